Background: an optimization exercise with open tools, aiming at small area, a short achievable clock period and few clock cycles per item. Do not read the settings as production practice.
Where RTL was checked, it was by simulation tests only, not by an equivalence proof against the original.
Runs are listed by start time; runs that overlapped did not see each other's results, and the first one shown may already differ from the original design.
Some runs may be left out. An edit can pass the tests and still lose a function that they never use.
Function not checked in runs 1 to 8, 11 to 20, 22, 23 and 25 to 33: the RTL went through the layout flow alone.

## flow/run.sh

```bash
#!/bin/bash
# synth_recipe.tcl (not shown) runs the flow's synth.tcl, then flattens the netlist and writes it again
# the make line also repeats each setting of config.mk as NAME=value (left out here)
make -C /OpenROAD-flow-scripts/flow DESIGN_CONFIG=/design/flow/config.mk WORK_HOME=/design/flow/orfs CLKGATE_MAP_FILE= SYNTH_SCRIPT=/design/flow/synth_recipe.tcl finish
```

## flow/config.mk

```make
export PLATFORM = sky130hd
export DESIGN_NAME = aes256_cbc
export DESIGN_NICKNAME = aes256_cbc
export VERILOG_FILES = /design/flow/design.v
export SDC_FILE = /design/flow/constraint.sdc
export NUM_CORES = 8
export LEC_CHECK = 0
export CAP_MARGIN = 20
export CORE_MARGIN = 2
export CORE_UTILIZATION = 25
export PLACE_DENSITY = 0.5
export SLEW_MARGIN = 20
```

## flow/constraint.sdc

```tcl
create_clock -name core_clock -period 11.0 [get_ports {clk}]
set_input_delay 2.2000 -clock core_clock [delete_from_list [all_inputs] [get_ports {clk}]]
set_output_delay 2.2000 -clock core_clock [all_outputs]
set_load 0.01 [all_outputs]
```

## flow/design.v

```verilog
module aes_sbox (
  input  wire [7:0] a,
  output reg  [7:0] y
);
  always @(*) begin
    case (a)
      8'h00: y = 8'h63;
      8'h01: y = 8'h7c;
      8'h02: y = 8'h77;
      8'h03: y = 8'h7b;
      8'h04: y = 8'hf2;
      8'h05: y = 8'h6b;
      8'h06: y = 8'h6f;
      8'h07: y = 8'hc5;
      8'h08: y = 8'h30;
      8'h09: y = 8'h01;
      8'h0a: y = 8'h67;
      8'h0b: y = 8'h2b;
      8'h0c: y = 8'hfe;
      8'h0d: y = 8'hd7;
      8'h0e: y = 8'hab;
      8'h0f: y = 8'h76;
      8'h10: y = 8'hca;
      8'h11: y = 8'h82;
      8'h12: y = 8'hc9;
      8'h13: y = 8'h7d;
      8'h14: y = 8'hfa;
      8'h15: y = 8'h59;
      8'h16: y = 8'h47;
      8'h17: y = 8'hf0;
      8'h18: y = 8'had;
      8'h19: y = 8'hd4;
      8'h1a: y = 8'ha2;
      8'h1b: y = 8'haf;
      8'h1c: y = 8'h9c;
      8'h1d: y = 8'ha4;
      8'h1e: y = 8'h72;
      8'h1f: y = 8'hc0;
      8'h20: y = 8'hb7;
      8'h21: y = 8'hfd;
      8'h22: y = 8'h93;
      8'h23: y = 8'h26;
      8'h24: y = 8'h36;
      8'h25: y = 8'h3f;
      8'h26: y = 8'hf7;
      8'h27: y = 8'hcc;
      8'h28: y = 8'h34;
      8'h29: y = 8'ha5;
      8'h2a: y = 8'he5;
      8'h2b: y = 8'hf1;
      8'h2c: y = 8'h71;
      8'h2d: y = 8'hd8;
      8'h2e: y = 8'h31;
      8'h2f: y = 8'h15;
      8'h30: y = 8'h04;
      8'h31: y = 8'hc7;
      8'h32: y = 8'h23;
      8'h33: y = 8'hc3;
      8'h34: y = 8'h18;
      8'h35: y = 8'h96;
      8'h36: y = 8'h05;
      8'h37: y = 8'h9a;
      8'h38: y = 8'h07;
      8'h39: y = 8'h12;
      8'h3a: y = 8'h80;
      8'h3b: y = 8'he2;
      8'h3c: y = 8'heb;
      8'h3d: y = 8'h27;
      8'h3e: y = 8'hb2;
      8'h3f: y = 8'h75;
      8'h40: y = 8'h09;
      8'h41: y = 8'h83;
      8'h42: y = 8'h2c;
      8'h43: y = 8'h1a;
      8'h44: y = 8'h1b;
      8'h45: y = 8'h6e;
      8'h46: y = 8'h5a;
      8'h47: y = 8'ha0;
      8'h48: y = 8'h52;
      8'h49: y = 8'h3b;
      8'h4a: y = 8'hd6;
      8'h4b: y = 8'hb3;
      8'h4c: y = 8'h29;
      8'h4d: y = 8'he3;
      8'h4e: y = 8'h2f;
      8'h4f: y = 8'h84;
      8'h50: y = 8'h53;
      8'h51: y = 8'hd1;
      8'h52: y = 8'h00;
      8'h53: y = 8'hed;
      8'h54: y = 8'h20;
      8'h55: y = 8'hfc;
      8'h56: y = 8'hb1;
      8'h57: y = 8'h5b;
      8'h58: y = 8'h6a;
      8'h59: y = 8'hcb;
      8'h5a: y = 8'hbe;
      8'h5b: y = 8'h39;
      8'h5c: y = 8'h4a;
      8'h5d: y = 8'h4c;
      8'h5e: y = 8'h58;
      8'h5f: y = 8'hcf;
      8'h60: y = 8'hd0;
      8'h61: y = 8'hef;
      8'h62: y = 8'haa;
      8'h63: y = 8'hfb;
      8'h64: y = 8'h43;
      8'h65: y = 8'h4d;
      8'h66: y = 8'h33;
      8'h67: y = 8'h85;
      8'h68: y = 8'h45;
      8'h69: y = 8'hf9;
      8'h6a: y = 8'h02;
      8'h6b: y = 8'h7f;
      8'h6c: y = 8'h50;
      8'h6d: y = 8'h3c;
      8'h6e: y = 8'h9f;
      8'h6f: y = 8'ha8;
      8'h70: y = 8'h51;
      8'h71: y = 8'ha3;
      8'h72: y = 8'h40;
      8'h73: y = 8'h8f;
      8'h74: y = 8'h92;
      8'h75: y = 8'h9d;
      8'h76: y = 8'h38;
      8'h77: y = 8'hf5;
      8'h78: y = 8'hbc;
      8'h79: y = 8'hb6;
      8'h7a: y = 8'hda;
      8'h7b: y = 8'h21;
      8'h7c: y = 8'h10;
      8'h7d: y = 8'hff;
      8'h7e: y = 8'hf3;
      8'h7f: y = 8'hd2;
      8'h80: y = 8'hcd;
      8'h81: y = 8'h0c;
      8'h82: y = 8'h13;
      8'h83: y = 8'hec;
      8'h84: y = 8'h5f;
      8'h85: y = 8'h97;
      8'h86: y = 8'h44;
      8'h87: y = 8'h17;
      8'h88: y = 8'hc4;
      8'h89: y = 8'ha7;
      8'h8a: y = 8'h7e;
      8'h8b: y = 8'h3d;
      8'h8c: y = 8'h64;
      8'h8d: y = 8'h5d;
      8'h8e: y = 8'h19;
      8'h8f: y = 8'h73;
      8'h90: y = 8'h60;
      8'h91: y = 8'h81;
      8'h92: y = 8'h4f;
      8'h93: y = 8'hdc;
      8'h94: y = 8'h22;
      8'h95: y = 8'h2a;
      8'h96: y = 8'h90;
      8'h97: y = 8'h88;
      8'h98: y = 8'h46;
      8'h99: y = 8'hee;
      8'h9a: y = 8'hb8;
      8'h9b: y = 8'h14;
      8'h9c: y = 8'hde;
      8'h9d: y = 8'h5e;
      8'h9e: y = 8'h0b;
      8'h9f: y = 8'hdb;
      8'ha0: y = 8'he0;
      8'ha1: y = 8'h32;
      8'ha2: y = 8'h3a;
      8'ha3: y = 8'h0a;
      8'ha4: y = 8'h49;
      8'ha5: y = 8'h06;
      8'ha6: y = 8'h24;
      8'ha7: y = 8'h5c;
      8'ha8: y = 8'hc2;
      8'ha9: y = 8'hd3;
      8'haa: y = 8'hac;
      8'hab: y = 8'h62;
      8'hac: y = 8'h91;
      8'had: y = 8'h95;
      8'hae: y = 8'he4;
      8'haf: y = 8'h79;
      8'hb0: y = 8'he7;
      8'hb1: y = 8'hc8;
      8'hb2: y = 8'h37;
      8'hb3: y = 8'h6d;
      8'hb4: y = 8'h8d;
      8'hb5: y = 8'hd5;
      8'hb6: y = 8'h4e;
      8'hb7: y = 8'ha9;
      8'hb8: y = 8'h6c;
      8'hb9: y = 8'h56;
      8'hba: y = 8'hf4;
      8'hbb: y = 8'hea;
      8'hbc: y = 8'h65;
      8'hbd: y = 8'h7a;
      8'hbe: y = 8'hae;
      8'hbf: y = 8'h08;
      8'hc0: y = 8'hba;
      8'hc1: y = 8'h78;
      8'hc2: y = 8'h25;
      8'hc3: y = 8'h2e;
      8'hc4: y = 8'h1c;
      8'hc5: y = 8'ha6;
      8'hc6: y = 8'hb4;
      8'hc7: y = 8'hc6;
      8'hc8: y = 8'he8;
      8'hc9: y = 8'hdd;
      8'hca: y = 8'h74;
      8'hcb: y = 8'h1f;
      8'hcc: y = 8'h4b;
      8'hcd: y = 8'hbd;
      8'hce: y = 8'h8b;
      8'hcf: y = 8'h8a;
      8'hd0: y = 8'h70;
      8'hd1: y = 8'h3e;
      8'hd2: y = 8'hb5;
      8'hd3: y = 8'h66;
      8'hd4: y = 8'h48;
      8'hd5: y = 8'h03;
      8'hd6: y = 8'hf6;
      8'hd7: y = 8'h0e;
      8'hd8: y = 8'h61;
      8'hd9: y = 8'h35;
      8'hda: y = 8'h57;
      8'hdb: y = 8'hb9;
      8'hdc: y = 8'h86;
      8'hdd: y = 8'hc1;
      8'hde: y = 8'h1d;
      8'hdf: y = 8'h9e;
      8'he0: y = 8'he1;
      8'he1: y = 8'hf8;
      8'he2: y = 8'h98;
      8'he3: y = 8'h11;
      8'he4: y = 8'h69;
      8'he5: y = 8'hd9;
      8'he6: y = 8'h8e;
      8'he7: y = 8'h94;
      8'he8: y = 8'h9b;
      8'he9: y = 8'h1e;
      8'hea: y = 8'h87;
      8'heb: y = 8'he9;
      8'hec: y = 8'hce;
      8'hed: y = 8'h55;
      8'hee: y = 8'h28;
      8'hef: y = 8'hdf;
      8'hf0: y = 8'h8c;
      8'hf1: y = 8'ha1;
      8'hf2: y = 8'h89;
      8'hf3: y = 8'h0d;
      8'hf4: y = 8'hbf;
      8'hf5: y = 8'he6;
      8'hf6: y = 8'h42;
      8'hf7: y = 8'h68;
      8'hf8: y = 8'h41;
      8'hf9: y = 8'h99;
      8'hfa: y = 8'h2d;
      8'hfb: y = 8'h0f;
      8'hfc: y = 8'hb0;
      8'hfd: y = 8'h54;
      8'hfe: y = 8'hbb;
      8'hff: y = 8'h16;
      default: y = 8'h00;
    endcase
  end
endmodule
module aes_inv_sbox (
  input  wire [7:0] a,
  output reg  [7:0] y
);
  always @(*) begin
    case (a)
      8'h00: y = 8'h52;
      8'h01: y = 8'h09;
      8'h02: y = 8'h6a;
      8'h03: y = 8'hd5;
      8'h04: y = 8'h30;
      8'h05: y = 8'h36;
      8'h06: y = 8'ha5;
      8'h07: y = 8'h38;
      8'h08: y = 8'hbf;
      8'h09: y = 8'h40;
      8'h0a: y = 8'ha3;
      8'h0b: y = 8'h9e;
      8'h0c: y = 8'h81;
      8'h0d: y = 8'hf3;
      8'h0e: y = 8'hd7;
      8'h0f: y = 8'hfb;
      8'h10: y = 8'h7c;
      8'h11: y = 8'he3;
      8'h12: y = 8'h39;
      8'h13: y = 8'h82;
      8'h14: y = 8'h9b;
      8'h15: y = 8'h2f;
      8'h16: y = 8'hff;
      8'h17: y = 8'h87;
      8'h18: y = 8'h34;
      8'h19: y = 8'h8e;
      8'h1a: y = 8'h43;
      8'h1b: y = 8'h44;
      8'h1c: y = 8'hc4;
      8'h1d: y = 8'hde;
      8'h1e: y = 8'he9;
      8'h1f: y = 8'hcb;
      8'h20: y = 8'h54;
      8'h21: y = 8'h7b;
      8'h22: y = 8'h94;
      8'h23: y = 8'h32;
      8'h24: y = 8'ha6;
      8'h25: y = 8'hc2;
      8'h26: y = 8'h23;
      8'h27: y = 8'h3d;
      8'h28: y = 8'hee;
      8'h29: y = 8'h4c;
      8'h2a: y = 8'h95;
      8'h2b: y = 8'h0b;
      8'h2c: y = 8'h42;
      8'h2d: y = 8'hfa;
      8'h2e: y = 8'hc3;
      8'h2f: y = 8'h4e;
      8'h30: y = 8'h08;
      8'h31: y = 8'h2e;
      8'h32: y = 8'ha1;
      8'h33: y = 8'h66;
      8'h34: y = 8'h28;
      8'h35: y = 8'hd9;
      8'h36: y = 8'h24;
      8'h37: y = 8'hb2;
      8'h38: y = 8'h76;
      8'h39: y = 8'h5b;
      8'h3a: y = 8'ha2;
      8'h3b: y = 8'h49;
      8'h3c: y = 8'h6d;
      8'h3d: y = 8'h8b;
      8'h3e: y = 8'hd1;
      8'h3f: y = 8'h25;
      8'h40: y = 8'h72;
      8'h41: y = 8'hf8;
      8'h42: y = 8'hf6;
      8'h43: y = 8'h64;
      8'h44: y = 8'h86;
      8'h45: y = 8'h68;
      8'h46: y = 8'h98;
      8'h47: y = 8'h16;
      8'h48: y = 8'hd4;
      8'h49: y = 8'ha4;
      8'h4a: y = 8'h5c;
      8'h4b: y = 8'hcc;
      8'h4c: y = 8'h5d;
      8'h4d: y = 8'h65;
      8'h4e: y = 8'hb6;
      8'h4f: y = 8'h92;
      8'h50: y = 8'h6c;
      8'h51: y = 8'h70;
      8'h52: y = 8'h48;
      8'h53: y = 8'h50;
      8'h54: y = 8'hfd;
      8'h55: y = 8'hed;
      8'h56: y = 8'hb9;
      8'h57: y = 8'hda;
      8'h58: y = 8'h5e;
      8'h59: y = 8'h15;
      8'h5a: y = 8'h46;
      8'h5b: y = 8'h57;
      8'h5c: y = 8'ha7;
      8'h5d: y = 8'h8d;
      8'h5e: y = 8'h9d;
      8'h5f: y = 8'h84;
      8'h60: y = 8'h90;
      8'h61: y = 8'hd8;
      8'h62: y = 8'hab;
      8'h63: y = 8'h00;
      8'h64: y = 8'h8c;
      8'h65: y = 8'hbc;
      8'h66: y = 8'hd3;
      8'h67: y = 8'h0a;
      8'h68: y = 8'hf7;
      8'h69: y = 8'he4;
      8'h6a: y = 8'h58;
      8'h6b: y = 8'h05;
      8'h6c: y = 8'hb8;
      8'h6d: y = 8'hb3;
      8'h6e: y = 8'h45;
      8'h6f: y = 8'h06;
      8'h70: y = 8'hd0;
      8'h71: y = 8'h2c;
      8'h72: y = 8'h1e;
      8'h73: y = 8'h8f;
      8'h74: y = 8'hca;
      8'h75: y = 8'h3f;
      8'h76: y = 8'h0f;
      8'h77: y = 8'h02;
      8'h78: y = 8'hc1;
      8'h79: y = 8'haf;
      8'h7a: y = 8'hbd;
      8'h7b: y = 8'h03;
      8'h7c: y = 8'h01;
      8'h7d: y = 8'h13;
      8'h7e: y = 8'h8a;
      8'h7f: y = 8'h6b;
      8'h80: y = 8'h3a;
      8'h81: y = 8'h91;
      8'h82: y = 8'h11;
      8'h83: y = 8'h41;
      8'h84: y = 8'h4f;
      8'h85: y = 8'h67;
      8'h86: y = 8'hdc;
      8'h87: y = 8'hea;
      8'h88: y = 8'h97;
      8'h89: y = 8'hf2;
      8'h8a: y = 8'hcf;
      8'h8b: y = 8'hce;
      8'h8c: y = 8'hf0;
      8'h8d: y = 8'hb4;
      8'h8e: y = 8'he6;
      8'h8f: y = 8'h73;
      8'h90: y = 8'h96;
      8'h91: y = 8'hac;
      8'h92: y = 8'h74;
      8'h93: y = 8'h22;
      8'h94: y = 8'he7;
      8'h95: y = 8'had;
      8'h96: y = 8'h35;
      8'h97: y = 8'h85;
      8'h98: y = 8'he2;
      8'h99: y = 8'hf9;
      8'h9a: y = 8'h37;
      8'h9b: y = 8'he8;
      8'h9c: y = 8'h1c;
      8'h9d: y = 8'h75;
      8'h9e: y = 8'hdf;
      8'h9f: y = 8'h6e;
      8'ha0: y = 8'h47;
      8'ha1: y = 8'hf1;
      8'ha2: y = 8'h1a;
      8'ha3: y = 8'h71;
      8'ha4: y = 8'h1d;
      8'ha5: y = 8'h29;
      8'ha6: y = 8'hc5;
      8'ha7: y = 8'h89;
      8'ha8: y = 8'h6f;
      8'ha9: y = 8'hb7;
      8'haa: y = 8'h62;
      8'hab: y = 8'h0e;
      8'hac: y = 8'haa;
      8'had: y = 8'h18;
      8'hae: y = 8'hbe;
      8'haf: y = 8'h1b;
      8'hb0: y = 8'hfc;
      8'hb1: y = 8'h56;
      8'hb2: y = 8'h3e;
      8'hb3: y = 8'h4b;
      8'hb4: y = 8'hc6;
      8'hb5: y = 8'hd2;
      8'hb6: y = 8'h79;
      8'hb7: y = 8'h20;
      8'hb8: y = 8'h9a;
      8'hb9: y = 8'hdb;
      8'hba: y = 8'hc0;
      8'hbb: y = 8'hfe;
      8'hbc: y = 8'h78;
      8'hbd: y = 8'hcd;
      8'hbe: y = 8'h5a;
      8'hbf: y = 8'hf4;
      8'hc0: y = 8'h1f;
      8'hc1: y = 8'hdd;
      8'hc2: y = 8'ha8;
      8'hc3: y = 8'h33;
      8'hc4: y = 8'h88;
      8'hc5: y = 8'h07;
      8'hc6: y = 8'hc7;
      8'hc7: y = 8'h31;
      8'hc8: y = 8'hb1;
      8'hc9: y = 8'h12;
      8'hca: y = 8'h10;
      8'hcb: y = 8'h59;
      8'hcc: y = 8'h27;
      8'hcd: y = 8'h80;
      8'hce: y = 8'hec;
      8'hcf: y = 8'h5f;
      8'hd0: y = 8'h60;
      8'hd1: y = 8'h51;
      8'hd2: y = 8'h7f;
      8'hd3: y = 8'ha9;
      8'hd4: y = 8'h19;
      8'hd5: y = 8'hb5;
      8'hd6: y = 8'h4a;
      8'hd7: y = 8'h0d;
      8'hd8: y = 8'h2d;
      8'hd9: y = 8'he5;
      8'hda: y = 8'h7a;
      8'hdb: y = 8'h9f;
      8'hdc: y = 8'h93;
      8'hdd: y = 8'hc9;
      8'hde: y = 8'h9c;
      8'hdf: y = 8'hef;
      8'he0: y = 8'ha0;
      8'he1: y = 8'he0;
      8'he2: y = 8'h3b;
      8'he3: y = 8'h4d;
      8'he4: y = 8'hae;
      8'he5: y = 8'h2a;
      8'he6: y = 8'hf5;
      8'he7: y = 8'hb0;
      8'he8: y = 8'hc8;
      8'he9: y = 8'heb;
      8'hea: y = 8'hbb;
      8'heb: y = 8'h3c;
      8'hec: y = 8'h83;
      8'hed: y = 8'h53;
      8'hee: y = 8'h99;
      8'hef: y = 8'h61;
      8'hf0: y = 8'h17;
      8'hf1: y = 8'h2b;
      8'hf2: y = 8'h04;
      8'hf3: y = 8'h7e;
      8'hf4: y = 8'hba;
      8'hf5: y = 8'h77;
      8'hf6: y = 8'hd6;
      8'hf7: y = 8'h26;
      8'hf8: y = 8'he1;
      8'hf9: y = 8'h69;
      8'hfa: y = 8'h14;
      8'hfb: y = 8'h63;
      8'hfc: y = 8'h55;
      8'hfd: y = 8'h21;
      8'hfe: y = 8'h0c;
      8'hff: y = 8'h7d;
      default: y = 8'h00;
    endcase
  end
endmodule
module aes256_cbc #(
  parameter [127:0] IV0 = 128'h0102030405060708090a0b0c0d0e0f10
) (
  input  wire         clk,
  input  wire         rst,         
  input  wire         in_valid,
  output wire         in_ready,
  input  wire [1:0]   in_op,
  input  wire         in_first,
  input  wire [127:0] in_data,
  input  wire [255:0] in_key,
  output wire         out_valid,
  input  wire         out_ready,
  output reg  [127:0] out_data,
  output reg  [1:0]   out_err
);
  localparam [1:0] OP_KEXP = 2'd0, OP_ENC = 2'd1, OP_DEC = 2'd2;
  localparam [1:0] E_NONE = 2'd0, E_ILLEGAL = 2'd1, E_NOKEY = 2'd2;
  localparam [1:0] S_IDLE = 2'd0, S_KEXP = 2'd1, S_RUN = 2'd2, S_DONE = 2'd3;
  reg [1:0]   st;
  reg         aesv;           
  reg         dec;            
  reg [3:0]   rnd;            
  reg [127:0] state;
  reg [127:0] chain;
  reg [127:0] mask;           
  reg [127:0] rk [0:14];      
  assign in_ready  = (st == S_IDLE);
  assign out_valid = (st == S_DONE);
  wire accept = in_valid && in_ready;
  wire [127:0] chain_in = in_first ? IV0 : chain;
  function automatic [7:0] xtime(input [7:0] a);
    xtime = {a[6:0], 1'b0} ^ (a[7] ? 8'h1b : 8'h00);
  endfunction
  function automatic [31:0] mix_col(input [31:0] c);
    reg [7:0] a0, a1, a2, a3;
    begin
      a0 = c[31:24]; a1 = c[23:16]; a2 = c[15:8]; a3 = c[7:0];
      mix_col[31:24] = xtime(a0) ^ (xtime(a1) ^ a1) ^ a2 ^ a3;
      mix_col[23:16] = a0 ^ xtime(a1) ^ (xtime(a2) ^ a2) ^ a3;
      mix_col[15:8]  = a0 ^ a1 ^ xtime(a2) ^ (xtime(a3) ^ a3);
      mix_col[7:0]   = (xtime(a0) ^ a0) ^ a1 ^ a2 ^ xtime(a3);
    end
  endfunction
  function automatic [31:0] inv_mix_col(input [31:0] c);
    reg [7:0] a0, a1, a2, a3;
    reg [7:0] b0, b1, b2, b3, d0, d1, d2, d3, e0, e1, e2, e3;
    begin
      a0 = c[31:24]; a1 = c[23:16]; a2 = c[15:8]; a3 = c[7:0];
      b0 = xtime(a0); b1 = xtime(a1); b2 = xtime(a2); b3 = xtime(a3);    
      d0 = xtime(b0); d1 = xtime(b1); d2 = xtime(b2); d3 = xtime(b3);    
      e0 = xtime(d0); e1 = xtime(d1); e2 = xtime(d2); e3 = xtime(d3);    
      inv_mix_col[31:24] = (e0^d0^b0) ^ (e1^b1^a1) ^ (e2^d2^a2) ^ (e3^a3);
      inv_mix_col[23:16] = (e0^a0) ^ (e1^d1^b1) ^ (e2^b2^a2) ^ (e3^d3^a3);
      inv_mix_col[15:8]  = (e0^d0^a0) ^ (e1^a1) ^ (e2^d2^b2) ^ (e3^b3^a3);
      inv_mix_col[7:0]   = (e0^b0^a0) ^ (e1^d1^a1) ^ (e2^a2) ^ (e3^d3^b3);
    end
  endfunction
  function automatic [127:0] shift_rows(input [127:0] s);
    integer r, c;
    begin
      for (r = 0; r < 4; r = r + 1)
        for (c = 0; c < 4; c = c + 1)
          shift_rows[127 - 8*(r + 4*c) -: 8] = s[127 - 8*(r + 4*((c + r) % 4)) -: 8];
    end
  endfunction
  function automatic [127:0] inv_shift_rows(input [127:0] s);
    integer r, c;
    begin
      for (r = 0; r < 4; r = r + 1)
        for (c = 0; c < 4; c = c + 1)
          inv_shift_rows[127 - 8*(r + 4*((c + r) % 4)) -: 8] = s[127 - 8*(r + 4*c) -: 8];
    end
  endfunction
  function automatic [127:0] mix_columns(input [127:0] s);
    mix_columns = {mix_col(s[127:96]), mix_col(s[95:64]), mix_col(s[63:32]), mix_col(s[31:0])};
  endfunction
  function automatic [127:0] inv_mix_columns(input [127:0] s);
    inv_mix_columns = {inv_mix_col(s[127:96]), inv_mix_col(s[95:64]),
                       inv_mix_col(s[63:32]), inv_mix_col(s[31:0])};
  endfunction
  wire [127:0] inv_sr = inv_shift_rows(state);
  wire [127:0] sub_fwd;
  wire [127:0] sub_inv;
  genvar g;
  generate
    for (g = 0; g < 16; g = g + 1) begin : g_sbox
      aes_sbox     u_sb  (.a(state[8*g +: 8]), .y(sub_fwd[8*g +: 8]));
      aes_inv_sbox u_isb (.a(inv_sr[8*g +: 8]), .y(sub_inv[8*g +: 8]));
    end
  endgenerate
  wire [127:0] fwd_sr = shift_rows(sub_fwd);
  wire [127:0] rkey   = rk[rnd];
  wire         last_enc = (rnd == 4'd14);
  wire         last_dec = (rnd == 4'd0);
  wire [127:0] enc_next = last_enc ? (fwd_sr ^ rkey) : (mix_columns(fwd_sr) ^ rkey);
  wire [127:0] dec_ark  = sub_inv ^ rkey;
  wire [127:0] dec_next = last_dec ? (dec_ark ^ mask) : inv_mix_columns(dec_ark);
  wire [127:0] kprev2 = rk[rnd - 4'd2];
  wire [127:0] kprev1 = rk[rnd - 4'd1];
  wire [31:0]  klast  = kprev1[31:0];
  wire [31:0]  ksub_in = rnd[0] ? klast : {klast[23:0], klast[31:24]};
  wire [31:0]  ksub;
  generate
    for (g = 0; g < 4; g = g + 1) begin : g_ksbox
      aes_sbox u_ksb (.a(ksub_in[8*g +: 8]), .y(ksub[8*g +: 8]));
    end
  endgenerate
  reg [7:0] rcon;
  always @(*) begin
    case (rnd[3:1])
      3'd1:    rcon = 8'h01;
      3'd2:    rcon = 8'h02;
      3'd3:    rcon = 8'h04;
      3'd4:    rcon = 8'h08;
      3'd5:    rcon = 8'h10;
      3'd6:    rcon = 8'h20;
      3'd7:    rcon = 8'h40;
      default: rcon = 8'h00;
    endcase
  end
  wire [31:0] kt  = rnd[0] ? ksub : (ksub ^ {rcon, 24'h0});
  wire [31:0] kw0 = kprev2[127:96] ^ kt;
  wire [31:0] kw1 = kprev2[95:64]  ^ kw0;
  wire [31:0] kw2 = kprev2[63:32]  ^ kw1;
  wire [31:0] kw3 = kprev2[31:0]   ^ kw2;
  always @(posedge clk) begin
    if (rst) begin
      st       <= S_IDLE;
      aesv     <= 1'b0;
      chain    <= IV0;
      out_data <= 128'h0;
      out_err  <= E_NONE;
    end else begin
      case (st)
        S_IDLE: if (accept) begin
          out_data <= 128'h0;
          out_err  <= E_NONE;
          case (in_op)
            OP_KEXP: begin
              rk[0] <= in_key[255:128];
              rk[1] <= in_key[127:0];
              rnd   <= 4'd2;
              aesv  <= 1'b0;
              st    <= S_KEXP;
            end
            OP_ENC, OP_DEC: begin
              if (!aesv) begin
                out_err <= E_NOKEY;
                st      <= S_DONE;
              end else if (in_op == OP_ENC) begin
                dec   <= 1'b0;
                state <= in_data ^ chain_in ^ rk[0];
                rnd   <= 4'd1;
                st    <= S_RUN;
              end else begin
                dec   <= 1'b1;
                state <= in_data ^ rk[14];
                mask  <= chain_in;
                chain <= in_data;
                rnd   <= 4'd13;
                st    <= S_RUN;
              end
            end
            default: begin
              out_err <= E_ILLEGAL;
              st      <= S_DONE;
            end
          endcase
        end
        S_KEXP: begin
          rk[rnd] <= {kw0, kw1, kw2, kw3};
          rnd     <= rnd + 4'd1;
          if (rnd == 4'd14) begin
            aesv <= 1'b1;
            st   <= S_DONE;
          end
        end
        S_RUN: begin
          if (!dec) begin
            state <= enc_next;
            rnd   <= rnd + 4'd1;
            if (last_enc) begin
              out_data <= enc_next;
              chain    <= enc_next;
              st       <= S_DONE;
            end
          end else begin
            state <= dec_next;
            rnd   <= rnd - 4'd1;
            if (last_dec) begin
              out_data <= dec_next;
              st       <= S_DONE;
            end
          end
        end
        S_DONE: if (out_ready) st <= S_IDLE;
        default: st <= S_IDLE;
      endcase
    end
  end
endmodule
```

==> results of run 1 <==
[stage by stage]
step                      instance area, um^2  setup TNS [ns]  hold WS, ns
after global routing                   295000               0        0.475
after detailed placement               283000               0        0.442
after floorplan                        257000         -397.86        0.428
final                                  295000               0        0.454
after global placement                 282000               0        0.434
after CTS                              294000               0        0.456
[cell type report]
type,count,share of cell area (%)
inverter,228,0.306
tap,13700,5.79
multi-input combinational,22600,56.1
clock buffer,412,3.09
antenna,203,0.172
sequential,2830,27.1
clock inverter,217,0.858
timing repair buffer,2236,6.59
[placed cells by master (no fill, tap or decap), types with 94 or more instances in the layout]
cell type,netlist,routed
a211o_1,99,99
a211oi_1,618,615
a21oi_1,2567,2552
a221oi_1,292,291
a22oi_1,177,177
a311oi_1,322,321
a31oi_1,615,607
and2_1,191,170
and3_1,95,94
buf_12,7,107
buf_4,153,1603
clkbuf_16,0,348
clkdlybuf4s50_1,0,519
dfxtp_1,521,510
diode_2,0,203
edfxtp_1,2309,2309
ha_1,460,450
inv_1,192,182
mux2_2,246,246
mux2i_1,430,381
mux4_2,1285,1285
nand2_1,2889,2874
nand2b_1,196,196
nand3_1,864,863
nand4_1,101,101
nor2_1,2583,2539
nor2b_1,159,155
nor3_1,877,872
nor4_1,113,112
o2111ai_1,121,121
o211ai_1,524,524
o21ai_0,2332,2318
o21ai_1,102,101
o221ai_1,277,275
o22ai_1,324,314
o311ai_0,267,265
o31ai_1,138,135
xnor2_1,1010,967
xnor3_1,152,152
xor2_1,580,547
[layer usage]
metal | vias to the layer above | GRT usage (%)
li1 | 109000 | -
met1 | 140000 | 42.0
met2 | 24900 | 46.6
met3 | 5161 | 13.4
met4 | 140 | 21.7
met5 | - | 0
[how the worst min path moves through the flow]
stage | slack [ns] | from | endpoint | cells after the start
5_1_grt | 0.47 | out_data[12] | out_data[12] | 2
3_3_place_gp | 0.43 | chain[35] | chain[35] | 1
4_1_cts | 0.46 | chain[51] | chain[51] | 1
2_1_floorplan | 0.43 | chain[98] | chain[98] | 1
3_5_place_dp | 0.44 | chain[51] | chain[51] | 1
6_report | 0.45 | out_data[106] | out_data[106] | 2
[worst max-delay path, cell delays in order (launching register included)]
cell and delay (ns):
dfxtp_4 0.81, buf_12 0.45, mux4_2 0.59, mux4_2 0.64
xor2_2 0.25, xnor2_2 0.66, xnor3_1 0.41, xnor2_1 0.18
xnor2_1 0.57, xnor2_1 0.29, o21ai_0 0.67, buf_4 0.28
nand2_1 0.14, o21a_1 0.47, inv_1 0.14, buf_4 0.21
ha_1 0.90, nand2_2 0.48, o21ai_1 0.76, o21bai_1 0.27
a221oi_1 0.12, a2111oi_0 0.55, nor3_1 0.09, o221ai_1 0.26
[kinds of logic (layout without fill, tap and decap cells)]
kind of cell | count (synthesis) | after routing | synth area share (%)
compound gates | 9815 | 9815 | 24.7
xor+xnor | 1884 | 1884 | 7.80
fa+ha+maj | 460 | 460 | 2.24
buf+inv | 3059 | 3093 | 5.55
flops | 2830 | 2830 | 31.0
mux | 1980 | 1980 | 14.1
other cells | 0 | 203 | 0
simple gates | 8459 | 8459 | 14.6
[state kept, by name (all words and copies together) (netlist names), named ones only]
signal and count:
mask 128, state 128, rk 2048, dec 1, rnd 4, aesv 1
chain 128, g_sbox.u_isb.y 128, out_data 128, st 2, out_err 2, g_sbox.u_sb.y 128
==> impl_results.md, run 1 <==
* Async S/R FF share, synth at 0%
* Commonest cells post-synth: nand2_1, nor2_1, a21oi_1
* Highest Signal Layer: met5
* IO buf count at 522
* CTS Buf Count at 343
* Met3 routed WL at roughly 270 mm
* DR WL met2 at 722 mm
* Utilization after layout at about 29%
* Tcrit/Tclk final at between 90% and 100%
* Iter 0 DRT Violations at 53300
* Yosys warns at 3
* Sequential-to-total area share from yosys stat at 31.0%
* Worst Tran Pin Value at 1.38 ns
* Number of synthesized flops with an enable pin at 2309
* Pin count of the biggest net entering global routing at ~140
* Die height at 1.02 mm
* Main synth FF type: edfxtp_1
* Clock latency (worst-skew pair) at 1.05 ns
* Final Skew at 0.121 ns
* Final Setup Violations at 0
* Die area at around 1.0 mm^2
* Fillers at 108000
* Final std cells w/o fill at between 40000 and 50000
* DIE WIDTH at between 1 and 1.5 mm
* Critical R2R Capture: g_sbox[12].u_isb.y[0]
* Total track usage at 33.3%
* Final Slew Violations at 0
* Multi-input combinational cell area at 0.165 mm^2
* Status: complete, no violations
* DRC violations left at 0
* Routed Antenna Nets at 0
* Leading area contributor after synthesis: edfxtp_1
* Worst setup margin at roughly 0.32 ns
* Root buf cell: clkbuf_16
* GPL Wtd Cong at 1.07
* Crit Path Max Fanout at 69
* Core footprint at about 1 mm^2
* Mean cell area of the mapped netlist at 9.02 um^2
* Headroom to the max-slew limit at between 7 and 8%
* Placed cell count at 41500
* Fmax at 0.0937 GHz
* Clock Tree Buf Depth at 4
* Reg2reg setup slack at between 0.3 and 0.4 ns
* Htree depth at 5
* Sink Count at between 2000 and 3000
* Crit path to: g_sbox[12].u_isb.y[0]
* 1st-pass router iterations at 11
* Crit end category: flip-flop
* Crit Path Class: flip-flop to flip-flop
* Share of the synthesized area in the top cell type at a little over a quarter
* Vias per cell at around 6.6
* Initial antenna violation count at ~250
* Worst hold path class: flip-flop to flip-flop
* HPWL Detailed at 1350 mm
* Worst setup SP type: flip-flop
* Cell with the most instances after synthesis: nand2_1
* Wire length on met1 at just under 700 mm
* Worst path arrival time at 11.55 ns
* Synth area leaders: edfxtp_1, mux4_2, a21oi_1, o21ai_0, nand2_1
* First-pass GRT wire length at between 2000 and 2500 mm
* Max_cap viols at 0
* Resize count post-CTS at 0
* Ports at 523
* CTS clk-pin slew, worst paths at 0.07 ns
* Share of layout cells above drive strength 1 at 16.0%
* Row count at ~370
* Grt total ovfl at 0
* Flops & latches, synth at between 2000 and 3000
* CTS Hold Bufs at 0
* Final WL at 1820 mm
* Count of cell types in the netlist at 141
* R2R cell count at 23
* NumNets Final at 29100
* Via count at 280000
* Postcts setup bufs at 0
* Worst Path Required at roughly 12 ns
* Vias in the first global route at 257000
* Starting Density at 25.1%
* Reg area at 0.0798 mm^2
* Tmin final at 10.68 ns
* Hold Vio Cnt, Final at 0
* Syn nets at 29300
* Layout overhead on the synthesized area at 14.7%
* RSZ-0062 raised after global routing: no
* Setup Slack @ Placement at 1.03 ns
* Synthesized instance count at between 20000 and 30000
* CTS tree: done
* Routed WL per cell at 43.0 um
* Post-Syn Area at ~0.26 mm^2
Power of run 1 is not shown: default switching activity piles up to over one toggle a cycle in this logic, so the estimate is an artifact.
## Run 2: large edit since run 1, in outline
flow/design.v: 734 -> 474 lines; modules unchanged: 0
  sb_xor: new, 1 line
  sb_xnor: new, 1 line
  sb_and: new, 1 line, not shown
  aes_sbox: edited, 266 -> 141 lines, not shown
  aes_sbox_ed: new, 145 lines, not shown
  aes256_cbc: edited, 202 -> 185 lines, not shown
  removed: aes_inv_sbox
==> module sb_xor as of run 2 <==
module sb_xor  (input wire a, input wire b, output wire y); assign y = a ^ b;    endmodule
==> module sb_xnor as of run 2 <==
module sb_xnor (input wire a, input wire b, output wire y); assign y = ~(a ^ b); endmodule
--- a/flow/config.mk
+++ b/flow/config.mk
@@ -7,6 +7,8 @@
 export LEC_CHECK = 0
 export CAP_MARGIN = 20
 export CORE_MARGIN = 2
-export CORE_UTILIZATION = 25
-export PLACE_DENSITY = 0.5
+export CORE_UTILIZATION = 45
+export PLACE_DENSITY = 0.6
 export SLEW_MARGIN = 20
+export SYNTH_HIERARCHICAL = 1
+export SYNTH_MINIMUM_KEEP_SIZE = 0
==> run 2 against run 1 <==
- global-route usage grew 5.0 points
- still clean on timing, DRC and antenna
- routed wire length shrank 74%
- register-to-register slack gained 0.09 ns
- critical path type unchanged
- synthesized cell count shrank 62%
==> impl_results.md, run 2 <==
* Tmin final at 10.58 ns
* Pin count of the biggest net entering global routing at slightly above 200
* Tcrit/Tclk final at 96.2%
* Die area at 0.239 mm^2
* Htree depth at 4
* 1st-pass router iterations at 6
* Routed Antenna Nets at 0
* Share of the synthesized area in the top cell type at 22.1%
* Simple logic cell fraction of the synthesized area at between 10% and 20%
* Sequential-to-total area share from yosys stat at 31.8%
* Grt total ovfl at 0
* Status: complete, no violations
* Async S/R FF share, synth at 0%
* HPWL Detailed at about 370 mm
* Worst hold path class: flip-flop to flip-flop
* Compound-gate portion of the synthesized area at 10.2%
* RSZ-0062 raised after global routing: no
* Row count at 178
* Largest regs: k0 (256), kn (256), w (256)
* Worst setup SP type: flip-flop
* Worst Path Required at ~12 ns
* First-pass GRT wire length at approximately 640 mm
* Main combinational cell family by area after synthesis: XOR/XNOR gates
* Mean cell area of the mapped netlist at 9.89 um^2
* Worst Tran Pin Value at 1.35 ns
* DIE WIDTH at 489 um
* Adder-cell share of the synthesized area at 0.118%
* Mux cell area share after synthesis at 5.11%
* Via count at roughly 85000
* Vias in the first global route at ~80000
* Total track usage at 38.3%
* Syn nets at 11100
* Final Setup Violations at 0
* CP max-delay cell: xor3_1
* Final Slew Violations at 0
* Crit end category: flip-flop
* Share of layout cells above drive strength 1 at 10.6%
* Synthesized instance count at 10700
* Final WL at 473 mm
* Headroom to the max-slew limit at 7.63%
* CTS Buf Count at 153
* Count of cell types in the netlist at 80
* Flops & latches, synth at approximately 1300
* Final TNS setup at 0 ns
* Core footprint at ~0.23 mm^2
* Number of synthesized flops with an enable pin at approximately 780
* Yosys warns at 7
* Main synth FF type: edfxtp_1
* GPL Wtd Cong at 1.06
* Clock Tree Buf Depth at 3
* Clock latency (worst-skew pair) at 0.85 ns
* Ports at about 520
* IO buf count at 522
* Iter 0 DRT Violations at 11900
* CTS clk-pin slew, worst paths at 0.06 ns
* Post-Syn Area at 0.106 mm^2
* Crit-path most repeated cell: xor2_1
* Layout overhead on the synthesized area at 15.9%
* Worst path arrival time at around 11 ns
* Die height at around 490 um
* Crit Path Class: flip-flop to flip-flop
* Cell with the most instances after synthesis: xor2_1
* Sink Count at 1294
* Leading area contributor after synthesis: edfxtp_1
* Commonest non-fill, non-tap cells in the layout: xor2_1, xnor2_1, and2_1
* Max_cap viols at 0
* Initial antenna violation count at 31
* Hold Vio Cnt, Final at 0
* Routed WL per cell at 32.2 um
* Vias per cell at 5.79
* Commonest cells post-synth: xor2_1, xnor2_1, and2_1
* CTS tree: done
* Xor and xnor fraction of the mapped netlist area at 37.5%
* Fmax at 0.0945 GHz
* NumNets Final at ~12000
* Worst path max stage delay at ~0.50 ns
* Synth area leaders: edfxtp_1, xor2_1, dfxtp_1, xnor2_1, xor3_1
* Crit Path Max Fanout at 31
* Root buf cell: clkbuf_16
* DRC violations left at 0
* Commonest non-fill, non-tap cell in the layout: xor2_1
* Final Skew at roughly 0.030 ns
* Starting Density at a little under half
==> run 2: cell count changes after synthesis, sizes merged, moves of 992 or more <==
cell	change
edfxtp	-1531
o21ai	-2157
mux4	-1284
nand2	-2084
buf	-1268
a21oi	-1921
xor2	+1750
clkbuf	-992
nor2	-1964
==> run 2: repair_timing <==
action / CTS / global route
resized for setup: 2 / 21
cloned: 0 / 0
hold buffers: 0 / 0
pin swaps: 0 / 1
setup buffers: 0 / 5
endpoints found under the setup margin: 3 / 103
==> run 2: final cells by class <==
| type | count | area, um^2 |
|---|---|---|
| sequential | 1294 | 33700 |
| multi-input combinational | 8776 | 69800 |
| inverter | 69 | 269 |
| clock buffer | 201 | 4190 |
| tap | 3150 | 3940 |
| antenna | 30 | 75.1 |
| fill | 21600 | 112000 |
| timing repair buffer | 1100 | 9840 |
| clock inverter | 85 | 1070 |
==> run 2: stage by stage <==
stage	cell area (um^2)	utilization, %	hold WS [ns]	worst slack [ns]	instances
after floorplan	106000	-	0.406	1.90	10700
after global placement	117000	49.9	0.459	0.117	14400
after detailed placement	117000	50.0	0.460	-0.0803	14400
after CTS	123000	52.2	0.474	0.0948	14700
after global routing	123000	52.3	0.482	0.00810	14700
final	123000	52.3	0.482	0.418	14700
==> run 2: worst max-delay path: cells and delay by family (launching register included) <==
kind	cells	cell delay (ns)
DFF	1	0.43
buffers and inverters	3	0.76
muxes	4	1.65
AOI/OAI and AO/OA	2	0.56
and+or+nand+nor	4	0.76
adders and majority gates	1	0.34
xor gates and xnor gates	18	5.87
==> run 2: final timing paths <==
kind | slack, ns | cells past startpoint | endpoint | start
min reg2reg | 0.48 | 0 | kn[150] | w[22]
min | 0.48 | 0 | kn[150] | w[22]
max | 0.42 | 32 | state[68] | op[0]
max reg2reg | 0.42 | 32 | state[68] | op[0]
==> run 2: cell families (layout without fill, tap and decap cells) <==
| group | after synthesis | after routing |
|---|---|---|
| adders and majority gates | 10 | 10 |
| AOI/OAI and AO/OA | 1725 | 1725 |
| xor gates and xnor gates | 3831 | 3831 |
| other | 0 | 30 |
| muxes | 473 | 473 |
| and+or+nand+nor | 2737 | 2737 |
| buffers and inverters | 640 | 1455 |
| DFF | 1294 | 1294 |
==> run 2: modules after synthesis, one instance, submodules excluded <==
module	copies in the design	flip-flops and latches	cell area, um^2
aes256_cbc	1	1294	76000
aes_sbox_ed	16	0	563
aes_sbox	4	0	60.1
sb_xnor	80	0	8.76
sb_xor	1800	0	8.76
sb_and	680	0	6.26
==> run 2: metal layers <==
layer  vias to the layer above  wire length, um  GRT usage, %
met3                       779            61100          13.4
met1                     41900           196000          53.0
met2                      4830           186000          51.5
met5                         -              129         0.584
met4                        18            30000          20.5
li1                      37600                -             -
Power of run 2 is left out for the same reason.
==> run 3: changes to the inputs <==
--- a/flow/design.v
+++ b/flow/design.v
@@ -142,7 +142,7 @@
   wire [7:0] s = {S0, S1, S2, S3, S4, S5, S6, S7};
   assign y = s;
 endmodule
-module aes_sbox_ed (input wire [7:0] a, input wire dec, output wire [7:0] y);
+module aes_sbox_ed (input wire [7:0] a, input wire dec, output wire [7:0] y, output wire [7:0] yi);
   wire [7:0] ai = {a[6] ^ a[4] ^ a[1], a[5] ^ a[3] ^ a[0], a[7] ^ a[4] ^ a[2], a[6] ^ a[3] ^ a[1],
                    a[5] ^ a[2] ^ a[0], ~(a[7] ^ a[4] ^ a[1]), a[6] ^ a[3] ^ a[0], ~(a[7] ^ a[5] ^ a[2])};
   wire [7:0] x = dec ? ai : a;
@@ -285,7 +285,8 @@
   wire [7:0] s = {S0, S1, S2, S3, S4, S5, S6, S7};
   wire [7:0] si = {s[6] ^ s[4] ^ s[1], s[5] ^ s[3] ^ s[0], s[7] ^ s[4] ^ s[2], s[6] ^ s[3] ^ s[1],
                    s[5] ^ s[2] ^ s[0], ~(s[7] ^ s[4] ^ s[1]), s[6] ^ s[3] ^ s[0], ~(s[7] ^ s[5] ^ s[2])};
-  assign y = dec ? si : s;
+  assign y = s;
+  assign yi = si;
 endmodule
 module aes256_cbc #(
   parameter [127:0] IV0 = 128'h0102030405060708090a0b0c0d0e0f10
@@ -303,10 +304,9 @@
   output wire [127:0] out_data,
   output wire [1:0]   out_err
 );
-  localparam [1:0] OP_KEXP = 2'd0, OP_ENC = 2'd1, OP_DEC = 2'd2, OP_ERR = 2'd3;
+  localparam [1:0] OP_KEXP = 2'd0, OP_ENC = 2'd1, OP_DEC = 2'd2, OP_ILL = 2'd3;
   localparam [1:0] E_NONE = 2'd0, E_ILLEGAL = 2'd1, E_NOKEY = 2'd2;
   reg         busy;           
-  reg [1:0]   op;             
   reg [1:0]   err;            
   reg [3:0]   rnd;            
   reg         aesv;           
@@ -319,9 +319,10 @@
   reg [255:0] k0;             
   reg [255:0] kn;             
   reg [255:0] w;              
-  wire is_enc  = (op == OP_ENC);
-  wire is_dec  = (op == OP_DEC);
-  wire is_kexp = (op == OP_KEXP);
+  reg  enc, dec, kexp;        
+  wire is_enc  = enc;
+  wire is_dec  = dec;
+  wire is_kexp = kexp;
   reg         parked;         
   wire at_end  = busy && !parked &&
                  (is_enc ? (rnd == 4'd14) : is_dec ? (rnd == 4'd0) :
@@ -338,14 +339,14 @@
     xtime = {a[6:0], 1'b0} ^ (a[7] ? 8'h1b : 8'h00);
   endfunction
   function automatic [31:0] mix_col(input [31:0] c);
-    reg [7:0] a0, a1, a2, a3, t;
+    reg [7:0] a0, a1, a2, a3, s01, s12, s23, s30;
     begin
       a0 = c[31:24]; a1 = c[23:16]; a2 = c[15:8]; a3 = c[7:0];
-      t = a0 ^ a1 ^ a2 ^ a3;
-      mix_col[31:24] = a0 ^ t ^ xtime(a0 ^ a1);
-      mix_col[23:16] = a1 ^ t ^ xtime(a1 ^ a2);
-      mix_col[15:8]  = a2 ^ t ^ xtime(a2 ^ a3);
-      mix_col[7:0]   = a3 ^ t ^ xtime(a3 ^ a0);
+      s01 = a0 ^ a1; s12 = a1 ^ a2; s23 = a2 ^ a3; s30 = a3 ^ a0;
+      mix_col[31:24] = xtime(s01) ^ a1 ^ s23;
+      mix_col[23:16] = xtime(s12) ^ a2 ^ s30;
+      mix_col[15:8]  = xtime(s23) ^ a3 ^ s01;
+      mix_col[7:0]   = xtime(s30) ^ a0 ^ s12;
     end
   endfunction
   function automatic [31:0] pre_col(input [31:0] c, input en);
@@ -357,31 +358,31 @@
       pre_col = {a0 ^ u, a1 ^ v, a2 ^ u, a3 ^ v};
     end
   endfunction
-  wire [127:0] sb;
+  wire [127:0] sb, sbi;
   genvar g;
   generate
     for (g = 0; g < 16; g = g + 1) begin : g_sbox
-      aes_sbox_ed u_sb (.a(state[8*g +: 8]), .dec(is_dec), .y(sb[8*g +: 8]));
+      aes_sbox_ed u_sb (.a(state[8*g +: 8]), .dec(dec), .y(sb[8*g +: 8]), .yi(sbi[8*g +: 8]));
     end
   endgenerate
-  reg [127:0] sr;
+  reg [127:0] sr, isr;
   integer r, c;
   always @(*) begin
     for (r = 0; r < 4; r = r + 1)
-      for (c = 0; c < 4; c = c + 1)
-        sr[127 - 8*(r + 4*c) -: 8] = is_dec ? sb[127 - 8*(r + 4*((c + 4 - r) % 4)) -: 8]
-                                              : sb[127 - 8*(r + 4*((c + r) % 4)) -: 8];
+      for (c = 0; c < 4; c = c + 1) begin
+        sr[127 - 8*(r + 4*c) -: 8]  = sb[127 - 8*(r + 4*((c + r) % 4)) -: 8];
+        isr[127 - 8*(r + 4*c) -: 8] = sbi[127 - 8*(r + 4*((c + 4 - r) % 4)) -: 8];
+      end
   end
   wire [127:0] wa   = w[255:128];
-  wire [127:0] wb   = w[127:0];
-  wire [127:0] rkey = is_dec ? wa : wb;
-  wire [127:0] x1 = sr ^ (rkey & {128{is_dec}});
-  wire [127:0] x2 = {pre_col(x1[127:96], is_dec), pre_col(x1[95:64], is_dec),
-                     pre_col(x1[63:32], is_dec),  pre_col(x1[31:0], is_dec)};
+  wire [127:0] rkey = w[127:0];       
+  wire [127:0] x1 = dec ? (isr ^ rkey) : sr;
+  wire [127:0] x2 = {pre_col(x1[127:96], dec), pre_col(x1[95:64], dec),
+                     pre_col(x1[63:32], dec),  pre_col(x1[31:0], dec)};
   wire [127:0] q_norm = {mix_col(x2[127:96]), mix_col(x2[95:64]),
-                         mix_col(x2[63:32]),  mix_col(x2[31:0])} ^ (rkey & {128{!is_dec}});
-  wire [127:0] q_last = x1 ^ (is_dec ? mask : rkey);
-  wire [31:0] ks_in  = is_dec ? wa[31:0] : wb[31:0];
+                         mix_col(x2[63:32]),  mix_col(x2[31:0])} ^ (rkey & {128{!dec}});
+  wire [127:0] q_last = x1 ^ (dec ? mask : rkey);
+  wire [31:0] ks_in  = rkey[31:0];
   wire [31:0] ks_rot = rnd[0] ? {ks_in[23:0], ks_in[31:24]} : ks_in;
   wire [31:0] ks_sub;
   generate
@@ -402,27 +403,24 @@
       default: rcon = 8'h00;
     endcase
   end
-  wire [31:0]  kt  = ks_sub ^ {rcon, 24'h0};
-  wire [31:0]  f0  = wa[127:96] ^ kt;
-  wire [31:0]  f1  = wa[95:64]  ^ f0;
-  wire [31:0]  f2  = wa[63:32]  ^ f1;
-  wire [31:0]  f3  = wa[31:0]   ^ f2;
-  wire [255:0] w_fwd  = {wb, f0, f1, f2, f3};
-  wire [255:0] w_back = {wb[127:96] ^ kt, wb[95:64] ^ wb[127:96], wb[63:32] ^ wb[95:64],
-                         wb[31:0] ^ wb[63:32], wa};
+  wire [31:0]  kt = ks_sub ^ {rcon, 24'h0};
+  wire [31:0]  e0 = wa[127:96] ^ kt;
+  wire [31:0]  e1 = wa[95:64] ^ (dec ? wa[127:96] : e0);
+  wire [31:0]  e2 = wa[63:32] ^ (dec ? wa[95:64]  : e1);
+  wire [31:0]  e3 = wa[31:0]  ^ (dec ? wa[63:32]  : e2);
+  wire [255:0] w_step = {rkey, e0, e1, e2, e3};
   wire [127:0] cv     = (fin && is_enc && !parked) ? q_last : chain;     
   wire [127:0] xin    = in_first ? IV0 : cv;
   wire         new_enc = (in_op == OP_ENC) && aesv;
   wire         new_dec = (in_op == OP_DEC) && aesv;
-  wire [127:0] init   = in_data ^ (new_enc ? (xin ^ k0[255:128]) : kn[127:0]);
+  wire [255:0] kstart = (new_dec && !(busy && is_kexp)) ? kn : k0;
+  wire [127:0] init   = in_data ^ (xin & {128{new_enc}}) ^ kstart[255:128];
   wire         load_w = (accept && (new_enc || new_dec)) || (busy && is_kexp && rnd == 4'd0);
   always @(posedge clk) begin
     state <= accept ? init : q_norm;
-    if (load_w)      w <= new_dec && accept ? kn : k0;
-    else if (is_dec) w <= w_back;
-    else             w <= w_fwd;
+    w <= load_w ? kstart : w_step;
     if (accept && in_op == OP_KEXP) k0 <= in_key;
-    if (at_end && is_kexp)          kn <= w_fwd;
+    if (at_end && is_kexp)          kn <= {e0, e1, e2, e3, rkey};
     if (accept && new_dec)          mask <= xin;
     else if (park)                  mask <= q_last;
   end
@@ -437,7 +435,7 @@
       if (fin) begin
         ovalid <= 1'b1;
         obuf   <= !(is_enc || is_dec) ? 128'h0 : parked ? mask : q_last;
-        oerr   <= (op == OP_ERR) ? err : E_NONE;
+        oerr   <= err;
       end else if (out_ready) begin
         ovalid <= 1'b0;
       end
@@ -450,22 +448,13 @@
       rnd <= is_dec ? rnd - 4'd1 : rnd + 4'd1;
       if (accept) begin
         busy <= 1'b1;
-        if (in_op == OP_ERR) begin
-          op  <= OP_ERR;
-          err <= E_ILLEGAL;
-        end else if (in_op == OP_KEXP) begin
-          op   <= OP_KEXP;
-          aesv <= 1'b1;
-          rnd  <= 4'd0;
-        end else if (!aesv) begin
-          op  <= OP_ERR;
-          err <= E_NOKEY;
-        end else if (in_op == OP_ENC) begin
-          op  <= OP_ENC;
-          rnd <= 4'd1;
-        end else begin
-          op    <= OP_DEC;
-          rnd   <= 4'd13;
+        enc  <= new_enc;
+        dec  <= new_dec;
+        kexp <= (in_op == OP_KEXP);
+        err  <= (in_op == OP_ILL) ? E_ILLEGAL : (in_op != OP_KEXP && !aesv) ? E_NOKEY : E_NONE;
+        if (in_op == OP_KEXP) aesv <= 1'b1;
+        rnd  <= (in_op == OP_KEXP) ? 4'd0 : (in_op == OP_ENC) ? 4'd1 : 4'd13;
+        if (new_dec) begin
           chain <= in_data;
         end
       end
--- a/flow/config.mk
+++ b/flow/config.mk
@@ -9,6 +9,7 @@
 export CORE_MARGIN = 2
 export CORE_UTILIZATION = 45
 export PLACE_DENSITY = 0.6
+export SETUP_SLACK_MARGIN = 3
 export SLEW_MARGIN = 20
 export SYNTH_HIERARCHICAL = 1
 export SYNTH_MINIMUM_KEEP_SIZE = 0
==> run 3 against run 2 <==
- critical endpoint is now state[116]
- global-route usage decreased by 1.0 points
- cell area increased by 10%
- flip-flop and latch count increased by 1
- setup slack improved by 2.3 ns
- register-to-register slack improved by 2.3 ns
- count of clock-buffer cells in the layout increased by 5
- sequential share of layout area decreased by 2.5 points
- highest routed layer unchanged
- critical path depth increased by 7
- still clean
- die area decreased by 7.1%
- non-clock buffer count increased by 640
- synthesized cell count decreased by 6.3%
- worst hold slack got worse by 0.062 ns
==> impl_results.md, run 3 <==
* Critical R2R Capture: state[116]
* Root buf cell: clkbuf_16
* Grt total ovfl at 0
* Crit end category: flip-flop
* Main combinational cell family by area after synthesis: XOR/XNOR gates
* Tmin final at 8.31 ns
* IO buf count at ~520
* DRC violations left at 0
* Critical path origin: dec
* Hold Vio Cnt, Final at 0
* Starting Density at 45.3%
* Commonest cells post-synth: xor2_1, xnor2_1, nor2_1
* Hold path startpoint: err[1]
* Count of cell types in the netlist at 67
* Die height at roughly 470 um
* Share of layout cells above drive strength 1 at 29.8%
* CTS Buf Count at 150
* RSZ-0062 raised after global routing: yes
* CTS clk-pin slew, worst paths at ~0.06 ns
* Synthesized instance count at 10000
* Die area at 0.222 mm^2
* Main synth FF type: edfxtp_1
* Layout overhead on the synthesized area at 38.0%
* Routed Antenna Nets at 0
* Vias in the first global route at 75800
* 1st-pass router iterations at 8
* Worst path max stage delay at 0.41 ns
* Status: complete, no violations
* DIE WIDTH at 472 um
* Adder-cell share of the synthesized area at 0.0636%
* Post-Syn Area at about 0.098 mm^2
* Post-route cell area at 0.136 mm^2
* Final WL at 437 mm
* Total track usage at 37.2%
* Sequential-to-total area share from yosys stat at 34.3%
* Number of synthesized flops with an enable pin at 779
* Commonest non-fill, non-tap cell in the layout: xor2_1
* Compound-gate portion of the synthesized area at 8.82%
* Placed inst area at 0.107 mm^2
* Async S/R FF share, synth at 0%
* Crit Path Class: flip-flop to flip-flop
* Xor and xnor fraction of the mapped netlist area at 37.6%
* Headroom to the max-slew limit at 7.30%
* Tcrit/Tclk final at about 76%
* Leading area contributor after synthesis: edfxtp_1
* Via count at roughly 80000
* Commonest non-fill, non-tap cells in the layout: xor2_1, nor2_1, buf_4
* Flops & latches, synth at 1295
* HPWL Detailed at between 300 and 400 mm
* Initial antenna violation count at 36
* Final TNS setup at 0 ns
* CTS tree: done
* Mux cell area share after synthesis at 5.37%
* Clock latency (worst-skew pair) at 0.86 ns
* Routed WL per cell at 30.5 um
* Placed cell count at 13100
* CP max-delay cell: edfxtp_1
* Worst r2r src: dec
* Share of the synthesized area in the top cell type at a little under a quarter
* Ports at ~520
* Hold Crit Depth at 0
* Hold endpoint: oerr[1]
* Max_cap viols at 0
* Worst Path Required at 11.75 ns
* Pin count of the biggest net entering global routing at 234
* Core footprint at 0.217 mm^2
* Simple logic cell fraction of the synthesized area at 10.5%
* Yosys warns at 7
* Final Skew at ~0.067 ns
* Worst hold path class: flip-flop to flip-flop
* Synth area leaders: edfxtp_1, xor2_1, xnor2_1, dfxtp_1, a21oi_1
* Iter 0 DRT Violations at 8893
* CTS Hold Bufs at 0
* Row count at 171
* Sink Count at around 1300
* Htree depth at 4
* R2R cell count at 39
* Vias per cell at 5.58
* Cell with the most instances after synthesis: xor2_1
* Reg2reg setup slack at 2.69 ns
* GPL Wtd Cong at approximately 1.0
* NumNets Final at between 10000 and 15000
* Worst Tran Pin Value at 1.35 ns
* Worst path arrival time at 9.06 ns
* Worst setup SP type: flip-flop
* Syn nets at 10400
* Largest regs: k0 (256), kn (256), w (256)
* Clock Tree Buf Depth at 3
* Final std cells w/o fill at approximately 14000
* Mean cell area of the mapped netlist at 9.80 um^2
* Crit Path Max Fanout at 15
* Fillers at 17300
* Final Slew Violations at 0
* Final Setup Violations at 0
* Fmax at about 0.12 GHz
* First-pass GRT wire length at roughly 580 mm
[run 3: per-module statistics from Yosys, one instance, submodules excluded]
module,area [um^2],copies in the design,cells,flops+latches
aes256_cbc,70300,1,6821,1295
sb_xor,8.76,1800,1,0
sb_xnor,8.76,80,1,0
sb_and,6.26,680,1,0
aes_sbox_ed,444,16,39,0
aes_sbox,60.1,4,8,0
[run 3: stage by stage]
step	utilization [%]	setup WS [ns]	hold slack, ns
6_report	62.5	2.69	0.420
5_1_grt	62.5	2.37	0.429
4_1_cts	56.6	2.83	0.420
3_5_place_dp	49.1	0.245	0.405
3_3_place_gp	49.1	0.191	0.409
2_1_floorplan	-	2.16	0.400
[run 3: what timing repair did]
action / 4_1_cts / 5_1_grt
pin swaps: 334 / 531
cloned: 6 / 6
setup buffers: 379 / 522
endpoints found under the setup margin: 591 / 221
resized for setup: 1095 / 1297
[run 3: routing by layer]
metal | GRT usage, % | wire length, um | vias to the layer above
met2 | 56.5 | 192000 | 3949
met4 | 20.4 | 31000 | 18
met1 | 49.4 | 172000 | 40000
met3 | 8.00 | 41700 | 862
met5 | 0 | 108 | -
li1 | - | - | 35100
[run 3: cell families (layout without fill, tap and decap cells)]
family                   after synthesis  count (layout)
AO/OA/AOI/OAI                       1556            1556
XOR/XNOR                            3806            3806
adder cells (fa/ha/maj)                5               5
buffers and inverters                662            2077
flip-flops                          1295            1295
multiplexers                         491             491
other                                  0              14
AND/OR/NAND/NOR                     2222            2222
[run 3: worst max path at each step]
stage	end	slack, ns	depth (start not counted)
final	state[116]	2.69	39
after global routing	state[123]	2.37	38
after CTS	state[28]	2.83	33
after detailed placement	state[12]	0.25	29
after global placement	state[12]	0.19	29
after floorplan	k0[0]	2.16	2
[run 3: critical path: cells and delay by family, from the launching register on]
| family | cells | cell delay [ns] |
|---|---|---|
| AOI/OAI and AO/OA | 2 | 0.30 |
| xor gates and xnor gates | 21 | 4.47 |
| buffers and inverters | 12 | 2.06 |
| DFF | 1 | 0.41 |
| muxes | 1 | 0.38 |
| and+or+nand+nor | 3 | 0.55 |
[run 3: final cells by class]
class / instances / area [um^2] / share of cell area [%]
clock buffers: 206 / 4150 / 3.06
well taps: 2854 / 3570 / 2.63
clock inverters: 75 / 1160 / 0.852
diodes: 14 / 35.0 / 0.0258
inverters: 56 / 213 / 0.157
flip-flops and latches: 1295 / 33800 / 24.9
repair buffers: 1740 / 15600 / 11.5
multi-input cells: 8080 / 77200 / 56.9
Power of run 3 is left out for the same reason.
==> run 4: changes to the inputs <==
--- a/flow/config.mk
+++ b/flow/config.mk
@@ -9,7 +9,7 @@
 export CORE_MARGIN = 2
 export CORE_UTILIZATION = 45
 export PLACE_DENSITY = 0.6
-export SETUP_SLACK_MARGIN = 3
+export SETUP_SLACK_MARGIN = 2
 export SLEW_MARGIN = 20
 export SYNTH_HIERARCHICAL = 1
 export SYNTH_MINIMUM_KEEP_SIZE = 0
==> run 4 against run 3 <==
- global-route usage is 2.0 points lower
- critical path depth is 2 lower
- via count is 4.7% lower
- cell area is 13% lower
- die area stayed put
- critical path type unchanged
==> impl_results.md, run 4 <==
* Number of synthesized flops with an enable pin at 779
* Met2 Usage GRT at 53.5%
* Max_cap viols at 0
* Placed cell count at 13200
* Total track usage at roughly a third
* Crit Path Class: flip-flop to flip-flop
* Final Skew at 0.0601 ns
* Met3 Resource Use GR at 6.52%
* Commonest non-fill, non-tap cell in the layout: xor2_1
* Vias per cell at 5.60
* RSZ-0062 raised after global routing: yes
* Starting Density at between 40% and 50%
* Fmax at around 0.11 GHz
* Cell with the most instances after synthesis: xor2_1
* Tcrit/Tclk final at around four fifths
* Final TNS setup at 0 ns
* Hold path startpoint: err[1]
* Root buf cell: clkbuf_16
* Worst path max stage delay at 0.45 ns
* Ports at 523
* Final std cells w/o fill at 13600
* Async S/R FF share, synth at 0%
* GRT met1 Usage at 48.1%
* Commonest cells post-synth: xor2_1, xnor2_1, nor2_1
* Worst setup SP type: flip-flop
* CTS tree: done
* Sink Count at 1295
* CTS clk-pin slew, worst paths at ~0.060 ns
* Sequential-to-total area share from yosys stat at ~34%
* Clock latency (worst-skew pair) at between 0.8 and 0.9 ns
* Synth area leaders: edfxtp_1, xor2_1, xnor2_1, dfxtp_1, a21oi_1
* Vias in the first global route at 72800
* R2R cell count at 37
* GPL Wtd Cong at ~1.0
* DIE WIDTH at 472 um
* Iter 0 DRT Violations at 8901
* Syn nets at ~10000
* Headroom to the max-slew limit at 10.5%
* Row count at 171
* Flops & latches, synth at 1295
* HPWL Detailed at approximately 320 mm
* Hold Crit Depth at 0
* IO buf count at 522
* Crit Path Max Fanout at 24
* Worst hold path class: flip-flop to flip-flop
* DRC violations left at 0
* CTS Buf Count at 154
* Tmin final at between 8 and 9 ns
* Reg2reg setup slack at 2.19 ns
* Final Setup Violations at 0
* Yosys warns at 7
* Share of layout cells above drive strength 1 at about 14%
* Final Slew Violations at 0
* Layout overhead on the synthesized area at 19.9%
* Share of the synthesized area in the top cell type at a little under a quarter
* Mean cell area of the mapped netlist at 9.80 um^2
* Routed WL per cell at 29.9 um
* Hold Slack at 0.425 ns
* CP max-delay cell: mux2_2
* Die area at 0.222 mm^2
* Grt total ovfl at 0
* NumNets Final at between 10000 and 15000
* Critical R2R Capture: state[21]
* Leading area contributor after synthesis: edfxtp_1
* Main synth FF type: edfxtp_1
* First-pass GRT wire length at 554 mm
* Routed Antenna Nets at 0
* Core footprint at 0.217 mm^2
* 1st-pass router iterations at 8
* Largest regs: k0 (256), kn (256), w (256)
* Hold Vio Cnt, Final at 0
* Synthesized instance count at 10000
* Initial antenna violation count at 33
* Count of cell types in the netlist at 67
* Die height at 472 um
* Final WL at 406 mm
* Hold endpoint: oerr[1]
* Busiest grt layer: met2
* Placed inst area at 0.107 mm^2
* Commonest non-fill, non-tap cells in the layout: xor2_1, xnor2_1, nor2_1
* Worst Tran Pin Value at approximately 1.3 ns
* Pin count of the biggest net entering global routing at 221
* Clock Tree Buf Depth at 3
* Htree depth at 4
* Worst path arrival time at 9.50 ns
* CTS Hold Bufs at 0
* Via count at 76200
* Worst Path Required at 11.69 ns
* Worst r2r src: dec
* Post-route cell area at 0.118 mm^2
* Crit end category: flip-flop
* Status: complete, no violations
* Crit-path most repeated cell: xor2_1
* Post-Syn Area at approximately 0.098 mm^2
run 4: kinds of logic (layout without fill, tap and decap cells):
group | count (synthesis) | after routing | synth area share (%)
AND/OR/NAND/NOR | 2222 | 2222 | 10.5
multiplexers | 491 | 491 | 5.37
XOR/XNOR | 3806 | 3806 | 37.6
AO/OA/AOI/OAI | 1556 | 1556 | 8.82
flip-flops | 1295 | 1295 | 34.3
buffers and inverters | 662 | 1354 | 3.32
other | 0 | 8 | 0
adder cells (fa/ha/maj) | 5 | 5 | 0.0636
run 4: layer usage:
metal / up-vias / wire length [um]
li1: 34200 / -
met1: 37700 / 169000
met2: 3675 / 177000
met3: 651 / 35900
met4: 6 / 23800
met5: - / 40
run 4: worst max-delay path by stage:
| stage | end | cells after the start | startpoint | slack, ns |
|---|---|---|---|---|
| after CTS | state[44] | 30 | dec | 1.98 |
| after global routing | state[101] | 31 | dec | 1.81 |
| after detailed placement | state[41] | 29 | dec | 1.01 |
| final | state[21] | 37 | dec | 2.19 |
| after floorplan | kn[0] | 13 | dec | 1.46 |
| after global placement | state[85] | 31 | dec | 1.06 |
run 4: cell type report:
type                       count  area (um^2)
sequential                  1295        33700
multi-input combinational   8080        65700
antenna                        8         20.0
fill                       19300        99200
timing repair buffer        1009         9120
clock buffer                 181         4120
inverter                      56          213
clock inverter               108         1510
tap                         2854         3570
run 4: Yosys stat by module (local to each module, per instance):
module,cell area (um^2),copies in the design,cells inside
aes_sbox_ed,444,16,39
sb_xor,8.76,1800,1
aes_sbox,60.1,4,8
sb_xnor,8.76,80,1
aes256_cbc,70300,1,6821
sb_and,6.26,680,1
run 4: repair_timing:
action                     in CTS  in global routing
setup endpoints to repair     128                160
pin swaps                      13                 82
resized for setup             197                361
cloned                          2                  0
setup buffers                  17                119
run 4: critical path: cells and delay by family, from the launching register on:
kind	cells	cell delay (ns)
buffers and inverters	9	1.80
AOI/OAI and AO/OA	1	0.20
xor gates and xnor gates	22	4.99
DFF	1	0.37
muxes	2	0.77
and+or+nand+nor	3	0.47
run 4: metrics by stage:
stage	setup slack (ns)	utilization [%]
global placement	1.06	49.3
finish	2.19	54.3
detailed placement	1.01	49.3
CTS	1.98	52.6
floorplan	1.46	-
global route	1.81	54.3
Power of run 4 is left out for the same reason.
==> run 5: changes to the inputs <==
--- a/flow/design.v
+++ b/flow/design.v
@@ -142,10 +142,8 @@
   wire [7:0] s = {S0, S1, S2, S3, S4, S5, S6, S7};
   assign y = s;
 endmodule
-module aes_sbox_ed (input wire [7:0] a, input wire dec, output wire [7:0] y, output wire [7:0] yi);
-  wire [7:0] ai = {a[6] ^ a[4] ^ a[1], a[5] ^ a[3] ^ a[0], a[7] ^ a[4] ^ a[2], a[6] ^ a[3] ^ a[1],
-                   a[5] ^ a[2] ^ a[0], ~(a[7] ^ a[4] ^ a[1]), a[6] ^ a[3] ^ a[0], ~(a[7] ^ a[5] ^ a[2])};
-  wire [7:0] x = dec ? ai : a;
+module aes_sbox_ed (input wire [7:0] a, output wire [7:0] y, output wire [7:0] yi);
+  wire [7:0] x = a;
   wire U0 = x[7];
   wire U1 = x[6];
   wire U2 = x[5];
@@ -283,10 +281,9 @@
   wire S6; sb_xnor g126 (.a(L13), .b(L27), .y(S6));
   wire S7; sb_xnor g127 (.a(L6), .b(L23), .y(S7));
   wire [7:0] s = {S0, S1, S2, S3, S4, S5, S6, S7};
-  wire [7:0] si = {s[6] ^ s[4] ^ s[1], s[5] ^ s[3] ^ s[0], s[7] ^ s[4] ^ s[2], s[6] ^ s[3] ^ s[1],
-                   s[5] ^ s[2] ^ s[0], ~(s[7] ^ s[4] ^ s[1]), s[6] ^ s[3] ^ s[0], ~(s[7] ^ s[5] ^ s[2])};
   assign y = s;
-  assign yi = si;
+  assign yi = {s[6] ^ s[4] ^ s[1], s[5] ^ s[3] ^ s[0], s[7] ^ s[4] ^ s[2], s[6] ^ s[3] ^ s[1],
+               s[5] ^ s[2] ^ s[0], ~(s[7] ^ s[4] ^ s[1]), s[6] ^ s[3] ^ s[0], ~(s[7] ^ s[5] ^ s[2])};
 endmodule
 module aes256_cbc #(
   parameter [127:0] IV0 = 128'h0102030405060708090a0b0c0d0e0f10
@@ -349,20 +346,33 @@
       mix_col[7:0]   = xtime(s30) ^ a0 ^ s12;
     end
   endfunction
-  function automatic [31:0] pre_col(input [31:0] c, input en);
+  function automatic [31:0] pre_col(input [31:0] c);
     reg [7:0] a0, a1, a2, a3, u, v;
     begin
       a0 = c[31:24]; a1 = c[23:16]; a2 = c[15:8]; a3 = c[7:0];
-      u = xtime(xtime(a0 ^ a2)) & {8{en}};
-      v = xtime(xtime(a1 ^ a3)) & {8{en}};
+      u = xtime(xtime(a0 ^ a2));
+      v = xtime(xtime(a1 ^ a3));
       pre_col = {a0 ^ u, a1 ^ v, a2 ^ u, a3 ^ v};
     end
   endfunction
+  function automatic [31:0] inv_mix_col(input [31:0] c);
+    inv_mix_col = mix_col(pre_col(c));
+  endfunction
+  function automatic [7:0] ainv(input [7:0] b);
+    ainv = {b[6] ^ b[4] ^ b[1], b[5] ^ b[3] ^ b[0], b[7] ^ b[4] ^ b[2], b[6] ^ b[3] ^ b[1],
+            b[5] ^ b[2] ^ b[0], ~(b[7] ^ b[4] ^ b[1]), b[6] ^ b[3] ^ b[0], ~(b[7] ^ b[5] ^ b[2])};
+  endfunction
+  function automatic [127:0] ainv_all(input [127:0] v);
+    integer i;
+    begin
+      for (i = 0; i < 16; i = i + 1) ainv_all[8*i +: 8] = ainv(v[8*i +: 8]);
+    end
+  endfunction
   wire [127:0] sb, sbi;
   genvar g;
   generate
     for (g = 0; g < 16; g = g + 1) begin : g_sbox
-      aes_sbox_ed u_sb (.a(state[8*g +: 8]), .dec(dec), .y(sb[8*g +: 8]), .yi(sbi[8*g +: 8]));
+      aes_sbox_ed u_sb (.a(state[8*g +: 8]), .y(sb[8*g +: 8]), .yi(sbi[8*g +: 8]));
     end
   endgenerate
   reg [127:0] sr, isr;
@@ -376,12 +386,13 @@
   end
   wire [127:0] wa   = w[255:128];
   wire [127:0] rkey = w[127:0];       
-  wire [127:0] x1 = dec ? (isr ^ rkey) : sr;
-  wire [127:0] x2 = {pre_col(x1[127:96], dec), pre_col(x1[95:64], dec),
-                     pre_col(x1[63:32], dec),  pre_col(x1[31:0], dec)};
-  wire [127:0] q_norm = {mix_col(x2[127:96]), mix_col(x2[95:64]),
-                         mix_col(x2[63:32]),  mix_col(x2[31:0])} ^ (rkey & {128{!dec}});
-  wire [127:0] q_last = x1 ^ (dec ? mask : rkey);
+  wire [127:0] z     = isr ^ rkey;
+  wire [127:0] q_enc = {mix_col(sr[127:96]), mix_col(sr[95:64]),
+                        mix_col(sr[63:32]),  mix_col(sr[31:0])} ^ rkey;
+  wire [127:0] q_dec = ainv_all({inv_mix_col(z[127:96]), inv_mix_col(z[95:64]),
+                                 inv_mix_col(z[63:32]),  inv_mix_col(z[31:0])});
+  wire [127:0] q_norm = dec ? q_dec : q_enc;
+  wire [127:0] q_last = dec ? (z ^ mask) : (sr ^ rkey);
   wire [31:0] ks_in  = rkey[31:0];
   wire [31:0] ks_rot = rnd[0] ? {ks_in[23:0], ks_in[31:24]} : ks_in;
   wire [31:0] ks_sub;
@@ -414,7 +425,8 @@
   wire         new_enc = (in_op == OP_ENC) && aesv;
   wire         new_dec = (in_op == OP_DEC) && aesv;
   wire [255:0] kstart = (new_dec && !(busy && is_kexp)) ? kn : k0;
-  wire [127:0] init   = in_data ^ (xin & {128{new_enc}}) ^ kstart[255:128];
+  wire [127:0] init_x = in_data ^ (xin & {128{new_enc}}) ^ kstart[255:128];
+  wire [127:0] init   = new_dec ? ainv_all(init_x) : init_x;
   wire         load_w = (accept && (new_enc || new_dec)) || (busy && is_kexp && rnd == 4'd0);
   always @(posedge clk) begin
     state <= accept ? init : q_norm;
==> run 5 against run 4 <==
- flip-flop and latch count unchanged
- setup slack better by 0.078 ns
- core utilization down 1.6 points
- critical path depth down 9
- final cell count grew 4.5%
- via count up 6.5%
- maximum frequency rose by 0.89%
- global-route usage is 2.5 points higher
- area after synthesis grew 4.7%
- critical endpoint is now state[22]
- highest routed layer unchanged
==> impl_results.md, run 5 <==
* GPL Wtd Cong at 1.06
* Async S/R FF share, synth at 0%
* Crit end category: flip-flop
* Count of cell types in the netlist at 62
* Via count at about 81000
* Synthesized instance count at approximately 11000
* Final std cells w/o fill at 14200
* Met2 Usage GRT at 54.5%
* Sink Count at about 1300
* Final TNS setup at 0 ns
* Core footprint at between 0.2 and 0.25 mm^2
* Die height at slightly below 500 um
* Iter 0 DRT Violations at 10300
* Hold Vio Cnt, Final at 0
* Cell with the most instances after synthesis: xor2_1
* Utilization after layout at 52.7%
* Vias per cell at 5.71
* CP max-delay cell: xor3_1
* Post-route cell area at around 0.12 mm^2
* Status: complete, no violations
* Routed Antenna Nets at 0
* First-pass GRT wire length at between 600 and 700 mm
* Commonest cells post-synth: xor2_1, xnor2_1, nor2_1
* Commonest non-fill, non-tap cells in the layout: xor2_1, xnor2_1, nor2_1
* Met3 Resource Use GR at 11.8%
* CTS clk-pin slew, worst paths at 0.06 ns
* Number of synthesized flops with an enable pin at 779
* NumNets Final at 11500
* Share of the synthesized area in the top cell type at around 23%
* Grt total ovfl at 0
* HPWL Detailed at 356 mm
* Row count at ~180
* Placed inst area at approximately 0.11 mm^2
* Layout overhead on the synthesized area at 16.4%
* GRT met1 Usage at 50.1%
* Initial antenna violation count at 43
* Share of layout cells above drive strength 1 at a little over 9%
* Busiest grt layer: met2
* CTS tree: done
* Largest regs: k0 (256), kn (256), w (256)
* Max_cap viols at 0
* Final WL at between 400 and 500 mm
* Starting Density at 45.3%
* Root buf cell: clkbuf_16
* Final Slew Violations at 0
* Die area at 0.233 mm^2
* IO buf count at 522
* Fmax at 0.114 GHz
* Tmin final at ~8.7 ns
* Mean cell area of the mapped netlist at 9.67 um^2
* Routed WL per cell at 31.8 um
* Commonest non-fill, non-tap cell in the layout: xor2_1
* Clock Tree Buf Depth at 3
* Synth area leaders: edfxtp_1, xor2_1, xnor2_1, dfxtp_1, and2_1
* Clock latency (worst-skew pair) at 0.86 ns
* Post-Syn Area at 0.103 mm^2
* Fillers at 20600
* Htree depth at 4
* Worst path max stage delay at 0.56 ns
* Yosys warns at 7
* Worst Path Required at approximately 12 ns
* Syn nets at 11100
* DRC violations left at 0
* Vias in the first global route at 77500
* Placed cell count at 13900
* Tcrit/Tclk final at 79.4%
* Headroom to the max-slew limit at 12.2%
* Worst setup SP type: flip-flop
* Final Setup Violations at 0
* Flops & latches, synth at around 1300
* Final Skew at 0.0459 ns
* Total track usage at 37.8%
* CTS Buf Count at between 100 and 150
* Worst hold path class: flip-flop to flip-flop
* Main synth FF type: edfxtp_1
* Crit Path Max Fanout at 7
* 1st-pass router iterations at 6
* Worst path arrival time at 9.44 ns
* RSZ-0062 raised after global routing: yes
* Ports at ~520
* CTS Hold Bufs at 0
* Crit Path Class: flip-flop to flip-flop
* Pin count of the biggest net entering global routing at 226
* Crit-path most repeated cell: xor2_1
* Leading area contributor after synthesis: edfxtp_1
* Worst Tran Pin Value at 1.28 ns
* Sequential-to-total area share from yosys stat at about a third
* DIE WIDTH at 482 um
-- run 5: worst paths after layout --
path	end	depth (start not counted)	from	slack (ns)
worst max register to register	state[22]	28	state[29]	2.26
worst min register to register	oerr[0]	0	err[0]	0.43
worst min-delay path	oerr[0]	0	err[0]	0.43
worst max-delay path	state[22]	28	state[29]	2.26
-- run 5: metal layers --
metal / wire length, um / share of wire (%)
met5: 288 / 0.064
met4: 30000 / 6.6
met3: 53900 / 12
met2: 187000 / 41
met1: 181000 / 40
-- run 5: logic make-up (layout without fill, tap and decap cells) --
| logic type | Yosys count | after routing | share of synthesized area (%) |
|---|---|---|---|
| flops | 1295 | 1295 | 32.7 |
| xor+xnor | 4385 | 4385 | 41.9 |
| simple gates | 2436 | 2436 | 10.8 |
| fa+ha+maj | 5 | 5 | 0.0607 |
| buf+inv | 696 | 1221 | 3.19 |
| other cells | 0 | 16 | 0 |
| compound gates | 1629 | 1629 | 9.15 |
| mux | 211 | 211 | 2.09 |
-- run 5: timing repair --
item | 4_1_cts | 5_1_grt
gates resized for setup | 88 | 247
pin swaps | 8 | 28
setup buffers | 10 | 30
endpoints found under the setup margin | 128 | 128
-- run 5: Yosys stat by module, one instance, submodules excluded --
module | cells inside | copies in the design | area (um^2)
sb_and | 1 | 680 | 6.26
sb_xnor | 1 | 80 | 8.76
sb_xor | 1 | 1800 | 8.76
aes256_cbc | 7809 | 1 | 78100
aes_sbox_ed | 16 | 16 | 248
aes_sbox | 8 | 4 | 60.1
-- run 5: layout make-up --
| type | instances | area [um^2] | area share (%) |
|---|---|---|---|
| Tap cell | 3009 | 3760 | 3.14 |
| Timing Repair Buffer | 894 | 8190 | 6.83 |
| Antenna cell | 16 | 40.0 | 0.0334 |
| Inverter | 49 | 190 | 0.159 |
| Clock inverter | 76 | 957 | 0.798 |
| Clock buffer | 202 | 4100 | 3.42 |
| Sequential cell | 1295 | 33700 | 28.2 |
| Multi-Input combinational cell | 8666 | 68900 | 57.5 |
-- run 5: worst max-delay path, delay by kind of cell (launching register included) --
kind | cells | cell delay [ns]
AO/OA/AOI/OAI | 2 | 0.48
XOR/XNOR | 22 | 6.79
buffers and inverters | 2 | 0.45
flip-flops | 1 | 0.43
AND/OR/NAND/NOR | 2 | 0.42
-- run 5: stage by stage --
step	setup slack [ns]	hold WS, ns
after floorplan	1.60	0.400
after global placement	0.161	0.414
after detailed placement	1.15	0.414
after CTS	1.99	0.424
after global routing	1.89	0.429
final	2.26	0.429
Power of run 5 is left out for the same reason.
==> run 6: changes to the inputs <==
--- a/flow/config.mk
+++ b/flow/config.mk
@@ -13,3 +13,4 @@
 export SLEW_MARGIN = 20
 export SYNTH_HIERARCHICAL = 1
 export SYNTH_MINIMUM_KEEP_SIZE = 0
+export TNS_END_PERCENT = 10
==> run 6 against run 5 <==
- still clean on timing, DRC and antenna
- synthesized cell count is the same
- non-clock buffer count decreased by 9
- final cell count about the same
- sequential share of layout area hardly changed
==> impl_results.md, run 6 <==
* Status: complete, no violations
* CTS clk-pin slew, worst paths at approximately 0.070 ns
* Commonest non-fill, non-tap cell in the layout: xor2_1
* Worst Path Required at 11.66 ns
* Final Skew at ~0.077 ns
* Total track usage at ~38%
* GPL Wtd Cong at between 1 and 1.5
* Syn nets at 11100
* CTS Hold Bufs at 0
* Grt total ovfl at 0
* Largest regs: k0 (256), kn (256), w (256)
* DIE WIDTH at 482 um
* Clock latency (worst-skew pair) at between 0.8 and 0.9 ns
* Via count at 80500
* Worst path max stage delay at 0.63 ns
* Die area at between 0.2 and 0.25 mm^2
* Final Setup Violations at 0
* Cell with the most instances after synthesis: xor2_1
* Tcrit/Tclk final at approximately 81%
* Row count at roughly 180
* Headroom to the max-slew limit at between 10 and 15%
* Tmin final at 8.94 ns
* Fmax at 0.112 GHz
* Htree depth at 4
* Clock Tree Buf Depth at 3
* Root buf cell: clkbuf_16
* RSZ-0062 raised after global routing: yes
* NumNets Final at between 10000 and 15000
* Reg2reg setup slack at approximately 2 ns
* Routed Antenna Nets at 0
* Worst setup margin at 2.06 ns
* Sequential-to-total area share from yosys stat at between 30 and 40%
* Setup Slack @ Placement at 0.912 ns
* Worst hold path class: flip-flop to flip-flop
* Crit Path Max Fanout at 7
* Commonest non-fill, non-tap cells in the layout: xor2_1, xnor2_1, nor2_1
* CTS Buf Count at 150
* Crit-path most repeated cell: xor2_1
* Flops & latches, synth at approximately 1300
* 1st-pass router iterations at 7
* Mean cell area of the mapped netlist at approximately 9.7 um^2
* Iter 0 DRT Violations at about 11000
* Share of the synthesized area in the top cell type at a little under a quarter
* Final TNS setup at 0 ns
* Layout overhead on the synthesized area at 16.5%
* Number of synthesized flops with an enable pin at 779
* Starting Density at 45.3%
* Worst r2r src: state[36]
* Buffers plus inverters on the worst setup path at 1
* HPWL Detailed at 358 mm
* DRC violations left at 0
* Post-route cell area at 0.120 mm^2
* Commonest cells post-synth: xor2_1, xnor2_1, nor2_1
* Top Family by Delay on Critical Path: XOR/XNOR gates
* Routed WL per cell at 31.9 um
* Final Slew Violations at 0
* Vias in the first global route at 76600
* Placed inst area at 0.112 mm^2
* CP max-delay cell: xor3_1
* Worst Tran Pin Value at 1.24 ns
* Critical path origin: state[36]
* Share of layout cells above drive strength 1 at 9.33%
* Crit Path Class: flip-flop to flip-flop
* Sink Count at 1295
* Initial antenna violation count at 35
* Core footprint at 0.227 mm^2
* CTS tree: done
* Crit end category: flip-flop
* Count of cell types in the netlist at between 60 and 70
* Yosys warns at 7
* Async S/R FF share, synth at 0%
* Leading area contributor after synthesis: edfxtp_1
* Synth area leaders: edfxtp_1, xor2_1, xnor2_1, dfxtp_1, and2_1
* Ports at approximately 520
* Worst path arrival time at roughly 9.6 ns
* Vias per cell at roughly 5.7
* IO buf count at ~520
* Hold path startpoint: w[44]
* Max_cap viols at 0
* Post-Syn Area at about 0.1 mm^2
* Main synth FF type: edfxtp_1
* Pin count of the biggest net entering global routing at 243
* Synthesized instance count at 10700
* Final WL at 452 mm
* Die height at 482 um
* First-pass GRT wire length at 610 mm
* Worst setup SP type: flip-flop
* Hold Vio Cnt, Final at 0
## run 6: cell counts after synthesis
Identical to the previous run, type by type.
## run 6: what timing repair did
item | in CTS | in global routing
setup buffers | 9 | 31
cloned | 0 | 0
endpoints found under the setup margin | 135 | 141
endpoints found under the hold margin | 0 | 0
pin swaps | 12 | 16
gates resized for setup | 116 | 219
## run 6: metrics by stage
stage | hold slack [ns] | cells | utilization, %
after floorplan | 0.400 | 10700 | -
after global placement | 0.414 | 13900 | 49.1
after detailed placement | 0.415 | 13900 | 49.2
after CTS | 0.433 | 14200 | 51.9
after global routing | 0.440 | 14200 | 52.8
final | 0.428 | 14200 | 52.8
## run 6: worst register-to-register path, delay by kind of cell (launching register included)
family | cells | cell delay, ns
AO/OA/AOI/OAI | 2 | 0.50
flip-flops | 1 | 0.50
buffers and inverters | 1 | 0.35
AND/OR/NAND/NOR | 3 | 0.68
XOR/XNOR | 20 | 6.72
## run 6: routing by layer
layer	GRT usage (%)	up-vias	wire length, um
met3	11.7	779	53100
met4	19.9	20	28100
met1	50.9	39400	184000
li1	-	35900	-
met5	0	-	134
met2	53.9	4377	186000
## run 6: cell families after synthesis
kind of cell             after synthesis  share of synthesized area (%)
XOR/XNOR                            4385                           41.9
AND/OR/NAND/NOR                     2436                           10.8
AO/OA/AOI/OAI                       1629                           9.15
flip-flops                          1295                           32.7
buffers and inverters                696                           3.19
multiplexers                         211                           2.09
adder cells (fa/ha/maj)                5                         0.0607
## run 6: area by class of cell
class | count | area [um^2]
Fill cell | 20500 | 107000
Multi-Input combinational cell | 8666 | 69000
Sequential cell | 1295 | 33700
Timing Repair Buffer | 885 | 8120
Clock buffer | 196 | 4100
Tap cell | 3009 | 3760
Clock inverter | 84 | 1080
Inverter | 49 | 190
Antenna cell | 12 | 30.0
## run 6: per-module statistics from Yosys, one instance, submodules excluded
module | cell area, um^2 | times used | flip-flops and latches | cells
aes256_cbc | 78100 | 1 | 1295 | 7809
aes_sbox | 60.1 | 4 | 0 | 8
sb_xnor | 8.76 | 80 | 0 | 1
aes_sbox_ed | 248 | 16 | 0 | 16
sb_and | 6.26 | 680 | 0 | 1
sb_xor | 8.76 | 1800 | 0 | 1
## run 6: path summary, 6_finish.rpt
path	endpoint	cells past startpoint
worst max-delay path	state[87]	26
worst min-delay path	kn[44]	0
worst max register to register	state[87]	26
worst min register to register	kn[44]	0
Power of run 6 is left out for the same reason.
==> run 7: too many edits to list; what changed since run 6 <==
flow/design.v: 475 -> 712 lines; modules unchanged: 5
  aes_dec_mix: new, 245 lines, not shown
  aes256_cbc: edited, 188 -> 180 lines, not shown
--- a/flow/config.mk
+++ b/flow/config.mk
@@ -9,8 +9,7 @@
 export CORE_MARGIN = 2
 export CORE_UTILIZATION = 45
 export PLACE_DENSITY = 0.6
-export SETUP_SLACK_MARGIN = 2
+export SETUP_SLACK_MARGIN = 3
 export SLEW_MARGIN = 20
 export SYNTH_HIERARCHICAL = 1
 export SYNTH_MINIMUM_KEEP_SIZE = 0
-export TNS_END_PERCENT = 10
==> run 7 against run 6 <==
- still clean on timing, DRC and antenna
- core utilization grew 3.1 points
- cell area rose by 5.6%
- clock skew decreased by 0.019 ns
- count of clock-buffer cells in the layout increased by 11
- flip-flop and latch count is the same
==> impl_results.md, run 7 <==
* Status: complete, no violations
* Fmax at between 0.1 and 0.15 GHz
* Worst setup SP type: flip-flop
* Flops & latches, synth at 1295
* NumNets Final at 11800
* CTS tree: done
* Grt total ovfl at 0
* Crit end category: flip-flop
* Ports at 523
* Worst r2r src: state[36]
* Number of synthesized flops with an enable pin at 779
* Starting Density at a little under half
* Worst Path Required at between 10 and 15 ns
* Hold Vio Cnt, Final at 0
* Crit Path Class: flip-flop to flip-flop
* Die height at between 400 and 500 um
* R2R cell count at 25
* Main synth FF type: edfxtp_1
* Clock latency (worst-skew pair) at 0.85 ns
* Share of layout cells above drive strength 1 at 16.0%
* Sequential-to-total area share from yosys stat at 32.9%
* Critical R2R Capture: state[86]
* Iter 0 DRT Violations at a little over 10000
* Worst Tran Pin Value at 1.36 ns
* Final Slew Violations at 0
* Core footprint at about 0.23 mm^2
* RSZ-0062 raised after global routing: yes
* Synthesized instance count at around 11000
* Hold Crit Depth at 0
* Initial antenna violation count at 38
* Routed Antenna Nets at 0
* CP max-delay cell: xor3_2
* Critical path origin: state[36]
* Commonest cells post-synth: xor2_1, xnor2_1, nor2_1
* DIE WIDTH at between 400 and 500 um
* CTS Buf Count at roughly 150
* Pin count of the biggest net entering global routing at approximately 220
* Utilization after layout at 55.9%
* Final WL at 472 mm
* Vias in the first global route at 79400
* HPWL Detailed at between 300 and 400 mm
* Hold path startpoint: err[1]
* Via count at 82700
* Layout overhead on the synthesized area at 23.9%
* Tmin final at approximately 8 ns
* Root buf cell: clkbuf_16
* Hold endpoint: oerr[1]
* Final Setup Violations at 0
* Commonest non-fill, non-tap cell in the layout: xor2_1
* Top Family by Delay on Critical Path: XOR/XNOR gates
* Worst path arrival time at 8.57 ns
* Final TNS setup at 0 ns
* Crit-path most repeated cell: xor2_1
* Vias per cell at 5.67
* Tcrit/Tclk final at a little under three quarters
* Max_cap viols at 0
* Yosys warns at 7
* Row count at 175
* Htree depth at 4
* GPL Wtd Cong at between 1 and 1.5
* CTS Hold Bufs at 0
* Commonest non-fill, non-tap cells in the layout: xor2_1, xnor2_1, nor2_1
* Final Skew at 0.0586 ns
* Worst path max stage delay at around 0.55 ns
* Hold Slack at 0.420 ns
* Largest regs: k0 (256), kn (256), w (256)
* Headroom to the max-slew limit at 6.63%
* Synth area leaders: xor2_1, edfxtp_1, dfxtp_1, xnor2_1, and2_1
* Count of cell types in the netlist at 74
* Total track usage at 39.4%
* Post-Syn Area at about 0.10 mm^2
* Worst hold path class: flip-flop to flip-flop
* Cell with the most instances after synthesis: xor2_1
* Crit Path Max Fanout at 4
* 1st-pass router iterations at 6
* CTS clk-pin slew, worst paths at 0.06 ns
* Leading area contributor after synthesis: xor2_1
* DRC violations left at 0
* Syn nets at 11300
* First-pass GRT wire length at 632 mm
* IO buf count at 522
* Sink Count at 1295
* Clock Tree Buf Depth at 3
* Reg2reg setup slack at 3.12 ns
* Mean cell area of the mapped netlist at 9.42 um^2
* Async S/R FF share, synth at 0%
* Routed WL per cell at 32.3 um
* Buffers plus inverters on the worst setup path at 1
* Die area at around 0.23 mm^2
* Share of the synthesized area in the top cell type at approximately 26%
run 7: cell type report:
class,count,area [um^2]
Sequential cell,1295,33800
Tap cell,3009,3760
Clock buffer,207,4180
Antenna cell,19,47.5
Fill cell,20200,100000
Timing Repair Buffer,1185,10700
Inverter,50,191
Clock inverter,77,1110
Multi-Input combinational cell,8757,73100
run 7: repair_timing:
action | in CTS | in global routing
gates resized for setup | 569 | 513
setup buffers | 88 | 188
endpoints found under the setup margin | 184 | 201
pin swaps | 88 | 168
run 7: cell families (layout without fill, tap and decap cells):
logic type               count (synthesis)  in the layout  share of synthesized area (%)
AO/OA/AOI/OAI                         1635           1635                           9.33
XOR/XNOR                              4371           4371                           39.8
adder cells (fa/ha/maj)                  5              5                         0.0611
buffers and inverters                  818           1519                           4.29
flip-flops                            1295           1295                           32.9
multiplexers                           199            199                           1.99
other                                    0             19                              0
AND/OR/NAND/NOR                       2547           2547                           11.6
run 7: worst max-delay path by stage:
stage / endpoint / cells after the start
2_1_floorplan: k0[0] / 3
3_3_place_gp: state[16] / 27
3_5_place_dp: state[6] / 25
4_1_cts: w[10] / 25
5_1_grt: state[118] / 30
6_report: state[86] / 25
run 7: metal layers:
metal	global-route usage [%]	up-vias	routed length (um)
li1	-	36400	-
met1	52.5	40900	191000
met2	57.8	4491	200000
met3	9.71	915	46800
met4	23.1	12	32700
met5	0	-	80
run 7: per-module statistics from Yosys, one instance, submodules excluded:
module	area [um^2]	flops+latches	cells
sb_and	6.26	0	1
aes_sbox	60.1	0	8
aes_dec_mix	240	0	32
aes_sbox_ed	248	0	16
sb_xnor	8.76	0	1
sb_xor	8.76	0	1
aes256_cbc	69100	1295	7050
run 7: through the flow:
step | cells | setup WS [ns] | cell area (um^2)
3_3_place_gp | 14000 | 0.581 | 111000
4_1_cts | 14400 | 2.85 | 121000
3_5_place_dp | 14000 | 1.03 | 111000
2_1_floorplan | 10900 | 2.04 | 102000
6_report | 14600 | 3.12 | 127000
5_1_grt | 14600 | 2.88 | 127000
Power of run 7 is left out for the same reason.
==> run 8: too many edits to list; what changed since run 7 <==
flow/design.v: 712 -> 602 lines; modules unchanged: 4
  aes_dec_mix: edited, 245 -> 257 lines, not shown
  aes256_cbc: edited, 180 -> 201 lines, not shown
  removed: aes_sbox_ed
==> run 8 against run 7 <==
- flip-flop and latch count up 1
- die area grew 5.2%
- core utilization decreased by 1.4 points
- register-to-register slack worse by 0.06 ns
- first-iteration DRC count is 15% higher
- largest cell class unchanged
- final cell count is 3.2% higher
==> impl_results.md, run 8 <==
* Tmin final at 7.93 ns
* Die height at 493 um
* Layout overhead on the synthesized area at 20.4%
* GPL Wtd Cong at 1.07
* Mux cell area share after synthesis at 2.40%
* Final TNS setup at 0 ns
* Compound-gate portion of the synthesized area at 8.69%
* First-pass GRT wire length at approximately 680 mm
* Ports at 523
* Final Setup Violations at 0
* Syn nets at 11800
* Worst Tran Pin Value at 1.31 ns
* Async S/R FF share, synth at 0%
* Initial antenna violation count at 37
* Largest regs: k0 (256), kn (256), w (256)
* Worst path arrival time at 8.59 ns
* Leading area contributor after synthesis: xor2_1
* Grt total ovfl at 0
* Die area at around 0.24 mm^2
* Placed cell count at 14500
* Headroom to the max-slew limit at 10.3%
* Final Skew at between 0.08 and 0.09 ns
* Via count at 87300
* Clock Tree Buf Depth at 3
* Sink Count at 1296
* Cell with the most instances after synthesis: xor2_1
* Hold Vio Cnt, Final at 0
* Count of cell types in the netlist at 96
* Core footprint at 0.238 mm^2
* Main synth FF type: edfxtp_1
* Sequential-to-total area share from yosys stat at 31.3%
* Worst hold path class: flip-flop to flip-flop
* Post-Syn Area at 0.108 mm^2
* Commonest cells post-synth: xor2_1, xnor2_1, nand2_1
* RSZ-0062 raised after global routing: yes
* Routed Antenna Nets at 0
* Final Slew Violations at 0
* Crit Path Class: flip-flop to flip-flop
* Flops & latches, synth at 1296
* Commonest non-fill, non-tap cell in the layout: xor2_1
* Utilization after layout at 54.5%
* Number of synthesized flops with an enable pin at 779
* 1st-pass router iterations at 6
* IO buf count at 522
* Xor and xnor fraction of the mapped netlist area at 41.1%
* Fmax at 0.126 GHz
* Clock latency (worst-skew pair) at 0.89 ns
* NumNets Final at 12100
* DIE WIDTH at 493 um
* Tcrit/Tclk final at 72.1%
* Final std cells w/o fill at 15100
* Share of the synthesized area in the top cell type at 25.1%
* Simple logic cell fraction of the synthesized area at between 10% and 20%
* Yosys warns at 7
* Main combinational cell family by area after synthesis: XOR/XNOR gates
* Starting Density at a little under half
* CTS Buf Count at 152
* Row count at 179
* Final WL at 508 mm
* Iter 0 DRT Violations at 11500
* Worst setup SP type: flip-flop
* Vias per cell at 5.79
* Root buf cell: clkbuf_16
* Worst Path Required at 11.65 ns
* Pin count of the biggest net entering global routing at 160
* Vias in the first global route at 82500
* Status: complete, no violations
* CTS tree: done
* Total track usage at 40.2%
* Hold Slack at roughly 0.39 ns
* Mean cell area of the mapped netlist at between 9 and 10 um^2
* Routed WL per cell at 33.7 um
* Share of layout cells above drive strength 1 at 15.3%
* Max_cap viols at 0
* Htree depth at 4
* Adder-cell share of the synthesized area at 0.0581%
* Crit end category: flip-flop
* Crit Path Max Fanout at 6
* HPWL Detailed at 396 mm
* CTS clk-pin slew, worst paths at 0.06 ns
* Synth area leaders: xor2_1, edfxtp_1, xnor2_1, dfxtp_1, and2_1
* DRC violations left at 0
* Commonest non-fill, non-tap cells in the layout: xor2_1, xnor2_1, nand2_1
* Synthesized instance count at 11400
run 8: cell types whose count changed after synthesis, moves of 55 or more:
cell	previous run	this run
a21oi_1	774	469
xnor2_1	1170	1330
clkbuf_1	337	452
nand2_1	781	877
o211ai_1	172	81
o21ai_0	261	344
xor2_1	3018	3090
a22oi_1	31	95
a2bb2oi_1	62	1
mux2i_1	161	222
a311oi_1	2	59
xnor3_1	60	115
xor3_1	99	44
run 8: cells by family (layout without fill, tap and decap cells):
logic type               count (synthesis)  in the layout
flip-flops                            1296           1296
other                                    0             15
buffers and inverters                 1035           1477
AO/OA/AOI/OAI                         1505           1505
multiplexers                           254            254
AND/OR/NAND/NOR                       2667           2667
XOR/XNOR                              4676           4676
adder cells (fa/ha/maj)                  5              5
run 8: modules after synthesis, one instance, submodules excluded:
module       copies in the design  area, um^2  flip-flops and latches
aes_dec_mix                     4         240                       0
aes_sbox                       20        60.1                       0
sb_xor                       2628        8.76                       0
sb_xnor                       144        8.76                       0
aes256_cbc                      1       77000                    1296
sb_and                        680        6.26                       0
run 8: cell type report:
cell class,count,area [um^2]
fillers,21400,108000
multi-input cells,9107,75900
flip-flops and latches,1296,33800
repair buffers,1118,10300
clock buffers,205,4260
well taps,3167,3960
clock inverters,80,1120
inverters,74,328
diodes,15,37.5
run 8: path summary, 6_finish.rpt:
check | start | end | slack, ns | cells past startpoint
setup / recovery | state[4] | state[32] | 3.07 | 27
hold / removal | err[0] | oerr[0] | 0.39 | 0
setup reg to reg | state[4] | state[32] | 3.07 | 27
hold reg to reg | err[0] | oerr[0] | 0.39 | 0
run 8: worst max-delay path: stages (launching register included):
cell	delay, ns
dfxtp_1	0.48
xor2_4	0.33
xor2_4	0.27
xor2_1	0.28
and2_1	0.19
xor2_1	0.25
xor2_1	0.28
xor2_2	0.32
xor2_1	0.27
and2_1	0.22
xor2_2	0.24
xor2_1	0.25
and2_1	0.36
xor2_1	0.29
xor2_2	0.27
buf_4	0.22
xor2_4	0.33
xnor2_1	0.16
xnor3_1	0.26
buf_4	0.30
xor2_4	0.30
xnor2_1	0.21
a211oi_1	0.34
o21ai_0	0.21
xnor2_2	0.30
xnor2_1	0.19
mux2i_2	0.43
o221ai_1	0.20
run 8: layer usage:
layer | track usage, % | vias to the layer above | routed length, um
met5 | 0.763 | - | 392
met4 | 26.5 | 20 | 41800
met3 | 12.1 | 1097 | 62100
met2 | 56.5 | 5460 | 204000
met1 | 53.3 | 43100 | 199000
li1 | - | 37600 | -
run 8: metrics by stage:
stage,setup slack (ns),cell area (um^2)
after detailed placement,1.67,115000
after global placement,1.60,115000
after global routing,2.81,130000
after floorplan,1.45,108000
final,3.07,130000
after CTS,2.99,124000
run 8: repair_timing:
item | 4_1_cts | 5_1_grt
hold buffers | 0 | 0
gates resized for setup | 366 | 581
endpoints found under the setup margin | 245 | 198
setup buffers | 50 | 215
pin swaps | 37 | 157
Power of run 8 is left out for the same reason.
--- run 9: outline of the changes from run 8 ---
flow/design.v: 602 -> 927 lines; modules unchanged: 5
  aes_sbox_k: new, 146 lines, not shown
  aes_enc_mix: new, 174 lines, shown in part
  aes256_cbc: edited, 201 -> 206 lines, not shown
==> module aes_enc_mix as of run 9, first 8 of 174 lines <==
module aes_enc_mix (input wire [31:0] x, input wire [31:0] k, output wire [31:0] y);
  wire t64; sb_xor g64 (.a(x[7]), .b(x[15]), .y(t64));
  wire t65; sb_xor g65 (.a(x[23]), .b(x[31]), .y(t65));
  wire t66; sb_xor g66 (.a(x[7]), .b(x[31]), .y(t66));
  wire t67; sb_xor g67 (.a(x[15]), .b(x[23]), .y(t67));
  wire t68; sb_xor g68 (.a(x[21]), .b(x[29]), .y(t68));
  wire t69; sb_xor g69 (.a(x[14]), .b(x[22]), .y(t69));
  wire t70; sb_xor g70 (.a(x[12]), .b(x[20]), .y(t70));
--- a/flow/config.mk
+++ b/flow/config.mk
@@ -9,7 +9,7 @@
 export CORE_MARGIN = 2
 export CORE_UTILIZATION = 45
 export PLACE_DENSITY = 0.6
-export SETUP_SLACK_MARGIN = 3
+export SETUP_SLACK_MARGIN = 2.5
 export SLEW_MARGIN = 20
 export SYNTH_HIERARCHICAL = 1
 export SYNTH_MINIMUM_KEEP_SIZE = 0
==> run 9 against run 8 <==
- still clean
- area after synthesis grew 1.9%
- global-route usage shrank 2.4 points
- largest cell class unchanged
- register-to-register slack worse by 0.29 ns
- critical path depth down 1
- first-iteration DRC count down 17%
- setup slack got worse by 0.29 ns
- synthesized cell count rose by 2.4%
==> impl_results.md, run 9 <==
* Status: complete, no violations
* Clock Tree Buf Depth at 3
* Pin count of the biggest net entering global routing at 210
* Crit end category: flip-flop
* Worst path arrival time at 8.74 ns
* Core footprint at 0.243 mm^2
* IO buf count at 522
* Worst Tran Pin Value at 1.29 ns
* Async S/R FF share, synth at 0%
* Synth area leaders: xor2_1, edfxtp_1, dfxtp_1, xnor2_1, mux2i_1
* Htree depth at 4
* Root buf cell: clkbuf_16
* Share of layout cells above drive strength 1 at a little under a tenth
* Grt total ovfl at 0
* Synthesized instance count at 11700
* Flops & latches, synth at 1296
* Vias in the first global route at around 84000
* Final Setup Violations at 0
* Multi-input combinational cell area at 0.0720 mm^2
* NumNets Final at ~12000
* Worst hold path class: flip-flop to flip-flop
* Final Skew at around 0.058 ns
* Yosys warns at 7
* Max_cap viols at 0
* HPWL Detailed at 371 mm
* First-pass GRT wire length at 662 mm
* DIE WIDTH at 498 um
* Worst setup margin at 2.77 ns
* Fmax at 0.122 GHz
* Row count at 181
* Die height at 498 um
* Sink Count at 1296
* Routed WL per cell at 32.3 um
* Die area at roughly 0.25 mm^2
* Final Slew Violations at 0
* Leading area contributor after synthesis: xor2_1
* Initial antenna violation count at 47
* Share of the synthesized area in the top cell type at between 20% and 30%
* RSZ-0062 raised after global routing: yes
* Xor and xnor fraction of the mapped netlist area at 37.8%
* Worst setup SP type: flip-flop
* Starting Density at 45.2%
* Crit Path Max Fanout at 14
* Largest regs: k0 (256), kn (256), w (256)
* DRC violations left at 0
* CP max-delay cell: dfxtp_1
* Commonest cells post-synth: xor2_1, xnor2_1, nor2_1
* Clock latency (worst-skew pair) at 0.85 ns
* Ports at 523
* Crit-path most repeated cell: xor2_1
* Hold Vio Cnt, Final at 0
* Reg2reg setup slack at about 2.8 ns
* Tcrit/Tclk final at 74.8%
* Compound-gate portion of the synthesized area at 8.24%
* Iter 0 DRT Violations at 9537
* Number of synthesized flops with an enable pin at roughly 780
* Fillers at 22500
* Mean cell area of the mapped netlist at around 9.4 um^2
* Tmin final at 8.23 ns
* Worst Path Required at roughly 12 ns
* Commonest non-fill, non-tap cells in the layout: xor2_1, nor2_1, xnor2_1
* Main combinational cell family by area after synthesis: XOR/XNOR gates
* Worst path max stage delay at 0.53 ns
* Syn nets at 12100
* GPL Wtd Cong at 1.05
* Hold Slack at 0.432 ns
* Mux cell area share after synthesis at 6.45%
* Routed Antenna Nets at 0
* Layout overhead on the synthesized area at 12.4%
* 1st-pass router iterations at 6
* Post-Syn Area at 0.110 mm^2
* Buffers plus inverters on the worst setup path at 1
* Count of cell types in the netlist at 76
* Crit Path Class: flip-flop to flip-flop
* Final TNS setup at 0 ns
* Setup Slack @ Placement at 1.89 ns
* Sequential-to-total area share from yosys stat at about 31%
* Top Family by Delay on Critical Path: XOR/XNOR gates
* Via count at 85600
* Reg area at 0.0337 mm^2
* Total track usage at 37.8%
* Adder-cell share of the synthesized area at 0.0570%
* Vias per cell at 5.70
* Main synth FF type: edfxtp_1
* Commonest non-fill, non-tap cell in the layout: xor2_1
* Simple logic cell fraction of the synthesized area at 11.3%
* Final WL at 484 mm
* Cell with the most instances after synthesis: xor2_1
* CTS Buf Count at around 160
* CTS clk-pin slew, worst paths at 0.06 ns
* CTS tree: done
* CTS Hold Bufs at 0
* Headroom to the max-slew limit at 11.7%
## run 9: cell families (layout without fill, tap and decap cells)
kind of cell / after synthesis / in the layout
adder cells (fa/ha/maj): 5 / 5
buffers and inverters: 1104 / 1195
multiplexers: 639 / 639
flip-flops: 1296 / 1296
other: 0 / 11
AO/OA/AOI/OAI: 1419 / 1419
XOR/XNOR: 4639 / 4639
AND/OR/NAND/NOR: 2609 / 2609
## run 9: per-layer routing
layer	part of all wire (%)	GRT usage [%]
met4	7.2	22.6
met5	0.027	0
met1	40	48.3
met3	10	11.1
met2	42	56.5
## run 9: final cells by class
| class | count | area share (%) |
|---|---|---|
| diodes | 11 | 0.0223 |
| clock buffers | 189 | 3.36 |
| clock inverters | 102 | 1.12 |
| inverters | 42 | 0.143 |
| multi-input cells | 9311 | 58.3 |
| flip-flops and latches | 1296 | 27.3 |
| well taps | 3202 | 3.25 |
| repair buffers | 862 | 6.46 |
## run 9: metrics by stage
step	area, um^2	utilization [%]	instances
global route	123000	50.8	15000
detailed placement	117000	48.1	14700
finish	123000	50.8	15000
floorplan	110000	-	11700
CTS	123000	50.5	15000
global placement	117000	48.1	14700
## run 9: worst paths after layout
path,endpoint,depth (start not counted),startpoint
hold / removal,kn[80],0,w[80]
hold reg to reg,kn[80],0,w[80]
setup reg to reg,state[118],26,state[44]
setup / recovery,state[118],26,state[44]
## run 9: Yosys stat by module (local to each module, per instance)
module       cell area (um^2)  flops+latches  copies in the design
aes_dec_mix               240              0                     4
sb_xor                   8.76              0                  3284
aes256_cbc              72400           1296                     1
sb_xnor                  8.76              0                   144
sb_and                   6.26              0                   680
aes_enc_mix               240              0                     4
aes_sbox                 60.1              0                     4
aes_sbox_k               60.1              0                    16
## run 9: repair_timing
item                                    CTS  global route
pin swaps                                 1             4
setup buffers                             1             3
endpoints found under the setup margin   40           125
hold endpoints to repair                  0             0
cloned                                    0             0
gates resized for setup                  19            96
Testbench counts for the RTL of run 9, summed over its fixed seeds: cycles 11,896, items 842.
Power of run 9 is left out for the same reason.
==> run 10: changes to the inputs <==
--- a/flow/config.mk
+++ b/flow/config.mk
@@ -9,7 +9,7 @@
 export CORE_MARGIN = 2
 export CORE_UTILIZATION = 45
 export PLACE_DENSITY = 0.6
-export SETUP_SLACK_MARGIN = 2.5
+export SETUP_SLACK_MARGIN = 3
 export SLEW_MARGIN = 20
 export SYNTH_HIERARCHICAL = 1
 export SYNTH_MINIMUM_KEEP_SIZE = 0
==> run 10 against run 9 <==
- critical endpoint is now w[22]
- area after synthesis stayed put
- critical path depth is 2 lower
- via count is 0.67% higher
==> impl_results.md, run 10 <==
* Status: complete, no violations
* Worst path cell trace: mux2_2, xor2_1, xor2_2, xor2_1, and2_1, xor2_1, xor2_1, xor2_1, xor2_1, xor2_1, xor2_1, xor2_1, xor2_1, and2_1, xor2_1, xor2_1, xnor2_1, xor2_1, nand2_1, xnor2_1, o21ai_0, xor2_1, nor2_1, a31oi_1
* Worst hold path class: flip-flop to flip-flop
* Tmin final at around 7.7 ns
* Starting Density at about 45%
* Sink Count at 1296
* Max_cap viols at 0
* Sequential-to-total area share from yosys stat at 30.7%
* Total track usage at 38.1%
* DRC violations left at 0
* Top Family by Delay on Critical Path: XOR/XNOR gates
* RSZ-0062 raised after global routing: yes
* Grt total ovfl at 0
* Worst setup margin at between 3 and 4 ns
* GPL Wtd Cong at approximately 1.0
* Clock latency (worst-skew pair) at 0.87 ns
* Worst Tran Pin Value at 1.30 ns
* Utilization after layout at 51.3%
* Largest regs: k0 (256), kn (256), w (256)
* Vias in the first global route at ~84000
* CP max-delay cell: dfxtp_1
* Initial antenna violation count at 39
* Final WL at 489 mm
* Commonest cells post-synth: xor2_1, xnor2_1, nor2_1
* Worst Path Required at between 10 and 15 ns
* Row count at 181
* Clock Tree Buf Depth at 3
* Crit Path Class: flip-flop to flip-flop
* Worst path max stage delay at 0.85 ns
* Crit-path most repeated cell: xor2_1
* Synth area leaders: xor2_1, edfxtp_1, dfxtp_1, xnor2_1, mux2i_1
* Worst setup SP type: flip-flop
* CTS tree: done
* DIE WIDTH at 498 um
* Number of synthesized flops with an enable pin at 779
* CTS clk-pin slew, worst paths at 0.06 ns
* Main synth FF type: edfxtp_1
* Commonest non-fill, non-tap cells in the layout: xor2_1, nor2_1, xnor2_1
* CTS Buf Count at 158
* Final Skew at 0.0664 ns
* Flops & latches, synth at 1296
* Vias per cell at 5.74
* IO buf count at approximately 520
* Routed Antenna Nets at 0
* Via count at 86200
* Share of layout cells above drive strength 1 at approximately a tenth
* Worst path arrival time at 8.50 ns
* Crit Path Max Fanout at 8
* Routed WL per cell at 32.5 um
* Iter 0 DRT Violations at 9793
* Synthesized instance count at 11700
* Tcrit/Tclk final at a little over two thirds
* Root buf cell: clkbuf_16
* Htree depth at 4
* First-pass GRT wire length at 666 mm
* Crit end category: flip-flop
* Busiest grt layer: met2
* Layout overhead on the synthesized area at 13.6%
* Final Setup Violations at 0
* NumNets Final at 12100
* Leading area contributor after synthesis: xor2_1
* Core footprint at 0.243 mm^2
* Fmax at 0.130 GHz
* 1st-pass router iterations at 6
* Async S/R FF share, synth at 0%
* Pin count of the biggest net entering global routing at ~240
* Headroom to the max-slew limit at between 10% and 20%
* Syn nets at 12100
* Mean cell area of the mapped netlist at 9.38 um^2
* Setup Slack @ Placement at 2.14 ns
* HPWL Detailed at 372 mm
* Share of the synthesized area in the top cell type at 29.0%
* Cell with the most instances after synthesis: xor2_1
* CTS Hold Bufs at 0
* Met3 Resource Use GR at ~8.8%
* Yosys warns at 7
* Commonest non-fill, non-tap cell in the layout: xor2_1
* GRT met1 Usage at 50.3%
* Buffers plus inverters on the worst setup path at 0
* Final TNS setup at 0 ns
* Post-Syn Area at about 0.11 mm^2
* Hold Vio Cnt, Final at 0
* Die height at 498 um
* Final Slew Violations at 0
* Met2 Usage GRT at 56.2%
* Ports at about 520
* Die area at 0.248 mm^2
* Count of cell types in the netlist at between 70 and 80
## run 10: cell counts after synthesis
No cell type changed its count.
## run 10: layer usage
| layer | share of wire, % | vias up |
|---|---|---|
| li1 | - | 38100 |
| met1 | 41 | 42500 |
| met2 | 42 | 4639 |
| met3 | 9.5 | 975 |
| met4 | 7.5 | 6 |
| met5 | 0.0068 | - |
## run 10: per-module statistics from Yosys, one instance, submodules excluded
module / copies in the design / area, um^2 / cells inside / flops+latches
aes_enc_mix: 4 / 240 / 32 / 0
sb_xnor: 144 / 8.76 / 1 / 0
aes_sbox: 4 / 60.1 / 8 / 0
aes256_cbc: 1 / 72400 / 7187 / 1296
sb_xor: 3284 / 8.76 / 1 / 0
aes_sbox_k: 16 / 60.1 / 8 / 0
aes_dec_mix: 4 / 240 / 32 / 0
sb_and: 680 / 6.26 / 1 / 0
## run 10: final timing paths
check             cells past startpoint      to  slack (ns)  startpoint
setup / recovery                     24   w[22]        3.29        w[9]
hold / removal                        0  kn[63]        0.42       w[63]
setup reg to reg                     24   w[22]        3.29        w[9]
hold reg to reg                       0  kn[63]        0.42       w[63]
## run 10: cell type report
cell class,count,area (um^2)
fill,22300,118000
multi-input combinational,9311,73300
sequential,1296,33700
timing repair buffer,865,8070
clock buffer,212,4310
tap,3202,4010
clock inverter,80,1120
inverter,42,178
antenna,17,42.5
## run 10: kinds of logic after synthesis
kind of cell / after synthesis / share of synthesized area (%)
adder cells (fa/ha/maj): 5 / 0.0570
XOR/XNOR: 4639 / 37.8
AO/OA/AOI/OAI: 1419 / 8.24
AND/OR/NAND/NOR: 2609 / 11.3
multiplexers: 639 / 6.45
flip-flops: 1296 / 30.7
buffers and inverters: 1104 / 5.43
## run 10: what timing repair did
item	CTS	global route
pin swaps	4	8
resized for setup	101	201
setup buffers	5	6
setup endpoints to repair	156	197
gates cloned	0	0
## run 10: through the flow
step           std cells  cell area (um^2)  hold slack [ns]
4_1_cts            15000            123000            0.429
3_3_place_gp       14700            117000            0.412
5_1_grt            15000            125000            0.439
2_1_floorplan      11700            110000            0.400
6_report           15000            125000            0.421
3_5_place_dp       14700            117000            0.419
Power of run 10 is left out for the same reason.
--- run 11: outline of the changes from run 10 ---
flow/design.v: 927 -> 907 lines; modules unchanged: 6
  sb_inv4: new, 26 lines, not shown
  aes_sbox: edited, 141 -> 116 lines, not shown
  aes_sbox_k: edited, 146 -> 125 lines, not shown
==> run 11 against run 10 <==
- non-clock buffer count up 26
- register-to-register slack worse by 0.097 ns
- cell area about the same
- global-route usage up 0.46 points
- die area up 0.74%
- first-iteration DRC count up 13%
- critical path depth down 1
- highest routed layer unchanged
==> impl_results.md, run 11 <==
* Total track usage at 38.6%
* CP max-delay cell: o221ai_1
* Placed inst area at ~0.12 mm^2
* HPWL Detailed at about 380 mm
* Worst path cell trace: xor2_2, xor2_1, xor2_1, and2_1, xor2_1, xor2_1, xor2_2, nand2_1, o2111ai_1, nand2_1, and2_1, xor2_1, xor2_2, xor2_1, xor2_2, buf_4, xor2_1, xor2_1, xor2_2, xor2_1, xor2_1, mux2i_1, o221ai_1
* Die area at 0.250 mm^2
* Crit Path Class: flip-flop to flip-flop
* CTS clk-pin slew, worst paths at about 0.06 ns
* Ports at roughly 520
* Final Slew Violations at 0
* Hold Vio Cnt, Final at 0
* Count of cell types in the netlist at just over 80
* Core footprint at roughly 0.25 mm^2
* Final TNS setup at 0 ns
* Synthesized instance count at 12000
* Crit Path Max Fanout at 11
* Worst path arrival time at roughly 8.5 ns
* Crit end category: flip-flop
* Simple logic cell fraction of the synthesized area at approximately an eighth
* Headroom to the max-slew limit at 12.8%
* Grt total ovfl at 0
* Tcrit/Tclk final at 70.9%
* Setup Slack @ Placement at between 2 and 2.5 ns
* Routed WL per cell at 32.8 um
* Buffers plus inverters on the worst setup path at 1
* Xor and xnor fraction of the mapped netlist area at 35.0%
* CTS Buf Count at 158
* CTS Hold Bufs at 0
* IO buf count at around 520
* Worst Path Required at 11.68 ns
* Worst Tran Pin Value at about 1.3 ns
* Yosys warns at 7
* Final WL at 499 mm
* Vias in the first global route at between 80000 and 90000
* Crit-path most repeated cell: xor2_1
* Main combinational cell family by area after synthesis: XOR/XNOR gates
* Mux cell area share after synthesis at 6.40%
* 1st-pass router iterations at 6
* Tmin final at around 7.8 ns
* GPL Wtd Cong at around 1.0
* Worst path max stage delay at just under 0.6 ns
* Final Skew at between 0.05 and 0.06 ns
* First-pass GRT wire length at 676 mm
* Post-Syn Area at 0.111 mm^2
* DRC violations left at 0
* Worst setup margin at 3.20 ns
* Share of the synthesized area in the top cell type at around a quarter
* Fmax at 0.128 GHz
* Via count at 89100
* Worst r2r src: state[52]
* Commonest cells post-synth: xor2_1, xnor2_1, nor2_1
* Worst hold path class: flip-flop to flip-flop
* Commonest non-fill, non-tap cell in the layout: xor2_1
* Number of synthesized flops with an enable pin at approximately 800
* Top Family by Delay on Critical Path: XOR/XNOR gates
* Share of layout cells above drive strength 1 at around a tenth
* Commonest non-fill, non-tap cells in the layout: xor2_1, nor2_1, xnor2_1
* Layout overhead on the synthesized area at 12.7%
* Flops & latches, synth at 1296
* Sequential-to-total area share from yosys stat at 30.5%
* Compound-gate portion of the synthesized area at 10.1%
* Vias per cell at between 5 and 6
* Syn nets at 12400
* Utilization after layout at 50.9%
* Iter 0 DRT Violations at ~11000
* CTS tree: done
* Post-route cell area at between 0.1 and 0.15 mm^2
* Clock Tree Buf Depth at 3
* Clock latency (worst-skew pair) at 0.88 ns
* DIE WIDTH at around 500 um
* Hold path startpoint: err[1]
* Die height at 500 um
* Root buf cell: clkbuf_16
* Routed Antenna Nets at 0
* RSZ-0062 raised after global routing: yes
* Final Setup Violations at 0
* Htree depth at 4
* Initial antenna violation count at 35
* Status: complete, no violations
* Critical path origin: state[52]
* Synth area leaders: xor2_1, edfxtp_1, dfxtp_1, xnor2_1, mux2i_1
* Row count at 182
* Adder-cell share of the synthesized area at 0.0565%
* Sink Count at 1296
* Mean cell area of the mapped netlist at between 9 and 10 um^2
* Worst setup SP type: flip-flop
* Async S/R FF share, synth at 0%
* Main synth FF type: edfxtp_1
* Cell with the most instances after synthesis: xor2_1
* Starting Density at about 45%
* Max_cap viols at 0
* Leading area contributor after synthesis: xor2_1
* Largest regs: k0 (256), kn (256), w (256)
* NumNets Final at 12300
* Pin count of the biggest net entering global routing at between 150 and 200
-- run 11: cell families (layout without fill, tap and decap cells) --
family                   Yosys count  count (layout)
multiplexers                     639             639
AO/OA/AOI/OAI                   1739            1739
flip-flops                      1296            1296
adder cells (fa/ha/maj)            5               5
other                              0               9
buffers and inverters           1244            1290
AND/OR/NAND/NOR                 2709            2709
XOR/XNOR                        4327            4327
-- run 11: final cells by class --
type | instances | area (um^2)
clock buffers | 202 | 4300
clock inverters | 95 | 1180
multi-input cells | 9419 | 72800
flip-flops and latches | 1296 | 33800
inverters | 102 | 402
repair buffers | 891 | 8230
diodes | 9 | 22.5
fillers | 22700 | 121000
well taps | 3220 | 4030
-- run 11: per-layer routing --
metal,track usage [%],wire (um),vias to the layer above
li1,-,-,39200
met3,11.1,56100,970
met2,55.5,205000,5080
met5,0,13,-
met1,51.8,206000,43900
met4,21.3,32100,2
-- run 11: what timing repair did --
item | 4_1_cts | 5_1_grt
pin swaps | 1 | 10
endpoints found under the setup margin | 116 | 165
resized for setup | 85 | 145
setup buffers | 2 | 9
cloned | 0 | 0
-- run 11: per-stage QoR --
stage | hold WS [ns] | cells
after CTS | 0.429 | 15200
after global placement | 0.409 | 14900
after detailed placement | 0.415 | 14900
after global routing | 0.439 | 15200
after floorplan | 0.400 | 12000
final | 0.428 | 15200
-- run 11: worst paths after layout --
kind / to / slack [ns] / cells after the start
max reg2reg: state[12] / 3.20 / 23
max: state[12] / 3.20 / 23
min reg2reg: oerr[1] / 0.43 / 0
min: oerr[1] / 0.43 / 0
-- run 11: per-module statistics from Yosys, one instance, submodules excluded --
module	cell area, um^2	copies in the design
aes256_cbc	72400	1
aes_dec_mix	240	4
aes_enc_mix	240	4
sb_inv4	230	20
aes_sbox	60.1	4
aes_sbox_k	60.1	16
sb_xnor	8.76	144
sb_xor	8.76	2952
sb_and	6.26	540
Power of run 11 is left out for the same reason.
==> run 12: changes to the inputs <==
--- a/flow/config.mk
+++ b/flow/config.mk
@@ -9,7 +9,7 @@
 export CORE_MARGIN = 2
 export CORE_UTILIZATION = 45
 export PLACE_DENSITY = 0.6
-export SETUP_SLACK_MARGIN = 3
+export SETUP_SLACK_MARGIN = 4
 export SLEW_MARGIN = 20
 export SYNTH_HIERARCHICAL = 1
 export SYNTH_MINIMUM_KEEP_SIZE = 0
==> run 12 against run 11 <==
- final cell count increased by 0.83%
- still clean on timing, DRC and antenna
- highest routed layer unchanged
- critical path type unchanged
- cell area grew 4.1%
- first-iteration DRC count up 3.6%
- via count grew 0.53%
==> impl_results.md, run 12 <==
* Root buf cell: clkbuf_16
* Highest Signal Layer: met5
* Main synth FF type: edfxtp_1
* Worst Path Required at 11.62 ns
* Vias per cell at between 5 and 6
* CTS Hold Bufs at 0
* Iter 0 DRT Violations at 11400
* RSZ-0062 raised after global routing: yes
* Layout overhead on the synthesized area at 17.4%
* Row count at between 150 and 200
* Final Setup Violations at 0
* Headroom to the max-slew limit at 19.1%
* Final WL at between 400 and 500 mm
* Grt total ovfl at 0
* Status: complete, no violations
* HPWL Detailed at 370 mm
* Crit Path Class: flip-flop to flip-flop
* First-pass GRT wire length at 664 mm
* Wire length on met1 at ~190 mm
* Commonest non-fill, non-tap cell in the layout: xor2_1
* CTS clk-pin slew, worst paths at 0.06 ns
* Vias in the first global route at about 85000
* Pin count of the biggest net entering global routing at 150
* Routed WL per cell at 31.7 um
* Met3 routed WL at 56.4 mm
* Initial antenna violation count at 40
* Mean cell area of the mapped netlist at 9.25 um^2
* Routed Antenna Nets at 0
* Worst setup SP type: flip-flop
* Worst Tran Pin Value at roughly 1.2 ns
* Hold Vio Cnt, Final at 0
* Commonest cells post-synth: xor2_1, xnor2_1, nor2_1
* Clock Tree Buf Depth at 3
* CTS tree: done
* Max_cap viols at 0
* Setup Slack @ Placement at 2.17 ns
* DIE WIDTH at around 500 um
* GPL Wtd Cong at 1.04
* IO buf count at 522
* Final Slew Violations at 0
* Reg2reg setup slack at between 4 and 5 ns
* Crit end category: flip-flop
* Crit Path Max Fanout at 11
* Total track usage at 37.6%
* Synth area leaders: xor2_1, edfxtp_1, dfxtp_1, xnor2_1, mux2i_1
* Commonest non-fill, non-tap cells in the layout: xor2_1, nor2_1, xnor2_1
* Via count at roughly 90000
* Hold endpoint: kn[82]
* Htree depth at 4
* Die height at 500 um
* 1st-pass router iterations at 7
* Synthesized instance count at 12000
* Worst r2r src: state[65]
* R2R cell count at 24
* Placed cell count at 14900
* Count of cell types in the netlist at 81
* DR WL met2 at 201 mm
* Final std cells w/o fill at about 15000
* CTS Buf Count at between 150 and 200
* Cell with the most instances after synthesis: xor2_1
* Worst hold path class: flip-flop to flip-flop
* Worst path arrival time at 7.59 ns
* Sink Count at 1296
* Number of synthesized flops with an enable pin at roughly 780
* Syn nets at 12400
* Share of layout cells above drive strength 1 at 14.3%
* Tmin final at 6.97 ns
* Async S/R FF share, synth at 0%
* DRC violations left at 0
* Die area at between 0.2 and 0.25 mm^2
* Final TNS setup at 0 ns
* Worst setup margin at about 4 ns
* Ports at about 520
* Sequential-to-total area share from yosys stat at 30.5%
* NumNets Final at 12400
* Core footprint at about 0.25 mm^2
* Largest regs: k0 (256), kn (256), w (256)
* Starting Density at a little under half
* Clock latency (worst-skew pair) at 0.88 ns
* Hold Crit Depth at 0
* Yosys warns at 7
* Share of the synthesized area in the top cell type at roughly a quarter
* Hold path startpoint: w[82]
* Final Skew at 0.0728 ns
* Tcrit/Tclk final at 63.4%
* Leading area contributor after synthesis: xor2_1
* Post-Syn Area at 0.111 mm^2
* Flops & latches, synth at 1296
* Critical R2R Capture: state[119]
* Hold Slack at 0.434 ns
* Fmax at 0.143 GHz
==> run 12: cell counts after synthesis <==
No cell type changed its count.
==> run 12: routing by layer <==
layer  vias to the layer above  track usage (%)
met3                      1052             10.9
li1                      39300                -
met1                     44000             49.5
met4                         6             22.9
met2                      5234             54.0
met5                         -                0
==> run 12: cells by family (layout without fill, tap and decap cells) <==
| kind of cell | count (synthesis) | after routing | share of synthesized area, % |
|---|---|---|---|
| XOR/XNOR | 4327 | 4328 | 35.0 |
| AND/OR/NAND/NOR | 2709 | 2709 | 11.8 |
| AO/OA/AOI/OAI | 1739 | 1739 | 10.1 |
| flip-flops | 1296 | 1296 | 30.5 |
| buffers and inverters | 1244 | 1406 | 6.16 |
| multiplexers | 639 | 639 | 6.40 |
| adder cells (fa/ha/maj) | 5 | 5 | 0.0565 |
| other | 0 | 18 | 0 |
==> run 12: repair_timing <==
action                                  CTS  global route
endpoints found under the setup margin  357           206
setup buffers                            54            95
resized for setup                       405           406
pin swaps                                44           104
gates cloned                              0             2
==> run 12: layout make-up <==
| type | count | area, um^2 |
|---|---|---|
| tap | 3220 | 4030 |
| clock inverter | 76 | 940 |
| sequential | 1296 | 33800 |
| antenna | 18 | 45.0 |
| timing repair buffer | 1018 | 9470 |
| clock buffer | 210 | 4240 |
| fill | 22200 | 115000 |
| multi-input combinational | 9420 | 77000 |
| inverter | 102 | 402 |
==> run 12: per-stage QoR <==
step                area (um^2)  util (%)
CTS                      126000      51.3
floorplan                111000         -
global route             130000      53.0
finish                   130000      53.0
detailed placement       117000      47.8
global placement         117000      47.7
==> run 12: critical path, cell delays in order (launching register included) <==
cell and delay [ns]:
dfxtp_1 0.59, xor2_2 0.32, xor2_1 0.49, xor2_1 0.31, and2_1 0.19, xor2_1 0.20
xor2_1 0.25, xor2_2 0.09, buf_4 0.17, or2_4 0.27, a32oi_1 0.23, and2_1 0.23
xor2_1 0.28, xor2_1 0.22, xor2_1 0.44, xor2_2 0.43, buf_4 0.44, xor2_2 0.29
xor2_1 0.21, xor2_1 0.24, xor2_1 0.10, mux2i_1 0.25, nor2_1 0.09, a21oi_1 0.18
o21ai_0 0.24
==> run 12: modules after synthesis (local to each module, per instance) <==
module       copies in the design  flops+latches  area [um^2]
aes_sbox                        4              0         60.1
sb_xnor                       144              0         8.76
sb_and                        540              0         6.26
aes_dec_mix                     4              0          240
aes_enc_mix                     4              0          240
sb_xor                       2952              0         8.76
aes256_cbc                      1           1296        72400
sb_inv4                        20              0          230
aes_sbox_k                     16              0         60.1
==> run 12: how the worst max path moves through the flow <==
stage               start         end  slack [ns]  cells after the start
2_1_floorplan         dec       kn[0]        3.05                      5
3_3_place_gp   state[116]   state[92]        1.92                     25
3_5_place_dp   state[116]   state[92]        2.17                     25
4_1_cts        state[116]   state[92]        3.88                     27
5_1_grt            rnd[0]       w[27]        3.90                     28
6_report        state[65]  state[119]        4.03                     24
Power of run 12 is left out for the same reason.
==> run 13: changes to the inputs <==
--- a/flow/design.v
+++ b/flow/design.v
@@ -1,6 +1,10 @@
 module sb_xor  (input wire a, input wire b, output wire y); assign y = a ^ b;    endmodule
 module sb_xnor (input wire a, input wire b, output wire y); assign y = ~(a ^ b); endmodule
 module sb_and  (input wire a, input wire b, output wire y); assign y = a & b;    endmodule
+module sb_ao21 (input wire a, input wire b, input wire c, output wire y); assign y = (a & b) | c; endmodule
+module sb_ao22 (input wire a, input wire b, input wire c, input wire d, output wire y);
+  assign y = (a & b) | (c & d);
+endmodule
 module sb_inv4 (input wire m20, input wire m21, input wire m22, input wire m23,
                 output wire m37, output wire m38, output wire m39, output wire m40, output wire m41,
                 output wire m42, output wire m43, output wire m44, output wire m45);
@@ -809,12 +813,10 @@
     end
   endgenerate
   wire [127:0] q_last = dec ? (z ^ mask) : (sr ^ rkey);
-  wire [31:0] ks_in  = rkey[31:0];
-  wire [31:0] ks_rot = rnd[0] ? {ks_in[23:0], ks_in[31:24]} : ks_in;
   wire [31:0] ks_sub;
   generate
     for (g = 0; g < 4; g = g + 1) begin : g_ksbox
-      aes_sbox u_ksb (.a(ks_rot[8*g +: 8]), .y(ks_sub[8*g +: 8]));
+      aes_sbox u_ksb (.a(rkey[8*g +: 8]), .y(ks_sub[8*g +: 8]));
     end
   endgenerate
   reg [7:0] rcon;
@@ -830,11 +832,15 @@
       default: rcon = 8'h00;
     endcase
   end
-  wire [31:0]  kt = ks_sub ^ {rcon, 24'h0};
-  wire [31:0]  e0 = wa[127:96] ^ kt;
-  wire [31:0]  e1 = wa[95:64] ^ (dec ? wa[127:96] : e0);
-  wire [31:0]  e2 = wa[63:32] ^ (dec ? wa[95:64]  : e1);
-  wire [31:0]  e3 = wa[31:0]  ^ (dec ? wa[63:32]  : e2);
+  wire [31:0]  kt = rnd[0] ? {ks_sub[23:0], ks_sub[31:24]} : ks_sub;    
+  wire [31:0]  p0 = wa[127:96] ^ {rcon, 24'h0};
+  wire [31:0]  p1 = wa[95:64] ^ p0;
+  wire [31:0]  p2 = wa[63:32] ^ p1;
+  wire [31:0]  p3 = wa[31:0]  ^ p2;
+  wire [31:0]  e0 = p0 ^ kt;
+  wire [31:0]  e1 = dec ? (wa[95:64] ^ wa[127:96]) : (p1 ^ kt);
+  wire [31:0]  e2 = dec ? (wa[63:32] ^ wa[95:64])  : (p2 ^ kt);
+  wire [31:0]  e3 = dec ? (wa[31:0]  ^ wa[63:32])  : (p3 ^ kt);
   wire [255:0] w_step = {rkey, e0, e1, e2, e3};
   wire         chain_now = fin && is_enc && !parked;    
   wire [127:0] cv     = chain_now ? q_last : chain;      
@@ -846,15 +852,23 @@
   wire [127:0] init_d = ainv_all(kin);                   
   wire         use_sr = chain_now && !in_first;
   wire [127:0] qe     = kin ^ (in_first ? IV0 : chain_now ? rkey : chain);
-  wire [127:0] init_e = qe ^ (sr & {128{use_sr}});
   wire         s_d    = dec && !accept;
   wire         s_e    = !dec && !accept;
   wire         s_id   = accept && new_dec;
   wire         s_ie   = accept && !new_dec;
+  wire [127:0] sr_use, init_e, st_a, st_b, st_next;
+  generate
+    for (g = 0; g < 128; g = g + 1) begin : g_next
+      sb_and  u_su (.a(sr[g]), .b(use_sr), .y(sr_use[g]));
+      sb_xor  u_ie (.a(sr_use[g]), .b(qe[g]), .y(init_e[g]));
+      sb_ao22 u_sa (.a(s_id), .b(init_d[g]), .c(s_ie), .d(init_e[g]), .y(st_a[g]));
+      sb_ao21 u_sb (.a(s_e), .b(q_enc[g]), .c(st_a[g]), .y(st_b[g]));
+      sb_ao21 u_sc (.a(s_d), .b(q_dec[g]), .c(st_b[g]), .y(st_next[g]));
+    end
+  endgenerate
   wire         load_w = (accept && (new_enc || new_dec)) || (busy && is_kexp && rnd == 4'd0);
   always @(posedge clk) begin
-    state <= ({128{s_d}} & q_dec) | ({128{s_e}} & q_enc) | ({128{s_id}} & init_d) |
-             ({128{s_ie}} & init_e);
+    state <= st_next;
     w <= load_w ? kstart : w_step;
     if (accept && in_op == OP_KEXP) k0 <= in_key;
     if (kn_pending && !is_dec && rnd == 4'd13) kn <= {e0, e1, e2, e3, rkey};
==> flow/config.mk (replaced) <==
export PLATFORM = sky130hd
export DESIGN_NAME = aes256_cbc
export DESIGN_NICKNAME = aes256_cbc
export VERILOG_FILES = /design/flow/design.v
export SDC_FILE = /design/flow/constraint.sdc
export NUM_CORES = 8
export LEC_CHECK = 0
export CAP_MARGIN = 30
export CORE_MARGIN = 2
export CORE_UTILIZATION = 45
export PLACE_DENSITY = 0.6
export SETUP_SLACK_MARGIN = 4.5
export SLEW_MARGIN = 35
export SYNTH_HIERARCHICAL = 1
export SYNTH_MINIMUM_KEEP_SIZE = 0
==> run 13 against run 12 <==
- first-iteration DRC count is 5.5% higher
- critical path type is now input pin to flip-flop
- critical endpoint is now state[107]
- setup slack better by 0.55 ns
- still clean on timing, DRC and antenna
- sequential share of layout area is 0.17 points lower
==> impl_results.md, run 13 <==
* Vias in the first global route at ~87000
* Clock latency (worst-skew pair) at between 0.8 and 0.9 ns
* Layout overhead on the synthesized area at 17.2%
* Max_cap viols at 0
* Crit end category: flip-flop
* Simple logic cell fraction of the synthesized area at 15.1%
* DRC violations left at 0
* Worst Tran Pin Value at 1.09 ns
* CTS Buf Count at 155
* Mux cell area share after synthesis at 2.76%
* Routed Antenna Nets at 0
* Async S/R FF share, synth at 0%
* IO buf count at ~520
* CTS Hold Bufs at 0
* Share of layout cells above drive strength 1 at 11.5%
* Hold Vio Cnt, Final at 0
* CTS clk-pin slew, worst paths at 0.06 ns
* DIE WIDTH at 502 um
* Multi-input combinational cell area at between 0.07 and 0.08 mm^2
* Yosys warns at 7
* Final Slew Violations at 0
* NumNets Final at 12700
* Headroom to the max-slew limit at 26.7%
* Commonest non-fill, non-tap cell in the layout: xor2_1
* Buffers plus inverters on the worst setup path at 4
* Fillers at 22300
* Worst Path Required at 11.75 ns
* Reg area at 0.0338 mm^2
* Worst path arrival time at just over 7 ns
* Initial antenna violation count at 44
* GPL Wtd Cong at 1.01
* Largest regs: k0 (256), kn (256), w (256)
* Via count at 91600
* Die height at 502 um
* Tmin final at 6.43 ns
* Iter 0 DRT Violations at 12000
* Tcrit/Tclk final at between 50 and 60%
* DR WL met2 at 207 mm
* Htree depth at 4
* Number of synthesized flops with an enable pin at 779
* Syn nets at 12600
* Core footprint at ~0.25 mm^2
* Die area at 0.252 mm^2
* CTS tree: done
* Hold endpoint: kn[52]
* Ports at 523
* Top Family by Delay on Critical Path: buffers and inverters
* Synth area leaders: xor2_1, edfxtp_1, dfxtp_1, xnor2_1, and2_1
* Reg2reg setup slack at between 4 and 5 ns
* Xor and xnor fraction of the mapped netlist area at a little over a third
* Root buf cell: clkbuf_16
* Pin count of the biggest net entering global routing at roughly 170
* Leading area contributor after synthesis: xor2_1
* Worst r2r src: state[13]
* Total track usage at 37.0%
* Main synth FF type: edfxtp_1
* Wire length on met1 at 197 mm
* Post-Syn Area at 0.112 mm^2
* Routed WL per cell at 30.8 um
* Worst setup SP type: input pin
* Worst path cell trace: clkdlybuf4s50_1, nand3b_1, buf_12, inv_6, nand2_8, buf_4, mux2i_1, xnor2_1, xor3_1, a22o_1, a21o_1, a21o_1
* Post-route cell area at roughly 0.13 mm^2
* Clock Tree Buf Depth at 3
* Crit-path most repeated cell: a21o_1
* Grt total ovfl at 0
* Worst hold path class: flip-flop to flip-flop
* Status: complete, no violations
* 1st-pass router iterations at 9
* RSZ-0062 raised after global routing: yes
* Crit Path Max Fanout at 98
* Highest Signal Layer: met5
* Cell with the most instances after synthesis: xor2_1
* Commonest non-fill, non-tap cells in the layout: xor2_1, nand2_1, xnor2_1
* Flops & latches, synth at 1296
* Count of cell types in the netlist at 67
* Utilization after layout at 53.1%
* Row count at 182
* Placed inst area at 0.119 mm^2
* CP max-delay cell: clkdlybuf4s50_1
* Critical R2R Capture: state[78]
* Main combinational cell family by area after synthesis: XOR/XNOR gates
* Met3 routed WL at 49.9 mm
* HPWL Detailed at 362 mm
* Final Setup Violations at 0
* Worst path max stage delay at 0.61 ns
* Compound-gate portion of the synthesized area at 10.0%
* Final Skew at 0.0773 ns
* Hold path startpoint: w[52]
* Sink Count at around 1300
* First-pass GRT wire length at 666 mm
* Adder-cell share of the synthesized area at 0.0561%
* Synthesized instance count at 12200
* Fmax at 0.156 GHz
* Crit Path Class: input pin to flip-flop
* Vias per cell at 5.82
* Final WL at 485 mm
* Commonest cells post-synth: xor2_1, nand2_1, xnor2_1
* Hold Crit Depth at 0
* Final TNS setup at 0 ns
* Mean cell area of the mapped netlist at 9.15 um^2
* R2R cell count at 23
* Starting Density at 45.3%
* Share of the synthesized area in the top cell type at 27.9%
* Sequential-to-total area share from yosys stat at 30.2%
==> run 13: cell types whose count changed after synthesis, moves of 81 or more <==
cell      change
and2_1      +257
nand3_1     +106
xor2_1      +248
o21ai_0     -197
a21o_1      +243
xnor2_2      -81
nand2_1     +204
a311oi_1     +83
nand4b_1    +173
a211oi_1    -113
nor2_1      -199
nor2b_1     +104
clkbuf_1    -170
mux2i_1     -245
==> run 13: per-layer routing <==
| metal | GRT usage (%) | up-vias |
|---|---|---|
| li1 | - | 40100 |
| met1 | 50.3 | 45200 |
| met2 | 54.9 | 5292 |
| met3 | 7.49 | 1033 |
| met4 | 20.5 | 16 |
| met5 | 0 | - |
==> run 13: cell type report <==
class | instances | area share, %
multi-input cells | 9814 | 59.7
flip-flops and latches | 1296 | 25.8
repair buffers | 935 | 6.97
clock buffers | 197 | 3.17
well taps | 3312 | 3.17
clock inverters | 94 | 0.941
inverters | 68 | 0.206
diodes | 19 | 0.0364
==> run 13: metrics by stage <==
step | cells | hold slack [ns] | setup slack (ns)
floorplan | 12200 | 0.400 | 3.05
global placement | 15300 | 0.416 | 2.89
detailed placement | 15300 | 0.422 | 3.06
CTS | 15600 | 0.411 | 4.48
global route | 15700 | 0.448 | 4.34
finish | 15700 | 0.435 | 4.57
==> run 13: how the worst max path moves through the flow <==
stage / endpoint / cells past startpoint / slack, ns / start
2_1_floorplan: kn[0] / 6 / 3.05 / dec
3_3_place_gp: state[0] / 22 / 2.89 / state[52]
3_5_place_dp: state[96] / 22 / 3.06 / state[20]
4_1_cts: state[96] / 24 / 4.48 / state[17]
5_1_grt: state[108] / 22 / 4.34 / state[42]
6_report: state[107] / 12 / 4.57 / in_op[0]
==> run 13: timing repair <==
item / CTS / global route
endpoints found under the setup margin: 423 / 322
hold endpoints to repair: 0 / 0
pin swaps: 31 / 84
setup buffers: 49 / 65
cloned: 0 / 3
resized for setup: 337 / 380
==> run 13: logic make-up (layout without fill, tap and decap cells) <==
logic type,count (synthesis),after routing
AO/OA/AOI/OAI,1675,1675
XOR/XNOR,4550,4552
adder cells (fa/ha/maj),5,5
buffers and inverters,1083,1294
flip-flops,1296,1296
multiplexers,296,296
other,0,19
AND/OR/NAND/NOR,3285,3286
==> run 13: per-module statistics from Yosys (local to each module, per instance), a selection <==
| module | copies in the design | cell area (um^2) | flops+latches |
|---|---|---|---|
| sb_ao21 | 256 | 7.51 | 0 |
| aes_dec_mix | 4 | 240 | 0 |
| sb_xnor | 144 | 8.76 | 0 |
| aes_sbox_k | 16 | 60.1 | 0 |
| sb_and | 668 | 6.26 | 0 |
| aes_sbox | 4 | 60.1 | 0 |
| aes256_cbc | 1 | 68400 | 1296 |
| sb_ao22 | 128 | 8.76 | 0 |
| sb_inv4 | 20 | 230 | 0 |
| sb_xor | 3080 | 8.76 | 0 |
==> run 13: worst reg2reg max path: stages (launching register included) <==
cell and delay (ns):
dfxtp_1 0.54, xor2_2 0.30, xor2_2 0.31, xor2_1 0.28, and2_1 0.20, xor2_1 0.18
xor2_1 0.25, xor2_2 0.32, buf_4 0.17, and2b_1 0.18, nor2_1 0.05, a21oi_1 0.21
and2_1 0.25, xor2_1 0.26, xor2_1 0.38, xor2_1 0.21, xor2_1 0.21, buf_6 0.26
xor2_4 0.31, xor2_4 0.33, xor2_4 0.35, xor2_4 0.26, xnor2_1 0.17, a21o_2 0.31
Power of run 13 is left out for the same reason.
==> run 14: changes to the inputs <==
--- a/flow/config.mk
+++ b/flow/config.mk
@@ -9,7 +9,7 @@
 export CORE_MARGIN = 2
 export CORE_UTILIZATION = 45
 export PLACE_DENSITY = 0.6
-export SETUP_SLACK_MARGIN = 4.5
+export SETUP_SLACK_MARGIN = 4
 export SLEW_MARGIN = 35
 export SYNTH_HIERARCHICAL = 1
 export SYNTH_MINIMUM_KEEP_SIZE = 0
==> run 14 against run 13 <==
- die area did not move
- synthesized cell count stayed put
- register-to-register slack got worse by 0.47 ns
- area after synthesis is the same
- flip-flop and latch count did not move
- non-clock buffer count decreased by 71
- routed wire length shrank 0.13%
- first-iteration DRC count shrank 1.2%
==> impl_results.md, run 14 <==
* Final Slew Violations at 0
* Root buf cell: clkbuf_16
* Crit Path Max Fanout at 11
* RSZ-0062 raised after global routing: yes
* Hold Vio Cnt, Final at 0
* Status: complete, no violations
* First-pass GRT wire length at 667 mm
* Pin count of the biggest net entering global routing at 176
* Leading area contributor after synthesis: xor2_1
* Yosys warns at 7
* Mean cell area of the mapped netlist at 9.15 um^2
* Tmin final at 6.87 ns
* IO buf count at 522
* Commonest non-fill, non-tap cell in the layout: xor2_1
* Share of the synthesized area in the top cell type at 27.9%
* NumNets Final at 12600
* Sequential-to-total area share from yosys stat at 30.2%
* Worst Path Required at 11.53 ns
* CTS Buf Count at 157
* Fillers at 22900
* CTS tree: done
* Flops & latches, synth at 1296
* Final WL at 484 mm
* Share of layout cells above drive strength 1 at a little under a tenth
* Async S/R FF share, synth at 0%
* Crit Path Class: flip-flop to flip-flop
* Die area at 0.252 mm^2
* Final Skew at about 0.068 ns
* Fmax at 0.146 GHz
* Worst path arrival time at 7.40 ns
* R2R cell count at 19
* Number of synthesized flops with an enable pin at 779
* Worst hold path class: flip-flop to flip-flop
* Starting Density at approximately 45%
* Total track usage at 37.2%
* GPL Wtd Cong at about 1.0
* DIE WIDTH at 502 um
* Crit end category: flip-flop
* Max_cap viols at 0
* Layout overhead on the synthesized area at 13.8%
* Die height at 502 um
* Htree depth at 4
* Largest regs: k0 (256), kn (256), w (256)
* Routed WL per cell at 30.9 um
* CTS clk-pin slew, worst paths at 0.06 ns
* Core footprint at 0.246 mm^2
* DRC violations left at 0
* Final TNS setup at 0 ns
* Final Setup Violations at 0
* Sink Count at 1296
* Vias in the first global route at 87200
* Count of cell types in the netlist at 67
* Commonest cells post-synth: xor2_1, nand2_1, xnor2_1
* Syn nets at around 13000
* 1st-pass router iterations at 6
* Worst Tran Pin Value at about 1.1 ns
* Initial antenna violation count at 52
* Cell with the most instances after synthesis: xor2_1
* Commonest non-fill, non-tap cells in the layout: xor2_1, nand2_1, xnor2_1
* Clock latency (worst-skew pair) at just under 0.9 ns
* Clock Tree Buf Depth at 3
* Worst setup SP type: flip-flop
* Synth area leaders: xor2_1, edfxtp_1, dfxtp_1, xnor2_1, and2_1
* HPWL Detailed at ~360 mm
* Vias per cell at 5.81
* Main synth FF type: edfxtp_1
* Post-Syn Area at 0.112 mm^2
* Headroom to the max-slew limit at 23.7%
* Iter 0 DRT Violations at 11900
* Row count at roughly 180
* Via count at 91200
* Grt total ovfl at 0
* Synthesized instance count at 12200
* Hold Crit Depth at 0
* Tcrit/Tclk final at 62.4%
* Routed Antenna Nets at 0
* Ports at 523
-- run 14: what timing repair did --
action | 4_1_cts | 5_1_grt
gates resized for setup | 156 | 160
setup endpoints to repair | 188 | 233
pin swaps | 11 | 16
setup buffers | 13 | 34
hold buffers | 0 | 0
gates cloned | 0 | 2
-- run 14: cell families (layout without fill, tap and decap cells) --
| family | Yosys count | after routing | synth area share, % |
|---|---|---|---|
| DFF | 1296 | 1296 | 30.2 |
| muxes | 296 | 296 | 2.76 |
| other | 0 | 35 | 0 |
| AOI/OAI and AO/OA | 1675 | 1675 | 10.0 |
| buffers and inverters | 1083 | 1225 | 5.56 |
| xor gates and xnor gates | 4550 | 4552 | 36.3 |
| and+or+nand+nor | 3285 | 3285 | 15.1 |
| adders and majority gates | 5 | 5 | 0.0561 |
-- run 14: metrics by stage --
stage | setup WS [ns] | instance area, um^2 | instances | util (%) | hold WS (ns)
finish | 4.13 | 127000 | 15700 | 51.6 | 0.430
global route | 3.91 | 127000 | 15700 | 51.6 | 0.446
CTS | 3.99 | 125000 | 15600 | 50.8 | 0.432
detailed placement | 2.98 | 118000 | 15300 | 48.1 | 0.414
global placement | 2.64 | 118000 | 15300 | 48.0 | 0.412
floorplan | 3.05 | 112000 | 12200 | - | 0.400
-- run 14: area by class of cell --
type | instances | area, um^2 | area share, %
antenna | 35 | 87.6 | 0.0690
clock buffer | 200 | 4180 | 3.29
clock inverter | 93 | 1200 | 0.942
inverter | 68 | 269 | 0.212
multi-input combinational | 9813 | 75200 | 59.2
sequential | 1296 | 33800 | 26.6
tap | 3312 | 4140 | 3.26
timing repair buffer | 864 | 8180 | 6.44
-- run 14: per-module statistics from Yosys, one instance, submodules excluded, excerpt --
module / times used / cells / flip-flops and latches
sb_xor: 3080 / 1 / 0
aes_enc_mix: 4 / 32 / 0
sb_xnor: 144 / 1 / 0
sb_inv4: 20 / 36 / 0
aes_sbox: 4 / 8 / 0
sb_ao22: 128 / 1 / 0
aes_dec_mix: 4 / 32 / 0
sb_ao21: 256 / 1 / 0
sb_and: 668 / 1 / 0
aes_sbox_k: 16 / 8 / 0
-- run 14: routing by layer --
layer	wire (um)	vias to the layer above	track usage [%]
li1	-	40000	-
met1	200000	44800	50.7
met2	203000	5362	54.4
met3	49300	1009	7.85
met4	31300	4	20.6
met5	34	-	0
-- run 14: worst paths after layout --
path | startpoint | slack [ns] | to
worst max-delay path | w[21] | 4.13 | kn[155]
worst min-delay path | w[43] | 0.43 | kn[43]
worst max register to register | w[21] | 4.13 | kn[155]
worst min register to register | w[43] | 0.43 | kn[43]
-- run 14: critical path, stage by stage, from the launching register on --
cell and delay [ns]:
dfxtp_2 0.60, xor2_1 0.44, xor2_1 0.38, xor2_1 0.30, and2_1 0.19, xor2_1 0.19, xor2_1 0.24, xor2_2 0.43
nand2_1 0.20, o2111ai_1 0.22, nand2_1 0.11, and2_1 0.20, xor2_1 0.36, xor2_1 0.32, xor2_1 0.27, xor2_1 0.50
mux2i_1 0.37, xnor3_1 0.43, nor2_1 0.33, xnor2_1 0.44
Power of run 14 is left out for the same reason.
==> run 15: changes to the inputs <==
--- a/flow/config.mk
+++ b/flow/config.mk
@@ -9,7 +9,7 @@
 export CORE_MARGIN = 2
 export CORE_UTILIZATION = 45
 export PLACE_DENSITY = 0.6
-export SETUP_SLACK_MARGIN = 4
+export SETUP_SLACK_MARGIN = 5
 export SLEW_MARGIN = 35
 export SYNTH_HIERARCHICAL = 1
 export SYNTH_MINIMUM_KEEP_SIZE = 0
==> run 15 against run 14 <==
- via count rose by 3.1%
- clock skew rose by 0.0063 ns
- still clean
- worst hold slack improved by 0.0037 ns
- cell area rose by 10%
- highest routed layer unchanged
==> impl_results.md, run 15 <==
* Status: complete, no violations
* Worst hold path class: flip-flop to flip-flop
* Clock latency (worst-skew pair) at 0.87 ns
* Share of layout cells above drive strength 1 at 18.4%
* Die height at around 500 um
* Max_cap viols at 0
* Tmin final at 6.01 ns
* Total track usage at a little under two fifths
* Vias per cell at 5.80
* Crit Path Class: flip-flop to flip-flop
* Layout overhead on the synthesized area at 25.1%
* Routed WL per cell at roughly 31 um
* GRT met1 Usage at 50.8%
* DIE WIDTH at 502 um
* Final TNS setup at 0 ns
* Initial antenna violation count at 49
* Busiest grt layer: met2
* Routed Antenna Nets at 0
* Die area at 0.252 mm^2
* R2R cell count at 21
* Main synth FF type: edfxtp_1
* Crit end category: flip-flop
* Worst path max stage delay at 0.46 ns
* Cell with the most instances after synthesis: xor2_1
* Synth area leaders: xor2_1, edfxtp_1, dfxtp_1, xnor2_1, and2_1
* Post-Syn Area at roughly 0.11 mm^2
* NumNets Final at 13100
* Worst Path Required at ~12 ns
* Via count at 94000
* Worst r2r src: w[13]
* Worst setup SP type: flip-flop
* Grt total ovfl at 0
* Headroom to the max-slew limit at between 20% and 30%
* Crit-path most repeated cell: xor2_2
* Final Setup Violations at 0
* Hold Vio Cnt, Final at 0
* IO buf count at 522
* CTS Hold Bufs at 0
* Syn nets at 12600
* 1st-pass router iterations at 9
* CTS clk-pin slew, worst paths at ~0.06 ns
* Hold Crit Depth at 0
* Final WL at 494 mm
* Critical R2R Capture: kn[179]
* Vias in the first global route at 88800
* Met2 Usage GRT at 55.5%
* Htree depth at 4
* Share of the synthesized area in the top cell type at between 20 and 30%
* Iter 0 DRT Violations at 12500
* CTS Buf Count at about 160
* Yosys warns at 7
* Final Skew at 0.0747 ns
* Count of cell types in the netlist at 67
* Sink Count at 1296
* GPL Wtd Cong at between 1 and 1.5
* Worst path cell trace: buf_8, xor2_4, xor2_2, xor2_1, and2_1, xor2_1, xor2_2, xor2_2, nand2_1, o2111ai_1, nand2_1, and2_1, xor2_4, xor2_2, xor2_2, xor2_2, mux2i_1, xnor2_2, buf_4, nor2b_1, xnor2_2
* Root buf cell: clkbuf_16
* Tcrit/Tclk final at 54.6%
* Final Slew Violations at 0
* Synthesized instance count at 12200
* CTS tree: done
* Core footprint at 0.246 mm^2
* Top Family by Delay on Critical Path: XOR/XNOR gates
* Ports at 523
* Met3 Resource Use GR at 7.48%
* Commonest non-fill, non-tap cell in the layout: xor2_1
* Commonest non-fill, non-tap cells in the layout: xor2_1, nand2_1, xnor2_1
* Sequential-to-total area share from yosys stat at 30.2%
* Starting Density at 45.3%
* Number of synthesized flops with an enable pin at 779
* Commonest cells post-synth: xor2_1, nand2_1, xnor2_1
* Leading area contributor after synthesis: xor2_1
* Crit path to: kn[179]
* CP max-delay cell: xnor2_2
* Fmax at 0.167 GHz
* Reg2reg setup slack at 4.99 ns
* Clock Tree Buf Depth at 3
* DRC violations left at 0
* Critical path origin: w[13]
* Worst path arrival time at 6.60 ns
* Worst Tran Pin Value at 1.08 ns
* HPWL Detailed at 362 mm
* Pin count of the biggest net entering global routing at 169
* Buffers plus inverters on the worst setup path at 2
* First-pass GRT wire length at just under 700 mm
* Async S/R FF share, synth at 0%
* Flops & latches, synth at approximately 1300
* RSZ-0062 raised after global routing: yes
* Row count at 182
* WP depth at 21
* Crit Path Max Fanout at 7
* Largest regs: k0 (256), kn (256), w (256)
* Mean cell area of the mapped netlist at 9.15 um^2
-- run 15: cell types whose count changed in the layout (fill, tap and decap cells not counted), moves of 40 or more --
cell	before	now
xnor2_1	876	836
xor2_1	3276	2764
buf_12	18	80
xor2_2	249	510
dfxtp_2	11	91
dfxtp_1	505	405
buf_4	300	679
buf_6	20	82
xor2_4	38	287
-- run 15: area by class of cell --
type                            instances  area [um^2]
Fill cell                           21300       107000
Multi-Input combinational cell       9812        82400
Sequential cell                      1296        33900
Timing Repair Buffer                 1399        13500
Clock buffer                          197         4150
Tap cell                             3312         4140
Clock inverter                         94         1230
Inverter                               68          272
Antenna cell                           22         55.1
-- run 15: timing repair --
item | 4_1_cts | 5_1_grt
hold endpoints to repair | 0 | 0
cloned | 1 | 0
resized for setup | 770 | 718
endpoints found under the setup margin | 734 | 432
pin swaps | 148 | 250
setup buffers | 191 | 389
-- run 15: kinds of logic (layout without fill, tap and decap cells) --
family          after synthesis  after routing  share of synthesized area (%)
mux                         296            296                           2.76
fa+ha+maj                     5              5                         0.0561
flops                      1296           1296                           30.2
simple gates               3285           3286                           15.1
other cells                   0             22                              0
compound gates             1675           1675                           10.0
xor+xnor                   4550           4550                           36.3
buf+inv                    1083           1758                           5.56
-- run 15: Yosys stat by module (local to each module, per instance), a selection --
| module | area, um^2 | flops+latches | cells | times used |
|---|---|---|---|---|
| sb_and | 6.26 | 0 | 1 | 668 |
| sb_xor | 8.76 | 0 | 1 | 3080 |
| aes_sbox_k | 60.1 | 0 | 8 | 16 |
| aes_enc_mix | 240 | 0 | 32 | 4 |
| sb_ao21 | 7.51 | 0 | 1 | 256 |
| aes_dec_mix | 240 | 0 | 32 | 4 |
| aes256_cbc | 68400 | 1296 | 6778 | 1 |
| sb_xnor | 8.76 | 0 | 1 | 144 |
-- run 15: worst register-to-register path, cell delays in order (launching register included) --
cell       delay, ns
dfxtp_1         0.39
buf_8           0.23
xor2_4          0.34
xor2_2          0.27
xor2_1          0.27
and2_1          0.19
xor2_1          0.23
xor2_2          0.20
xor2_2          0.28
nand2_1         0.18
o2111ai_1       0.22
nand2_1         0.13
and2_1          0.24
xor2_4          0.25
xor2_2          0.28
xor2_2          0.28
xor2_2          0.38
mux2i_1         0.30
xnor2_2         0.26
buf_4           0.22
nor2b_1         0.18
xnor2_2         0.46
-- run 15: per-layer routing --
metal,part of all wire [%],up-vias
met4,7.0,12
li1,-,40700
met5,0.017,-
met1,40,46600
met2,43,5585
met3,11,1165
-- run 15: worst min-delay path by stage --
stage	endpoint	start
6_report	kn[54]	w[54]
3_3_place_gp	kn[52]	w[52]
5_1_grt	kn[48]	w[48]
2_1_floorplan	oerr[0]	err[0]
4_1_cts	kn[54]	w[54]
3_5_place_dp	kn[52]	w[52]
-- run 15: through the flow --
stage	util [%]	setup WS (ns)	std cells	cell area, um^2	hold slack, ns
6_report	56.7	4.99	16200	140000	0.434
5_1_grt	56.7	4.78	16200	140000	0.448
4_1_cts	53.4	4.88	15800	131000	0.411
3_5_place_dp	48.2	3.06	15300	119000	0.422
3_3_place_gp	48.0	2.89	15300	118000	0.416
2_1_floorplan	-	3.05	12200	112000	0.400
Power of run 15 is left out for the same reason.
==> run 16: changes to the inputs <==
--- a/flow/config.mk
+++ b/flow/config.mk
@@ -7,9 +7,9 @@
 export LEC_CHECK = 0
 export CAP_MARGIN = 30
 export CORE_MARGIN = 2
-export CORE_UTILIZATION = 45
-export PLACE_DENSITY = 0.6
-export SETUP_SLACK_MARGIN = 5
+export CORE_UTILIZATION = 55
+export PLACE_DENSITY = 0.7
+export SETUP_SLACK_MARGIN = 4.5
 export SLEW_MARGIN = 35
 export SYNTH_HIERARCHICAL = 1
 export SYNTH_MINIMUM_KEEP_SIZE = 0
==> run 16 against run 15 <==
- routed wire length fell by 4.4%
- first-iteration DRC count increased by 5.9%
- critical path type unchanged
- cell area is 7.1% lower
- sequential share of layout area grew 1.8 points
- still clean
- clock skew down 0.025 ns
- via count is 1.1% lower
- die area fell by 18%
- synthesized cell count is the same
- critical path depth is 1 lower
- setup slack worse by 0.51 ns
- maximum frequency fell by 7.8%
==> impl_results.md, run 16 <==
* Flops & latches, synth at 1296
* GPL Wtd Cong at 1.06
* First-pass GRT wire length at roughly 650 mm
* Crit end category: flip-flop
* Commonest cells post-synth: xor2_1, nand2_1, xnor2_1
* Yosys warns at 7
* Main synth FF type: edfxtp_1
* Crit path to: kn[216]
* Critical path origin: w[31]
* Grt total ovfl at 0
* Routed WL per cell at 31.3 um
* NumNets Final at approximately 13000
* Share of the synthesized area in the top cell type at ~28%
* Commonest non-fill, non-tap cell in the layout: xor2_1
* Fmax at roughly 0.15 GHz
* Htree depth at 4
* Fillers at 16600
* Worst Tran Pin Value at 1.14 ns
* Sink Count at 1296
* Vias per cell at around 6.2
* 1st-pass router iterations at 8
* Async S/R FF share, synth at 0%
* Hold Vio Cnt, Final at 0
* Layout overhead on the synthesized area at 16.3%
* IO buf count at 522
* Core footprint at a little over 0.2 mm^2
* Via count at 93000
* Crit Path Class: flip-flop to flip-flop
* Largest regs: k0 (256), kn (256), w (256)
* CTS Buf Count at 152
* Mean cell area of the mapped netlist at 9.15 um^2
* Clock latency (worst-skew pair) at 0.86 ns
* Die area at 0.206 mm^2
* RSZ-0062 raised after global routing: yes
* Ports at 523
* Synth area leaders: xor2_1, edfxtp_1, dfxtp_1, xnor2_1, and2_1
* Cell with the most instances after synthesis: xor2_1
* Worst path arrival time at 7.03 ns
* Final Setup Violations at 0
* Critical R2R Capture: kn[216]
* Total track usage at approximately 44%
* Initial antenna violation count at 48
* Worst r2r src: w[31]
* Vias in the first global route at around 89000
* Clock Tree Buf Depth at 3
* Reg area at 0.0338 mm^2
* CTS tree: done
* R2R cell count at 20
* DRC violations left at 0
* Worst setup SP type: flip-flop
* Status: complete, no violations
* Count of cell types in the netlist at 67
* Row count at ~170
* Multi-input combinational cell area at 0.0778 mm^2
* Pin count of the biggest net entering global routing at between 100 and 150
* Final TNS setup at 0 ns
* Crit Path Max Fanout at 10
* Die height at 454 um
* Starting Density at 55.3%
* Leading area contributor after synthesis: xor2_1
* Sequential-to-total area share from yosys stat at 30.2%
* Commonest non-fill, non-tap cells in the layout: xor2_1, nand2_1, xnor2_1
* DIE WIDTH at about 450 um
* Post-Syn Area at 0.112 mm^2
* CTS Hold Bufs at 0
* Syn nets at between 10000 and 15000
* Reg2reg setup slack at 4.49 ns
* Max_cap viols at 0
* Final Slew Violations at 0
* HPWL Detailed at 353 mm
* Routed Antenna Nets at 0
* Headroom to the max-slew limit at a little under a quarter
* CTS clk-pin slew, worst paths at about 0.060 ns
* Final WL at 473 mm
* Share of layout cells above drive strength 1 at 11.5%
* Final Skew at about 0.050 ns
* Worst hold path class: flip-flop to flip-flop
* Iter 0 DRT Violations at between 10000 and 15000
* Synthesized instance count at around 12000
* Tcrit/Tclk final at between 50% and 60%
* Tmin final at between 6 and 7 ns
* Root buf cell: clkbuf_16
* Worst Path Required at 11.52 ns
* Number of synthesized flops with an enable pin at approximately 780
run 16: cell counts after synthesis:
Identical to the previous run, type by type.
run 16: cells by family (layout without fill, tap and decap cells):
logic type | Yosys count | count (layout) | synth area share, %
other cells | 0 | 22 | 0
xor+xnor | 4550 | 4551 | 36.3
mux | 296 | 296 | 2.76
buf+inv | 1083 | 1291 | 5.56
fa+ha+maj | 5 | 5 | 0.0561
compound gates | 1675 | 1675 | 10.0
simple gates | 3285 | 3285 | 15.1
flops | 1296 | 1296 | 30.2
run 16: critical path, cell delays in order (launching register included):
cell and delay (ns):
dfxtp_1 0.31, buf_4 0.30, xor2_4 0.29, xor2_2 0.31
xor2_1 0.33, and2_1 0.23, xor2_2 0.32, xor2_1 0.29
xor2_2 0.10, buf_4 0.18, buf_4 0.14, and3_1 0.18
a21oi_1 0.18, and2_1 0.23, xor2_2 0.40, xor2_1 0.18
xnor2_2 0.56, mux2i_1 0.25, xnor3_1 0.66, mux2i_1 0.16
xnor2_1 0.61
run 16: worst min path at each step:
stage,depth (start not counted),start,to,slack (ns)
global route,0,w[45],kn[45],0.45
finish,0,w[45],kn[45],0.44
CTS,0,w[45],kn[45],0.44
detailed placement,0,w[45],kn[45],0.42
global placement,0,w[45],kn[45],0.42
floorplan,0,err[0],oerr[0],0.40
run 16: final cells by class:
class,instances,area share [%]
flip-flops and latches,1296,26.1
multi-input cells,9812,59.9
inverters,68,0.207
repair buffers,937,6.95
clock buffers,188,3.18
well taps,2672,2.58
clock inverters,98,1.04
diodes,22,0.0424
run 16: through the flow:
stage | hold WS [ns] | setup slack (ns) | instance area, um^2 | instances | util [%]
6_report | 0.442 | 4.49 | 130000 | 15100 | 64.3
5_1_grt | 0.454 | 4.37 | 130000 | 15100 | 64.3
4_1_cts | 0.439 | 4.40 | 126000 | 15000 | 62.5
3_5_place_dp | 0.421 | 2.65 | 117000 | 14600 | 58.2
3_3_place_gp | 0.419 | 2.69 | 117000 | 14600 | 58.0
2_1_floorplan | 0.400 | 3.05 | 112000 | 12200 | -
run 16: timing repair:
action / CTS / global route
resized for setup: 374 / 373
gates cloned: 1 / 0
setup endpoints to repair: 429 / 279
setup buffers: 61 / 75
hold endpoints to repair: 0 / 0
pin swaps: 31 / 79
run 16: modules after synthesis (local to each module, per instance):
module / area [um^2] / cells / flops+latches / times used
aes_dec_mix: 240 / 32 / 0 / 4
aes256_cbc: 68400 / 6778 / 1296 / 1
sb_ao21: 7.51 / 1 / 0 / 256
sb_ao22: 8.76 / 1 / 0 / 128
aes_sbox_k: 60.1 / 8 / 0 / 16
sb_xnor: 8.76 / 1 / 0 / 144
sb_xor: 8.76 / 1 / 0 / 3080
aes_enc_mix: 240 / 32 / 0 / 4
sb_inv4: 230 / 36 / 0 / 20
sb_and: 6.26 / 1 / 0 / 668
aes_sbox: 60.1 / 8 / 0 / 4
run 16: layer usage:
layer	wire, um	global-route usage, %
met2	196000	63.7
met1	179000	57.0
met4	39600	30.3
met5	133	0
met3	58400	12.9
Power of run 16 is left out for the same reason.
==> run 17: changes to the inputs <==
--- a/flow/design.v
+++ b/flow/design.v
@@ -5,6 +5,41 @@
 module sb_ao22 (input wire a, input wire b, input wire c, input wire d, output wire y);
   assign y = (a & b) | (c & d);
 endmodule
+module sb_mux2 (input wire s, input wire a, input wire b, output wire y); assign y = s ? b : a; endmodule
+module sb_ainvx (input wire [7:0] x, input wire [7:0] m, output wire [7:0] y);
+  wire t7, u7;
+  sb_xor g7a (.a(x[6]), .b(x[4]), .y(t7));
+  sb_xor  g7b (.a(x[1]), .b(m[7]), .y(u7));
+  sb_xor g7c (.a(t7), .b(u7), .y(y[7]));
+  wire t6, u6;
+  sb_xor g6a (.a(x[5]), .b(x[3]), .y(t6));
+  sb_xor  g6b (.a(x[0]), .b(m[6]), .y(u6));
+  sb_xor g6c (.a(t6), .b(u6), .y(y[6]));
+  wire t5, u5;
+  sb_xor g5a (.a(x[7]), .b(x[4]), .y(t5));
+  sb_xor  g5b (.a(x[2]), .b(m[5]), .y(u5));
+  sb_xor g5c (.a(t5), .b(u5), .y(y[5]));
+  wire t4, u4;
+  sb_xor g4a (.a(x[6]), .b(x[3]), .y(t4));
+  sb_xor  g4b (.a(x[1]), .b(m[4]), .y(u4));
+  sb_xor g4c (.a(t4), .b(u4), .y(y[4]));
+  wire t3, u3;
+  sb_xor g3a (.a(x[5]), .b(x[2]), .y(t3));
+  sb_xor  g3b (.a(x[0]), .b(m[3]), .y(u3));
+  sb_xor g3c (.a(t3), .b(u3), .y(y[3]));
+  wire t2, u2;
+  sb_xor g2a (.a(x[7]), .b(x[4]), .y(t2));
+  sb_xnor g2b (.a(x[1]), .b(m[2]), .y(u2));
+  sb_xor g2c (.a(t2), .b(u2), .y(y[2]));
+  wire t1, u1;
+  sb_xor g1a (.a(x[6]), .b(x[3]), .y(t1));
+  sb_xor  g1b (.a(x[0]), .b(m[1]), .y(u1));
+  sb_xor g1c (.a(t1), .b(u1), .y(y[1]));
+  wire t0, u0;
+  sb_xor g0a (.a(x[7]), .b(x[5]), .y(t0));
+  sb_xnor g0b (.a(x[2]), .b(m[0]), .y(u0));
+  sb_xor g0c (.a(t0), .b(u0), .y(y[0]));
+endmodule
 module sb_inv4 (input wire m20, input wire m21, input wire m22, input wire m23,
                 output wire m37, output wire m38, output wire m39, output wire m40, output wire m41,
                 output wire m42, output wire m43, output wire m44, output wire m45);
@@ -805,14 +840,21 @@
   endgenerate
   assign ka = alin_all(rkey);
   wire [127:0] xs    = isr;                       
-  wire [127:0] z     = ainv_all(xs);              
   wire [127:0] q_dec;
   generate
     for (g = 0; g < 4; g = g + 1) begin : g_dmix
       aes_dec_mix u_dm (.x(xs[32*g +: 32]), .y(q_dec[32*g +: 32]));
     end
   endgenerate
-  wire [127:0] q_last = dec ? (z ^ mask) : (sr ^ rkey);
+  wire [127:0] qe_l, qd_l;
+  generate
+    for (g = 0; g < 16; g = g + 1) begin : g_last
+      sb_ainvx u_ai (.x(xs[8*g +: 8]), .m(mask[8*g +: 8]), .y(qd_l[8*g +: 8]));
+    end
+    for (g = 0; g < 128; g = g + 1) begin : g_laste
+      sb_xor u_qe (.a(sr[g]), .b(rkey[g]), .y(qe_l[g]));
+    end
+  endgenerate
   wire [31:0] ks_sub;
   generate
     for (g = 0; g < 4; g = g + 1) begin : g_ksbox
@@ -832,19 +874,24 @@
       default: rcon = 8'h00;
     endcase
   end
-  wire [31:0]  kt = rnd[0] ? {ks_sub[23:0], ks_sub[31:24]} : ks_sub;    
+  wire [31:0]  kt;
+  wire [127:0] f;
   wire [31:0]  p0 = wa[127:96] ^ {rcon, 24'h0};
   wire [31:0]  p1 = wa[95:64] ^ p0;
   wire [31:0]  p2 = wa[63:32] ^ p1;
   wire [31:0]  p3 = wa[31:0]  ^ p2;
-  wire [31:0]  e0 = p0 ^ kt;
-  wire [31:0]  e1 = dec ? (wa[95:64] ^ wa[127:96]) : (p1 ^ kt);
-  wire [31:0]  e2 = dec ? (wa[63:32] ^ wa[95:64])  : (p2 ^ kt);
-  wire [31:0]  e3 = dec ? (wa[31:0]  ^ wa[63:32])  : (p3 ^ kt);
-  wire [255:0] w_step = {rkey, e0, e1, e2, e3};
+  wire [127:0] kp = {p0, p1, p2, p3};
+  wire [127:0] kc = {32'h0, wa[95:64] ^ wa[127:96], wa[63:32] ^ wa[95:64], wa[31:0] ^ wa[63:32]};
+  wire [31:0]  ks_rot = {ks_sub[23:0], ks_sub[31:24]};
+  generate
+    for (g = 0; g < 32; g = g + 1) begin : g_kt
+      sb_mux2 u_kt (.s(rnd[0]), .a(ks_sub[g]), .b(ks_rot[g]), .y(kt[g]));
+    end
+    for (g = 0; g < 128; g = g + 1) begin : g_kf
+      sb_xor u_kf (.a(kp[g]), .b(kt[g % 32]), .y(f[g]));
+    end
+  endgenerate
   wire         chain_now = fin && is_enc && !parked;    
-  wire [127:0] cv     = chain_now ? q_last : chain;      
-  wire [127:0] xin    = in_first ? IV0 : cv;
   wire         new_enc = (in_op == OP_ENC) && aesv;
   wire         new_dec = (in_op == OP_DEC) && aesv;
   wire [255:0] kstart = (new_dec && !(busy && is_kexp)) ? kn : k0;
@@ -867,13 +914,38 @@
     end
   endgenerate
   wire         load_w = (accept && (new_enc || new_dec)) || (busy && is_kexp && rnd == 4'd0);
+  wire [127:0] w_lo_e = load_w ? kstart[127:0] : (kc & {128{dec}});
+  wire         sel_f0 = !load_w;
+  wire         sel_f  = !load_w && !dec;
+  wire [127:0] w_lo;
+  generate
+    for (g = 0; g < 128; g = g + 1) begin : g_wlo
+      sb_ao21 u_w (.a(g >= 96 ? sel_f0 : sel_f), .b(f[g]), .c(w_lo_e[g]), .y(w_lo[g]));
+    end
+  endgenerate
+  wire         acc_dec = accept && new_dec;
+  wire         m_qe   = (acc_dec && !in_first && chain_now) || (park && is_enc);
+  wire         m_qd   = park && is_dec;
+  wire [127:0] m_e    = (IV0 & {128{acc_dec && in_first}}) | (chain & {128{acc_dec && !in_first && !chain_now}});
+  wire [127:0] m_a, m_next;
+  wire         o_pk   = parked && (is_enc || is_dec);
+  wire         o_d    = !parked && is_dec;
+  wire         o_e    = !parked && is_enc;
+  wire [127:0] o_a, o_next;
+  generate
+    for (g = 0; g < 128; g = g + 1) begin : g_mo
+      sb_ao21 u_ma (.a(m_qe), .b(qe_l[g]), .c(m_e[g]), .y(m_a[g]));
+      sb_ao21 u_mb (.a(m_qd), .b(qd_l[g]), .c(m_a[g]), .y(m_next[g]));
+      sb_ao22 u_oa (.a(o_d), .b(qd_l[g]), .c(o_e), .d(qe_l[g]), .y(o_a[g]));
+      sb_ao21 u_ob (.a(o_pk), .b(mask[g]), .c(o_a[g]), .y(o_next[g]));
+    end
+  endgenerate
   always @(posedge clk) begin
     state <= st_next;
-    w <= load_w ? kstart : w_step;
+    w <= {load_w ? kstart[255:128] : rkey, w_lo};
     if (accept && in_op == OP_KEXP) k0 <= in_key;
-    if (kn_pending && !is_dec && rnd == 4'd13) kn <= {e0, e1, e2, e3, rkey};
-    if (accept && new_dec)          mask <= xin;
-    else if (park)                  mask <= q_last;
+    if (kn_pending && !is_dec && rnd == 4'd13) kn <= {f, rkey};
+    if (acc_dec || park)            mask <= m_next;
   end
   always @(posedge clk) begin
     if (rst) begin
@@ -886,12 +958,12 @@
     end else begin
       if (fin) begin
         ovalid <= 1'b1;
-        obuf   <= !(is_enc || is_dec) ? 128'h0 : parked ? mask : q_last;
+        obuf   <= o_next;
         oerr   <= err;
       end else if (out_ready) begin
         ovalid <= 1'b0;
       end
-      if (at_end && is_enc) chain <= q_last;
+      if (at_end && is_enc) chain <= qe_l;
       if (park) parked <= 1'b1;
       if (fin) begin
         busy   <= 1'b0;
--- a/flow/config.mk
+++ b/flow/config.mk
@@ -7,9 +7,9 @@
 export LEC_CHECK = 0
 export CAP_MARGIN = 30
 export CORE_MARGIN = 2
-export CORE_UTILIZATION = 55
-export PLACE_DENSITY = 0.7
-export SETUP_SLACK_MARGIN = 4.5
+export CORE_UTILIZATION = 45
+export PLACE_DENSITY = 0.6
+export SETUP_SLACK_MARGIN = 5
 export SLEW_MARGIN = 35
 export SYNTH_HIERARCHICAL = 1
 export SYNTH_MINIMUM_KEEP_SIZE = 0
==> run 17 against run 16 <==
- setup slack improved by 0.48 ns
- via count grew 2.7%
- core utilization shrank 8.7 points
==> impl_results.md, run 17 <==
* Iter 0 DRT Violations at 12800
* Final Skew at 0.0916 ns
* Main synth FF type: edfxtp_1
* GPL Wtd Cong at 1.03
* Async S/R FF share, synth at 0%
* Worst Path Required at 11.73 ns
* Number of synthesized flops with an enable pin at 779
* Top Family by Delay on Critical Path: buffers and inverters
* Hold Vio Cnt, Final at 0
* Status: complete, no violations
* Tcrit/Tclk final at 54.9%
* Fmax at about 0.17 GHz
* Clock latency (worst-skew pair) at 0.89 ns
* Worst path max stage delay at 0.64 ns
* Layout overhead on the synthesized area at 22.9%
* Hold Slack at approximately 0.43 ns
* Ports at approximately 520
* Leading area contributor after synthesis: xor2_1
* Routed WL per cell at about 33 um
* Largest regs: k0 (256), kn (256), w (256)
* Worst path arrival time at 6.76 ns
* Syn nets at 12000
* Initial antenna violation count at 54
* DRC violations left at 0
* Crit-path most repeated cell: a21o_1
* CP max-delay cell: clkdlybuf4s50_1
* Tmin final at 6.03 ns
* Flops & latches, synth at ~1300
* CTS Buf Count at 154
* RSZ-0062 raised after global routing: yes
* Crit end category: flip-flop
* Clock Tree Buf Depth at 3
* Count of cell types in the netlist at 63
* Final Setup Violations at 0
* Final TNS setup at 0 ns
* CTS clk-pin slew, worst paths at 0.07 ns
* Post-Syn Area at 0.116 mm^2
* Grt total ovfl at 0
* Row count at 186
* Die area at 0.262 mm^2
* Sink Count at roughly 1300
* Worst Tran Pin Value at 1.06 ns
* Share of the synthesized area in the top cell type at between 30% and 40%
* Starting Density at 45.3%
* Commonest non-fill, non-tap cells in the layout: xor2_1, and2_1, edfxtp_1
* Yosys warns at 7
* Headroom to the max-slew limit at 29.3%
* IO buf count at ~520
* Crit Path Max Fanout at 126
* Core footprint at ~0.26 mm^2
* Vias per cell at 6.05
* Synthesized instance count at 11600
* HPWL Detailed at 381 mm
* DIE WIDTH at about 500 um
* Mean cell area of the mapped netlist at 10.0 um^2
* Crit Path Class: input pin to flip-flop
* Vias in the first global route at 90400
* NumNets Final at 12600
* Htree depth at 4
* Synth area leaders: xor2_1, edfxtp_1, dfxtp_1, a21o_1, and2_1
* Placed cell count at 15000
* Final std cells w/o fill at 15800
* Pin count of the biggest net entering global routing at 149
* Total track usage at 37.9%
* Routed Antenna Nets at 0
* Root buf cell: clkbuf_16
* Via count at 95500
* CTS tree: done
* Commonest cells post-synth: xor2_1, and2_1, edfxtp_1
* Final Slew Violations at 0
* Die height at 512 um
* Max_cap viols at 0
* Final WL at 520 mm
* Commonest non-fill, non-tap cell in the layout: xor2_1
* Cell with the most instances after synthesis: xor2_1
* Worst path cell trace: clkdlybuf4s50_1, nand3b_1, inv_6, buf_12, buf_8, nand4b_1, nand3_1, xor3_1, a22o_1, a21o_1, a21o_1
* Buffers plus inverters on the worst setup path at 4
* 1st-pass router iterations at 6
* Share of layout cells above drive strength 1 at 19.3%
* Worst hold path class: flip-flop to flip-flop
* Sequential-to-total area share from yosys stat at 29.0%
* Worst setup SP type: input pin
* First-pass GRT wire length at 707 mm
==> run 17: modules after synthesis (local to each module, per instance), excerpt <==
| module | times used | cells |
|---|---|---|
| sb_xor | 3688 | 1 |
| aes256_cbc | 1 | 4890 |
| sb_inv4 | 20 | 36 |
| sb_and | 668 | 1 |
| aes_sbox | 4 | 8 |
| aes_enc_mix | 4 | 32 |
| sb_xnor | 176 | 1 |
==> run 17: per-stage QoR <==
step                setup slack (ns)  instance area [um^2]  utilization (%)
floorplan                       4.01                116000                -
global placement                2.75                124000             48.3
detailed placement              2.68                125000             48.5
CTS                             4.94                136000             53.1
global route                    4.86                143000             55.6
finish                          4.97                143000             55.6
==> run 17: logic make-up after synthesis <==
family / count (synthesis) / synth area share [%]
xor gates and xnor gates: 4576 / 36.1
and+or+nand+nor: 2252 / 12.1
AOI/OAI and AO/OA: 1939 / 12.2
DFF: 1296 / 29.0
buffers and inverters: 938 / 4.85
muxes: 609 / 5.66
adders and majority gates: 4 / 0.0431
==> run 17: cell type report <==
| type | instances | area (um^2) |
|---|---|---|
| antenna | 30 | 75.1 |
| clock buffer | 186 | 4120 |
| clock inverter | 104 | 1470 |
| fill | 22000 | 114000 |
| inverter | 83 | 328 |
| multi-input combinational | 9383 | 86100 |
| sequential | 1296 | 33900 |
| tap | 3384 | 4230 |
| timing repair buffer | 1310 | 12500 |
==> run 17: final timing paths <==
path               endpoint      start  cells after the start  slack (ns)
setup / recovery  state[93]   in_op[1]                     11        4.97
hold / removal       kn[86]      w[86]                      0        0.43
setup reg to reg  state[44]  state[82]                     21        5.12
hold reg to reg      kn[86]      w[86]                      0        0.43
==> run 17: per-layer routing <==
| layer | track usage (%) | part of all wire (%) | routed length (um) |
|---|---|---|---|
| met1 | 52.2 | 41 | 211000 |
| met2 | 52.5 | 40 | 209000 |
| met3 | 11.5 | 13 | 66700 |
| met4 | 20.6 | 6.4 | 33100 |
| met5 | 0 | 0.022 | 116 |
==> run 17: repair_timing <==
| item | 4_1_cts | 5_1_grt |
|---|---|---|
| gates cloned | 1 | 2 |
| hold buffers | 0 | 0 |
| setup endpoints to repair | 433 | 358 |
| pin swaps | 140 | 201 |
| gates resized for setup | 634 | 617 |
| hold endpoints to repair | 0 | 0 |
| setup buffers | 192 | 254 |
==> run 17: worst register-to-register path, delay by kind of cell (launching register included) <==
kind,cells,cell delay (ns)
buf+inv,2,0.40
simple gates,3,0.71
compound gates,2,0.57
xor+xnor,14,3.63
flops,1,0.46
Power of run 17 is left out for the same reason.
==> run 18: changes to the inputs <==
--- a/flow/config.mk
+++ b/flow/config.mk
@@ -9,7 +9,7 @@
 export CORE_MARGIN = 2
 export CORE_UTILIZATION = 45
 export PLACE_DENSITY = 0.6
-export SETUP_SLACK_MARGIN = 5
+export SETUP_SLACK_MARGIN = 4.5
 export SLEW_MARGIN = 35
 export SYNTH_HIERARCHICAL = 1
 export SYNTH_MINIMUM_KEEP_SIZE = 0
==> run 18 against run 17 <==
- synthesized cell count unchanged
- largest cell class unchanged
- critical path depth increased by 12
- cell area decreased by 4.8%
- setup slack got worse by 0.29 ns
- clock skew decreased by 0.0065 ns
- final cell count decreased by 2.1%
- still clean on timing, DRC and antenna
==> impl_results.md, run 18 <==
* Grt total ovfl at 0
* Clock Tree Buf Depth at 3
* DIE WIDTH at 512 um
* Final Skew at 0.0852 ns
* Headroom to the max-slew limit at 31.6%
* HPWL Detailed at 380 mm
* R2R cell count at 23
* Syn nets at 12000
* 1st-pass router iterations at 6
* Crit Path Class: flip-flop to flip-flop
* Main synth FF type: edfxtp_1
* Yosys warns at 7
* Vias in the first global route at 89600
* Worst Tran Pin Value at 1.03 ns
* CP max-delay cell: dfxtp_1
* Final Slew Violations at 0
* Tcrit/Tclk final at 57.5%
* Pin count of the biggest net entering global routing at 164
* Mean cell area of the mapped netlist at 10.0 um^2
* Count of cell types in the netlist at 63
* Share of layout cells above drive strength 1 at 13.6%
* Status: complete, no violations
* Worst setup SP type: flip-flop
* Commonest non-fill, non-tap cell in the layout: xor2_1
* CTS Buf Count at ~160
* Reg area at 0.0338 mm^2
* Max_cap viols at 0
* Cell with the most instances after synthesis: xor2_1
* Worst path arrival time at 7.06 ns
* Worst Path Required at 11.73 ns
* Commonest non-fill, non-tap cells in the layout: xor2_1, and2_1, edfxtp_1
* Layout overhead on the synthesized area at 17.0%
* Row count at 186
* RSZ-0062 raised after global routing: yes
* Core footprint at 0.257 mm^2
* Post-Syn Area at around 0.12 mm^2
* Root buf cell: clkbuf_16
* Reg2reg setup slack at approximately 4.7 ns
* Routed Antenna Nets at 0
* Largest regs: k0 (256), kn (256), w (256)
* GPL Wtd Cong at ~1.0
* Crit end category: flip-flop
* CTS Hold Bufs at 0
* Final WL at 508 mm
* Worst path max stage delay at 0.49 ns
* Async S/R FF share, synth at 0%
* NumNets Final at between 10000 and 15000
* Final TNS setup at 0 ns
* Clock latency (worst-skew pair) at 0.89 ns
* Share of the synthesized area in the top cell type at ~30%
* Sink Count at 1296
* Flops & latches, synth at 1296
* Routed WL per cell at 32.9 um
* Setup Slack @ Placement at 3.15 ns
* Crit-path most repeated cell: xor2_1
* Critical path origin: state[80]
* Number of synthesized flops with an enable pin at 779
* Leading area contributor after synthesis: xor2_1
* Tmin final at 6.33 ns
* CTS clk-pin slew, worst paths at 0.06 ns
* Synth area leaders: xor2_1, edfxtp_1, dfxtp_1, a21o_1, and2_1
* Starting Density at a little under half
* Die height at 512 um
* Final Setup Violations at 0
* Initial antenna violation count at 54
* Sequential-to-total area share from yosys stat at 29.0%
* Ports at roughly 520
* Multi-input combinational cell area at 0.0824 mm^2
* First-pass GRT wire length at 695 mm
* Critical R2R Capture: state[54]
* Commonest cells post-synth: xor2_1, and2_1, edfxtp_1
* Die area at about 0.26 mm^2
* IO buf count at 522
* DRC violations left at 0
* Fillers at 22600
* Vias per cell at 6.08
* Htree depth at 4
* Fmax at 0.158 GHz
* Worst path cell trace: xor2_1, xor2_1, xor2_1, and2_1, xor2_1, xor2_1, xor2_2, buf_4, nor2b_1, o21a_1, a211oi_2, and2_1, xor2_1, xor2_1, xor2_2, xnor2_1, buf_6, xor2_4, xor2_2, xor2_1, xor2_1, xnor2_1, a21o_1
* CTS tree: done
* Worst setup margin at about 4.7 ns
* Total track usage at 37.2%
* Crit path to: state[54]
* Synthesized instance count at 11600
* Iter 0 DRT Violations at roughly 13000
* Hold Vio Cnt, Final at 0
* Worst r2r src: state[80]
* Crit Path Max Fanout at 12
* Via count at about 94000
* Worst hold path class: flip-flop to flip-flop
[run 18: cell counts after synthesis]
Identical to the previous run, type by type.
[run 18: logic make-up (layout without fill, tap and decap cells)]
| group | Yosys count | count (layout) | share of synthesized area [%] |
|---|---|---|---|
| fa+ha+maj | 4 | 4 | 0.0431 |
| flops | 1296 | 1296 | 29.0 |
| compound gates | 1939 | 1939 | 12.2 |
| simple gates | 2252 | 2252 | 12.1 |
| mux | 609 | 609 | 5.66 |
| xor+xnor | 4576 | 4578 | 36.1 |
| other cells | 0 | 32 | 0 |
| buf+inv | 938 | 1358 | 4.85 |
[run 18: modules after synthesis (local to each module, per instance), a selection]
module	copies in the design	cells inside	flip-flops and latches
sb_and	668	1	0
aes_dec_mix	4	32	0
aes256_cbc	1	4890	1296
sb_mux2	32	1	0
sb_ao22	256	1	0
sb_xor	3688	1	0
aes_sbox_k	16	8	0
aes_enc_mix	4	32	0
aes_sbox	4	8	0
sb_xnor	176	1	0
sb_inv4	20	36	0
sb_ao21	768	1	0
[run 18: final cells by class]
| type | count | area share (%) |
|---|---|---|
| sequential | 1296 | 24.8 |
| clock buffer | 194 | 3.05 |
| tap | 3384 | 3.12 |
| multi-input combinational | 9382 | 60.6 |
| clock inverter | 96 | 1.09 |
| inverter | 83 | 0.243 |
| timing repair buffer | 985 | 6.96 |
| antenna | 32 | 0.0589 |
[run 18: worst min path at each step]
| stage | from | endpoint | slack [ns] | cells past startpoint |
|---|---|---|---|---|
| floorplan | err[0] | oerr[0] | 0.40 | 0 |
| global placement | w[121] | kn[121] | 0.41 | 0 |
| detailed placement | w[60] | kn[60] | 0.42 | 0 |
| CTS | w[108] | kn[108] | 0.38 | 0 |
| global route | w[108] | kn[108] | 0.41 | 0 |
| finish | w[108] | kn[108] | 0.40 | 0 |
[run 18: per-layer routing]
metal | vias up | global-route usage [%] | wire [um] | share of wire (%)
met4 | 22 | 18.7 | 31000 | 6.1
met2 | 6133 | 51.7 | 204000 | 40
li1 | 40100 | - | - | -
met1 | 46600 | 51.1 | 207000 | 41
met3 | 1074 | 12.2 | 66200 | 13
met5 | - | 0 | 137 | 0.027
[run 18: worst max-delay path: cells and delay by family (launching register included)]
family,cells,cell delay (ns)
AO/OA/AOI/OAI,3,0.78
buffers and inverters,2,0.51
XOR/XNOR,15,3.94
AND/OR/NAND/NOR,3,0.46
flip-flops,1,0.49
[run 18: what timing repair did]
action / 4_1_cts / 5_1_grt
endpoints found under the hold margin: 0 / 0
setup endpoints to repair: 191 / 173
resized for setup: 287 / 311
cloned: 1 / 1
setup buffers: 42 / 74
pin swaps: 28 / 81
[run 18: per-stage QoR]
step	hold slack (ns)	instances	utilization, %	instance area [um^2]
floorplan	0.400	11600	-	116000
global placement	0.414	15000	48.3	124000
detailed placement	0.415	15000	48.5	124000
CTS	0.385	15300	51.7	133000
global route	0.407	15400	52.9	136000
finish	0.399	15500	53.0	136000
Power of run 18 is left out for the same reason.
==> run 19: changes to the inputs <==
--- a/flow/design.v
+++ b/flow/design.v
@@ -924,22 +924,9 @@
     end
   endgenerate
   wire         acc_dec = accept && new_dec;
-  wire         m_qe   = (acc_dec && !in_first && chain_now) || (park && is_enc);
-  wire         m_qd   = park && is_dec;
-  wire [127:0] m_e    = (IV0 & {128{acc_dec && in_first}}) | (chain & {128{acc_dec && !in_first && !chain_now}});
-  wire [127:0] m_a, m_next;
-  wire         o_pk   = parked && (is_enc || is_dec);
-  wire         o_d    = !parked && is_dec;
-  wire         o_e    = !parked && is_enc;
-  wire [127:0] o_a, o_next;
-  generate
-    for (g = 0; g < 128; g = g + 1) begin : g_mo
-      sb_ao21 u_ma (.a(m_qe), .b(qe_l[g]), .c(m_e[g]), .y(m_a[g]));
-      sb_ao21 u_mb (.a(m_qd), .b(qd_l[g]), .c(m_a[g]), .y(m_next[g]));
-      sb_ao22 u_oa (.a(o_d), .b(qd_l[g]), .c(o_e), .d(qe_l[g]), .y(o_a[g]));
-      sb_ao21 u_ob (.a(o_pk), .b(mask[g]), .c(o_a[g]), .y(o_next[g]));
-    end
-  endgenerate
+  wire [127:0] q_l    = is_dec ? qd_l : qe_l;
+  wire [127:0] m_next = acc_dec ? (in_first ? IV0 : chain_now ? qe_l : chain) : q_l;
+  wire [127:0] o_next = !(is_enc || is_dec) ? 128'h0 : parked ? mask : q_l;
   always @(posedge clk) begin
     state <= st_next;
     w <= {load_w ? kstart[255:128] : rkey, w_lo};
==> run 19 against run 18 <==
- area after synthesis down 2.7%
- setup slack worse by 0.11 ns
- die area fell by 2.6%
- critical endpoint is now state[21]
- highest routed layer unchanged
- still clean
- final cell count grew 3.4%
- core utilization down 0.36 points
- maximum frequency decreased by 1.6%
==> impl_results.md, run 19 <==
* Status: complete, no violations
* Met3 routed WL at 64.9 mm
* Crit Path Max Fanout at 43
* Wire length on met1 at 199 mm
* CTS Buf Count at between 150 and 200
* Hold Slack at 0.427 ns
* Tcrit/Tclk final at 58.5%
* Share of the synthesized area in the top cell type at 31.9%
* Max_cap viols at 0
* First-pass GRT wire length at between 600 and 700 mm
* Vias in the first global route at 89300
* Worst hold path class: flip-flop to flip-flop
* GPL Wtd Cong at between 1 and 1.5
* RSZ-0062 raised after global routing: yes
* Commonest non-fill, non-tap cell in the layout: xor2_1
* Starting Density at 45.1%
* Root buf cell: clkbuf_16
* Commonest cells post-synth: xor2_1, and2_1, edfxtp_1
* Top Family by Delay on Critical Path: buffers and inverters
* NumNets Final at 12900
* Main synth FF type: edfxtp_1
* Initial antenna violation count at 41
* Iter 0 DRT Violations at 12800
* Ports at ~520
* Die area at 0.255 mm^2
* Cell with the most instances after synthesis: xor2_1
* Utilization after layout at 52.6%
* Compound-gate portion of the synthesized area at 11.7%
* Hold endpoint: kn[87]
* Critical R2R Capture: state[20]
* Synth area leaders: xor2_1, edfxtp_1, dfxtp_1, and2_1, xnor2_1
* Yosys warns at 7
* Critical path origin: in_op[1]
* Core footprint at 0.251 mm^2
* Htree depth at 4
* Flops & latches, synth at 1296
* Buffers plus inverters on the worst setup path at 4
* Leading area contributor after synthesis: xor2_1
* Worst path arrival time at 7.17 ns
* Clock Tree Buf Depth at 3
* Via count at around 95000
* Sink Count at ~1300
* Commonest non-fill, non-tap cells in the layout: xor2_1, and2_1, edfxtp_1
* DIE WIDTH at 505 um
* Clock latency (worst-skew pair) at 0.90 ns
* CTS tree: done
* Routed WL per cell at slightly above 30 um
* Async S/R FF share, synth at 0%
* Crit Path Class: input pin to flip-flop
* Final WL at between 400 and 500 mm
* DR WL met2 at 197 mm
* Reg2reg setup slack at 4.59 ns
* Mux cell area share after synthesis at 3.12%
* Fmax at roughly 0.16 GHz
* Final Skew at approximately 0.077 ns
* Mean cell area of the mapped netlist at 9.20 um^2
* Main combinational cell family by area after synthesis: XOR/XNOR gates
* Vias per cell at 5.94
* Grt total ovfl at 0
* Final Slew Violations at 0
* Worst Path Required at about 12 ns
* CP max-delay cell: mux2i_1
* Die height at 505 um
* Post-Syn Area at 0.113 mm^2
* Final Setup Violations at 0
* DRC violations left at 0
* Total track usage at roughly 37%
* Number of synthesized flops with an enable pin at 779
* R2R cell count at 23
* Pin count of the biggest net entering global routing at 199
* Worst setup SP type: input pin
* Layout overhead on the synthesized area at 16.6%
* Count of cell types in the netlist at 53
* Fillers at approximately 23000
* CTS Hold Bufs at 0
* Xor and xnor fraction of the mapped netlist area at between 30% and 40%
* Share of layout cells above drive strength 1 at 10.3%
* Highest Signal Layer: met5
* Row count at 184
* IO buf count at 522
* Hold path startpoint: w[87]
* Crit end category: flip-flop
* Hold Crit Depth at 0
* CTS clk-pin slew, worst paths at 0.06 ns
* Worst path cell trace: clkdlybuf4s50_1, nand3b_1, buf_4, inv_6, nand2_8, buf_4, mux2i_1, xnor2_1, xor2_1, xor2_1, a22o_1, a21o_1, a21o_1
* Largest regs: k0 (256), kn (256), w (256)
* HPWL Detailed at 370 mm
* Hold Vio Cnt, Final at 0
* Sequential-to-total area share from yosys stat at 29.8%
* Tmin final at 6.44 ns
* Synthesized instance count at 12300
* Syn nets at 12700
* Worst path max stage delay at 0.83 ns
* 1st-pass router iterations at 7
* Worst Tran Pin Value at 1.08 ns
* Adder-cell share of the synthesized area at less than 1%
* Routed Antenna Nets at 0
* Final TNS setup at 0 ns
* Simple logic cell fraction of the synthesized area at 13.9%
* Headroom to the max-slew limit at 28.2%
* Worst r2r src: state[100]
==> run 19: cell types whose count changed after synthesis, moves of 96 or more <==
cell | before | now
a21o_1 | 768 | 417
a21oi_1 | 254 | 719
a22o_1 | 256 | 128
a31oi_1 | 41 | 250
and2_1 | 895 | 799
clkbuf_1 | 213 | 339
mux2_2 | 254 | 0
nand2_1 | 207 | 564
nor2_1 | 85 | 631
xnor2_1 | 436 | 546
xor2_1 | 4011 | 4113
==> run 19: through the flow <==
step	setup slack, ns	instance area [um^2]	std cells
5_1_grt	4.36	132000	16000
2_1_floorplan	4.09	113000	12300
4_1_cts	4.45	129000	15900
3_5_place_dp	3.04	121000	15500
6_report	4.56	132000	16000
3_3_place_gp	3.06	120000	15500
==> run 19: layer usage <==
layer | vias to the layer above | track usage [%]
met5 | - | 0
met1 | 46400 | 50.5
met2 | 5999 | 51.2
met3 | 1085 | 12.1
li1 | 41300 | -
met4 | 4 | 20.8
==> run 19: cell type report <==
type	instances	area [um^2]	area share (%)
repair buffers	970	9310	7.06
well taps	3348	4190	3.18
inverters	85	334	0.253
multi-input cells	9957	78600	59.6
clock buffers	210	4360	3.31
clock inverters	87	1200	0.909
flip-flops and latches	1296	33800	25.6
diodes	29	72.6	0.0550
==> run 19: repair_timing <==
| action | in CTS | in global routing |
|---|---|---|
| pin swaps | 32 | 56 |
| gates resized for setup | 287 | 290 |
| gates cloned | 0 | 2 |
| endpoints found under the setup margin | 223 | 259 |
| setup buffers | 41 | 68 |
==> run 19: worst max-delay path by stage <==
stage                      endpoint  slack [ns]  depth (start not counted)
after floorplan               k0[0]        4.09                          7
after global placement    state[60]        3.06                         22
after detailed placement  state[96]        3.04                         22
after CTS                 state[96]        4.45                         22
after global routing      state[28]        4.36                         23
final                     state[21]        4.56                         13
==> run 19: cells by family (layout without fill, tap and decap cells) <==
| logic type | count (synthesis) | after routing |
|---|---|---|
| AO/OA/AOI/OAI | 2049 | 2049 |
| XOR/XNOR | 4661 | 4663 |
| adder cells (fa/ha/maj) | 5 | 5 |
| buffers and inverters | 1043 | 1352 |
| flip-flops | 1296 | 1296 |
| multiplexers | 337 | 337 |
| other | 0 | 29 |
| AND/OR/NAND/NOR | 2903 | 2903 |
==> run 19: modules after synthesis, one instance, submodules excluded, excerpt <==
module / cells / flip-flops and latches
sb_mux2: 1 / 0
aes_enc_mix: 32 / 0
aes_sbox_k: 8 / 0
sb_xor: 1 / 0
aes_sbox: 8 / 0
sb_and: 1 / 0
aes_dec_mix: 32 / 0
sb_ao22: 1 / 0
sb_inv4: 36 / 0
sb_ao21: 1 / 0
sb_xnor: 1 / 0
aes256_cbc: 6082 / 1296
==> run 19: worst register-to-register path, stage by stage (launching register included) <==
cell       delay [ns]
dfxtp_1          0.48
xor2_4           0.28
xor2_2           0.28
xor2_1           0.32
and2_1           0.27
xor2_4           0.29
xor2_2           0.26
xor2_2           0.27
nand2_1          0.15
o2111ai_1        0.23
nand2_1          0.10
and2_1           0.20
xor2_1           0.31
xor2_2           0.26
xor2_2           0.22
buf_4            0.20
xor2_2           0.44
buf_4            0.42
xor2_1           0.32
xor2_1           0.21
xor2_1           0.21
xor2_1           0.23
xor2_1           0.16
a21o_1           0.20
Power of run 19 is left out for the same reason.
==> run 20: changes to the inputs <==
--- a/flow/config.mk
+++ b/flow/config.mk
@@ -9,7 +9,7 @@
 export CORE_MARGIN = 2
 export CORE_UTILIZATION = 45
 export PLACE_DENSITY = 0.6
-export SETUP_SLACK_MARGIN = 4.5
+export SETUP_SLACK_MARGIN = 5
 export SLEW_MARGIN = 35
 export SYNTH_HIERARCHICAL = 1
 export SYNTH_MINIMUM_KEEP_SIZE = 0
==> run 20 against run 19 <==
- sequential share of layout area decreased by 1.2 points
- maximum frequency up 5.2%
- synthesized cell count did not move
- worst hold slack hardly changed
- via count is 2.8% higher
- routed wire length grew 4.5%
- critical path type unchanged
- largest cell class unchanged
==> impl_results.md, run 20 <==
* Status: complete, no violations
* Tmin final at 6.12 ns
* Leading area contributor after synthesis: xor2_1
* Share of the synthesized area in the top cell type at 31.9%
* Worst path cell trace: clkdlybuf4s50_1, nand2b_4, nand3_4, nor2_4, buf_6, buf_4, and2_1, xor2_1, a22o_1, a21o_1, a21o_1
* Ports at 523
* Highest Signal Layer: met5
* Worst Path Required at roughly 12 ns
* Syn nets at between 10000 and 15000
* Clock latency (worst-skew pair) at 0.89 ns
* Htree depth at 4
* Row count at 184
* Placed cell count at 15500
* Buffers plus inverters on the worst setup path at 3
* Commonest non-fill, non-tap cells in the layout: xor2_1, edfxtp_1, and2_1
* Crit-path most repeated cell: a21o_1
* Max_cap viols at 0
* Root buf cell: clkbuf_16
* Iter 0 DRT Violations at 13700
* Headroom to the max-slew limit at 28.3%
* Cell with the most instances after synthesis: xor2_1
* Final std cells w/o fill at 16300
* 1st-pass router iterations at 9
* Worst setup SP type: input pin
* Sink Count at about 1300
* Largest regs: k0 (256), kn (256), w (256)
* Top Family by Delay on Critical Path: simple AND/OR/NAND/NOR gates
* Final Setup Violations at 0
* Sequential-to-total area share from yosys stat at 29.8%
* Mean cell area of the mapped netlist at 9.20 um^2
* Die height at ~500 um
* Count of cell types in the netlist at 53
* Synthesized instance count at 12300
* Wire length on met1 at 206 mm
* RSZ-0062 raised after global routing: yes
* Core footprint at 0.251 mm^2
* Layout overhead on the synthesized area at 23.0%
* Yosys warns at 7
* CP max-delay cell: clkdlybuf4s50_1
* CTS clk-pin slew, worst paths at 0.06 ns
* Worst setup margin at 4.88 ns
* Routed WL per cell at 31.7 um
* Starting Density at 45.1%
* NumNets Final at 13200
* Fmax at 0.163 GHz
* Total track usage at about two fifths
* Commonest non-fill, non-tap cell in the layout: xor2_1
* Worst path arrival time at 6.85 ns
* Worst Tran Pin Value at between 1 and 1.5 ns
* Routed Antenna Nets at 0
* Setup Slack @ Placement at approximately 2.8 ns
* Commonest cells post-synth: xor2_1, and2_1, edfxtp_1
* CTS tree: done
* Crit Path Class: input pin to flip-flop
* Vias in the first global route at 91000
* CTS Buf Count at 157
* DIE WIDTH at 505 um
* Pin count of the biggest net entering global routing at 187
* Clock Tree Buf Depth at 3
* Grt total ovfl at 0
* Number of synthesized flops with an enable pin at 779
* Flops & latches, synth at 1296
* Hold Vio Cnt, Final at 0
* Final WL at ~520 mm
* IO buf count at 522
* Via count at 97500
* Worst path max stage delay at around 0.62 ns
* Worst hold path class: flip-flop to flip-flop
* Final Skew at 0.0667 ns
* First-pass GRT wire length at 701 mm
* Met3 routed WL at between 60 and 70 mm
* Vias per cell at 5.98
* Post-Syn Area at 0.113 mm^2
* Die area at 0.255 mm^2
* DR WL met2 at 204 mm
* Tcrit/Tclk final at 55.6%
* Final TNS setup at 0 ns
* GPL Wtd Cong at 1.03
* Main synth FF type: edfxtp_1
* Final Slew Violations at 0
* Share of layout cells above drive strength 1 at ~16%
* Synth area leaders: xor2_1, edfxtp_1, dfxtp_1, and2_1, xnor2_1
* HPWL Detailed at 379 mm
* Crit Path Max Fanout at 70
* Async S/R FF share, synth at 0%
* DRC violations left at 0
* Initial antenna violation count at 49
* Crit end category: flip-flop
==> run 20: cell count changes in the layout (fill, tap and decap cells not counted), sizes merged <==
cell	before	now
buf	447	766
bufinv	15	13
clkbuf	213	220
clkdlybuf4s50	520	519
clkinv	60	72
diode	29	23
dlygate4sd2	0	1
inv	88	85
nand2b	24	25
nand3	171	172
nor2	631	632
xor2	4115	4114
==> run 20: cell type report <==
cell class              instances  area (um^2)
flip-flops and latches       1296        33900
inverters                      85          334
clock buffers                 199         4200
multi-input cells            9959        82600
repair buffers               1307        12600
diodes                         23         57.6
repair inverters                1         5.00
fillers                     21900       112000
clock inverters                93         1170
well taps                    3348         4190
==> run 20: what timing repair did <==
action | in CTS | in global routing
hold buffers | 0 | 0
endpoints found under the setup margin | 549 | 440
endpoints found under the hold margin | 0 | 0
resized for setup | 678 | 609
cloned | 1 | 5
setup buffers | 159 | 301
pin swaps | 129 | 176
==> run 20: worst reg2reg max path: stages, from the launching register on <==
cell	delay, ns
dfxtp_1	0.47
xor2_2	0.25
xor2_2	0.28
xor2_1	0.25
and2_1	0.17
xor2_1	0.27
xor2_2	0.23
xor2_2	0.22
buf_4	0.18
nor2b_1	0.06
o21a_1	0.17
a211oi_2	0.24
and2_1	0.19
xor2_1	0.27
xor2_1	0.28
xor2_1	0.23
xnor2_1	0.16
buf_6	0.33
xor2_2	0.30
xor2_1	0.34
xor2_2	0.26
xor2_1	0.12
xnor2_1	0.34
a21o_1	0.28
==> run 20: final timing paths <==
kind                   start         end  slack (ns)  depth (start not counted)
setup / recovery   out_ready  state[103]        4.88                         11
hold / removal         w[72]      kn[72]        0.43                          0
setup reg to reg  state[122]   state[98]        5.02                         23
hold reg to reg        w[72]      kn[72]        0.43                          0
==> run 20: kinds of logic after synthesis <==
logic type	Yosys count	share of synthesized area [%]
simple gates	2903	13.9
xor+xnor	4661	36.1
compound gates	2049	11.7
buf+inv	1043	5.24
fa+ha+maj	5	0.0553
mux	337	3.12
flops	1296	29.8
==> run 20: metal layers <==
layer	track usage, %	vias to the layer above
li1	-	41700
met1	52.7	48000
met2	52.0	6568
met3	12.3	1200
met4	23.3	18
met5	0	-
==> run 20: modules after synthesis (local to each module, per instance), a selection <==
module,cells inside,times used
sb_xor,1,3688
sb_and,1,668
sb_ao22,1,128
aes256_cbc,6082,1
aes_dec_mix,32,4
aes_sbox_k,8,16
aes_enc_mix,32,4
sb_mux2,1,32
sb_xnor,1,176
aes_sbox,8,4
sb_inv4,36,20
sb_ao21,1,384
==> run 20: stage by stage <==
stage / utilization [%] / area, um^2 / hold slack (ns)
finish: 55.5 / 139000 / 0.427
global route: 55.5 / 139000 / 0.427
CTS: 52.8 / 132000 / 0.420
detailed placement: 48.1 / 121000 / 0.417
global placement: 48.0 / 120000 / 0.413
floorplan: - / 113000 / 0.400
Power of run 20 is left out for the same reason.
--- run 21: outline of the changes from run 20 ---
flow/design.v: 980 -> 985 lines; modules unchanged: 10
  sb_nand: new, 1 line
  sb_inv4: edited, 26 -> 30 lines, not shown
  aes_sbox: edited, 116 -> 116 lines, not shown
  aes_sbox_k: edited, 125 -> 125 lines, not shown
==> module sb_nand as of run 21 <==
module sb_nand (input wire a, input wire b, output wire y); assign y = ~(a & b); endmodule
--- a/flow/config.mk
+++ b/flow/config.mk
@@ -9,7 +9,7 @@
 export CORE_MARGIN = 2
 export CORE_UTILIZATION = 45
 export PLACE_DENSITY = 0.6
-export SETUP_SLACK_MARGIN = 5
+export SETUP_SLACK_MARGIN = 4.5
 export SLEW_MARGIN = 35
 export SYNTH_HIERARCHICAL = 1
 export SYNTH_MINIMUM_KEEP_SIZE = 0
==> run 21 against run 20 <==
- core utilization decreased by 2.8 points
- routed wire length decreased by 3.7%
- register-to-register slack worse by 0.37 ns
- first-iteration DRC count fell by 0.74%
- synthesized cell count stayed put
- area after synthesis down 1.2%
- flip-flop and latch count did not move
- cell area down 6.7%
- still clean on timing, DRC and antenna
- setup slack lost 0.24 ns
- highest routed layer unchanged
- worst hold slack better by 0.0044 ns
- final cell count down 2.4%
==> impl_results.md, run 21 <==
* Grt total ovfl at 0
* Worst Tran Pin Value at approximately 1.1 ns
* Final TNS setup at 0 ns
* 1st-pass router iterations at 6
* Total track usage at 38.0%
* Final Skew at 0.0804 ns
* Max_cap viols at 0
* Buffers plus inverters on the worst setup path at 2
* Crit-path most repeated cell: xor2_1
* CTS clk-pin slew, worst paths at 0.07 ns
* Critical R2R Capture: state[98]
* Main combinational cell family by area after synthesis: XOR/XNOR gates
* Xor and xnor fraction of the mapped netlist area at 36.6%
* Flops & latches, synth at 1296
* Die area at 0.252 mm^2
* CTS Buf Count at 154
* Compound-gate portion of the synthesized area at 11.9%
* Routed Antenna Nets at 0
* Reg2reg setup slack at 4.65 ns
* Crit end category: flip-flop
* Hold endpoint: kn[54]
* Mean cell area of the mapped netlist at approximately 9.1 um^2
* Vias per cell at 5.93
* RSZ-0062 raised after global routing: yes
* Synth area leaders: xor2_1, edfxtp_1, dfxtp_1, xnor2_1, nand2_1
* Number of synthesized flops with an enable pin at between 700 and 800
* Fillers at 22700
* Final Slew Violations at 0
* Ports at ~520
* Commonest non-fill, non-tap cell in the layout: xor2_1
* Crit Path Class: flip-flop to flip-flop
* Crit Path Max Fanout at 12
* Headroom to the max-slew limit at 27.2%
* Pin count of the biggest net entering global routing at 182
* First-pass GRT wire length at 682 mm
* Initial antenna violation count at 45
* Mux cell area share after synthesis at 3.16%
* Hold path startpoint: w[54]
* Tcrit/Tclk final at 57.8%
* Status: complete, no violations
* Share of layout cells above drive strength 1 at 9.98%
* HPWL Detailed at 373 mm
* Sequential-to-total area share from yosys stat at 30.2%
* IO buf count at 522
* DRC violations left at 0
* Clock Tree Buf Depth at 3
* Clock latency (worst-skew pair) at a little over 0.9 ns
* Worst path cell trace: xor2_4, xor2_4, xor2_1, nand2_1, xor2_4, xor2_1, xor2_2, buf_4, or2_4, a32oi_1, nand2_1, xor2_4, xor2_2, xor2_1, xor2_1, buf_6, xor2_4, xor2_2, xor2_1, xor2_1, xnor2_1, a21o_1
* Core footprint at 0.246 mm^2
* Iter 0 DRT Violations at 13600
* Count of cell types in the netlist at 53
* GPL Wtd Cong at slightly above 1
* CTS Hold Bufs at 0
* Sink Count at between 1000 and 1500
* Syn nets at 12700
* Share of the synthesized area in the top cell type at about a third
* Root buf cell: clkbuf_16
* R2R cell count at 22
* Synthesized instance count at 12300
* Met2 Usage GRT at 52.3%
* Die height at 502 um
* Async S/R FF share, synth at 0%
* Hold Crit Depth at 0
* Worst path arrival time at approximately 7 ns
* Hold Vio Cnt, Final at 0
* Vias in the first global route at 88200
* Htree depth at 4
* DIE WIDTH at 502 um
* Routed WL per cell at about 31 um
* Final Setup Violations at 0
* Met3 Resource Use GR at 11.3%
* NumNets Final at 12800
* Simple logic cell fraction of the synthesized area at 12.8%
* Worst hold path class: flip-flop to flip-flop
* Worst Path Required at 11.77 ns
* Leading area contributor after synthesis: xor2_1
* Adder-cell share of the synthesized area at 0.0560%
* Worst setup SP type: flip-flop
* Final WL at 498 mm
* Busiest grt layer: met1
* Worst r2r src: state[19]
* GRT met1 Usage at 53.0%
* Cell with the most instances after synthesis: xor2_1
* Starting Density at 45.3%
* Tmin final at 6.35 ns
* Largest regs: k0 (256), kn (256), w (256)
* Row count at 182
* CP max-delay cell: dfxtp_1
* Post-Syn Area at 0.112 mm^2
* Fmax at 0.157 GHz
* Yosys warns at 7
* Commonest non-fill, non-tap cells in the layout: xor2_1, nand2_1, edfxtp_1
* Worst path max stage delay at 0.48 ns
* Commonest cells post-synth: xor2_1, nand2_1, edfxtp_1
* CTS tree: done
* Via count at roughly 94000
* Main synth FF type: edfxtp_1
* Top Family by Delay on Critical Path: XOR/XNOR gates
* Layout overhead on the synthesized area at 16.2%
[run 21: cell types whose count changed in the layout (fill, tap and decap cells not counted), moves of 16 or more]
cell,delta
a21oi_1,+18
a21oi_2,-16
and2_1,-521
buf_12,-52
buf_4,-251
dfxtp_1,+80
dfxtp_2,-71
nand2_1,+541
xor2_1,+343
xor2_2,-255
xor2_4,-88
[run 21: kinds of logic after synthesis]
kind of cell               count (synthesis)
AOI/OAI and AO/OA                       2049
xor gates and xnor gates                4661
adders and majority gates                  5
buffers and inverters                   1043
DFF                                     1296
muxes                                    337
and+or+nand+nor                         2903
[run 21: through the flow]
stage	hold slack, ns	cell area (um^2)	util, %	instances	setup WS [ns]
global route	0.448	130000	52.7	15900	4.37
finish	0.432	130000	52.7	15900	4.65
global placement	0.416	119000	48.3	15500	2.89
detailed placement	0.416	119000	48.4	15500	2.87
CTS	0.431	127000	51.4	15800	4.45
floorplan	0.400	112000	-	12300	4.09
[run 21: what timing repair did]
action | CTS | global route
setup buffers | 32 | 56
pin swaps | 24 | 52
gates resized for setup | 246 | 304
gates cloned | 0 | 1
setup endpoints to repair | 217 | 209
[run 21: modules after synthesis, one instance, submodules excluded, excerpt]
module	flip-flops and latches	copies in the design
sb_inv4	0	20
aes_sbox_k	0	16
aes_sbox	0	4
aes256_cbc	1296	1
sb_ao21	0	384
sb_nand	0	540
sb_and	0	128
sb_xor	0	3688
sb_ao22	0	128
sb_mux2	0	32
aes_dec_mix	0	4
sb_xnor	0	176
[run 21: worst reg2reg max path: cells and delay by family, from the launching register on]
family	cells	cell delay (ns)
XOR/XNOR	15	4.01
AND/OR/NAND/NOR	3	0.69
AO/OA/AOI/OAI	2	0.60
flip-flops	1	0.48
buffers and inverters	2	0.48
[run 21: area by class of cell]
type	count	area (um^2)	area share, %
sequential	1296	33800	26.0
clock inverter	73	905	0.697
antenna	24	60.1	0.0463
clock buffer	216	4280	3.30
inverter	85	334	0.257
timing repair buffer	954	8940	6.89
multi-input combinational	9956	77400	59.6
tap	3312	4140	3.19
[run 21: how the worst max path moves through the flow]
stage,end,depth (start not counted),from,slack [ns]
3_5_place_dp,state[96],22,state[23],2.87
4_1_cts,state[96],22,state[23],4.45
5_1_grt,state[102],22,state[20],4.37
3_3_place_gp,state[96],22,state[23],2.89
2_1_floorplan,k0[0],7,rnd[0],4.09
6_report,state[98],22,state[19],4.65
[run 21: metal layers]
metal / wire [um] / share of wire (%) / vias to the layer above
met3: 62900 / 13 / 990
li1: - / - / 41200
met4: 30800 / 6.2 / 16
met2: 199000 / 40 / 5850
met1: 205000 / 41 / 46400
met5: 301 / 0.060 / -
Testbench counts for the RTL of run 21, summed over its fixed seeds: cycles 11,896, items 842.
Power of run 21 is left out for the same reason.
==> run 22: changes to the inputs <==
==> flow/design.v: back to that of run 13 <==
==> flow/flow/run.sh (new file) <==
#!/bin/bash
# The standard layout (standard.sh, ORFS synthesis to final), with one change: the port
# buffers that global placement inserts are the smallest buffer cell instead of ORFS's default
# pick (a 4-stage delay buffer). Every port still gets its buffer.
set -euo pipefail
bash standard.sh 'BUFFER_PORTS_ARGS=-buffer_cell sky130_fd_sc_hd__buf_1' finish > standard_flow.log 2>&1
==> flow/standard.sh (new file) <==
#!/bin/bash
# synth_recipe.tcl (not shown) runs the flow's synth.tcl, then flattens the netlist and writes it again
# the make line also repeats each setting of config.mk as NAME=value (left out here)
make -C /OpenROAD-flow-scripts/flow DESIGN_CONFIG=/design/flow/config.mk WORK_HOME=/design/flow/orfs CLKGATE_MAP_FILE= SYNTH_SCRIPT=/design/flow/synth_recipe.tcl "${@:-finish}"
--- a/flow/config.mk
+++ b/flow/config.mk
@@ -9,7 +9,7 @@
 export CORE_MARGIN = 2
 export CORE_UTILIZATION = 45
 export PLACE_DENSITY = 0.6
-export SETUP_SLACK_MARGIN = 4.5
+export SETUP_SLACK_MARGIN = 5
 export SLEW_MARGIN = 35
 export SYNTH_HIERARCHICAL = 1
 export SYNTH_MINIMUM_KEEP_SIZE = 0
removed: flow/run.sh
==> run 22 against run 21 <==
- flip-flop and latch count unchanged
- worst hold slack worse by 0.0051 ns
- maximum frequency up 4.6%
- largest cell class unchanged
- die area down 0.13%
==> impl_results.md, run 22 <==
* Crit Path Class: flip-flop to flip-flop
* Largest regs: k0 (256), kn (256), w (256)
* CTS Hold Bufs at 0
* RSZ-0062 raised after global routing: yes
* CP max-delay cell: dfxtp_1
* Row count at 182
* Post-Syn Area at roughly 0.11 mm^2
* Share of the synthesized area in the top cell type at between 20% and 30%
* Reg2reg setup slack at 4.92 ns
* DIE WIDTH at 502 um
* Initial antenna violation count at 47
* Hold Crit Depth at 0
* Compound-gate portion of the synthesized area at 10.0%
* Critical R2R Capture: state[76]
* Vias in the first global route at 89500
* Commonest cells post-synth: xor2_1, nand2_1, xnor2_1
* Final TNS setup at 0 ns
* Commonest non-fill, non-tap cell in the layout: xor2_1
* Yosys warns at 7
* Crit-path most repeated cell: xor2_1
* NumNets Final at 13100
* Core footprint at 0.246 mm^2
* Max_cap viols at 0
* Mean cell area of the mapped netlist at 9.15 um^2
* Cell with the most instances after synthesis: xor2_1
* Flops & latches, synth at 1296
* Simple logic cell fraction of the synthesized area at 15.1%
* Headroom to the max-slew limit at 28.3%
* R2R cell count at 23
* Status: complete, no violations
* Final Setup Violations at 0
* IO buf count at 522
* Worst path cell trace: xor2_4, xor2_4, xor2_2, and2_1, xor2_4, xor2_2, xor2_2, buf_4, and2b_1, nor2_1, a21oi_1, and2_1, xor2_1, xor2_2, xor2_1, xor2_1, buf_6, xor2_4, xor2_4, xor2_1, xor2_1, xor2_1, a21o_2
* Die height at 502 um
* Tcrit/Tclk final at 55.2%
* Worst r2r src: state[11]
* 1st-pass router iterations at 9
* Adder-cell share of the synthesized area at 0.0561%
* Synthesized instance count at 12200
* CTS Buf Count at 155
* Hold path startpoint: err[0]
* Hold Vio Cnt, Final at 0
* Grt total ovfl at 0
* Routed WL per cell at 30.7 um
* Clock Tree Buf Depth at 3
* Worst Tran Pin Value at ~1.1 ns
* Pin count of the biggest net entering global routing at 145
* Final WL at 498 mm
* Via count at 94100
* Root buf cell: clkbuf_16
* Worst setup SP type: flip-flop
* Vias per cell at 5.80
* Ports at 523
* Sink Count at ~1300
* DRC violations left at 0
* Leading area contributor after synthesis: xor2_1
* Share of layout cells above drive strength 1 at 18.9%
* Crit end category: flip-flop
* First-pass GRT wire length at 679 mm
* Final Skew at 0.0651 ns
* Hold endpoint: oerr[0]
* Total track usage at 37.9%
* Synth area leaders: xor2_1, edfxtp_1, dfxtp_1, xnor2_1, and2_1
* GPL Wtd Cong at about 1.0
* CTS tree: done
* HPWL Detailed at 367 mm
* Fillers at 21700
* Main synth FF type: edfxtp_1
* Worst path max stage delay at 0.42 ns
* Top Family by Delay on Critical Path: XOR/XNOR gates
* Tmin final at ~6.1 ns
* Fmax at 0.165 GHz
* Sequential-to-total area share from yosys stat at 30.2%
* Worst hold path class: flip-flop to flip-flop
* Async S/R FF share, synth at 0%
* Crit Path Max Fanout at 9
* Xor and xnor fraction of the mapped netlist area at 36.3%
* Worst Path Required at 11.74 ns
* Main combinational cell family by area after synthesis: XOR/XNOR gates
* Iter 0 DRT Violations at between 10000 and 15000
* Htree depth at 4
* Buffers plus inverters on the worst setup path at 2
* Count of cell types in the netlist at 67
* Layout overhead on the synthesized area at 22.6%
* Syn nets at ~13000
* CTS clk-pin slew, worst paths at ~0.070 ns
* Final Slew Violations at 0
* Number of synthesized flops with an enable pin at 779
* Die area at 0.252 mm^2
* Routed Antenna Nets at 0
* Worst path arrival time at 6.82 ns
* Starting Density at 45.3%
* Mux cell area share after synthesis at roughly 2.8%
* Commonest non-fill, non-tap cells in the layout: xor2_1, nand2_1, xnor2_1
* Clock latency (worst-skew pair) at 0.86 ns
[run 22: changes by cell type after synthesis, sizes merged, moves of 74 or more]
cell    previous run  this run
mux2i            305       229
nand2           1104       975
a211oi           149        25
a21o             417       256
a21oi            719       373
o21ai             75       237
buf              599       687
nand4             97         2
a311oi             0        92
and2             259       799
xor2            4113      3561
o21a              20        94
o31ai             95         0
xnor2            546       952
[run 22: metrics by stage]
stage                     area [um^2]  instances  setup slack (ns)  hold slack, ns  utilization, %
after floorplan                112000      12200              3.05           0.400               -
after global placement         115000      15300              2.46           0.417            46.7
after detailed placement       115000      15300              2.90           0.417            46.9
after CTS                      129000      15800              4.83           0.434            52.4
after global routing           137000      16200              4.86           0.442            55.5
final                          137000      16200              4.92           0.427            55.6
[run 22: cells by family (layout without fill, tap and decap cells)]
family                   after synthesis  count (layout)
multiplexers                         296             296
XOR/XNOR                            4550            4551
other                                  0              34
adder cells (fa/ha/maj)                5               5
AND/OR/NAND/NOR                     3285            3285
buffers and inverters               1083            1754
AO/OA/AOI/OAI                       1675            1675
flip-flops                          1296            1296
[run 22: layout make-up]
cell class | instances | area, um^2 | share of cell area (%)
multi-input cells | 9812 | 82800 | 60.6
clock buffers | 190 | 4120 | 3.02
repair buffers | 1394 | 10000 | 7.34
well taps | 3312 | 4140 | 3.03
flip-flops and latches | 1296 | 34000 | 24.8
clock inverters | 102 | 1330 | 0.974
diodes | 34 | 85.1 | 0.0622
inverters | 68 | 269 | 0.197
[run 22: timing repair]
item / CTS / global route
pin swaps: 162 / 219
endpoints found under the hold margin: 0 / 0
resized for setup: 859 / 692
endpoints found under the setup margin: 754 / 455
cloned: 0 / 1
setup buffers: 220 / 356
[run 22: worst max-delay path by stage]
stage                 to        from  cells past startpoint
5_1_grt        state[76]  state[113]                     26
3_3_place_gp   state[96]   state[20]                     22
3_5_place_dp   state[76]   state[39]                     22
2_1_floorplan      kn[0]         dec                      6
4_1_cts        state[76]   state[33]                     23
6_report       state[76]   state[11]                     23
[run 22: Yosys stat by module (local to each module, per instance), a selection]
module | times used | flip-flops and latches | area (um^2)
sb_inv4 | 20 | 0 | 230
aes_dec_mix | 4 | 0 | 240
aes_sbox_k | 16 | 0 | 60.1
sb_and | 668 | 0 | 6.26
aes_sbox | 4 | 0 | 60.1
sb_ao21 | 256 | 0 | 7.51
sb_ao22 | 128 | 0 | 8.76
aes_enc_mix | 4 | 0 | 240
aes256_cbc | 1 | 1296 | 68400
sb_xor | 3080 | 0 | 8.76
[run 22: layer usage]
metal  GRT usage, %  wire (um)  vias up
met5              0        153        -
met4           21.4      33200       22
met3           9.32      54800     1246
met2           56.2     214000     5660
met1           50.2     197000    46500
li1               -          -    40700
Power of run 22 is left out for the same reason.
## Run 23: large edit since run 22, in outline
flow/design.v: 921 -> 995 lines; modules unchanged: 7
  sb_nand: new, 1 line, not shown
  sb_mux2: new, 1 line, not shown
  sb_ainvx: new, 34 lines, not shown
  sb_inv4: edited, 26 -> 30 lines, not shown
  aes_sbox: edited, 116 -> 116 lines, not shown
  aes_sbox_k: edited, 125 -> 134 lines, not shown
  aes256_cbc: edited, 216 -> 241 lines, not shown
removed: flow/flow/run.sh
removed: flow/standard.sh
==> flow/run.sh (new file) <==
#!/bin/bash
# synth_recipe.tcl (not shown) runs the flow's synth.tcl, then flattens the netlist and writes it again
# the make line also repeats each setting of config.mk as NAME=value (left out here)
make -C /OpenROAD-flow-scripts/flow DESIGN_CONFIG=/design/flow/config.mk WORK_HOME=/design/flow/orfs CLKGATE_MAP_FILE= SYNTH_SCRIPT=/design/flow/synth_recipe.tcl finish
--- a/flow/config.mk
+++ b/flow/config.mk
@@ -9,7 +9,7 @@
 export CORE_MARGIN = 2
 export CORE_UTILIZATION = 45
 export PLACE_DENSITY = 0.6
-export SETUP_SLACK_MARGIN = 5
+export SETUP_SLACK_MARGIN = 4.5
 export SLEW_MARGIN = 35
 export SYNTH_HIERARCHICAL = 1
 export SYNTH_MINIMUM_KEEP_SIZE = 0
==> run 23 against run 22 <==
- still clean
- cell area fell by 3.1%
- sequential share of layout area rose by 0.64 points
- die area is 2.0% higher
- final cell count decreased by 0.25%
- flip-flop and latch count did not move
- worst hold slack better by 0.0042 ns
- critical endpoint unchanged
- highest routed layer unchanged
==> impl_results.md, run 23 <==
* Worst r2r src: state[36]
* Leading area contributor after synthesis: xor2_1
* Final Slew Violations at 0
* Die area at 0.257 mm^2
* Final TNS setup at 0 ns
* Core footprint at 0.251 mm^2
* Total track usage at 38.9%
* Vias per cell at between 5 and 6
* Routed WL per cell at 32.3 um
* CTS Hold Bufs at 0
* Synthesized instance count at approximately 13000
* First-pass GRT wire length at between 700 and 800 mm
* DRC violations left at 0
* Final Setup Violations at 0
* Worst path arrival time at 7.17 ns
* Final Skew at 0.0710 ns
* Root buf cell: clkbuf_16
* Placed inst area at 0.121 mm^2
* Row count at approximately 180
* Mean cell area of the mapped netlist at between 9 and 10 um^2
* Status: complete, no violations
* Hold Vio Cnt, Final at 0
* RSZ-0062 raised after global routing: yes
* Count of cell types in the netlist at 53
* Post-route cell area at between 0.1 and 0.15 mm^2
* Grt total ovfl at 0
* Commonest non-fill, non-tap cell in the layout: xor2_1
* Worst Tran Pin Value at 1.07 ns
* Share of layout cells above drive strength 1 at 11.2%
* Main synth FF type: edfxtp_1
* Clock Tree Buf Depth at 3
* Syn nets at roughly 13000
* Crit Path Class: flip-flop to flip-flop
* Clock latency (worst-skew pair) at between 0.8 and 0.9 ns
* Sequential-to-total area share from yosys stat at 29.6%
* Worst Path Required at 11.76 ns
* Headroom to the max-slew limit at 28.1%
* Via count at 96100
* Initial antenna violation count at 65
* Pin count of the biggest net entering global routing at 185
* Tcrit/Tclk final at 58.3%
* GPL Wtd Cong at 1.07
* HPWL Detailed at around 400 mm
* Hold path startpoint: w[110]
* Critical path origin: state[36]
* Die height at 507 um
* Number of synthesized flops with an enable pin at 779
* Final WL at 522 mm
* Flops & latches, synth at ~1300
* Tmin final at 6.41 ns
* Starting Density at between 40 and 50%
* Routed Antenna Nets at 0
* Commonest non-fill, non-tap cells in the layout: xor2_1, nand2_1, edfxtp_1
* Share of the synthesized area in the top cell type at 32.1%
* Sink Count at 1296
* Largest regs: k0 (256), kn (256), w (256)
* Fmax at 0.156 GHz
* Synth area leaders: xor2_1, edfxtp_1, dfxtp_1, xnor2_1, buf_4
* Cell with the most instances after synthesis: xor2_1
* Utilization after layout at 52.7%
* DIE WIDTH at around 510 um
* Htree depth at 4
* Post-Syn Area at 0.114 mm^2
* IO buf count at about 520
* Ports at 523
* CTS Buf Count at 156
* Crit Path Max Fanout at 9
* Layout overhead on the synthesized area at 16.5%
* CTS clk-pin slew, worst paths at 0.06 ns
* Vias in the first global route at 90400
* Iter 0 DRT Violations at 13200
* Worst hold path class: flip-flop to flip-flop
* Worst setup SP type: flip-flop
* NumNets Final at 13100
* Yosys warns at 7
* Commonest cells post-synth: xor2_1, nand2_1, edfxtp_1
* 1st-pass router iterations at 8
* Max_cap viols at 0
* Async S/R FF share, synth at 0%
* CTS tree: done
* Crit end category: flip-flop
[run 23: path summary, 6_finish.rpt]
check | endpoint | slack (ns) | cells past startpoint
max | state[76] | 4.59 | 24
min | kn[110] | 0.43 | 0
max reg2reg | state[76] | 4.59 | 24
min reg2reg | kn[110] | 0.43 | 0
[run 23: routing by layer]
| layer | global-route usage [%] | share of wire (%) | vias to the layer above |
|---|---|---|---|
| met3 | 12.5 | 12 | 1088 |
| li1 | - | - | 41800 |
| met4 | 22.3 | 6.6 | 30 |
| met2 | 53.8 | 40 | 6039 |
| met5 | 0 | 0.039 | - |
| met1 | 52.9 | 41 | 47200 |
[run 23: final cells by class]
| cell class | count | area, um^2 |
|---|---|---|
| diodes | 34 | 85.1 |
| clock buffers | 211 | 4290 |
| clock inverters | 77 | 1100 |
| fillers | 22800 | 119000 |
| inverters | 85 | 338 |
| multi-input cells | 10100 | 79300 |
| flip-flops and latches | 1296 | 33800 |
| well taps | 3348 | 4190 |
| repair buffers | 1033 | 9510 |
[run 23: modules after synthesis (local to each module, per instance), excerpt]
| module | cell area, um^2 | copies in the design | flip-flops and latches |
|---|---|---|---|
| aes256_cbc | 62800 | 1 | 1296 |
| aes_enc_mix | 240 | 4 | 0 |
| aes_dec_mix | 240 | 4 | 0 |
| sb_inv4 | 230 | 20 | 0 |
| aes_sbox | 60.1 | 4 | 0 |
| sb_mux2 | 15.0 | 32 | 0 |
| sb_xor | 8.76 | 3752 | 0 |
| sb_xnor | 8.76 | 240 | 0 |
| sb_ao21 | 7.51 | 384 | 0 |
| sb_and | 6.26 | 128 | 0 |
[run 23: cell families (layout without fill, tap and decap cells)]
| kind of cell | Yosys count | after routing | share of synthesized area (%) |
|---|---|---|---|
| flip-flops | 1296 | 1296 | 29.6 |
| AND/OR/NAND/NOR | 2903 | 2903 | 12.6 |
| other | 0 | 34 | 0 |
| XOR/XNOR | 4789 | 4789 | 36.9 |
| multiplexers | 337 | 337 | 3.10 |
| AO/OA/AOI/OAI | 2049 | 2049 | 11.7 |
| buffers and inverters | 1171 | 1406 | 6.05 |
| adder cells (fa/ha/maj) | 5 | 5 | 0.0550 |
[run 23: timing repair]
action                                  in CTS  in global routing
pin swaps                                   17                 83
gates resized for setup                    282                321
endpoints found under the setup margin     195                229
setup buffers                               29                 98
[run 23: through the flow]
step	setup WS (ns)	hold slack, ns	cells
2_1_floorplan	4.09	0.400	12600
3_5_place_dp	2.95	0.416	15700
5_1_grt	4.34	0.435	16200
3_3_place_gp	2.89	0.413	15700
4_1_cts	4.42	0.430	16000
6_report	4.59	0.431	16200
[run 23: critical path, cell delays in order, from the launching register on]
cell and delay [ns]:
dfxtp_1 0.52, xor2_4 0.30, xor2_2 0.34, xor2_1 0.33
nand2_1 0.21, xor2_4 0.27, xor2_1 0.25, xor2_2 0.15
buf_4 0.16, buf_4 0.12, and2b_1 0.17, nor2_1 0.05
a21oi_1 0.21, nand2_1 0.13, xor2_1 0.27, xor2_1 0.29
xor2_2 0.26, xor2_1 0.19, buf_4 0.29, xor2_4 0.30
xor2_4 0.27, xor2_4 0.27, xor2_1 0.29, xor2_1 0.36
a21o_1 0.26
Power of run 23 is left out for the same reason.
==> run 24: changes to the inputs <==
--- a/flow/design.v
+++ b/flow/design.v
@@ -187,7 +187,7 @@
   wire b51; sb_xnor h51 (.a(M53), .b(b44), .y(b51));
   assign y = {b47, b51, b42, b50, b49, b46, b48, b43};
 endmodule
-module aes_sbox_k (input wire [7:0] a, input wire [7:0] k, output wire [7:0] y, output wire [7:0] yd);
+module aes_sbox_k (input wire [7:0] a, input wire [7:0] k, output wire [7:0] y);
   wire U0 = a[7];
   wire U1 = a[6];
   wire U2 = a[5];
@@ -311,15 +311,6 @@
   wire b67; sb_xnor h67 (.a(b43), .b(b53), .y(b67));
   wire b68; sb_xnor h68 (.a(k[5]), .b(b55), .y(b68));
   assign y = {b64, b61, b68, b63, b65, b62, b66, b67};
-  wire d64; sb_xor hd64 (.a(b28), .b(b59), .y(d64));
-  wire d61; sb_xnor hd61 (.a(b28), .b(b60), .y(d61));
-  wire d68; sb_xnor hd68 (.a(k[5]), .b(b55), .y(d68));
-  wire d63; sb_xor hd63 (.a(b28), .b(b58), .y(d63));
-  wire d65; sb_xor hd65 (.a(b28), .b(b57), .y(d65));
-  wire d62; sb_xor hd62 (.a(b52), .b(b56), .y(d62));
-  wire d66; sb_xnor hd66 (.a(b41), .b(b54), .y(d66));
-  wire d67; sb_xnor hd67 (.a(b43), .b(b53), .y(d67));
-  assign yd = {d64, d61, d68, d63, d65, d62, d66, d67};
 endmodule
 module aes_dec_mix (input wire [31:0] x, output wire [31:0] y);
   wire t32; sb_xor g32 (.a(x[11]), .b(x[26]), .y(t32));
@@ -825,15 +816,14 @@
       for (i = 0; i < 16; i = i + 1) ainv_all[8*i +: 8] = ainv(v[8*i +: 8]);
     end
   endfunction
-  wire [127:0] sb, sbd;                                   
+  wire [127:0] sb;
   wire [127:0] ka;
   genvar g;
   generate
     for (g = 0; g < 16; g = g + 1) begin : g_sbox
       localparam integer I = 15 - g;                        
       localparam integer J = I % 4 + 4 * ((I / 4 + I % 4) % 4);
-      aes_sbox_k u_sb (.a(state[8*g +: 8]), .k(ka[127 - 8*J -: 8] & {8{dec}}), .y(sb[8*g +: 8]),
-                       .yd(sbd[8*g +: 8]));
+      aes_sbox_k u_sb (.a(state[8*g +: 8]), .k(ka[127 - 8*J -: 8] & {8{dec}}), .y(sb[8*g +: 8]));
     end
   endgenerate
   reg [127:0] sr, isr;
@@ -842,7 +832,7 @@
     for (r = 0; r < 4; r = r + 1)
       for (c = 0; c < 4; c = c + 1) begin
         sr[127 - 8*(r + 4*c) -: 8]  = sb[127 - 8*(r + 4*((c + r) % 4)) -: 8];
-        isr[127 - 8*(r + 4*c) -: 8] = sbd[127 - 8*(r + 4*((c + 4 - r) % 4)) -: 8];
+        isr[127 - 8*(r + 4*c) -: 8] = sb[127 - 8*(r + 4*((c + 4 - r) % 4)) -: 8];
       end
   end
   wire [127:0] wa   = w[255:128];
--- a/flow/config.mk
+++ b/flow/config.mk
@@ -8,6 +8,7 @@
 export CAP_MARGIN = 30
 export CORE_MARGIN = 2
 export CORE_UTILIZATION = 45
+export CTS_BUF_LIST = sky130_fd_sc_hd__clkbuf_8
 export PLACE_DENSITY = 0.6
 export SETUP_SLACK_MARGIN = 4.5
 export SLEW_MARGIN = 35
==> run 24 against run 23 <==
- worst hold slack better by 0.0036 ns
- via count down 1.3%
- critical path type unchanged
- synthesized cell count down 2.0%
==> impl_results.md, run 24 <==
* Post-Syn Area at 0.112 mm^2
* Crit Path Max Fanout at 13
* Compound-gate portion of the synthesized area at 11.9%
* Synthesized instance count at about 12000
* Busiest grt layer: met1
* Clock Tree Buf Depth at 3
* Simple logic cell fraction of the synthesized area at 12.8%
* GRT met1 Usage at 52.8%
* Main synth FF type: edfxtp_1
* Max_cap viols at 0
* Largest regs: k0 (256), kn (256), w (256)
* Hold Crit Depth at 0
* Worst setup margin at 4.69 ns
* DIE WIDTH at 502 um
* Count of cell types in the netlist at 53
* Worst Tran Pin Value at approximately 1.2 ns
* Yosys warns at 7
* Mean cell area of the mapped netlist at between 9 and 10 um^2
* Initial antenna violation count at between 40 and 50
* Hold Slack at about 0.43 ns
* Sequential-to-total area share from yosys stat at 30.2%
* Final Slew Violations at 0
* Flops & latches, synth at 1296
* Root buf cell: clkbuf_8
* Crit end category: flip-flop
* R2R cell count at 23
* Xor and xnor fraction of the mapped netlist area at 36.6%
* Tcrit/Tclk final at 57.4%
* Met3 Resource Use GR at between 10% and 20%
* Final Setup Violations at 0
* Htree depth at 4
* RSZ-0062 raised after global routing: yes
* Final TNS setup at 0 ns
* Via count at 94900
* CTS Buf Count at roughly 230
* Die height at 502 um
* CTS clk-pin slew, worst paths at 0.06 ns
* Status: complete, no violations
* Main combinational cell family by area after synthesis: XOR/XNOR gates
* Hold Vio Cnt, Final at 0
* Ports at 523
* Starting Density at 45.3%
* Commonest non-fill, non-tap cells in the layout: xor2_1, nand2_1, edfxtp_1
* Worst path cell trace: xor2_1, xor2_2, xor2_1, nand2_1, xor2_1, xor2_1, xor2_2, buf_4, buf_4, and3_1, a21oi_1, nand2_1, xor2_1, xor2_1, xor2_1, xnor2_4, buf_4, xor2_2, xor2_2, xor2_2, xor2_1, xor2_1, a21o_1
* Vias per cell at 5.90
* Worst path max stage delay at 0.51 ns
* Iter 0 DRT Violations at 13400
* Commonest cells post-synth: xor2_1, nand2_1, edfxtp_1
* Routed Antenna Nets at 0
* Number of synthesized flops with an enable pin at 779
* Commonest non-fill, non-tap cell in the layout: xor2_1
* 1st-pass router iterations at 6
* Tmin final at about 6.3 ns
* Vias in the first global route at 89200
* Worst hold path class: flip-flop to flip-flop
* Worst setup SP type: flip-flop
* Clock latency (worst-skew pair) at 1.10 ns
* Die area at 0.252 mm^2
* CTS tree: done
* Share of the synthesized area in the top cell type at approximately a third
* Final WL at around 500 mm
* First-pass GRT wire length at 683 mm
* Layout overhead on the synthesized area at 16.4%
* GPL Wtd Cong at 1.02
* Core footprint at 0.246 mm^2
* Share of layout cells above drive strength 1 at 11.2%
* Leading area contributor after synthesis: xor2_1
* Async S/R FF share, synth at 0%
* Setup Slack @ Placement at 2.87 ns
* Worst path arrival time at approximately 7.3 ns
* Pin count of the biggest net entering global routing at 182
* HPWL Detailed at 373 mm
* Met2 Usage GRT at 52.2%
* NumNets Final at approximately 13000
* DRC violations left at 0
* Routed WL per cell at 31.0 um
* Grt total ovfl at 0
* Fmax at 0.158 GHz
* Row count at between 150 and 200
* Mux cell area share after synthesis at 3.16%
* Syn nets at 12700
* IO buf count at 522
* Adder-cell share of the synthesized area at less than 1%
* CP max-delay cell: dfxtp_1
* Total track usage at 38.1%
* Headroom to the max-slew limit at 21.2%
* Sink Count at 1296
* Cell with the most instances after synthesis: xor2_1
* Final Skew at around 0.10 ns
* Synth area leaders: xor2_1, edfxtp_1, dfxtp_1, xnor2_1, nand2_1
* Crit Path Class: flip-flop to flip-flop
* Crit-path most repeated cell: xor2_1
* Worst Path Required at 12.00 ns
run 24: cell count changes in the layout (fill, tap and decap cells not counted), sizes merged, moves of 13 or more:
cell and change:
inv +43, xor2 -63, buf -64, diode -13, xnor2 -64, clkbuf +66, clkinv +33
run 24: final timing paths:
kind                  start         to  slack, ns
setup / recovery  state[50]  state[20]       4.69
hold / removal        w[84]     kn[84]       0.43
setup reg to reg  state[50]  state[20]       4.69
hold reg to reg       w[84]     kn[84]       0.43
run 24: kinds of logic (layout without fill, tap and decap cells):
kind of cell | after synthesis | in the layout
buf+inv | 1043 | 1498
flops | 1296 | 1296
compound gates | 2049 | 2049
xor+xnor | 4661 | 4662
simple gates | 2903 | 2903
fa+ha+maj | 5 | 5
other cells | 0 | 21
mux | 337 | 337
run 24: stage by stage:
| stage | utilization [%] | instances | area (um^2) |
|---|---|---|---|
| 2_1_floorplan | - | 12300 | 112000 |
| 3_3_place_gp | 48.3 | 15500 | 119000 |
| 3_5_place_dp | 48.4 | 15500 | 119000 |
| 4_1_cts | 51.5 | 16000 | 127000 |
| 5_1_grt | 52.8 | 16100 | 130000 |
| 6_report | 52.8 | 16100 | 130000 |
run 24: cell type report:
class                           count  area [um^2]
Inverter                           85          334
Sequential cell                  1296        33800
Fill cell                       22900       116000
Timing Repair Buffer              971         9030
Clock inverter                    165         1690
Tap cell                         3312         4140
Antenna cell                       21         52.6
Clock buffer                      277         3810
Multi-Input combinational cell   9956        77300
run 24: per-layer routing:
metal	vias to the layer above	share of wire (%)
met5	-	0.054
met1	46600	41
met2	5846	40
met4	12	6.4
met3	1027	12
li1	41500	-
run 24: worst max-delay path: cells and delay by family, from the launching register on:
kind	cells	cell delay (ns)
flops	1	0.51
xor+xnor	15	4.15
buf+inv	3	0.69
compound gates	2	0.45
simple gates	3	0.43
run 24: Yosys stat by module, one instance, submodules excluded, excerpt:
| module | flops+latches | area, um^2 | times used | cells inside |
|---|---|---|---|---|
| sb_xor | 0 | 8.76 | 3688 | 1 |
| sb_ao22 | 0 | 8.76 | 128 | 1 |
| sb_nand | 0 | 3.75 | 540 | 1 |
| aes_sbox_k | 0 | 60.1 | 16 | 8 |
| sb_and | 0 | 6.26 | 128 | 1 |
| sb_mux2 | 0 | 15.0 | 32 | 1 |
| aes_enc_mix | 0 | 240 | 4 | 32 |
| aes256_cbc | 1296 | 62800 | 1 | 6082 |
| aes_dec_mix | 0 | 240 | 4 | 32 |
| sb_ao21 | 0 | 7.51 | 384 | 1 |
| sb_inv4 | 0 | 230 | 20 | 36 |
run 24: timing repair:
action,in CTS,in global routing
gates cloned,0,1
hold buffers,0,0
hold endpoints to repair,0,0
setup buffers,37,68
gates resized for setup,250,292
endpoints found under the setup margin,218,208
pin swaps,24,58
Testbench counts for the RTL of run 24, summed over its fixed seeds: cycles 11,896, items 842.
Power of run 24 is left out for the same reason.
==> run 25: changes to the inputs <==
--- a/flow/design.v
+++ b/flow/design.v
@@ -41,9 +41,9 @@
   sb_xnor g0b (.a(x[2]), .b(m[0]), .y(u0));
   sb_xor g0c (.a(t0), .b(u0), .y(y[0]));
 endmodule
-module sb_inv4 (input wire m20i, input wire m21i, input wire m22i, input wire m23i,
-                output wire m37, output wire m38, output wire m39, output wire m40, output wire m41,
-                output wire m42, output wire m43, output wire m44, output wire m45);
+module sb_inv4p (input wire m20i, input wire m21i, input wire m22i, input wire m23i,
+                 input wire t1, t2, t3, t4, t6, t8, t9, t10, t13, t15, t16, t17, t19, t20, t22, t23, t27, u7,
+                 output wire n46, n47, n48, n49, n50, n51, n52, n53, n54, n55, n56, n57, n58, n59, n60, n61, n62, n63);
   wire m20 = m20i;
   wire m21 = m21i;
   wire m22 = m22i;
@@ -61,15 +61,33 @@
   wire m34 = m21 & m22;
   wire m35 = m24 & m34;
   wire m36 = m24 ^ m25;
-  assign m37 = m21 ^ m29;
-  assign m38 = m32 ^ m33;
-  assign m39 = m23 ^ m30;
-  assign m40 = m35 ^ m36;
-  assign m41 = m38 ^ m40;
-  assign m42 = m37 ^ m39;
-  assign m43 = m37 ^ m38;
-  assign m44 = m39 ^ m40;
-  assign m45 = m42 ^ m41;
+  wire m37 = m21 ^ m29;
+  wire m38 = m32 ^ m33;
+  wire m39 = m23 ^ m30;
+  wire m40 = m35 ^ m36;
+  wire m41 = m38 ^ m40;
+  wire m42 = m37 ^ m39;
+  wire m43 = m37 ^ m38;
+  wire m44 = m39 ^ m40;
+  wire m45 = m42 ^ m41;
+  assign n46 = ~(m44 & t6);
+  assign n47 = ~(m40 & t8);
+  assign n48 = ~(m39 & u7);
+  assign n49 = ~(m43 & t16);
+  assign n50 = ~(m38 & t9);
+  assign n51 = ~(m37 & t17);
+  assign n52 = ~(m42 & t15);
+  assign n53 = ~(m45 & t27);
+  assign n54 = ~(m41 & t10);
+  assign n55 = ~(m44 & t13);
+  assign n56 = ~(m40 & t23);
+  assign n57 = ~(m39 & t19);
+  assign n58 = ~(m43 & t3);
+  assign n59 = ~(m38 & t22);
+  assign n60 = ~(m37 & t20);
+  assign n61 = ~(m42 & t1);
+  assign n62 = ~(m45 & t4);
+  assign n63 = ~(m41 & t2);
 endmodule
 module aes_sbox (input wire [7:0] a, output wire [7:0] y);
   wire U0 = a[7];
@@ -130,27 +148,10 @@
   wire M21; sb_xor g47 (.a(M17), .b(M15), .y(M21));
   wire M22; sb_xor g48 (.a(M18), .b(M13), .y(M22));
   wire M23; sb_xor g49 (.a(M19), .b(T25), .y(M23));
-  wire M24, M25, M26, M27, M28, M29, M30, M31, M32, M33, M34, M35, M36, M37, M38, M39, M40, M41, M42, M43, M44, M45;
-  sb_inv4 u_inv (.m20i(M20), .m21i(M21), .m22i(M22), .m23i(M23), .m37(M37), .m38(M38), .m39(M39),
-                 .m40(M40), .m41(M41), .m42(M42), .m43(M43), .m44(M44), .m45(M45));
-  wire M46; sb_nand p0 (.a(M44), .b(T6), .y(M46));
-  wire M47; sb_nand p1 (.a(M40), .b(T8), .y(M47));
-  wire M48; sb_nand p2 (.a(M39), .b(U7), .y(M48));
-  wire M49; sb_nand p3 (.a(M43), .b(T16), .y(M49));
-  wire M50; sb_nand p4 (.a(M38), .b(T9), .y(M50));
-  wire M51; sb_nand p5 (.a(M37), .b(T17), .y(M51));
-  wire M52; sb_nand p6 (.a(M42), .b(T15), .y(M52));
-  wire M53; sb_nand p7 (.a(M45), .b(T27), .y(M53));
-  wire M54; sb_nand p8 (.a(M41), .b(T10), .y(M54));
-  wire M55; sb_nand p9 (.a(M44), .b(T13), .y(M55));
-  wire M56; sb_nand p10 (.a(M40), .b(T23), .y(M56));
-  wire M57; sb_nand p11 (.a(M39), .b(T19), .y(M57));
-  wire M58; sb_nand p12 (.a(M43), .b(T3), .y(M58));
-  wire M59; sb_nand p13 (.a(M38), .b(T22), .y(M59));
-  wire M60; sb_nand p14 (.a(M37), .b(T20), .y(M60));
-  wire M61; sb_nand p15 (.a(M42), .b(T1), .y(M61));
-  wire M62; sb_nand p16 (.a(M45), .b(T4), .y(M62));
-  wire M63; sb_nand p17 (.a(M41), .b(T2), .y(M63));
+  wire M46, M47, M48, M49, M50, M51, M52, M53, M54, M55, M56, M57, M58, M59, M60, M61, M62, M63;
+  sb_inv4p u_inv (.m20i(M20), .m21i(M21), .m22i(M22), .m23i(M23),
+                  .t1(T1), .t2(T2), .t3(T3), .t4(T4), .t6(T6), .t8(T8), .t9(T9), .t10(T10), .t13(T13), .t15(T15), .t16(T16), .t17(T17), .t19(T19), .t20(T20), .t22(T22), .t23(T23), .t27(T27), .u7(U7),
+                  .n46(M46), .n47(M47), .n48(M48), .n49(M49), .n50(M50), .n51(M51), .n52(M52), .n53(M53), .n54(M54), .n55(M55), .n56(M56), .n57(M57), .n58(M58), .n59(M59), .n60(M60), .n61(M61), .n62(M62), .n63(M63));
   wire b18; sb_xor h18 (.a(M61), .b(M62), .y(b18));
   wire b19; sb_xor h19 (.a(M50), .b(b18), .y(b19));
   wire b20; sb_xor h20 (.a(M55), .b(M56), .y(b20));
@@ -246,27 +247,10 @@
   wire M21; sb_xor g47 (.a(M17), .b(M15), .y(M21));
   wire M22; sb_xor g48 (.a(M18), .b(M13), .y(M22));
   wire M23; sb_xor g49 (.a(M19), .b(T25), .y(M23));
-  wire M24, M25, M26, M27, M28, M29, M30, M31, M32, M33, M34, M35, M36, M37, M38, M39, M40, M41, M42, M43, M44, M45;
-  sb_inv4 u_inv (.m20i(M20), .m21i(M21), .m22i(M22), .m23i(M23), .m37(M37), .m38(M38), .m39(M39),
-                 .m40(M40), .m41(M41), .m42(M42), .m43(M43), .m44(M44), .m45(M45));
-  wire M46; sb_nand p0 (.a(M44), .b(T6), .y(M46));
-  wire M47; sb_nand p1 (.a(M40), .b(T8), .y(M47));
-  wire M48; sb_nand p2 (.a(M39), .b(U7), .y(M48));
-  wire M49; sb_nand p3 (.a(M43), .b(T16), .y(M49));
-  wire M50; sb_nand p4 (.a(M38), .b(T9), .y(M50));
-  wire M51; sb_nand p5 (.a(M37), .b(T17), .y(M51));
-  wire M52; sb_nand p6 (.a(M42), .b(T15), .y(M52));
-  wire M53; sb_nand p7 (.a(M45), .b(T27), .y(M53));
-  wire M54; sb_nand p8 (.a(M41), .b(T10), .y(M54));
-  wire M55; sb_nand p9 (.a(M44), .b(T13), .y(M55));
-  wire M56; sb_nand p10 (.a(M40), .b(T23), .y(M56));
-  wire M57; sb_nand p11 (.a(M39), .b(T19), .y(M57));
-  wire M58; sb_nand p12 (.a(M43), .b(T3), .y(M58));
-  wire M59; sb_nand p13 (.a(M38), .b(T22), .y(M59));
-  wire M60; sb_nand p14 (.a(M37), .b(T20), .y(M60));
-  wire M61; sb_nand p15 (.a(M42), .b(T1), .y(M61));
-  wire M62; sb_nand p16 (.a(M45), .b(T4), .y(M62));
-  wire M63; sb_nand p17 (.a(M41), .b(T2), .y(M63));
+  wire M46, M47, M48, M49, M50, M51, M52, M53, M54, M55, M56, M57, M58, M59, M60, M61, M62, M63;
+  sb_inv4p u_inv (.m20i(M20), .m21i(M21), .m22i(M22), .m23i(M23),
+                  .t1(T1), .t2(T2), .t3(T3), .t4(T4), .t6(T6), .t8(T8), .t9(T9), .t10(T10), .t13(T13), .t15(T15), .t16(T16), .t17(T17), .t19(T19), .t20(T20), .t22(T22), .t23(T23), .t27(T27), .u7(U7),
+                  .n46(M46), .n47(M47), .n48(M48), .n49(M49), .n50(M50), .n51(M51), .n52(M52), .n53(M53), .n54(M54), .n55(M55), .n56(M56), .n57(M57), .n58(M58), .n59(M59), .n60(M60), .n61(M61), .n62(M62), .n63(M63));
   wire b26; sb_xor h26 (.a(M61), .b(M62), .y(b26));
   wire b27; sb_xor h27 (.a(M56), .b(b26), .y(b27));
   wire b28; sb_xor h28 (.a(M55), .b(b27), .y(b28));
==> run 25 against run 24 <==
- maximum frequency fell by 0.41%
- still clean
- setup slack worse by 0.026 ns
- routed wire length grew 1.3%
- final cell count up 0.37%
- critical path type unchanged
- global-route usage shrank 0.24 points
- critical endpoint is now state[2]
==> impl_results.md, run 25 <==
* Sequential-to-total area share from yosys stat at 29.9%
* Cell with the most instances after synthesis: xor2_1
* Layout overhead on the synthesized area at 16.6%
* Number of synthesized flops with an enable pin at 779
* Status: complete, no violations
* Reg2reg setup slack at 4.66 ns
* Hold Slack at between 0.3 and 0.4 ns
* Crit end category: flip-flop
* NumNets Final at around 13000
* Vias in the first global route at 89600
* Ports at 523
* Headroom to the max-slew limit at 25.5%
* Syn nets at roughly 13000
* CTS Buf Count at 236
* Clock latency (worst-skew pair) at 1.10 ns
* Final WL at 505 mm
* IO buf count at 522
* Yosys warns at 7
* CTS tree: done
* Pin count of the biggest net entering global routing at around 170
* Sink Count at about 1300
* Worst path arrival time at 7.26 ns
* Grt total ovfl at 0
* Crit Path Max Fanout at 12
* Commonest cells post-synth: xor2_1, nand2_1, edfxtp_1
* Routed WL per cell at 31.3 um
* First-pass GRT wire length at ~690 mm
* Post-Syn Area at 0.113 mm^2
* CTS clk-pin slew, worst paths at 0.07 ns
* Synthesized instance count at roughly 12000
* Flops & latches, synth at 1296
* Htree depth at 4
* Share of the synthesized area in the top cell type at 32.2%
* Row count at ~180
* Fmax at about 0.16 GHz
* DRC violations left at 0
* Placed inst area at 0.121 mm^2
* Final TNS setup at 0 ns
* Final Skew at about 0.13 ns
* Commonest non-fill, non-tap cell in the layout: xor2_1
* Total track usage at 37.9%
* Via count at between 90000 and 100k
* Synth area leaders: xor2_1, edfxtp_1, dfxtp_1, xnor2_1, nand2_1
* Root buf cell: clkbuf_8
* Starting Density at 45.4%
* RSZ-0062 raised after global routing: yes
* Final Slew Violations at 0
* 1st-pass router iterations at 8
* Iter 0 DRT Violations at 13100
* Routed Antenna Nets at 0
* Count of cell types in the netlist at 57
* Final Setup Violations at 0
* Main synth FF type: edfxtp_1
* Core footprint at about 0.25 mm^2
* Hold Vio Cnt, Final at 0
* Vias per cell at around 6
* Crit Path Class: flip-flop to flip-flop
* Fillers at 22800
* Max_cap viols at 0
* Async S/R FF share, synth at 0%
* GPL Wtd Cong at 1.02
* Placed cell count at around 16000
* Share of layout cells above drive strength 1 at 11.4%
* Initial antenna violation count at a little over 40
* Die height at 505 um
* Worst setup SP type: flip-flop
* Post-route cell area at approximately 0.13 mm^2
* Clock Tree Buf Depth at 3
* Worst Path Required at approximately 12 ns
* Die area at 0.255 mm^2
* Commonest non-fill, non-tap cells in the layout: xor2_1, nand2_1, edfxtp_1
* HPWL Detailed at 377 mm
* Worst hold path class: flip-flop to flip-flop
* Tcrit/Tclk final at 57.6%
* Largest regs: k0 (256), kn (256), w (256)
* Worst Tran Pin Value at 1.11 ns
* Leading area contributor after synthesis: xor2_1
* Final std cells w/o fill at 16100
* DIE WIDTH at slightly above 500 um
* Mean cell area of the mapped netlist at 9.15 um^2
* Tmin final at approximately 6.3 ns
## run 25: cell count changes after synthesis, sizes merged, moves of 40 or more
| cell | before | now |
|---|---|---|
| a21boi | 0 | 40 |
| and3 | 43 | 3 |
| buf | 599 | 659 |
| o21ai | 75 | 135 |
| nor2b | 248 | 288 |
| a21o | 417 | 457 |
| a21oi | 719 | 639 |
| nand2b | 24 | 64 |
| xor2 | 4113 | 4153 |
| nand2 | 1104 | 924 |
## run 25: cell families (layout without fill, tap and decap cells)
| group | Yosys count | in the layout | share of synthesized area [%] |
|---|---|---|---|
| XOR/XNOR | 4681 | 4681 | 36.3 |
| AND/OR/NAND/NOR | 2823 | 2823 | 12.6 |
| AO/OA/AOI/OAI | 2129 | 2129 | 12.4 |
| flip-flops | 1296 | 1296 | 29.9 |
| buffers and inverters | 1063 | 1500 | 5.48 |
| multiplexers | 357 | 357 | 3.33 |
| adder cells (fa/ha/maj) | 5 | 5 | 0.0554 |
| other | 0 | 22 | 0 |
## run 25: critical path, cell delays in order (launching register included)
cell and delay (ns):
dfxtp_1 0.55, xor2_4 0.32, xor2_2 0.32, xor2_1 0.32
nand2_1 0.16, xor2_2 0.38, xor2_2 0.28, xor2_4 0.27
buf_4 0.19, nand2b_1 0.07, o211ai_1 0.17, o2111ai_2 0.22
xor2_1 0.36, xor2_2 0.28, xor2_2 0.31, xor2_1 0.21
buf_6 0.29, xor2_4 0.34, xor2_2 0.33, xor2_1 0.26
xor2_1 0.31, xnor2_1 0.14, a21o_1 0.16
## run 25: cell type report
| type | count | area, um^2 | area share, % |
|---|---|---|---|
| multi-input cells | 9995 | 78900 | 59.9 |
| flip-flops and latches | 1296 | 33800 | 25.6 |
| clock inverters | 179 | 1500 | 1.14 |
| well taps | 3330 | 4170 | 3.16 |
| clock buffers | 275 | 3780 | 2.87 |
| repair buffers | 981 | 9350 | 7.09 |
| diodes | 22 | 55.1 | 0.0418 |
| inverters | 65 | 262 | 0.198 |
## run 25: worst paths after layout
path / from / endpoint / cells after the start
setup reg to reg: state[28] / state[2] / 22
setup / recovery: state[28] / state[2] / 22
hold / removal: w[48] / kn[48] / 0
hold reg to reg: w[48] / kn[48] / 0
## run 25: through the flow
stage / setup slack, ns / util (%)
global route: 4.40 / 52.9
CTS: 4.46 / 51.7
global placement: 2.73 / 48.2
detailed placement: 2.95 / 48.5
finish: 4.66 / 52.9
floorplan: 4.09 / -
## run 25: layer usage
layer | global-route usage (%) | vias up | wire length, um
met4 | 20.2 | 14 | 31900
met5 | 0 | - | 210
met3 | 11.7 | 1046 | 62900
met2 | 51.6 | 5908 | 200000
met1 | 52.9 | 46400 | 210000
li1 | - | 41700 | -
## run 25: timing repair
item,4_1_cts,5_1_grt
setup endpoints to repair,263,242
pin swaps,36,39
endpoints found under the hold margin,0,0
gates resized for setup,289,273
setup buffers,41,63
hold buffers,0,0
## run 25: modules after synthesis (local to each module, per instance), excerpt
module | cell area [um^2] | times used | flip-flops and latches | cells inside
sb_xnor | 8.76 | 176 | 0 | 1
aes_sbox_k | 60.1 | 16 | 0 | 8
sb_ao21 | 7.51 | 384 | 0 | 1
aes256_cbc | 62800 | 1 | 1296 | 6082
aes_sbox | 60.1 | 4 | 0 | 8
sb_nand | 3.75 | 180 | 0 | 1
sb_inv4p | 362 | 20 | 0 | 57
sb_xor | 8.76 | 3688 | 0 | 1
sb_mux2 | 15.0 | 32 | 0 | 1
aes_dec_mix | 240 | 4 | 0 | 32
aes_enc_mix | 240 | 4 | 0 | 32
sb_ao22 | 8.76 | 128 | 0 | 1
sb_and | 6.26 | 128 | 0 | 1
Power of run 25 is left out for the same reason.
==> run 26: changes to the inputs <==
--- a/flow/design.v
+++ b/flow/design.v
@@ -7,6 +7,58 @@
   assign y = (a & b) | (c & d);
 endmodule
 module sb_mux2 (input wire s, input wire a, input wire b, output wire y); assign y = s ? b : a; endmodule
+module sb_ainv (input wire [7:0] x, output wire [7:0] y);
+  wire t7;
+  sb_xor g7a (.a(x[6]), .b(x[4]), .y(t7));
+  sb_xor  g7b (.a(t7), .b(x[1]), .y(y[7]));
+  wire t6;
+  sb_xor g6a (.a(x[5]), .b(x[3]), .y(t6));
+  sb_xor  g6b (.a(t6), .b(x[0]), .y(y[6]));
+  wire t5;
+  sb_xor g5a (.a(x[7]), .b(x[4]), .y(t5));
+  sb_xor  g5b (.a(t5), .b(x[2]), .y(y[5]));
+  wire t4;
+  sb_xor g4a (.a(x[6]), .b(x[3]), .y(t4));
+  sb_xor  g4b (.a(t4), .b(x[1]), .y(y[4]));
+  wire t3;
+  sb_xor g3a (.a(x[5]), .b(x[2]), .y(t3));
+  sb_xor  g3b (.a(t3), .b(x[0]), .y(y[3]));
+  wire t2;
+  sb_xor g2a (.a(x[7]), .b(x[4]), .y(t2));
+  sb_xnor g2b (.a(t2), .b(x[1]), .y(y[2]));
+  wire t1;
+  sb_xor g1a (.a(x[6]), .b(x[3]), .y(t1));
+  sb_xor  g1b (.a(t1), .b(x[0]), .y(y[1]));
+  wire t0;
+  sb_xor g0a (.a(x[7]), .b(x[5]), .y(t0));
+  sb_xnor g0b (.a(t0), .b(x[2]), .y(y[0]));
+endmodule
+module sb_alin (input wire [7:0] x, output wire [7:0] y);
+  wire t8; sb_xor g8 (.a(x[2]), .b(x[3]), .y(t8));
+  wire t9; sb_xor g9 (.a(x[6]), .b(x[7]), .y(t9));
+  wire t10; sb_xor g10 (.a(x[4]), .b(x[5]), .y(t10));
+  wire t11; sb_xor g11 (.a(x[0]), .b(x[1]), .y(t11));
+  wire t12; sb_xor g12 (.a(t8), .b(t10), .y(t12));
+  wire t13; sb_xor g13 (.a(t9), .b(t11), .y(t13));
+  wire t14; sb_xor g14 (.a(t8), .b(t11), .y(t14));
+  wire t15; sb_xor g15 (.a(t9), .b(t10), .y(t15));
+  wire t16; sb_xor g16 (.a(x[1]), .b(t12), .y(t16));
+  wire t17; sb_xor g17 (.a(x[4]), .b(t14), .y(t17));
+  wire t18; sb_xor g18 (.a(x[5]), .b(t13), .y(t18));
+  wire t19; sb_xor g19 (.a(x[3]), .b(t15), .y(t19));
+  wire t20; sb_xor g20 (.a(x[2]), .b(t13), .y(t20));
+  wire t21; sb_xor g21 (.a(x[7]), .b(t14), .y(t21));
+  wire t22; sb_xor g22 (.a(x[0]), .b(t15), .y(t22));
+  wire t23; sb_xor g23 (.a(x[6]), .b(t12), .y(t23));
+  assign y[0] = t22;
+  assign y[1] = t18;
+  assign y[2] = t20;
+  assign y[3] = t21;
+  assign y[4] = t17;
+  assign y[5] = t16;
+  assign y[6] = t23;
+  assign y[7] = t19;
+endmodule
 module sb_ainvx (input wire [7:0] x, input wire [7:0] m, output wire [7:0] y);
   wire t7, u7;
   sb_xor g7a (.a(x[6]), .b(x[4]), .y(t7));
@@ -774,32 +826,6 @@
   assign out_data  = obuf;
   assign out_err   = oerr;
   wire accept = in_valid && in_ready;
-  function automatic [7:0] xtime(input [7:0] a);
-    xtime = {a[6:0], 1'b0} ^ (a[7] ? 8'h1b : 8'h00);
-  endfunction
-  function automatic [7:0] ainv(input [7:0] b);
-    ainv = {b[6] ^ b[4] ^ b[1], b[5] ^ b[3] ^ b[0], b[7] ^ b[4] ^ b[2], b[6] ^ b[3] ^ b[1],
-            b[5] ^ b[2] ^ b[0], ~(b[7] ^ b[4] ^ b[1]), b[6] ^ b[3] ^ b[0], ~(b[7] ^ b[5] ^ b[2])};
-  endfunction
-  function automatic [7:0] alin(input [7:0] b);
-    integer i;
-    begin
-      for (i = 0; i < 8; i = i + 1)
-        alin[i] = b[i] ^ b[(i + 4) % 8] ^ b[(i + 5) % 8] ^ b[(i + 6) % 8] ^ b[(i + 7) % 8];
-    end
-  endfunction
-  function automatic [127:0] alin_all(input [127:0] v);
-    integer i;
-    begin
-      for (i = 0; i < 16; i = i + 1) alin_all[8*i +: 8] = alin(v[8*i +: 8]);
-    end
-  endfunction
-  function automatic [127:0] ainv_all(input [127:0] v);
-    integer i;
-    begin
-      for (i = 0; i < 16; i = i + 1) ainv_all[8*i +: 8] = ainv(v[8*i +: 8]);
-    end
-  endfunction
   wire [127:0] sb;
   wire [127:0] ka;
   genvar g;
@@ -827,7 +853,11 @@
       aes_enc_mix u_em (.x(sr[32*g +: 32]), .k(rkey[32*g +: 32]), .y(q_enc[32*g +: 32]));
     end
   endgenerate
-  assign ka = alin_all(rkey);
+  generate
+    for (g = 0; g < 16; g = g + 1) begin : g_ka
+      sb_alin u_ka (.x(rkey[8*g +: 8]), .y(ka[8*g +: 8]));
+    end
+  endgenerate
   wire [127:0] xs    = isr;                       
   wire [127:0] q_dec;
   generate
@@ -885,7 +915,12 @@
   wire         new_dec = (in_op == OP_DEC) && aesv;
   wire [255:0] kstart = (new_dec && !(busy && is_kexp)) ? kn : k0;
   wire [127:0] kin    = in_data ^ kstart[255:128];
-  wire [127:0] init_d = ainv_all(kin);                   
+  wire [127:0] init_d;                                   
+  generate
+    for (g = 0; g < 16; g = g + 1) begin : g_initd
+      sb_ainv u_id (.x(kin[8*g +: 8]), .y(init_d[8*g +: 8]));
+    end
+  endgenerate
   wire         use_sr = chain_now && !in_first;
   wire [127:0] qe     = kin ^ (in_first ? IV0 : chain_now ? rkey : chain);
   wire         s_d    = dec && !accept;
==> run 26 against run 25 <==
- setup slack got worse by 0.017 ns
- final cell count fell by 6.8%
- critical path depth fell by 1
- sequential share of layout area rose by 0.86 points
- area after synthesis fell by 3.1%
- non-clock buffer count rose by 13
- critical path type unchanged
- largest cell class unchanged
==> impl_results.md, run 26 <==
* CTS clk-pin slew, worst paths at 0.07 ns
* Hold Vio Cnt, Final at 0
* Simple logic cell fraction of the synthesized area at 7.81%
* Die height at 497 um
* Share of layout cells above drive strength 1 at a little over an eighth
* Busiest grt layer: met2
* Main synth FF type: edfxtp_1
* Fillers at ~22000
* DIE WIDTH at 497 um
* Worst path arrival time at about 7.3 ns
* Final WL at 463 mm
* Worst Tran Pin Value at 1.07 ns
* HPWL Detailed at between 300 and 400 mm
* Htree depth at 4
* Commonest cells post-synth: xor2_1, edfxtp_1, nand2_1
* Pin count of the biggest net entering global routing at 179
* First-pass GRT wire length at about 640 mm
* Final Setup Violations at 0
* Post-Syn Area at 0.110 mm^2
* Xor and xnor fraction of the mapped netlist area at 39.0%
* Tcrit/Tclk final at 57.8%
* Cell with the most instances after synthesis: xor2_1
* Headroom to the max-slew limit at 28.2%
* Fmax at 0.157 GHz
* Crit Path Class: flip-flop to flip-flop
* Largest regs: k0 (256), kn (256), w (256)
* GRT met1 Usage at 49.3%
* Via count at 85900
* CP max-delay cell: dfxtp_1
* Adder-cell share of the synthesized area at 0.0571%
* Mean cell area of the mapped netlist at 9.62 um^2
* Vias per cell at about 5.7
* Die area at 0.247 mm^2
* Core footprint at 0.243 mm^2
* Flops & latches, synth at 1296
* Synth area leaders: xor2_1, edfxtp_1, dfxtp_1, buf_4, xnor2_1
* Yosys warns at 7
* Status: complete, no violations
* Buffers plus inverters on the worst setup path at 2
* CTS Buf Count at 230
* Crit Path Max Fanout at 10
* Worst path max stage delay at 0.50 ns
* Starting Density at 45.2%
* Top Family by Delay on Critical Path: XOR/XNOR gates
* NumNets Final at between 10000 and 15000
* Sequential-to-total area share from yosys stat at 30.8%
* Synthesized instance count at 11400
* Vias in the first global route at 82800
* Routed Antenna Nets at 0
* RSZ-0062 raised after global routing: yes
* Commonest non-fill, non-tap cell in the layout: xor2_1
* Met2 Usage GRT at 50.8%
* Met3 Resource Use GR at around 9%
* Initial antenna violation count at 34
* Ports at 523
* DRC violations left at 0
* Commonest non-fill, non-tap cells in the layout: xor2_1, edfxtp_1, nand2_1
* Crit end category: flip-flop
* Row count at 181
* Compound-gate portion of the synthesized area at 11.8%
* Worst Path Required at ~12 ns
* Share of the synthesized area in the top cell type at 34.9%
* GPL Wtd Cong at 1.04
* Worst setup SP type: flip-flop
* Tmin final at ~6.4 ns
* IO buf count at 522
* Mux cell area share after synthesis at 4.30%
* Total track usage at between 30 and 40%
* Final Slew Violations at 0
* 1st-pass router iterations at 8
* Final Skew at 0.116 ns
* Final TNS setup at 0 ns
* Root buf cell: clkbuf_8
* Layout overhead on the synthesized area at 16.5%
* Async S/R FF share, synth at 0%
* CTS tree: done
* Count of cell types in the netlist at 62
* Clock latency (worst-skew pair) at ~1.1 ns
* Main combinational cell family by area after synthesis: XOR/XNOR gates
* Clock Tree Buf Depth at 3
* Worst hold path class: flip-flop to flip-flop
* Max_cap viols at 0
* Routed WL per cell at between 30 and 40 um
* Leading area contributor after synthesis: xor2_1
* Crit-path most repeated cell: xor2_1
* Syn nets at 11800
* Grt total ovfl at 0
* Iter 0 DRT Violations at 10000
* Worst path cell trace: xor2_4, xor2_2, xor2_1, xor2_1, xor2_1, xor2_4, buf_4, nor2b_1, o21a_1, o21ai_1, xor2_1, xor2_1, xor2_2, xnor2_4, buf_4, xor2_4, xor2_4, xor2_2, xor2_1, xor2_1, a21o_1
* Number of synthesized flops with an enable pin at 779
* Sink Count at 1296
-- run 26: cell types whose count changed after synthesis, moves of 97 or more --
cell      before   now
clkbuf_1     339   161
xor2_1      4153  4365
nor2b_1      288    64
buf_4        428   570
nand4b_1     224     0
a31oi_1      230    96
nand3_1      191    69
a21oi_1      639   500
nand2_1      924   685
nand4_1       97     0
-- run 26: cell type report --
type | count | area [um^2] | share of cell area, %
repair buffers | 994 | 9300 | 7.29
clock inverters | 178 | 1480 | 1.16
inverters | 64 | 258 | 0.202
well taps | 3202 | 4010 | 3.14
clock buffers | 258 | 3550 | 2.78
diodes | 11 | 27.5 | 0.0216
multi-input cells | 9041 | 75200 | 58.9
flip-flops and latches | 1296 | 33800 | 26.5
-- run 26: cells by family after synthesis --
| kind of cell | count (synthesis) |
|---|---|
| buffers and inverters | 1050 |
| muxes | 429 |
| xor gates and xnor gates | 4850 |
| and+or+nand+nor | 1859 |
| AOI/OAI and AO/OA | 1898 |
| adders and majority gates | 5 |
| DFF | 1296 |
-- run 26: final timing paths --
check | slack, ns | cells after the start | from | endpoint
worst max-delay path | 4.64 | 21 | state[23] | state[108]
worst min-delay path | 0.43 | 0 | w[106] | kn[106]
worst max register to register | 4.64 | 21 | state[23] | state[108]
worst min register to register | 0.43 | 0 | w[106] | kn[106]
-- run 26: through the flow --
step                      hold slack (ns)  util [%]  setup WS, ns  cells  area (um^2)
after detailed placement            0.415      47.9          2.91  14500       116000
final                               0.434      52.6          4.64  15000       128000
after floorplan                     0.400         -          4.00  11400       110000
after CTS                           0.431      51.3          4.39  14900       124000
after global placement              0.406      47.6          2.53  14500       116000
after global routing                0.442      52.6          4.43  15000       128000
-- run 26: layer usage --
layer	vias to the layer above	share of wire [%]
li1	37900	-
met1	42600	42
met2	4469	41
met3	898	10
met4	16	7.0
met5	-	0.042
-- run 26: repair_timing --
item,CTS,global route
setup buffers,55,82
endpoints found under the setup margin,257,169
hold buffers,0,0
resized for setup,339,295
pin swaps,33,57
-- run 26: Yosys stat by module (local to each module, per instance), a selection --
module / flops+latches / cell area [um^2] / cells inside / times used
sb_and: 0 / 6.26 / 1 / 128
sb_ao22: 0 / 8.76 / 1 / 128
sb_inv4p: 0 / 362 / 57 / 20
sb_xnor: 0 / 8.76 / 1 / 208
sb_mux2: 0 / 15.0 / 1 / 32
aes256_cbc: 1296 / 53900 / 4475 / 1
sb_alin: 0 / 60.1 / 8 / 16
aes_sbox: 0 / 60.1 / 8 / 4
sb_nand: 0 / 3.75 / 1 / 180
sb_ao21: 0 / 7.51 / 1 / 384
Power of run 26 is left out for the same reason.
==> run 27: changes to the inputs <==
--- a/flow/design.v
+++ b/flow/design.v
@@ -93,9 +93,9 @@
   sb_xnor g0b (.a(x[2]), .b(m[0]), .y(u0));
   sb_xor g0c (.a(t0), .b(u0), .y(y[0]));
 endmodule
-module sb_inv4p (input wire m20i, input wire m21i, input wire m22i, input wire m23i,
-                 input wire t1, t2, t3, t4, t6, t8, t9, t10, t13, t15, t16, t17, t19, t20, t22, t23, t27, u7,
-                 output wire n46, n47, n48, n49, n50, n51, n52, n53, n54, n55, n56, n57, n58, n59, n60, n61, n62, n63);
+module sb_inv4 (input wire m20i, input wire m21i, input wire m22i, input wire m23i,
+                output wire m37, output wire m38, output wire m39, output wire m40, output wire m41,
+                output wire m42, output wire m43, output wire m44, output wire m45);
   wire m20 = m20i;
   wire m21 = m21i;
   wire m22 = m22i;
@@ -113,33 +113,15 @@
   wire m34 = m21 & m22;
   wire m35 = m24 & m34;
   wire m36 = m24 ^ m25;
-  wire m37 = m21 ^ m29;
-  wire m38 = m32 ^ m33;
-  wire m39 = m23 ^ m30;
-  wire m40 = m35 ^ m36;
-  wire m41 = m38 ^ m40;
-  wire m42 = m37 ^ m39;
-  wire m43 = m37 ^ m38;
-  wire m44 = m39 ^ m40;
-  wire m45 = m42 ^ m41;
-  assign n46 = ~(m44 & t6);
-  assign n47 = ~(m40 & t8);
-  assign n48 = ~(m39 & u7);
-  assign n49 = ~(m43 & t16);
-  assign n50 = ~(m38 & t9);
-  assign n51 = ~(m37 & t17);
-  assign n52 = ~(m42 & t15);
-  assign n53 = ~(m45 & t27);
-  assign n54 = ~(m41 & t10);
-  assign n55 = ~(m44 & t13);
-  assign n56 = ~(m40 & t23);
-  assign n57 = ~(m39 & t19);
-  assign n58 = ~(m43 & t3);
-  assign n59 = ~(m38 & t22);
-  assign n60 = ~(m37 & t20);
-  assign n61 = ~(m42 & t1);
-  assign n62 = ~(m45 & t4);
-  assign n63 = ~(m41 & t2);
+  assign m37 = m21 ^ m29;
+  assign m38 = m32 ^ m33;
+  assign m39 = m23 ^ m30;
+  assign m40 = m35 ^ m36;
+  assign m41 = m38 ^ m40;
+  assign m42 = m37 ^ m39;
+  assign m43 = m37 ^ m38;
+  assign m44 = m39 ^ m40;
+  assign m45 = m42 ^ m41;
 endmodule
 module aes_sbox (input wire [7:0] a, output wire [7:0] y);
   wire U0 = a[7];
@@ -200,10 +182,27 @@
   wire M21; sb_xor g47 (.a(M17), .b(M15), .y(M21));
   wire M22; sb_xor g48 (.a(M18), .b(M13), .y(M22));
   wire M23; sb_xor g49 (.a(M19), .b(T25), .y(M23));
-  wire M46, M47, M48, M49, M50, M51, M52, M53, M54, M55, M56, M57, M58, M59, M60, M61, M62, M63;
-  sb_inv4p u_inv (.m20i(M20), .m21i(M21), .m22i(M22), .m23i(M23),
-                  .t1(T1), .t2(T2), .t3(T3), .t4(T4), .t6(T6), .t8(T8), .t9(T9), .t10(T10), .t13(T13), .t15(T15), .t16(T16), .t17(T17), .t19(T19), .t20(T20), .t22(T22), .t23(T23), .t27(T27), .u7(U7),
-                  .n46(M46), .n47(M47), .n48(M48), .n49(M49), .n50(M50), .n51(M51), .n52(M52), .n53(M53), .n54(M54), .n55(M55), .n56(M56), .n57(M57), .n58(M58), .n59(M59), .n60(M60), .n61(M61), .n62(M62), .n63(M63));
+  wire M24, M25, M26, M27, M28, M29, M30, M31, M32, M33, M34, M35, M36, M37, M38, M39, M40, M41, M42, M43, M44, M45;
+  sb_inv4 u_inv (.m20i(M20), .m21i(M21), .m22i(M22), .m23i(M23), .m37(M37), .m38(M38), .m39(M39),
+                 .m40(M40), .m41(M41), .m42(M42), .m43(M43), .m44(M44), .m45(M45));
+  wire M46; sb_nand p0 (.a(M44), .b(T6), .y(M46));
+  wire M47; sb_nand p1 (.a(M40), .b(T8), .y(M47));
+  wire M48; sb_nand p2 (.a(M39), .b(U7), .y(M48));
+  wire M49; sb_nand p3 (.a(M43), .b(T16), .y(M49));
+  wire M50; sb_nand p4 (.a(M38), .b(T9), .y(M50));
+  wire M51; sb_nand p5 (.a(M37), .b(T17), .y(M51));
+  wire M52; sb_nand p6 (.a(M42), .b(T15), .y(M52));
+  wire M53; sb_nand p7 (.a(M45), .b(T27), .y(M53));
+  wire M54; sb_nand p8 (.a(M41), .b(T10), .y(M54));
+  wire M55; sb_nand p9 (.a(M44), .b(T13), .y(M55));
+  wire M56; sb_nand p10 (.a(M40), .b(T23), .y(M56));
+  wire M57; sb_nand p11 (.a(M39), .b(T19), .y(M57));
+  wire M58; sb_nand p12 (.a(M43), .b(T3), .y(M58));
+  wire M59; sb_nand p13 (.a(M38), .b(T22), .y(M59));
+  wire M60; sb_nand p14 (.a(M37), .b(T20), .y(M60));
+  wire M61; sb_nand p15 (.a(M42), .b(T1), .y(M61));
+  wire M62; sb_nand p16 (.a(M45), .b(T4), .y(M62));
+  wire M63; sb_nand p17 (.a(M41), .b(T2), .y(M63));
   wire b18; sb_xor h18 (.a(M61), .b(M62), .y(b18));
   wire b19; sb_xor h19 (.a(M50), .b(b18), .y(b19));
   wire b20; sb_xor h20 (.a(M55), .b(M56), .y(b20));
@@ -299,10 +298,27 @@
   wire M21; sb_xor g47 (.a(M17), .b(M15), .y(M21));
   wire M22; sb_xor g48 (.a(M18), .b(M13), .y(M22));
   wire M23; sb_xor g49 (.a(M19), .b(T25), .y(M23));
-  wire M46, M47, M48, M49, M50, M51, M52, M53, M54, M55, M56, M57, M58, M59, M60, M61, M62, M63;
-  sb_inv4p u_inv (.m20i(M20), .m21i(M21), .m22i(M22), .m23i(M23),
-                  .t1(T1), .t2(T2), .t3(T3), .t4(T4), .t6(T6), .t8(T8), .t9(T9), .t10(T10), .t13(T13), .t15(T15), .t16(T16), .t17(T17), .t19(T19), .t20(T20), .t22(T22), .t23(T23), .t27(T27), .u7(U7),
-                  .n46(M46), .n47(M47), .n48(M48), .n49(M49), .n50(M50), .n51(M51), .n52(M52), .n53(M53), .n54(M54), .n55(M55), .n56(M56), .n57(M57), .n58(M58), .n59(M59), .n60(M60), .n61(M61), .n62(M62), .n63(M63));
+  wire M24, M25, M26, M27, M28, M29, M30, M31, M32, M33, M34, M35, M36, M37, M38, M39, M40, M41, M42, M43, M44, M45;
+  sb_inv4 u_inv (.m20i(M20), .m21i(M21), .m22i(M22), .m23i(M23), .m37(M37), .m38(M38), .m39(M39),
+                 .m40(M40), .m41(M41), .m42(M42), .m43(M43), .m44(M44), .m45(M45));
+  wire M46; sb_nand p0 (.a(M44), .b(T6), .y(M46));
+  wire M47; sb_nand p1 (.a(M40), .b(T8), .y(M47));
+  wire M48; sb_nand p2 (.a(M39), .b(U7), .y(M48));
+  wire M49; sb_nand p3 (.a(M43), .b(T16), .y(M49));
+  wire M50; sb_nand p4 (.a(M38), .b(T9), .y(M50));
+  wire M51; sb_nand p5 (.a(M37), .b(T17), .y(M51));
+  wire M52; sb_nand p6 (.a(M42), .b(T15), .y(M52));
+  wire M53; sb_nand p7 (.a(M45), .b(T27), .y(M53));
+  wire M54; sb_nand p8 (.a(M41), .b(T10), .y(M54));
+  wire M55; sb_nand p9 (.a(M44), .b(T13), .y(M55));
+  wire M56; sb_nand p10 (.a(M40), .b(T23), .y(M56));
+  wire M57; sb_nand p11 (.a(M39), .b(T19), .y(M57));
+  wire M58; sb_nand p12 (.a(M43), .b(T3), .y(M58));
+  wire M59; sb_nand p13 (.a(M38), .b(T22), .y(M59));
+  wire M60; sb_nand p14 (.a(M37), .b(T20), .y(M60));
+  wire M61; sb_nand p15 (.a(M42), .b(T1), .y(M61));
+  wire M62; sb_nand p16 (.a(M45), .b(T4), .y(M62));
+  wire M63; sb_nand p17 (.a(M41), .b(T2), .y(M63));
   wire b26; sb_xor h26 (.a(M61), .b(M62), .y(b26));
   wire b27; sb_xor h27 (.a(M56), .b(b26), .y(b27));
   wire b28; sb_xor h28 (.a(M55), .b(b27), .y(b28));
==> run 27 against run 26 <==
- still clean on timing, DRC and antenna
- critical path depth increased by 1
- count of clock-buffer cells in the layout down 2
- synthesized cell count fell by 0.53%
- die area shrank 1.2%
- routed wire length increased by 0.18%
- sequential share of layout area is 0.39 points higher
- clock skew fell by 0.0023 ns
- register-to-register slack got worse by 0.02 ns
- maximum frequency is 0.30% lower
- non-clock buffer count shrank 34
- critical path type unchanged
==> impl_results.md, run 27 <==
* GPL Wtd Cong at 1.01
* Hold path startpoint: w[112]
* Worst hold path class: flip-flop to flip-flop
* Tcrit/Tclk final at 58.0%
* NumNets Final at 12000
* RSZ-0062 raised after global routing: yes
* Hold Crit Depth at 0
* Main synth FF type: edfxtp_1
* CTS Buf Count at around 230
* Routed WL per cell at 30.9 um
* Die area at 0.244 mm^2
* Sequential-to-total area share from yosys stat at 31.2%
* Simple logic cell fraction of the synthesized area at under 10%
* Setup Slack @ Placement at between 3 and 4 ns
* Adder-cell share of the synthesized area at 0.0578%
* Clock latency (worst-skew pair) at between 1 and 1.5 ns
* Vias per cell at 5.70
* Pin count of the biggest net entering global routing at between 150 and 200
* Final Slew Violations at 0
* Ports at 523
* Final Setup Violations at 0
* Worst r2r src: state[20]
* Worst setup SP type: flip-flop
* Grt total ovfl at 0
* Post-Syn Area at ~0.11 mm^2
* Row count at 180
* Crit Path Class: flip-flop to flip-flop
* CTS Hold Bufs at 0
* Share of the synthesized area in the top cell type at 35.0%
* Commonest cells post-synth: xor2_1, nand2_1, edfxtp_1
* Placed inst area at 0.115 mm^2
* Hold endpoint: kn[112]
* Initial antenna violation count at 35
* Yosys warns at 7
* Hold Vio Cnt, Final at 0
* Count of cell types in the netlist at between 50 and 60
* Mux cell area share after synthesis at 4.14%
* Critical path origin: state[20]
* Number of synthesized flops with an enable pin at between 700 and 800
* Commonest non-fill, non-tap cell in the layout: xor2_1
* CTS tree: done
* Sink Count at 1296
* Headroom to the max-slew limit at between 20 and 30%
* Xor and xnor fraction of the mapped netlist area at approximately two fifths
* Vias in the first global route at 82700
* DIE WIDTH at approximately 490 um
* Commonest non-fill, non-tap cells in the layout: xor2_1, nand2_1, edfxtp_1
* Fillers at 21700
* First-pass GRT wire length at 636 mm
* CTS clk-pin slew, worst paths at 0.07 ns
* Htree depth at 4
* Syn nets at between 10000 and 15000
* Worst Path Required at roughly 12 ns
* Post-route cell area at between 0.1 and 0.15 mm^2
* Max_cap viols at 0
* IO buf count at about 520
* Flops & latches, synth at 1296
* Crit end category: flip-flop
* Tmin final at ~6.4 ns
* Fmax at approximately 0.16 GHz
* Share of layout cells above drive strength 1 at about an eighth
* Synth area leaders: xor2_1, edfxtp_1, dfxtp_1, buf_4, xnor2_1
* Worst path arrival time at 7.38 ns
* Main combinational cell family by area after synthesis: XOR/XNOR gates
* Die height at 494 um
* Core footprint at ~0.24 mm^2
* Status: complete, no violations
* Synthesized instance count at 11300
* Via count at 85500
* Leading area contributor after synthesis: xor2_1
* Reg2reg setup slack at approximately 4.6 ns
* Critical R2R Capture: state[40]
* Routed Antenna Nets at 0
* 1st-pass router iterations at 8
* Worst setup margin at 4.62 ns
* Cell with the most instances after synthesis: xor2_1
* Largest regs: k0 (256), kn (256), w (256)
* Final WL at 464 mm
* Crit Path Max Fanout at 12
* DRC violations left at 0
* Mean cell area of the mapped netlist at approximately 9.6 um^2
* Compound-gate portion of the synthesized area at 11.2%
* Async S/R FF share, synth at 0%
* HPWL Detailed at 353 mm
* Total track usage at 36.7%
* Final TNS setup at 0 ns
* Starting Density at 45.1%
* Layout overhead on the synthesized area at 16.1%
* Iter 0 DRT Violations at slightly above 10000
* Final Skew at 0.114 ns
* Root buf cell: clkbuf_8
* Worst Tran Pin Value at between 1 and 1.5 ns
* R2R cell count at 22
* Clock Tree Buf Depth at 3
[run 27: modules after synthesis, one instance, submodules excluded, a selection]
module | copies in the design | cells inside | flip-flops and latches | area (um^2)
aes256_cbc | 1 | 4475 | 1296 | 53900
aes_sbox | 4 | 8 | 0 | 60.1
sb_xor | 4168 | 1 | 0 | 8.76
sb_alin | 16 | 8 | 0 | 60.1
sb_and | 128 | 1 | 0 | 6.26
sb_nand | 540 | 1 | 0 | 3.75
sb_ao22 | 128 | 1 | 0 | 8.76
sb_ao21 | 384 | 1 | 0 | 7.51
aes_enc_mix | 4 | 32 | 0 | 240
sb_inv4 | 20 | 36 | 0 | 230
sb_xnor | 208 | 1 | 0 | 8.76
aes_dec_mix | 4 | 32 | 0 | 240
sb_mux2 | 32 | 1 | 0 | 15.0
[run 27: how the worst max path moves through the flow]
stage                 endpoint  cells past startpoint  slack [ns]
floorplan                k0[0]                      6        4.00
global placement     state[73]                     22        2.84
detailed placement   state[25]                     22        3.07
CTS                  state[74]                     22        4.50
global route        state[116]                     27        4.41
finish               state[40]                     22        4.62
[run 27: timing repair]
action | 4_1_cts | 5_1_grt
endpoints found under the hold margin | 0 | 0
setup buffers | 36 | 79
pin swaps | 28 | 64
gates cloned | 0 | 2
endpoints found under the setup margin | 197 | 177
resized for setup | 257 | 297
[run 27: kinds of logic after synthesis]
family	count (synthesis)
and+or+nand+nor	1939
xor gates and xnor gates	4830
muxes	409
buffers and inverters	1030
adders and majority gates	5
AOI/OAI and AO/OA	1818
DFF	1296
[run 27: worst max-delay path, cell delays in order (launching register included)]
cell     delay, ns
dfxtp_1       0.49
xor2_4        0.29
xor2_2        0.31
xor2_1        0.30
nand2_1       0.15
xor2_2        0.31
xor2_1        0.26
xor2_2        0.09
buf_4         0.17
buf_4         0.14
and3_1        0.17
a21oi_1       0.26
nand2_1       0.20
xor2_1        0.38
xor2_1        0.21
xor2_1        0.37
xnor2_4       0.15
buf_4         0.42
xor2_1        0.80
xor2_1        0.21
xor2_1        0.21
a21o_1        0.27
a21o_1        0.19
[run 27: area by class of cell]
type | count | area, um^2 | area share, %
Sequential cell | 1296 | 33800 | 26.9
Multi-Input combinational cell | 9003 | 73300 | 58.3
Antenna cell | 24 | 60.1 | 0.0478
Clock buffer | 256 | 3520 | 2.80
Clock inverter | 187 | 1510 | 1.20
Inverter | 84 | 333 | 0.265
Tap cell | 3185 | 3990 | 3.17
Timing Repair Buffer | 960 | 9180 | 7.31
[run 27: routing by layer]
layer	global-route usage [%]	share of wire, %
met3	9.97	11
met5	0	0.024
met1	49.7	41
met4	21.6	7.0
met2	52.1	41
[run 27: through the flow]
stage | instances | hold WS [ns] | utilization, %
after floorplan | 11300 | 0.400 | -
after global placement | 14400 | 0.402 | 47.8
after detailed placement | 14400 | 0.412 | 47.9
after CTS | 14900 | 0.383 | 51.0
after global routing | 15000 | 0.395 | 52.4
final | 15000 | 0.388 | 52.4
Power of run 27 is left out for the same reason.
==> run 28: changes to the inputs <==
--- a/flow/config.mk
+++ b/flow/config.mk
@@ -10,7 +10,7 @@
 export CORE_UTILIZATION = 45
 export CTS_BUF_LIST = sky130_fd_sc_hd__clkbuf_8
 export PLACE_DENSITY = 0.6
-export SETUP_SLACK_MARGIN = 4.5
+export SETUP_SLACK_MARGIN = 5
 export SLEW_MARGIN = 35
 export SYNTH_HIERARCHICAL = 1
 export SYNTH_MINIMUM_KEEP_SIZE = 0
==> run 28 against run 27 <==
- non-clock buffer count increased by 369
- flip-flop and latch count is the same
- via count is 2.0% higher
- synthesized cell count is the same
- sequential share of layout area decreased by 1.4 points
- critical endpoint is now state[44]
- largest cell class unchanged
==> impl_results.md, run 28 <==
* Final Skew at approximately 0.12 ns
* DIE WIDTH at 494 um
* Hold Vio Cnt, Final at 0
* Commonest non-fill, non-tap cells in the layout: xor2_1, nand2_1, edfxtp_1
* CTS Buf Count at 232
* Tcrit/Tclk final at 54.3%
* Starting Density at 45.1%
* Final Setup Violations at 0
* Count of cell types in the netlist at 59
* CTS tree: done
* Hold path startpoint: w[111]
* Die height at about 490 um
* Commonest non-fill, non-tap cell in the layout: xor2_1
* Number of synthesized flops with an enable pin at 779
* Met3 routed WL at ~50 mm
* Synthesized instance count at 11300
* Share of layout cells above drive strength 1 at 18.7%
* Final WL at 469 mm
* Final Slew Violations at 0
* Buffers plus inverters on the worst setup path at 3
* Worst path max stage delay at approximately 0.45 ns
* Initial antenna violation count at 25
* Die area at 0.244 mm^2
* Worst path arrival time at ~6.9 ns
* Hold endpoint: kn[111]
* Mean cell area of the mapped netlist at roughly 9.6 um^2
* Yosys warns at 7
* Sequential-to-total area share from yosys stat at 31.2%
* DRC violations left at 0
* Root buf cell: clkbuf_8
* NumNets Final at 12300
* Post-Syn Area at 0.108 mm^2
* Fmax at 0.168 GHz
* GPL Wtd Cong at 1.01
* Highest Signal Layer: met5
* Reg2reg setup slack at approximately 5 ns
* Worst path cell trace: xor2_1, xor2_1, nand2_1, xor2_2, xor2_1, xor2_2, buf_4, nor2b_1, o21a_1, a211oi_2, nand2_1, xor2_2, xor2_1, xor2_1, xor2_2, buf_8, xor2_4, xor2_4, buf_4, xor2_1, xor2_1, xor2_1, a21o_1
* Max_cap viols at 0
* Share of the synthesized area in the top cell type at 35.0%
* Crit end category: flip-flop
* Worst r2r src: state[6]
* Worst Path Required at 11.97 ns
* Wire length on met1 at approximately 190 mm
* Crit Path Class: flip-flop to flip-flop
* Layout overhead on the synthesized area at 22.9%
* Syn nets at 11700
* First-pass GRT wire length at 637 mm
* Commonest cells post-synth: xor2_1, nand2_1, edfxtp_1
* HPWL Detailed at 351 mm
* Clock latency (worst-skew pair) at 1.11 ns
* R2R cell count at 23
* RSZ-0062 raised after global routing: yes
* Pin count of the biggest net entering global routing at 169
* Row count at 180
* Ports at 523
* Routed WL per cell at slightly above 30 um
* Largest regs: k0 (256), kn (256), w (256)
* Vias per cell at 5.68
* Htree depth at 4
* Leading area contributor after synthesis: xor2_1
* Worst hold path class: flip-flop to flip-flop
* Reg area at 0.0339 mm^2
* Iter 0 DRT Violations at around 11000
* Vias in the first global route at 84100
* Grt total ovfl at 0
* Worst Tran Pin Value at 1.19 ns
* Multi-input combinational cell area at 0.0770 mm^2
* Headroom to the max-slew limit at 18.5%
* Worst setup SP type: flip-flop
* Top Family by Delay on Critical Path: XOR/XNOR gates
* Total track usage at 36.8%
* Clock Tree Buf Depth at 3
* Cell with the most instances after synthesis: xor2_1
* Flops & latches, synth at 1296
* Fillers at 21100
* IO buf count at 522
* DR WL met2 at 194 mm
* 1st-pass router iterations at 7
* CP max-delay cell: dfxtp_1
* Core footprint at 0.240 mm^2
* Via count at 87200
* Synth area leaders: xor2_1, edfxtp_1, dfxtp_1, buf_4, xnor2_1
* Critical R2R Capture: state[44]
* Status: complete, no violations
* Hold Crit Depth at 0
* Tmin final at 5.97 ns
* Async S/R FF share, synth at 0%
* Sink Count at 1296
* Routed Antenna Nets at 0
* Crit-path most repeated cell: xor2_1
* Crit Path Max Fanout at 12
* Main synth FF type: edfxtp_1
* Final TNS setup at 0 ns
* CTS clk-pin slew, worst paths at 0.07 ns
run 28: cell count changes in the layout (fill, tap and decap cells not counted), moves of 16 or more:
cell,previous run,this run
buf_6,42,61
buf_4,356,654
clkbuf_8,258,283
a21oi_2,1,17
xor2_1,3942,3609
buf_12,29,56
dfxtp_2,19,98
xor2_2,242,486
xor2_4,143,231
dfxtp_1,497,413
diode_2,24,7
a21oi_1,579,562
run 28: final cells by class:
| type | count | area share [%] |
|---|---|---|
| Multi-Input combinational cell | 9002 | 57.9 |
| Clock buffer | 268 | 2.77 |
| Antenna cell | 7 | 0.0132 |
| Sequential cell | 1296 | 25.5 |
| Timing Repair Buffer | 1329 | 9.44 |
| Inverter | 84 | 0.250 |
| Tap cell | 3185 | 3.00 |
| Clock inverter | 177 | 1.19 |
run 28: Yosys stat by module, one instance, submodules excluded, a selection:
module / cells / area (um^2) / times used
sb_inv4: 36 / 230 / 20
aes_sbox_k: 8 / 60.1 / 16
sb_mux2: 1 / 15.0 / 32
aes_dec_mix: 32 / 240 / 4
aes256_cbc: 4475 / 53900 / 1
aes_sbox: 8 / 60.1 / 4
aes_enc_mix: 32 / 240 / 4
sb_nand: 1 / 3.75 / 540
sb_ao22: 1 / 8.76 / 128
sb_xor: 1 / 8.76 / 4168
sb_xnor: 1 / 8.76 / 208
sb_ao21: 1 / 7.51 / 384
sb_and: 1 / 6.26 / 128
sb_alin: 8 / 60.1 / 16
run 28: logic make-up after synthesis:
logic type | count (synthesis) | synth area share (%)
compound gates | 1818 | 11.2
xor+xnor | 4830 | 39.3
fa+ha+maj | 5 | 0.0578
buf+inv | 1030 | 6.08
flops | 1296 | 31.2
mux | 409 | 4.14
simple gates | 1939 | 8.04
run 28: worst register-to-register path: cells and delay by family (launching register included):
family | cells | cell delay (ns)
xor gates and xnor gates | 14 | 3.58
and+or+nand+nor | 3 | 0.44
buffers and inverters | 3 | 0.61
AOI/OAI and AO/OA | 3 | 0.76
DFF | 1 | 0.45
run 28: per-layer routing:
| metal | up-vias | track usage (%) |
|---|---|---|
| met2 | 4932 | 52.6 |
| li1 | 38100 | - |
| met1 | 43200 | 49.5 |
| met5 | - | 0.450 |
| met3 | 1034 | 9.63 |
| met4 | 20 | 22.0 |
run 28: how the worst max path moves through the flow:
stage	from	endpoint	depth (start not counted)
6_report	state[6]	state[44]	23
5_1_grt	state[10]	state[76]	21
4_1_cts	state[52]	state[0]	22
3_5_place_dp	state[52]	state[0]	22
3_3_place_gp	state[52]	state[0]	22
2_1_floorplan	in_op[1]	k0[0]	6
run 28: metrics by stage:
stage	cell area (um^2)	setup slack (ns)	hold WS, ns	cells	util (%)
final	133000	5.03	0.425	15300	55.5
after global routing	133000	4.84	0.435	15300	55.5
after CTS	126000	4.91	0.427	15000	52.6
after global placement	114000	2.94	0.414	14400	47.7
after floorplan	108000	4.00	0.400	11300	-
after detailed placement	115000	2.99	0.412	14400	47.9
run 28: timing repair:
item                                    4_1_cts  5_1_grt
hold buffers                                  0        0
endpoints found under the setup margin      421      359
gates resized for setup                     617      603
cloned                                        0        2
pin swaps                                   114      199
setup buffers                               173      318
Power of run 28 is left out for the same reason.
--- run 29: outline of the changes from run 28 ---
flow/design.v: 1020 -> 1121 lines; modules unchanged: 14
  aes_dec_mix: edited, 257 -> 355 lines, shown in part
  aes256_cbc: edited, 223 -> 226 lines, not shown
==> module aes_dec_mix as of run 29, first 8 of 355 lines <==
module aes_dec_mix (input wire [31:0] x, input wire [31:0] m, output wire [31:0] y, output wire [31:0] p);
  wire t64; sb_xor g64 (.a(x[2]), .b(x[7]), .y(t64));
  wire t65; sb_xor g65 (.a(x[26]), .b(x[31]), .y(t65));
  wire t66; sb_xor g66 (.a(x[18]), .b(x[23]), .y(t66));
  wire t67; sb_xor g67 (.a(x[10]), .b(x[15]), .y(t67));
  wire t68; sb_xor g68 (.a(x[8]), .b(x[11]), .y(t68));
  wire t69; sb_xor g69 (.a(x[24]), .b(x[27]), .y(t69));
  wire t70; sb_xor g70 (.a(x[0]), .b(x[3]), .y(t70));
--- a/flow/config.mk
+++ b/flow/config.mk
@@ -10,7 +10,7 @@
 export CORE_UTILIZATION = 45
 export CTS_BUF_LIST = sky130_fd_sc_hd__clkbuf_8
 export PLACE_DENSITY = 0.6
-export SETUP_SLACK_MARGIN = 5
+export SETUP_SLACK_MARGIN = 4.5
 export SLEW_MARGIN = 35
 export SYNTH_HIERARCHICAL = 1
 export SYNTH_MINIMUM_KEEP_SIZE = 0
==> run 29 against run 28 <==
- largest cell class unchanged
- area after synthesis increased by 5.9%
- critical endpoint is now state[27]
- count of clock-buffer cells in the layout fell by 13
- still clean on timing, DRC and antenna
- register-to-register slack worse by 0.45 ns
- flip-flop and latch count increased by 2
- synthesized cell count grew 6.0%
- critical path depth is 1 lower
- setup slack lost 0.45 ns
==> impl_results.md, run 29 <==
* Commonest non-fill, non-tap cell in the layout: xor2_1
* CTS tree: done
* CTS Buf Count at 237
* Hold path startpoint: w[96]
* IO buf count at 522
* Sequential-to-total area share from yosys stat at approximately 29%
* Share of layout cells above drive strength 1 at 13.3%
* Xor and xnor fraction of the mapped netlist area at 35.0%
* Worst r2r src: state[26]
* Yosys warns at 7
* Routed Antenna Nets at 0
* Simple logic cell fraction of the synthesized area at 11.2%
* Die height at roughly 510 um
* Vias per cell at between 5 and 6
* Total track usage at 38.2%
* Reg2reg setup slack at 4.58 ns
* Number of synthesized flops with an enable pin at 780
* HPWL Detailed at a little under 400 mm
* DIE WIDTH at 509 um
* Iter 0 DRT Violations at 11800
* Row count at 185
* Flops & latches, synth at 1298
* Final TNS setup at 0 ns
* Tmin final at about 6.4 ns
* Hold endpoint: kn[96]
* Utilization after layout at roughly 52%
* Mux cell area share after synthesis at 8.07%
* Synthesized instance count at between 10000 and 15000
* Synth area leaders: xor2_1, edfxtp_1, dfxtp_1, buf_4, mux2i_1
* Tcrit/Tclk final at between 50 and 60%
* Clock Tree Buf Depth at 3
* Die area at 0.259 mm^2
* Crit-path most repeated cell: xor2_1
* Worst Tran Pin Value at between 1 and 1.5 ns
* Adder-cell share of the synthesized area at less than 1%
* Worst Path Required at approximately 12 ns
* Fmax at 0.156 GHz
* Starting Density at 45.2%
* Critical R2R Capture: state[27]
* Hold Vio Cnt, Final at 0
* Final WL at 514 mm
* Ports at 523
* Share of the synthesized area in the top cell type at 32.2%
* Via count at 92700
* Pin count of the biggest net entering global routing at 153
* Vias in the first global route at 87700
* R2R cell count at 22
* DRC violations left at 0
* Mean cell area of the mapped netlist at around 9.6 um^2
* Initial antenna violation count at 82
* Hold Crit Depth at 0
* Compound-gate portion of the synthesized area at 9.49%
* CP max-delay cell: dfxtp_1
* Cell with the most instances after synthesis: xor2_1
* Clock latency (worst-skew pair) at 1.11 ns
* Final Slew Violations at 0
* GPL Wtd Cong at 1.06
* Layout overhead on the synthesized area at 14.4%
* Final Setup Violations at 0
* Main synth FF type: edfxtp_1
* Status: complete, no violations
* Async S/R FF share, synth at 0%
* Sink Count at 1298
* Post-Syn Area at ~0.11 mm^2
* Final Skew at 0.106 ns
* Commonest cells post-synth: xor2_1, edfxtp_1, nand2_1
* Crit end category: flip-flop
* Worst hold path class: flip-flop to flip-flop
* Htree depth at 4
* Headroom to the max-slew limit at 22.7%
* Fillers at 23400
* Main combinational cell family by area after synthesis: XOR/XNOR gates
* Critical path origin: state[26]
* Max_cap viols at 0
* CTS clk-pin slew, worst paths at 0.07 ns
* Worst setup SP type: flip-flop
* Grt total ovfl at 0
* CTS Hold Bufs at 0
* Crit Path Class: flip-flop to flip-flop
* Largest regs: k0 (256), kn (256), w (256)
* Syn nets at 12400
* RSZ-0062 raised after global routing: yes
* First-pass GRT wire length at 696 mm
* Worst path arrival time at between 7 and 8 ns
* Leading area contributor after synthesis: xor2_1
* Commonest non-fill, non-tap cells in the layout: xor2_1, edfxtp_1, nand2_1
* 1st-pass router iterations at 6
* Root buf cell: clkbuf_8
* Routed WL per cell at 32.6 um
* Count of cell types in the netlist at 60
* Crit Path Max Fanout at 13
* Worst path max stage delay at 0.57 ns
* NumNets Final at 12500
* Worst path cell trace: xor2_1, xor2_1, nand2_1, xor2_1, xor2_1, xor2_4, nand2_1, o2111ai_1, nand2_1, nand2_1, xor2_1, xor2_2, xor2_2, xor2_1, buf_4, xor2_2, buf_4, xor2_2, xor2_2, xor2_1, xor2_1, a21o_1
* Core footprint at ~0.25 mm^2
[run 29: cell types whose count changed in the layout (fill, tap and decap cells not counted), moves of 161 or more]
cell	before	now
nor2_1	559	333
mux2_2	0	269
xor2_1	3609	3828
o22ai_1	53	214
nand4b_1	0	256
nand3_1	48	247
a21oi_1	562	376
nor2b_1	23	374
buf_4	654	419
xor2_2	486	258
[run 29: worst max path at each step]
stage,to,cells after the start
2_1_floorplan,k0[0],7
3_3_place_gp,state[100],22
3_5_place_dp,state[68],22
4_1_cts,state[68],22
5_1_grt,state[76],24
6_report,state[27],22
[run 29: area by class of cell]
class                      count  area (um^2)  area share [%]
antenna                       98          245           0.187
clock buffer                 255         3510            2.67
clock inverter               197         1880            1.43
inverter                      85          348           0.265
multi-input combinational   9472        77900            59.3
sequential                  1298        33800            25.8
tap                         3366         4210            3.21
timing repair buffer         998         9320            7.11
[run 29: cell families after synthesis]
kind of cell	count (synthesis)
DFF	1298
and+or+nand+nor	2400
adders and majority gates	5
buffers and inverters	1231
AOI/OAI and AO/OA	1620
xor gates and xnor gates	4582
muxes	865
[run 29: per-stage QoR]
step | hold WS (ns) | std cells | instance area [um^2] | setup slack (ns)
after floorplan | 0.400 | 12000 | 115000 | 3.97
after global placement | 0.407 | 15100 | 120000 | 3.16
after detailed placement | 0.418 | 15100 | 120000 | 3.10
after CTS | 0.367 | 15600 | 128000 | 4.45
after global routing | 0.395 | 15700 | 131000 | 4.36
final | 0.373 | 15800 | 131000 | 4.58
[run 29: worst max-delay path: cells and delay by family, from the launching register on]
kind / cells / cell delay [ns]
AOI/OAI and AO/OA: 2 / 0.35
xor gates and xnor gates: 14 / 4.37
buffers and inverters: 2 / 0.49
DFF: 1 / 0.57
and+or+nand+nor: 4 / 0.55
[run 29: layer usage]
metal  routed length, um  track usage [%]  part of all wire [%]  vias to the layer above
met5                 342                0                 0.067                        -
met4               36900             24.0                   7.2                       23
met3               61300             12.6                    12                     1048
met2              204000             52.0                    40                     5555
met1              211000             51.4                    41                    45900
li1                    -                -                     -                    40200
[run 29: timing repair]
item,in CTS,in global routing
hold endpoints to repair,0,0
setup buffers,41,75
pin swaps,12,48
resized for setup,214,303
setup endpoints to repair,237,243
[run 29: modules after synthesis, one instance, submodules excluded, excerpt]
module       cells  flip-flops and latches
sb_alin          8                       0
sb_xor           1                       0
aes_enc_mix     32                       0
aes_sbox         8                       0
aes_sbox_k       8                       0
sb_ao21          1                       0
sb_xnor          1                       0
sb_and           1                       0
sb_mux2          1                       0
aes256_cbc    5141                    1298
sb_nand          1                       0
sb_inv4         36                       0
sb_ao22          1                       0
Power of run 29 is left out for the same reason.
==> run 30: changes to the inputs <==
--- a/flow/config.mk
+++ b/flow/config.mk
@@ -10,7 +10,7 @@
 export CORE_UTILIZATION = 45
 export CTS_BUF_LIST = sky130_fd_sc_hd__clkbuf_8
 export PLACE_DENSITY = 0.6
-export SETUP_SLACK_MARGIN = 4.5
+export SETUP_SLACK_MARGIN = 4.75
 export SLEW_MARGIN = 35
 export SYNTH_HIERARCHICAL = 1
 export SYNTH_MINIMUM_KEEP_SIZE = 0
==> run 30 against run 29 <==
- sequential share of layout area shrank 0.58 points
- cell area grew 2.5%
- count of clock-buffer cells in the layout grew 10
- worst hold slack gained 0.054 ns
- still clean
- final cell count grew 0.83%
- register-to-register slack gained 0.26 ns
- area after synthesis is the same
- core utilization grew 1.3 points
- highest routed layer unchanged
==> impl_results.md, run 30 <==
* Worst Tran Pin Value at 1.04 ns
* Sequential-to-total area share from yosys stat at 29.5%
* Ports at 523
* Worst Path Required at 8.80 ns
* NumNets Final at 12600
* Leading area contributor after synthesis: xor2_1
* Pin count of the biggest net entering global routing at 193
* DRC violations left at 0
* GPL Wtd Cong at 1.05
* Die height at 509 um
* Hold Vio Cnt, Final at 0
* Crit Path Max Fanout at 59
* Post-route cell area at 0.134 mm^2
* Final Setup Violations at 0
* Htree depth at 4
* Core footprint at 0.254 mm^2
* DIE WIDTH at approximately 510 um
* Share of layout cells above drive strength 1 at between 15 and 20%
* Routed Antenna Nets at 0
* Count of cell types in the netlist at 60
* Status: complete, no violations
* Crit end category: primary output
* Worst r2r src: state[117]
* Root buf cell: clkbuf_8
* Hold Crit Depth at 0
* Utilization after layout at between 50% and 60%
* Cell with the most instances after synthesis: xor2_1
* Clock latency (worst-skew pair) at ~1.1 ns
* IO buf count at 522
* Final Slew Violations at 0
* Mean cell area of the mapped netlist at 9.56 um^2
* R2R cell count at 23
* CTS clk-pin slew, worst paths at 0.07 ns
* Flops & latches, synth at 1298
* Hold path startpoint: err[0]
* Final WL at 519 mm
* RSZ-0062 raised after global routing: yes
* Final Skew at 0.0919 ns
* First-pass GRT wire length at 699 mm
* Largest regs: k0 (256), kn (256), w (256)
* Commonest non-fill, non-tap cells in the layout: xor2_1, edfxtp_1, nand2_1
* Tcrit/Tclk final at 56.6%
* Async S/R FF share, synth at 0%
* Commonest non-fill, non-tap cell in the layout: xor2_1
* Layout overhead on the synthesized area at 17.2%
* Max_cap viols at 0
* Routed WL per cell at 32.6 um
* Die area at 0.259 mm^2
* Clock Tree Buf Depth at 3
* Share of the synthesized area in the top cell type at between 30% and 40%
* Starting Density at 45.2%
* HPWL Detailed at 389 mm
* Syn nets at 12400
* Critical R2R Capture: state[76]
* Worst setup SP type: flip-flop
* Iter 0 DRT Violations at 12100
* Row count at 185
* Main synth FF type: edfxtp_1
* Commonest cells post-synth: xor2_1, edfxtp_1, nand2_1
* Tmin final at around 6.2 ns
* Fmax at roughly 0.16 GHz
* Synthesized instance count at around 12000
* Placed inst area at 0.120 mm^2
* Reg2reg setup slack at slightly below 5 ns
* Worst path arrival time at between 4 and 5 ns
* Hold endpoint: oerr[0]
* CTS tree: done
* Sink Count at 1298
* Synth area leaders: xor2_1, edfxtp_1, dfxtp_1, buf_4, mux2i_1
* Vias per cell at 5.87
* Number of synthesized flops with an enable pin at 780
* Crit Path Class: flip-flop to primary output
* Headroom to the max-slew limit at 30.4%
* Fillers at 23000
* Post-Syn Area at approximately 0.11 mm^2
* Vias in the first global route at between 80000 and 90000
* Grt total ovfl at 0
* Yosys warns at 7
* Initial antenna violation count at 96
* 1st-pass router iterations at 6
* Worst hold path class: flip-flop to flip-flop
* Final TNS setup at 0 ns
* Total track usage at between 30 and 40%
* CTS Buf Count at around 240
* Via count at 93300
## run 30: what timing repair did
action                     CTS  global route
resized for setup          367           441
setup buffers              106           156
hold buffers                 0             0
pin swaps                   45            96
cloned                       2             0
setup endpoints to repair  370           380
## run 30: kinds of logic (layout without fill, tap and decap cells)
kind of cell	after synthesis	count (layout)	synth area share, %
buffers and inverters	1231	1674	6.68
flip-flops	1298	1298	29.5
adder cells (fa/ha/maj)	5	5	0.0546
XOR/XNOR	4582	4582	35.0
AO/OA/AOI/OAI	1620	1620	9.49
multiplexers	865	865	8.07
other	0	88	0
AND/OR/NAND/NOR	2400	2402	11.2
## run 30: Yosys stat by module (local to each module, per instance), a selection
module	area, um^2	flip-flops and latches
aes_dec_mix	480	0
aes_enc_mix	240	0
aes_sbox	60.1	0
aes_sbox_k	60.1	0
sb_alin	60.1	0
sb_and	6.26	0
sb_ao21	7.51	0
sb_ao22	8.76	0
sb_inv4	230	0
sb_mux2	15.0	0
sb_nand	3.75	0
sb_xnor	8.76	0
sb_xor	8.76	0
## run 30: area by class of cell
cell class,instances,area [um^2],area share (%)
multi-input combinational,9474,79600,59.2
sequential,1298,33900,25.2
timing repair buffer,1127,10600,7.88
tap,3366,4210,3.13
clock buffer,265,3650,2.71
clock inverter,197,1950,1.45
inverter,85,348,0.259
antenna,88,220,0.164
## run 30: stage by stage
step	cells	hold slack (ns)	setup WS, ns
6_report	15900	0.427	4.77
5_1_grt	15900	0.429	4.64
4_1_cts	15600	0.427	4.70
3_5_place_dp	15100	0.411	3.22
3_3_place_gp	15100	0.410	3.16
2_1_floorplan	12000	0.400	3.97
## run 30: layer usage
metal | vias up | wire length (um) | track usage (%)
met2 | 5649 | 210000 | 53.0
met1 | 46200 | 211000 | 51.8
met5 | - | 159 | 0
met4 | 22 | 35800 | 23.6
met3 | 1061 | 62300 | 12.1
li1 | 40300 | - | -
## run 30: worst max path at each step
stage                     from        end  slack, ns
floorplan               rnd[0]      k0[0]       3.97
global placement     state[36]  state[70]       3.16
CTS                 state[115]  state[76]       4.70
finish                  parked   in_ready       4.77
detailed placement  state[116]  state[76]       3.22
global route         state[48]  state[28]       4.64
## run 30: critical path, stage by stage (launching register included)
cell	delay, ns
dfxtp_4	0.93
nand2b_4	0.58
nor4_4	0.16
nor2_1	0.60
clkdlybuf4s50_1	0.68
Power of run 30 is left out for the same reason.
==> run 31: changes to the inputs <==
--- a/flow/design.v
+++ b/flow/design.v
@@ -6,7 +6,7 @@
 module sb_ao22 (input wire a, input wire b, input wire c, input wire d, output wire y);
   assign y = (a & b) | (c & d);
 endmodule
-module sb_mux2 (input wire s, input wire a, input wire b, output wire y); assign y = s ? b : a; endmodule
+module sb_or   (input wire a, input wire b, output wire y); assign y = a | b;    endmodule
 module sb_ainv (input wire [7:0] x, output wire [7:0] y);
   wire t7;
   sb_xor g7a (.a(x[6]), .b(x[4]), .y(t7));
@@ -942,6 +942,9 @@
   assign out_data  = obuf;
   assign out_err   = oerr;
   wire accept = in_valid && in_ready;
+  wire last_e = is_enc && rnd == 4'd14;
+  wire [127:0] wa   = w[255:128];
+  wire [127:0] rkey = w[127:0];       
   wire [127:0] sb;
   wire [127:0] ka;
   genvar g;
@@ -949,7 +952,10 @@
     for (g = 0; g < 16; g = g + 1) begin : g_sbox
       localparam integer I = 15 - g;                        
       localparam integer J = I % 4 + 4 * ((I / 4 + I % 4) % 4);
-      aes_sbox_k u_sb (.a(state[8*g +: 8]), .k(ka[127 - 8*J -: 8] & {8{dec}}), .y(sb[8*g +: 8]));
+      localparam integer JE = I % 4 + 4 * ((I / 4 + 4 - I % 4) % 4);   
+      aes_sbox_k u_sb (.a(state[8*g +: 8]),
+                       .k((ka[127 - 8*J -: 8] & {8{dec}}) | (rkey[127 - 8*JE -: 8] & {8{last_e}})),
+                       .y(sb[8*g +: 8]));
     end
   endgenerate
   reg [127:0] sr, isr;
@@ -961,8 +967,6 @@
         isr[127 - 8*(r + 4*c) -: 8] = sb[127 - 8*(r + 4*((c + 4 - r) % 4)) -: 8];
       end
   end
-  wire [127:0] wa   = w[255:128];
-  wire [127:0] rkey = w[127:0];       
   wire [127:0] q_enc;
   generate
     for (g = 0; g < 4; g = g + 1) begin : g_emix
@@ -983,11 +987,7 @@
                         .p(qd_l[32*g +: 32]));
     end
   endgenerate
-  generate
-    for (g = 0; g < 128; g = g + 1) begin : g_laste
-      sb_xor u_qe (.a(sr[g]), .b(rkey[g]), .y(qe_l[g]));
-    end
-  endgenerate
+  assign qe_l = sr;
   wire [31:0] ks_sub;
   generate
     for (g = 0; g < 4; g = g + 1) begin : g_ksbox
@@ -1018,7 +1018,7 @@
   wire [31:0]  ks_rot = {ks_sub[23:0], ks_sub[31:24]};
   generate
     for (g = 0; g < 32; g = g + 1) begin : g_kt
-      sb_mux2 u_kt (.s(rnd[0]), .a(ks_sub[g]), .b(ks_rot[g]), .y(kt[g]));
+      sb_ao22 u_kt (.a(rnd[0]), .b(ks_rot[g]), .c(!rnd[0]), .d(ks_sub[g]), .y(kt[g]));
     end
     for (g = 0; g < 128; g = g + 1) begin : g_kf
       sb_xor u_kf (.a(kp[g]), .b(kt[g % 32]), .y(f[g]));
@@ -1027,8 +1027,9 @@
   wire         chain_now = fin && is_enc && !parked;    
   wire         new_enc = (in_op == OP_ENC) && aesv;
   wire         new_dec = (in_op == OP_DEC) && aesv;
-  wire [255:0] kstart = (new_dec && !(busy && is_kexp)) ? kn : k0;
-  wire [127:0] kin    = in_data ^ kstart[255:128];
+  wire         sel_kn = new_dec && !(busy && is_kexp);   
+  wire [127:0] kin;                                      
+  wire [127:0] w_hi;
   wire [127:0] init_d;                                   
   generate
     for (g = 0; g < 16; g = g + 1) begin : g_initd
@@ -1036,7 +1037,17 @@
     end
   endgenerate
   wire         use_sr = chain_now && !in_first;
-  wire [127:0] qe     = kin ^ (in_first ? IV0 : chain_now ? rkey : chain);
+  wire         q_nc   = !in_first && !chain_now;          
+  wire [127:0] qe;
+  generate
+    for (g = 0; g < 128; g = g + 1) begin : g_qe
+      if (IV0[g]) begin : g1
+        cbc_qe1 u_qe (.kin(kin[g]), .f(in_first), .nc(q_nc), .ch(chain[g]), .qe(qe[g]));
+      end else begin : g0
+        cbc_qe0 u_qe (.kin(kin[g]), .nc(q_nc), .ch(chain[g]), .qe(qe[g]));
+      end
+    end
+  endgenerate
   wire         s_d    = dec && !accept;
   wire         s_e    = !dec && !accept;
   wire         s_id   = accept && new_dec;
@@ -1052,7 +1063,21 @@
     end
   endgenerate
   wire         load_w = (accept && (new_enc || new_dec)) || (busy && is_kexp && rnd == 4'd0);
-  wire [127:0] w_lo_e = load_w ? kstart[127:0] : (kc & {128{dec}});
+  wire [127:0] w_lo_e;
+  wire         kc_sel = !load_w && dec;
+  generate
+    for (g = 0; g < 128; g = g + 1) begin : g_wk
+      cbc_ka u_ka (.s_kn(sel_kn), .ld(load_w), .k0(k0[128 + g]), .kn(kn[128 + g]), .rk(rkey[g]),
+                   .din(in_data[g]), .wn(w_hi[g]), .kin(kin[g]));
+      wire ks_b;
+      sb_ao22 u_kb (.a(sel_kn), .b(kn[g]), .c(!sel_kn), .d(k0[g]), .y(ks_b));
+      if (g >= 96) begin : g_w0                    
+        sb_and  u_ke (.a(load_w), .b(ks_b), .y(w_lo_e[g]));
+      end else begin : g_w13
+        sb_ao22 u_ke (.a(load_w), .b(ks_b), .c(kc_sel), .d(kc[g]), .y(w_lo_e[g]));
+      end
+    end
+  endgenerate
   wire         sel_f0 = !load_w;
   wire         sel_f  = !load_w && !dec;
   wire [127:0] w_lo;
@@ -1062,12 +1087,32 @@
     end
   endgenerate
   wire         acc_dec = accept && new_dec;
-  wire [127:0] q_l    = is_dec ? qd_l : qe_l;
-  wire [127:0] m_next = acc_dec ? (in_first ? IV0 : chain_now ? qe_l : chain) : q_l;
-  wire [127:0] o_next = !(is_enc || is_dec) ? 128'h0 : parked ? mask : q_l;
+  wire         c_d    = is_dec;                            
+  wire         c_nd   = !is_dec;                           
+  wire         c_f    = acc_dec && in_first;               
+  wire         c_qe   = acc_dec && !in_first && chain_now;  
+  wire         c_ch   = acc_dec && !in_first && !chain_now; 
+  wire         c_ql   = !acc_dec;                          
+  wire         c_pk   = (is_enc || is_dec) && parked;      
+  wire         c_po   = (is_enc || is_dec) && !parked;     
+  wire [127:0] m_next, o_next;
+  generate
+    for (g = 0; g < 128; g = g + 1) begin : g_mo
+      wire ql, mt, mu;
+      sb_ao22 u_ql (.a(c_d), .b(qd_l[g]), .c(c_nd), .d(qe_l[g]), .y(ql));
+      sb_ao22 u_mt (.a(c_qe), .b(qe_l[g]), .c(c_ch), .d(chain[g]), .y(mt));
+      sb_ao22 u_o  (.a(c_pk), .b(mask[g]), .c(c_po), .d(ql), .y(o_next[g]));
+      if (IV0[g]) begin : g1
+        sb_ao21 u_mu (.a(c_ql), .b(ql), .c(mt), .y(mu));
+        sb_or   u_m  (.a(mu), .b(c_f), .y(m_next[g]));
+      end else begin : g0
+        sb_ao21 u_m  (.a(c_ql), .b(ql), .c(mt), .y(m_next[g]));
+      end
+    end
+  endgenerate
   always @(posedge clk) begin
     state <= st_next;
-    w <= {load_w ? kstart[255:128] : rkey, w_lo};
+    w <= {w_hi, w_lo};
     if (accept && in_op == OP_KEXP) k0 <= in_key;
     if (kn_pending && !is_dec && rnd == 4'd13) kn <= {f, rkey};
     if (acc_dec || park)            mask <= m_next;
@@ -1119,3 +1164,15 @@
     end
   end
 endmodule
+module cbc_ka (input wire s_kn, input wire ld, input wire k0, input wire kn, input wire rk,
+               input wire din, output wire wn, output wire kin);
+  wire ks = s_kn ? kn : k0;
+  assign wn  = ld ? ks : rk;
+  assign kin = din ^ ks;
+endmodule
+module cbc_qe0 (input wire kin, input wire nc, input wire ch, output wire qe);
+  assign qe = kin ^ (nc & ch);
+endmodule
+module cbc_qe1 (input wire kin, input wire f, input wire nc, input wire ch, output wire qe);
+  assign qe = kin ^ (f | (nc & ch));
+endmodule
==> run 31 against run 30 <==
- final cell count decreased by 9.4%
- global-route usage decreased by 1.2 points
- cell area decreased by 6.3%
- register-to-register slack got worse by 0.02 ns
- flip-flop and latch count unchanged
- die area decreased by 7.7%
- critical path type is now input pin to flip-flop
==> impl_results.md, run 31 <==
* Routed WL per cell at between 30 and 40 um
* Flops & latches, synth at 1298
* Clock Tree Buf Depth at 3
* CTS tree: done
* Tcrit/Tclk final at 57.9%
* Number of synthesized flops with an enable pin at 780
* Syn nets at between 10000 and 15000
* Iter 0 DRT Violations at approximately 10000
* Crit Path Class: input pin to flip-flop
* RSZ-0062 raised after global routing: yes
* Clock latency (worst-skew pair) at 1.10 ns
* Synthesized instance count at 10700
* Initial antenna violation count at 25
* Total track usage at about 37%
* Crit Path Max Fanout at 92
* Crit path to: state[41]
* CP max-delay cell: mux2i_4
* Worst path max stage delay at 0.66 ns
* Worst path cell trace: clkdlybuf4s50_1, nor2b_4, and2_4, nand2_8, clkinvlp_4, buf_12, buf_8, mux2i_4, xnor2_1, xor2_1, xor2_1, a22o_1, a21o_1, a21o_1
* Post-Syn Area at 0.106 mm^2
* Vias in the first global route at roughly 82000
* Hold Vio Cnt, Final at 0
* Die area at 0.239 mm^2
* Status: complete, no violations
* Worst path arrival time at 7.27 ns
* Final Skew at 0.0980 ns
* Async S/R FF share, synth at 0%
* Main synth FF type: edfxtp_1
* Sink Count at 1298
* Worst setup SP type: input pin
* Row count at 177
* Synth area leaders: xor2_1, edfxtp_1, dfxtp_1, a22o_1, buf_4
* Yosys warns at 7
* Via count at 84300
* Final TNS setup at 0 ns
* Final Setup Violations at 0
* First-pass GRT wire length at between 600 and 700 mm
* Worst Path Required at 11.90 ns
* Vias per cell at 5.85
* Count of cell types in the netlist at 53
* DRC violations left at 0
* Pin count of the biggest net entering global routing at 145
* Cell with the most instances after synthesis: xor2_1
* R2R cell count at 22
* Final Slew Violations at 0
* Sequential-to-total area share from yosys stat at 32.0%
* Core footprint at approximately 0.23 mm^2
* Grt total ovfl at 0
* Commonest non-fill, non-tap cells in the layout: xor2_1, nand2_1, a22o_1
* Final WL at 462 mm
* Fillers at approximately 21000
* CTS Buf Count at ~240
* Worst Tran Pin Value at roughly 1.0 ns
* Worst r2r src: state[45]
* Share of layout cells above drive strength 1 at 15.9%
* 1st-pass router iterations at 8
* Routed Antenna Nets at 0
* Share of the synthesized area in the top cell type at 33.8%
* Reg area at 0.0339 mm^2
* Commonest cells post-synth: xor2_1, nand2_1, a22o_1
* Leading area contributor after synthesis: xor2_1
* Die height at about 490 um
* DIE WIDTH at 489 um
* Root buf cell: clkbuf_8
* IO buf count at 522
* Mean cell area of the mapped netlist at 9.91 um^2
* Critical path origin: in_op[1]
* Starting Density at 45.3%
* Critical R2R Capture: state[105]
* Largest regs: k0 (256), kn (256), w (256)
* CTS clk-pin slew, worst paths at 0.06 ns
* Fmax at 0.157 GHz
* Commonest non-fill, non-tap cell in the layout: xor2_1
* HPWL Detailed at 342 mm
* Layout overhead on the synthesized area at 19.2%
* Crit end category: flip-flop
* Reg2reg setup slack at 4.82 ns
* Headroom to the max-slew limit at 28.6%
* Htree depth at 4
* NumNets Final at between 10000 and 15000
* Multi-input combinational cell area at 0.0727 mm^2
* Max_cap viols at 0
* GPL Wtd Cong at 1.02
* Tmin final at between 6 and 7 ns
* Worst hold path class: flip-flop to flip-flop
* Ports at 523
[run 31: cells by family (layout without fill, tap and decap cells)]
kind of cell	after synthesis	after routing	share of synthesized area (%)
buffers and inverters	940	1533	6.14
flip-flops	1298	1298	32.0
AND/OR/NAND/NOR	1680	1680	7.14
multiplexers	129	129	1.22
other	0	15	0
AO/OA/AOI/OAI	2036	2036	15.5
adder cells (fa/ha/maj)	5	5	0.0592
XOR/XNOR	4582	4583	37.9
[run 31: metal layers]
metal / track usage (%) / share of wire (%) / vias up
li1: - / - / 36200
met1: 51.7 / 42 / 42200
met2: 53.7 / 42 / 4858
met3: 7.27 / 9.6 / 1052
met4: 21.1 / 6.9 / 10
met5: 0 / 0.014 / -
[run 31: how the worst min path moves through the flow]
stage | start | slack, ns | to | depth (start not counted)
2_1_floorplan | err[0] | 0.40 | oerr[0] | 0
3_3_place_gp | w[18] | 0.42 | kn[18] | 0
3_5_place_dp | w[57] | 0.43 | kn[57] | 0
4_1_cts | w[18] | 0.44 | kn[18] | 0
5_1_grt | w[88] | 0.45 | kn[88] | 0
6_report | w[18] | 0.44 | kn[18] | 0
[run 31: layout make-up]
| class | count | area share [%] |
|---|---|---|
| antenna | 15 | 0.0298 |
| inverter | 83 | 0.274 |
| clock buffer | 252 | 2.75 |
| clock inverter | 198 | 1.56 |
| multi-input combinational | 8433 | 57.7 |
| sequential | 1298 | 26.9 |
| tap | 3132 | 3.11 |
| timing repair buffer | 1000 | 7.65 |
[run 31: modules after synthesis (local to each module, per instance), a selection]
| module | times used | area (um^2) | flops+latches |
|---|---|---|---|
| aes_dec_mix | 4 | 480 | 0 |
| sb_ao22 | 768 | 8.76 | 0 |
| sb_nand | 540 | 3.75 | 0 |
| sb_xor | 3920 | 8.76 | 0 |
| sb_or | 33 | 6.26 | 0 |
| aes_sbox_k | 16 | 60.1 | 0 |
[run 31: worst max-delay path, delay by kind of cell]
kind                      cells  cell delay [ns]
buffers and inverters         4             1.84
and+or+nand+nor               3             0.66
xor gates and xnor gates      3             0.70
AOI/OAI and AO/OA             3             0.70
muxes                         1             0.66
[run 31: metrics by stage]
step / instances / hold slack [ns] / worst slack, ns / cell area [um^2] / utilization (%)
3_5_place_dp: 13700 / 0.426 / 3.11 / 112000 / 47.9
4_1_cts: 14300 / 0.439 / 4.58 / 121000 / 51.8
6_report: 14400 / 0.439 / 4.63 / 126000 / 54.0
3_3_place_gp: 13700 / 0.417 / 2.75 / 111000 / 47.8
5_1_grt: 14400 / 0.453 / 4.61 / 126000 / 54.0
2_1_floorplan: 10700 / 0.400 / 2.05 / 106000 / -
[run 31: what timing repair did]
item                       4_1_cts  5_1_grt
gates resized for setup        403      542
cloned                           1        0
pin swaps                       54       90
setup endpoints to repair      484      378
setup buffers                   82      137
hold buffers                     0        0
Power of run 31 is left out for the same reason.
==> run 32: changes to the inputs <==
--- a/flow/config.mk
+++ b/flow/config.mk
@@ -10,7 +10,7 @@
 export CORE_UTILIZATION = 45
 export CTS_BUF_LIST = sky130_fd_sc_hd__clkbuf_8
 export PLACE_DENSITY = 0.6
-export SETUP_SLACK_MARGIN = 4.75
+export SETUP_SLACK_MARGIN = 4.5
 export SLEW_MARGIN = 35
 export SYNTH_HIERARCHICAL = 1
 export SYNTH_MINIMUM_KEEP_SIZE = 0
==> run 32 against run 31 <==
- area after synthesis unchanged
- clock skew increased by 0.0033 ns
- non-clock buffer count decreased by 122
- setup slack got worse by 0.26 ns
- sequential share of layout area increased by 0.63 points
- global-route usage decreased by 0.11 points
- routed wire length decreased by 0.63%
- first-iteration DRC count increased by 3.9%
- synthesized cell count unchanged
- worst hold slack improved by 0.010 ns
- final cell count decreased by 0.90%
- register-to-register slack got worse by 0.21 ns
- critical path type unchanged
- critical endpoint is now state[43]
==> impl_results.md, run 32 <==
* Synth area leaders: xor2_1, edfxtp_1, dfxtp_1, a22o_1, buf_4
* First-pass GRT wire length at about 630 mm
* Worst path arrival time at 7.57 ns
* Total track usage at 37.1%
* Headroom to the max-slew limit at 26.1%
* Max_cap viols at 0
* Share of layout cells above drive strength 1 at 13.3%
* CP max-delay cell: mux2i_2
* Final WL at 459 mm
* Buffers plus inverters on the worst setup path at 4
* Hold Vio Cnt, Final at 0
* Crit Path Max Fanout at 92
* Layout overhead on the synthesized area at 16.2%
* CTS Buf Count at around 240
* Clock Tree Buf Depth at 3
* Commonest cells post-synth: xor2_1, nand2_1, a22o_1
* Tmin final at 6.63 ns
* HPWL Detailed at 342 mm
* IO buf count at 522
* NumNets Final at 11300
* Final Skew at 0.101 ns
* Vias in the first global route at 81200
* Sequential-to-total area share from yosys stat at 32.0%
* Count of cell types in the netlist at 53
* Top Family by Delay on Critical Path: buffers and inverters
* Leading area contributor after synthesis: xor2_1
* Fillers at 21000
* Row count at 177
* 1st-pass router iterations at 6
* Grt total ovfl at 0
* Share of the synthesized area in the top cell type at between 30% and 40%
* Via count at 83900
* Final Slew Violations at 0
* Routed Antenna Nets at 0
* Syn nets at ~11000
* Pin count of the biggest net entering global routing at between 100 and 150
* Final Setup Violations at 0
* Worst path cell trace: clkdlybuf4s50_1, nor2b_4, and2_4, nand2_8, clkinvlp_4, buf_12, buf_6, mux2i_2, xnor2_1, xor2_1, xor2_1, a22o_1, a21o_1, a21o_1
* Tcrit/Tclk final at 60.3%
* Final TNS setup at 0 ns
* Cell with the most instances after synthesis: xor2_1
* Crit Path Class: input pin to flip-flop
* Number of synthesized flops with an enable pin at 780
* Ports at 523
* Worst Path Required at 11.94 ns
* CTS tree: done
* Yosys warns at 7
* Worst setup SP type: input pin
* GPL Wtd Cong at 1.02
* Sink Count at 1298
* Worst Tran Pin Value at 1.10 ns
* DIE WIDTH at roughly 490 um
* RSZ-0062 raised after global routing: yes
* Worst path max stage delay at 0.86 ns
* Starting Density at around 45%
* Crit end category: flip-flop
* Commonest non-fill, non-tap cells in the layout: xor2_1, nand2_1, a22o_1
* Main synth FF type: edfxtp_1
* Status: complete, no violations
* Mean cell area of the mapped netlist at slightly below 10 um^2
* Clock latency (worst-skew pair) at 1.10 ns
* Initial antenna violation count at 31
* Post-Syn Area at around 0.11 mm^2
* Largest regs: k0 (256), kn (256), w (256)
* Die area at 0.239 mm^2
* Core footprint at 0.233 mm^2
* CTS clk-pin slew, worst paths at 0.06 ns
* Commonest non-fill, non-tap cell in the layout: xor2_1
* Die height at around 490 um
* DRC violations left at 0
* Worst hold path class: flip-flop to flip-flop
* Routed WL per cell at 32.1 um
* Async S/R FF share, synth at 0%
* CTS Hold Bufs at 0
* Vias per cell at 5.88
* Iter 0 DRT Violations at approximately 10000
* Root buf cell: clkbuf_8
* Fmax at approximately 0.15 GHz
* Htree depth at 4
* Synthesized instance count at about 11000
* Flops & latches, synth at 1298
-- run 32: repair_timing --
action | 4_1_cts | 5_1_grt
setup buffers | 38 | 59
gates resized for setup | 278 | 337
pin swaps | 18 | 55
gates cloned | 1 | 0
endpoints found under the hold margin | 0 | 0
endpoints found under the setup margin | 317 | 313
-- run 32: routing by layer --
| metal | track usage (%) | share of wire (%) | wire length, um | vias up |
|---|---|---|---|---|
| met5 | 0 | 0.020 | 91 | - |
| met2 | 53.7 | 42 | 191000 | 4822 |
| met3 | 7.16 | 9.3 | 42800 | 994 |
| li1 | - | - | - | 36100 |
| met1 | 51.6 | 42 | 194000 | 42000 |
| met4 | 20.7 | 6.7 | 30900 | 14 |
-- run 32: cell type report --
cell class | instances | area, um^2 | share of cell area, %
timing repair buffer | 878 | 8370 | 6.81
clock buffer | 252 | 3470 | 2.82
sequential | 1298 | 33800 | 27.5
inverter | 83 | 343 | 0.279
antenna | 7 | 17.5 | 0.0143
clock inverter | 198 | 1960 | 1.60
tap | 3132 | 3920 | 3.19
multi-input combinational | 8433 | 71000 | 57.7
-- run 32: worst paths after layout --
kind	to	startpoint	slack (ns)	cells past startpoint
max	state[43]	in_op[1]	4.37	14
min	kn[18]	w[18]	0.45	0
max reg2reg	state[124]	state[44]	4.61	22
min reg2reg	kn[18]	w[18]	0.45	0
-- run 32: per-module statistics from Yosys (local to each module, per instance), a selection --
module	cell area, um^2	copies in the design	cells
sb_xor	8.76	3920	1
aes256_cbc	40900	1	2369
sb_or	6.26	33	1
sb_and	6.26	160	1
cbc_qe1	17.5	33	2
cbc_qe0	12.5	95	2
aes_sbox_k	60.1	16	8
aes_sbox	60.1	4	8
sb_xnor	8.76	208	1
-- run 32: cell families (layout without fill, tap and decap cells) --
group	Yosys count	in the layout	synth area share, %
buf+inv	940	1411	6.14
xor+xnor	4582	4583	37.9
other cells	0	7	0
compound gates	2036	2036	15.5
fa+ha+maj	5	5	0.0592
mux	129	129	1.22
simple gates	1680	1680	7.14
flops	1298	1298	32.0
-- run 32: stage by stage --
stage	cells	instance area [um^2]	hold WS, ns	util, %	setup slack, ns
finish	14300	123000	0.449	52.7	4.37
CTS	14200	120000	0.439	51.3	4.40
global placement	13700	111000	0.417	47.8	2.75
global route	14300	123000	0.453	52.7	4.35
detailed placement	13700	112000	0.426	47.9	3.11
floorplan	10700	106000	0.400	-	2.05
Power of run 32 is left out for the same reason.
==> run 33: changes to the inputs <==
--- a/flow/design.v
+++ b/flow/design.v
@@ -1029,6 +1029,11 @@
   wire         new_dec = (in_op == OP_DEC) && aesv;
   wire         sel_kn = new_dec && !(busy && is_kexp);   
   wire [127:0] kin;                                      
+  generate
+    for (g = 0; g < 128; g = g + 1) begin : g_kin
+      sb_xor u_kin (.a(in_data[g]), .b(kn[128 + g]), .y(kin[g]));
+    end
+  endgenerate
   wire [127:0] w_hi;
   wire [127:0] init_d;                                   
   generate
@@ -1042,9 +1047,10 @@
   generate
     for (g = 0; g < 128; g = g + 1) begin : g_qe
       if (IV0[g]) begin : g1
-        cbc_qe1 u_qe (.kin(kin[g]), .f(in_first), .nc(q_nc), .ch(chain[g]), .qe(qe[g]));
+        cbc_qe1 u_qe (.din(in_data[g]), .k0(k0[128 + g]), .f(in_first), .nc(q_nc), .ch(chain[g]),
+                      .qe(qe[g]));
       end else begin : g0
-        cbc_qe0 u_qe (.kin(kin[g]), .nc(q_nc), .ch(chain[g]), .qe(qe[g]));
+        cbc_qe0 u_qe (.din(in_data[g]), .k0(k0[128 + g]), .nc(q_nc), .ch(chain[g]), .qe(qe[g]));
       end
     end
   endgenerate
@@ -1068,7 +1074,7 @@
   generate
     for (g = 0; g < 128; g = g + 1) begin : g_wk
       cbc_ka u_ka (.s_kn(sel_kn), .ld(load_w), .k0(k0[128 + g]), .kn(kn[128 + g]), .rk(rkey[g]),
-                   .din(in_data[g]), .wn(w_hi[g]), .kin(kin[g]));
+                   .wn(w_hi[g]));
       wire ks_b;
       sb_ao22 u_kb (.a(sel_kn), .b(kn[g]), .c(!sel_kn), .d(k0[g]), .y(ks_b));
       if (g >= 96) begin : g_w0                    
@@ -1165,14 +1171,14 @@
   end
 endmodule
 module cbc_ka (input wire s_kn, input wire ld, input wire k0, input wire kn, input wire rk,
-               input wire din, output wire wn, output wire kin);
+               output wire wn);
   wire ks = s_kn ? kn : k0;
   assign wn  = ld ? ks : rk;
-  assign kin = din ^ ks;
 endmodule
-module cbc_qe0 (input wire kin, input wire nc, input wire ch, output wire qe);
-  assign qe = kin ^ (nc & ch);
+module cbc_qe0 (input wire din, input wire k0, input wire nc, input wire ch, output wire qe);
+  assign qe = din ^ k0 ^ (nc & ch);
 endmodule
-module cbc_qe1 (input wire kin, input wire f, input wire nc, input wire ch, output wire qe);
-  assign qe = kin ^ (f | (nc & ch));
+module cbc_qe1 (input wire din, input wire k0, input wire f, input wire nc, input wire ch,
+                output wire qe);
+  assign qe = din ^ k0 ^ (f | (nc & ch));
 endmodule
==> run 33 against run 32 <==
- still clean
- cell area is 2.1% higher
- non-clock buffer count is 109 higher
- sequential share of layout area is 0.57 points lower
- core utilization is 0.54 points higher
- routed wire length is 6.2% higher
- highest routed layer unchanged
==> impl_results.md, run 33 <==
* Crit-path most repeated cell: xor2_1
* Final Skew at around 0.084 ns
* Async S/R FF share, synth at 0%
* Worst path max stage delay at 0.46 ns
* Syn nets at 11200
* Post-Syn Area at 0.107 mm^2
* Vias per cell at approximately 5.9
* Status: complete, no violations
* DIE WIDTH at just under 500 um
* Worst setup margin at 4.63 ns
* Count of cell types in the netlist at 52
* Synthesized instance count at 10800
* Leading area contributor after synthesis: xor2_1
* Crit Path Class: flip-flop to flip-flop
* Worst setup SP type: flip-flop
* Final WL at between 400 and 500 mm
* Reg2reg setup slack at 4.63 ns
* Critical path origin: state[98]
* Layout overhead on the synthesized area at 17.5%
* Number of synthesized flops with an enable pin at ~800
* Fillers at 21400
* Met3 Resource Use GR at 9.07%
* Buffers plus inverters on the worst setup path at 4
* Ports at 523
* Clock Tree Buf Depth at 3
* Pin count of the biggest net entering global routing at about 160
* Grt total ovfl at 0
* Largest regs: k0 (256), kn (256), w (256)
* Main synth FF type: edfxtp_1
* Commonest non-fill, non-tap cells in the layout: xor2_1, nand2_1, a22o_1
* Final TNS setup at 0 ns
* Htree depth at 4
* Total track usage at 38.8%
* Tcrit/Tclk final at about 58%
* Busiest grt layer: met2
* Crit end category: flip-flop
* Iter 0 DRT Violations at 10700
* Root buf cell: clkbuf_8
* R2R cell count at 25
* Commonest non-fill, non-tap cell in the layout: xor2_1
* Placed cell count at 13900
* DRC violations left at 0
* Starting Density at between 40 and 50%
* Fmax at 0.157 GHz
* CTS clk-pin slew, worst paths at 0.07 ns
* WP depth at 25
* IO buf count at 522
* Setup Slack @ Placement at 2.71 ns
* First-pass GRT wire length at approximately 660 mm
* Met2 Usage GRT at 56.6%
* Share of layout cells above drive strength 1 at between 10 and 15%
* Max_cap viols at 0
* Crit path to: state[4]
* Vias in the first global route at 82900
* Sink Count at around 1300
* Headroom to the max-slew limit at 28.0%
* Die area at about 0.24 mm^2
* Final std cells w/o fill at approximately 15000
* Final Setup Violations at 0
* Sequential-to-total area share from yosys stat at a little under a third
* NumNets Final at ~12000
* GRT met1 Usage at 52.9%
* CTS Buf Count at approximately 240
* Worst path arrival time at around 7.3 ns
* Flops & latches, synth at 1298
* Routed WL per cell at approximately 33 um
* Worst Tran Pin Value at 1.08 ns
* Share of the synthesized area in the top cell type at a little over a third
* Cell with the most instances after synthesis: xor2_1
* Worst r2r src: state[98]
* 1st-pass router iterations at 6
* Via count at 85500
* Worst Path Required at between 10 and 15 ns
* Initial antenna violation count at 34
* GPL Wtd Cong at 1.02
* Core footprint at 0.236 mm^2
* Tmin final at 6.37 ns
* HPWL Detailed at 368 mm
* CTS tree: done
* Final Slew Violations at 0
* Yosys warns at 7
* Row count at 178
* Top Family by Delay on Critical Path: XOR/XNOR gates
* Mean cell area of the mapped netlist at roughly 9.9 um^2
* Critical R2R Capture: state[4]
* RSZ-0062 raised after global routing: yes
* CP max-delay cell: dfxtp_2
* CTS Hold Bufs at 0
* Worst hold path class: flip-flop to flip-flop
* Routed Antenna Nets at 0
* Synth area leaders: xor2_1, edfxtp_1, dfxtp_1, a22o_1, buf_4
* Crit Path Max Fanout at 12
* Hold Vio Cnt, Final at 0
* Die height at around 490 um
* Clock latency (worst-skew pair) at 1.06 ns
* Commonest cells post-synth: xor2_1, nand2_1, a22o_1
==> run 33: cell count changes in the layout (fill, tap and decap cells not counted), moves of 27 or more <==
cell     previous run  this run
xor2_1           3670      3837
inv_1             134       161
a21oi_1           256       288
xor2_2            274       334
xnor2_1           455       330
xor2_4            138       167
buf_4             281       375
a21oi_2            33         1
==> run 33: how the worst min path moves through the flow <==
stage	start	to	cells past startpoint
after floorplan	err[0]	oerr[0]	0
after global placement	w[104]	kn[104]	0
after detailed placement	err[1]	oerr[1]	0
after CTS	w[57]	kn[57]	0
after global routing	w[57]	kn[57]	0
final	w[57]	kn[57]	0
==> run 33: per-module statistics from Yosys, one instance, submodules excluded, excerpt <==
module | area (um^2) | flip-flops and latches | cells inside
aes256_cbc | 40900 | 1298 | 2369
aes_dec_mix | 480 | 0 | 64
aes_enc_mix | 240 | 0 | 32
aes_sbox_k | 60.1 | 0 | 8
cbc_ka | 18.8 | 0 | 3
cbc_qe1 | 22.5 | 0 | 3
sb_alin | 60.1 | 0 | 8
sb_ao21 | 7.51 | 0 | 1
sb_ao22 | 8.76 | 0 | 1
sb_inv4 | 230 | 0 | 36
sb_xnor | 8.76 | 0 | 1
==> run 33: per-stage QoR <==
step	utilization [%]	hold slack, ns	area (um^2)
CTS	51.5	0.445	121000
floorplan	-	0.400	107000
global route	53.2	0.463	125000
detailed placement	48.0	0.415	113000
finish	53.2	0.451	125000
global placement	47.8	0.426	113000
==> run 33: routing by layer <==
layer	vias up	part of all wire (%)
li1	36600	-
met1	42600	41
met2	5160	42
met3	1065	11
met4	12	6.5
met5	-	0.015
==> run 33: logic make-up after synthesis <==
| logic type | synth area share (%) |
|---|---|
| mux | 1.21 |
| compound gates | 15.3 |
| flops | 31.7 |
| fa+ha+maj | 0.0586 |
| xor+xnor | 38.6 |
| buf+inv | 6.09 |
| simple gates | 7.07 |
==> run 33: layout make-up <==
type / instances / area, um^2 / share of cell area (%)
flip-flops and latches: 1298 / 33800 / 27.0
multi-input cells: 8561 / 72800 / 58.0
clock inverters: 183 / 1450 / 1.16
well taps: 3150 / 3940 / 3.14
clock buffers: 271 / 3730 / 2.97
repair buffers: 987 / 9320 / 7.43
diodes: 20 / 50.0 / 0.0399
inverters: 83 / 347 / 0.276
==> run 33: what timing repair did <==
| item | CTS | global route |
|---|---|---|
| cloned | 0 | 1 |
| pin swaps | 36 | 78 |
| resized for setup | 332 | 402 |
| setup endpoints to repair | 417 | 292 |
| setup buffers | 72 | 97 |
Power of run 33 is left out for the same reason.
==> run 34: changes to the inputs <==
--- a/flow/design.v
+++ b/flow/design.v
@@ -6,7 +6,7 @@
 module sb_ao22 (input wire a, input wire b, input wire c, input wire d, output wire y);
   assign y = (a & b) | (c & d);
 endmodule
-module sb_or   (input wire a, input wire b, output wire y); assign y = a | b;    endmodule
+module sb_mux2 (input wire s, input wire a, input wire b, output wire y); assign y = s ? b : a; endmodule
 module sb_ainv (input wire [7:0] x, output wire [7:0] y);
   wire t7;
   sb_xor g7a (.a(x[6]), .b(x[4]), .y(t7));
@@ -935,16 +935,11 @@
   wire done    = at_end || (busy && parked);
   wire fin     = done && (!ovalid || out_ready);
   wire park    = at_end && !fin;
-  reg         pres_q;         
-  reg         pres_dec;       
-  assign in_ready  = !ovalid && (!busy || done) && (!kn_pending || (pres_q && !pres_dec));
+  assign in_ready  = !ovalid && (!busy || done) && !(in_op == OP_DEC && kn_pending);
   assign out_valid = ovalid;
   assign out_data  = obuf;
   assign out_err   = oerr;
   wire accept = in_valid && in_ready;
-  wire last_e = is_enc && rnd == 4'd14;
-  wire [127:0] wa   = w[255:128];
-  wire [127:0] rkey = w[127:0];       
   wire [127:0] sb;
   wire [127:0] ka;
   genvar g;
@@ -952,10 +947,7 @@
     for (g = 0; g < 16; g = g + 1) begin : g_sbox
       localparam integer I = 15 - g;                        
       localparam integer J = I % 4 + 4 * ((I / 4 + I % 4) % 4);
-      localparam integer JE = I % 4 + 4 * ((I / 4 + 4 - I % 4) % 4);   
-      aes_sbox_k u_sb (.a(state[8*g +: 8]),
-                       .k((ka[127 - 8*J -: 8] & {8{dec}}) | (rkey[127 - 8*JE -: 8] & {8{last_e}})),
-                       .y(sb[8*g +: 8]));
+      aes_sbox_k u_sb (.a(state[8*g +: 8]), .k(ka[127 - 8*J -: 8] & {8{dec}}), .y(sb[8*g +: 8]));
     end
   endgenerate
   reg [127:0] sr, isr;
@@ -967,6 +959,8 @@
         isr[127 - 8*(r + 4*c) -: 8] = sb[127 - 8*(r + 4*((c + 4 - r) % 4)) -: 8];
       end
   end
+  wire [127:0] wa   = w[255:128];
+  wire [127:0] rkey = w[127:0];       
   wire [127:0] q_enc;
   generate
     for (g = 0; g < 4; g = g + 1) begin : g_emix
@@ -987,7 +981,11 @@
                         .p(qd_l[32*g +: 32]));
     end
   endgenerate
-  assign qe_l = sr;
+  generate
+    for (g = 0; g < 128; g = g + 1) begin : g_laste
+      sb_xor u_qe (.a(sr[g]), .b(rkey[g]), .y(qe_l[g]));
+    end
+  endgenerate
   wire [31:0] ks_sub;
   generate
     for (g = 0; g < 4; g = g + 1) begin : g_ksbox
@@ -1018,7 +1016,7 @@
   wire [31:0]  ks_rot = {ks_sub[23:0], ks_sub[31:24]};
   generate
     for (g = 0; g < 32; g = g + 1) begin : g_kt
-      sb_ao22 u_kt (.a(rnd[0]), .b(ks_rot[g]), .c(!rnd[0]), .d(ks_sub[g]), .y(kt[g]));
+      sb_mux2 u_kt (.s(rnd[0]), .a(ks_sub[g]), .b(ks_rot[g]), .y(kt[g]));
     end
     for (g = 0; g < 128; g = g + 1) begin : g_kf
       sb_xor u_kf (.a(kp[g]), .b(kt[g % 32]), .y(f[g]));
@@ -1027,14 +1025,8 @@
   wire         chain_now = fin && is_enc && !parked;    
   wire         new_enc = (in_op == OP_ENC) && aesv;
   wire         new_dec = (in_op == OP_DEC) && aesv;
-  wire         sel_kn = new_dec && !(busy && is_kexp);   
-  wire [127:0] kin;                                      
-  generate
-    for (g = 0; g < 128; g = g + 1) begin : g_kin
-      sb_xor u_kin (.a(in_data[g]), .b(kn[128 + g]), .y(kin[g]));
-    end
-  endgenerate
-  wire [127:0] w_hi;
+  wire [255:0] kstart = (new_dec && !(busy && is_kexp)) ? kn : k0;
+  wire [127:0] kin    = in_data ^ kstart[255:128];
   wire [127:0] init_d;                                   
   generate
     for (g = 0; g < 16; g = g + 1) begin : g_initd
@@ -1042,18 +1034,7 @@
     end
   endgenerate
   wire         use_sr = chain_now && !in_first;
-  wire         q_nc   = !in_first && !chain_now;          
-  wire [127:0] qe;
-  generate
-    for (g = 0; g < 128; g = g + 1) begin : g_qe
-      if (IV0[g]) begin : g1
-        cbc_qe1 u_qe (.din(in_data[g]), .k0(k0[128 + g]), .f(in_first), .nc(q_nc), .ch(chain[g]),
-                      .qe(qe[g]));
-      end else begin : g0
-        cbc_qe0 u_qe (.din(in_data[g]), .k0(k0[128 + g]), .nc(q_nc), .ch(chain[g]), .qe(qe[g]));
-      end
-    end
-  endgenerate
+  wire [127:0] qe     = kin ^ (in_first ? IV0 : chain_now ? rkey : chain);
   wire         s_d    = dec && !accept;
   wire         s_e    = !dec && !accept;
   wire         s_id   = accept && new_dec;
@@ -1069,21 +1050,7 @@
     end
   endgenerate
   wire         load_w = (accept && (new_enc || new_dec)) || (busy && is_kexp && rnd == 4'd0);
-  wire [127:0] w_lo_e;
-  wire         kc_sel = !load_w && dec;
-  generate
-    for (g = 0; g < 128; g = g + 1) begin : g_wk
-      cbc_ka u_ka (.s_kn(sel_kn), .ld(load_w), .k0(k0[128 + g]), .kn(kn[128 + g]), .rk(rkey[g]),
-                   .wn(w_hi[g]));
-      wire ks_b;
-      sb_ao22 u_kb (.a(sel_kn), .b(kn[g]), .c(!sel_kn), .d(k0[g]), .y(ks_b));
-      if (g >= 96) begin : g_w0                    
-        sb_and  u_ke (.a(load_w), .b(ks_b), .y(w_lo_e[g]));
-      end else begin : g_w13
-        sb_ao22 u_ke (.a(load_w), .b(ks_b), .c(kc_sel), .d(kc[g]), .y(w_lo_e[g]));
-      end
-    end
-  endgenerate
+  wire [127:0] w_lo_e = load_w ? kstart[127:0] : (kc & {128{dec}});
   wire         sel_f0 = !load_w;
   wire         sel_f  = !load_w && !dec;
   wire [127:0] w_lo;
@@ -1093,32 +1060,12 @@
     end
   endgenerate
   wire         acc_dec = accept && new_dec;
-  wire         c_d    = is_dec;                            
-  wire         c_nd   = !is_dec;                           
-  wire         c_f    = acc_dec && in_first;               
-  wire         c_qe   = acc_dec && !in_first && chain_now;  
-  wire         c_ch   = acc_dec && !in_first && !chain_now; 
-  wire         c_ql   = !acc_dec;                          
-  wire         c_pk   = (is_enc || is_dec) && parked;      
-  wire         c_po   = (is_enc || is_dec) && !parked;     
-  wire [127:0] m_next, o_next;
-  generate
-    for (g = 0; g < 128; g = g + 1) begin : g_mo
-      wire ql, mt, mu;
-      sb_ao22 u_ql (.a(c_d), .b(qd_l[g]), .c(c_nd), .d(qe_l[g]), .y(ql));
-      sb_ao22 u_mt (.a(c_qe), .b(qe_l[g]), .c(c_ch), .d(chain[g]), .y(mt));
-      sb_ao22 u_o  (.a(c_pk), .b(mask[g]), .c(c_po), .d(ql), .y(o_next[g]));
-      if (IV0[g]) begin : g1
-        sb_ao21 u_mu (.a(c_ql), .b(ql), .c(mt), .y(mu));
-        sb_or   u_m  (.a(mu), .b(c_f), .y(m_next[g]));
-      end else begin : g0
-        sb_ao21 u_m  (.a(c_ql), .b(ql), .c(mt), .y(m_next[g]));
-      end
-    end
-  endgenerate
+  wire [127:0] q_l    = is_dec ? qd_l : qe_l;
+  wire [127:0] m_next = acc_dec ? (in_first ? IV0 : chain_now ? qe_l : chain) : q_l;
+  wire [127:0] o_next = !(is_enc || is_dec) ? 128'h0 : parked ? mask : q_l;
   always @(posedge clk) begin
     state <= st_next;
-    w <= {w_hi, w_lo};
+    w <= {load_w ? kstart[255:128] : rkey, w_lo};
     if (accept && in_op == OP_KEXP) k0 <= in_key;
     if (kn_pending && !is_dec && rnd == 4'd13) kn <= {f, rkey};
     if (acc_dec || park)            mask <= m_next;
@@ -1128,7 +1075,6 @@
       busy   <= 1'b0;
       parked <= 1'b0;
       kn_pending <= 1'b0;
-      pres_q <= 1'b0;
       aesv   <= 1'b0;
       ovalid <= 1'b0;
       chain  <= IV0;
@@ -1146,8 +1092,6 @@
         busy   <= 1'b0;
         parked <= 1'b0;
       end
-      pres_q   <= in_valid && !accept;
-      pres_dec <= in_op == OP_DEC;
       rnd <= is_dec ? rnd - 4'd1 : rnd + 4'd1;
       if (kn_pending && !is_dec && rnd == 4'd13) kn_pending <= 1'b0;
       if (accept) begin
@@ -1170,15 +1114,3 @@
     end
   end
 endmodule
-module cbc_ka (input wire s_kn, input wire ld, input wire k0, input wire kn, input wire rk,
-               output wire wn);
-  wire ks = s_kn ? kn : k0;
-  assign wn  = ld ? ks : rk;
-endmodule
-module cbc_qe0 (input wire din, input wire k0, input wire nc, input wire ch, output wire qe);
-  assign qe = din ^ k0 ^ (nc & ch);
-endmodule
-module cbc_qe1 (input wire din, input wire k0, input wire f, input wire nc, input wire ch,
-                output wire qe);
-  assign qe = din ^ k0 ^ (f | (nc & ch));
-endmodule
==> run 34 against run 33 <==
- critical endpoint is now in_ready
- still clean
- first-iteration DRC count up 0.58%
- clock skew rose by 0.028 ns
- die area increased by 1.3%
- count of clock-buffer cells in the layout down 8
==> impl_results.md, run 34 <==
* Cell with the most instances after synthesis: xor2_1
* Share of layout cells above drive strength 1 at approximately 12%
* Crit end category: primary output
* Crit Path Class: input pin to primary output
* Yosys warns at 7
* First-pass GRT wire length at about 640 mm
* Tmin final at roughly 6.5 ns
* Sequential-to-total area share from yosys stat at 31.2%
* Vias per cell at 5.74
* Worst path cell trace: clkdlybuf4s50_1, nor2b_4, a21oi_2, and2_1, clkdlybuf4s50_1
* Largest regs: k0 (256), kn (256), w (256)
* IO buf count at 522
* Reg area at 0.0338 mm^2
* Clock Tree Buf Depth at 3
* Pin count of the biggest net entering global routing at around 230
* Worst Tran Pin Value at 1.16 ns
* Initial antenna violation count at 25
* 1st-pass router iterations at 7
* Ports at 523
* Total track usage at 37.0%
* Main synth FF type: edfxtp_1
* Final Setup Violations at 0
* Number of synthesized flops with an enable pin at roughly 800
* Worst path arrival time at approximately 4.3 ns
* Crit-path most repeated cell: clkdlybuf4s50_1
* Final WL at 468 mm
* Compound-gate portion of the synthesized area at 11.3%
* Routed Antenna Nets at 0
* Syn nets at 11700
* GPL Wtd Cong at 1.05
* CTS Buf Count at 230
* Reg2reg setup slack at about 4.7 ns
* Worst Path Required at 8.80 ns
* Count of cell types in the netlist at a little under 60
* Worst hold path class: flip-flop to flip-flop
* Final TNS setup at 0 ns
* Final Skew at 0.112 ns
* Post-route cell area at 0.124 mm^2
* Worst path max stage delay at between 0.6 and 0.7 ns
* Status: complete, no violations
* Headroom to the max-slew limit at 21.2%
* Hold Vio Cnt, Final at 0
* Commonest non-fill, non-tap cells in the layout: xor2_1, nand2_1, edfxtp_1
* Share of the synthesized area in the top cell type at 34.1%
* Leading area contributor after synthesis: xor2_1
* Tcrit/Tclk final at about three fifths
* Max_cap viols at 0
* Commonest cells post-synth: xor2_1, nand2_1, edfxtp_1
* Commonest non-fill, non-tap cell in the layout: xor2_1
* Clock latency (worst-skew pair) at 1.10 ns
* Placed inst area at 0.114 mm^2
* Final Slew Violations at 0
* CTS clk-pin slew, worst paths at ~0.070 ns
* DIE WIDTH at between 400 and 500 um
* Fillers at approximately 22000
* Fmax at 0.154 GHz
* Iter 0 DRT Violations at 10800
* Async S/R FF share, synth at 0%
* CTS Hold Bufs at 0
* Row count at 179
* Vias in the first global route at 82000
* Root buf cell: clkbuf_8
* Sink Count at approximately 1300
* Routed WL per cell at roughly 32 um
* Flops & latches, synth at 1296
* Synthesized instance count at 11300
* Main combinational cell family by area after synthesis: XOR/XNOR gates
* Die area at ~0.24 mm^2
* Simple logic cell fraction of the synthesized area at 8.05%
* Hold Slack at around 0.43 ns
* Via count at 85200
* Synth area leaders: xor2_1, edfxtp_1, dfxtp_1, buf_4, xnor2_1
* HPWL Detailed at about 360 mm
* Worst setup SP type: input pin
* NumNets Final at 11900
* Grt total ovfl at 0
* Htree depth at 4
* Crit Path Max Fanout at 9
* Core footprint at 0.239 mm^2
* Xor and xnor fraction of the mapped netlist area at roughly two fifths
* Mean cell area of the mapped netlist at around 9.5 um^2
* Starting Density at 45.3%
* Mux cell area share after synthesis at 4.14%
* DRC violations left at 0
* CTS tree: done
* CP max-delay cell: clkdlybuf4s50_1
* Die height at 494 um
* Adder-cell share of the synthesized area at 0.0578%
* Layout overhead on the synthesized area at 14.5%
* RSZ-0062 raised after global routing: yes
* Post-Syn Area at 0.108 mm^2
* Multi-input combinational cell area at 0.0716 mm^2
==> run 34: final timing paths <==
path / start / to / cells past startpoint
worst max register to register: state[52] / state[29] / 23
worst min-delay path: w[60] / kn[60] / 0
worst min register to register: w[60] / kn[60] / 0
worst max-delay path: in_op[1] / in_ready / 5
==> run 34: metrics by stage <==
stage / util, % / instances / setup slack [ns]
after floorplan: - / 11300 / 4.00
after global placement: 47.5 / 14300 / 3.14
after detailed placement: 47.6 / 14300 / 3.16
after CTS: 50.7 / 14800 / 4.48
after global routing: 51.9 / 14800 / 4.35
final: 51.9 / 14800 / 4.52
==> run 34: layer usage <==
metal | GRT usage (%) | share of wire (%) | vias to the layer above | wire length [um]
met5 | 0 | 0.010 | - | 48
met3 | 9.14 | 10 | 961 | 48100
met1 | 50.5 | 42 | 42100 | 196000
met2 | 52.5 | 41 | 4765 | 191000
li1 | - | - | 37300 | -
met4 | 22.0 | 7.1 | 8 | 33000
==> run 34: logic make-up (layout without fill, tap and decap cells) <==
logic type,count (synthesis),after routing
mux,409,409
other cells,0,12
flops,1296,1296
fa+ha+maj,5,5
buf+inv,1158,1487
xor+xnor,4710,4710
compound gates,1818,1818
simple gates,1939,1939
==> run 34: critical path, delay by kind of cell <==
family	cells	cell delay [ns]
AO/OA/AOI/OAI	1	0.27
AND/OR/NAND/NOR	2	0.58
buffers and inverters	2	1.21
==> run 34: final cells by class <==
cell class                      count  area share [%]
Multi-Input combinational cell   8881            57.8
Sequential cell                  1296            27.3
Timing Repair Buffer              962            7.22
Tap cell                         3167            3.20
Clock buffer                      263            2.92
Clock inverter                    178            1.28
Inverter                           84           0.273
Antenna cell                       12          0.0242
==> run 34: per-module statistics from Yosys, one instance, submodules excluded, excerpt <==
module,cells,flops+latches,copies in the design,cell area (um^2)
sb_inv4,36,0,20,230
sb_ao22,1,0,128,8.76
sb_xor,1,0,4048,8.76
aes256_cbc,4475,1296,1,53900
sb_and,1,0,128,6.26
sb_alin,8,0,16,60.1
aes_enc_mix,32,0,4,240
aes_dec_mix,64,0,4,480
sb_nand,1,0,540,3.75
sb_mux2,1,0,32,15.0
==> run 34: what timing repair did <==
item                                    in CTS  in global routing
endpoints found under the setup margin     244                244
setup buffers                               42                 57
gates resized for setup                    230                283
pin swaps                                   16                 52
Testbench counts for the RTL of run 34, summed over its fixed seeds: cycles 11,896, items 842.
Power of run 34 is left out for the same reason.
==> run 35: changes to the inputs <==
--- a/flow/config.mk
+++ b/flow/config.mk
@@ -10,7 +10,7 @@
 export CORE_UTILIZATION = 45
 export CTS_BUF_LIST = sky130_fd_sc_hd__clkbuf_8
 export PLACE_DENSITY = 0.6
-export SETUP_SLACK_MARGIN = 4.5
+export SETUP_SLACK_MARGIN = 4.75
 export SLEW_MARGIN = 35
 export SYNTH_HIERARCHICAL = 1
 export SYNTH_MINIMUM_KEEP_SIZE = 0
==> run 35 against run 34 <==
- flip-flop and latch count unchanged
- final cell count grew 0.84%
- first-iteration DRC count increased by 4.0%
- die area stayed put
- sequential share of layout area down 0.54 points
==> impl_results.md, run 35 <==
* Initial antenna violation count at 28
* Sink Count at ~1300
* Wire length on met1 at approximately 190 mm
* Fmax at 0.161 GHz
* Hold endpoint: kn[108]
* Worst Path Required at 8.80 ns
* Die area at ~0.24 mm^2
* Root buf cell: clkbuf_8
* Worst hold path class: flip-flop to flip-flop
* CTS clk-pin slew, worst paths at 0.06 ns
* CP max-delay cell: clkdlybuf4s50_1
* Share of layout cells above drive strength 1 at 14.6%
* Status: complete, no violations
* Share of the synthesized area in the top cell type at 34.1%
* Reg2reg setup slack at 4.86 ns
* Hold path startpoint: w[108]
* Row count at 179
* Routed WL per cell at 31.1 um
* 1st-pass router iterations at 9
* Buffers plus inverters on the worst setup path at 2
* Tcrit/Tclk final at 56.4%
* IO buf count at between 500 and 600
* RSZ-0062 raised after global routing: yes
* Starting Density at 45.3%
* Count of cell types in the netlist at 59
* CTS Buf Count at 227
* Worst path cell trace: clkdlybuf4s50_1, nor2b_4, a21oi_4, and2_4, clkdlybuf4s50_1
* DIE WIDTH at approximately 500 um
* Vias in the first global route at 82000
* Commonest cells post-synth: xor2_1, nand2_1, edfxtp_1
* Mean cell area of the mapped netlist at approximately 9.5 um^2
* Die height at 494 um
* Number of synthesized flops with an enable pin at 779
* Fillers at 21600
* Leading area contributor after synthesis: xor2_1
* R2R cell count at 25
* Crit-path most repeated cell: clkdlybuf4s50_1
* Async S/R FF share, synth at 0%
* Crit end category: primary output
* Final Slew Violations at 0
* Main synth FF type: edfxtp_1
* Largest regs: k0 (256), kn (256), w (256)
* Met3 routed WL at ~51 mm
* Worst r2r src: state[116]
* Post-Syn Area at between 0.1 and 0.15 mm^2
* Clock Tree Buf Depth at 3
* Max_cap viols at 0
* Layout overhead on the synthesized area at 17.0%
* Crit Path Max Fanout at 9
* Hold Vio Cnt, Final at 0
* Cell with the most instances after synthesis: xor2_1
* Sequential-to-total area share from yosys stat at 31.2%
* CTS tree: done
* GPL Wtd Cong at 1.07
* Via count at 86000
* Critical path origin: in_op[1]
* Critical R2R Capture: state[68]
* DRC violations left at 0
* NumNets Final at 12000
* Final Skew at 0.0758 ns
* Worst Tran Pin Value at 1.14 ns
* Highest Signal Layer: met5
* Routed Antenna Nets at 0
* Crit Path Class: input pin to primary output
* Final Setup Violations at 0
* Total track usage at between 30% and 40%
* Final TNS setup at 0 ns
* Iter 0 DRT Violations at between 10000 and 15000
* Top Family by Delay on Critical Path: buffers and inverters
* DR WL met2 at 190 mm
* Synth area leaders: xor2_1, edfxtp_1, dfxtp_1, buf_4, xnor2_1
* Grt total ovfl at 0
* Worst path max stage delay at 0.58 ns
* Final WL at 465 mm
* Ports at 523
* Yosys warns at 7
* HPWL Detailed at 353 mm
* Vias per cell at 5.74
* Pin count of the biggest net entering global routing at roughly 170
* Worst setup SP type: input pin
* Tmin final at 6.20 ns
* Worst path arrival time at ~4.0 ns
* Commonest non-fill, non-tap cells in the layout: xor2_1, nand2_1, edfxtp_1
* Core footprint at 0.239 mm^2
* Syn nets at 11700
* First-pass GRT wire length at 634 mm
* Commonest non-fill, non-tap cell in the layout: xor2_1
* Clock latency (worst-skew pair) at 1.12 ns
* Synthesized instance count at 11300
* Hold Crit Depth at 0
* CTS Hold Bufs at 0
* Flops & latches, synth at 1296
* Headroom to the max-slew limit at 24.2%
* Htree depth at 4
-- run 35: changes by cell type in the layout (fill, tap and decap cells not counted), sizes merged --
| cell | change |
|---|---|
| diode | +8 |
| buf | +121 |
| clkinvlp | +3 |
| bufinv | -4 |
| inv | -14 |
| clkinv | +7 |
| clkbuf | +4 |
-- run 35: per-module statistics from Yosys (local to each module, per instance), excerpt --
module / times used / area, um^2
sb_and: 128 / 6.26
sb_xor: 4048 / 8.76
sb_inv4: 20 / 230
sb_xnor: 208 / 8.76
sb_ao22: 128 / 8.76
aes256_cbc: 1 / 53900
sb_nand: 540 / 3.75
sb_mux2: 32 / 15.0
sb_alin: 16 / 60.1
aes_sbox: 4 / 60.1
-- run 35: cell families after synthesis --
| group | count (synthesis) | share of synthesized area (%) |
|---|---|---|
| xor+xnor | 4710 | 38.3 |
| buf+inv | 1158 | 6.98 |
| compound gates | 1818 | 11.3 |
| fa+ha+maj | 5 | 0.0578 |
| flops | 1296 | 31.2 |
| mux | 409 | 4.14 |
| simple gates | 1939 | 8.05 |
-- run 35: metal layers --
| layer | track usage, % | vias to the layer above |
|---|---|---|
| li1 | - | 37500 |
| met1 | 50.8 | 42400 |
| met3 | 9.09 | 987 |
| met4 | 20.1 | 14 |
| met5 | 0 | - |
| met2 | 51.9 | 5051 |
-- run 35: worst max-delay path by stage --
stage	endpoint	slack (ns)	cells after the start
global route	state[100]	4.62	22
finish	in_ready	4.80	5
global placement	state[36]	3.14	22
CTS	state[68]	4.62	23
floorplan	k0[0]	4.00	6
detailed placement	state[68]	3.17	21
-- run 35: stage by stage --
stage,setup slack (ns),instances,utilization (%),hold WS [ns],instance area (um^2)
2_1_floorplan,4.00,11300,-,0.400,108000
3_3_place_gp,3.14,14300,47.4,0.405,113000
3_5_place_dp,3.17,14300,47.6,0.414,114000
4_1_cts,4.62,14800,51.2,0.387,122000
5_1_grt,4.62,15000,53.0,0.418,127000
6_report,4.80,15000,53.1,0.407,127000
-- run 35: timing repair --
action | 4_1_cts | 5_1_grt
resized for setup | 332 | 450
pin swaps | 44 | 96
setup endpoints to repair | 391 | 354
setup buffers | 101 | 130
-- run 35: area by class of cell --
type / instances / area (um^2) / share of cell area (%)
clock buffers: 262 / 3610 / 2.85
well taps: 3167 / 3960 / 3.13
diodes: 20 / 50.0 / 0.0395
flip-flops and latches: 1296 / 33800 / 26.7
clock inverters: 170 / 1440 / 1.14
repair buffers: 1088 / 10100 / 7.95
inverters: 84 / 335 / 0.265
multi-input cells: 8881 / 73300 / 57.9
Power of run 35 is left out for the same reason.
==> run 36: changes to the inputs <==
==> flow/flow/run.sh (new file) <==
#!/bin/bash
# The standard layout (standard.sh, ORFS synthesis to final), with one change: the port
# buffers that global placement inserts are the smallest buffer cell instead of ORFS's default
# pick (a 4-stage delay buffer). Every port still gets its buffer.
set -euo pipefail
bash standard.sh 'BUFFER_PORTS_ARGS=-buffer_cell sky130_fd_sc_hd__buf_1' finish > standard_flow.log 2>&1
==> flow/standard.sh (new file) <==
#!/bin/bash
# synth_recipe.tcl (not shown) runs the flow's synth.tcl, then flattens the netlist and writes it again
# the make line also repeats each setting of config.mk as NAME=value (left out here)
make -C /OpenROAD-flow-scripts/flow DESIGN_CONFIG=/design/flow/config.mk WORK_HOME=/design/flow/orfs CLKGATE_MAP_FILE= SYNTH_SCRIPT=/design/flow/synth_recipe.tcl "${@:-finish}"
--- a/flow/config.mk
+++ b/flow/config.mk
@@ -10,7 +10,7 @@
 export CORE_UTILIZATION = 45
 export CTS_BUF_LIST = sky130_fd_sc_hd__clkbuf_8
 export PLACE_DENSITY = 0.6
-export SETUP_SLACK_MARGIN = 4.75
+export SETUP_SLACK_MARGIN = 4.5
 export SLEW_MARGIN = 35
 export SYNTH_HIERARCHICAL = 1
 export SYNTH_MINIMUM_KEEP_SIZE = 0
removed: flow/run.sh
==> run 36 against run 35 <==
- maximum frequency shrank 1.8%
- core utilization shrank 2.3 points
- final cell count shrank 0.76%
==> impl_results.md, run 36 <==
* Status: complete, no violations
* Synth area leaders: xor2_1, edfxtp_1, dfxtp_1, buf_4, xnor2_1
* Initial antenna violation count at 50
* Largest regs: k0 (256), kn (256), w (256)
* Fillers at 22100
* Total track usage at 36.6%
* Routed WL per cell at 31.2 um
* Worst Path Required at 11.95 ns
* Share of the synthesized area in the top cell type at 34.1%
* Synthesized instance count at ~11000
* Final Skew at 0.119 ns
* Final TNS setup at 0 ns
* Crit Path Max Fanout at 11
* Reg area at 0.0338 mm^2
* Max_cap viols at 0
* Die area at 0.244 mm^2
* Worst hold path class: flip-flop to flip-flop
* Htree depth at 4
* Post-route cell area at 0.121 mm^2
* Worst Tran Pin Value at 1.16 ns
* First-pass GRT wire length at 632 mm
* Layout overhead on the synthesized area at 11.9%
* Vias per cell at 5.72
* Core footprint at 0.239 mm^2
* Commonest non-fill, non-tap cell in the layout: xor2_1
* CTS tree: done
* CTS clk-pin slew, worst paths at 0.06 ns
* DIE WIDTH at just under 500 um
* GPL Wtd Cong at 1.02
* Multi-input combinational cell area at 0.0720 mm^2
* Async S/R FF share, synth at 0%
* Crit-path most repeated cell: xor2_1
* Number of synthesized flops with an enable pin at 779
* Row count at between 150 and 200
* CTS Buf Count at 230
* Commonest non-fill, non-tap cells in the layout: xor2_1, nand2_1, edfxtp_1
* Syn nets at about 12000
* Cell with the most instances after synthesis: xor2_1
* Leading area contributor after synthesis: xor2_1
* Mean cell area of the mapped netlist at 9.54 um^2
* Worst path max stage delay at ~0.52 ns
* HPWL Detailed at 353 mm
* Sequential-to-total area share from yosys stat at 31.2%
* Main synth FF type: edfxtp_1
* Hold Vio Cnt, Final at 0
* CTS Hold Bufs at 0
* Ports at approximately 520
* Tcrit/Tclk final at 57.4%
* Final Slew Violations at 0
* Via count at 85000
* RSZ-0062 raised after global routing: yes
* Pin count of the biggest net entering global routing at 204
* CP max-delay cell: dfxtp_1
* Share of layout cells above drive strength 1 at 12.3%
* Worst path cell trace: xor2_1, xor2_1, nand2_1, xor2_4, xor2_1, xor2_2, buf_4, nand2_1, o2111ai_1, nand2_1, nand2_1, xor2_2, xor2_2, xor2_2, xor2_1, buf_6, xor2_1, buf_4, xor2_4, xor2_1, xor2_1, xor2_1, a21o_1
* Worst setup SP type: flip-flop
* Vias in the first global route at 81900
* Yosys warns at 7
* Tmin final at 6.32 ns
* Worst path arrival time at slightly above 7 ns
* Routed Antenna Nets at 0
* Clock Tree Buf Depth at 3
* DRC violations left at 0
* Crit end category: flip-flop
* Buffers plus inverters on the worst setup path at 3
* Final WL at 463 mm
* Flops & latches, synth at 1296
* Placed inst area at 0.110 mm^2
* Final Setup Violations at 0
* Commonest cells post-synth: xor2_1, nand2_1, edfxtp_1
* Sink Count at 1296
* Headroom to the max-slew limit at 22.5%
* NumNets Final at approximately 12000
* Clock latency (worst-skew pair) at roughly 1.1 ns
* Root buf cell: clkbuf_8
* Die height at 494 um
* Count of cell types in the netlist at 59
* Starting Density at 45.3%
* IO buf count at 522
* Iter 0 DRT Violations at 10700
* 1st-pass router iterations at 6
* Post-Syn Area at 0.108 mm^2
* Grt total ovfl at 0
* Crit Path Class: flip-flop to flip-flop
* Top Family by Delay on Critical Path: XOR/XNOR gates
* Fmax at 0.158 GHz
[run 36: cell counts after synthesis]
Identical to the previous run, type by type.
[run 36: metrics by stage]
step | cells | hold WS, ns | worst slack [ns] | util (%)
2_1_floorplan | 11300 | 0.400 | 4.00 | -
3_3_place_gp | 14300 | 0.402 | 2.95 | 46.0
3_5_place_dp | 14300 | 0.408 | 3.14 | 46.2
4_1_cts | 14800 | 0.407 | 4.50 | 49.3
5_1_grt | 14800 | 0.433 | 4.39 | 50.7
6_report | 14900 | 0.408 | 4.68 | 50.7
[run 36: area by class of cell]
| class | instances | share of cell area (%) |
|---|---|---|
| clock inverters | 177 | 1.22 |
| multi-input cells | 8882 | 59.5 |
| inverters | 84 | 0.275 |
| diodes | 23 | 0.0476 |
| repair buffers | 963 | 4.81 |
| well taps | 3167 | 3.27 |
| clock buffers | 262 | 2.98 |
| flip-flops and latches | 1296 | 27.9 |
[run 36: cells by family after synthesis]
logic type	Yosys count	share of synthesized area, %
muxes	409	4.14
AOI/OAI and AO/OA	1818	11.3
and+or+nand+nor	1939	8.05
xor gates and xnor gates	4710	38.3
buffers and inverters	1158	6.98
DFF	1296	31.2
adders and majority gates	5	0.0578
[run 36: worst register-to-register path: stages (launching register included)]
cell       delay (ns)
dfxtp_1          0.52
xor2_1           0.37
xor2_1           0.29
nand2_1          0.25
xor2_4           0.32
xor2_1           0.25
xor2_2           0.15
buf_4            0.18
nand2_1          0.12
o2111ai_1        0.26
nand2_1          0.12
nand2_1          0.16
xor2_2           0.24
xor2_2           0.24
xor2_2           0.29
xor2_1           0.27
buf_6            0.28
xor2_1           0.25
buf_4            0.27
xor2_4           0.33
xor2_1           0.21
xor2_1           0.23
xor2_1           0.30
a21o_1           0.31
[run 36: Yosys stat by module, one instance, submodules excluded, a selection]
module       area [um^2]  flip-flops and latches  cells
aes_enc_mix          240                       0     32
aes_sbox            60.1                       0      8
sb_alin             60.1                       0      8
sb_mux2             15.0                       0      1
aes_dec_mix          480                       0     64
sb_nand             3.75                       0      1
[run 36: timing repair]
item	CTS	global route
setup buffers	40	73
endpoints found under the setup margin	244	205
gates cloned	0	1
resized for setup	238	307
pin swaps	11	65
[run 36: routing by layer]
layer | GRT usage, % | vias up | share of wire (%)
met3 | 10.8 | 1003 | 11
met1 | 49.4 | 41800 | 41
met2 | 51.5 | 4736 | 41
li1 | - | 37400 | -
met5 | 0 | - | 0.045
met4 | 21.2 | 26 | 6.8
[run 36: path summary, 6_finish.rpt]
path                   start        end  slack [ns]  cells past startpoint
setup / recovery  state[126]  state[99]        4.68                     23
hold / removal         w[76]     kn[76]        0.41                      0
setup reg to reg  state[126]  state[99]        4.68                     23
hold reg to reg        w[76]     kn[76]        0.41                      0
Power of run 36 is left out for the same reason.
==> run 37: changes to the inputs <==
--- a/flow/config.mk
+++ b/flow/config.mk
@@ -10,7 +10,7 @@
 export CORE_UTILIZATION = 45
 export CTS_BUF_LIST = sky130_fd_sc_hd__clkbuf_8
 export PLACE_DENSITY = 0.6
-export SETUP_SLACK_MARGIN = 4.5
+export SETUP_SLACK_MARGIN = 4.75
 export SLEW_MARGIN = 35
 export SYNTH_HIERARCHICAL = 1
 export SYNTH_MINIMUM_KEEP_SIZE = 0
==> run 37 against run 36 <==
- clock skew increased by 0.0049 ns
- maximum frequency increased by 1.6%
- final cell count increased by 0.58%
- critical path depth increased by 1
- area after synthesis unchanged
- count of clock-buffer cells in the layout increased by 1
- register-to-register slack improved by 0.10 ns
- routed wire length increased by 0.17%
- global-route usage decreased by 0.13 points
- largest cell class unchanged
==> impl_results.md, run 37 <==
* HPWL Detailed at between 300 and 400 mm
* CTS clk-pin slew, worst paths at 0.07 ns
* GPL Wtd Cong at about 1.1
* Layout overhead on the synthesized area at 13.8%
* 1st-pass router iterations at 8
* Fmax at 0.161 GHz
* Worst Tran Pin Value at 1.05 ns
* Yosys warns at 7
* CP max-delay cell: dfxtp_1
* Commonest non-fill, non-tap cells in the layout: xor2_1, nand2_1, edfxtp_1
* Vias in the first global route at roughly 82000
* Hold Vio Cnt, Final at 0
* Commonest non-fill, non-tap cell in the layout: xor2_1
* Cell with the most instances after synthesis: xor2_1
* Commonest cells post-synth: xor2_1, nand2_1, edfxtp_1
* Die height at roughly 500 um
* Starting Density at a little under half
* CTS tree: done
* Count of cell types in the netlist at 59
* Max_cap viols at 0
* Setup Slack @ Placement at 3.34 ns
* Synthesized instance count at 11300
* NumNets Final at between 10000 and 15000
* Tmin final at 6.22 ns
* RSZ-0062 raised after global routing: yes
* IO buf count at roughly 520
* Final WL at 464 mm
* Total track usage at a little over a third
* Crit Path Class: flip-flop to flip-flop
* Share of the synthesized area in the top cell type at 34.1%
* Ports at 523
* Largest regs: k0 (256), kn (256), w (256)
* Core footprint at 0.239 mm^2
* Synth area leaders: xor2_1, edfxtp_1, dfxtp_1, buf_4, xnor2_1
* Sink Count at roughly 1300
* Routed Antenna Nets at 0
* First-pass GRT wire length at 629 mm
* Worst setup margin at 4.78 ns
* Routed WL per cell at approximately 31 um
* Mean cell area of the mapped netlist at 9.54 um^2
* Pin count of the biggest net entering global routing at 168
* Sequential-to-total area share from yosys stat at 31.2%
* Leading area contributor after synthesis: xor2_1
* Crit Path Max Fanout at 12
* Htree depth at 4
* Crit end category: flip-flop
* Flops & latches, synth at 1296
* Main synth FF type: edfxtp_1
* DIE WIDTH at 494 um
* DRC violations left at 0
* Clock latency (worst-skew pair) at around 1.1 ns
* Fillers at 22000
* Grt total ovfl at 0
* Via count at 85800
* CTS Buf Count at around 230
* Number of synthesized flops with an enable pin at 779
* Placed inst area at 0.110 mm^2
* Post-route cell area at between 0.1 and 0.15 mm^2
* Post-Syn Area at 0.108 mm^2
* Initial antenna violation count at 46
* Root buf cell: clkbuf_8
* Top Family by Delay on Critical Path: XOR/XNOR gates
* Worst hold path class: flip-flop to flip-flop
* Status: complete, no violations
* Clock Tree Buf Depth at 3
* Async S/R FF share, synth at 0%
* Share of layout cells above drive strength 1 at 14.1%
* Die area at 0.244 mm^2
* Row count at 179
* Hold Slack at 0.429 ns
* Vias per cell at about 5.7
* Final TNS setup at 0 ns
* Final Setup Violations at 0
* Final Slew Violations at 0
* Buffers plus inverters on the worst setup path at 4
* Worst path arrival time at around 7 ns
* Worst setup SP type: flip-flop
* Final Skew at 0.124 ns
* Crit-path most repeated cell: xor2_1
* Worst path cell trace: xor2_4, xor2_4, xor2_1, nand2_1, xor2_4, xor2_1, xor2_2, buf_4, buf_4, buf_4, and3_1, a21oi_1, nand2_1, xor2_1, xor2_1, xor2_1, xnor2_1, buf_4, xor2_4, xor2_1, xor2_1, xor2_1, xor2_1, a21o_1
* Worst path max stage delay at around 0.46 ns
* Worst Path Required at 11.90 ns
* Tcrit/Tclk final at 56.5%
* Headroom to the max-slew limit at roughly 30%
* Iter 0 DRT Violations at ~11000
* Syn nets at 11700
-- run 37: cell count changes in the layout (fill, tap and decap cells not counted), sizes merged --
cell	change
clkbuf	+6
buf	+78
bufinv	-3
clkinv	+1
clkinvlp	-4
xor2	-1
inv	+8
diode	+1
-- run 37: per-layer routing --
layer | up-vias | part of all wire, % | GRT usage (%) | wire, um
met5 | - | 0.038 | 0.0783 | 178
met4 | 26 | 6.2 | 19.9 | 28900
met3 | 983 | 11 | 9.10 | 49800
met2 | 4995 | 42 | 52.4 | 193000
met1 | 42400 | 41 | 49.8 | 191000
li1 | 37400 | - | - | -
-- run 37: final timing paths --
path             start         end  slack [ns]  cells past startpoint
max reg2reg  state[17]  state[100]        4.78                     24
min             err[0]     oerr[0]        0.43                      0
max          state[17]  state[100]        4.78                     24
min reg2reg     err[0]     oerr[0]        0.43                      0
-- run 37: logic make-up (layout without fill, tap and decap cells) --
group,after synthesis,after routing,share of synthesized area (%)
mux,409,409,4.14
xor+xnor,4710,4710,38.3
other cells,0,24,0
flops,1296,1296,31.2
compound gates,1818,1818,11.3
simple gates,1939,1939,8.05
buf+inv,1158,1572,6.98
fa+ha+maj,5,5,0.0578
-- run 37: layout make-up --
type / instances / area, um^2 / area share, %
Sequential cell: 1296 / 33800 / 27.5
Antenna cell: 24 / 60.1 / 0.0488
Inverter: 84 / 333 / 0.270
Clock inverter: 179 / 1390 / 1.13
Multi-Input combinational cell: 8881 / 73300 / 59.6
Tap cell: 3167 / 3960 / 3.22
Clock buffer: 263 / 3620 / 2.94
Timing Repair Buffer: 1046 / 6600 / 5.36
-- run 37: through the flow --
| stage | instances | utilization (%) |
|---|---|---|
| 3_3_place_gp | 14300 | 46.0 |
| 3_5_place_dp | 14300 | 46.2 |
| 2_1_floorplan | 11300 | - |
| 5_1_grt | 14900 | 51.6 |
| 6_report | 14900 | 51.6 |
| 4_1_cts | 14800 | 49.7 |
-- run 37: per-module statistics from Yosys (local to each module, per instance), excerpt --
| module | copies in the design | cells inside | flops+latches |
|---|---|---|---|
| aes_sbox | 4 | 8 | 0 |
| aes_dec_mix | 4 | 64 | 0 |
| sb_inv4 | 20 | 36 | 0 |
| sb_nand | 540 | 1 | 0 |
| aes256_cbc | 1 | 4475 | 1296 |
| aes_enc_mix | 4 | 32 | 0 |
| sb_mux2 | 32 | 1 | 0 |
| sb_and | 128 | 1 | 0 |
| sb_ao21 | 384 | 1 | 0 |
| aes_sbox_k | 16 | 8 | 0 |
| sb_xor | 4048 | 1 | 0 |
| sb_ao22 | 128 | 1 | 0 |
| sb_xnor | 208 | 1 | 0 |
| sb_alin | 16 | 8 | 0 |
-- run 37: timing repair --
action	CTS	global route
gates resized for setup	333	451
setup buffers	85	117
setup endpoints to repair	347	327
hold buffers	0	0
pin swaps	47	92
Power of run 37 is left out for the same reason.
==> run 38: changes to the inputs <==
--- a/flow/design.v
+++ b/flow/design.v
@@ -940,6 +940,9 @@
   assign out_data  = obuf;
   assign out_err   = oerr;
   wire accept = in_valid && in_ready;
+  wire last_e = is_enc && rnd == 4'd14;
+  wire [127:0] wa   = w[255:128];
+  wire [127:0] rkey = w[127:0];       
   wire [127:0] sb;
   wire [127:0] ka;
   genvar g;
@@ -947,7 +950,10 @@
     for (g = 0; g < 16; g = g + 1) begin : g_sbox
       localparam integer I = 15 - g;                        
       localparam integer J = I % 4 + 4 * ((I / 4 + I % 4) % 4);
-      aes_sbox_k u_sb (.a(state[8*g +: 8]), .k(ka[127 - 8*J -: 8] & {8{dec}}), .y(sb[8*g +: 8]));
+      localparam integer JE = I % 4 + 4 * ((I / 4 + 4 - I % 4) % 4);   
+      aes_sbox_k u_sb (.a(state[8*g +: 8]),
+                       .k((ka[127 - 8*J -: 8] & {8{dec}}) | (rkey[127 - 8*JE -: 8] & {8{last_e}})),
+                       .y(sb[8*g +: 8]));
     end
   endgenerate
   reg [127:0] sr, isr;
@@ -959,8 +965,6 @@
         isr[127 - 8*(r + 4*c) -: 8] = sb[127 - 8*(r + 4*((c + 4 - r) % 4)) -: 8];
       end
   end
-  wire [127:0] wa   = w[255:128];
-  wire [127:0] rkey = w[127:0];       
   wire [127:0] q_enc;
   generate
     for (g = 0; g < 4; g = g + 1) begin : g_emix
@@ -981,11 +985,7 @@
                         .p(qd_l[32*g +: 32]));
     end
   endgenerate
-  generate
-    for (g = 0; g < 128; g = g + 1) begin : g_laste
-      sb_xor u_qe (.a(sr[g]), .b(rkey[g]), .y(qe_l[g]));
-    end
-  endgenerate
+  assign qe_l = sr;
   wire [31:0] ks_sub;
   generate
     for (g = 0; g < 4; g = g + 1) begin : g_ksbox
@@ -1034,7 +1034,7 @@
     end
   endgenerate
   wire         use_sr = chain_now && !in_first;
-  wire [127:0] qe     = kin ^ (in_first ? IV0 : chain_now ? rkey : chain);
+  wire [127:0] qe     = kin ^ (in_first ? IV0 : chain_now ? 128'h0 : chain);
   wire         s_d    = dec && !accept;
   wire         s_e    = !dec && !accept;
   wire         s_id   = accept && new_dec;
--- a/flow/config.mk
+++ b/flow/config.mk
@@ -10,7 +10,7 @@
 export CORE_UTILIZATION = 45
 export CTS_BUF_LIST = sky130_fd_sc_hd__clkbuf_8
 export PLACE_DENSITY = 0.6
-export SETUP_SLACK_MARGIN = 4.75
+export SETUP_SLACK_MARGIN = 4.5
 export SLEW_MARGIN = 35
 export SYNTH_HIERARCHICAL = 1
 export SYNTH_MINIMUM_KEEP_SIZE = 0
==> run 38 against run 37 <==
- still clean
- first-iteration DRC count decreased by 12%
- via count decreased by 2.8%
- worst hold slack got worse by 0.028 ns
- cell area decreased by 3.3%
- global-route usage decreased by 0.64 points
- core utilization decreased by 1.0 points
- highest routed layer unchanged
- setup slack got worse by 0.21 ns
==> impl_results.md, run 38 <==
* Ports at approximately 520
* Crit end category: flip-flop
* Reg2reg setup slack at between 4 and 5 ns
* Die area at approximately 0.24 mm^2
* Grt total ovfl at 0
* Fillers at 22100
* 1st-pass router iterations at 6
* Mean cell area of the mapped netlist at 9.52 um^2
* CTS Buf Count at 234
* Post-Syn Area at 0.106 mm^2
* Syn nets at 11600
* HPWL Detailed at 340 mm
* Worst Tran Pin Value at 1.03 ns
* Vias per cell at 5.68
* Cell with the most instances after synthesis: xor2_1
* First-pass GRT wire length at 617 mm
* Sink Count at 1296
* CTS tree: done
* Status: complete, no violations
* Sequential-to-total area share from yosys stat at 31.7%
* GPL Wtd Cong at roughly 1
* Row count at roughly 180
* Final TNS setup at 0 ns
* CTS clk-pin slew, worst paths at around 0.07 ns
* Fmax at 0.156 GHz
* Share of the synthesized area in the top cell type at around 34%
* Initial antenna violation count at 34
* Starting Density at a little under half
* Via count at 83500
* Leading area contributor after synthesis: xor2_1
* Commonest non-fill, non-tap cell in the layout: xor2_1
* Hold Vio Cnt, Final at 0
* Commonest non-fill, non-tap cells in the layout: xor2_1, nand2_1, edfxtp_1
* Root buf cell: clkbuf_8
* Number of synthesized flops with an enable pin at 779
* Main synth FF type: edfxtp_1
* Pin count of the biggest net entering global routing at between 150 and 200
* Routed WL per cell at 30.5 um
* RSZ-0062 raised after global routing: yes
* Final Skew at 0.0993 ns
* Total track usage at 35.8%
* Die height at 490 um
* Worst Path Required at 11.95 ns
* DIE WIDTH at 490 um
* Utilization after layout at between 50% and 60%
* Worst path arrival time at 7.37 ns
* Count of cell types in the netlist at 53
* Final std cells w/o fill at 14700
* Final Slew Violations at 0
* Yosys warns at 7
* Headroom to the max-slew limit at between 20 and 30%
* Tcrit/Tclk final at 58.4%
* Worst setup SP type: flip-flop
* Flops & latches, synth at 1296
* Largest regs: k0 (256), kn (256), w (256)
* Synth area leaders: xor2_1, edfxtp_1, dfxtp_1, buf_4, mux2i_1
* Worst hold path class: flip-flop to flip-flop
* Clock latency (worst-skew pair) at 1.10 ns
* Core footprint at 0.235 mm^2
* Layout overhead on the synthesized area at 11.8%
* Clock Tree Buf Depth at 3
* Htree depth at 4
* Synthesized instance count at 11200
* Async S/R FF share, synth at 0%
* IO buf count at between 500 and 600
* Crit Path Class: flip-flop to flip-flop
* Vias in the first global route at 80400
* Commonest cells post-synth: xor2_1, nand2_1, edfxtp_1
* Max_cap viols at 0
* Share of layout cells above drive strength 1 at 11.8%
* Crit Path Max Fanout at 11
* Final Setup Violations at 0
* NumNets Final at 11700
* Routed Antenna Nets at 0
* Iter 0 DRT Violations at 9559
* Placed cell count at 14100
* Final WL at 448 mm
* Tmin final at 6.43 ns
* DRC violations left at 0
run 38: cell count changes in the layout (fill, tap and decap cells not counted), sizes merged, moves of 33 or more:
cell and change:
buf -83, a221oi -95, mux2i +103, nand2 +81, a22oi -62, o22ai +63, a21oi -36, and2 -129
o221ai -33, xor2 -124, a22o +128
run 38: cells by family (layout without fill, tap and decap cells):
logic type	after synthesis	after routing	share of synthesized area [%]
mux	512	512	4.96
xor+xnor	4582	4582	37.7
simple gates	1900	1900	7.75
buf+inv	1145	1492	6.84
fa+ha+maj	5	5	0.0588
flops	1296	1296	31.7
other cells	0	11	0
compound gates	1748	1748	11.0
run 38: modules after synthesis (local to each module, per instance), a selection:
module | flip-flops and latches | area (um^2) | cells
sb_xor | 0 | 8.76 | 1
aes256_cbc | 1296 | 53300 | 4456
aes_dec_mix | 0 | 480 | 64
sb_alin | 0 | 60.1 | 8
sb_mux2 | 0 | 15.0 | 1
sb_xnor | 0 | 8.76 | 1
sb_ao21 | 0 | 7.51 | 1
sb_nand | 0 | 3.75 | 1
aes_sbox_k | 0 | 60.1 | 8
aes_sbox | 0 | 60.1 | 8
sb_ao22 | 0 | 8.76 | 1
sb_and | 0 | 6.26 | 1
run 38: path summary, 6_finish.rpt:
kind,start,end,depth (start not counted)
setup / recovery,state[124],state[96],24
hold / removal,w[63],kn[63],0
hold reg to reg,w[63],kn[63],0
setup reg to reg,state[124],state[96],24
run 38: per-stage QoR:
step | cell area (um^2) | hold slack [ns] | worst slack [ns]
after global routing | 119000 | 0.431 | 4.38
after CTS | 116000 | 0.397 | 4.47
after floorplan | 107000 | 0.400 | 2.15
after detailed placement | 109000 | 0.417 | 3.08
final | 119000 | 0.401 | 4.57
after global placement | 109000 | 0.417 | 2.93
run 38: routing by layer:
layer | vias up | wire length [um] | global-route usage [%]
met5 | - | 125 | 0
met4 | 20 | 31200 | 21.4
met1 | 41300 | 185000 | 48.0
met2 | 4350 | 188000 | 52.4
li1 | 36900 | - | -
met3 | 969 | 43200 | 8.20
run 38: final cells by class:
cell class | instances | area [um^2] | area share (%)
Timing Repair Buffer | 959 | 5720 | 4.80
Clock buffer | 249 | 3430 | 2.88
Tap cell | 3150 | 3940 | 3.31
Clock inverter | 201 | 1690 | 1.42
Multi-Input combinational cell | 8747 | 70200 | 58.9
Antenna cell | 11 | 27.5 | 0.0231
Sequential cell | 1296 | 33800 | 28.4
Inverter | 83 | 323 | 0.271
run 38: worst max-delay path: stages, from the launching register on:
cell,delay [ns]
dfxtp_1,0.57
xor2_4,0.30
xor2_2,0.31
xor2_1,0.29
nand2_1,0.15
xor2_2,0.33
xor2_1,0.26
xor2_2,0.09
buf_4,0.17
or2_4,0.26
o2111ai_1,0.11
nand2_1,0.13
nand2_1,0.13
xor2_1,0.33
xor2_2,0.27
xor2_2,0.37
xor2_1,0.19
buf_4,0.29
xor2_1,0.18
buf_4,0.23
xor2_1,0.28
xor2_1,0.31
xor2_1,0.22
xor2_1,0.38
a21o_1,0.20
run 38: timing repair:
action / in CTS / in global routing
hold buffers: 0 / 0
setup buffers: 29 / 83
pin swaps: 15 / 52
gates resized for setup: 214 / 281
endpoints found under the setup margin: 250 / 212
Testbench counts for the RTL of run 38, summed over its fixed seeds: cycles 11,896, items 842.
Power of run 38 is left out for the same reason.
==> run 39: changes to the inputs <==
--- a/flow/config.mk
+++ b/flow/config.mk
@@ -10,7 +10,7 @@
 export CORE_UTILIZATION = 45
 export CTS_BUF_LIST = sky130_fd_sc_hd__clkbuf_8
 export PLACE_DENSITY = 0.6
-export SETUP_SLACK_MARGIN = 4.5
+export SETUP_SLACK_MARGIN = 4.75
 export SLEW_MARGIN = 35
 export SYNTH_HIERARCHICAL = 1
 export SYNTH_MINIMUM_KEEP_SIZE = 0
==> run 39 against run 38 <==
- flip-flop and latch count did not move
- critical endpoint is now state[6]
- synthesized cell count did not move
- sequential share of layout area fell by 0.83 points
- area after synthesis did not move
- non-clock buffer count rose by 147
- clock skew rose by 0.029 ns
==> impl_results.md, run 39 <==
* Worst hold path class: flip-flop to flip-flop
* Max_cap viols at 0
* R2R cell count at 23
* Critical R2R Capture: state[6]
* Commonest cells post-synth: xor2_1, nand2_1, edfxtp_1
* Buffers plus inverters on the worst setup path at 3
* Worst path max stage delay at 0.49 ns
* Hold path startpoint: w[32]
* Share of layout cells above drive strength 1 at 14.8%
* Pin count of the biggest net entering global routing at 235
* Async S/R FF share, synth at 0%
* Layout overhead on the synthesized area at 15.4%
* Final Setup Violations at 0
* Vias per cell at 5.65
* Starting Density at approximately 45%
* Highest Signal Layer: met5
* Worst Tran Pin Value at 1.12 ns
* Top Family by Delay on Critical Path: XOR/XNOR gates
* Row count at 178
* IO buf count at around 520
* Worst path cell trace: xor2_1, xor2_4, xor2_2, nand2_1, xor2_1, xor2_1, xor2_2, buf_4, or2_4, a32oi_1, nand2_1, xor2_1, xor2_1, xor2_2, xnor2_2, buf_6, xor2_4, buf_12, xor2_1, xor2_1, xor2_1, xnor2_1, a21o_1
* Routed WL per cell at 30.7 um
* Crit Path Class: flip-flop to flip-flop
* NumNets Final at 11900
* Clock latency (worst-skew pair) at between 1 and 1.5 ns
* Die height at 490 um
* Die area at 0.240 mm^2
* Wire length on met1 at 190 mm
* Yosys warns at 7
* CP max-delay cell: dfxtp_4
* HPWL Detailed at 344 mm
* Initial antenna violation count at 33
* Hold Vio Cnt, Final at 0
* Worst path arrival time at 7.00 ns
* Count of cell types in the netlist at 53
* Tcrit/Tclk final at between 50% and 60%
* Flops & latches, synth at 1296
* Root buf cell: clkbuf_8
* Hold endpoint: kn[32]
* DRC violations left at 0
* 1st-pass router iterations at 6
* Commonest non-fill, non-tap cell in the layout: xor2_1
* Iter 0 DRT Violations at 9713
* CTS Buf Count at 232
* Worst r2r src: state[96]
* Final Slew Violations at 0
* Via count at around 84000
* Grt total ovfl at 0
* Final TNS setup at 0 ns
* Core footprint at 0.235 mm^2
* Total track usage at ~36%
* First-pass GRT wire length at 625 mm
* RSZ-0062 raised after global routing: yes
* Worst Path Required at 11.94 ns
* Final Skew at 0.128 ns
* Synthesized instance count at approximately 11000
* Crit end category: flip-flop
* Worst setup SP type: flip-flop
* Leading area contributor after synthesis: xor2_1
* Number of synthesized flops with an enable pin at roughly 780
* Largest regs: k0 (256), kn (256), w (256)
* Crit Path Max Fanout at 13
* Clock Tree Buf Depth at 3
* Met3 routed WL at 43.7 mm
* CTS tree: done
* Tmin final at 6.06 ns
* CTS clk-pin slew, worst paths at 0.07 ns
* Cell with the most instances after synthesis: xor2_1
* Share of the synthesized area in the top cell type at 33.6%
* Post-Syn Area at 0.106 mm^2
* Reg2reg setup slack at 4.94 ns
* Htree depth at 4
* Final WL at 456 mm
* Status: complete, no violations
* Headroom to the max-slew limit at 23.4%
* Synth area leaders: xor2_1, edfxtp_1, dfxtp_1, buf_4, mux2i_1
* Sink Count at 1296
* Fmax at roughly 0.16 GHz
* Vias in the first global route at between 80000 and 90000
* Sequential-to-total area share from yosys stat at approximately a third
* Syn nets at between 10000 and 15000
* DIE WIDTH at roughly 490 um
* Routed Antenna Nets at 0
* GPL Wtd Cong at 1.01
* Commonest non-fill, non-tap cells in the layout: xor2_1, nand2_1, edfxtp_1
* Critical path origin: state[96]
* Ports at between 500 and 600
* Main synth FF type: edfxtp_1
* DR WL met2 at 192 mm
* Crit-path most repeated cell: xor2_1
* Hold Crit Depth at 0
* Mean cell area of the mapped netlist at around 9.5 um^2
[run 39: how the worst max path moves through the flow]
stage,to,slack [ns],cells after the start
after floorplan,kn[0],2.15,3
after global placement,state[4],3.08,22
after detailed placement,state[76],3.07,22
after CTS,state[76],4.68,24
after global routing,state[106],4.62,24
final,state[6],4.94,23
[run 39: repair_timing]
item / in CTS / in global routing
pin swaps: 35 / 106
hold buffers: 0 / 0
setup endpoints to repair: 323 / 261
resized for setup: 343 / 473
setup buffers: 103 / 156
[run 39: Yosys stat by module (local to each module, per instance), excerpt]
module	area, um^2	flops+latches	times used
aes_dec_mix	480	0	4
aes_enc_mix	240	0	4
aes_sbox	60.1	0	4
aes_sbox_k	60.1	0	16
sb_alin	60.1	0	16
sb_and	6.26	0	128
sb_ao21	7.51	0	384
sb_ao22	8.76	0	128
sb_inv4	230	0	20
sb_xnor	8.76	0	208
sb_xor	8.76	0	3920
[run 39: cells by family after synthesis]
logic type	synth area share [%]
AOI/OAI and AO/OA	11.0
buffers and inverters	6.84
DFF	31.7
and+or+nand+nor	7.75
xor gates and xnor gates	37.7
muxes	4.96
adders and majority gates	0.0588
[run 39: cell type report]
| type | instances | area [um^2] |
|---|---|---|
| fillers | 21600 | 112000 |
| clock inverters | 170 | 1440 |
| inverters | 83 | 325 |
| clock buffers | 273 | 3760 |
| diodes | 12 | 30.0 |
| multi-input cells | 8747 | 72400 |
| flip-flops and latches | 1296 | 33800 |
| repair buffers | 1106 | 7130 |
| well taps | 3150 | 3940 |
[run 39: worst reg2reg max path, stage by stage, from the launching register on]
cell     delay (ns)
dfxtp_4        0.49
xor2_1         0.38
xor2_4         0.26
xor2_2         0.27
nand2_1        0.10
xor2_1         0.17
xor2_1         0.25
xor2_2         0.09
buf_4          0.18
or2_4          0.27
a32oi_1        0.32
nand2_1        0.20
xor2_1         0.22
xor2_1         0.30
xor2_2         0.33
xnor2_2        0.16
buf_6          0.29
xor2_4         0.28
buf_12         0.15
xor2_1         0.34
xor2_1         0.21
xor2_1         0.29
xnor2_1        0.16
a21o_1         0.18
[run 39: stage by stage]
| stage | instances | utilization, % | setup WS, ns | hold WS, ns | instance area, um^2 |
|---|---|---|---|---|---|
| 2_1_floorplan | 11200 | - | 2.15 | 0.400 | 107000 |
| 3_3_place_gp | 14100 | 46.2 | 3.08 | 0.415 | 109000 |
| 3_5_place_dp | 14100 | 46.3 | 3.07 | 0.415 | 109000 |
| 4_1_cts | 14700 | 50.0 | 4.68 | 0.370 | 118000 |
| 5_1_grt | 14800 | 52.2 | 4.62 | 0.416 | 123000 |
| 6_report | 14800 | 52.2 | 4.94 | 0.391 | 123000 |
[run 39: metal layers]
| metal | track usage, % | vias to the layer above |
|---|---|---|
| met5 | 0 | - |
| met4 | 20.4 | 16 |
| met3 | 8.06 | 932 |
| met2 | 53.4 | 4361 |
| met1 | 49.3 | 41500 |
| li1 | - | 37000 |
Power of run 39 is left out for the same reason.
==> run 40: changes to the inputs <==
--- a/flow/config.mk
+++ b/flow/config.mk
@@ -10,7 +10,7 @@
 export CORE_UTILIZATION = 45
 export CTS_BUF_LIST = sky130_fd_sc_hd__clkbuf_8
 export PLACE_DENSITY = 0.6
-export SETUP_SLACK_MARGIN = 4.75
+export SETUP_SLACK_MARGIN = 5
 export SLEW_MARGIN = 35
 export SYNTH_HIERARCHICAL = 1
 export SYNTH_MINIMUM_KEEP_SIZE = 0
==> run 40 against run 39 <==
- still clean
- global-route usage increased by 0.19 points
- routed wire length is 0.95% higher
- clock skew grew 0.022 ns
- register-to-register slack better by 0.11 ns
- die area unchanged
- flip-flop and latch count unchanged
- synthesized cell count is the same
- count of clock-buffer cells in the layout is 7 higher
- critical path depth is 11 lower
- core utilization increased by 1.8 points
- area after synthesis unchanged
- final cell count grew 1.6%
==> impl_results.md, run 40 <==
* Initial antenna violation count at 34
* Clock Tree Buf Depth at 3
* Htree depth at 4
* Commonest cells post-synth: xor2_1, nand2_1, edfxtp_1
* Core footprint at 0.235 mm^2
* Final Slew Violations at 0
* Tmin final at 6.00 ns
* Leading area contributor after synthesis: xor2_1
* Worst setup SP type: input pin
* Placed inst area at 0.109 mm^2
* 1st-pass router iterations at 6
* Number of synthesized flops with an enable pin at 779
* Die height at 490 um
* DIE WIDTH at 490 um
* Yosys warns at 7
* Tcrit/Tclk final at 54.5%
* CTS Buf Count at 236
* Crit end category: flip-flop
* Ports at 523
* Worst Path Required at 11.91 ns
* Worst hold path class: flip-flop to flip-flop
* Row count at 178
* NumNets Final at 12100
* HPWL Detailed at 343 mm
* Synthesized instance count at 11200
* Routed Antenna Nets at 0
* Cell with the most instances after synthesis: xor2_1
* Total track usage at 36.6%
* Sink Count at 1296
* CTS tree: done
* Reg2reg setup slack at 5.05 ns
* Grt total ovfl at 0
* Worst Tran Pin Value at 1.11 ns
* Vias in the first global route at roughly 81000
* Worst path max stage delay at 0.84 ns
* Headroom to the max-slew limit at 23.6%
* Async S/R FF share, synth at 0%
* RSZ-0062 raised after global routing: yes
* Routed WL per cell at 30.6 um
* Commonest non-fill, non-tap cell in the layout: xor2_1
* Hold Slack at 0.404 ns
* Status: complete, no violations
* CP max-delay cell: mux2i_1
* Worst path arrival time at 6.91 ns
* Die area at 0.240 mm^2
* Fmax at 0.167 GHz
* Final TNS setup at 0 ns
* Mean cell area of the mapped netlist at 9.52 um^2
* Syn nets at 11600
* Worst path cell trace: buf_1, and3b_1, nand2_4, buf_4, buf_4, mux2i_1, xnor2_1, xor2_1, xor2_1, a22o_1, a21o_1, a21o_1
* Iter 0 DRT Violations at 10500
* Synth area leaders: xor2_1, edfxtp_1, dfxtp_1, buf_4, mux2i_1
* Count of cell types in the netlist at 53
* Root buf cell: clkbuf_8
* Max_cap viols at 0
* Flops & latches, synth at 1296
* Post-route cell area at 0.127 mm^2
* Final WL at 461 mm
* Commonest non-fill, non-tap cells in the layout: xor2_1, nand2_1, edfxtp_1
* Hold Vio Cnt, Final at 0
* Final Skew at 0.150 ns
* DRC violations left at 0
* Post-Syn Area at 0.106 mm^2
* Crit Path Class: input pin to flip-flop
* Main synth FF type: edfxtp_1
* Share of layout cells above drive strength 1 at 18.6%
* Final Setup Violations at 0
* Pin count of the biggest net entering global routing at 175
* Clock latency (worst-skew pair) at 1.16 ns
* Starting Density at between 40% and 50%
* Via count at 85700
* GPL Wtd Cong at roughly 1.0
* Sequential-to-total area share from yosys stat at roughly a third
* Largest regs: k0 (256), kn (256), w (256)
* First-pass GRT wire length at 628 mm
* Crit Path Max Fanout at 37
* Vias per cell at 5.68
* Fillers at 21100
* Share of the synthesized area in the top cell type at 33.6%
* CTS clk-pin slew, worst paths at 0.06 ns
* Utilization after layout at 54.1%
* IO buf count at about 520
* Layout overhead on the synthesized area at 19.4%
## run 40: cell types whose count changed in the layout (fill, tap and decap cells not counted), sizes merged, moves of 2 or more
cell / change
inv: -14
clkbuf: +16
buf: +221
clkinv: +6
clkinvlp: +7
bufinv: +2
## run 40: modules after synthesis (local to each module, per instance), a selection
module	copies in the design	flops+latches
aes256_cbc	1	1296
aes_dec_mix	4	0
aes_sbox	4	0
aes_sbox_k	16	0
sb_alin	16	0
sb_and	128	0
sb_ao22	128	0
sb_inv4	20	0
sb_mux2	32	0
sb_nand	540	0
sb_xor	3920	0
## run 40: routing by layer
| layer | global-route usage [%] | up-vias | wire, um |
|---|---|---|---|
| met2 | 52.7 | 4818 | 192000 |
| li1 | - | 37300 | - |
| met1 | 49.2 | 42500 | 187000 |
| met4 | 21.9 | 16 | 33100 |
| met3 | 9.24 | 1018 | 48600 |
| met5 | 0 | - | 115 |
## run 40: per-stage QoR
stage	std cells	worst slack [ns]
CTS	14700	4.84
global route	15100	4.83
detailed placement	14100	2.83
floorplan	11200	2.15
global placement	14100	2.97
finish	15100	5.00
## run 40: path summary, 6_finish.rpt
check	cells past startpoint	to	startpoint
max	12	state[83]	in_op[0]
max reg2reg	23	state[75]	state[36]
min	0	kn[110]	w[110]
min reg2reg	0	kn[110]	w[110]
## run 40: timing repair
action | in CTS | in global routing
gates resized for setup | 583 | 621
hold buffers | 0 | 0
setup buffers | 184 | 313
cloned | 0 | 1
endpoints found under the setup margin | 492 | 423
pin swaps | 102 | 161
hold endpoints to repair | 0 | 0
## run 40: logic make-up after synthesis
logic type / Yosys count / synth area share [%]
compound gates: 1748 / 11.0
xor+xnor: 4582 / 37.7
fa+ha+maj: 5 / 0.0588
buf+inv: 1145 / 6.84
flops: 1296 / 31.7
mux: 512 / 4.96
simple gates: 1900 / 7.75
## run 40: final cells by class
type	instances	area [um^2]	share of cell area, %
clock inverters	171	1480	1.16
diodes	11	27.5	0.0217
multi-input cells	8748	74200	58.4
flip-flops and latches	1296	33900	26.7
well taps	3150	3940	3.10
clock buffers	280	3850	3.03
repair buffers	1336	9390	7.38
inverters	83	323	0.254
## run 40: worst max-delay path, delay by kind of cell
kind	cells	cell delay [ns]
and+or+nand+nor	2	0.83
AOI/OAI and AO/OA	3	0.59
muxes	1	0.84
xor gates and xnor gates	3	0.75
buffers and inverters	3	1.55
Power of run 40 is left out for the same reason.
==> run 41: changes to the inputs <==
--- a/flow/config.mk
+++ b/flow/config.mk
@@ -9,8 +9,8 @@
 export CORE_MARGIN = 2
 export CORE_UTILIZATION = 45
 export CTS_BUF_LIST = sky130_fd_sc_hd__clkbuf_8
-export PLACE_DENSITY = 0.6
-export SETUP_SLACK_MARGIN = 5
+export PLACE_DENSITY = 0.65
+export SETUP_SLACK_MARGIN = 4.75
 export SLEW_MARGIN = 35
 export SYNTH_HIERARCHICAL = 1
 export SYNTH_MINIMUM_KEEP_SIZE = 0
==> run 41 against run 40 <==
- still clean on timing, DRC and antenna
- die area unchanged
- routed wire length decreased by 2.1%
- maximum frequency shrank 3.0%
- global-route usage down 0.71 points
- cell area shrank 4.0%
- critical path depth rose by 12
- flip-flop and latch count unchanged
- register-to-register slack worse by 0.24 ns
- first-iteration DRC count decreased by 3.1%
- clock skew is 0.034 ns lower
- highest routed layer unchanged
==> impl_results.md, run 41 <==
* DRC violations left at 0
* Fmax at 0.162 GHz
* Sequential-to-total area share from yosys stat at 31.7%
* Crit-path most repeated cell: xor2_1
* Max_cap viols at 0
* Placed inst area at between 0.1 and 0.15 mm^2
* Tmin final at 6.19 ns
* Leading area contributor after synthesis: xor2_1
* Htree depth at 4
* Adder-cell share of the synthesized area at 0.0588%
* Commonest non-fill, non-tap cells in the layout: xor2_1, nand2_1, edfxtp_1
* Post-route cell area at 0.122 mm^2
* Synth area leaders: xor2_1, edfxtp_1, dfxtp_1, buf_4, mux2i_1
* Hold path startpoint: w[77]
* Final TNS setup at 0 ns
* CTS clk-pin slew, worst paths at 0.06 ns
* Main combinational cell family by area after synthesis: XOR/XNOR gates
* Flops & latches, synth at 1296
* Critical path origin: state[47]
* Final Skew at ~0.12 ns
* Worst path arrival time at 7.17 ns
* Ports at 523
* Die area at 0.240 mm^2
* Headroom to the max-slew limit at 26.9%
* Crit Path Class: flip-flop to flip-flop
* Status: complete, no violations
* Crit end category: flip-flop
* Root buf cell: clkbuf_8
* Row count at about 180
* Initial antenna violation count at 32
* Top Family by Delay on Critical Path: XOR/XNOR gates
* Synthesized instance count at between 10000 and 15000
* Worst Path Required at 11.98 ns
* Grt total ovfl at 0
* Placed cell count at around 14000
* Worst r2r src: state[47]
* Iter 0 DRT Violations at 10200
* Post-Syn Area at between 0.1 and 0.15 mm^2
* GPL Wtd Cong at a little over 1
* 1st-pass router iterations at 8
* Worst hold path class: flip-flop to flip-flop
* Worst path max stage delay at around 0.51 ns
* Share of layout cells above drive strength 1 at between 10% and 20%
* Fillers at between 20000 and 25000
* Core footprint at 0.235 mm^2
* CTS Hold Bufs at 0
* Number of synthesized flops with an enable pin at 779
* Compound-gate portion of the synthesized area at 11.0%
* Worst setup SP type: flip-flop
* Worst Tran Pin Value at 1.07 ns
* Vias per cell at between 5 and 6
* Final Slew Violations at 0
* Sink Count at 1296
* Final Setup Violations at 0
* Vias in the first global route at 80800
* Buffers plus inverters on the worst setup path at 3
* Async S/R FF share, synth at 0%
* Mux cell area share after synthesis at 4.96%
* Commonest non-fill, non-tap cell in the layout: xor2_1
* CTS Buf Count at between 200 and 250
* RSZ-0062 raised after global routing: yes
* DIE WIDTH at 490 um
* Utilization after layout at between 50% and 60%
* Yosys warns at 7
* CP max-delay cell: dfxtp_1
* Crit Path Max Fanout at 12
* Pin count of the biggest net entering global routing at approximately 190
* Share of the synthesized area in the top cell type at about a third
* HPWL Detailed at between 300 and 400 mm
* Routed Antenna Nets at 0
* Reg area at 0.0338 mm^2
* Simple logic cell fraction of the synthesized area at approximately 7.7%
* Syn nets at 11600
* Routed WL per cell at 30.5 um
* CTS tree: done
* IO buf count at 522
* Cell with the most instances after synthesis: xor2_1
* Hold Vio Cnt, Final at 0
* Worst path cell trace: xor2_4, xor2_4, xor2_2, nand2_1, xor2_4, xor2_1, xor2_2, buf_4, and2b_1, nor4_2, a211oi_2, nand2_1, xor2_1, xor2_1, xor2_1, xor2_1, buf_6, xor2_4, buf_12, xor2_1, xor2_1, xor2_1, xor2_2, a21o_1
* NumNets Final at ~12000
* Starting Density at 45.3%
* First-pass GRT wire length at slightly above 600 mm
* Clock latency (worst-skew pair) at about 1.1 ns
* Final std cells w/o fill at 14800
* Count of cell types in the netlist at 53
* Commonest cells post-synth: xor2_1, nand2_1, edfxtp_1
* Via count at 84300
* Die height at 490 um
* Total track usage at 35.9%
* Clock Tree Buf Depth at 3
* Xor and xnor fraction of the mapped netlist area at 37.7%
* Mean cell area of the mapped netlist at between 9 and 10 um^2
* Largest regs: k0 (256), kn (256), w (256)
* Multi-input combinational cell area at 0.0720 mm^2
* Tcrit/Tclk final at 56.2%
* Layout overhead on the synthesized area at 14.6%
* Main synth FF type: edfxtp_1
* Final WL at about 450 mm
==> run 41: stage by stage <==
stage,hold WS [ns],setup slack [ns]
final,0.398,4.81
after floorplan,0.400,2.15
after CTS,0.406,4.73
after global placement,0.414,2.84
after global routing,0.412,4.63
after detailed placement,0.420,2.90
==> run 41: Yosys stat by module, one instance, submodules excluded, a selection <==
module       flip-flops and latches  cells  area (um^2)  times used
sb_mux2                           0      1         15.0          32
aes_sbox_k                        0      8         60.1          16
aes256_cbc                     1296   4456        53300           1
sb_and                            0      1         6.26         128
sb_ao21                           0      1         7.51         384
aes_sbox                          0      8         60.1           4
sb_ao22                           0      1         8.76         128
sb_inv4                           0     36          230          20
aes_dec_mix                       0     64          480           4
sb_xnor                           0      1         8.76         208
sb_xor                            0      1         8.76        3920
aes_enc_mix                       0     32          240           4
sb_nand                           0      1         3.75         540
==> run 41: path summary, 6_finish.rpt <==
path,to,slack (ns),cells past startpoint
max reg2reg,state[100],4.81,24
min reg2reg,kn[77],0.40,0
max,state[100],4.81,24
min,kn[77],0.40,0
==> run 41: layer usage <==
metal  global-route usage, %  part of all wire, %  vias up
met5                       0                0.028        -
met2                    51.1                   41     4984
met1                    48.4                   41    41300
li1                        -                    -    36900
met3                    8.99                   11     1069
met4                    22.3                  7.5       18
==> run 41: what timing repair did <==
| action | 4_1_cts | 5_1_grt |
|---|---|---|
| gates cloned | 1 | 0 |
| pin swaps | 52 | 86 |
| setup buffers | 83 | 128 |
| endpoints found under the setup margin | 409 | 300 |
| gates resized for setup | 374 | 433 |
==> run 41: area by class of cell <==
| class | instances | share of cell area [%] |
|---|---|---|
| Multi-Input combinational cell | 8748 | 59.0 |
| Sequential cell | 1296 | 27.7 |
| Timing Repair Buffer | 1034 | 5.40 |
| Tap cell | 3150 | 3.23 |
| Clock buffer | 283 | 3.19 |
| Clock inverter | 164 | 1.14 |
| Inverter | 83 | 0.267 |
| Antenna cell | 11 | 0.0226 |
==> run 41: kinds of logic after synthesis <==
| logic type | Yosys count |
|---|---|
| adder cells (fa/ha/maj) | 5 |
| XOR/XNOR | 4582 |
| AND/OR/NAND/NOR | 1900 |
| multiplexers | 512 |
| flip-flops | 1296 |
| buffers and inverters | 1145 |
| AO/OA/AOI/OAI | 1748 |
Power of run 41 is left out for the same reason.
==> run 42: changes to the inputs <==
--- a/flow/config.mk
+++ b/flow/config.mk
@@ -7,9 +7,9 @@
 export LEC_CHECK = 0
 export CAP_MARGIN = 30
 export CORE_MARGIN = 2
-export CORE_UTILIZATION = 45
+export CORE_UTILIZATION = 40
 export CTS_BUF_LIST = sky130_fd_sc_hd__clkbuf_8
-export PLACE_DENSITY = 0.65
+export PLACE_DENSITY = 0.6
 export SETUP_SLACK_MARGIN = 4.75
 export SLEW_MARGIN = 35
 export SYNTH_HIERARCHICAL = 1
==> run 42 against run 41 <==
- maximum frequency up 0.18%
- area after synthesis unchanged
- non-clock buffer count up 18
- critical path type unchanged
==> impl_results.md, run 42 <==
* Status: complete, no violations
* Die height at 520 um
* Crit Path Class: flip-flop to flip-flop
* IO buf count at 522
* Grt total ovfl at 0
* Htree depth at 4
* Worst r2r src: state[97]
* Headroom to the max-slew limit at 25.5%
* Final Setup Violations at 0
* Critical path origin: state[97]
* Total track usage at between 30% and 40%
* Initial antenna violation count at 28
* Sink Count at 1296
* CTS Buf Count at 233
* Share of layout cells above drive strength 1 at roughly 15%
* Max_cap viols at 0
* Row count at 189
* Syn nets at 11600
* Share of the synthesized area in the top cell type at 33.6%
* Final WL at between 400 and 500 mm
* Via count at 84600
* Mean cell area of the mapped netlist at roughly 9.5 um^2
* Layout overhead on the synthesized area at 15.3%
* Fillers at approximately 25000
* Worst hold path class: flip-flop to flip-flop
* Multi-input combinational cell area at 0.0726 mm^2
* Vias per cell at 5.58
* Crit Path Max Fanout at 12
* Final TNS setup at 0 ns
* Root buf cell: clkbuf_8
* Placed inst area at 0.109 mm^2
* Crit end category: flip-flop
* Tcrit/Tclk final at 56.1%
* DRC violations left at 0
* Async S/R FF share, synth at 0%
* Synthesized instance count at 11200
* Vias in the first global route at 81200
* Leading area contributor after synthesis: xor2_1
* HPWL Detailed at 349 mm
* Worst setup SP type: flip-flop
* Synth area leaders: xor2_1, edfxtp_1, dfxtp_1, buf_4, mux2i_1
* Commonest non-fill, non-tap cell in the layout: xor2_1
* Ports at 523
* Worst path arrival time at 7.11 ns
* Hold Slack at 0.414 ns
* Pin count of the biggest net entering global routing at 155
* Clock latency (worst-skew pair) at 1.14 ns
* Hold path startpoint: err[1]
* Core footprint at 0.265 mm^2
* Hold Vio Cnt, Final at 0
* Commonest non-fill, non-tap cells in the layout: xor2_1, nand2_1, edfxtp_1
* Tmin final at 6.17 ns
* Worst Path Required at 11.93 ns
* 1st-pass router iterations at 7
* Main synth FF type: edfxtp_1
* Final Skew at 0.115 ns
* Routed WL per cell at 30.8 um
* Cell with the most instances after synthesis: xor2_1
* Starting Density at about two fifths
* CTS clk-pin slew, worst paths at roughly 0.060 ns
* Reg area at 0.0338 mm^2
* Flops & latches, synth at ~1300
* Iter 0 DRT Violations at between 10000 and 15000
* First-pass GRT wire length at approximately 640 mm
* CTS tree: done
* NumNets Final at 11800
* CTS Hold Bufs at 0
* RSZ-0062 raised after global routing: yes
* Post-route cell area at ~0.12 mm^2
* Worst Tran Pin Value at 1.12 ns
* Die area at 0.270 mm^2
* Count of cell types in the netlist at 53
* Final Slew Violations at 0
* Post-Syn Area at approximately 0.11 mm^2
* GPL Wtd Cong at between 1 and 1.5
* Fmax at 0.162 GHz
* Largest regs: k0 (256), kn (256), w (256)
* Number of synthesized flops with an enable pin at 779
* Routed Antenna Nets at 0
* Yosys warns at 7
* Sequential-to-total area share from yosys stat at 31.7%
* Commonest cells post-synth: xor2_1, nand2_1, edfxtp_1
* DIE WIDTH at 520 um
* Clock Tree Buf Depth at 4
[run 42: cells by family after synthesis]
kind of cell	Yosys count	share of synthesized area [%]
adders and majority gates	5	0.0588
muxes	512	4.96
buffers and inverters	1145	6.84
and+or+nand+nor	1900	7.75
xor gates and xnor gates	4582	37.7
AOI/OAI and AO/OA	1748	11.0
DFF	1296	31.7
[run 42: worst paths after layout]
kind	end	slack (ns)	depth (start not counted)
min	oerr[1]	0.41	0
max reg2reg	state[12]	4.83	22
min reg2reg	oerr[1]	0.41	0
max	state[12]	4.83	22
[run 42: cell type report]
| cell class | count | area share, % |
|---|---|---|
| sequential | 1296 | 27.6 |
| clock inverter | 164 | 0.881 |
| antenna | 13 | 0.0265 |
| inverter | 83 | 0.265 |
| tap | 3533 | 3.60 |
| multi-input combinational | 8747 | 59.1 |
| clock buffer | 274 | 3.07 |
| timing repair buffer | 1052 | 5.47 |
[run 42: per-module statistics from Yosys (local to each module, per instance), excerpt]
module / cells / flops+latches
sb_xor: 1 / 0
sb_alin: 8 / 0
aes_sbox: 8 / 0
sb_mux2: 1 / 0
aes_enc_mix: 32 / 0
sb_ao22: 1 / 0
[run 42: metal layers]
layer / up-vias / wire length, um / track usage [%]
met5: - / 160 / 0
met2: 4906 / 196000 / 48.5
met4: 18 / 41600 / 24.3
met1: 41700 / 182000 / 42.6
met3: 1098 / 47500 / 7.63
li1: 36900 / - / -
[run 42: timing repair]
| action | CTS | global route |
|---|---|---|
| endpoints found under the setup margin | 348 | 372 |
| setup buffers | 97 | 155 |
| pin swaps | 51 | 98 |
| gates resized for setup | 393 | 484 |
| cloned | 0 | 0 |
[run 42: through the flow]
step / setup slack (ns) / util, % / instances
finish: 4.83 / 46.3 / 15200
floorplan: 2.15 / - / 11200
global route: 4.63 / 46.3 / 15200
CTS: 4.71 / 44.4 / 15000
global placement: 2.85 / 41.0 / 14500
detailed placement: 2.94 / 41.1 / 14500
[run 42: worst max-delay path: stages, from the launching register on]
cell	delay [ns]
dfxtp_2	0.45
xor2_4	0.29
xor2_4	0.30
xor2_4	0.24
nand2_1	0.16
xor2_4	0.27
xor2_1	0.26
xor2_2	0.10
buf_4	0.17
or2_4	0.27
a31oi_1	0.26
nand2_1	0.17
xor2_1	0.36
xor2_2	0.25
xor2_2	0.29
xnor2_4	0.15
buf_6	0.33
xor2_4	0.34
xor2_1	0.31
xor2_1	0.24
xor2_1	0.20
xor2_1	0.28
a21o_1	0.28
Power of run 42 is left out for the same reason.
==> run 43: changes to the inputs <==
==> flow/config.mk (replaced) <==
export PLATFORM = sky130hd
export DESIGN_NAME = aes256_cbc
export DESIGN_NICKNAME = aes256_cbc
export VERILOG_FILES = /design/flow/design.v
export SDC_FILE = /design/flow/constraint.sdc
export NUM_CORES = 8
export LEC_CHECK = 0
export CAP_MARGIN = 25
export CORE_MARGIN = 2
export CORE_UTILIZATION = 45
export CTS_BUF_LIST = sky130_fd_sc_hd__clkbuf_8
export PLACE_DENSITY = 0.6
export SETUP_SLACK_MARGIN = 4.75
export SLEW_MARGIN = 25
export SYNTH_HIERARCHICAL = 1
export SYNTH_MINIMUM_KEEP_SIZE = 0
==> run 43 against run 42 <==
- clock skew fell by 0.012 ns
- highest routed layer unchanged
- core utilization rose by 5.5 points
- via count fell by 0.88%
- count of clock-buffer cells in the layout fell by 6
- critical path depth rose by 1
- worst hold slack got worse by 0.014 ns
- die area fell by 11%
==> impl_results.md, run 43 <==
* Status: complete, no violations
* Final TNS setup at 0 ns
* Commonest non-fill, non-tap cells in the layout: xor2_1, nand2_1, edfxtp_1
* Vias per cell at 5.67
* Row count at approximately 180
* Worst Path Required at 11.92 ns
* Synth area leaders: xor2_1, edfxtp_1, dfxtp_1, buf_4, mux2i_1
* Post-Syn Area at about 0.11 mm^2
* Worst path arrival time at 7.06 ns
* Largest regs: k0 (256), kn (256), w (256)
* Final WL at about 460 mm
* Pin count of the biggest net entering global routing at 235
* Crit Path Max Fanout at 7
* Core footprint at roughly 0.24 mm^2
* CTS clk-pin slew, worst paths at 0.07 ns
* Layout overhead on the synthesized area at 14.5%
* Synthesized instance count at 11200
* Crit end category: flip-flop
* DRC violations left at 0
* Htree depth at 4
* Share of layout cells above drive strength 1 at 14.3%
* Syn nets at 11600
* Count of cell types in the netlist at 53
* Reg2reg setup slack at 4.86 ns
* Via count at between 80000 and 90000
* CTS Buf Count at between 200 and 250
* Hold Vio Cnt, Final at 0
* Final Setup Violations at 0
* Leading area contributor after synthesis: xor2_1
* Sink Count at ~1300
* Root buf cell: clkbuf_8
* Grt total ovfl at 0
* Tcrit/Tclk final at 55.8%
* Main synth FF type: edfxtp_1
* Commonest cells post-synth: xor2_1, nand2_1, edfxtp_1
* Die height at between 400 and 500 um
* Cell with the most instances after synthesis: xor2_1
* GPL Wtd Cong at 1.01
* Sequential-to-total area share from yosys stat at 31.7%
* NumNets Final at between 10000 and 15000
* Share of the synthesized area in the top cell type at 33.6%
* Routed Antenna Nets at 0
* Async S/R FF share, synth at 0%
* CTS tree: done
* CTS Hold Bufs at 0
* Clock Tree Buf Depth at 3
* Max_cap viols at 0
* Flops & latches, synth at 1296
* Die area at 0.240 mm^2
* Starting Density at 45.3%
* Final Slew Violations at 0
* Number of synthesized flops with an enable pin at slightly below 800
* Clock latency (worst-skew pair) at ~1.1 ns
* Worst Tran Pin Value at 1.23 ns
* Fmax at 0.163 GHz
* Yosys warns at 7
* Tmin final at roughly 6.1 ns
* Worst hold path class: flip-flop to flip-flop
* Worst setup SP type: flip-flop
* Crit Path Class: flip-flop to flip-flop
* Ports at 523
* Commonest non-fill, non-tap cell in the layout: xor2_1
* Initial antenna violation count at 31
* Vias in the first global route at ~80000
* RSZ-0062 raised after global routing: yes
* Iter 0 DRT Violations at 9877
* Final Skew at 0.104 ns
* DIE WIDTH at 490 um
* Fillers at roughly 22000
* HPWL Detailed at 344 mm
* First-pass GRT wire length at between 600 and 700 mm
* Routed WL per cell at between 30 and 40 um
* Total track usage at 36.3%
* Headroom to the max-slew limit at 17.8%
* 1st-pass router iterations at 6
* Mean cell area of the mapped netlist at 9.52 um^2
* IO buf count at 522
run 43: worst max-delay path, stage by stage, from the launching register on:
cell	delay [ns]
dfxtp_1	0.48
xor2_4	0.28
xor2_2	0.31
xor2_1	0.29
nand2_1	0.18
xor2_4	0.26
xor2_1	0.24
xor2_2	0.18
buf_4	0.14
nor2b_1	0.06
o21a_1	0.18
a211oi_2	0.26
nand2_1	0.14
xor2_1	0.26
xor2_1	0.32
xor2_2	0.17
xnor2_4	0.48
buf_6	0.25
xor2_2	0.32
xor2_2	0.22
xor2_1	0.28
xor2_1	0.25
xnor2_1	0.17
a21o_1	0.22
run 43: what timing repair did:
item | in CTS | in global routing
gates resized for setup | 357 | 461
setup endpoints to repair | 323 | 250
pin swaps | 36 | 95
hold endpoints to repair | 0 | 0
setup buffers | 93 | 122
run 43: modules after synthesis (local to each module, per instance), excerpt:
module       cells  area, um^2  copies in the design  flip-flops and latches
aes256_cbc    4456       53300                     1                    1296
aes_dec_mix     64         480                     4                       0
aes_enc_mix     32         240                     4                       0
sb_inv4         36         230                    20                       0
aes_sbox         8        60.1                     4                       0
sb_mux2          1        15.0                    32                       0
sb_ao22          1        8.76                   128                       0
sb_nand          1        3.75                   540                       0
run 43: metrics by stage:
stage | setup slack [ns] | cells | hold WS, ns | area [um^2] | utilization (%)
3_5_place_dp | 3.12 | 14100 | 0.408 | 109000 | 46.2
5_1_grt | 4.59 | 14800 | 0.416 | 122000 | 51.8
6_report | 4.86 | 14800 | 0.401 | 122000 | 51.8
2_1_floorplan | 2.15 | 11200 | 0.400 | 107000 | -
3_3_place_gp | 3.08 | 14100 | 0.415 | 109000 | 46.2
4_1_cts | 4.64 | 14700 | 0.383 | 117000 | 49.9
run 43: layout make-up:
cell class	count	area, um^2	share of cell area, %
antenna	10	25.0	0.0205
clock buffer	268	3690	3.03
clock inverter	181	1470	1.21
inverter	83	323	0.265
multi-input combinational	8747	72000	59.1
sequential	1296	33800	27.7
tap	3150	3940	3.23
timing repair buffer	1059	6610	5.42
run 43: logic make-up (layout without fill, tap and decap cells):
| kind of cell | after synthesis | in the layout | share of synthesized area, % |
|---|---|---|---|
| DFF | 1296 | 1296 | 31.7 |
| muxes | 512 | 512 | 4.96 |
| adders and majority gates | 5 | 5 | 0.0588 |
| other | 0 | 10 | 0 |
| buffers and inverters | 1145 | 1591 | 6.84 |
| and+or+nand+nor | 1900 | 1900 | 7.75 |
| xor gates and xnor gates | 4582 | 4582 | 37.7 |
| AOI/OAI and AO/OA | 1748 | 1748 | 11.0 |
run 43: path summary, 6_finish.rpt:
check	startpoint	endpoint	depth (start not counted)
min reg2reg	w[32]	kn[32]	0
max	state[20]	state[106]	23
min	w[32]	kn[32]	0
max reg2reg	state[20]	state[106]	23
run 43: layer usage:
| metal | GRT usage (%) | share of wire, % |
|---|---|---|
| met1 | 49.4 | 42 |
| met2 | 53.4 | 42 |
| met3 | 7.63 | 9.4 |
| met4 | 20.6 | 6.6 |
| met5 | 0 | 0.029 |
Power of run 43 is left out for the same reason.
==> run 44: changes to the inputs <==
--- a/flow/config.mk
+++ b/flow/config.mk
@@ -5,12 +5,14 @@
 export SDC_FILE = /design/flow/constraint.sdc
 export NUM_CORES = 8
 export LEC_CHECK = 0
-export CAP_MARGIN = 25
+export CAP_MARGIN = 30
 export CORE_MARGIN = 2
 export CORE_UTILIZATION = 45
 export CTS_BUF_LIST = sky130_fd_sc_hd__clkbuf_8
+export CTS_CLUSTER_DIAMETER = 60
+export CTS_CLUSTER_SIZE = 14
 export PLACE_DENSITY = 0.6
 export SETUP_SLACK_MARGIN = 4.75
-export SLEW_MARGIN = 25
+export SLEW_MARGIN = 35
 export SYNTH_HIERARCHICAL = 1
 export SYNTH_MINIMUM_KEEP_SIZE = 0
==> run 44 against run 43 <==
- die area unchanged
- core utilization down 0.60 points
- setup slack got worse by 0.023 ns
- worst hold slack better by 0.033 ns
- critical path depth rose by 1
- clock skew shrank 0.012 ns
- largest cell class unchanged
==> impl_results.md, run 44 <==
* Core footprint at 0.235 mm^2
* Final Setup Violations at 0
* Clock Tree Buf Depth at 3
* Share of layout cells above drive strength 1 at between 10% and 20%
* Multi-input combinational cell area at between 0.07 and 0.08 mm^2
* Die area at around 0.24 mm^2
* Starting Density at between 40% and 50%
* Worst setup SP type: flip-flop
* Sequential-to-total area share from yosys stat at 31.7%
* Count of cell types in the netlist at 53
* Setup Slack @ Placement at 3.07 ns
* Worst path arrival time at 6.90 ns
* Final Slew Violations at 0
* Worst hold path class: flip-flop to flip-flop
* Commonest non-fill, non-tap cell in the layout: xor2_1
* Sink Count at 1296
* Crit Path Max Fanout at 11
* Syn nets at 11600
* Fillers at 21700
* Vias per cell at roughly 5.7
* Crit end category: flip-flop
* CTS Hold Bufs at 0
* Max_cap viols at 0
* DIE WIDTH at 490 um
* Root buf cell: clkbuf_8
* Main synth FF type: edfxtp_1
* Hold Vio Cnt, Final at 0
* CTS tree: done
* Mean cell area of the mapped netlist at about 9.5 um^2
* Crit Path Class: flip-flop to flip-flop
* Fmax at 0.162 GHz
* NumNets Final at 11800
* Tcrit/Tclk final at about 56%
* Share of the synthesized area in the top cell type at 33.6%
* Headroom to the max-slew limit at 29.2%
* HPWL Detailed at 344 mm
* Worst Tran Pin Value at approximately 1.1 ns
* RSZ-0062 raised after global routing: yes
* 1st-pass router iterations at 6
* Die height at 490 um
* Ports at 523
* Pin count of the biggest net entering global routing at approximately 240
* Row count at 178
* Grt total ovfl at 0
* Initial antenna violation count at 42
* Status: complete, no violations
* IO buf count at 522
* Tmin final at 6.16 ns
* Layout overhead on the synthesized area at 13.2%
* Yosys warns at 7
* Total track usage at 36.2%
* Number of synthesized flops with an enable pin at about 780
* GPL Wtd Cong at 1.01
* Synthesized instance count at between 10000 and 15000
* Synth area leaders: xor2_1, edfxtp_1, dfxtp_1, buf_4, mux2i_1
* Htree depth at 4
* CTS Buf Count at about 150
* Commonest cells post-synth: xor2_1, nand2_1, edfxtp_1
* Worst Path Required at 11.74 ns
* Worst setup margin at 4.84 ns
* CTS clk-pin slew, worst paths at 0.09 ns
* Final TNS setup at 0 ns
* Commonest non-fill, non-tap cells in the layout: xor2_1, nand2_1, edfxtp_1
* Leading area contributor after synthesis: xor2_1
* Iter 0 DRT Violations at 9419
* Final Skew at 0.0919 ns
* Clock latency (worst-skew pair) at about 1.1 ns
* Async S/R FF share, synth at 0%
* Routed WL per cell at around 31 um
* First-pass GRT wire length at ~620 mm
* Flops & latches, synth at 1296
* Reg area at 0.0338 mm^2
* DRC violations left at 0
* Routed Antenna Nets at 0
* Final WL at 455 mm
* Post-Syn Area at 0.106 mm^2
* Cell with the most instances after synthesis: xor2_1
* Vias in the first global route at 80300
* Largest regs: k0 (256), kn (256), w (256)
* Via count at 83300
-- run 44: changes by cell type in the layout (fill, tap and decap cells not counted), sizes merged --
cell      before   now
buf         1051  1071
bufinv        13     6
clkbuf       276   161
clkinv        89    24
clkinvlp       9     6
diode         10    16
inv          153   171
-- run 44: area by class of cell --
type                    instances  share of cell area (%)
diodes                         16                  0.0332
clock buffers                 152                    1.74
clock inverters               124                   0.913
inverters                      83                   0.270
multi-input cells            8747                    60.0
flip-flops and latches       1296                    28.1
well taps                    3150                    3.27
repair buffers               1080                    5.70
-- run 44: cells by family after synthesis --
| logic type | count (synthesis) | synth area share (%) |
|---|---|---|
| simple gates | 1900 | 7.75 |
| xor+xnor | 4582 | 37.7 |
| buf+inv | 1145 | 6.84 |
| fa+ha+maj | 5 | 0.0588 |
| compound gates | 1748 | 11.0 |
| mux | 512 | 4.96 |
| flops | 1296 | 31.7 |
-- run 44: through the flow --
stage / hold slack [ns] / util [%] / cells / cell area (um^2)
final: 0.434 / 51.2 / 14600 / 121000
after global routing: 0.431 / 51.2 / 14600 / 120000
after CTS: 0.430 / 49.2 / 14500 / 116000
after detailed placement: 0.415 / 46.3 / 14100 / 109000
after global placement: 0.415 / 46.2 / 14100 / 109000
after floorplan: 0.400 / - / 11200 / 107000
-- run 44: layer usage --
| metal | share of wire (%) | up-vias | track usage, % |
|---|---|---|---|
| met5 | 0.054 | - | 0 |
| met4 | 6.8 | 38 | 21.3 |
| met3 | 9.7 | 920 | 8.84 |
| met2 | 42 | 4254 | 52.8 |
| met1 | 41 | 41400 | 48.5 |
| li1 | - | 36700 | - |
-- run 44: worst max-delay path: stages, from the launching register on --
cell and delay [ns]:
dfxtp_1 0.49, xor2_4 0.35, xor2_4 0.28, xor2_2 0.24
nand2_1 0.17, xor2_4 0.28, xor2_1 0.25, xor2_2 0.09
buf_4 0.18, or2_4 0.26, a31oi_1 0.28, nand2_1 0.16
xor2_1 0.34, xor2_1 0.21, xor2_1 0.34, xor2_1 0.23
buf_6 0.29, xor2_4 0.12, buf_12 0.16, buf_4 0.14
xnor2_1 0.11, mux2i_1 0.20, nor2_1 0.06, a21oi_1 0.54
nor2_1 0.08
-- run 44: worst paths after layout --
kind	slack (ns)	startpoint	cells past startpoint	endpoint
worst max-delay path	4.84	state[3]	24	obuf[32]
worst min-delay path	0.43	err[0]	0	oerr[0]
worst max register to register	4.84	state[3]	24	obuf[32]
worst min register to register	0.43	err[0]	0	oerr[0]
-- run 44: Yosys stat by module, one instance, submodules excluded, a selection --
| module | times used | flip-flops and latches | cells |
|---|---|---|---|
| aes256_cbc | 1 | 1296 | 4456 |
| aes_sbox_k | 16 | 0 | 8 |
| sb_and | 128 | 0 | 1 |
| sb_ao22 | 128 | 0 | 1 |
| sb_xnor | 208 | 0 | 1 |
| aes_enc_mix | 4 | 0 | 32 |
| sb_ao21 | 384 | 0 | 1 |
| sb_alin | 16 | 0 | 8 |
| sb_mux2 | 32 | 0 | 1 |
| aes_dec_mix | 4 | 0 | 64 |
| aes_sbox | 4 | 0 | 8 |
| sb_xor | 3920 | 0 | 1 |
| sb_inv4 | 20 | 0 | 36 |
| sb_nand | 540 | 0 | 1 |
-- run 44: timing repair --
action / CTS / global route
setup endpoints to repair: 319 / 256
resized for setup: 343 / 472
hold endpoints to repair: 0 / 0
setup buffers: 102 / 130
pin swaps: 36 / 99
cloned: 0 / 0
Power of run 44 is left out for the same reason.

## re-timing with driven ports
Ports are ideal in the flow. The routed layouts listed here were re-timed in OpenROAD. Step 1 assumes that a clkbuf_16 drives the clock port and a buf_2 every other input. Step 2 moves the port delays by t, midway between the first and last clock arrival at a register: inputs arrive t later, outputs are due t later. That takes back most of the time a late clock gives input paths. Slacks: ideal ports / drivers / drivers and shift; pairs: ideal ports / drivers.
run	t (ns)	setup slack, ns	worst hold slack (ns)
run 1	1.140	0.324 / 0.324 / 0.324	0.454 / 0.454 / 0.454
run 2	0.934	0.418 / 0.418 / 0.418	0.482 / 0.482 / 0.482
run 3	0.938	2.688 / 2.688 / 2.688	0.420 / 0.420 / 0.420
run 4	0.930	2.185 / 2.185 / 2.185	0.425 / 0.425 / 0.425
run 5	0.939	2.263 / 2.263 / 2.263	0.429 / 0.429 / 0.429
run 6	0.947	2.061 / 2.061 / 2.061	0.428 / 0.428 / 0.428
run 7	0.925	3.122 / 3.122 / 3.122	0.420 / 0.420 / 0.420
run 8	0.950	3.066 / 3.066 / 3.066	0.390 / 0.390 / 0.390
run 9	0.932	2.773 / 2.773 / 2.773	0.432 / 0.432 / 0.432
run 10	0.936	3.294 / 3.294 / 3.294	0.421 / 0.421 / 0.421
run 11	0.955	3.197 / 3.197 / 3.197	0.428 / 0.428 / 0.428
run 12	0.947	4.026 / 4.026 / 3.651	0.434 / 0.434 / 0.434
run 13	0.918	4.574 / 4.603 / 3.700	0.435 / 0.435 / 0.435
run 14	0.940	4.131 / 4.131 / 3.710	0.430 / 0.430 / 0.430
run 15	0.926	4.994 / 4.994 / 4.216	0.434 / 0.434 / 0.434
run 16	0.933	4.486 / 4.486 / 3.698	0.442 / 0.442 / 0.442
run 17	0.949	4.966 / 4.927 / 3.978	0.429 / 0.429 / 0.429
run 18	0.964	4.671 / 4.591 / 3.779	0.399 / 0.399 / 0.399
run 19	0.950	4.565 / 4.531 / 3.581	0.427 / 0.427 / 0.427
run 20	0.953	4.883 / 4.859 / 3.972	0.427 / 0.427 / 0.427
run 21	0.955	4.645 / 4.573 / 3.646	0.432 / 0.432 / 0.432
run 22	0.928	4.923 / 4.923 / 4.089	0.427 / 0.427 / 0.427
run 23	0.958	4.587 / 4.406 / 3.641	0.431 / 0.431 / 0.431
run 24	1.153	4.686 / 4.589 / 3.626	0.434 / 0.434 / 0.434
run 25	1.155	4.660 / 4.628 / 3.475	0.373 / 0.373 / 0.373
run 26	1.158	4.643 / 4.583 / 3.919	0.434 / 0.434 / 0.434
run 27	1.170	4.624 / 4.563 / 4.003	0.388 / 0.388 / 0.388
run 28	1.150	5.031 / 5.031 / 4.156	0.425 / 0.425 / 0.425
run 29	1.154	4.580 / 4.580 / 3.863	0.373 / 0.373 / 0.373
run 30	1.156	4.771 / 4.678 / 3.713	0.427 / 0.427 / 0.427
run 31	1.152	4.633 / 4.688 / 3.536	0.439 / 0.439 / 0.439
run 32	1.149	4.372 / 4.424 / 3.274	0.449 / 0.449 / 0.449
run 33	1.130	4.629 / 4.629 / 4.536	0.451 / 0.451 / 0.451
run 34	1.146	4.525 / 4.418 / 3.477	0.427 / 0.427 / 0.427
run 35	1.179	4.795 / 4.661 / 3.726	0.407 / 0.407 / 0.407
run 36	1.140	4.683 / 4.683 / 4.096	0.408 / 0.408 / 0.408
run 37	1.153	4.783 / 4.783 / 4.098	0.429 / 0.429 / 0.429
run 38	1.135	4.571 / 4.571 / 4.366	0.401 / 0.401 / 0.401
run 39	1.157	4.936 / 4.936 / 4.169	0.391 / 0.391 / 0.391
run 40	1.175	5.000 / 4.959 / 3.784	0.404 / 0.404 / 0.404
run 41	1.169	4.815 / 4.815 / 4.198	0.398 / 0.398 / 0.398
run 42	1.166	4.826 / 4.826 / 4.395	0.414 / 0.414 / 0.414
run 43	1.149	4.861 / 4.861 / 4.183	0.401 / 0.401 / 0.401
run 44	1.085	4.839 / 4.839 / 4.134	0.434 / 0.434 / 0.434
After both steps setup and hold are still met in every run listed. The setup slack of run 40, which loses most, moves by -0.041 ns with the drivers and by -1.216 ns with both steps.
